Background: an optimization exercise with open tools, aiming at small area, a short achievable clock period and few clock cycles. Do not read the settings as production practice.
Function was checked by simulation only, so behaviour that the tests miss may differ from the original.
Runs are listed by start time; runs that overlapped did not see each other's results, and the first one shown may already differ from the original design.
Some runs may be left out. An edit can pass the tests and still lose a function that they never use.
Power figures rest on the tool's default switching activity, not on a simulated workload.

### flow/design.v
module rde_sieve (
    input  wire        clk,
    input  wire        rst,
    input  wire        ld_en,
    input  wire [5:0]  ld_idx,
    input  wire [15:0] ld_data,
    input  wire        set_en,
    input  wire [63:0] set_lsb,
    input  wire [2:0]  set_mod6,
    input  wire        go,
    input  wire [1:0]  go_mode,
    input  wire [7:0]  go_count,
    output reg         out_valid,
    output reg  [63:0] out_lsb,
    output reg         done,
    output wire [63:0] lsb
);
  localparam NB = 1;                
  localparam NL = 64 * NB;          
  localparam NG = 4 * NB;           
  localparam GW = $clog2(NG);
  localparam [1:0] M_PLAIN = 2'd0, M_TWIN = 2'd1;    
  localparam [2:0] S_IDLE  = 3'd0,
                   S_ENTRY = 3'd1,
                   S_TEST  = 3'd2,    
                   S_ADVP  = 3'd3,    
                   S_SKIP  = 3'd4,    
                   S_CATCH = 3'd5,    
                   S_REST  = 3'd6,    
                   S_ADV6  = 3'd7;    
  function automatic [15:0] tbl_inv(input integer i);
    case (i)
      0: tbl_inv = 16'd52429;
      1: tbl_inv = 16'd28087;
      2: tbl_inv = 16'd35747;
      3: tbl_inv = 16'd20165;
      4: tbl_inv = 16'd61681;
      5: tbl_inv = 16'd51739;
      6: tbl_inv = 16'd14247;
      7: tbl_inv = 16'd49717;
      8: tbl_inv = 16'd31711;
      9: tbl_inv = 16'd7085;
      10: tbl_inv = 16'd39961;
      11: tbl_inv = 16'd48771;
      12: tbl_inv = 16'd18127;
      13: tbl_inv = 16'd21021;
      14: tbl_inv = 16'd55539;
      15: tbl_inv = 16'd38677;
      16: tbl_inv = 16'd19563;
      17: tbl_inv = 16'd43383;
      18: tbl_inv = 16'd61945;
      19: tbl_inv = 16'd5807;
      20: tbl_inv = 16'd17371;
      21: tbl_inv = 16'd18409;
      22: tbl_inv = 16'd41889;
      23: tbl_inv = 16'd45421;
      24: tbl_inv = 16'd6999;
      25: tbl_inv = 16'd44099;
      26: tbl_inv = 16'd2405;
      27: tbl_inv = 16'd49297;
      28: tbl_inv = 16'd49023;
      29: tbl_inv = 16'd20011;
      30: tbl_inv = 16'd30137;
      31: tbl_inv = 16'd26403;
      32: tbl_inv = 16'd51901;
      33: tbl_inv = 16'd32551;
      34: tbl_inv = 16'd34229;
      35: tbl_inv = 16'd45835;
      36: tbl_inv = 16'd42775;
      37: tbl_inv = 16'd25381;
      38: tbl_inv = 16'd44667;
      39: tbl_inv = 16'd60829;
      40: tbl_inv = 16'd28479;
      41: tbl_inv = 16'd36673;
      42: tbl_inv = 16'd32269;
      43: tbl_inv = 16'd49399;
      44: tbl_inv = 16'd22363;
      45: tbl_inv = 16'd47903;
      46: tbl_inv = 16'd17611;
      47: tbl_inv = 16'd48365;
      48: tbl_inv = 16'd55129;
      49: tbl_inv = 16'd11791;
      50: tbl_inv = 16'd61457;
      51: tbl_inv = 16'd2611;
      52: tbl_inv = 16'd65281;
      53: tbl_inv = 16'd40119;
      54: tbl_inv = 16'd46533;
      55: tbl_inv = 16'd52719;
      56: tbl_inv = 16'd17981;
      57: tbl_inv = 16'd52009;
      58: tbl_inv = 16'd28947;
      59: tbl_inv = 16'd12973;
      60: tbl_inv = 16'd57851;
      61: tbl_inv = 16'd33927;
      62: tbl_inv = 16'd40201;
      63: tbl_inv = 16'd56853;
      default: tbl_inv = 16'd0;
    endcase
  endfunction
  function automatic [15:0] tbl_limit(input integer i);
    case (i)
      0: tbl_limit = 16'd13107;
      1: tbl_limit = 16'd9362;
      2: tbl_limit = 16'd5957;
      3: tbl_limit = 16'd5041;
      4: tbl_limit = 16'd3855;
      5: tbl_limit = 16'd3449;
      6: tbl_limit = 16'd2849;
      7: tbl_limit = 16'd2259;
      8: tbl_limit = 16'd2114;
      9: tbl_limit = 16'd1771;
      10: tbl_limit = 16'd1598;
      11: tbl_limit = 16'd1524;
      12: tbl_limit = 16'd1394;
      13: tbl_limit = 16'd1236;
      14: tbl_limit = 16'd1110;
      15: tbl_limit = 16'd1074;
      16: tbl_limit = 16'd978;
      17: tbl_limit = 16'd923;
      18: tbl_limit = 16'd897;
      19: tbl_limit = 16'd829;
      20: tbl_limit = 16'd789;
      21: tbl_limit = 16'd736;
      22: tbl_limit = 16'd675;
      23: tbl_limit = 16'd648;
      24: tbl_limit = 16'd636;
      25: tbl_limit = 16'd612;
      26: tbl_limit = 16'd601;
      27: tbl_limit = 16'd579;
      28: tbl_limit = 16'd516;
      29: tbl_limit = 16'd500;
      30: tbl_limit = 16'd478;
      31: tbl_limit = 16'd471;
      32: tbl_limit = 16'd439;
      33: tbl_limit = 16'd434;
      34: tbl_limit = 16'd417;
      35: tbl_limit = 16'd402;
      36: tbl_limit = 16'd392;
      37: tbl_limit = 16'd378;
      38: tbl_limit = 16'd366;
      39: tbl_limit = 16'd362;
      40: tbl_limit = 16'd343;
      41: tbl_limit = 16'd339;
      42: tbl_limit = 16'd332;
      43: tbl_limit = 16'd329;
      44: tbl_limit = 16'd310;
      45: tbl_limit = 16'd293;
      46: tbl_limit = 16'd288;
      47: tbl_limit = 16'd286;
      48: tbl_limit = 16'd281;
      49: tbl_limit = 16'd274;
      50: tbl_limit = 16'd271;
      51: tbl_limit = 16'd261;
      52: tbl_limit = 16'd255;
      53: tbl_limit = 16'd249;
      54: tbl_limit = 16'd243;
      55: tbl_limit = 16'd241;
      56: tbl_limit = 16'd236;
      57: tbl_limit = 16'd233;
      58: tbl_limit = 16'd231;
      59: tbl_limit = 16'd223;
      60: tbl_limit = 16'd213;
      61: tbl_limit = 16'd210;
      62: tbl_limit = 16'd209;
      63: tbl_limit = 16'd206;
      default: tbl_limit = 16'd0;
    endcase
  endfunction
  function automatic [15:0] tbl_m2r(input integer i);
    case (i)
      0: tbl_m2r = 16'd32771;
      1: tbl_m2r = 16'd32769;
      2: tbl_m2r = 16'd32778;
      3: tbl_m2r = 16'd32776;
      4: tbl_m2r = 16'd32777;
      5: tbl_m2r = 16'd32780;
      6: tbl_m2r = 16'd32784;
      7: tbl_m2r = 16'd32795;
      8: tbl_m2r = 16'd32769;
      9: tbl_m2r = 16'd32791;
      10: tbl_m2r = 16'd32777;
      11: tbl_m2r = 16'd32770;
      12: tbl_m2r = 16'd32777;
      13: tbl_m2r = 16'd32782;
      14: tbl_m2r = 16'd32791;
      15: tbl_m2r = 16'd32779;
      16: tbl_m2r = 16'd32773;
      17: tbl_m2r = 16'd32805;
      18: tbl_m2r = 16'd32832;
      19: tbl_m2r = 16'd32830;
      20: tbl_m2r = 16'd32834;
      21: tbl_m2r = 16'd32784;
      22: tbl_m2r = 16'd32847;
      23: tbl_m2r = 16'd32812;
      24: tbl_m2r = 16'd32782;
      25: tbl_m2r = 16'd32794;
      26: tbl_m2r = 16'd32836;
      27: tbl_m2r = 16'd32879;
      28: tbl_m2r = 16'd32770;
      29: tbl_m2r = 16'd32786;
      30: tbl_m2r = 16'd32793;
      31: tbl_m2r = 16'd32871;
      32: tbl_m2r = 16'd32905;
      33: tbl_m2r = 16'd32769;
      34: tbl_m2r = 16'd32880;
      35: tbl_m2r = 16'd32773;
      36: tbl_m2r = 16'd32804;
      37: tbl_m2r = 16'd32839;
      38: tbl_m2r = 16'd32779;
      39: tbl_m2r = 16'd32775;
      40: tbl_m2r = 16'd32875;
      41: tbl_m2r = 16'd32919;
      42: tbl_m2r = 16'd32834;
      43: tbl_m2r = 16'd32900;
      44: tbl_m2r = 16'd32831;
      45: tbl_m2r = 16'd32978;
      46: tbl_m2r = 16'd32848;
      47: tbl_m2r = 16'd32789;
      48: tbl_m2r = 16'd32916;
      49: tbl_m2r = 16'd32793;
      50: tbl_m2r = 16'd33001;
      51: tbl_m2r = 16'd32906;
      52: tbl_m2r = 16'd32897;
      53: tbl_m2r = 16'd32924;
      54: tbl_m2r = 16'd32987;
      55: tbl_m2r = 16'd33016;
      56: tbl_m2r = 16'd32850;
      57: tbl_m2r = 16'd32940;
      58: tbl_m2r = 16'd32991;
      59: tbl_m2r = 16'd33013;
      60: tbl_m2r = 16'd32994;
      61: tbl_m2r = 16'd32881;
      62: tbl_m2r = 16'd32984;
      63: tbl_m2r = 16'd32885;
      default: tbl_m2r = 16'd0;
    endcase
  endfunction
  function automatic [15:0] tbl_prime(input integer i);
    case (i)
      0: tbl_prime = 16'd5;
      1: tbl_prime = 16'd7;
      2: tbl_prime = 16'd11;
      3: tbl_prime = 16'd13;
      4: tbl_prime = 16'd17;
      5: tbl_prime = 16'd19;
      6: tbl_prime = 16'd23;
      7: tbl_prime = 16'd29;
      8: tbl_prime = 16'd31;
      9: tbl_prime = 16'd37;
      10: tbl_prime = 16'd41;
      11: tbl_prime = 16'd43;
      12: tbl_prime = 16'd47;
      13: tbl_prime = 16'd53;
      14: tbl_prime = 16'd59;
      15: tbl_prime = 16'd61;
      16: tbl_prime = 16'd67;
      17: tbl_prime = 16'd71;
      18: tbl_prime = 16'd73;
      19: tbl_prime = 16'd79;
      20: tbl_prime = 16'd83;
      21: tbl_prime = 16'd89;
      22: tbl_prime = 16'd97;
      23: tbl_prime = 16'd101;
      24: tbl_prime = 16'd103;
      25: tbl_prime = 16'd107;
      26: tbl_prime = 16'd109;
      27: tbl_prime = 16'd113;
      28: tbl_prime = 16'd127;
      29: tbl_prime = 16'd131;
      30: tbl_prime = 16'd137;
      31: tbl_prime = 16'd139;
      32: tbl_prime = 16'd149;
      33: tbl_prime = 16'd151;
      34: tbl_prime = 16'd157;
      35: tbl_prime = 16'd163;
      36: tbl_prime = 16'd167;
      37: tbl_prime = 16'd173;
      38: tbl_prime = 16'd179;
      39: tbl_prime = 16'd181;
      40: tbl_prime = 16'd191;
      41: tbl_prime = 16'd193;
      42: tbl_prime = 16'd197;
      43: tbl_prime = 16'd199;
      44: tbl_prime = 16'd211;
      45: tbl_prime = 16'd223;
      46: tbl_prime = 16'd227;
      47: tbl_prime = 16'd229;
      48: tbl_prime = 16'd233;
      49: tbl_prime = 16'd239;
      50: tbl_prime = 16'd241;
      51: tbl_prime = 16'd251;
      52: tbl_prime = 16'd257;
      53: tbl_prime = 16'd263;
      54: tbl_prime = 16'd269;
      55: tbl_prime = 16'd271;
      56: tbl_prime = 16'd277;
      57: tbl_prime = 16'd281;
      58: tbl_prime = 16'd283;
      59: tbl_prime = 16'd293;
      60: tbl_prime = 16'd307;
      61: tbl_prime = 16'd311;
      62: tbl_prime = 16'd313;
      63: tbl_prime = 16'd317;
      default: tbl_prime = 16'd0;
    endcase
  endfunction
  reg [2:0]    state;
  reg [1:0]    mode;
  reg [7:0]    left;         
  reg [GW-1:0] g;            
  reg [14:0]   skip;         
  reg [63:0]   lsb_r;
  reg [2:0]    mod6;
  reg [15:0]   r [0:NL-1];
  assign lsb = lsb_r;
  reg [15:0] grp_r   [0:15];
  reg [15:0] grp_inv [0:15];
  reg [15:0] grp_lim [0:15];
  reg [15:0] hit;
  reg [15:0] u, t, w;
  integer l;
  always @* begin
    for (l = 0; l < 16; l = l + 1) begin
      grp_r[l]   = r[g * 16 + l];
      grp_inv[l] = tbl_inv(g * 16 + l);
      grp_lim[l] = tbl_limit(g * 16 + l);
      u = grp_r[l] * grp_inv[l];
      if (mode == M_TWIN)
        t = {grp_inv[l][14:0], 1'b0} + u;        
      else
        t = {u[14:0], 1'b0} + grp_inv[l];        
      if (mode == M_PLAIN)
        w = u;
      else
        w = (t < u) ? t : u;
      hit[l] = (w <= grp_lim[l]);
    end
  end
  wire grp_pass = ~|hit;
  reg        adv_b0;         
  reg        adv_rest;       
  reg [15:0] inc;
  reg [2:0] delta_plain, delta_ts;
  always @* begin
    case (mod6)
      3'd0: delta_plain = 3'd1;
      3'd1: delta_plain = 3'd0;
      3'd2: delta_plain = 3'd3;
      3'd3: delta_plain = 3'd2;
      3'd4: delta_plain = 3'd1;
      default: delta_plain = 3'd0;
    endcase
    case (mod6)
      3'd0: delta_ts = 3'd5;
      3'd1: delta_ts = 3'd4;
      3'd2: delta_ts = 3'd3;
      3'd3: delta_ts = 3'd2;
      3'd4: delta_ts = 3'd1;
      default: delta_ts = 3'd0;
    endcase
  end
  always @* begin
    adv_b0   = 1'b0;
    adv_rest = 1'b0;
    inc      = 16'd0;
    case (state)
      S_ENTRY: begin
        adv_b0 = 1'b1; adv_rest = 1'b1;
        inc = {13'd0, (mode == M_PLAIN) ? delta_plain : delta_ts};
      end
      S_ADVP: begin
        adv_b0 = 1'b1; adv_rest = 1'b1;
        inc = (mod6 == 3'd1) ? 16'd4 : 16'd2;
      end
      S_SKIP: begin
        if (!skip[14] && !grp_pass) begin
          adv_b0 = 1'b1;
          inc = 16'd6;
        end
      end
      S_CATCH: begin
        adv_rest = 1'b1;
        inc = {1'b0, skip};
      end
      S_ADV6: begin
        adv_b0 = 1'b1; adv_rest = 1'b1;
        inc = 16'd6;
      end
      default: ;
    endcase
  end
  genvar gi;
  generate
    for (gi = 0; gi < NL; gi = gi + 1) begin : lane
      wire [15:0] s   = r[gi] + inc;
      wire [15:0] fs  = s[15] ? s + tbl_m2r(gi) : s;
      wire        adv = (gi < 64) ? adv_b0 : adv_rest;
      always @(posedge clk) begin
        if (state == S_IDLE) begin
          if (ld_en && ld_idx == gi)
            r[gi] <= ld_data;
        end else if (adv) begin
          r[gi] <= fs;
        end
      end
    end
  endgenerate
  always @(posedge clk) begin
    if (rst) begin
      state     <= S_IDLE;
      out_valid <= 1'b0;
      done      <= 1'b0;
      g         <= {GW{1'b0}};
      skip      <= 15'd0;
    end else begin
      out_valid <= 1'b0;
      done      <= 1'b0;
      case (state)
        S_IDLE: begin
          if (set_en) begin
            lsb_r <= set_lsb;
            mod6  <= set_mod6;
          end
          if (go) begin
            mode <= go_mode;
            left <= go_count;
            if (go_mode == 2'd3 || go_count == 8'd0)
              done <= 1'b1;
            else
              state <= S_ENTRY;
          end
        end
        S_ENTRY: begin
          g    <= {GW{1'b0}};
          skip <= 15'd0;
          if (mode == M_PLAIN) begin
            lsb_r <= lsb_r + {61'd0, delta_plain};
            mod6  <= (mod6 <= 3'd1) ? 3'd1 : 3'd5;
            state <= S_TEST;
          end else begin
            lsb_r <= lsb_r + {61'd0, delta_ts};
            mod6  <= 3'd5;
            state <= S_SKIP;
          end
        end
        S_TEST: begin
          if (!grp_pass) begin
            state <= S_ADVP;
          end else if (g == NG - 1) begin
            out_valid <= 1'b1;
            out_lsb   <= lsb_r;
            left      <= left - 8'd1;
            state     <= S_ADVP;
          end else begin
            g <= g + 1'b1;
          end
        end
        S_ADVP: begin
          g <= {GW{1'b0}};
          if (mod6 == 3'd1) begin
            lsb_r <= lsb_r + 64'd4;
            mod6  <= 3'd5;
          end else begin
            lsb_r <= lsb_r + 64'd2;
            mod6  <= 3'd1;
          end
          if (left == 8'd0) begin
            done  <= 1'b1;
            state <= S_IDLE;
          end else begin
            state <= S_TEST;
          end
        end
        S_SKIP: begin
          if (skip[14]) begin
            state <= S_CATCH;
          end else if (!grp_pass) begin
            skip <= skip + 15'd6;
            g    <= {GW{1'b0}};
          end else if (g == 3) begin
            state <= S_CATCH;
          end else begin
            g <= g + 1'b1;
          end
        end
        S_CATCH: begin
          lsb_r <= lsb_r + {49'd0, skip};
          if (skip[14]) begin
            skip  <= 15'd0;
            g     <= {GW{1'b0}};
            state <= S_SKIP;
          end else if (NB == 1) begin
            out_valid <= 1'b1;
            out_lsb   <= lsb_r + {49'd0, skip};
            left      <= left - 8'd1;
            state     <= S_ADV6;
          end else begin
            g     <= 4;
            state <= S_REST;
          end
        end
        S_REST: begin
          if (!grp_pass) begin
            state <= S_ADV6;
          end else if (g == NG - 1) begin
            out_valid <= 1'b1;
            out_lsb   <= lsb_r;
            left      <= left - 8'd1;
            state     <= S_ADV6;
          end else begin
            g <= g + 1'b1;
          end
        end
        S_ADV6: begin
          lsb_r <= lsb_r + 64'd6;
          g     <= {GW{1'b0}};
          skip  <= 15'd0;
          if (left == 8'd0) begin
            done  <= 1'b1;
            state <= S_IDLE;
          end else begin
            state <= S_SKIP;
          end
        end
        default: state <= S_IDLE;
      endcase
    end
  end
endmodule
### flow/run.sh
#!/bin/bash
# synth_recipe.tcl (not shown) runs the flow's synth.tcl, then flattens the netlist and writes it again
# the make line also repeats each setting of config.mk as NAME=value (left out here)
make -C /OpenROAD-flow-scripts/flow DESIGN_CONFIG=/design/flow/config.mk WORK_HOME=/design/flow/orfs CLKGATE_MAP_FILE= SYNTH_SCRIPT=/design/flow/synth_recipe.tcl finish
### flow/config.mk
export PLATFORM = sky130hd
export DESIGN_NAME = rde_sieve
export DESIGN_NICKNAME = rde_sieve
export VERILOG_FILES = /design/flow/design.v
export SDC_FILE = /design/flow/constraint.sdc
export NUM_CORES = 8
export LEC_CHECK = 0
export CAP_MARGIN = 20
export CORE_MARGIN = 2
export CORE_UTILIZATION = 35
export SLEW_MARGIN = 20
### flow/constraint.sdc
create_clock -name core_clock -period 25.0 [get_ports {clk}]
set_input_delay 5.0000 -clock core_clock [delete_from_list [all_inputs] [get_ports {clk}]]
set_output_delay 5.0000 -clock core_clock [all_outputs]
set_load 0.01 [all_outputs]
==> parameters.txt, run 1 <==
Parameter                              Value

Outcome
  Outcome ... complete, no violations

Yosys
  Post-synth EDFFs ... 1,165
  Synth Area per Inst ... 8.36 um2
  Cell count after synthesis ... 24,675
  Commonest register cell after synthesis ... edfxtp_1
  Cell accounting for the most synthesized area ... edfxtp_1
  Library cells used by synthesis ... 126
  Fraction of post-synthesis cell area in the top cell type by area ... 0.170
  Count leader, synth ... inv_1
  Mapped cell area ... 206,000 um2
  Yosys warnings ... 5
  Leading post-synthesis cells by cell area ... edfxtp_1 (17%), ha_1 (16%), fa_1 (12%), xnor2_1 (7.7%), a21oi_1 (5.3%)
  Top cell types by occurrence after synthesis ... inv_1 (2,816), ha_1 (2,584), a21oi_1 (2,177)
  Proportion of synthesized chip area in sequential cells ... 0.173
  Post-synth ARST share ... 0
  Synthesized flop and latch total ... roughly 1,200

Critical path
  Endpoint kind of the worst setup timing path ... flip-flop
  Cell seen most often among critical-path stages ... ha_1
  Peak per-stage delay on the critical path ... 0.97 ns
  Worst Setup Start Kind ... flip-flop
  Largest driver fanout on the critical path ... 89
  Kind of cell adding the most delay to the critical path ... simple AND/OR/NAND/NOR gates
  Arrival time at the worst endpoint ... 22.99 ns
  Kind of critical path ... reg -> reg
  Buf+Inv Stages, Crit Path ... 11
  Required time worst endpoint ... 25.55 ns
  Slowest cell on the critical path ... and2_1

Die
  Number of rows in the core area ... 281
  Die width ... 772 um
  Starting Density ... 0.352
  Placeable Area ... between 500,000 and 600,000 um2
  Top Ports ... 234
  Die ar. ... 596,000 um2
  Die Y ... slightly below 800 um

GRT
  Number of antenna violations at the first check in global routing ... 70
  Largest net degree at the start of global routing ... 98
  GRT Residual Overflow ... 0
  Wire length of the first global-routing pass ... 1230 mm
  Vias in the first global route ... 181,675
  Overall routing resource usage ... 0.275

STA
  Achievable clock frequency ... 44.6 MHz
  Worst slew margin relative to its limit ... 0.125
  Number of hold violations in the final report ... 0
  Final critical path time including I/O delays and setup ... 22.44 ns
  Setup clock skew after layout ... 0.0830 ns
  Slew @ Worst Pin ... between 1 and 1.5 ns
  Setup Viol. Count Final ... 0
  Ratio of final minimum period to clock period ... 0.898
  Final Max Tran Viols ... 0
  Total negative slack for setup checks ... 0 ns
  RSZ-0062 raised after global routing ... no

Final layout
  Number of fill cells ... 59,743
  Area Overhead vs Synth ... 8.48%
  Filler-free cell count of the finished design ... between 30,000 and 40,000
  Top flop regs ... r: 1024 flops, lsb_r: 64 flops, out_lsb: 64 flops
  Most flops, register ... r
  Layout Nets ... 28,470
  Number of flip-flops under the largest register name ... between 1,000 and 1,500
  Fraction of layout cells with a size suffix above 1 ... 0.0473

CTS
  Num Clock Sinks ... around 1,200
  Clk pin slew, worst setup/hold paths ... approximately 0.070 ns
  CTS Buf Count ... 150
  Bufs on Longest Clock Path ... 4
  Count of buffers added by post-CTS timing repair for setup ... 0
  Hold buffer count at cts ... 0
  # resized after CTS ... 0
  H-Tree Depth ... 4
  Clk Tree Root Cell ... clkbuf_16
  Latest clock arrival within the worst-skew pair ... 0.91 ns
  Clock tree from TritonCTS ... done

Routing
  DR vias ... 191,372
  Sum of routed wire length over all layers ... 852 mm
  DRC violations left ... 0
  Antenna-violating nets left ... 0
  First-pass iteration count of the detailed router ... 8
  Detailed Route Iter0 Violations ... 22,882
  Routed wirelength normalized by instance count ... 26.2 um
  Via density per instance ... 5.89

Placed design
  HPWL reported at the end of detailed placement ... 633 mm
  Input/output buffers ... 233
  Dpl cells ... 32,203
  Final RePlAce weighted congestion ... 1.01

Min path
  Hold Crit Class ... reg -> reg

Job
  Max-cap violations ... 0
==> cells by family after synthesis <==
group | Yosys count | share of synthesized area
AO/OA/AOI/OAI | 6323 | 0.194
XOR/XNOR | 2804 | 0.124
adder cells (fa/ha/maj) | 3919 | 0.280
buffers and inverters | 3781 | 0.0705
flip-flops | 1197 | 0.173
multiplexers | 230 | 0.0123
AND/OR/NAND/NOR | 6421 | 0.147
==> worst paths after layout <==
path / start / to / slack [ns] / cells past startpoint
worst max-delay path: g[0] / r[61][14] / 2.56 / 65
worst min-delay path: skip[2] / skip[2] / 0.54 / 2
worst max register to register: g[0] / r[61][14] / 2.56 / 65
worst min register to register: skip[2] / skip[2] / 0.54 / 2
==> per-layer routing <==
layer | GRT usage | up-vias | share of wire
met5 | 0 | - | 0.00030
met4 | 0.130 | 38 | 0.054
met3 | 0.0667 | 1819 | 0.12
met2 | 0.408 | 10147 | 0.42
met1 | 0.375 | 93372 | 0.41
li1 | - | 85996 | -
==> cell type report <==
type | count | area [um2] | area share
Antenna cell | 56 | 140 | 0.000626
Sequential cell | 1197 | 35600 | 0.159
Clock inverter | 68 | 638 | 0.00285
Timing Repair Buffer | 703 | 6070 | 0.0271
Multi-Input combinational cell | 19697 | 157000 | 0.701
Inverter | 2831 | 10700 | 0.0477
Clock buffer | 183 | 3960 | 0.0177
Tap cell | 7782 | 9740 | 0.0435
==> through the flow <==
step / worst slack, ns / area, um2 / hold slack, ns / util
finish: 2.56 / 224000 / 0.539 / 0.382
global route: 1.82 / 224000 / 0.576 / 0.381
global placement: 3.16 / 219000 / 0.515 / 0.373
CTS: 3.22 / 224000 / 0.533 / 0.381
detailed placement: 3.32 / 219000 / 0.521 / 0.373
floorplan: 3.17 / 206000 / 0.479 / -
==> tightest hold or removal path, delay by kind of cell (launching register included) <==
family,cells,cell delay [ns]
DFF,1,0.36
AOI/OAI and AO/OA,1,0.05
and+or+nand+nor,1,0.08
==> cell usage in the layout, fill, tap and decap left out, drive strengths merged, types with 56 or more instances in the layout <==
cell	count
a211oi	135
a21boi	130
a21o	537
a21oi	2197
a221oi	139
a22oi	365
a31oi	166
and2	421
and3	200
buf	467
clkbuf	186
clkdlybuf4s50	233
diode	56
edfxtp	1165
fa	1202
ha	2584
inv	2832
maj3	133
mux2	97
mux2i	124
nand2	2043
nand2b	254
nand3	536
nand4	186
nor2	1675
nor2b	230
nor3	356
nor4	66
o211ai	121
o21a	252
o21ai	1284
o21bai	182
o22ai	57
o31ai	109
or2	82
or3	119
xnor2	1807
xnor3	67
xor2	928
Testbench counts, summed over its fixed seeds: cycles 26,978.
Power of run 1 is not shown: default switching activity piles up to over one toggle a cycle in this logic, so the estimate is an artifact.
--- run 2: outline of the changes from run 1 ---
flow/design.v: 529 -> 2085 lines; modules unchanged: 0
  rde_sieve: edited, 529 -> 2085 lines, shown in part
==> module rde_sieve as of run 2, first 84 of 2085 lines <==
module rde_sieve (
    input  wire        clk,
    input  wire        rst,
    input  wire        ld_en,
    input  wire [5:0]  ld_idx,
    input  wire [15:0] ld_data,
    input  wire        set_en,
    input  wire [63:0] set_lsb,
    input  wire [2:0]  set_mod6,
    input  wire        go,
    input  wire [1:0]  go_mode,
    input  wire [7:0]  go_count,
    output reg         out_valid,
    output reg  [63:0] out_lsb,
    output reg         done,
    output wire [63:0] lsb
);
  localparam [1:0] S_IDLE = 2'd0, S_PREP = 2'd1, S_REN = 2'd2, S_RUN = 2'd3;
  reg [1:0]  state;
  reg [1:0]  mode;
  reg [7:0]  left;
  reg [5:0]  ip;
  reg [3:0]  k;         
  reg [2:0]  e;         
  reg [2:0]  eL, eH;    
  reg [6:0]  ptr;
  reg [63:0] lsb_r;
  assign lsb = lsb_r;
  wire        step;
  wire [63:0] wr_en;
  wire [8:0]  wdata;
  reg  [5:0]  rn_i;
  reg  [8:0]  rd_t;      
  reg  [2:0] t0;
  reg  [2:0] t1;
  reg  [3:0] t2;
  reg  [3:0] t3;
  reg  [4:0] t4;
  reg  [4:0] t5;
  reg  [4:0] t6;
  reg  [4:0] t7;
  reg  [4:0] t8;
  reg  [5:0] t9;
  reg  [5:0] t10;
  reg  [5:0] t11;
  reg  [5:0] t12;
  reg  [5:0] t13;
  reg  [5:0] t14;
  reg  [5:0] t15;
  reg  [6:0] t16;
  reg  [6:0] t17;
  reg  [6:0] t18;
  reg  [6:0] t19;
  reg  [6:0] t20;
  reg  [6:0] t21;
  reg  [6:0] t22;
  reg  [6:0] t23;
  reg  [6:0] t24;
  reg  [6:0] t25;
  reg  [6:0] t26;
  reg  [6:0] t27;
  reg  [6:0] t28;
  reg  [7:0] t29;
  reg  [7:0] t30;
  reg  [7:0] t31;
  reg  [7:0] t32;
  reg  [7:0] t33;
  reg  [7:0] t34;
  reg  [7:0] t35;
  reg  [7:0] t36;
  reg  [7:0] t37;
  reg  [7:0] t38;
  reg  [7:0] t39;
  reg  [7:0] t40;
  reg  [7:0] t41;
  reg  [7:0] t42;
  reg  [7:0] t43;
  reg  [7:0] t44;
  reg  [7:0] t45;
  reg  [7:0] t46;
  reg  [7:0] t47;
  reg  [7:0] t48;
  reg  [7:0] t49;
  reg  [7:0] t50;
==> run 2 against run 1 <==
The run now fails in 5_1_grt; synthesized cell count down 55%; synthesized area decreased by 59%.
==> parameters.txt, run 2 <==
Parameter                              Value

Outcome
  Outcome ... aborted with a tool error
  Failing step ... 5_1_grt
  First logged error message ... [ERROR GRT-0116] Global routing finished with congestion. Check the congestion regions in the DRC Viewer.

Placed design
  Final RePlAce weighted congestion ... 1.68 (+66%)
  Input/output buffers ... 226 (-3.0%)
  HPWL reported at the end of detailed placement ... 803 mm (+27%)
  Post-placement cell area ... 94,300 um2 (-57%)
  Dpl cells ... 14,284 (-56%)

Yosys
  Yosys warnings ... 1 (-4)
  Top cell types by occurrence after synthesis ... nor2_1 (972), nand2_1 (904), clkbuf_1 (723)
  Count leader, synth ... nor2_1
  Post-synth ARST share ... 0 (unchanged)
  Cell accounting for the most synthesized area ... edfxtp_1
  Proportion of synthesized chip area in sequential cells ... 0.227 (+0.0547)
  Cell count after synthesis ... 11,085 (-55%)
  Mapped cell area ... 85,400 um2 (-59%)
  Synth Area per Inst ... 7.71 um2 (-7.8%)
  Post-synth EDFFs ... 551 (-53%)
  Leading post-synthesis cells by cell area ... edfxtp_1 (19%), ha_1 (9.4%), o22ai_1 (4.9%), nor2_1 (4.3%), nand2_1 (4.0%)
  Fraction of post-synthesis cell area in the top cell type by area ... 0.194 (+0.0241)
  Library cells used by synthesis ... 115 (-8.7%)
  Commonest register cell after synthesis ... edfxtp_1
  Synthesized flop and latch total ... 695 (-42%)

CTS
  # resized after CTS ... 0 (unchanged)
  Count of buffers added by post-CTS timing repair for setup ... 0 (unchanged)
  Num Clock Sinks ... 695 (-42%)
  Hold buffer count at cts ... 0 (unchanged)
  Bufs on Longest Clock Path ... 3 (-1)
  CTS Buf Count ... 92 (-39%)
  Clk Tree Root Cell ... clkbuf_16
  H-Tree Depth ... 3 (-1)

GRT
  Largest net degree at the start of global routing ... 60

Die
  Number of rows in the core area ... 181 (-36%)
  Top Ports ... 234 (unchanged)
  Die Y ... 498 um (-35%)
  Starting Density ... 0.352 (about the same)
  Die width ... 498 um (-35%)
run 2: cell count changes after synthesis, moves of 614 or more:
cell	change
a21oi_1	-1761
ha_1	-1944
inv_1	-2305
edfxtp_1	-614
fa_1	-1145
xnor2_1	-1531
nor2_1	-696
nand2_1	-1138
xor2_1	-759
run 2: cell families after synthesis:
| kind of cell | share of synthesized area |
|---|---|
| flops | 0.227 |
| compound gates | 0.232 |
| simple gates | 0.306 |
| fa+ha+maj | 0.107 |
| xor+xnor | 0.0449 |
| mux | 0.0179 |
| buf+inv | 0.0639 |
run 2: worst max-delay path by stage:
stage,endpoint,depth (start not counted),slack (ns),startpoint
global placement,z_z[10],61,10.57,c_idx[1]
floorplan,z_z[10],68,12.31,ptr[1]
detailed placement,z_z[10],61,10.36,c_idx[1]
CTS,z_z[10],61,10.35,c_idx[1]
run 2: stage by stage:
| stage | hold WS, ns | worst slack, ns | util |
|---|---|---|---|
| after CTS | 0.540 | 10.35 | 0.401 |
| after detailed placement | 0.508 | 10.36 | 0.388 |
| after global placement | 0.513 | 10.57 | 0.387 |
| after floorplan | 0.500 | 12.31 | - |
Testbench counts for the RTL of run 2, summed over its fixed seeds: cycles 2,165.
## Run 3: large edit since run 2, in outline
flow/design.v: 2085 -> 3446 lines; modules unchanged: 0
  rde_sieve: edited, 2085 -> 905 lines, shown in part
  rde_sieve_grp0: new, 252 lines, not shown
  rde_sieve_grp1: new, 319 lines, not shown
  rde_sieve_grp2: new, 324 lines, not shown
  rde_sieve_grp3: new, 329 lines, not shown
  rde_sieve_grp4: new, 331 lines, not shown
  rde_sieve_grp5: new, 328 lines, not shown
  rde_sieve_grp6: new, 329 lines, not shown
  rde_sieve_grp7: new, 329 lines, not shown
==> module rde_sieve, changes in run 3, first 56 of 2560 lines <==
@@ -16,20 +16,22 @@
     output wire [63:0] lsb
 );
-  localparam [1:0] S_IDLE = 2'd0, S_PREP = 2'd1, S_REN = 2'd2, S_RUN = 2'd3;
-  reg [1:0]  state;
+  localparam [2:0] S_IDLE = 3'd0, S_PREP = 3'd1, S_REN = 3'd2, S_FILL = 3'd3, S_RUN = 3'd4;
+  reg [2:0]  state;
   reg [1:0]  mode;
   reg [7:0]  left;
-  reg [5:0]  ip;
-  reg [3:0]  k;         
-  reg [2:0]  e;         
-  reg [2:0]  eL, eH;    
+  reg [5:0]  ip;         
+  reg [3:0]  k;          
+  reg [2:0]  e;          
+  reg        kv_ok;      
+  reg [2:0]  eL, eH;
+  reg        aL, aH;
   reg [6:0]  ptr;
-  reg [63:0] lsb_r;
+  reg [63:0] lsb_r;      
   assign lsb = lsb_r;
-  wire        step;
+  wire        step;      
   wire [63:0] wr_en;
   wire [8:0]  wdata;
   reg  [5:0]  rn_i;
-  reg  [8:0]  rd_t;      
+  reg  [5:0]  z_idx;
   reg  [2:0] t0;
   reg  [2:0] t1;
@@ -96,1751 +98,511 @@
   reg  [8:0] t62;
   reg  [8:0] t63;
+  wire [33:0] ts_g0;
+  wire [7:0] z_g0;
+  wire [15:0] hA_g0, hB_g0, hS_g0;
+  wire [8:0] rd_g0;
+  rde_sieve_grp0 u_grp0 (.tv({t7, t6, t5, t4, t3, t2, t1, t0}), .rn_i(rn_i), .tsv(ts_g0), .zv(z_g0),
+    .hA(hA_g0), .hB(hB_g0), .hS(hS_g0), .rd(rd_g0));
   always @(posedge clk)
     if (wr_en[0]) t0 <= wdata[2:0];
-    else if (step) t0 <= (t0 >= 3'd1) ? t0 - 3'd1 : t0 + 3'd4;
+    else if (step) t0 <= ts_g0[2:0];
   always @(posedge clk)
     if (wr_en[1]) t1 <= wdata[2:0];
-    else if (step) t1 <= (t1 >= 3'd2) ? t1 - 3'd2 : t1 + 3'd5;
+    else if (step) t1 <= ts_g0[5:3];
   always @(posedge clk)
     if (wr_en[2]) t2 <= wdata[3:0];
-    else if (step) t2 <= (t2 >= 4'd5) ? t2 - 4'd5 : t2 + 4'd6;
+    else if (step) t2 <= ts_g0[9:6];
   always @(posedge clk)
     if (wr_en[3]) t3 <= wdata[3:0];
-    else if (step) t3 <= (t3 >= 4'd3) ? t3 - 4'd3 : t3 + 4'd10;
removed: flow/run.sh
==> flow/flow/run.sh (new file) <==
#!/bin/bash
# Own layout flow: the standard ORFS flow (standard.sh, standard synthesis
# unchanged), with timing repair aiming at a setup slack margin so that the
# achieved period shrinks, and with ABC's buffers removed before placement
# (the resizer buffers the design itself). The ORFS tools write their full
# logs under orfs/logs; this script's own output goes to run.log.
exec > run.log 2>&1
set -x
export SETUP_SLACK_MARGIN=19
export REMOVE_ABC_BUFFERS=1
bash standard.sh finish
==> flow/standard.sh (new file) <==
#!/bin/bash
# synth_recipe.tcl (not shown) runs the flow's synth.tcl, then flattens the netlist and writes it again
# the make line also repeats each setting of config.mk as NAME=value (left out here)
make -C /OpenROAD-flow-scripts/flow DESIGN_CONFIG=/design/flow/config.mk WORK_HOME=/design/flow/orfs CLKGATE_MAP_FILE= SYNTH_SCRIPT=/design/flow/synth_recipe.tcl "${@:-finish}"
--- a/flow/config.mk
+++ b/flow/config.mk
@@ -6,6 +6,7 @@
 export NUM_CORES = 8
 export LEC_CHECK = 0
-export CAP_MARGIN = 20
+export CAP_MARGIN = 40
 export CORE_MARGIN = 2
 export CORE_UTILIZATION = 35
-export SLEW_MARGIN = 20
+export SLEW_MARGIN = 30
+export SYNTH_HIERARCHICAL = 1
==> run 3 against run 2 <==
Now fails the layout checks on antenna violations, max-capacitance violations, max-slew violations; synthesized cell count decreased by 3.2%; synthesized area decreased by 4.6%.
==> parameters.txt, run 3 <==
Parameter                              Value

Outcome
  Outcome ... failed layout checks
  Layout violations ..... antenna violations, max-capacitance violations, max-slew violations

Job
  Max-cap violations ... 1

CTS
  Bufs on Longest Clock Path ... 3 (unchanged)
  Hold buffer count at cts ... 0 (unchanged)
  Clk Tree Root Cell ... clkbuf_16
  CTS Buf Count ... 99 (+7.6%)
  Clock tree from TritonCTS ... done
  Clk pin slew, worst setup/hold paths ... 0.06 ns
  Latest clock arrival within the worst-skew pair ... 0.84 ns
  Num Clock Sinks ... 762 (+9.6%)
  H-Tree Depth ... 3 (unchanged)

STA
  Final hold slack ... roughly 0.56 ns
  Achievable clock frequency ... 157 MHz
  Final Max Tran Viols ... 3
  Worst setup slack after layout ... 18.61 ns
  Worst slew margin relative to its limit ... -0.101
  RSZ-0062 raised after global routing ... yes
  Final critical path time including I/O delays and setup ... 6.39 ns
  Slew @ Worst Pin ... 1.63 ns
  Setup clock skew after layout ... 0.0976 ns
  Total negative slack for setup checks ... 0 ns
  Setup Viol. Count Final ... 0
  Ratio of final minimum period to clock period ... 0.255
  Number of hold violations in the final report ... 0

Routing
  Routed wirelength normalized by instance count ... 39.6 um
  Detailed Route Iter0 Violations ... 16,174
  Sum of routed wire length over all layers ... between 500 and 600 mm
  Antenna-violating nets left ... 1
  First-pass iteration count of the detailed router ... 7
  DRC violations left ... 0
  Via density per instance ... 7.02
  DR vias ... 97,422

Placed design
  HPWL reported at the end of detailed placement ... 418 mm (-48%)
  Input/output buffers ... 226 (unchanged)
  Final RePlAce weighted congestion ... 1.12 (-33%)
  Post-Place Worst Slack ... 16.78 ns (+6.42 ns)
  Post-placement cell area ... 87,000 um2 (-7.7%)

Final layout
  Post-route standard cell area excluding fillers ... 93,600 um2
  Fraction of layout cells with a size suffix above 1 ... 0.147
  Number of fill cells ... 23,676
  Area Overhead vs Synth ... 14.9%
  Most frequent standard cell in the layout excluding fill and tap cells ... nand2_1
  Top flop regs ... lsb_r: 64 flops, out_lsb: 64 flops
  Most frequent cells in the layout ... nand2_1 (1,567), nor2_1 (834), o21ai_0 (686), edfxtp_1 (542), o22ai_1 (474)
  Layout Nets ... 11,189

Power
  P per Cell Area ... 112 nW/um2
  Peak supply drop ... 0.590 mV
  Leakage dissipation ... 0.0355 uW

Critical path
  Largest driver fanout on the critical path ... 4
  Arrival time at the worst endpoint ... 7.09 ns
  Register-to-register path setup slack ... 18.61 ns
  Launch point of the worst reg-to-reg path ... c_v
  Endpoint kind of the worst setup timing path ... flip-flop
  Kind of critical path ... reg -> reg
  Worst Setup Start Kind ... flip-flop
  Peak per-stage delay on the critical path ... 0.57 ns
  Required time worst endpoint ... 25.70 ns
  Buf+Inv Stages, Crit Path ... 6
  Slowest cell on the critical path ... fa_1
  Crit path launch ... c_v
  Kind of cell adding the most delay to the critical path ... compound AO/OA/AOI/OAI gates

Die
  Die ar. ... between 200,000 and 250,000 um2
  Starting Density ... 0.351 (-0.000370)
  Top Ports ... 234 (unchanged)
  Placeable Area ... 232,000 um2
  Die width ... 487 um (-2.3%)
  Die Y ... 487 um (-2.3%)
  Number of rows in the core area ... 177 (-2.2%)

GRT
  GRT Residual Overflow ... 0
  Overall routing resource usage ... 0.439
  Wire length of the first global-routing pass ... roughly 740 mm
  Vias in the first global route ... 88,386
  Largest net degree at the start of global routing ... 64
  Number of antenna violations at the first check in global routing ... 63

Yosys
  Mapped cell area ... 81,500 um2 (-4.6%)
  Cell count after synthesis ... 10,725 (-3.2%)
  Synth Area per Inst ... 7.60 um2 (-1.4%)
  Yosys warnings ... 7 (+6)

Min path
  Worst min-delay path startpoint ... lsb_r[9]
  Hold Crit Class ... reg -> reg
-- run 3: final timing paths --
path / to / depth (start not counted)
setup / recovery: z_v6[8] / 36
hold / removal: lsb_r[9] / 2
setup reg to reg: z_v6[8] / 36
hold reg to reg: lsb_r[9] / 2
-- run 3: area by class of cell --
type,count,area [um2],share of cell area
antenna,47,118,0.00126
multi-input combinational,8567,56100,0.599
timing repair inverter,1,5.00,0.0000535
clock inverter,54,505,0.00540
sequential,762,21000,0.224
inverter,466,1760,0.0188
timing repair buffer,810,7560,0.0808
tap,3043,3810,0.0407
clock buffer,130,2790,0.0298
-- run 3: timing repair --
item | CTS | global route
resized for setup | 964 | 122
pin swaps | 41 | 22
cloned | 6 | 9
endpoints found under the setup margin | 528 | 563
setup buffers | 116 | 37
-- run 3: metrics by stage --
stage,power [uW],util,cells
2_1_floorplan,4070,-,9793
3_3_place_gp,7670,0.370,13368
3_5_place_dp,7780,0.375,13452
4_1_cts,9640,0.398,13758
5_1_grt,10600,0.403,13836
6_report,10400,0.403,13880
-- run 3: power by group --
| part | internal, uW | switching, uW |
|---|---|---|
| Sequential | 1570 | 159 |
| Clock | 809 | 653 |
| Combinational | 1930 | 5320 |
-- run 3: worst reg2reg max path, delay by kind of cell, from the launching register on --
kind,cells,cell delay (ns)
mux,1,0.08
flops,1,0.35
simple gates,8,0.91
xor+xnor,2,0.33
buf+inv,6,0.71
fa+ha+maj,5,1.59
compound gates,14,2.34
-- run 3: per-layer routing --
metal / global-route usage / part of all wire / vias up
li1: - / - / 40064
met3: 0.156 / 0.13 / 1847
met1: 0.555 / 0.39 / 47616
met2: 0.636 / 0.41 / 7855
met5: 0 / 0.00053 / -
met4: 0.268 / 0.076 / 40
Testbench counts for the RTL of run 3, summed over its fixed seeds: cycles 2,213.
## Run 4: large edit since run 3, in outline
flow/design.v: 3446 -> 3504 lines; modules unchanged: 1
  rde_sieve: edited, 905 -> 963 lines, shown in part
  rde_sieve_grp1: edited, 319 -> 319 lines
  rde_sieve_grp2: edited, 324 -> 324 lines, not shown
  rde_sieve_grp3: edited, 329 -> 329 lines, not shown
  rde_sieve_grp4: edited, 331 -> 331 lines, not shown
  rde_sieve_grp5: edited, 328 -> 328 lines, not shown
  rde_sieve_grp6: edited, 329 -> 329 lines, not shown
  rde_sieve_grp7: edited, 329 -> 329 lines, not shown
==> module rde_sieve, changes in run 4, first 22 of 89 lines <==
@@ -32,4 +32,7 @@
   wire [63:0] wr_en;
   wire [8:0]  wdata;
+  wire [8:0]  wbin;      
+  wire [8:0]  rd_t;      
+  wire [4:0]  rd_q;
   reg  [5:0]  rn_i;
   reg  [5:0]  z_idx;
@@ -521,5 +524,6 @@
   wire [15:0] hB = hB_g0 | hB_g1 | hB_g2 | hB_g3 | hB_g4 | hB_g5 | hB_g6 | hB_g7;
   wire [15:0] hS = hS_g0 | hS_g1 | hS_g2 | hS_g3 | hS_g4 | hS_g5 | hS_g6 | hS_g7;
-  wire [8:0] rd_t = rd_g0 | rd_g1 | rd_g2 | rd_g3 | rd_g4 | rd_g5 | rd_g6 | rd_g7;
+  assign rd_t = rd_g0 | rd_g1 | rd_g2 | rd_g3 | rd_g4 | rd_g5 | rd_g6 | rd_g7;
+  assign rd_q = rd_t[8:4];
   reg  [15:0] kA, kB, kS;
   always @(posedge clk)
@@ -529,4 +533,55 @@
       kS <= hS;
     end
+  wire [2:0] z_cls;
+  assign z_cls[0] = (z_idx == 6'd16) | (z_idx == 6'd17) | (z_idx == 6'd18) | (z_idx == 6'd19) | (z_idx == 6'd20) | (z_idx == 6'd21) | (z_idx == 6'd22) | (z_idx == 6'd23) | (z_idx == 6'd24) | (z_idx == 6'd25) | (z_idx == 6'd26) | (z_idx == 6'd52) | (z_idx == 6'd53) | (z_idx == 6'd54) | (z_idx == 6'd55) | (z_idx == 6'd56) | (z_idx == 6'd57) | (z_idx == 6'd58) | (z_idx == 6'd59) | (z_idx == 6'd60) | (z_idx == 6'd61) | (z_idx == 6'd62) | (z_idx == 6'd63);
+  assign z_cls[1] = (z_idx == 6'd9) | (z_idx == 6'd10) | (z_idx == 6'd11) | (z_idx == 6'd12) | (z_idx == 6'd16) | (z_idx == 6'd17) | (z_idx == 6'd18) | (z_idx == 6'd19) | (z_idx == 6'd20) | (z_idx == 6'd21) | (z_idx == 6'd22) | (z_idx == 6'd23) | (z_idx == 6'd24) | (z_idx == 6'd25) | (z_idx == 6'd26);
==> module rde_sieve_grp1, changes in run 4 <==
@@ -42,6 +42,6 @@
   wire [1:0] q9 = t9[5:4];
   wire [3:0] r9 = t9[3:0];
-  wire z9 = ~|q9;
-  wire [1:0] qd9 = {q9[1] ^ ~|q9[0:0], ~q9[0]};
+  wire z9 = (q9 == 2'd1);
+  wire [1:0] qd9 = {q9[0:0], q9[1] ^ q9[0]};
   wire [4:0] rw9;
   assign rw9[0] = (r9 == 4'd0) | (r9 == 4'd2) | (r9 == 4'd4) | (r9 == 4'd6) | (r9 == 4'd8) | (r9 == 4'd10) | (r9 == 4'd12) | (r9 == 4'd14);
@@ -50,5 +50,5 @@
   assign rw9[3] = (r9 == 4'd3) | (r9 == 4'd4) | (r9 == 4'd5) | (r9 == 4'd6) | (r9 == 4'd7) | (r9 == 4'd8) | (r9 == 4'd9) | (r9 == 4'd10);
   assign rw9[4] = (r9 == 4'd11) | (r9 == 4'd12) | (r9 == 4'd13) | (r9 == 4'd14) | (r9 == 4'd15);
-  wire [1:0] qw9 = rw9[4] ? 2'd2 : 2'd1;
+  wire [1:0] qw9 = rw9[4] ? 2'd3 : 2'd2;
   assign tsv[10:5] = {z9 ? qw9 : qd9, rw9[3:0]};
   assign zv[1] = z9;
@@ -70,11 +70,11 @@
   wire d9_15 = (r9 == 4'd15);
   wire e9_0 = z9;
-  wire e9_1 = (q9 == 2'd1);
-  wire e9_2 = (q9 == 2'd2);
+  wire e9_1 = (q9 == 2'd2);
+  wire e9_2 = (q9 == 2'd3);
   wire [5:0] t10 = tv[16:11];
   wire [1:0] q10 = t10[5:4];
   wire [3:0] r10 = t10[3:0];
-  wire z10 = ~|q10;
-  wire [1:0] qd10 = {q10[1] ^ ~|q10[0:0], ~q10[0]};
+  wire z10 = (q10 == 2'd1);
+  wire [1:0] qd10 = {q10[0:0], q10[1] ^ q10[0]};
   wire [4:0] rw10;
   assign rw10[0] = (r10 == 4'd0) | (r10 == 4'd2) | (r10 == 4'd4) | (r10 == 4'd6) | (r10 == 4'd8) | (r10 == 4'd10) | (r10 == 4'd12) | (r10 == 4'd14);
@@ -83,5 +83,5 @@
   assign rw10[3] = (r10 == 4'd0) | (r10 == 4'd1) | (r10 == 4'd2) | (r10 == 4'd3) | (r10 == 4'd4) | (r10 == 4'd5) | (r10 == 4'd6) | (r10 == 4'd15);
   assign rw10[4] = (r10 == 4'd7) | (r10 == 4'd8) | (r10 == 4'd9) | (r10 == 4'd10) | (r10 == 4'd11) | (r10 == 4'd12) | (r10 == 4'd13) | (r10 == 4'd14) | (r10 == 4'd15);
-  wire [1:0] qw10 = rw10[4] ? 2'd2 : 2'd1;
+  wire [1:0] qw10 = rw10[4] ? 2'd3 : 2'd2;
   assign tsv[16:11] = {z10 ? qw10 : qd10, rw10[3:0]};
   assign zv[2] = z10;
@@ -103,11 +103,11 @@
   wire d10_15 = (r10 == 4'd15);
   wire e10_0 = z10;
-  wire e10_1 = (q10 == 2'd1);
-  wire e10_2 = (q10 == 2'd2);
+  wire e10_1 = (q10 == 2'd2);
+  wire e10_2 = (q10 == 2'd3);
   wire [5:0] t11 = tv[22:17];
   wire [1:0] q11 = t11[5:4];
   wire [3:0] r11 = t11[3:0];
-  wire z11 = ~|q11;
-  wire [1:0] qd11 = {q11[1] ^ ~|q11[0:0], ~q11[0]};
+  wire z11 = (q11 == 2'd1);
+  wire [1:0] qd11 = {q11[0:0], q11[1] ^ q11[0]};
   wire [4:0] rw11;
   assign rw11[0] = (r11 == 4'd0) | (r11 == 4'd2) | (r11 == 4'd4) | (r11 == 4'd6) | (r11 == 4'd8) | (r11 == 4'd10) | (r11 == 4'd12) | (r11 == 4'd14);
@@ -116,5 +116,5 @@
   assign rw11[3] = (r11 == 4'd0) | (r11 == 4'd1) | (r11 == 4'd2) | (r11 == 4'd3) | (r11 == 4'd4) | (r11 == 4'd13) | (r11 == 4'd14) | (r11 == 4'd15);
   assign rw11[4] = (r11 == 4'd5) | (r11 == 4'd6) | (r11 == 4'd7) | (r11 == 4'd8) | (r11 == 4'd9) | (r11 == 4'd10) | (r11 == 4'd11) | (r11 == 4'd12) | (r11 == 4'd13) | (r11 == 4'd14) | (r11 == 4'd15);
-  wire [1:0] qw11 = rw11[4] ? 2'd2 : 2'd1;
+  wire [1:0] qw11 = rw11[4] ? 2'd3 : 2'd2;
   assign tsv[22:17] = {z11 ? qw11 : qd11, rw11[3:0]};
   assign zv[3] = z11;
@@ -136,11 +136,11 @@
   wire d11_15 = (r11 == 4'd15);
   wire e11_0 = z11;
-  wire e11_1 = (q11 == 2'd1);
-  wire e11_2 = (q11 == 2'd2);
+  wire e11_1 = (q11 == 2'd2);
+  wire e11_2 = (q11 == 2'd3);
   wire [5:0] t12 = tv[28:23];
   wire [1:0] q12 = t12[5:4];
   wire [3:0] r12 = t12[3:0];
-  wire z12 = ~|q12;
-  wire [1:0] qd12 = {q12[1] ^ ~|q12[0:0], ~q12[0]};
+  wire z12 = (q12 == 2'd1);
+  wire [1:0] qd12 = {q12[0:0], q12[1] ^ q12[0]};
   wire [4:0] rw12;
   assign rw12[0] = (r12 == 4'd0) | (r12 == 4'd2) | (r12 == 4'd4) | (r12 == 4'd6) | (r12 == 4'd8) | (r12 == 4'd10) | (r12 == 4'd12) | (r12 == 4'd14);
@@ -149,5 +149,5 @@
   assign rw12[3] = (r12 == 4'd0) | (r12 == 4'd9) | (r12 == 4'd10) | (r12 == 4'd11) | (r12 == 4'd12) | (r12 == 4'd13) | (r12 == 4'd14) | (r12 == 4'd15);
   assign rw12[4] = (r12 == 4'd1) | (r12 == 4'd2) | (r12 == 4'd3) | (r12 == 4'd4) | (r12 == 4'd5) | (r12 == 4'd6) | (r12 == 4'd7) | (r12 == 4'd8) | (r12 == 4'd9) | (r12 == 4'd10) | (r12 == 4'd11) | (r12 == 4'd12) | (r12 == 4'd13) | (r12 == 4'd14) | (r12 == 4'd15);
-  wire [1:0] qw12 = rw12[4] ? 2'd2 : 2'd1;
+  wire [1:0] qw12 = rw12[4] ? 2'd3 : 2'd2;
   assign tsv[28:23] = {z12 ? qw12 : qd12, rw12[3:0]};
   assign zv[4] = z12;
@@ -169,5 +169,5 @@
   wire d12_15 = (r12 == 4'd15);
   wire e12_0 = z12;
-  wire e12_1 = (q12 == 2'd1);
+  wire e12_1 = (q12 == 2'd2);
   wire [5:0] t13 = tv[34:29];
   wire [1:0] q13 = t13[5:4];
==> flow/flow/run.sh (replaced) <==
#!/bin/bash
# Own layout flow: the standard ORFS flow (standard.sh, standard synthesis
# unchanged), with timing repair aiming at a setup slack margin so that the
# achieved period shrinks, ABC's buffers removed before placement (the
# resizer buffers the design itself), and more antenna repair iterations.
# The ORFS tools write their full logs under orfs/logs; this script's own
# output goes to run.log.
exec > run.log 2>&1
set -x
export SETUP_SLACK_MARGIN=19
export REMOVE_ABC_BUFFERS=1
export MAX_REPAIR_ANTENNAS_ITER_DRT=20
export MAX_REPAIR_ANTENNAS_ITER_GRT=10
bash standard.sh finish
--- a/flow/config.mk
+++ b/flow/config.mk
@@ -6,7 +6,7 @@
 export NUM_CORES = 8
 export LEC_CHECK = 0
-export CAP_MARGIN = 40
+export CAP_MARGIN = 50
 export CORE_MARGIN = 2
 export CORE_UTILIZATION = 35
-export SLEW_MARGIN = 30
+export SLEW_MARGIN = 50
 export SYNTH_HIERARCHICAL = 1
==> run 4 against run 3 <==
Now clean on timing, DRC and antenna; hold slack worse by 0.039 ns; highest routed layer unchanged; cell count down 0.86%; critical path depth is 10 lower; first-iteration DRC count is 8.5% lower; synthesized area is 0.80% lower.
==> parameters.txt, run 4 <==
Parameter                              Value

Outcome
  Outcome ... complete, no violations

Power
  Net switching fraction of the power ... 0.573 (-0.0150)
  Leakage dissipation ... 0.0349 uW (-1.6%)
  Clock group share of total power ... 0.112 (-0.028)
  Sw Pwr ... 7340 uW (+20%)
  PnR Total Power ... 12,800 uW (+23%)
  P per Cell Area ... 136 nW/um2 (+22%)
  Cell Int Power ... 5480 uW (+27%)
  Peak supply drop ... 0.740 mV (+25%)
  Flop pwr share ... 0.141 (-0.025)
  Power share of the combinational group ... 0.747 (+0.053)

Routing
  DRC violations left ... 0 (unchanged)
  Routed wirelength normalized by instance count ... 38.5 um (-2.9%)
  Sum of routed wire length over all layers ... 530 mm (-3.8%)
  Detailed Route Iter0 Violations ... 14,804 (-8.5%)
  DR vias ... 95,206 (-2.3%)
  Antenna-violating nets left ... 0 (-1)
  Via density per instance ... 6.92 (-1.4%)
  First-pass iteration count of the detailed router ... 7 (unchanged)

GRT
  Largest net degree at the start of global routing ... 47 (-27%)
  GRT Residual Overflow ... 0 (unchanged)
  Number of antenna violations at the first check in global routing ... 32 (-49%)
  Vias in the first global route ... 87,478 (-1.0%)
  Wire length of the first global-routing pass ... 715 mm (-2.9%)
  Overall routing resource usage ... 0.426 (-0.0128)

Die
  Die width ... 485 um (-0.40%)
  Die ar. ... 235,000 um2 (-0.79%)
  Starting Density ... 0.352 (+0.000524)
  Number of rows in the core area ... 176 (-0.56%)
  Top Ports ... 234 (unchanged)
  Placeable Area ... 230,000 um2 (-0.94%)
  Die Y ... 485 um (-0.40%)

Final layout
  Most frequent standard cell in the layout excluding fill and tap cells ... nand2_1
  Top flop regs ... lsb_r: 64 flops, out_lsb: 64 flops
  Most frequent cells in the layout ... nand2_1 (1,499), nor2_1 (861), o22ai_1 (596), o21ai_0 (565), edfxtp_1 (542)
  Area Overhead vs Synth ... 16.6%
  Layout Nets ... 11,048 (-1.3%)
  Fraction of layout cells with a size suffix above 1 ... 0.165 (+0.0182)
  End-of-flow core utilization ... 0.410 (+0.00682)

Min path
  Hold Crit Class ... reg -> reg

CTS
  Num Clock Sinks ... 762 (unchanged)
  Hold buffer count at cts ... 0 (unchanged)
  Clk Tree Root Cell ... clkbuf_16
  Clock tree from TritonCTS ... done
  CTS Buf Count ... 95 (-4.0%)
  Bufs on Longest Clock Path ... 3 (unchanged)
  Clk pin slew, worst setup/hold paths ... 0.06 ns (about the same)
  Latest clock arrival within the worst-skew pair ... 0.77 ns (-0.07 ns)
  H-Tree Depth ... 3 (unchanged)

Yosys
  Synth Area per Inst ... 7.55 um2 (-0.62%)
  Yosys warnings ... 7 (unchanged)
  Mapped cell area ... 80,900 um2 (-0.80%)
  Cell count after synthesis ... 10,706 (-0.18%)

Critical path
  Arrival time at the worst endpoint ... 7.16 ns (+0.07 ns)
  Kind of critical path ... reg -> reg
  Largest driver fanout on the critical path ... 6 (+2)
  Endpoint kind of the worst setup timing path ... flip-flop
  Worst Setup Start Kind ... flip-flop
  Required time worst endpoint ... 25.65 ns (-0.05 ns)

STA
  Ratio of final minimum period to clock period ... 0.260 (+0.00487)
  Achievable clock frequency ... 154 MHz (-1.9%)
  Final Max Tran Viols ... 0 (-3)
  Slew @ Worst Pin ... 0.847 ns (-0.787 ns)
  Setup clock skew after layout ... 0.0433 ns (-0.0544 ns)
  Final critical path time including I/O delays and setup ... 6.51 ns (+0.122 ns)
  Setup Viol. Count Final ... 0 (unchanged)
  Total negative slack for setup checks ... 0 ns (unchanged)
  RSZ-0062 raised after global routing ... yes
  Worst slew margin relative to its limit ... 0.431 (+0.532)
  Number of hold violations in the final report ... 0 (unchanged)

Job
  Max-cap violations ... 0 (-1)

Placed design
  Input/output buffers ... 226 (unchanged)
  HPWL reported at the end of detailed placement ... 401 mm (-4.1%)
  Final RePlAce weighted congestion ... 1.13 (+0.91%)
==> run 4: changes by cell type in the layout (fill, tap and decap cells not counted), sizes merged, moves of 59 or more <==
cell	previous run	this run
nor2	856	916
o22ai	476	600
inv	472	394
nor4	292	222
ha	351	269
o21ai	720	641
a22oi	150	308
o32ai	100	41
==> run 4: final timing paths <==
check                           slack (ns)     from  depth (start not counted)        to
worst max-delay path                 18.49  rn_i[0]                         26  z_add[1]
worst max register to register       18.49  rn_i[0]                         26  z_add[1]
worst min register to register        0.52       aH                          2        aH
worst min-delay path                  0.52       aH                          2        aH
==> run 4: per-layer routing <==
layer / global-route usage / up-vias / share of wire
li1: - / 39880 / -
met1: 0.543 / 46466 / 0.38
met2: 0.623 / 7261 / 0.41
met3: 0.130 / 1575 / 0.13
met4: 0.273 / 24 / 0.080
met5: 0 / - / 0.00032
==> run 4: repair_timing <==
item	in CTS	in global routing
pin swaps	44	92
setup endpoints to repair	711	627
cloned	17	10
setup buffers	153	94
resized for setup	1012	182
hold endpoints to repair	0	0
==> run 4: power groups by stage <==
| stage | clock [uW] | combinational, uW | sequential [uW] |
|---|---|---|---|
| CTS | 1450 | 8530 | 1800 |
| detailed placement | 0 | 7550 | 1860 |
| finish | 1430 | 9580 | 1810 |
| global placement | 0 | 7270 | 1850 |
| global route | 1500 | 9860 | 1820 |
| floorplan | 0 | 3500 | 1850 |
==> run 4: critical path, stage by stage (launching register included) <==
cell	delay [ns]
dfxtp_4	0.45
buf_16	0.19
buf_16	0.19
buf_16	0.18
mux2i_2	0.27
o22ai_2	0.16
or2_2	0.38
or4_4	0.59
or2_4	0.32
nor2_4	0.18
a21oi_2	0.08
o21ai_2	0.16
a221oi_2	0.08
o211ai_1	0.23
a31oi_1	0.14
ha_2	0.42
a31oi_4	0.12
buf_6	0.14
a2111oi_4	0.35
xnor2_2	0.20
ha_4	0.25
a21o_1	0.19
a21o_4	0.24
xor2_4	0.16
buf_6	0.17
mux2i_4	0.21
mux2_2	0.27
==> run 4: through the flow <==
stage / hold slack, ns / worst slack, ns / instances / cell area [um2]
after floorplan: 0.466 / 11.82 / 9780 / 76300
after global placement: 0.491 / 15.79 / 13252 / 84400
after detailed placement: 0.504 / 16.00 / 13289 / 86200
after CTS: 0.521 / 18.58 / 13631 / 92300
after global routing: 0.539 / 18.38 / 13750 / 94300
final: 0.519 / 18.49 / 13760 / 94300
==> run 4: area by class of cell <==
class                   count  area [um2]
well taps                3026        3790
clock buffers             108        2460
fillers                 23453      136000
inverters                 388        1490
flip-flops and latches    762       21000
multi-input cells        8633       57400
diodes                     11        27.5
repair buffers            768        7450
clock inverters            64         699
Testbench counts for the RTL of run 4, summed over its fixed seeds: cycles 2,213.
==> run 5: changes to the inputs <==
--- a/flow/config.mk
+++ b/flow/config.mk
@@ -8,5 +8,5 @@
 export CAP_MARGIN = 50
 export CORE_MARGIN = 2
-export CORE_UTILIZATION = 35
+export CORE_UTILIZATION = 30
 export SLEW_MARGIN = 50
 export SYNTH_HIERARCHICAL = 1
==> run 5 against run 4 <==
Hold slack better by 0.020 ns; sequential cell count did not move; critical path type is now reg -> out; still clean on timing, DRC and antenna; sequential share of layout area shrank 0.22 points; highest routed layer unchanged.
==> parameters.txt, run 5 <==
Parameter                              Value

Outcome
  Outcome ... complete, no violations

Critical path
  Required time worst endpoint ... 20.00 ns (-5.65 ns)
  Largest driver fanout on the critical path ... 2 (-4)
  CP cell instances ... buf_6 -> buf_6
  Kind of cell adding the most delay to the critical path ... flip-flops
  Buf+Inv Stages, Crit Path ... 2 (-3)
  Arrival time at the worst endpoint ... 1.46 ns (-5.70 ns)
  Cell seen most often among critical-path stages ... buf_6
  Endpoint kind of the worst setup timing path ... output port
  Kind of critical path ... reg -> out
  Slowest cell on the critical path ... dfxtp_2
  Peak per-stage delay on the critical path ... 0.32 ns (-0.27 ns)
  Worst Setup Start Kind ... flip-flop

Routing
  Routed wirelength normalized by instance count ... 35.7 um (-7.4%)
  Antenna-violating nets left ... 0 (unchanged)
  Via density per instance ... 6.56 (-5.3%)
  First-pass iteration count of the detailed router ... 9 (+2)
  DRC violations left ... 0 (unchanged)
  Sum of routed wire length over all layers ... 511 mm (-3.5%)
  Detailed Route Iter0 Violations ... 14,481 (-2.2%)
  DR vias ... 93,947 (-1.3%)

Die
  Number of rows in the core area ... 190 (+8.0%)
  Die Y ... 523 um (+7.9%)
  Starting Density ... 0.302 (-0.0499)
  Top Ports ... 234 (unchanged)
  Die ar. ... 274,000 um2 (+17%)
  Die width ... 523 um (+7.9%)
  Placeable Area ... 268,000 um2 (+17%)

GRT
  Wire length of the first global-routing pass ... 699 mm (-2.3%)
  Vias in the first global route ... 86,216 (-1.4%)
  GRT Residual Overflow ... 0 (unchanged)
  Number of antenna violations at the first check in global routing ... 36 (+13%)
  Largest net degree at the start of global routing ... 47 (unchanged)
  Overall routing resource usage ... 0.356 (-0.0705)

Placed design
  Dpl cells ... 13,852 (+4.2%)
  HPWL reported at the end of detailed placement ... 385 mm (-4.2%)
  Final RePlAce weighted congestion ... 1.12 (-1.3%)
  Input/output buffers ... 226 (unchanged)

CTS
  H-Tree Depth ... 3 (unchanged)
  Latest clock arrival within the worst-skew pair ... 0.90 ns (+0.13 ns)
  CTS Buf Count ... 102 (+7.4%)
  Clk pin slew, worst setup/hold paths ... 0.06 ns (about the same)
  Bufs on Longest Clock Path ... 4 (+1)
  Num Clock Sinks ... 762 (unchanged)
  Clock tree from TritonCTS ... done
  Clk Tree Root Cell ... clkbuf_16

Final layout
  Top flop regs ... lsb_r: 64 flops, out_lsb: 64 flops
  Area Overhead vs Synth ... 17.9%
  Fraction of layout cells with a size suffix above 1 ... 0.164 (-0.00147)
  Area of the multi-input gates ... 57,200 um2 (-0.36%)
  Most frequent cells in the layout ... nand2_1 (1,502), nor2_1 (863), o22ai_1 (592), o21ai_0 (564), edfxtp_1 (542)
  Filler-free cell count of the finished design ... 14,331 (+4.1%)
  Number of fill cells ... 28,319 (+21%)
  Layout Nets ... 11,076 (+0.25%)
  Most frequent standard cell in the layout excluding fill and tap cells ... nand2_1
  Footprint of the flip-flops and latches ... 21,000 um2 (about the same)

Yosys
  Yosys warnings ... 7 (unchanged)
  Mapped cell area ... 80,900 um2 (unchanged)
  Cell count after synthesis ... 10,706 (unchanged)
  Synth Area per Inst ... 7.55 um2 (unchanged)

STA
  Number of hold violations in the final report ... 0 (unchanged)
  Achievable clock frequency ... 155 MHz (+0.74%)
  Slew @ Worst Pin ... 0.897 ns (+0.0501 ns)
  Total negative slack for setup checks ... 0 ns (unchanged)
  Final Max Tran Viols ... 0 (unchanged)
  RSZ-0062 raised after global routing ... yes
  Setup Viol. Count Final ... 0 (unchanged)
  Ratio of final minimum period to clock period ... 0.258 (-0.00190)
  Final critical path time including I/O delays and setup ... 6.46 ns (-0.0476 ns)
  Worst slew margin relative to its limit ... 0.397 (-0.0337)
  Setup clock skew after layout ... 0.106 ns (+0.0624 ns)

Power
  Peak supply drop ... 0.473 mV (-36%)
  P per Cell Area ... 127 nW/um2 (-6.7%)
  PnR Total Power ... 12,100 uW (-5.7%)
  Leakage dissipation ... 0.0352 uW (+0.69%)

Min path
  Hold Crit Class ... reg -> reg

Job
  Max-cap violations ... 0 (unchanged)
run 5: area by class of cell:
cell class	count	area share
multi-input combinational	8630	0.600
sequential	762	0.220
inverter	388	0.0155
timing repair buffer	792	0.0818
antenna	21	0.000551
tap	3552	0.0466
clock inverter	72	0.00785
clock buffer	114	0.0273
run 5: worst paths after layout:
path	from	end	slack (ns)	cells past startpoint
worst max-delay path	lsb_r[29]	lsb[29]	18.54	2
worst min-delay path	lsb_r[0]	lsb_r[0]	0.54	2
worst max register to register	rn_i[0]	z_add[6]	18.68	30
worst min register to register	lsb_r[0]	lsb_r[0]	0.54	2
run 5: stage by stage:
step                instance area, um2  worst slack (ns)  hold slack, ns  utilization
global placement                 85300             16.21           0.460        0.318
floorplan                        76300             11.82           0.466            -
detailed placement               87000             16.65           0.458        0.325
global route                     95300             18.49           0.563        0.356
finish                           95300             18.54           0.539        0.356
CTS                              93600             18.51           0.544        0.349
run 5: timing repair:
action,in CTS,in global routing
resized for setup,1028,173
pin swaps,52,81
hold buffers,0,0
setup endpoints to repair,652,534
gates cloned,18,4
setup buffers,172,67
run 5: power breakdown:
part | leakage, uW | internal, uW | switching (uW)
clock | 0.00163 | 884 | 645
combinational | 0.0268 | 2790 | 5960
sequential | 0.00677 | 1610 | 200
total | 0.0352 | 5280 | 6810
run 5: per-layer routing:
layer,track usage,up-vias,part of all wire,routed length (um)
li1,-,39929,-,-
met1,0.459,45804,0.39,201000
met2,0.518,6610,0.41,208000
met3,0.104,1578,0.12,60300
met4,0.225,26,0.081,41400
met5,0,-,0.00034,175
run 5: tightest hold or removal path: cells and delay by family, from the launching register on:
kind                   cells  cell delay [ns]
AO/OA/AOI/OAI              1             0.09
buffers and inverters      1             0.07
flip-flops                 1             0.32
==> run 6: changes to the inputs <==
--- a/flow/flow/run.sh
+++ b/flow/flow/run.sh
@@ -8,5 +8,5 @@
 exec > run.log 2>&1
 set -x
-export SETUP_SLACK_MARGIN=19
+export SETUP_SLACK_MARGIN=18.5
 export REMOVE_ABC_BUFFERS=1
 export MAX_REPAIR_ANTENNAS_ITER_DRT=20
==> run 6 against run 5 <==
Worst setup slack improved by 0.00090 ns; critical path type unchanged; clock power barely moved; routed wire length fell by 1.7%; die area did not move; combinational power fell by 8.8%; total power fell by 6.5%; clock skew fell by 0.0059 ns; fmax barely moved; sequential power barely moved; still clean on timing, DRC and antenna; register-to-register slack improved by 0.04 ns; via count fell by 1.6%; utilization fell by 0.90 points.
==> parameters.txt, run 6 <==
Parameter                              Value

STA
  Setup Viol. Count Final ... 0 (unchanged)
  Worst setup slack after layout ... 18.54 ns (+0.000900 ns)
  Worst slew margin relative to its limit ... 0.415 (+0.0179)
  Ratio of final minimum period to clock period ... 0.258 (about the same)
  Total negative slack for setup checks ... 0 ns (unchanged)
  RSZ-0062 raised after global routing ... yes
  Setup clock skew after layout ... 0.0998 ns (-0.00587 ns)
  Slew @ Worst Pin ... 0.876 ns (-0.0202 ns)
  Number of hold violations in the final report ... 0 (unchanged)
  Final Max Tran Viols ... 0 (unchanged)
  Final critical path time including I/O delays and setup ... 6.46 ns (-0.000900 ns)
  Achievable clock frequency ... 155 MHz (about the same)

Power
  Cell Int Power ... 4770 uW (-9.8%)
  Clock group share of total power ... 0.135 (+0.009)
  Power share of the combinational group ... 0.706 (-0.018)
  Leakage dissipation ... 0.0340 uW (-3.4%)
  Sw Pwr ... 6530 uW (-4.0%)
  Peak supply drop ... 0.470 mV (-0.59%)
  PnR Total Power ... 11,300 uW (-6.5%)
  Net switching fraction of the power ... 0.578 (+0.0152)
  P per Cell Area ... 122 nW/um2 (-4.1%)
  Flop pwr share ... 0.159 (+0.010)

Final layout
  Top flop regs ... lsb_r: 64 flops, out_lsb: 64 flops
  Most frequent cells in the layout ... nand2_1 (1,508), nor2_1 (870), o22ai_1 (597), o21ai_0 (572), edfxtp_1 (542)
  Most frequent standard cell in the layout excluding fill and tap cells ... nand2_1
  Area Overhead vs Synth ... 14.9%
  Filler-free cell count of the finished design ... 14,179 (-1.1%)
  Post-route standard cell area excluding fillers ... 92,900 um2 (-2.5%)
  Fraction of layout cells with a size suffix above 1 ... 0.136 (-0.0279)
  Layout Nets ... 10,937 (-1.3%)

Critical path
  Peak per-stage delay on the critical path ... 0.35 ns (+0.03 ns)
  Kind of cell adding the most delay to the critical path ... flip-flops
  Register-to-register path setup slack ... 18.72 ns (+0.04 ns)
  Arrival time at the worst endpoint ... 1.46 ns (about the same)
  Endpoint kind of the worst setup timing path ... output port
  CP cell instances ... clkdlybuf4s15_2
  Largest driver fanout on the critical path ... 2 (unchanged)
  Kind of critical path ... reg -> out
  Worst Setup Start Kind ... flip-flop
  Slowest cell on the critical path ... dfxtp_4
  Required time worst endpoint ... 20.00 ns (about the same)
  Buf+Inv Stages, Crit Path ... 1 (-1)

Yosys
  Yosys warnings ... 7 (unchanged)
  Cell count after synthesis ... 10,706 (unchanged)
  Mapped cell area ... 80,900 um2 (unchanged)
  Synth Area per Inst ... 7.55 um2 (unchanged)

GRT
  Wire length of the first global-routing pass ... 687 mm (-1.7%)
  Vias in the first global route ... 85,081 (-1.3%)
  Overall routing resource usage ... 0.350 (-0.00641)
  Largest net degree at the start of global routing ... 70 (+49%)
  Number of antenna violations at the first check in global routing ... 34 (-5.6%)
  GRT Residual Overflow ... 0 (unchanged)

Die
  Die Y ... 523 um (unchanged)
  Die width ... 523 um (unchanged)
  Placeable Area ... 268,000 um2 (unchanged)
  Starting Density ... 0.302 (unchanged)
  Top Ports ... 234 (unchanged)
  Number of rows in the core area ... 190 (unchanged)
  Die ar. ... 274,000 um2 (unchanged)

Placed design
  Final RePlAce weighted congestion ... 1.12 (unchanged)
  Post-placement cell area ... 87,000 um2 (unchanged)
  Post-Place Worst Slack ... 16.65 ns (unchanged)
  HPWL reported at the end of detailed placement ... 385 mm (unchanged)
  Input/output buffers ... 226 (unchanged)
  Dpl cells ... 13,852 (unchanged)

CTS
  Latest clock arrival within the worst-skew pair ... 0.89 ns (about the same)
  Clk Tree Root Cell ... clkbuf_16
  H-Tree Depth ... 3 (unchanged)
  Clk pin slew, worst setup/hold paths ... 0.06 ns (about the same)
  Bufs on Longest Clock Path ... 4 (unchanged)
  Clock tree from TritonCTS ... done
  Num Clock Sinks ... 762 (unchanged)
  CTS Buf Count ... 102 (unchanged)

Routing
  Routed wirelength normalized by instance count ... 35.4 um (-0.68%)
  DR vias ... 92,419 (-1.6%)
  Via density per instance ... 6.52 (-0.57%)
  DRC violations left ... 0 (unchanged)
  Antenna-violating nets left ... 0 (unchanged)
  Detailed Route Iter0 Violations ... 14,139 (-2.4%)
  Sum of routed wire length over all layers ... 502 mm (-1.7%)
  First-pass iteration count of the detailed router ... 9 (unchanged)

Job
  Max-cap violations ... 0 (unchanged)

Outcome
  Outcome ... complete, no violations

Min path
  Hold Crit Class ... reg -> reg
## run 6: path summary, 6_finish.rpt
check                           cells past startpoint  startpoint       end
worst max-delay path                                1   lsb_r[24]   lsb[24]
worst min-delay path                                2    lsb_r[2]  lsb_r[2]
worst max register to register                     28     rn_i[4]  z_add[2]
worst min register to register                      2    lsb_r[2]  lsb_r[2]
## run 6: repair_timing
| action | CTS | global route |
|---|---|---|
| cloned | 3 | 8 |
| pin swaps | 4 | 38 |
| resized for setup | 546 | 143 |
| setup buffers | 67 | 47 |
| hold buffers | 0 | 0 |
| setup endpoints to repair | 243 | 308 |
## run 6: metrics by stage
stage	utilization	hold slack, ns
4_1_cts	0.341	0.465
2_1_floorplan	-	0.466
5_1_grt	0.347	0.482
6_report	0.347	0.467
3_5_place_dp	0.325	0.458
3_3_place_gp	0.318	0.460
## run 6: layout make-up
type,count,area (um2)
Antenna cell,8,20.0
Clock buffer,114,2610
Clock inverter,72,748
Fill cell,28547,175000
Inverter,388,1470
Multi-Input combinational cell,8630,56700
Sequential cell,762,20900
Tap cell,3552,4440
Timing Repair Buffer,653,6010
## run 6: power groups by stage
stage               Clock (uW)  Combinational [uW]  Sequential (uW)
floorplan                    0                3500             1850
global placement             0                7290             1860
detailed placement           0                7530             1860
CTS                       1550                7720             1800
global route              1590                8380             1820
finish                    1530                7980             1800
## run 6: layer usage
metal / track usage / part of all wire
met2: 0.507 / 0.41
met5: 0 / 0.00049
met1: 0.453 / 0.40
met3: 0.100 / 0.12
met4: 0.220 / 0.080
==> run 7: changes to the inputs <==
--- a/flow/flow/run.sh
+++ b/flow/flow/run.sh
@@ -8,5 +8,5 @@
 exec > run.log 2>&1
 set -x
-export SETUP_SLACK_MARGIN=18.5
+export SETUP_SLACK_MARGIN=19
 export REMOVE_ABC_BUFFERS=1
 export MAX_REPAIR_ANTENNAS_ITER_DRT=20
--- a/flow/config.mk
+++ b/flow/config.mk
@@ -6,7 +6,7 @@
 export NUM_CORES = 8
 export LEC_CHECK = 0
-export CAP_MARGIN = 50
+export CAP_MARGIN = 35
 export CORE_MARGIN = 2
 export CORE_UTILIZATION = 30
-export SLEW_MARGIN = 50
+export SLEW_MARGIN = 35
 export SYNTH_HIERARCHICAL = 1
==> run 7 against run 6 <==
Fmax about the same; synthesized cell count did not move; critical path depth up 1; die area is the same; via count up 1.4%; global-route usage grew 0.60 points; design area grew 1.3%; sequential cell count stayed put; critical endpoint is now lsb[29]; largest cell class unchanged; largest power group unchanged; highest routed layer unchanged.
==> parameters.txt, run 7 <==
Parameter                              Value

Outcome
  Outcome ... complete, no violations

Routing
  DRC violations left ... 0 (unchanged)
  Routed wirelength normalized by instance count ... 35.8 um (+1.0%)
  Via density per instance ... 6.57 (+0.73%)
  Sum of routed wire length over all layers ... 511 mm (+1.7%)
  Detailed Route Iter0 Violations ... 13,884 (-1.8%)
  DR vias ... 93,746 (+1.4%)
  Antenna-violating nets left ... 0 (unchanged)
  First-pass iteration count of the detailed router ... 7 (-2)

STA
  Slew @ Worst Pin ... 1.15 ns (+0.272 ns)
  Worst slew margin relative to its limit ... 0.227 (-0.188)
  Setup clock skew after layout ... 0.109 ns (+0.00965 ns)
  RSZ-0062 raised after global routing ... yes
  Achievable clock frequency ... 155 MHz (about the same)
  Setup Viol. Count Final ... 0 (unchanged)
  Final critical path time including I/O delays and setup ... 6.46 ns (+0.00490 ns)
  Final Max Tran Viols ... 0 (unchanged)
  Number of hold violations in the final report ... 0 (unchanged)
  Ratio of final minimum period to clock period ... 0.259 (about the same)
  Total negative slack for setup checks ... 0 ns (unchanged)

Critical path
  Arrival time at the worst endpoint ... 1.46 ns (about the same)
  Launch point of the worst reg-to-reg path ... rn_i[0]
  Reg-to-reg endpoint ... z_add[2]
  Register-to-register path setup slack ... 18.78 ns (+0.06 ns)
  Endpoint kind of the worst setup timing path ... output port
  Worst Setup Start Kind ... flip-flop
  Required time worst endpoint ... 20.00 ns (about the same)
  Largest driver fanout on the critical path ... 2 (unchanged)
  Length in cells of the worst reg-to-reg path ... 26 (-7.1%)
  Kind of critical path ... reg -> out

CTS
  Bufs on Longest Clock Path ... 4 (unchanged)
  Clock tree from TritonCTS ... done
  Num Clock Sinks ... 762 (unchanged)
  Clk Tree Root Cell ... clkbuf_16
  Clk pin slew, worst setup/hold paths ... 0.06 ns (about the same)
  H-Tree Depth ... 3 (unchanged)
  CTS Buf Count ... 104 (+2.0%)
  Hold buffer count at cts ... 0 (unchanged)
  Latest clock arrival within the worst-skew pair ... 0.90 ns (about the same)

Final layout
  Most frequent standard cell in the layout excluding fill and tap cells ... nand2_1
  Area of the multi-input gates ... 56,600 um2 (-0.27%)
  Most frequent cells in the layout ... nand2_1 (1,505), nor2_1 (872), o22ai_1 (591), o21ai_0 (565), edfxtp_1 (542)
  Number of fill cells ... 28,272 (-0.96%)
  Fraction of layout cells with a size suffix above 1 ... 0.150 (+0.0145)
  Top flop regs ... lsb_r: 64 flops, out_lsb: 64 flops
  Post-route standard cell area excluding fillers ... 94,200 um2 (+1.3%)
  Layout Nets ... 11,031 (+0.86%)
  Area Overhead vs Synth ... 16.5%
  Footprint of the flip-flops and latches ... 21,000 um2 (+0.39%)

Min path
  Hold Path Cell Cnt ... 2 (unchanged)
  Hold Crit Class ... reg -> reg
  Worst min-delay path startpoint ... aH
  Hold Path End ... aH

Placed design
  Final RePlAce weighted congestion ... 1.12 (unchanged)
  Post-placement cell area ... 85,900 um2 (-1.3%)
  HPWL reported at the end of detailed placement ... 382 mm (-0.67%)
  Input/output buffers ... 226 (unchanged)

GRT
  Overall routing resource usage ... 0.356 (+0.00605)
  GRT Residual Overflow ... 0 (unchanged)
  Wire length of the first global-routing pass ... 697 mm (+1.4%)
  Vias in the first global route ... 85,519 (+0.51%)
  Number of antenna violations at the first check in global routing ... 36 (+5.9%)
  Largest net degree at the start of global routing ... 47 (-33%)

Power
  P per Cell Area ... 130 nW/um2 (+6.5%)
  Peak supply drop ... 0.490 mV (+4.1%)
  Leakage dissipation ... 0.0347 uW (+2.1%)

Die
  Die Y ... 523 um (unchanged)
  Number of rows in the core area ... 190 (unchanged)
  Die ar. ... 274,000 um2 (unchanged)
  Die width ... 523 um (unchanged)
  Starting Density ... 0.302 (unchanged)
  Top Ports ... 234 (unchanged)
  Placeable Area ... 268,000 um2 (unchanged)

Yosys
  Cell count after synthesis ... 10,706 (unchanged)
  Mapped cell area ... 80,900 um2 (unchanged)
  Synth Area per Inst ... 7.55 um2 (unchanged)
  Yosys warnings ... 7 (unchanged)

Job
  Max-cap violations ... 0 (unchanged)
-- run 7: cell types whose count changed in the layout (fill, tap and decap cells not counted), sizes merged, moves of 11 or more --
cell / before / now
buf: 452 / 630
bufbuf: 3 / 15
clkdlybuf4s15: 69 / 0
clkinv: 51 / 31
diode: 8 / 19
dlygate4sd2: 18 / 1
-- run 7: what timing repair did --
action                                  in CTS  in global routing
pin swaps                                   34                 93
endpoints found under the setup margin     902                715
resized for setup                         1015                228
gates cloned                                20                  4
setup buffers                              155                 82
-- run 7: worst max-delay path by stage --
| stage | startpoint | end | slack, ns | cells past startpoint |
|---|---|---|---|---|
| floorplan | rn_i[0] | z_v6[8] | 11.82 | 21 |
| global placement | rn_i[0] | z_add[4] | 16.21 | 23 |
| detailed placement | rn_i[0] | z_add[4] | 16.16 | 23 |
| CTS | lsb_r[29] | lsb[29] | 18.50 | 2 |
| global route | lsb_r[29] | lsb[29] | 18.51 | 2 |
| finish | lsb_r[29] | lsb[29] | 18.54 | 2 |
-- run 7: report_power, final --
part	internal (uW)	switching (uW)	total [uW]
combinational	2870	6030	8900
clock	861	634	1490
sequential	1610	196	1800
-- run 7: layer usage --
| layer | track usage | part of all wire | up-vias |
|---|---|---|---|
| li1 | - | - | 39801 |
| met1 | 0.456 | 0.39 | 45697 |
| met2 | 0.520 | 0.41 | 6636 |
| met3 | 0.101 | 0.12 | 1576 |
| met4 | 0.229 | 0.080 | 36 |
| met5 | 0 | 0.00050 | - |
-- run 7: cell type report --
class / instances / area share
antenna: 19 / 0.000505
clock buffer: 132 / 0.0297
clock inverter: 51 / 0.00512
inverter: 388 / 0.0158
multi-input combinational: 8631 / 0.601
sequential: 762 / 0.223
tap: 3552 / 0.0472
timing repair buffer: 744 / 0.0781
-- run 7: worst max-delay path, cell delays in order, from the launching register on --
cell	delay (ns)
dfxtp_2	0.31
buf_6	0.13
buf_6	0.12
-- run 7: per-stage QoR --
stage / hold slack, ns / total power (uW) / std cells / util / worst slack, ns
floorplan: 0.466 / 5350 / 9780 / - / 11.82
global placement: 0.460 / 9150 / 13799 / 0.318 / 16.21
detailed placement: 0.461 / 9270 / 13815 / 0.321 / 16.16
CTS: 0.538 / 11600 / 14173 / 0.344 / 18.50
global route: 0.573 / 12700 / 14262 / 0.351 / 18.51
finish: 0.534 / 12200 / 14279 / 0.351 / 18.54
==> run 8: changes to the inputs <==
--- a/flow/design.v
+++ b/flow/design.v
@@ -747,90 +747,169 @@
   assign wr_en[62] = z_v & (z_idx == 6'd62);
   assign wr_en[63] = z_v & (z_idx == 6'd63);
-  wire m_plain = (mode == 2'd0);
-  wire m_safe  = (mode == 2'd2);
-  wire [15:0] k2 = m_safe ? kS : kB;
-  reg  [31:0] m;
+  function [5:0] ip_init(input [1:0] md, input [3:0] kk, input [2:0] ee);
+    if (ee == 3'd0) ip_init = {1'b0, kk, 1'b0};
+    else if (md == 2'd0 && ee <= 3'd2) ip_init = {1'b0, kk, 1'b1};
+    else ip_init = {1'b0, kk, 1'b0} + 6'd2;
+  endfunction
+  wire idle = (state == S_IDLE);
+  wire [1:0] sel = idle ? go_mode : mode;
+  wire [5:0] ip_p = idle ? ip_init(2'd0, k, e) : ip;
+  wire [5:0] ip_t = idle ? ip_init(2'd1, k, e) : ip;
+  reg  [31:0] m0, m1, m2;
   integer jj;
   always @* begin
     for (jj = 0; jj < 16; jj = jj + 1) begin
-      m[2*jj]   = ~kA[jj] & (m_plain | ~k2[jj]) & (2*jj >= ip);
-      m[2*jj+1] = ~k2[jj] & m_plain & (2*jj+1 >= ip);
+      m0[2*jj]   = ~kA[jj] & (2*jj >= ip_p);
+      m0[2*jj+1] = ~kB[jj] & (2*jj+1 >= ip_p);
+      m1[2*jj]   = ~kA[jj] & ~kB[jj] & (2*jj >= ip_t);
+      m1[2*jj+1] = 1'b0;
+      m2[2*jj]   = ~kA[jj] & ~kS[jj] & (2*jj >= ip_t);
+      m2[2*jj+1] = 1'b0;
+    end
+  end
+  reg  [31:0] below0, f1_0;
+  reg              more0;
+  integer ii0;
+  always @* begin
+    below0[0] = 1'b0;
+    for (ii0 = 1; ii0 < 32; ii0 = ii0 + 1)
+      below0[ii0] = below0[ii0-1] | m0[ii0-1];
+    more0 = 1'b0;
+    for (ii0 = 0; ii0 < 32; ii0 = ii0 + 1) begin
+      f1_0[ii0] = m0[ii0] & ~below0[ii0];
+      if (m0[ii0] & below0[ii0]) more0 = 1'b1;
+    end
+  end
+  wire any0 = |m0;
+  reg  [31:0] below1, f1_1;
+  reg              more1;
+  integer ii1;
+  always @* begin
+    below1[0] = 1'b0;
+    for (ii1 = 1; ii1 < 32; ii1 = ii1 + 1)
+      below1[ii1] = below1[ii1-1] | m1[ii1-1];
+    more1 = 1'b0;
+    for (ii1 = 0; ii1 < 32; ii1 = ii1 + 1) begin
+      f1_1[ii1] = m1[ii1] & ~below1[ii1];
+      if (m1[ii1] & below1[ii1]) more1 = 1'b1;
     end
   end
-  reg  [31:0] below, f1;
-  reg              more;
-  integer ii;
+  wire any1 = |m1;
+  reg  [31:0] below2, f1_2;
+  reg              more2;
+  integer ii2;
   always @* begin
-    below[0] = 1'b0;
-    for (ii = 1; ii < 32; ii = ii + 1)
-      below[ii] = below[ii-1] | m[ii-1];
-    more = 1'b0;
-    for (ii = 0; ii < 32; ii = ii + 1) begin
-      f1[ii] = m[ii] & ~below[ii];
-      if (m[ii] & below[ii]) more = 1'b1;
+    below2[0] = 1'b0;
+    for (ii2 = 1; ii2 < 32; ii2 = ii2 + 1)
+      below2[ii2] = below2[ii2-1] | m2[ii2-1];
+    more2 = 1'b0;
+    for (ii2 = 0; ii2 < 32; ii2 = ii2 + 1) begin
+      f1_2[ii2] = m2[ii2] & ~below2[ii2];
+      if (m2[ii2] & below2[ii2]) more2 = 1'b1;
     end
   end
-  wire any  = |m;
-  wire last = (left == 8'd1);
-  wire [5:0] ipn_p;
-  assign ipn_p[0] = f1[0] | f1[2] | f1[4] | f1[6] | f1[8] | f1[10] | f1[12] | f1[14] | f1[16] | f1[18] | f1[20] | f1[22] | f1[24] | f1[26] | f1[28] | f1[30];
-  assign ipn_p[1] = f1[1] | f1[2] | f1[5] | f1[6] | f1[9] | f1[10] | f1[13] | f1[14] | f1[17] | f1[18] | f1[21] | f1[22] | f1[25] | f1[26] | f1[29] | f1[30];
-  assign ipn_p[2] = f1[3] | f1[4] | f1[5] | f1[6] | f1[11] | f1[12] | f1[13] | f1[14] | f1[19] | f1[20] | f1[21] | f1[22] | f1[27] | f1[28] | f1[29] | f1[30];
-  assign ipn_p[3] = f1[7] | f1[8] | f1[9] | f1[10] | f1[11] | f1[12] | f1[13] | f1[14] | f1[23] | f1[24] | f1[25] | f1[26] | f1[27] | f1[28] | f1[29] | f1[30];
-  assign ipn_p[4] = f1[15] | f1[16] | f1[17] | f1[18] | f1[19] | f1[20] | f1[21] | f1[22] | f1[23] | f1[24] | f1[25] | f1[26] | f1[27] | f1[28] | f1[29] | f1[30];
-  assign ipn_p[5] = f1[31];
-  wire [5:0] ipn_t;
-  assign ipn_t[0] = f1[1] | f1[3] | f1[5] | f1[7] | f1[9] | f1[11] | f1[13] | f1[15] | f1[17] | f1[19] | f1[21] | f1[23] | f1[25] | f1[27] | f1[29];
-  assign ipn_t[1] = f1[0] | f1[1] | f1[4] | f1[5] | f1[8] | f1[9] | f1[12] | f1[13] | f1[16] | f1[17] | f1[20] | f1[21] | f1[24] | f1[25] | f1[28] | f1[29];
-  assign ipn_t[2] = f1[2] | f1[3] | f1[4] | f1[5] | f1[10] | f1[11] | f1[12] | f1[13] | f1[18] | f1[19] | f1[20] | f1[21] | f1[26] | f1[27] | f1[28] | f1[29];
-  assign ipn_t[3] = f1[6] | f1[7] | f1[8] | f1[9] | f1[10] | f1[11] | f1[12] | f1[13] | f1[22] | f1[23] | f1[24] | f1[25] | f1[26] | f1[27] | f1[28] | f1[29];
-  assign ipn_t[4] = f1[14] | f1[15] | f1[16] | f1[17] | f1[18] | f1[19] | f1[20] | f1[21] | f1[22] | f1[23] | f1[24] | f1[25] | f1[26] | f1[27] | f1[28] | f1[29];
-  assign ipn_t[5] = f1[30] | f1[31];
-  wire [7:0] off_f;
-  assign off_f[0] = 1'b0;
-  assign off_f[1] = f1[1] | f1[2] | f1[5] | f1[6] | f1[9] | f1[10] | f1[13] | f1[14] | f1[17] | f1[18] | f1[21] | f1[22] | f1[25] | f1[26] | f1[29] | f1[30];
-  assign off_f[2] = f1[2] | f1[4] | f1[5] | f1[7] | f1[10] | f1[12] | f1[13] | f1[15] | f1[18] | f1[20] | f1[21] | f1[23] | f1[26] | f1[28] | f1[29] | f1[31];
-  assign off_f[3] = f1[3] | f1[4] | f1[5] | f1[8] | f1[9] | f1[10] | f1[14] | f1[15] | f1[19] | f1[20] | f1[21] | f1[24] | f1[25] | f1[26] | f1[30] | f1[31];
-  assign off_f[4] = f1[6] | f1[7] | f1[8] | f1[9] | f1[10] | f1[16] | f1[17] | f1[18] | f1[19] | f1[20] | f1[21] | f1[27] | f1[28] | f1[29] | f1[30] | f1[31];
-  assign off_f[5] = f1[11] | f1[12] | f1[13] | f1[14] | f1[15] | f1[16] | f1[17] | f1[18] | f1[19] | f1[20] | f1[21];
-  assign off_f[6] = f1[22] | f1[23] | f1[24] | f1[25] | f1[26] | f1[27] | f1[28] | f1[29] | f1[30] | f1[31];
-  assign off_f[7] = 1'b0;
-  wire [7:0] off_np;
-  assign off_np[0] = 1'b0;
-  assign off_np[1] = f1[0] | f1[1] | f1[4] | f1[5] | f1[8] | f1[9] | f1[12] | f1[13] | f1[16] | f1[17] | f1[20] | f1[21] | f1[24] | f1[25] | f1[28] | f1[29];
-  assign off_np[2] = f1[1] | f1[3] | f1[4] | f1[6] | f1[9] | f1[11] | f1[12] | f1[14] | f1[17] | f1[19] | f1[20] | f1[22] | f1[25] | f1[27] | f1[28] | f1[30];
-  assign off_np[3] = f1[2] | f1[3] | f1[4] | f1[7] | f1[8] | f1[9] | f1[13] | f1[14] | f1[18] | f1[19] | f1[20] | f1[23] | f1[24] | f1[25] | f1[29] | f1[30];
-  assign off_np[4] = f1[5] | f1[6] | f1[7] | f1[8] | f1[9] | f1[15] | f1[16] | f1[17] | f1[18] | f1[19] | f1[20] | f1[26] | f1[27] | f1[28] | f1[29] | f1[30];
-  assign off_np[5] = f1[10] | f1[11] | f1[12] | f1[13] | f1[14] | f1[15] | f1[16] | f1[17] | f1[18] | f1[19] | f1[20] | f1[31];
-  assign off_np[6] = f1[21] | f1[22] | f1[23] | f1[24] | f1[25] | f1[26] | f1[27] | f1[28] | f1[29] | f1[30] | f1[31];
-  assign off_np[7] = 1'b0;
-  wire [7:0] off_nt;
-  assign off_nt[0] = 1'b0;
-  assign off_nt[1] = f1[0] | f1[3] | f1[4] | f1[7] | f1[8] | f1[11] | f1[12] | f1[15] | f1[16] | f1[19] | f1[20] | f1[23] | f1[24] | f1[27] | f1[28];
-  assign off_nt[2] = f1[0] | f1[2] | f1[3] | f1[5] | f1[8] | f1[10] | f1[11] | f1[13] | f1[16] | f1[18] | f1[19] | f1[21] | f1[24] | f1[26] | f1[27] | f1[29];
-  assign off_nt[3] = f1[1] | f1[2] | f1[3] | f1[6] | f1[7] | f1[8] | f1[12] | f1[13] | f1[17] | f1[18] | f1[19] | f1[22] | f1[23] | f1[24] | f1[28] | f1[29];
-  assign off_nt[4] = f1[4] | f1[5] | f1[6] | f1[7] | f1[8] | f1[14] | f1[15] | f1[16] | f1[17] | f1[18] | f1[19] | f1[25] | f1[26] | f1[27] | f1[28] | f1[29];
-  assign off_nt[5] = f1[9] | f1[10] | f1[11] | f1[12] | f1[13] | f1[14] | f1[15] | f1[16] | f1[17] | f1[18] | f1[19] | f1[30] | f1[31];
-  assign off_nt[6] = f1[20] | f1[21] | f1[22] | f1[23] | f1[24] | f1[25] | f1[26] | f1[27] | f1[28] | f1[29] | f1[30] | f1[31];
-  assign off_nt[7] = 1'b0;
-  wire wend_p = f1[31];
-  wire wend_t = f1[30] | f1[31];
-  wire [5:0] ip_next = m_plain ? ipn_p : ipn_t;
-  wire [7:0]  off_n  = m_plain ? off_np : off_nt;
-  wire wrap_end = m_plain ? wend_p : wend_t;
+  wire any2 = |m2;
+  wire [5:0] ipn_0;
+  assign ipn_0[0] = f1_0[0] | f1_0[2] | f1_0[4] | f1_0[6] | f1_0[8] | f1_0[10] | f1_0[12] | f1_0[14] | f1_0[16] | f1_0[18] | f1_0[20] | f1_0[22] | f1_0[24] | f1_0[26] | f1_0[28] | f1_0[30];
+  assign ipn_0[1] = f1_0[1] | f1_0[2] | f1_0[5] | f1_0[6] | f1_0[9] | f1_0[10] | f1_0[13] | f1_0[14] | f1_0[17] | f1_0[18] | f1_0[21] | f1_0[22] | f1_0[25] | f1_0[26] | f1_0[29] | f1_0[30];
+  assign ipn_0[2] = f1_0[3] | f1_0[4] | f1_0[5] | f1_0[6] | f1_0[11] | f1_0[12] | f1_0[13] | f1_0[14] | f1_0[19] | f1_0[20] | f1_0[21] | f1_0[22] | f1_0[27] | f1_0[28] | f1_0[29] | f1_0[30];
+  assign ipn_0[3] = f1_0[7] | f1_0[8] | f1_0[9] | f1_0[10] | f1_0[11] | f1_0[12] | f1_0[13] | f1_0[14] | f1_0[23] | f1_0[24] | f1_0[25] | f1_0[26] | f1_0[27] | f1_0[28] | f1_0[29] | f1_0[30];
+  assign ipn_0[4] = f1_0[15] | f1_0[16] | f1_0[17] | f1_0[18] | f1_0[19] | f1_0[20] | f1_0[21] | f1_0[22] | f1_0[23] | f1_0[24] | f1_0[25] | f1_0[26] | f1_0[27] | f1_0[28] | f1_0[29] | f1_0[30];
+  assign ipn_0[5] = f1_0[31];
+  wire [7:0] offn_0;
+  assign offn_0[0] = 1'b0;
+  assign offn_0[1] = f1_0[0] | f1_0[1] | f1_0[4] | f1_0[5] | f1_0[8] | f1_0[9] | f1_0[12] | f1_0[13] | f1_0[16] | f1_0[17] | f1_0[20] | f1_0[21] | f1_0[24] | f1_0[25] | f1_0[28] | f1_0[29];
+  assign offn_0[2] = f1_0[1] | f1_0[3] | f1_0[4] | f1_0[6] | f1_0[9] | f1_0[11] | f1_0[12] | f1_0[14] | f1_0[17] | f1_0[19] | f1_0[20] | f1_0[22] | f1_0[25] | f1_0[27] | f1_0[28] | f1_0[30];
+  assign offn_0[3] = f1_0[2] | f1_0[3] | f1_0[4] | f1_0[7] | f1_0[8] | f1_0[9] | f1_0[13] | f1_0[14] | f1_0[18] | f1_0[19] | f1_0[20] | f1_0[23] | f1_0[24] | f1_0[25] | f1_0[29] | f1_0[30];
+  assign offn_0[4] = f1_0[5] | f1_0[6] | f1_0[7] | f1_0[8] | f1_0[9] | f1_0[15] | f1_0[16] | f1_0[17] | f1_0[18] | f1_0[19] | f1_0[20] | f1_0[26] | f1_0[27] | f1_0[28] | f1_0[29] | f1_0[30];
+  assign offn_0[5] = f1_0[10] | f1_0[11] | f1_0[12] | f1_0[13] | f1_0[14] | f1_0[15] | f1_0[16] | f1_0[17] | f1_0[18] | f1_0[19] | f1_0[20] | f1_0[31];
+  assign offn_0[6] = f1_0[21] | f1_0[22] | f1_0[23] | f1_0[24] | f1_0[25] | f1_0[26] | f1_0[27] | f1_0[28] | f1_0[29] | f1_0[30] | f1_0[31];
+  assign offn_0[7] = 1'b0;
+  wire wend_0 = f1_0[31];
+  wire [7:0] offf_0;
+  assign offf_0[0] = 1'b0;
+  assign offf_0[1] = f1_0[1] | f1_0[2] | f1_0[5] | f1_0[6] | f1_0[9] | f1_0[10] | f1_0[13] | f1_0[14] | f1_0[17] | f1_0[18] | f1_0[21] | f1_0[22] | f1_0[25] | f1_0[26] | f1_0[29] | f1_0[30];
+  assign offf_0[2] = f1_0[2] | f1_0[4] | f1_0[5] | f1_0[7] | f1_0[10] | f1_0[12] | f1_0[13] | f1_0[15] | f1_0[18] | f1_0[20] | f1_0[21] | f1_0[23] | f1_0[26] | f1_0[28] | f1_0[29] | f1_0[31];
+  assign offf_0[3] = f1_0[3] | f1_0[4] | f1_0[5] | f1_0[8] | f1_0[9] | f1_0[10] | f1_0[14] | f1_0[15] | f1_0[19] | f1_0[20] | f1_0[21] | f1_0[24] | f1_0[25] | f1_0[26] | f1_0[30] | f1_0[31];
+  assign offf_0[4] = f1_0[6] | f1_0[7] | f1_0[8] | f1_0[9] | f1_0[10] | f1_0[16] | f1_0[17] | f1_0[18] | f1_0[19] | f1_0[20] | f1_0[21] | f1_0[27] | f1_0[28] | f1_0[29] | f1_0[30] | f1_0[31];
+  assign offf_0[5] = f1_0[11] | f1_0[12] | f1_0[13] | f1_0[14] | f1_0[15] | f1_0[16] | f1_0[17] | f1_0[18] | f1_0[19] | f1_0[20] | f1_0[21];
+  assign offf_0[6] = f1_0[22] | f1_0[23] | f1_0[24] | f1_0[25] | f1_0[26] | f1_0[27] | f1_0[28] | f1_0[29] | f1_0[30] | f1_0[31];
+  assign offf_0[7] = 1'b0;
+  wire [5:0] ipn_1;
+  assign ipn_1[0] = 1'b0;
+  assign ipn_1[1] = f1_1[0] | f1_1[4] | f1_1[8] | f1_1[12] | f1_1[16] | f1_1[20] | f1_1[24] | f1_1[28];
+  assign ipn_1[2] = f1_1[2] | f1_1[4] | f1_1[10] | f1_1[12] | f1_1[18] | f1_1[20] | f1_1[26] | f1_1[28];
+  assign ipn_1[3] = f1_1[6] | f1_1[8] | f1_1[10] | f1_1[12] | f1_1[22] | f1_1[24] | f1_1[26] | f1_1[28];
+  assign ipn_1[4] = f1_1[14] | f1_1[16] | f1_1[18] | f1_1[20] | f1_1[22] | f1_1[24] | f1_1[26] | f1_1[28];
+  assign ipn_1[5] = f1_1[30];
+  wire [7:0] offn_1;
+  assign offn_1[0] = 1'b0;
+  assign offn_1[1] = f1_1[0] | f1_1[4] | f1_1[8] | f1_1[12] | f1_1[16] | f1_1[20] | f1_1[24] | f1_1[28];
+  assign offn_1[2] = f1_1[0] | f1_1[2] | f1_1[8] | f1_1[10] | f1_1[16] | f1_1[18] | f1_1[24] | f1_1[26];
+  assign offn_1[3] = f1_1[2] | f1_1[6] | f1_1[8] | f1_1[12] | f1_1[18] | f1_1[22] | f1_1[24] | f1_1[28];
+  assign offn_1[4] = f1_1[4] | f1_1[6] | f1_1[8] | f1_1[14] | f1_1[16] | f1_1[18] | f1_1[26] | f1_1[28];
+  assign offn_1[5] = f1_1[10] | f1_1[12] | f1_1[14] | f1_1[16] | f1_1[18] | f1_1[30];
+  assign offn_1[6] = f1_1[20] | f1_1[22] | f1_1[24] | f1_1[26] | f1_1[28] | f1_1[30];
+  assign offn_1[7] = 1'b0;
+  wire wend_1 = f1_1[30];
+  wire [7:0] offf_1;
+  assign offf_1[0] = 1'b0;
+  assign offf_1[1] = f1_1[2] | f1_1[6] | f1_1[10] | f1_1[14] | f1_1[18] | f1_1[22] | f1_1[26] | f1_1[30];
+  assign offf_1[2] = f1_1[2] | f1_1[4] | f1_1[10] | f1_1[12] | f1_1[18] | f1_1[20] | f1_1[26] | f1_1[28];
+  assign offf_1[3] = f1_1[4] | f1_1[8] | f1_1[10] | f1_1[14] | f1_1[20] | f1_1[24] | f1_1[26] | f1_1[30];
+  assign offf_1[4] = f1_1[6] | f1_1[8] | f1_1[10] | f1_1[16] | f1_1[18] | f1_1[20] | f1_1[28] | f1_1[30];
+  assign offf_1[5] = f1_1[12] | f1_1[14] | f1_1[16] | f1_1[18] | f1_1[20];
+  assign offf_1[6] = f1_1[22] | f1_1[24] | f1_1[26] | f1_1[28] | f1_1[30];
+  assign offf_1[7] = 1'b0;
+  wire [5:0] ipn_2;
+  assign ipn_2[0] = 1'b0;
+  assign ipn_2[1] = f1_2[0] | f1_2[4] | f1_2[8] | f1_2[12] | f1_2[16] | f1_2[20] | f1_2[24] | f1_2[28];
+  assign ipn_2[2] = f1_2[2] | f1_2[4] | f1_2[10] | f1_2[12] | f1_2[18] | f1_2[20] | f1_2[26] | f1_2[28];
+  assign ipn_2[3] = f1_2[6] | f1_2[8] | f1_2[10] | f1_2[12] | f1_2[22] | f1_2[24] | f1_2[26] | f1_2[28];
+  assign ipn_2[4] = f1_2[14] | f1_2[16] | f1_2[18] | f1_2[20] | f1_2[22] | f1_2[24] | f1_2[26] | f1_2[28];
+  assign ipn_2[5] = f1_2[30];
+  wire [7:0] offn_2;
+  assign offn_2[0] = 1'b0;
+  assign offn_2[1] = f1_2[0] | f1_2[4] | f1_2[8] | f1_2[12] | f1_2[16] | f1_2[20] | f1_2[24] | f1_2[28];
+  assign offn_2[2] = f1_2[0] | f1_2[2] | f1_2[8] | f1_2[10] | f1_2[16] | f1_2[18] | f1_2[24] | f1_2[26];
+  assign offn_2[3] = f1_2[2] | f1_2[6] | f1_2[8] | f1_2[12] | f1_2[18] | f1_2[22] | f1_2[24] | f1_2[28];
+  assign offn_2[4] = f1_2[4] | f1_2[6] | f1_2[8] | f1_2[14] | f1_2[16] | f1_2[18] | f1_2[26] | f1_2[28];
+  assign offn_2[5] = f1_2[10] | f1_2[12] | f1_2[14] | f1_2[16] | f1_2[18] | f1_2[30];
+  assign offn_2[6] = f1_2[20] | f1_2[22] | f1_2[24] | f1_2[26] | f1_2[28] | f1_2[30];
+  assign offn_2[7] = 1'b0;
+  wire wend_2 = f1_2[30];
+  wire [7:0] offf_2;
+  assign offf_2[0] = 1'b0;
+  assign offf_2[1] = f1_2[2] | f1_2[6] | f1_2[10] | f1_2[14] | f1_2[18] | f1_2[22] | f1_2[26] | f1_2[30];
+  assign offf_2[2] = f1_2[2] | f1_2[4] | f1_2[10] | f1_2[12] | f1_2[18] | f1_2[20] | f1_2[26] | f1_2[28];
+  assign offf_2[3] = f1_2[4] | f1_2[8] | f1_2[10] | f1_2[14] | f1_2[20] | f1_2[24] | f1_2[26] | f1_2[30];
+  assign offf_2[4] = f1_2[6] | f1_2[8] | f1_2[10] | f1_2[16] | f1_2[18] | f1_2[20] | f1_2[28] | f1_2[30];
+  assign offf_2[5] = f1_2[12] | f1_2[14] | f1_2[16] | f1_2[18] | f1_2[20];
+  assign offf_2[6] = f1_2[22] | f1_2[24] | f1_2[26] | f1_2[28] | f1_2[30];
+  assign offf_2[7] = 1'b0;
+  wire any  = (sel == 2'd1) ? any1  : (sel == 2'd2) ? any2  : any0;
+  wire more = (sel == 2'd1) ? more1 : (sel == 2'd2) ? more2 : more0;
+  wire wrap_end = (sel == 2'd1) ? wend_1 : (sel == 2'd2) ? wend_2 : wend_0;
+  wire [5:0] ip_next = (sel == 2'd1) ? ipn_1 : (sel == 2'd2) ? ipn_2 : ipn_0;
+  wire [7:0] off_f = (sel == 2'd1) ? offf_1 : (sel == 2'd2) ? offf_2 : offf_0;
+  wire [7:0] off_n = (sel == 2'd1) ? offn_1 : (sel == 2'd2) ? offn_2 : offn_0;
+  wire [7:0]  lft  = idle ? go_count : left;
+  wire        last = (lft == 8'd1);
+  wire        refused = (mode == 2'd3) || (left == 8'd0);
+  wire        run_ok = (state == S_RUN) & ~refused;
+  wire        act = idle ? (go & kv_ok & (go_mode != 2'd3) & (go_count != 8'd0)) : run_ok;
   wire fill = (state == S_FILL);
-  assign step = fill | (run_ok & (~any | (last ? wrap_end : ~more)));
+  assign step = fill | (act & (~any | (last ? wrap_end : ~more)));
   reg  [7:0]  o_pend;
+  wire [7:0]  o = {k, 2'b0} + {k, 1'b0} + {5'd0, e};
+  wire [7:0]  o_cur = idle ? o : o_pend;
   wire [55:0] hi_inc = lsb_r[63:8] + 56'd1;
-  wire [9:0]  lo_base = {2'b0, lsb_r[7:0]} - {2'b0, o_pend};
+  wire [9:0]  lo_base = {2'b0, lsb_r[7:0]} - {2'b0, o_cur};
   wire [9:0]  lo_out = lo_base + {2'b0, off_f};
   wire [9:0]  lo_adv = lo_base + ((any & last) ? {2'b0, off_n} : 10'd96);
   wire [63:0] lsb_out = {lo_out[8] ? hi_inc : lsb_r[63:8], lo_out[7:0]};
   wire [63:0] lsb_adv = {lo_adv[8] ? hi_inc : lsb_r[63:8], lo_adv[7:0]};
-  wire [7:0]  o = {k, 2'b0} + {k, 1'b0} + {5'd0, e};
-  wire        refused = (mode == 2'd3) || (left == 8'd0);
-  wire        run_ok = (state == S_RUN) & ~refused;
-  wire        set_l = (state == S_IDLE) & set_en;
-  wire        adv_l = run_ok & (~any | last | ~more);
+  wire        set_l = idle & set_en;
+  wire        adv_l = act & (~any | last | ~more);
   always @(posedge clk)
     lsb_r <= ({64{set_l}} & set_lsb) | ({64{adv_l}} & lsb_adv) | ({64{~(set_l | adv_l)}} & lsb_r);
@@ -842,9 +921,4 @@
   wire       ld_adv = c_v && (c_idx == ptr[5:0]) && !ptr[6];
   wire [6:0] ptr1 = ptr + {6'd0, ld_adv};
-  function [5:0] ip_init(input [1:0] md, input [3:0] kk, input [2:0] ee);
-    if (ee == 3'd0) ip_init = {1'b0, kk, 1'b0};
-    else if (md == 2'd0 && ee <= 3'd2) ip_init = {1'b0, kk, 1'b1};
-    else ip_init = {1'b0, kk, 1'b0} + 6'd2;
-  endfunction
   always @(posedge clk) begin
     out_lsb <= lsb_out;
@@ -884,9 +958,13 @@
           end
           if (go) begin
-            mode   <= go_mode;
-            left   <= go_count;
-            ip     <= ip_init(go_mode, k, e);
-            o_pend <= o;
-            state  <= kv_ok ? S_RUN : S_PREP;
+            mode <= go_mode;
+            left <= go_count;
+            if (go_mode == 2'd3 || go_count == 8'd0) begin
+              done <= 1'b1;
+            end else if (!kv_ok) begin
+              ip     <= ip_init(go_mode, k, e);
+              o_pend <= o;
+              state  <= S_PREP;
+            end
           end
         end
@@ -925,38 +1003,43 @@
             done  <= 1'b1;
             state <= S_IDLE;
-          end else if (!any) begin
-            ip     <= 6'd0;
-            o_pend <= 8'd0;
-          end else begin
-            out_valid <= 1'b1;
-            left      <= left - 8'd1;
-            if (last) begin
-              done  <= 1'b1;
-              state <= S_IDLE;
-              kv_ok <= 1'b1;
-              ptr   <= 7'd0;
-              aL    <= 1'b0;
-              aH    <= 1'b1;
-              if (wrap_end) begin
-                k  <= 4'd0;
-                e  <= 3'd0;
-                eL <= 3'd0;
-                eH <= 3'd0;
-              end else begin
-                k  <= ip_next[4:1];
-                e  <= {ip_next[0], 1'b0};
-                eL <= {ip_next[0], 1'b0};
-                eH <= {ip_next[0], 1'b0};
-              end
-            end else if (more) begin
-              ip <= ip_next;
-            end else begin
-              ip     <= 6'd0;
-              o_pend <= 8'd0;
-            end
           end
         end
         default: state <= S_IDLE;
       endcase
+      if (act) begin
+        if (idle) state <= S_RUN;
+        if (!any) begin
+          ip     <= 6'd0;
+          o_pend <= 8'd0;
+        end else begin
+          out_valid <= 1'b1;
+          left      <= lft - 8'd1;
+          if (last) begin
+            done  <= 1'b1;
+            state <= S_IDLE;
+            kv_ok <= 1'b1;
+            ptr   <= 7'd0;
+            aL    <= 1'b0;
+            aH    <= 1'b1;
+            if (wrap_end) begin
+              k  <= 4'd0;
+              e  <= 3'd0;
+              eL <= 3'd0;
+              eH <= 3'd0;
+            end else begin
+              k  <= ip_next[4:1];
+              e  <= {ip_next[0], 1'b0};
+              eL <= {ip_next[0], 1'b0};
+              eH <= {ip_next[0], 1'b0};
+            end
+          end else if (more) begin
+            ip     <= ip_next;
+            o_pend <= o_cur;
+          end else begin
+            ip     <= 6'd0;
+            o_pend <= 8'd0;
+          end
+        end
+      end
     end
   end
==> run 8 against run 7 <==
Global-route usage rose by 0.19 points; hold slack lost 0.052 ns; via count increased by 5.3%; synthesized area increased by 2.2%; non-clock buffer count is 102 higher; combinational power up 2.6%; fmax down 22%.
==> parameters.txt, run 8 <==
Parameter                              Value

Die
  Number of rows in the core area ... 192 (+1.1%)
  Top Ports ... 234 (unchanged)
  Die ar. ... 280,000 um2 (+2.2%)
  Placeable Area ... 274,000 um2 (+2.2%)
  Die Y ... 529 um (+1.1%)
  Die width ... 529 um (+1.1%)
  Starting Density ... 0.302 (about the same)

Final layout
  Area of the multi-input gates ... 61,100 um2 (+7.9%)
  Number of fill cells ... 28,404 (+0.47%)
  Area Overhead vs Synth ... 22.7%
  Top flop regs ... lsb_r: 64 flops, out_lsb: 64 flops
  Fraction of layout cells with a size suffix above 1 ... 0.195 (+0.0449)
  Most frequent cells in the layout ... nand2_1 (1,339), nor2_1 (853), o22ai_1 (588), o21ai_0 (582), edfxtp_1 (543)
  Layout Nets ... 11,402 (+3.4%)
  Most frequent standard cell in the layout excluding fill and tap cells ... nand2_1
  Footprint of the flip-flops and latches ... 21,100 um2 (+0.34%)

Outcome
  Outcome ... complete, no violations

Power
  P per Cell Area ... 121 nW/um2 (-6.6%)
  PnR Total Power ... 12,300 uW (+0.56%)
  Leakage dissipation ... 0.0379 uW (+9.3%)
  Clock group share of total power ... 0.131 (+0.008)
  Flop pwr share ... 0.124 (-0.024)
  Sw Pwr ... 7230 uW (+5.5%)
  Peak supply drop ... 0.701 mV (+43%)
  Net switching fraction of the power ... 0.590 (+0.0276)
  Cell Int Power ... 5030 uW (-5.8%)
  Power share of the combinational group ... 0.745 (+0.015)

STA
  Ratio of final minimum period to clock period ... 0.332 (+0.0738)
  Number of hold violations in the final report ... 0 (unchanged)
  Final critical path time including I/O delays and setup ... 8.31 ns (+1.84 ns)
  Setup clock skew after layout ... 0.0364 ns (-0.0731 ns)
  Achievable clock frequency ... 120 MHz (-22%)
  Final Max Tran Viols ... 0 (unchanged)
  Worst slew margin relative to its limit ... 0.220 (-0.00743)
  Slew @ Worst Pin ... 1.16 ns (+0.0110 ns)
  Total negative slack for setup checks ... 0 ns (unchanged)
  RSZ-0062 raised after global routing ... yes
  Setup Viol. Count Final ... 0 (unchanged)

CTS
  Clock tree from TritonCTS ... done
  Hold buffer count at cts ... 0 (unchanged)
  Clk pin slew, worst setup/hold paths ... 0.06 ns (about the same)
  Clk Tree Root Cell ... clkbuf_16
  Latest clock arrival within the worst-skew pair ... 0.88 ns (-0.02 ns)
  H-Tree Depth ... 3 (unchanged)
  CTS Buf Count ... 106 (+1.9%)
  Bufs on Longest Clock Path ... 4 (unchanged)
  Num Clock Sinks ... 764 (+0.26%)

GRT
  Wire length of the first global-routing pass ... 720 mm (+3.4%)
  GRT Residual Overflow ... 0 (unchanged)
  Number of antenna violations at the first check in global routing ... 39 (+8.3%)
  Largest net degree at the start of global routing ... 73 (+55%)
  Vias in the first global route ... 89,552 (+4.7%)
  Overall routing resource usage ... 0.357 (+0.00188)

Placed design
  HPWL reported at the end of detailed placement ... 381 mm (-0.36%)
  Input/output buffers ... 226 (unchanged)
  Final RePlAce weighted congestion ... 1.14 (+2.2%)

Routing
  Routed wirelength normalized by instance count ... 36.2 um (+1.1%)
  Sum of routed wire length over all layers ... 531 mm (+4.0%)
  Highest layer used for signal routing ... met5
  Antenna-violating nets left ... 0 (unchanged)
  Detailed Route Iter0 Violations ... 15,699 (+13%)
  First-pass iteration count of the detailed router ... 10 (+3)
  Met2 routed wirelength ... 210 mm (+0.28%)
  Total length of routed met3 wires ... 69.4 mm (+18%)
  Via density per instance ... 6.72 (+2.3%)
  DRC violations left ... 0 (unchanged)
  WL met1 ... 207 mm (+2.9%)
  DR vias ... 98,701 (+5.3%)

Critical path
  Required time worst endpoint ... 25.80 ns (+5.80 ns)
  Arrival time at the worst endpoint ... 9.11 ns (+7.65 ns)
  Largest driver fanout on the critical path ... 4 (+2)
  Peak per-stage delay on the critical path ... 0.45 ns (+0.14 ns)
  Slowest cell on the critical path ... or4_4
  Worst Setup Start Kind ... input port
  Cell seen most often among critical-path stages ... buf_6
  Kind of critical path ... in -> reg
  Endpoint kind of the worst setup timing path ... flip-flop

Yosys
  Yosys warnings ... 7 (unchanged)
  Synth Area per Inst ... 7.54 um2 (-0.13%)
  Cell count after synthesis ... 10,957 (+2.3%)
  Mapped cell area ... 82,600 um2 (+2.2%)

Job
  Max-cap violations ... 0 (unchanged)

Min path
  Hold Crit Class ... reg -> reg
run 8: layout make-up:
type,count,area share
Antenna cell,23,0.000568
Clock buffer,126,0.0287
Clock inverter,59,0.00642
Inverter,423,0.0161
Multi-Input combinational cell,8856,0.602
Sequential cell,764,0.208
Tap cell,3589,0.0443
Timing Repair Buffer,846,0.0936
Timing Repair inverter,3,0.000642
run 8: final timing paths:
kind	start	endpoint	slack, ns	cells after the start
worst max-delay path	go_mode[1]	lsb_r[43]	16.69	27
worst min-delay path	lsb_r[60]	out_lsb[60]	0.48	1
worst max register to register	k[0]	lsb_r[43]	17.12	27
worst min register to register	lsb_r[60]	out_lsb[60]	0.48	1
run 8: layer usage:
layer,track usage,vias up
met5,0,-
met4,0.228,36
met3,0.119,1891
met2,0.505,7630
met1,0.462,47898
li1,-,41246
run 8: metrics by stage:
step           cell area (um2)  worst slack, ns  std cells  utilization  hold slack, ns
6_report                101000            16.69      14689        0.370           0.481
5_1_grt                 101000            16.60      14673        0.370           0.495
4_1_cts                  98800            16.79      14551        0.361           0.518
3_5_place_dp             87600            13.88      14082        0.320           0.509
3_3_place_gp             87100            13.99      14078        0.318           0.501
2_1_floorplan            78200            12.78      10040            -           0.479
run 8: timing repair:
item                        CTS  global route
cloned                       56            11
pin swaps                   193           165
hold endpoints to repair      0             0
gates resized for setup    1774           335
setup endpoints to repair  1163          1149
setup buffers               228           102
run 8: worst max-delay path, delay by kind of cell:
| family | cells | cell delay, ns |
|---|---|---|
| AOI/OAI and AO/OA | 10 | 1.65 |
| xor gates and xnor gates | 1 | 0.18 |
| adders and majority gates | 1 | 0.19 |
| buffers and inverters | 8 | 1.07 |
| and+or+nand+nor | 7 | 0.99 |
run 8: power groups by stage:
stage	sequential (uW)	combinational [uW]	clock (uW)
2_1_floorplan	1540	2590	0
3_3_place_gp	1550	6510	0
3_5_place_dp	1550	6530	0
4_1_cts	1510	7670	1630
5_1_grt	1530	9320	1670
6_report	1520	9130	1610
Testbench counts for the RTL of run 8, summed over its fixed seeds: cycles 2,069.
==> run 9: too many edits to list; what changed since run 8 <==
flow/design.v: 3587 -> 3509 lines; modules unchanged: 8
  rde_sieve: edited, 1046 -> 968 lines, shown in part
==> module rde_sieve as of run 9, first 81 of 968 lines <==
module rde_sieve (
    input  wire        clk,
    input  wire        rst,
    input  wire        ld_en,
    input  wire [5:0]  ld_idx,
    input  wire [15:0] ld_data,
    input  wire        set_en,
    input  wire [63:0] set_lsb,
    input  wire [2:0]  set_mod6,
    input  wire        go,
    input  wire [1:0]  go_mode,
    input  wire [7:0]  go_count,
    output reg         out_valid,
    output reg  [63:0] out_lsb,
    output reg         done,
    output wire [63:0] lsb
);
  localparam [2:0] S_IDLE = 3'd0, S_PREP = 3'd1, S_REN = 3'd2, S_FILL = 3'd3, S_RUN = 3'd4;
  reg [2:0]  state;
  reg [1:0]  mode;
  reg [7:0]  left;
  reg [5:0]  ip;         
  reg [3:0]  k;          
  reg [2:0]  e;          
  reg        kv_ok;      
  reg [2:0]  eL, eH;
  reg        aL, aH;
  reg [6:0]  ptr;
  reg [63:0] lsb_r;      
  assign lsb = lsb_r;
  wire        step;      
  wire [63:0] wr_en;
  wire [8:0]  wdata;
  wire [8:0]  wbin;      
  wire [8:0]  rd_t;      
  wire [4:0]  rd_q;
  reg  [5:0]  rn_i;
  reg  [2:0] t0;
  reg  [2:0] t1;
  reg  [3:0] t2;
  reg  [3:0] t3;
  reg  [4:0] t4;
  reg  [4:0] t5;
  reg  [4:0] t6;
  reg  [4:0] t7;
  reg  [4:0] t8;
  reg  [5:0] t9;
  reg  [5:0] t10;
  reg  [5:0] t11;
  reg  [5:0] t12;
  reg  [5:0] t13;
  reg  [5:0] t14;
  reg  [5:0] t15;
  reg  [6:0] t16;
  reg  [6:0] t17;
  reg  [6:0] t18;
  reg  [6:0] t19;
  reg  [6:0] t20;
  reg  [6:0] t21;
  reg  [6:0] t22;
  reg  [6:0] t23;
  reg  [6:0] t24;
  reg  [6:0] t25;
  reg  [6:0] t26;
  reg  [6:0] t27;
  reg  [6:0] t28;
  reg  [7:0] t29;
  reg  [7:0] t30;
  reg  [7:0] t31;
  reg  [7:0] t32;
  reg  [7:0] t33;
  reg  [7:0] t34;
  reg  [7:0] t35;
  reg  [7:0] t36;
  reg  [7:0] t37;
  reg  [7:0] t38;
  reg  [7:0] t39;
  reg  [7:0] t40;
  reg  [7:0] t41;
  reg  [7:0] t42;
  reg  [7:0] t43;
--- a/flow/flow/run.sh
+++ b/flow/flow/run.sh
@@ -8,5 +8,5 @@
 exec > run.log 2>&1
 set -x
-export SETUP_SLACK_MARGIN=19
+export SETUP_SLACK_MARGIN=18.5
 export REMOVE_ABC_BUFFERS=1
 export MAX_REPAIR_ANTENNAS_ITER_DRT=20
--- a/flow/config.mk
+++ b/flow/config.mk
@@ -6,7 +6,7 @@
 export NUM_CORES = 8
 export LEC_CHECK = 0
-export CAP_MARGIN = 35
+export CAP_MARGIN = 50
 export CORE_MARGIN = 2
 export CORE_UTILIZATION = 30
-export SLEW_MARGIN = 35
+export SLEW_MARGIN = 50
 export SYNTH_HIERARCHICAL = 1
==> run 9 against run 8 <==
Sequential cell count increased by 1; still clean; hold slack got worse by 0.0042 ns; first-iteration DRC count decreased by 10%.
==> parameters.txt, run 9 <==
Parameter                              Value

Routing
  Antenna-violating nets left ... 0 (unchanged)
  First-pass iteration count of the detailed router ... 7 (-3)
  Routed wirelength normalized by instance count ... 37.6 um (+4.1%)
  Highest layer used for signal routing ... met5
  WL met1 ... 218 mm (+5.2%)
  Total length of routed met3 wires ... 63.4 mm (-8.6%)
  Met2 routed wirelength ... 215 mm (+2.3%)
  DRC violations left ... 0 (unchanged)
  Sum of routed wire length over all layers ... 536 mm (+0.87%)
  DR vias ... 94,422 (-4.3%)
  Via density per instance ... 6.64 (-1.2%)
  Detailed Route Iter0 Violations ... 14,060 (-10%)

Critical path
  Launch point of the worst reg-to-reg path ... c_v
  Worst Setup Start Kind ... flip-flop
  Kind of critical path ... reg -> reg
  Required time worst endpoint ... 25.59 ns (-0.21 ns)
  Slowest cell on the critical path ... fa_1
  Reg-to-reg endpoint ... t62[6]
  Peak per-stage delay on the critical path ... 0.55 ns (+0.10 ns)
  Register-to-register path setup slack ... 16.46 ns (-0.66 ns)
  Largest driver fanout on the critical path ... 29 (+25)
  Length in cells of the worst reg-to-reg path ... 34 (+26%)
  Endpoint kind of the worst setup timing path ... flip-flop
  Cell seen most often among critical-path stages ... buf_4
  Arrival time at the worst endpoint ... 9.13 ns (+0.02 ns)

Die
  Die width ... 520 um (-1.7%)
  Placeable Area ... 265,000 um2 (-3.3%)
  Die ar. ... 270,000 um2 (-3.3%)
  Number of rows in the core area ... 189 (-1.6%)
  Die Y ... 520 um (-1.7%)
  Starting Density ... 0.302 (about the same)
  Top Ports ... 234 (unchanged)

Final layout
  Number of fill cells ... 27,688 (-2.5%)
  Most frequent cells in the layout ... nand2_1 (1,487), nor2_1 (840), o22ai_1 (577), edfxtp_1 (542), buf_4 (444)
  Area Overhead vs Synth ... 21.8%
  Layout Nets ... 10,976 (-3.7%)
  Fraction of layout cells with a size suffix above 1 ... 0.196 (+0.00146)
  Filler-free cell count of the finished design ... 14,228 (-3.1%)
  Top flop regs ... lsb_r: 64 flops, out_lsb: 64 flops
  End-of-flow core utilization ... 0.367 (-0.00289)
  Most frequent standard cell in the layout excluding fill and tap cells ... nand2_1

STA
  RSZ-0062 raised after global routing ... yes
  Setup clock skew after layout ... 0.124 ns (+0.0879 ns)
  Final critical path time including I/O delays and setup ... 8.54 ns (+0.227 ns)
  Total negative slack for setup checks ... 0 ns (unchanged)
  Final hold slack ... 0.477 ns (-0.00425 ns)
  Slew @ Worst Pin ... 0.894 ns (-0.266 ns)
  Final Max Tran Viols ... 0 (unchanged)
  Worst slew margin relative to its limit ... 0.389 (+0.169)
  Number of hold violations in the final report ... 0 (unchanged)
  Setup Viol. Count Final ... 0 (unchanged)
  Ratio of final minimum period to clock period ... 0.341 (+0.00910)
  Achievable clock frequency ... 117 MHz (-2.7%)

Job
  Max-cap violations ... 0 (unchanged)

GRT
  Wire length of the first global-routing pass ... 725 mm (+0.61%)
  Overall routing resource usage ... 0.376 (+0.0184)
  GRT Residual Overflow ... 0 (unchanged)
  Largest net degree at the start of global routing ... 75 (+2.7%)
  Number of antenna violations at the first check in global routing ... 43 (+10%)
  Vias in the first global route ... 86,447 (-3.5%)

Min path
  Hold Path End ... out_lsb[34]
  Worst min-delay path startpoint ... lsb_r[34]
  Hold Crit Class ... reg -> reg
  Hold Path Cell Cnt ... 1 (unchanged)

Outcome
  Outcome ... complete, no violations

Yosys
  Cell count after synthesis ... 10,502 (-4.2%)
  Synth Area per Inst ... 7.60 um2 (+0.82%)
  Yosys warnings ... 7 (unchanged)
  Mapped cell area ... 79,900 um2 (-3.4%)

CTS
  CTS Buf Count ... 104 (-1.9%)
  Clock tree from TritonCTS ... done
  H-Tree Depth ... 3 (unchanged)
  Clk Tree Root Cell ... clkbuf_16
  Bufs on Longest Clock Path ... 4 (unchanged)
  Latest clock arrival within the worst-skew pair ... 0.93 ns (+0.05 ns)
  Clk pin slew, worst setup/hold paths ... 0.06 ns (about the same)
  Hold buffer count at cts ... 0 (unchanged)
  Num Clock Sinks ... 765 (+0.13%)

Placed design
  Final RePlAce weighted congestion ... 1.07 (-6.1%)
  HPWL reported at the end of detailed placement ... 387 mm (+1.7%)
  Input/output buffers ... 226 (unchanged)
  Dpl cells ... 13,610 (-3.4%)
[run 9: what timing repair did]
| action | in CTS | in global routing |
|---|---|---|
| setup buffers | 229 | 91 |
| pin swaps | 273 | 129 |
| gates cloned | 66 | 3 |
| gates resized for setup | 1415 | 279 |
| endpoints found under the setup margin | 750 | 659 |
[run 9: worst max-delay path by stage]
stage	startpoint	endpoint	slack, ns	depth (start not counted)
global placement	c_v	t26[4]	14.02	35
CTS	c_v	t43[6]	16.54	34
finish	c_v	t62[6]	16.46	34
detailed placement	c_v	t27[6]	14.28	34
global route	c_v	t43[6]	16.22	37
floorplan	rn_i[0]	r_add[2]	13.78	20
[run 9: metrics by stage]
step           area (um2)  setup slack [ns]
2_1_floorplan       75400             13.78
6_report            97300             16.46
4_1_cts             95300             16.54
5_1_grt             97300             16.22
3_5_place_dp        85700             14.28
3_3_place_gp        84200             14.02
[run 9: worst max-delay path, delay by kind of cell, from the launching register on]
family,cells,cell delay (ns)
flip-flops,1,0.35
buffers and inverters,7,0.89
multiplexers,2,0.54
XOR/XNOR,1,0.10
AO/OA/AOI/OAI,12,2.70
adder cells (fa/ha/maj),6,1.99
AND/OR/NAND/NOR,6,1.48
[run 9: layout make-up]
type | count | area, um2 | share of cell area
Multi-Input combinational cell | 8458 | 57600 | 0.592
Sequential cell | 765 | 21000 | 0.216
Timing Repair Buffer | 887 | 9350 | 0.0960
Tap cell | 3533 | 4420 | 0.0454
Clock buffer | 136 | 2920 | 0.0300
Inverter | 368 | 1410 | 0.0145
Clock inverter | 50 | 556 | 0.00571
Antenna cell | 31 | 77.6 | 0.000797
[run 9: layer usage]
metal  vias to the layer above  GRT usage
li1                      39674          -
met2                      6688      0.533
met3                      1533      0.122
met4                        20      0.219
met5                         -          0
met1                     46507      0.495
Testbench counts for the RTL of run 9, summed over its fixed seeds: cycles 2,165.
Power of run 9 is not shown: default switching activity piles up to over one toggle a cycle in this logic, so the estimate is an artifact.
==> run 10: changes to the inputs <==
--- a/flow/flow/run.sh
+++ b/flow/flow/run.sh
@@ -8,5 +8,5 @@
 exec > run.log 2>&1
 set -x
-export SETUP_SLACK_MARGIN=18.5
+export SETUP_SLACK_MARGIN=18.2
 export REMOVE_ABC_BUFFERS=1
 export MAX_REPAIR_ANTENNAS_ITER_DRT=20
==> run 10 against run 9 <==
Still clean; hold slack improved by 0.0042 ns; via count is 0.39% lower; design area decreased by 0.49%; die area unchanged; cell count is 0.31% lower; synthesized cell count did not move; routed wire length about the same; register-to-register slack worse by 0.10 ns; first-iteration DRC count is 0.41% lower; sequential cell count is the same.
==> parameters.txt, run 10 <==
Parameter                              Value

CTS
  Hold buffer count at cts ... 0 (unchanged)
  Bufs on Longest Clock Path ... 4 (unchanged)
  CTS Buf Count ... 104 (unchanged)
  Clk pin slew, worst setup/hold paths ... 0.06 ns (about the same)
  Num Clock Sinks ... 765 (unchanged)
  H-Tree Depth ... 3 (unchanged)
  Clock tree from TritonCTS ... done
  Latest clock arrival within the worst-skew pair ... 0.92 ns (about the same)
  Clk Tree Root Cell ... clkbuf_16

Routing
  DR vias ... 94,058 (-0.39%)
  First-pass iteration count of the detailed router ... 10 (+3)
  Routed wirelength normalized by instance count ... 37.7 um (+0.25%)
  Sum of routed wire length over all layers ... 535 mm (about the same)
  Detailed Route Iter0 Violations ... 14,002 (-0.41%)
  Via density per instance ... 6.63 (about the same)
  Antenna-violating nets left ... 0 (unchanged)
  DRC violations left ... 0 (unchanged)

Final layout
  Most frequent standard cell in the layout excluding fill and tap cells ... nand2_1
  Filler-free cell count of the finished design ... 14,184 (-0.31%)
  Fraction of layout cells with a size suffix above 1 ... 0.175 (-0.0211)
  Area Overhead vs Synth ... 21.2%
  Layout Nets ... 10,930 (-0.42%)
  Top flop regs ... lsb_r: 64 flops, out_lsb: 64 flops
  Number of fill cells ... 27,689 (+0.0036%)
  End-of-flow core utilization ... 0.366 (-0.00181)
  Most frequent cells in the layout ... nand2_1 (1,487), nor2_1 (841), o22ai_1 (577), edfxtp_1 (542), buf_4 (390)

STA
  Ratio of final minimum period to clock period ... 0.345 (+0.00403)
  RSZ-0062 raised after global routing ... yes
  Slew @ Worst Pin ... 0.938 ns (+0.0440 ns)
  Number of hold violations in the final report ... 0 (unchanged)
  Worst slew margin relative to its limit ... 0.359 (-0.0301)
  Setup clock skew after layout ... 0.118 ns (-0.00673 ns)
  Final hold slack ... 0.481 ns (+0.00417 ns)
  Achievable clock frequency ... 116 MHz (-1.2%)
  Final critical path time including I/O delays and setup ... 8.64 ns (+0.101 ns)
  Setup Viol. Count Final ... 0 (unchanged)
  Final Max Tran Viols ... 0 (unchanged)
  Total negative slack for setup checks ... 0 ns (unchanged)

Critical path
  Worst Setup Start Kind ... flip-flop
  Arrival time at the worst endpoint ... 9.34 ns (+0.21 ns)
  Path length in cells of the critical path ... 37 (+8.8%)
  Peak per-stage delay on the critical path ... 0.53 ns (-0.02 ns)
  Kind of cell adding the most delay to the critical path ... compound AO/OA/AOI/OAI gates
  Slowest cell on the critical path ... fa_1
  Required time worst endpoint ... 25.70 ns (+0.11 ns)
  Largest driver fanout on the critical path ... 9 (-69%)
  Endpoint kind of the worst setup timing path ... flip-flop
  Kind of critical path ... reg -> reg
  Cell seen most often among critical-path stages ... buf_6
  Length in cells of the worst reg-to-reg path ... 37 (+8.8%)
  Buf+Inv Stages, Crit Path ... 11 (+4)

Yosys
  Mapped cell area ... 79,900 um2 (unchanged)
  Yosys warnings ... 7 (unchanged)
  Cell count after synthesis ... 10,502 (unchanged)
  Synth Area per Inst ... 7.60 um2 (unchanged)

Die
  Die Y ... 520 um (unchanged)
  Die width ... 520 um (unchanged)
  Placeable Area ... 265,000 um2 (unchanged)
  Starting Density ... 0.302 (unchanged)
  Number of rows in the core area ... 189 (unchanged)
  Top Ports ... 234 (unchanged)
  Die ar. ... 270,000 um2 (unchanged)

Placed design
  HPWL reported at the end of detailed placement ... 387 mm (unchanged)
  Dpl cells ... 13,610 (unchanged)
  Final RePlAce weighted congestion ... 1.07 (unchanged)
  Input/output buffers ... 226 (unchanged)

Outcome
  Outcome ... complete, no violations

GRT
  Number of antenna violations at the first check in global routing ... 46 (+7.0%)
  Largest net degree at the start of global routing ... 75 (unchanged)
  Most heavily used metal layer in global routing ... met2
  Overall routing resource usage ... 0.375 (-0.000823)
  Wire length of the first global-routing pass ... 723 mm (-0.25%)
  GRT Residual Overflow ... 0 (unchanged)
  Vias in the first global route ... 85,991 (-0.53%)
  Met1 track demand over resource in global routing ... 0.496 (+0.000573)
  Met2 track utilization from global routing ... 0.531 (-0.00171)
  Met3 Resource Use GR ... 0.120 (-0.00228)

Min path
  Hold Crit Class ... reg -> reg
  Hold Path Cell Cnt ... 1 (unchanged)

Job
  Max-cap violations ... 0 (unchanged)
[run 10: cell types whose count changed in the layout (fill, tap and decap cells not counted), moves of 19 or more]
| cell | previous run | this run |
|---|---|---|
| clkdlybuf4s50_1 | 85 | 104 |
| o21ai_2 | 227 | 199 |
| dfxtp_1 | 146 | 165 |
| dfxtp_2 | 17 | 45 |
| o21ai_0 | 324 | 349 |
| dlygate4sd2_1 | 0 | 103 |
| buf_4 | 444 | 390 |
| dfxtp_4 | 60 | 13 |
| buf_2 | 82 | 8 |
[run 10: path summary, 6_finish.rpt]
check / startpoint / end / slack [ns]
hold reg to reg: lsb_r[34] / out_lsb[34] / 0.48
setup / recovery: c_v / t55[6] / 16.36
setup reg to reg: c_v / t55[6] / 16.36
hold / removal: lsb_r[34] / out_lsb[34] / 0.48
[run 10: metrics by stage]
step           setup slack [ns]  cell area, um2
3_5_place_dp              14.28           85700
4_1_cts                   16.54           94800
3_3_place_gp              14.02           84200
6_report                  16.36           96800
2_1_floorplan             13.78           75400
5_1_grt                   16.20           96800
[run 10: routing by layer]
metal | share of wire | wire length [um]
met1 | 0.41 | 217000
met2 | 0.40 | 214000
met3 | 0.12 | 64800
met4 | 0.074 | 39600
met5 | 0.00021 | 115
[run 10: timing repair]
| action | 4_1_cts | 5_1_grt |
|---|---|---|
| endpoints found under the hold margin | 0 | 0 |
| pin swaps | 255 | 139 |
| setup buffers | 190 | 82 |
| gates resized for setup | 963 | 196 |
| gates cloned | 66 | 4 |
| endpoints found under the setup margin | 650 | 569 |
[run 10: cell type report]
| class | instances | area (um2) | share of cell area |
|---|---|---|---|
| flip-flops and latches | 765 | 20800 | 0.215 |
| clock buffers | 136 | 2920 | 0.0301 |
| repair buffers | 841 | 9300 | 0.0960 |
| clock inverters | 50 | 556 | 0.00574 |
| diodes | 33 | 82.6 | 0.000853 |
| inverters | 368 | 1410 | 0.0145 |
| well taps | 3533 | 4420 | 0.0457 |
| multi-input cells | 8458 | 57300 | 0.592 |
Power of run 10 is left out for the same reason.
==> run 11: changes to the inputs <==
--- a/flow/design.v
+++ b/flow/design.v
@@ -36,4 +36,5 @@
   wire [4:0]  rd_q;
   reg  [5:0]  rn_i;
+  reg  [5:0]  z_idx;
   reg  [2:0] t0;
   reg  [2:0] t1;
@@ -532,39 +533,12 @@
       kS <= hS;
     end
-  wire [5:0] t_idx = (state == S_REN) ? rn_i : ld_idx;
-  wire [8:0] t_p;
-  assign t_p[0] = (t_idx == 6'd0) | (t_idx == 6'd1) | (t_idx == 6'd2) | (t_idx == 6'd3) | (t_idx == 6'd4) | (t_idx == 6'd5) | (t_idx == 6'd6) | (t_idx == 6'd7) | (t_idx == 6'd8) | (t_idx == 6'd9) | (t_idx == 6'd10) | (t_idx == 6'd11) | (t_idx == 6'd12) | (t_idx == 6'd13) | (t_idx == 6'd14) | (t_idx == 6'd15) | (t_idx == 6'd16) | (t_idx == 6'd17) | (t_idx == 6'd18) | (t_idx == 6'd19) | (t_idx == 6'd20) | (t_idx == 6'd21) | (t_idx == 6'd22) | (t_idx == 6'd23) | (t_idx == 6'd24) | (t_idx == 6'd25) | (t_idx == 6'd26) | (t_idx == 6'd27) | (t_idx == 6'd28) | (t_idx == 6'd29) | (t_idx == 6'd30) | (t_idx == 6'd31) | (t_idx == 6'd32) | (t_idx == 6'd33) | (t_idx == 6'd34) | (t_idx == 6'd35) | (t_idx == 6'd36) | (t_idx == 6'd37) | (t_idx == 6'd38) | (t_idx == 6'd39) | (t_idx == 6'd40) | (t_idx == 6'd41) | (t_idx == 6'd42) | (t_idx == 6'd43) | (t_idx == 6'd44) | (t_idx == 6'd45) | (t_idx == 6'd46) | (t_idx == 6'd47) | (t_idx == 6'd48) | (t_idx == 6'd49) | (t_idx == 6'd50) | (t_idx == 6'd51) | (t_idx == 6'd52) | (t_idx == 6'd53) | (t_idx == 6'd54) | (t_idx == 6'd55) | (t_idx == 6'd56) | (t_idx == 6'd57) | (t_idx == 6'd58) | (t_idx == 6'd59) | (t_idx == 6'd60) | (t_idx == 6'd61) | (t_idx == 6'd62) | (t_idx == 6'd63);
-  assign t_p[1] = (t_idx == 6'd1) | (t_idx == 6'd2) | (t_idx == 6'd5) | (t_idx == 6'd6) | (t_idx == 6'd8) | (t_idx == 6'd11) | (t_idx == 6'd12) | (t_idx == 6'd14) | (t_idx == 6'd16) | (t_idx == 6'd17) | (t_idx == 6'd19) | (t_idx == 6'd20) | (t_idx == 6'd24) | (t_idx == 6'd25) | (t_idx == 6'd28) | (t_idx == 6'd29) | (t_idx == 6'd31) | (t_idx == 6'd33) | (t_idx == 6'd35) | (t_idx == 6'd36) | (t_idx == 6'd38) | (t_idx == 6'd40) | (t_idx == 6'd43) | (t_idx == 6'd44) | (t_idx == 6'd45) | (t_idx == 6'd46) | (t_idx == 6'd49) | (t_idx == 6'd51) | (t_idx == 6'd53) | (t_idx == 6'd55) | (t_idx == 6'd58) | (t_idx == 6'd60) | (t_idx == 6'd61);
-  assign t_p[2] = (t_idx == 6'd0) | (t_idx == 6'd1) | (t_idx == 6'd3) | (t_idx == 6'd6) | (t_idx == 6'd7) | (t_idx == 6'd8) | (t_idx == 6'd9) | (t_idx == 6'd12) | (t_idx == 6'd13) | (t_idx == 6'd15) | (t_idx == 6'd17) | (t_idx == 6'd19) | (t_idx == 6'd23) | (t_idx == 6'd24) | (t_idx == 6'd26) | (t_idx == 6'd28) | (t_idx == 6'd32) | (t_idx == 6'd33) | (t_idx == 6'd34) | (t_idx == 6'd36) | (t_idx == 6'd37) | (t_idx == 6'd39) | (t_idx == 6'd40) | (t_idx == 6'd42) | (t_idx == 6'd43) | (t_idx == 6'd45) | (t_idx == 6'd47) | (t_idx == 6'd49) | (t_idx == 6'd53) | (t_idx == 6'd54) | (t_idx == 6'd55) | (t_idx == 6'd56) | (t_idx == 6'd59) | (t_idx == 6'd61) | (t_idx == 6'd63);
-  assign t_p[3] = (t_idx == 6'd2) | (t_idx == 6'd3) | (t_idx == 6'd7) | (t_idx == 6'd8) | (t_idx == 6'd10) | (t_idx == 6'd11) | (t_idx == 6'd12) | (t_idx == 6'd14) | (t_idx == 6'd15) | (t_idx == 6'd18) | (t_idx == 6'd19) | (t_idx == 6'd21) | (t_idx == 6'd25) | (t_idx == 6'd26) | (t_idx == 6'd28) | (t_idx == 6'd30) | (t_idx == 6'd31) | (t_idx == 6'd34) | (t_idx == 6'd37) | (t_idx == 6'd40) | (t_idx == 6'd45) | (t_idx == 6'd48) | (t_idx == 6'd49) | (t_idx == 6'd51) | (t_idx == 6'd54) | (t_idx == 6'd55) | (t_idx == 6'd57) | (t_idx == 6'd58) | (t_idx == 6'd62) | (t_idx == 6'd63);
-  assign t_p[4] = (t_idx == 6'd4) | (t_idx == 6'd5) | (t_idx == 6'd6) | (t_idx == 6'd7) | (t_idx == 6'd8) | (t_idx == 6'd13) | (t_idx == 6'd14) | (t_idx == 6'd15) | (t_idx == 6'd20) | (t_idx == 6'd21) | (t_idx == 6'd27) | (t_idx == 6'd28) | (t_idx == 6'd32) | (t_idx == 6'd33) | (t_idx == 6'd34) | (t_idx == 6'd38) | (t_idx == 6'd39) | (t_idx == 6'd40) | (t_idx == 6'd44) | (t_idx == 6'd45) | (t_idx == 6'd50) | (t_idx == 6'd51) | (t_idx == 6'd56) | (t_idx == 6'd57) | (t_idx == 6'd58) | (t_idx == 6'd60) | (t_idx == 6'd61) | (t_idx == 6'd62) | (t_idx == 6'd63);
-  assign t_p[5] = (t_idx == 6'd9) | (t_idx == 6'd10) | (t_idx == 6'd11) | (t_idx == 6'd12) | (t_idx == 6'd13) | (t_idx == 6'd14) | (t_idx == 6'd15) | (t_idx == 6'd22) | (t_idx == 6'd23) | (t_idx == 6'd24) | (t_idx == 6'd25) | (t_idx == 6'd26) | (t_idx == 6'd27) | (t_idx == 6'd28) | (t_idx == 6'd35) | (t_idx == 6'd36) | (t_idx == 6'd37) | (t_idx == 6'd38) | (t_idx == 6'd39) | (t_idx == 6'd40) | (t_idx == 6'd46) | (t_idx == 6'd47) | (t_idx == 6'd48) | (t_idx == 6'd49) | (t_idx == 6'd50) | (t_idx == 6'd51) | (t_idx == 6'd59) | (t_idx == 6'd60) | (t_idx == 6'd61) | (t_idx == 6'd62) | (t_idx == 6'd63);
-  assign t_p[6] = (t_idx == 6'd16) | (t_idx == 6'd17) | (t_idx == 6'd18) | (t_idx == 6'd19) | (t_idx == 6'd20) | (t_idx == 6'd21) | (t_idx == 6'd22) | (t_idx == 6'd23) | (t_idx == 6'd24) | (t_idx == 6'd25) | (t_idx == 6'd26) | (t_idx == 6'd27) | (t_idx == 6'd28) | (t_idx == 6'd41) | (t_idx == 6'd42) | (t_idx == 6'd43) | (t_idx == 6'd44) | (t_idx == 6'd45) | (t_idx == 6'd46) | (t_idx == 6'd47) | (t_idx == 6'd48) | (t_idx == 6'd49) | (t_idx == 6'd50) | (t_idx == 6'd51);
-  assign t_p[7] = (t_idx == 6'd29) | (t_idx == 6'd30) | (t_idx == 6'd31) | (t_idx == 6'd32) | (t_idx == 6'd33) | (t_idx == 6'd34) | (t_idx == 6'd35) | (t_idx == 6'd36) | (t_idx == 6'd37) | (t_idx == 6'd38) | (t_idx == 6'd39) | (t_idx == 6'd40) | (t_idx == 6'd41) | (t_idx == 6'd42) | (t_idx == 6'd43) | (t_idx == 6'd44) | (t_idx == 6'd45) | (t_idx == 6'd46) | (t_idx == 6'd47) | (t_idx == 6'd48) | (t_idx == 6'd49) | (t_idx == 6'd50) | (t_idx == 6'd51);
-  assign t_p[8] = (t_idx == 6'd52) | (t_idx == 6'd53) | (t_idx == 6'd54) | (t_idx == 6'd55) | (t_idx == 6'd56) | (t_idx == 6'd57) | (t_idx == 6'd58) | (t_idx == 6'd59) | (t_idx == 6'd60) | (t_idx == 6'd61) | (t_idx == 6'd62) | (t_idx == 6'd63);
-  wire [5:0] t_p6;
-  assign t_p6[0] = (t_idx == 6'd1) | (t_idx == 6'd2) | (t_idx == 6'd5) | (t_idx == 6'd6) | (t_idx == 6'd8) | (t_idx == 6'd11) | (t_idx == 6'd12) | (t_idx == 6'd14) | (t_idx == 6'd16) | (t_idx == 6'd17) | (t_idx == 6'd19) | (t_idx == 6'd20) | (t_idx == 6'd24) | (t_idx == 6'd25) | (t_idx == 6'd28) | (t_idx == 6'd29) | (t_idx == 6'd31) | (t_idx == 6'd33) | (t_idx == 6'd35) | (t_idx == 6'd36) | (t_idx == 6'd38) | (t_idx == 6'd40) | (t_idx == 6'd43) | (t_idx == 6'd44) | (t_idx == 6'd45) | (t_idx == 6'd46) | (t_idx == 6'd49) | (t_idx == 6'd51) | (t_idx == 6'd53) | (t_idx == 6'd55) | (t_idx == 6'd58) | (t_idx == 6'd60) | (t_idx == 6'd61);
-  assign t_p6[1] = (t_idx == 6'd3) | (t_idx == 6'd4) | (t_idx == 6'd5) | (t_idx == 6'd6) | (t_idx == 6'd9) | (t_idx == 6'd10) | (t_idx == 6'd11) | (t_idx == 6'd12) | (t_idx == 6'd15) | (t_idx == 6'd16) | (t_idx == 6'd17) | (t_idx == 6'd21) | (t_idx == 6'd26) | (t_idx == 6'd27) | (t_idx == 6'd30) | (t_idx == 6'd31) | (t_idx == 6'd34) | (t_idx == 6'd35) | (t_idx == 6'd36) | (t_idx == 6'd39) | (t_idx == 6'd40) | (t_idx == 6'd44) | (t_idx == 6'd47) | (t_idx == 6'd48) | (t_idx == 6'd49) | (t_idx == 6'd52) | (t_idx == 6'd53) | (t_idx == 6'd56) | (t_idx == 6'd57) | (t_idx == 6'd58) | (t_idx == 6'd60) | (t_idx == 6'd61);
-  assign t_p6[2] = (t_idx == 6'd7) | (t_idx == 6'd8) | (t_idx == 6'd9) | (t_idx == 6'd10) | (t_idx == 6'd11) | (t_idx == 6'd12) | (t_idx == 6'd18) | (t_idx == 6'd19) | (t_idx == 6'd20) | (t_idx == 6'd21) | (t_idx == 6'd28) | (t_idx == 6'd29) | (t_idx == 6'd30) | (t_idx == 6'd31) | (t_idx == 6'd37) | (t_idx == 6'd38) | (t_idx == 6'd39) | (t_idx == 6'd40) | (t_idx == 6'd45) | (t_idx == 6'd46) | (t_idx == 6'd47) | (t_idx == 6'd48) | (t_idx == 6'd49) | (t_idx == 6'd54) | (t_idx == 6'd55) | (t_idx == 6'd56) | (t_idx == 6'd57) | (t_idx == 6'd58) | (t_idx == 6'd62) | (t_idx == 6'd63);
-  assign t_p6[3] = (t_idx == 6'd13) | (t_idx == 6'd14) | (t_idx == 6'd15) | (t_idx == 6'd16) | (t_idx == 6'd17) | (t_idx == 6'd18) | (t_idx == 6'd19) | (t_idx == 6'd20) | (t_idx == 6'd21) | (t_idx == 6'd32) | (t_idx == 6'd33) | (t_idx == 6'd34) | (t_idx == 6'd35) | (t_idx == 6'd36) | (t_idx == 6'd37) | (t_idx == 6'd38) | (t_idx == 6'd39) | (t_idx == 6'd40) | (t_idx == 6'd50) | (t_idx == 6'd51) | (t_idx == 6'd52) | (t_idx == 6'd53) | (t_idx == 6'd54) | (t_idx == 6'd55) | (t_idx == 6'd56) | (t_idx == 6'd57) | (t_idx == 6'd58);
-  assign t_p6[4] = (t_idx == 6'd22) | (t_idx == 6'd23) | (t_idx == 6'd24) | (t_idx == 6'd25) | (t_idx == 6'd26) | (t_idx == 6'd27) | (t_idx == 6'd28) | (t_idx == 6'd29) | (t_idx == 6'd30) | (t_idx == 6'd31) | (t_idx == 6'd32) | (t_idx == 6'd33) | (t_idx == 6'd34) | (t_idx == 6'd35) | (t_idx == 6'd36) | (t_idx == 6'd37) | (t_idx == 6'd38) | (t_idx == 6'd39) | (t_idx == 6'd40) | (t_idx == 6'd59) | (t_idx == 6'd60) | (t_idx == 6'd61) | (t_idx == 6'd62) | (t_idx == 6'd63);
-  assign t_p6[5] = (t_idx == 6'd41) | (t_idx == 6'd42) | (t_idx == 6'd43) | (t_idx == 6'd44) | (t_idx == 6'd45) | (t_idx == 6'd46) | (t_idx == 6'd47) | (t_idx == 6'd48) | (t_idx == 6'd49) | (t_idx == 6'd50) | (t_idx == 6'd51) | (t_idx == 6'd52) | (t_idx == 6'd53) | (t_idx == 6'd54) | (t_idx == 6'd55) | (t_idx == 6'd56) | (t_idx == 6'd57) | (t_idx == 6'd58) | (t_idx == 6'd59) | (t_idx == 6'd60) | (t_idx == 6'd61) | (t_idx == 6'd62) | (t_idx == 6'd63);
-  wire [0:0] t_pm5;
-  assign t_pm5[0] = (t_idx == 6'd0) | (t_idx == 6'd2) | (t_idx == 6'd4) | (t_idx == 6'd6) | (t_idx == 6'd7) | (t_idx == 6'd10) | (t_idx == 6'd12) | (t_idx == 6'd13) | (t_idx == 6'd14) | (t_idx == 6'd17) | (t_idx == 6'd20) | (t_idx == 6'd21) | (t_idx == 6'd23) | (t_idx == 6'd25) | (t_idx == 6'd27) | (t_idx == 6'd29) | (t_idx == 6'd30) | (t_idx == 6'd32) | (t_idx == 6'd36) | (t_idx == 6'd37) | (t_idx == 6'd38) | (t_idx == 6'd40) | (t_idx == 6'd42) | (t_idx == 6'd46) | (t_idx == 6'd48) | (t_idx == 6'd49) | (t_idx == 6'd51) | (t_idx == 6'd52) | (t_idx == 6'd53) | (t_idx == 6'd54) | (t_idx == 6'd57) | (t_idx == 6'd59) | (t_idx == 6'd61) | (t_idx == 6'd63);
-  wire [2:0] t_cls;
-  assign t_cls[0] = (t_idx == 6'd16) | (t_idx == 6'd17) | (t_idx == 6'd18) | (t_idx == 6'd19) | (t_idx == 6'd20) | (t_idx == 6'd21) | (t_idx == 6'd22) | (t_idx == 6'd23) | (t_idx == 6'd24) | (t_idx == 6'd25) | (t_idx == 6'd26) | (t_idx == 6'd52) | (t_idx == 6'd53) | (t_idx == 6'd54) | (t_idx == 6'd55) | (t_idx == 6'd56) | (t_idx == 6'd57) | (t_idx == 6'd58) | (t_idx == 6'd59) | (t_idx == 6'd60) | (t_idx == 6'd61) | (t_idx == 6'd62) | (t_idx == 6'd63);
-  assign t_cls[1] = (t_idx == 6'd9) | (t_idx == 6'd10) | (t_idx == 6'd11) | (t_idx == 6'd12) | (t_idx == 6'd16) | (t_idx == 6'd17) | (t_idx == 6'd18) | (t_idx == 6'd19) | (t_idx == 6'd20) | (t_idx == 6'd21) | (t_idx == 6'd22) | (t_idx == 6'd23) | (t_idx == 6'd24) | (t_idx == 6'd25) | (t_idx == 6'd26);
-  assign t_cls[2] = (t_idx == 6'd29) | (t_idx == 6'd30) | (t_idx == 6'd31) | (t_idx == 6'd32) | (t_idx == 6'd33) | (t_idx == 6'd34) | (t_idx == 6'd35) | (t_idx == 6'd36) | (t_idx == 6'd37) | (t_idx == 6'd38) | (t_idx == 6'd39) | (t_idx == 6'd40) | (t_idx == 6'd41) | (t_idx == 6'd42) | (t_idx == 6'd43) | (t_idx == 6'd44) | (t_idx == 6'd45) | (t_idx == 6'd46) | (t_idx == 6'd47) | (t_idx == 6'd48) | (t_idx == 6'd49) | (t_idx == 6'd52) | (t_idx == 6'd53) | (t_idx == 6'd54) | (t_idx == 6'd55) | (t_idx == 6'd56) | (t_idx == 6'd57) | (t_idx == 6'd58) | (t_idx == 6'd59) | (t_idx == 6'd60) | (t_idx == 6'd61) | (t_idx == 6'd62) | (t_idx == 6'd63);
-  wire [3:0] tr_pws;
-  assign tr_pws[0] = (rn_i == 6'd0) | (rn_i == 6'd2) | (rn_i == 6'd3);
-  assign tr_pws[1] = (rn_i == 6'd1) | (rn_i == 6'd3);
-  assign tr_pws[2] = (rn_i == 6'd2);
-  assign tr_pws[3] = 1'b0;
-  wire       ah_in;
-  wire [3:0] ti_kks;
-  assign ti_kks[0] = ({ld_idx[1:0], ah_in, k} == 7'd1) | ({ld_idx[1:0], ah_in, k} == 7'd3) | ({ld_idx[1:0], ah_in, k} == 7'd6) | ({ld_idx[1:0], ah_in, k} == 7'd8) | ({ld_idx[1:0], ah_in, k} == 7'd11) | ({ld_idx[1:0], ah_in, k} == 7'd13) | ({ld_idx[1:0], ah_in, k} == 7'd18) | ({ld_idx[1:0], ah_in, k} == 7'd20) | ({ld_idx[1:0], ah_in, k} == 7'd23) | ({ld_idx[1:0], ah_in, k} == 7'd25) | ({ld_idx[1:0], ah_in, k} == 7'd28) | ({ld_idx[1:0], ah_in, k} == 7'd30) | ({ld_idx[1:0], ah_in, k} == 7'd33) | ({ld_idx[1:0], ah_in, k} == 7'd35) | ({ld_idx[1:0], ah_in, k} == 7'd37) | ({ld_idx[1:0], ah_in, k} == 7'd40) | ({ld_idx[1:0], ah_in, k} == 7'd42) | ({ld_idx[1:0], ah_in, k} == 7'd44) | ({ld_idx[1:0], ah_in, k} == 7'd47) | ({ld_idx[1:0], ah_in, k} == 7'd48) | ({ld_idx[1:0], ah_in, k} == 7'd51) | ({ld_idx[1:0], ah_in, k} == 7'd53) | ({ld_idx[1:0], ah_in, k} == 7'd55) | ({ld_idx[1:0], ah_in, k} == 7'd58) | ({ld_idx[1:0], ah_in, k} == 7'd60) | ({ld_idx[1:0], ah_in, k} == 7'd62) | ({ld_idx[1:0], ah_in, k} == 7'd65) | ({ld_idx[1:0], ah_in, k} == 7'd67) | ({ld_idx[1:0], ah_in, k} == 7'd69) | ({ld_idx[1:0], ah_in, k} == 7'd71) | ({ld_idx[1:0], ah_in, k} == 7'd73) | ({ld_idx[1:0], ah_in, k} == 7'd76) | ({ld_idx[1:0], ah_in, k} == 7'd78) | ({ld_idx[1:0], ah_in, k} == 7'd81) | ({ld_idx[1:0], ah_in, k} == 7'd83) | ({ld_idx[1:0], ah_in, k} == 7'd86) | ({ld_idx[1:0], ah_in, k} == 7'd88) | ({ld_idx[1:0], ah_in, k} == 7'd90) | ({ld_idx[1:0], ah_in, k} == 7'd92) | ({ld_idx[1:0], ah_in, k} == 7'd94) | ({ld_idx[1:0], ah_in, k} == 7'd97) | ({ld_idx[1:0], ah_in, k} == 7'd99) | ({ld_idx[1:0], ah_in, k} == 7'd101) | ({ld_idx[1:0], ah_in, k} == 7'd103) | ({ld_idx[1:0], ah_in, k} == 7'd105) | ({ld_idx[1:0], ah_in, k} == 7'd107) | ({ld_idx[1:0], ah_in, k} == 7'd110) | ({ld_idx[1:0], ah_in, k} == 7'd113) | ({ld_idx[1:0], ah_in, k} == 7'd116) | ({ld_idx[1:0], ah_in, k} == 7'd118) | ({ld_idx[1:0], ah_in, k} == 7'd120) | ({ld_idx[1:0], ah_in, k} == 7'd122) | ({ld_idx[1:0], ah_in, k} == 7'd124) | ({ld_idx[1:0], ah_in, k} == 7'd126);
-  assign ti_kks[1] = ({ld_idx[1:0], ah_in, k} == 7'd2) | ({ld_idx[1:0], ah_in, k} == 7'd3) | ({ld_idx[1:0], ah_in, k} == 7'd7) | ({ld_idx[1:0], ah_in, k} == 7'd8) | ({ld_idx[1:0], ah_in, k} == 7'd12) | ({ld_idx[1:0], ah_in, k} == 7'd13) | ({ld_idx[1:0], ah_in, k} == 7'd19) | ({ld_idx[1:0], ah_in, k} == 7'd20) | ({ld_idx[1:0], ah_in, k} == 7'd24) | ({ld_idx[1:0], ah_in, k} == 7'd25) | ({ld_idx[1:0], ah_in, k} == 7'd29) | ({ld_idx[1:0], ah_in, k} == 7'd30) | ({ld_idx[1:0], ah_in, k} == 7'd34) | ({ld_idx[1:0], ah_in, k} == 7'd35) | ({ld_idx[1:0], ah_in, k} == 7'd38) | ({ld_idx[1:0], ah_in, k} == 7'd41) | ({ld_idx[1:0], ah_in, k} == 7'd42) | ({ld_idx[1:0], ah_in, k} == 7'd45) | ({ld_idx[1:0], ah_in, k} == 7'd49) | ({ld_idx[1:0], ah_in, k} == 7'd52) | ({ld_idx[1:0], ah_in, k} == 7'd53) | ({ld_idx[1:0], ah_in, k} == 7'd56) | ({ld_idx[1:0], ah_in, k} == 7'd59) | ({ld_idx[1:0], ah_in, k} == 7'd60) | ({ld_idx[1:0], ah_in, k} == 7'd63) | ({ld_idx[1:0], ah_in, k} == 7'd66) | ({ld_idx[1:0], ah_in, k} == 7'd67) | ({ld_idx[1:0], ah_in, k} == 7'd70) | ({ld_idx[1:0], ah_in, k} == 7'd71) | ({ld_idx[1:0], ah_in, k} == 7'd74) | ({ld_idx[1:0], ah_in, k} == 7'd77) | ({ld_idx[1:0], ah_in, k} == 7'd78) | ({ld_idx[1:0], ah_in, k} == 7'd80) | ({ld_idx[1:0], ah_in, k} == 7'd81) | ({ld_idx[1:0], ah_in, k} == 7'd84) | ({ld_idx[1:0], ah_in, k} == 7'd87) | ({ld_idx[1:0], ah_in, k} == 7'd88) | ({ld_idx[1:0], ah_in, k} == 7'd91) | ({ld_idx[1:0], ah_in, k} == 7'd92) | ({ld_idx[1:0], ah_in, k} == 7'd95) | ({ld_idx[1:0], ah_in, k} == 7'd98) | ({ld_idx[1:0], ah_in, k} == 7'd99) | ({ld_idx[1:0], ah_in, k} == 7'd102) | ({ld_idx[1:0], ah_in, k} == 7'd103) | ({ld_idx[1:0], ah_in, k} == 7'd106) | ({ld_idx[1:0], ah_in, k} == 7'd107) | ({ld_idx[1:0], ah_in, k} == 7'd111) | ({ld_idx[1:0], ah_in, k} == 7'd112) | ({ld_idx[1:0], ah_in, k} == 7'd113) | ({ld_idx[1:0], ah_in, k} == 7'd117) | ({ld_idx[1:0], ah_in, k} == 7'd118) | ({ld_idx[1:0], ah_in, k} == 7'd121) | ({ld_idx[1:0], ah_in, k} == 7'd122) | ({ld_idx[1:0], ah_in, k} == 7'd125) | ({ld_idx[1:0], ah_in, k} == 7'd126);
-  assign ti_kks[2] = ({ld_idx[1:0], ah_in, k} == 7'd4) | ({ld_idx[1:0], ah_in, k} == 7'd9) | ({ld_idx[1:0], ah_in, k} == 7'd14) | ({ld_idx[1:0], ah_in, k} == 7'd16) | ({ld_idx[1:0], ah_in, k} == 7'd21) | ({ld_idx[1:0], ah_in, k} == 7'd26) | ({ld_idx[1:0], ah_in, k} == 7'd31) | ({ld_idx[1:0], ah_in, k} == 7'd36) | ({ld_idx[1:0], ah_in, k} == 7'd37) | ({ld_idx[1:0], ah_in, k} == 7'd38) | ({ld_idx[1:0], ah_in, k} == 7'd43) | ({ld_idx[1:0], ah_in, k} == 7'd44) | ({ld_idx[1:0], ah_in, k} == 7'd45) | ({ld_idx[1:0], ah_in, k} == 7'd48) | ({ld_idx[1:0], ah_in, k} == 7'd49) | ({ld_idx[1:0], ah_in, k} == 7'd54) | ({ld_idx[1:0], ah_in, k} == 7'd55) | ({ld_idx[1:0], ah_in, k} == 7'd56) | ({ld_idx[1:0], ah_in, k} == 7'd61) | ({ld_idx[1:0], ah_in, k} == 7'd62) | ({ld_idx[1:0], ah_in, k} == 7'd63) | ({ld_idx[1:0], ah_in, k} == 7'd68) | ({ld_idx[1:0], ah_in, k} == 7'd69) | ({ld_idx[1:0], ah_in, k} == 7'd70) | ({ld_idx[1:0], ah_in, k} == 7'd71) | ({ld_idx[1:0], ah_in, k} == 7'd79) | ({ld_idx[1:0], ah_in, k} == 7'd80) | ({ld_idx[1:0], ah_in, k} == 7'd81) | ({ld_idx[1:0], ah_in, k} == 7'd89) | ({ld_idx[1:0], ah_in, k} == 7'd90) | ({ld_idx[1:0], ah_in, k} == 7'd91) | ({ld_idx[1:0], ah_in, k} == 7'd92) | ({ld_idx[1:0], ah_in, k} == 7'd100) | ({ld_idx[1:0], ah_in, k} == 7'd101) | ({ld_idx[1:0], ah_in, k} == 7'd102) | ({ld_idx[1:0], ah_in, k} == 7'd103) | ({ld_idx[1:0], ah_in, k} == 7'd108) | ({ld_idx[1:0], ah_in, k} == 7'd114) | ({ld_idx[1:0], ah_in, k} == 7'd119) | ({ld_idx[1:0], ah_in, k} == 7'd120) | ({ld_idx[1:0], ah_in, k} == 7'd121) | ({ld_idx[1:0], ah_in, k} == 7'd122) | ({ld_idx[1:0], ah_in, k} == 7'd127);
-  assign ti_kks[3] = ({ld_idx[1:0], ah_in, k} == 7'd72) | ({ld_idx[1:0], ah_in, k} == 7'd73) | ({ld_idx[1:0], ah_in, k} == 7'd74) | ({ld_idx[1:0], ah_in, k} == 7'd82) | ({ld_idx[1:0], ah_in, k} == 7'd83) | ({ld_idx[1:0], ah_in, k} == 7'd84) | ({ld_idx[1:0], ah_in, k} == 7'd93) | ({ld_idx[1:0], ah_in, k} == 7'd94) | ({ld_idx[1:0], ah_in, k} == 7'd95) | ({ld_idx[1:0], ah_in, k} == 7'd104) | ({ld_idx[1:0], ah_in, k} == 7'd105) | ({ld_idx[1:0], ah_in, k} == 7'd106) | ({ld_idx[1:0], ah_in, k} == 7'd107) | ({ld_idx[1:0], ah_in, k} == 7'd108) | ({ld_idx[1:0], ah_in, k} == 7'd112) | ({ld_idx[1:0], ah_in, k} == 7'd113) | ({ld_idx[1:0], ah_in, k} == 7'd114) | ({ld_idx[1:0], ah_in, k} == 7'd123) | ({ld_idx[1:0], ah_in, k} == 7'd124) | ({ld_idx[1:0], ah_in, k} == 7'd125) | ({ld_idx[1:0], ah_in, k} == 7'd126) | ({ld_idx[1:0], ah_in, k} == 7'd127);
+  wire [2:0] z_cls;
+  assign z_cls[0] = (z_idx == 6'd16) | (z_idx == 6'd17) | (z_idx == 6'd18) | (z_idx == 6'd19) | (z_idx == 6'd20) | (z_idx == 6'd21) | (z_idx == 6'd22) | (z_idx == 6'd23) | (z_idx == 6'd24) | (z_idx == 6'd25) | (z_idx == 6'd26) | (z_idx == 6'd52) | (z_idx == 6'd53) | (z_idx == 6'd54) | (z_idx == 6'd55) | (z_idx == 6'd56) | (z_idx == 6'd57) | (z_idx == 6'd58) | (z_idx == 6'd59) | (z_idx == 6'd60) | (z_idx == 6'd61) | (z_idx == 6'd62) | (z_idx == 6'd63);
+  assign z_cls[1] = (z_idx == 6'd9) | (z_idx == 6'd10) | (z_idx == 6'd11) | (z_idx == 6'd12) | (z_idx == 6'd16) | (z_idx == 6'd17) | (z_idx == 6'd18) | (z_idx == 6'd19) | (z_idx == 6'd20) | (z_idx == 6'd21) | (z_idx == 6'd22) | (z_idx == 6'd23) | (z_idx == 6'd24) | (z_idx == 6'd25) | (z_idx == 6'd26);
+  assign z_cls[2] = (z_idx == 6'd29) | (z_idx == 6'd30) | (z_idx == 6'd31) | (z_idx == 6'd32) | (z_idx == 6'd33) | (z_idx == 6'd34) | (z_idx == 6'd35) | (z_idx == 6'd36) | (z_idx == 6'd37) | (z_idx == 6'd38) | (z_idx == 6'd39) | (z_idx == 6'd40) | (z_idx == 6'd41) | (z_idx == 6'd42) | (z_idx == 6'd43) | (z_idx == 6'd44) | (z_idx == 6'd45) | (z_idx == 6'd46) | (z_idx == 6'd47) | (z_idx == 6'd48) | (z_idx == 6'd49) | (z_idx == 6'd52) | (z_idx == 6'd53) | (z_idx == 6'd54) | (z_idx == 6'd55) | (z_idx == 6'd56) | (z_idx == 6'd57) | (z_idx == 6'd58) | (z_idx == 6'd59) | (z_idx == 6'd60) | (z_idx == 6'd61) | (z_idx == 6'd62) | (z_idx == 6'd63);
+  wire [2:0] r_cls;
+  assign r_cls[0] = (rn_i == 6'd16) | (rn_i == 6'd17) | (rn_i == 6'd18) | (rn_i == 6'd19) | (rn_i == 6'd20) | (rn_i == 6'd21) | (rn_i == 6'd22) | (rn_i == 6'd23) | (rn_i == 6'd24) | (rn_i == 6'd25) | (rn_i == 6'd26) | (rn_i == 6'd52) | (rn_i == 6'd53) | (rn_i == 6'd54) | (rn_i == 6'd55) | (rn_i == 6'd56) | (rn_i == 6'd57) | (rn_i == 6'd58) | (rn_i == 6'd59) | (rn_i == 6'd60) | (rn_i == 6'd61) | (rn_i == 6'd62) | (rn_i == 6'd63);
+  assign r_cls[1] = (rn_i == 6'd9) | (rn_i == 6'd10) | (rn_i == 6'd11) | (rn_i == 6'd12) | (rn_i == 6'd16) | (rn_i == 6'd17) | (rn_i == 6'd18) | (rn_i == 6'd19) | (rn_i == 6'd20) | (rn_i == 6'd21) | (rn_i == 6'd22) | (rn_i == 6'd23) | (rn_i == 6'd24) | (rn_i == 6'd25) | (rn_i == 6'd26);
+  assign r_cls[2] = (rn_i == 6'd29) | (rn_i == 6'd30) | (rn_i == 6'd31) | (rn_i == 6'd32) | (rn_i == 6'd33) | (rn_i == 6'd34) | (rn_i == 6'd35) | (rn_i == 6'd36) | (rn_i == 6'd37) | (rn_i == 6'd38) | (rn_i == 6'd39) | (rn_i == 6'd40) | (rn_i == 6'd41) | (rn_i == 6'd42) | (rn_i == 6'd43) | (rn_i == 6'd44) | (rn_i == 6'd45) | (rn_i == 6'd46) | (rn_i == 6'd47) | (rn_i == 6'd48) | (rn_i == 6'd49) | (rn_i == 6'd52) | (rn_i == 6'd53) | (rn_i == 6'd54) | (rn_i == 6'd55) | (rn_i == 6'd56) | (rn_i == 6'd57) | (rn_i == 6'd58) | (rn_i == 6'd59) | (rn_i == 6'd60) | (rn_i == 6'd61) | (rn_i == 6'd62) | (rn_i == 6'd63);
   wire [1:0] wenc2;
   assign wenc2[0] = (wbin[8:4] == 5'd0) | (wbin[8:4] == 5'd2);
@@ -609,10 +583,46 @@
   assign rdec5[3] = (rd_q[4:0] == 5'd2) | (rd_q[4:0] == 5'd3) | (rd_q[4:0] == 5'd4) | (rd_q[4:0] == 5'd5) | (rd_q[4:0] == 5'd6) | (rd_q[4:0] == 5'd9) | (rd_q[4:0] == 5'd11) | (rd_q[4:0] == 5'd13) | (rd_q[4:0] == 5'd14) | (rd_q[4:0] == 5'd17) | (rd_q[4:0] == 5'd18) | (rd_q[4:0] == 5'd22) | (rd_q[4:0] == 5'd23) | (rd_q[4:0] == 5'd24) | (rd_q[4:0] == 5'd27);
   assign rdec5[4] = (rd_q[4:0] == 5'd2) | (rd_q[4:0] == 5'd4) | (rd_q[4:0] == 5'd5) | (rd_q[4:0] == 5'd7) | (rd_q[4:0] == 5'd9) | (rd_q[4:0] == 5'd11) | (rd_q[4:0] == 5'd12) | (rd_q[4:0] == 5'd15) | (rd_q[4:0] == 5'd18) | (rd_q[4:0] == 5'd19) | (rd_q[4:0] == 5'd22) | (rd_q[4:0] == 5'd25) | (rd_q[4:0] == 5'd28) | (rd_q[4:0] == 5'd30) | (rd_q[4:0] == 5'd31);
-  wire [8:0] rd_tb = {t_cls == 3'd2 ? rdec2 : t_cls == 3'd3 ? rdec3 : t_cls == 3'd4 ? rdec4 : t_cls == 3'd5 ? rdec5 : rd_q, rd_t[3:0]};
-  function [8:0] f_v6(input [5:0] xq, input [2:0] xm, input [5:0] p6, input pm5);
-    reg [2:0] j;
+  wire [8:0] rd_tb = {r_cls == 3'd2 ? rdec2 : r_cls == 3'd3 ? rdec3 : r_cls == 3'd4 ? rdec4 : r_cls == 3'd5 ? rdec5 : rd_q, rd_t[3:0]};
+  wire [5:0] s1_idx;
+  wire [8:0] s1_p;
+  assign s1_p[0] = (s1_idx == 6'd0) | (s1_idx == 6'd1) | (s1_idx == 6'd2) | (s1_idx == 6'd3) | (s1_idx == 6'd4) | (s1_idx == 6'd5) | (s1_idx == 6'd6) | (s1_idx == 6'd7) | (s1_idx == 6'd8) | (s1_idx == 6'd9) | (s1_idx == 6'd10) | (s1_idx == 6'd11) | (s1_idx == 6'd12) | (s1_idx == 6'd13) | (s1_idx == 6'd14) | (s1_idx == 6'd15) | (s1_idx == 6'd16) | (s1_idx == 6'd17) | (s1_idx == 6'd18) | (s1_idx == 6'd19) | (s1_idx == 6'd20) | (s1_idx == 6'd21) | (s1_idx == 6'd22) | (s1_idx == 6'd23) | (s1_idx == 6'd24) | (s1_idx == 6'd25) | (s1_idx == 6'd26) | (s1_idx == 6'd27) | (s1_idx == 6'd28) | (s1_idx == 6'd29) | (s1_idx == 6'd30) | (s1_idx == 6'd31) | (s1_idx == 6'd32) | (s1_idx == 6'd33) | (s1_idx == 6'd34) | (s1_idx == 6'd35) | (s1_idx == 6'd36) | (s1_idx == 6'd37) | (s1_idx == 6'd38) | (s1_idx == 6'd39) | (s1_idx == 6'd40) | (s1_idx == 6'd41) | (s1_idx == 6'd42) | (s1_idx == 6'd43) | (s1_idx == 6'd44) | (s1_idx == 6'd45) | (s1_idx == 6'd46) | (s1_idx == 6'd47) | (s1_idx == 6'd48) | (s1_idx == 6'd49) | (s1_idx == 6'd50) | (s1_idx == 6'd51) | (s1_idx == 6'd52) | (s1_idx == 6'd53) | (s1_idx == 6'd54) | (s1_idx == 6'd55) | (s1_idx == 6'd56) | (s1_idx == 6'd57) | (s1_idx == 6'd58) | (s1_idx == 6'd59) | (s1_idx == 6'd60) | (s1_idx == 6'd61) | (s1_idx == 6'd62) | (s1_idx == 6'd63);
+  assign s1_p[1] = (s1_idx == 6'd1) | (s1_idx == 6'd2) | (s1_idx == 6'd5) | (s1_idx == 6'd6) | (s1_idx == 6'd8) | (s1_idx == 6'd11) | (s1_idx == 6'd12) | (s1_idx == 6'd14) | (s1_idx == 6'd16) | (s1_idx == 6'd17) | (s1_idx == 6'd19) | (s1_idx == 6'd20) | (s1_idx == 6'd24) | (s1_idx == 6'd25) | (s1_idx == 6'd28) | (s1_idx == 6'd29) | (s1_idx == 6'd31) | (s1_idx == 6'd33) | (s1_idx == 6'd35) | (s1_idx == 6'd36) | (s1_idx == 6'd38) | (s1_idx == 6'd40) | (s1_idx == 6'd43) | (s1_idx == 6'd44) | (s1_idx == 6'd45) | (s1_idx == 6'd46) | (s1_idx == 6'd49) | (s1_idx == 6'd51) | (s1_idx == 6'd53) | (s1_idx == 6'd55) | (s1_idx == 6'd58) | (s1_idx == 6'd60) | (s1_idx == 6'd61);
+  assign s1_p[2] = (s1_idx == 6'd0) | (s1_idx == 6'd1) | (s1_idx == 6'd3) | (s1_idx == 6'd6) | (s1_idx == 6'd7) | (s1_idx == 6'd8) | (s1_idx == 6'd9) | (s1_idx == 6'd12) | (s1_idx == 6'd13) | (s1_idx == 6'd15) | (s1_idx == 6'd17) | (s1_idx == 6'd19) | (s1_idx == 6'd23) | (s1_idx == 6'd24) | (s1_idx == 6'd26) | (s1_idx == 6'd28) | (s1_idx == 6'd32) | (s1_idx == 6'd33) | (s1_idx == 6'd34) | (s1_idx == 6'd36) | (s1_idx == 6'd37) | (s1_idx == 6'd39) | (s1_idx == 6'd40) | (s1_idx == 6'd42) | (s1_idx == 6'd43) | (s1_idx == 6'd45) | (s1_idx == 6'd47) | (s1_idx == 6'd49) | (s1_idx == 6'd53) | (s1_idx == 6'd54) | (s1_idx == 6'd55) | (s1_idx == 6'd56) | (s1_idx == 6'd59) | (s1_idx == 6'd61) | (s1_idx == 6'd63);
+  assign s1_p[3] = (s1_idx == 6'd2) | (s1_idx == 6'd3) | (s1_idx == 6'd7) | (s1_idx == 6'd8) | (s1_idx == 6'd10) | (s1_idx == 6'd11) | (s1_idx == 6'd12) | (s1_idx == 6'd14) | (s1_idx == 6'd15) | (s1_idx == 6'd18) | (s1_idx == 6'd19) | (s1_idx == 6'd21) | (s1_idx == 6'd25) | (s1_idx == 6'd26) | (s1_idx == 6'd28) | (s1_idx == 6'd30) | (s1_idx == 6'd31) | (s1_idx == 6'd34) | (s1_idx == 6'd37) | (s1_idx == 6'd40) | (s1_idx == 6'd45) | (s1_idx == 6'd48) | (s1_idx == 6'd49) | (s1_idx == 6'd51) | (s1_idx == 6'd54) | (s1_idx == 6'd55) | (s1_idx == 6'd57) | (s1_idx == 6'd58) | (s1_idx == 6'd62) | (s1_idx == 6'd63);
+  assign s1_p[4] = (s1_idx == 6'd4) | (s1_idx == 6'd5) | (s1_idx == 6'd6) | (s1_idx == 6'd7) | (s1_idx == 6'd8) | (s1_idx == 6'd13) | (s1_idx == 6'd14) | (s1_idx == 6'd15) | (s1_idx == 6'd20) | (s1_idx == 6'd21) | (s1_idx == 6'd27) | (s1_idx == 6'd28) | (s1_idx == 6'd32) | (s1_idx == 6'd33) | (s1_idx == 6'd34) | (s1_idx == 6'd38) | (s1_idx == 6'd39) | (s1_idx == 6'd40) | (s1_idx == 6'd44) | (s1_idx == 6'd45) | (s1_idx == 6'd50) | (s1_idx == 6'd51) | (s1_idx == 6'd56) | (s1_idx == 6'd57) | (s1_idx == 6'd58) | (s1_idx == 6'd60) | (s1_idx == 6'd61) | (s1_idx == 6'd62) | (s1_idx == 6'd63);
+  assign s1_p[5] = (s1_idx == 6'd9) | (s1_idx == 6'd10) | (s1_idx == 6'd11) | (s1_idx == 6'd12) | (s1_idx == 6'd13) | (s1_idx == 6'd14) | (s1_idx == 6'd15) | (s1_idx == 6'd22) | (s1_idx == 6'd23) | (s1_idx == 6'd24) | (s1_idx == 6'd25) | (s1_idx == 6'd26) | (s1_idx == 6'd27) | (s1_idx == 6'd28) | (s1_idx == 6'd35) | (s1_idx == 6'd36) | (s1_idx == 6'd37) | (s1_idx == 6'd38) | (s1_idx == 6'd39) | (s1_idx == 6'd40) | (s1_idx == 6'd46) | (s1_idx == 6'd47) | (s1_idx == 6'd48) | (s1_idx == 6'd49) | (s1_idx == 6'd50) | (s1_idx == 6'd51) | (s1_idx == 6'd59) | (s1_idx == 6'd60) | (s1_idx == 6'd61) | (s1_idx == 6'd62) | (s1_idx == 6'd63);
+  assign s1_p[6] = (s1_idx == 6'd16) | (s1_idx == 6'd17) | (s1_idx == 6'd18) | (s1_idx == 6'd19) | (s1_idx == 6'd20) | (s1_idx == 6'd21) | (s1_idx == 6'd22) | (s1_idx == 6'd23) | (s1_idx == 6'd24) | (s1_idx == 6'd25) | (s1_idx == 6'd26) | (s1_idx == 6'd27) | (s1_idx == 6'd28) | (s1_idx == 6'd41) | (s1_idx == 6'd42) | (s1_idx == 6'd43) | (s1_idx == 6'd44) | (s1_idx == 6'd45) | (s1_idx == 6'd46) | (s1_idx == 6'd47) | (s1_idx == 6'd48) | (s1_idx == 6'd49) | (s1_idx == 6'd50) | (s1_idx == 6'd51);
+  assign s1_p[7] = (s1_idx == 6'd29) | (s1_idx == 6'd30) | (s1_idx == 6'd31) | (s1_idx == 6'd32) | (s1_idx == 6'd33) | (s1_idx == 6'd34) | (s1_idx == 6'd35) | (s1_idx == 6'd36) | (s1_idx == 6'd37) | (s1_idx == 6'd38) | (s1_idx == 6'd39) | (s1_idx == 6'd40) | (s1_idx == 6'd41) | (s1_idx == 6'd42) | (s1_idx == 6'd43) | (s1_idx == 6'd44) | (s1_idx == 6'd45) | (s1_idx == 6'd46) | (s1_idx == 6'd47) | (s1_idx == 6'd48) | (s1_idx == 6'd49) | (s1_idx == 6'd50) | (s1_idx == 6'd51);
+  assign s1_p[8] = (s1_idx == 6'd52) | (s1_idx == 6'd53) | (s1_idx == 6'd54) | (s1_idx == 6'd55) | (s1_idx == 6'd56) | (s1_idx == 6'd57) | (s1_idx == 6'd58) | (s1_idx == 6'd59) | (s1_idx == 6'd60) | (s1_idx == 6'd61) | (s1_idx == 6'd62) | (s1_idx == 6'd63);
+  wire [5:0] s1_p6;
+  assign s1_p6[0] = (s1_idx == 6'd1) | (s1_idx == 6'd2) | (s1_idx == 6'd5) | (s1_idx == 6'd6) | (s1_idx == 6'd8) | (s1_idx == 6'd11) | (s1_idx == 6'd12) | (s1_idx == 6'd14) | (s1_idx == 6'd16) | (s1_idx == 6'd17) | (s1_idx == 6'd19) | (s1_idx == 6'd20) | (s1_idx == 6'd24) | (s1_idx == 6'd25) | (s1_idx == 6'd28) | (s1_idx == 6'd29) | (s1_idx == 6'd31) | (s1_idx == 6'd33) | (s1_idx == 6'd35) | (s1_idx == 6'd36) | (s1_idx == 6'd38) | (s1_idx == 6'd40) | (s1_idx == 6'd43) | (s1_idx == 6'd44) | (s1_idx == 6'd45) | (s1_idx == 6'd46) | (s1_idx == 6'd49) | (s1_idx == 6'd51) | (s1_idx == 6'd53) | (s1_idx == 6'd55) | (s1_idx == 6'd58) | (s1_idx == 6'd60) | (s1_idx == 6'd61);
+  assign s1_p6[1] = (s1_idx == 6'd3) | (s1_idx == 6'd4) | (s1_idx == 6'd5) | (s1_idx == 6'd6) | (s1_idx == 6'd9) | (s1_idx == 6'd10) | (s1_idx == 6'd11) | (s1_idx == 6'd12) | (s1_idx == 6'd15) | (s1_idx == 6'd16) | (s1_idx == 6'd17) | (s1_idx == 6'd21) | (s1_idx == 6'd26) | (s1_idx == 6'd27) | (s1_idx == 6'd30) | (s1_idx == 6'd31) | (s1_idx == 6'd34) | (s1_idx == 6'd35) | (s1_idx == 6'd36) | (s1_idx == 6'd39) | (s1_idx == 6'd40) | (s1_idx == 6'd44) | (s1_idx == 6'd47) | (s1_idx == 6'd48) | (s1_idx == 6'd49) | (s1_idx == 6'd52) | (s1_idx == 6'd53) | (s1_idx == 6'd56) | (s1_idx == 6'd57) | (s1_idx == 6'd58) | (s1_idx == 6'd60) | (s1_idx == 6'd61);
+  assign s1_p6[2] = (s1_idx == 6'd7) | (s1_idx == 6'd8) | (s1_idx == 6'd9) | (s1_idx == 6'd10) | (s1_idx == 6'd11) | (s1_idx == 6'd12) | (s1_idx == 6'd18) | (s1_idx == 6'd19) | (s1_idx == 6'd20) | (s1_idx == 6'd21) | (s1_idx == 6'd28) | (s1_idx == 6'd29) | (s1_idx == 6'd30) | (s1_idx == 6'd31) | (s1_idx == 6'd37) | (s1_idx == 6'd38) | (s1_idx == 6'd39) | (s1_idx == 6'd40) | (s1_idx == 6'd45) | (s1_idx == 6'd46) | (s1_idx == 6'd47) | (s1_idx == 6'd48) | (s1_idx == 6'd49) | (s1_idx == 6'd54) | (s1_idx == 6'd55) | (s1_idx == 6'd56) | (s1_idx == 6'd57) | (s1_idx == 6'd58) | (s1_idx == 6'd62) | (s1_idx == 6'd63);
+  assign s1_p6[3] = (s1_idx == 6'd13) | (s1_idx == 6'd14) | (s1_idx == 6'd15) | (s1_idx == 6'd16) | (s1_idx == 6'd17) | (s1_idx == 6'd18) | (s1_idx == 6'd19) | (s1_idx == 6'd20) | (s1_idx == 6'd21) | (s1_idx == 6'd32) | (s1_idx == 6'd33) | (s1_idx == 6'd34) | (s1_idx == 6'd35) | (s1_idx == 6'd36) | (s1_idx == 6'd37) | (s1_idx == 6'd38) | (s1_idx == 6'd39) | (s1_idx == 6'd40) | (s1_idx == 6'd50) | (s1_idx == 6'd51) | (s1_idx == 6'd52) | (s1_idx == 6'd53) | (s1_idx == 6'd54) | (s1_idx == 6'd55) | (s1_idx == 6'd56) | (s1_idx == 6'd57) | (s1_idx == 6'd58);
+  assign s1_p6[4] = (s1_idx == 6'd22) | (s1_idx == 6'd23) | (s1_idx == 6'd24) | (s1_idx == 6'd25) | (s1_idx == 6'd26) | (s1_idx == 6'd27) | (s1_idx == 6'd28) | (s1_idx == 6'd29) | (s1_idx == 6'd30) | (s1_idx == 6'd31) | (s1_idx == 6'd32) | (s1_idx == 6'd33) | (s1_idx == 6'd34) | (s1_idx == 6'd35) | (s1_idx == 6'd36) | (s1_idx == 6'd37) | (s1_idx == 6'd38) | (s1_idx == 6'd39) | (s1_idx == 6'd40) | (s1_idx == 6'd59) | (s1_idx == 6'd60) | (s1_idx == 6'd61) | (s1_idx == 6'd62) | (s1_idx == 6'd63);
+  assign s1_p6[5] = (s1_idx == 6'd41) | (s1_idx == 6'd42) | (s1_idx == 6'd43) | (s1_idx == 6'd44) | (s1_idx == 6'd45) | (s1_idx == 6'd46) | (s1_idx == 6'd47) | (s1_idx == 6'd48) | (s1_idx == 6'd49) | (s1_idx == 6'd50) | (s1_idx == 6'd51) | (s1_idx == 6'd52) | (s1_idx == 6'd53) | (s1_idx == 6'd54) | (s1_idx == 6'd55) | (s1_idx == 6'd56) | (s1_idx == 6'd57) | (s1_idx == 6'd58) | (s1_idx == 6'd59) | (s1_idx == 6'd60) | (s1_idx == 6'd61) | (s1_idx == 6'd62) | (s1_idx == 6'd63);
+  wire [0:0] s1_pm5;
+  assign s1_pm5[0] = (s1_idx == 6'd0) | (s1_idx == 6'd2) | (s1_idx == 6'd4) | (s1_idx == 6'd6) | (s1_idx == 6'd7) | (s1_idx == 6'd10) | (s1_idx == 6'd12) | (s1_idx == 6'd13) | (s1_idx == 6'd14) | (s1_idx == 6'd17) | (s1_idx == 6'd20) | (s1_idx == 6'd21) | (s1_idx == 6'd23) | (s1_idx == 6'd25) | (s1_idx == 6'd27) | (s1_idx == 6'd29) | (s1_idx == 6'd30) | (s1_idx == 6'd32) | (s1_idx == 6'd36) | (s1_idx == 6'd37) | (s1_idx == 6'd38) | (s1_idx == 6'd40) | (s1_idx == 6'd42) | (s1_idx == 6'd46) | (s1_idx == 6'd48) | (s1_idx == 6'd49) | (s1_idx == 6'd51) | (s1_idx == 6'd52) | (s1_idx == 6'd53) | (s1_idx == 6'd54) | (s1_idx == 6'd57) | (s1_idx == 6'd59) | (s1_idx == 6'd61) | (s1_idx == 6'd63);
+  wire       s1_sm = (s1_idx < 6'd4);
+  wire [3:0] s1_pws;
+  assign s1_pws[0] = (s1_idx == 6'd0) | (s1_idx == 6'd2) | (s1_idx == 6'd3);
+  assign s1_pws[1] = (s1_idx == 6'd1) | (s1_idx == 6'd3);
+  assign s1_pws[2] = (s1_idx == 6'd2);
+  assign s1_pws[3] = 1'b0;
+  reg  [5:0] c_idx;
+  wire       s1_ah;
+  wire [3:0] s1_kks;
+  assign s1_kks[0] = ({c_idx[1:0], s1_ah, k} == 7'd1) | ({c_idx[1:0], s1_ah, k} == 7'd3) | ({c_idx[1:0], s1_ah, k} == 7'd6) | ({c_idx[1:0], s1_ah, k} == 7'd8) | ({c_idx[1:0], s1_ah, k} == 7'd11) | ({c_idx[1:0], s1_ah, k} == 7'd13) | ({c_idx[1:0], s1_ah, k} == 7'd18) | ({c_idx[1:0], s1_ah, k} == 7'd20) | ({c_idx[1:0], s1_ah, k} == 7'd23) | ({c_idx[1:0], s1_ah, k} == 7'd25) | ({c_idx[1:0], s1_ah, k} == 7'd28) | ({c_idx[1:0], s1_ah, k} == 7'd30) | ({c_idx[1:0], s1_ah, k} == 7'd33) | ({c_idx[1:0], s1_ah, k} == 7'd35) | ({c_idx[1:0], s1_ah, k} == 7'd37) | ({c_idx[1:0], s1_ah, k} == 7'd40) | ({c_idx[1:0], s1_ah, k} == 7'd42) | ({c_idx[1:0], s1_ah, k} == 7'd44) | ({c_idx[1:0], s1_ah, k} == 7'd47) | ({c_idx[1:0], s1_ah, k} == 7'd48) | ({c_idx[1:0], s1_ah, k} == 7'd51) | ({c_idx[1:0], s1_ah, k} == 7'd53) | ({c_idx[1:0], s1_ah, k} == 7'd55) | ({c_idx[1:0], s1_ah, k} == 7'd58) | ({c_idx[1:0], s1_ah, k} == 7'd60) | ({c_idx[1:0], s1_ah, k} == 7'd62) | ({c_idx[1:0], s1_ah, k} == 7'd65) | ({c_idx[1:0], s1_ah, k} == 7'd67) | ({c_idx[1:0], s1_ah, k} == 7'd69) | ({c_idx[1:0], s1_ah, k} == 7'd71) | ({c_idx[1:0], s1_ah, k} == 7'd73) | ({c_idx[1:0], s1_ah, k} == 7'd76) | ({c_idx[1:0], s1_ah, k} == 7'd78) | ({c_idx[1:0], s1_ah, k} == 7'd81) | ({c_idx[1:0], s1_ah, k} == 7'd83) | ({c_idx[1:0], s1_ah, k} == 7'd86) | ({c_idx[1:0], s1_ah, k} == 7'd88) | ({c_idx[1:0], s1_ah, k} == 7'd90) | ({c_idx[1:0], s1_ah, k} == 7'd92) | ({c_idx[1:0], s1_ah, k} == 7'd94) | ({c_idx[1:0], s1_ah, k} == 7'd97) | ({c_idx[1:0], s1_ah, k} == 7'd99) | ({c_idx[1:0], s1_ah, k} == 7'd101) | ({c_idx[1:0], s1_ah, k} == 7'd103) | ({c_idx[1:0], s1_ah, k} == 7'd105) | ({c_idx[1:0], s1_ah, k} == 7'd107) | ({c_idx[1:0], s1_ah, k} == 7'd110) | ({c_idx[1:0], s1_ah, k} == 7'd113) | ({c_idx[1:0], s1_ah, k} == 7'd116) | ({c_idx[1:0], s1_ah, k} == 7'd118) | ({c_idx[1:0], s1_ah, k} == 7'd120) | ({c_idx[1:0], s1_ah, k} == 7'd122) | ({c_idx[1:0], s1_ah, k} == 7'd124) | ({c_idx[1:0], s1_ah, k} == 7'd126);
+  assign s1_kks[1] = ({c_idx[1:0], s1_ah, k} == 7'd2) | ({c_idx[1:0], s1_ah, k} == 7'd3) | ({c_idx[1:0], s1_ah, k} == 7'd7) | ({c_idx[1:0], s1_ah, k} == 7'd8) | ({c_idx[1:0], s1_ah, k} == 7'd12) | ({c_idx[1:0], s1_ah, k} == 7'd13) | ({c_idx[1:0], s1_ah, k} == 7'd19) | ({c_idx[1:0], s1_ah, k} == 7'd20) | ({c_idx[1:0], s1_ah, k} == 7'd24) | ({c_idx[1:0], s1_ah, k} == 7'd25) | ({c_idx[1:0], s1_ah, k} == 7'd29) | ({c_idx[1:0], s1_ah, k} == 7'd30) | ({c_idx[1:0], s1_ah, k} == 7'd34) | ({c_idx[1:0], s1_ah, k} == 7'd35) | ({c_idx[1:0], s1_ah, k} == 7'd38) | ({c_idx[1:0], s1_ah, k} == 7'd41) | ({c_idx[1:0], s1_ah, k} == 7'd42) | ({c_idx[1:0], s1_ah, k} == 7'd45) | ({c_idx[1:0], s1_ah, k} == 7'd49) | ({c_idx[1:0], s1_ah, k} == 7'd52) | ({c_idx[1:0], s1_ah, k} == 7'd53) | ({c_idx[1:0], s1_ah, k} == 7'd56) | ({c_idx[1:0], s1_ah, k} == 7'd59) | ({c_idx[1:0], s1_ah, k} == 7'd60) | ({c_idx[1:0], s1_ah, k} == 7'd63) | ({c_idx[1:0], s1_ah, k} == 7'd66) | ({c_idx[1:0], s1_ah, k} == 7'd67) | ({c_idx[1:0], s1_ah, k} == 7'd70) | ({c_idx[1:0], s1_ah, k} == 7'd71) | ({c_idx[1:0], s1_ah, k} == 7'd74) | ({c_idx[1:0], s1_ah, k} == 7'd77) | ({c_idx[1:0], s1_ah, k} == 7'd78) | ({c_idx[1:0], s1_ah, k} == 7'd80) | ({c_idx[1:0], s1_ah, k} == 7'd81) | ({c_idx[1:0], s1_ah, k} == 7'd84) | ({c_idx[1:0], s1_ah, k} == 7'd87) | ({c_idx[1:0], s1_ah, k} == 7'd88) | ({c_idx[1:0], s1_ah, k} == 7'd91) | ({c_idx[1:0], s1_ah, k} == 7'd92) | ({c_idx[1:0], s1_ah, k} == 7'd95) | ({c_idx[1:0], s1_ah, k} == 7'd98) | ({c_idx[1:0], s1_ah, k} == 7'd99) | ({c_idx[1:0], s1_ah, k} == 7'd102) | ({c_idx[1:0], s1_ah, k} == 7'd103) | ({c_idx[1:0], s1_ah, k} == 7'd106) | ({c_idx[1:0], s1_ah, k} == 7'd107) | ({c_idx[1:0], s1_ah, k} == 7'd111) | ({c_idx[1:0], s1_ah, k} == 7'd112) | ({c_idx[1:0], s1_ah, k} == 7'd113) | ({c_idx[1:0], s1_ah, k} == 7'd117) | ({c_idx[1:0], s1_ah, k} == 7'd118) | ({c_idx[1:0], s1_ah, k} == 7'd121) | ({c_idx[1:0], s1_ah, k} == 7'd122) | ({c_idx[1:0], s1_ah, k} == 7'd125) | ({c_idx[1:0], s1_ah, k} == 7'd126);
+  assign s1_kks[2] = ({c_idx[1:0], s1_ah, k} == 7'd4) | ({c_idx[1:0], s1_ah, k} == 7'd9) | ({c_idx[1:0], s1_ah, k} == 7'd14) | ({c_idx[1:0], s1_ah, k} == 7'd16) | ({c_idx[1:0], s1_ah, k} == 7'd21) | ({c_idx[1:0], s1_ah, k} == 7'd26) | ({c_idx[1:0], s1_ah, k} == 7'd31) | ({c_idx[1:0], s1_ah, k} == 7'd36) | ({c_idx[1:0], s1_ah, k} == 7'd37) | ({c_idx[1:0], s1_ah, k} == 7'd38) | ({c_idx[1:0], s1_ah, k} == 7'd43) | ({c_idx[1:0], s1_ah, k} == 7'd44) | ({c_idx[1:0], s1_ah, k} == 7'd45) | ({c_idx[1:0], s1_ah, k} == 7'd48) | ({c_idx[1:0], s1_ah, k} == 7'd49) | ({c_idx[1:0], s1_ah, k} == 7'd54) | ({c_idx[1:0], s1_ah, k} == 7'd55) | ({c_idx[1:0], s1_ah, k} == 7'd56) | ({c_idx[1:0], s1_ah, k} == 7'd61) | ({c_idx[1:0], s1_ah, k} == 7'd62) | ({c_idx[1:0], s1_ah, k} == 7'd63) | ({c_idx[1:0], s1_ah, k} == 7'd68) | ({c_idx[1:0], s1_ah, k} == 7'd69) | ({c_idx[1:0], s1_ah, k} == 7'd70) | ({c_idx[1:0], s1_ah, k} == 7'd71) | ({c_idx[1:0], s1_ah, k} == 7'd79) | ({c_idx[1:0], s1_ah, k} == 7'd80) | ({c_idx[1:0], s1_ah, k} == 7'd81) | ({c_idx[1:0], s1_ah, k} == 7'd89) | ({c_idx[1:0], s1_ah, k} == 7'd90) | ({c_idx[1:0], s1_ah, k} == 7'd91) | ({c_idx[1:0], s1_ah, k} == 7'd92) | ({c_idx[1:0], s1_ah, k} == 7'd100) | ({c_idx[1:0], s1_ah, k} == 7'd101) | ({c_idx[1:0], s1_ah, k} == 7'd102) | ({c_idx[1:0], s1_ah, k} == 7'd103) | ({c_idx[1:0], s1_ah, k} == 7'd108) | ({c_idx[1:0], s1_ah, k} == 7'd114) | ({c_idx[1:0], s1_ah, k} == 7'd119) | ({c_idx[1:0], s1_ah, k} == 7'd120) | ({c_idx[1:0], s1_ah, k} == 7'd121) | ({c_idx[1:0], s1_ah, k} == 7'd122) | ({c_idx[1:0], s1_ah, k} == 7'd127);
+  assign s1_kks[3] = ({c_idx[1:0], s1_ah, k} == 7'd72) | ({c_idx[1:0], s1_ah, k} == 7'd73) | ({c_idx[1:0], s1_ah, k} == 7'd74) | ({c_idx[1:0], s1_ah, k} == 7'd82) | ({c_idx[1:0], s1_ah, k} == 7'd83) | ({c_idx[1:0], s1_ah, k} == 7'd84) | ({c_idx[1:0], s1_ah, k} == 7'd93) | ({c_idx[1:0], s1_ah, k} == 7'd94) | ({c_idx[1:0], s1_ah, k} == 7'd95) | ({c_idx[1:0], s1_ah, k} == 7'd104) | ({c_idx[1:0], s1_ah, k} == 7'd105) | ({c_idx[1:0], s1_ah, k} == 7'd106) | ({c_idx[1:0], s1_ah, k} == 7'd107) | ({c_idx[1:0], s1_ah, k} == 7'd108) | ({c_idx[1:0], s1_ah, k} == 7'd112) | ({c_idx[1:0], s1_ah, k} == 7'd113) | ({c_idx[1:0], s1_ah, k} == 7'd114) | ({c_idx[1:0], s1_ah, k} == 7'd123) | ({c_idx[1:0], s1_ah, k} == 7'd124) | ({c_idx[1:0], s1_ah, k} == 7'd125) | ({c_idx[1:0], s1_ah, k} == 7'd126) | ({c_idx[1:0], s1_ah, k} == 7'd127);
+  function [8:0] f_div6(input [8:0] x, input [5:0] p6, input pm5);
+    reg [5:0] xq;
+    reg [2:0] xm, j;
     reg [2:0] f;
     reg [8:0] jp;
     begin
+      xq = x / 6;
+      xm = x - xq * 6;
       if (pm5) begin
         j = xm;
@@ -630,131 +640,116 @@
         default: jp = 9'd0;
       endcase
-      f_v6 = {3'd0, xq} + jp + {6'd0, f};
+      f_div6 = {3'd0, xq} + jp + {6'd0, f};
     end
   endfunction
-  reg        c_v, r_v;
-  reg [5:0]  c_idx, r_idx;
-  reg [5:0]  c_xq;
-  reg [2:0]  c_xm, c_a, r_b;
-  reg        c_ah, c_sm;
-  reg [8:0]  c_km, c_p, r_add, r_p;
-  reg [5:0]  c_p6, r_p6;
-  reg        c_pm5, r_pm5;
-  reg [2:0]  c_cls, r_cls;
-  wire       lo_in = ({1'b0, ld_idx} <= ptr);          
-  assign     ah_in = lo_in ? aL : aH;
-  wire       sm_in = (ld_idx < 6'd4);
+  reg        c_v;
+  reg [8:0]  c_dat;
+  reg        z_v;
+  reg [8:0]  z_ca, z_add, z_v6, z_p;
+  wire       ren_issue = (state == S_REN);
+  wire       c_lo  = ({1'b0, c_idx} <= ptr);           
   wire       r_lo  = ({1'b0, rn_i} < ptr);
-  wire       rn_ah = r_lo ? aL : aH;
-  wire       rn_sm = (rn_i < 6'd4);
-  wire [9:0] rn_rr = {1'b0, rd_tb} + (rn_ah ? (rn_sm ? {6'd0, tr_pws} : 10'd16) : 10'd0);
-  wire [9:0] rn_rm = rn_rr - {1'b0, t_p};
+  assign     s1_idx = c_v ? c_idx : rn_i;
+  wire [2:0] s1_a   = c_v ? (c_lo ? eL : eH) : e;
+  wire [8:0] s1_b   = c_v ? c_dat : {6'd0, (r_lo ? eL : eH)};
+  assign     s1_ah  = c_v ? (c_lo ? aL : aH) : (r_lo ? aL : aH);
+  wire [8:0] s1_kb  = s1_ah ? {{(9-4){1'b0}}, k} + s1_p - 9'd16 : {{(9-4){1'b0}}, k};
+  wire [8:0] s1_ld  = s1_sm ? {5'd0, s1_kks} : s1_kb;
+  wire [9:0] s1_rr  = {1'b0, rd_tb} + (s1_ah ? (s1_sm ? {6'd0, s1_pws} : 10'd16) : 10'd0);
+  wire [9:0] s1_rm  = s1_rr - {1'b0, s1_p};
+  wire [8:0] s1_rn  = s1_rm[9] ? s1_rr[8:0] : s1_rm[8:0];
+  wire [8:0] s1_add = c_v ? s1_ld : s1_rn;
   always @(posedge clk) begin
     if (rst) begin
       c_v <= 1'b0;
-      r_v <= 1'b0;
+      z_v <= 1'b0;
     end else begin
       c_v <= ld_en;
-      r_v <= (state == S_REN);
+      z_v <= c_v | ren_issue;
     end
     c_idx <= ld_idx;
-    c_xq  <= ld_data[8:0] / 6;
-    c_xm  <= ld_data[8:0] % 6;
-    c_a   <= lo_in ? eL : eH;
-    c_ah  <= ah_in;
-    c_sm  <= sm_in;
-    c_km  <= sm_in ? {5'd0, ti_kks} : {{(9-4){1'b0}}, k};
-    c_p   <= t_p;
-    c_p6  <= t_p6;
-    c_pm5 <= t_pm5[0];
-    c_cls <= t_cls;
-    r_idx <= rn_i;
-    r_b   <= r_lo ? eL : eH;
-    r_add <= rn_rm[9] ? rn_rr[8:0] : rn_rm[8:0];
-    r_p   <= t_p;
-    r_p6  <= t_p6;
-    r_pm5 <= t_pm5[0];
-    r_cls <= t_cls;
+    c_dat <= ld_data[8:0];
+    z_idx <= s1_idx;
+    z_ca  <= f_div6({6'd0, s1_a}, s1_p6, s1_pm5[0]);
+    z_v6  <= f_div6(s1_b, s1_p6, s1_pm5[0]);
+    z_add <= s1_add;
+    z_p   <= s1_p;
   end
-  wire       x_v   = c_v | r_v;
-  wire [5:0] x_idx = c_v ? c_idx : r_idx;
-  wire [8:0] x_p   = c_v ? c_p : r_p;
-  wire [5:0] x_p6  = c_v ? c_p6 : r_p6;
-  wire       x_pm5 = c_v ? c_pm5 : r_pm5;
-  wire [2:0] x_cls = c_v ? c_cls : r_cls;
-  wire [8:0] x_ca  = f_v6(6'd0, c_v ? c_a : e, x_p6, x_pm5);
-  wire [8:0] x_v6  = f_v6(c_v ? c_xq : 6'd0, c_v ? c_xm : r_b, x_p6, x_pm5);
-  wire [8:0] x_add = c_v ? c_km + ((c_ah & ~c_sm) ? c_p - 9'd16 : 9'd0) : r_add;
-  wire [10:0] x_s  = {2'd0, x_ca} + {2'd0, x_add} - {2'd0, x_v6};    
-  wire [10:0] x_m  = x_s - {2'd0, x_p};
-  wire [10:0] x_a  = x_s + {2'd0, x_p};
-  assign wbin = x_s[10] ? x_a[8:0] : (x_m[10] ? x_s[8:0] : x_m[8:0]);
+  wire [10:0] s2_s = {2'd0, z_ca} + {2'd0, z_add} - {2'd0, z_v6};    
+  wire [10:0] s2_m = s2_s - {2'd0, z_p};
+  wire [10:0] s2_a = s2_s + {2'd0, z_p};
+  assign wbin = s2_s[10] ? s2_a[8:0] : (s2_m[10] ? s2_s[8:0] : s2_m[8:0]);
   wire [4:0] wq = wbin[8:4];
-  assign wdata = {x_cls == 3'd2 ? {{(5-2){1'b0}}, wenc2} : x_cls == 3'd3 ? {{(5-3){1'b0}}, wenc3} :
-                  x_cls == 3'd4 ? {{(5-4){1'b0}}, wenc4} : x_cls == 3'd5 ? wenc5 : wq, wbin[3:0]};
-  assign wr_en[0] = x_v & (x_idx == 6'd0);
-  assign wr_en[1] = x_v & (x_idx == 6'd1);
-  assign wr_en[2] = x_v & (x_idx == 6'd2);
-  assign wr_en[3] = x_v & (x_idx == 6'd3);
-  assign wr_en[4] = x_v & (x_idx == 6'd4);
-  assign wr_en[5] = x_v & (x_idx == 6'd5);
-  assign wr_en[6] = x_v & (x_idx == 6'd6);
-  assign wr_en[7] = x_v & (x_idx == 6'd7);
-  assign wr_en[8] = x_v & (x_idx == 6'd8);
-  assign wr_en[9] = x_v & (x_idx == 6'd9);
-  assign wr_en[10] = x_v & (x_idx == 6'd10);
-  assign wr_en[11] = x_v & (x_idx == 6'd11);
-  assign wr_en[12] = x_v & (x_idx == 6'd12);
-  assign wr_en[13] = x_v & (x_idx == 6'd13);
-  assign wr_en[14] = x_v & (x_idx == 6'd14);
-  assign wr_en[15] = x_v & (x_idx == 6'd15);
-  assign wr_en[16] = x_v & (x_idx == 6'd16);
-  assign wr_en[17] = x_v & (x_idx == 6'd17);
-  assign wr_en[18] = x_v & (x_idx == 6'd18);
-  assign wr_en[19] = x_v & (x_idx == 6'd19);
-  assign wr_en[20] = x_v & (x_idx == 6'd20);
-  assign wr_en[21] = x_v & (x_idx == 6'd21);
-  assign wr_en[22] = x_v & (x_idx == 6'd22);
-  assign wr_en[23] = x_v & (x_idx == 6'd23);
-  assign wr_en[24] = x_v & (x_idx == 6'd24);
-  assign wr_en[25] = x_v & (x_idx == 6'd25);
-  assign wr_en[26] = x_v & (x_idx == 6'd26);
-  assign wr_en[27] = x_v & (x_idx == 6'd27);
-  assign wr_en[28] = x_v & (x_idx == 6'd28);
-  assign wr_en[29] = x_v & (x_idx == 6'd29);
-  assign wr_en[30] = x_v & (x_idx == 6'd30);
-  assign wr_en[31] = x_v & (x_idx == 6'd31);
-  assign wr_en[32] = x_v & (x_idx == 6'd32);
-  assign wr_en[33] = x_v & (x_idx == 6'd33);
-  assign wr_en[34] = x_v & (x_idx == 6'd34);
-  assign wr_en[35] = x_v & (x_idx == 6'd35);
-  assign wr_en[36] = x_v & (x_idx == 6'd36);
-  assign wr_en[37] = x_v & (x_idx == 6'd37);
-  assign wr_en[38] = x_v & (x_idx == 6'd38);
-  assign wr_en[39] = x_v & (x_idx == 6'd39);
-  assign wr_en[40] = x_v & (x_idx == 6'd40);
-  assign wr_en[41] = x_v & (x_idx == 6'd41);
-  assign wr_en[42] = x_v & (x_idx == 6'd42);
-  assign wr_en[43] = x_v & (x_idx == 6'd43);
-  assign wr_en[44] = x_v & (x_idx == 6'd44);
-  assign wr_en[45] = x_v & (x_idx == 6'd45);
-  assign wr_en[46] = x_v & (x_idx == 6'd46);
-  assign wr_en[47] = x_v & (x_idx == 6'd47);
-  assign wr_en[48] = x_v & (x_idx == 6'd48);
-  assign wr_en[49] = x_v & (x_idx == 6'd49);
-  assign wr_en[50] = x_v & (x_idx == 6'd50);
-  assign wr_en[51] = x_v & (x_idx == 6'd51);
-  assign wr_en[52] = x_v & (x_idx == 6'd52);
-  assign wr_en[53] = x_v & (x_idx == 6'd53);
-  assign wr_en[54] = x_v & (x_idx == 6'd54);
-  assign wr_en[55] = x_v & (x_idx == 6'd55);
-  assign wr_en[56] = x_v & (x_idx == 6'd56);
-  assign wr_en[57] = x_v & (x_idx == 6'd57);
-  assign wr_en[58] = x_v & (x_idx == 6'd58);
-  assign wr_en[59] = x_v & (x_idx == 6'd59);
-  assign wr_en[60] = x_v & (x_idx == 6'd60);
-  assign wr_en[61] = x_v & (x_idx == 6'd61);
-  assign wr_en[62] = x_v & (x_idx == 6'd62);
-  assign wr_en[63] = x_v & (x_idx == 6'd63);
+  assign wdata = {z_cls == 3'd2 ? {{(5-2){1'b0}}, wenc2} : z_cls == 3'd3 ? {{(5-3){1'b0}}, wenc3} :
+                  z_cls == 3'd4 ? {{(5-4){1'b0}}, wenc4} : z_cls == 3'd5 ? wenc5 : wq, wbin[3:0]};
+  assign wr_en[0] = z_v & (z_idx == 6'd0);
+  assign wr_en[1] = z_v & (z_idx == 6'd1);
+  assign wr_en[2] = z_v & (z_idx == 6'd2);
+  assign wr_en[3] = z_v & (z_idx == 6'd3);
+  assign wr_en[4] = z_v & (z_idx == 6'd4);
+  assign wr_en[5] = z_v & (z_idx == 6'd5);
+  assign wr_en[6] = z_v & (z_idx == 6'd6);
+  assign wr_en[7] = z_v & (z_idx == 6'd7);
+  assign wr_en[8] = z_v & (z_idx == 6'd8);
+  assign wr_en[9] = z_v & (z_idx == 6'd9);
+  assign wr_en[10] = z_v & (z_idx == 6'd10);
+  assign wr_en[11] = z_v & (z_idx == 6'd11);
+  assign wr_en[12] = z_v & (z_idx == 6'd12);
+  assign wr_en[13] = z_v & (z_idx == 6'd13);
+  assign wr_en[14] = z_v & (z_idx == 6'd14);
+  assign wr_en[15] = z_v & (z_idx == 6'd15);
+  assign wr_en[16] = z_v & (z_idx == 6'd16);
+  assign wr_en[17] = z_v & (z_idx == 6'd17);
+  assign wr_en[18] = z_v & (z_idx == 6'd18);
+  assign wr_en[19] = z_v & (z_idx == 6'd19);
+  assign wr_en[20] = z_v & (z_idx == 6'd20);
+  assign wr_en[21] = z_v & (z_idx == 6'd21);
+  assign wr_en[22] = z_v & (z_idx == 6'd22);
+  assign wr_en[23] = z_v & (z_idx == 6'd23);
+  assign wr_en[24] = z_v & (z_idx == 6'd24);
+  assign wr_en[25] = z_v & (z_idx == 6'd25);
+  assign wr_en[26] = z_v & (z_idx == 6'd26);
+  assign wr_en[27] = z_v & (z_idx == 6'd27);
+  assign wr_en[28] = z_v & (z_idx == 6'd28);
+  assign wr_en[29] = z_v & (z_idx == 6'd29);
+  assign wr_en[30] = z_v & (z_idx == 6'd30);
+  assign wr_en[31] = z_v & (z_idx == 6'd31);
+  assign wr_en[32] = z_v & (z_idx == 6'd32);
+  assign wr_en[33] = z_v & (z_idx == 6'd33);
+  assign wr_en[34] = z_v & (z_idx == 6'd34);
+  assign wr_en[35] = z_v & (z_idx == 6'd35);
+  assign wr_en[36] = z_v & (z_idx == 6'd36);
+  assign wr_en[37] = z_v & (z_idx == 6'd37);
+  assign wr_en[38] = z_v & (z_idx == 6'd38);
+  assign wr_en[39] = z_v & (z_idx == 6'd39);
+  assign wr_en[40] = z_v & (z_idx == 6'd40);
+  assign wr_en[41] = z_v & (z_idx == 6'd41);
+  assign wr_en[42] = z_v & (z_idx == 6'd42);
+  assign wr_en[43] = z_v & (z_idx == 6'd43);
+  assign wr_en[44] = z_v & (z_idx == 6'd44);
+  assign wr_en[45] = z_v & (z_idx == 6'd45);
+  assign wr_en[46] = z_v & (z_idx == 6'd46);
+  assign wr_en[47] = z_v & (z_idx == 6'd47);
+  assign wr_en[48] = z_v & (z_idx == 6'd48);
+  assign wr_en[49] = z_v & (z_idx == 6'd49);
+  assign wr_en[50] = z_v & (z_idx == 6'd50);
+  assign wr_en[51] = z_v & (z_idx == 6'd51);
+  assign wr_en[52] = z_v & (z_idx == 6'd52);
+  assign wr_en[53] = z_v & (z_idx == 6'd53);
+  assign wr_en[54] = z_v & (z_idx == 6'd54);
+  assign wr_en[55] = z_v & (z_idx == 6'd55);
+  assign wr_en[56] = z_v & (z_idx == 6'd56);
+  assign wr_en[57] = z_v & (z_idx == 6'd57);
+  assign wr_en[58] = z_v & (z_idx == 6'd58);
+  assign wr_en[59] = z_v & (z_idx == 6'd59);
+  assign wr_en[60] = z_v & (z_idx == 6'd60);
+  assign wr_en[61] = z_v & (z_idx == 6'd61);
+  assign wr_en[62] = z_v & (z_idx == 6'd62);
+  assign wr_en[63] = z_v & (z_idx == 6'd63);
+  function [5:0] ip_init(input [1:0] md, input [3:0] kk, input [2:0] ee);
+    if (ee == 3'd0) ip_init = {1'b0, kk, 1'b0};
+    else if (md == 2'd0 && ee <= 3'd2) ip_init = {1'b0, kk, 1'b1};
+    else ip_init = {1'b0, kk, 1'b0} + 6'd2;
+  endfunction
   wire m_plain = (mode == 2'd0);
   wire m_safe  = (mode == 2'd2);
@@ -782,4 +777,19 @@
   end
   wire any  = |m;
+  wire idle = (state == S_IDLE);
+  wire [5:0] ip_p = ip_init(2'd0, k, e);
+  wire [5:0] ip_t = ip_init(2'd1, k, e);
+  reg g0, g1, g2;
+  integer gg;
+  always @* begin
+    g0 = 1'b0; g1 = 1'b0; g2 = 1'b0;
+    for (gg = 0; gg < 16; gg = gg + 1) begin
+      g0 = g0 | (~kA[gg] & (2*gg >= ip_p)) | (~kB[gg] & (2*gg+1 >= ip_p));
+      g1 = g1 | (~kA[gg] & ~kB[gg] & (2*gg >= ip_t));
+      g2 = g2 | (~kA[gg] & ~kS[gg] & (2*gg >= ip_t));
+    end
+  end
+  wire gany  = (go_mode == 2'd1) ? g1 : (go_mode == 2'd2) ? g2 : g0;
+  wire gskip = idle & go & kv_ok & (go_mode != 2'd3) & (go_count != 8'd0) & ~gany;
   wire last = (left == 8'd1);
   wire [5:0] ipn_p;
@@ -830,17 +840,17 @@
   wire wrap_end = m_plain ? wend_p : wend_t;
   wire        refused = (mode == 2'd3) || (left == 8'd0);
-  wire fill = (state == S_FILL) & ~refused;
-  assign step = fill | (run_ok & (~any | (last ? wrap_end : ~more)));
+  wire        run_ok = (state == S_RUN) & ~refused;
+  wire fill = (state == S_FILL);
+  assign step = fill | gskip | (run_ok & (~any | (last ? wrap_end : ~more)));
   reg  [7:0]  o_pend;
   wire [55:0] hi_inc = lsb_r[63:8] + 56'd1;
-  wire [9:0]  lo_base = {2'b0, lsb_r[7:0]} - {2'b0, o_pend};
+  wire [7:0]  o = {k, 2'b0} + {k, 1'b0} + {5'd0, e};
+  wire [9:0]  lo_base = {2'b0, lsb_r[7:0]} - {2'b0, idle ? o : o_pend};
   wire [9:0]  lo_out = lo_base + {2'b0, off_f};
-  wire [9:0]  lo_adv = lo_base + ((any & last) ? {2'b0, off_n} : 10'd96);
+  wire [9:0]  lo_adv = lo_base + ((run_ok & any & last) ? {2'b0, off_n} : 10'd96);
   wire [63:0] lsb_out = {lo_out[8] ? hi_inc : lsb_r[63:8], lo_out[7:0]};
   wire [63:0] lsb_adv = {lo_adv[8] ? hi_inc : lsb_r[63:8], lo_adv[7:0]};
-  wire [7:0]  o = {k, 2'b0} + {k, 1'b0} + {5'd0, e};
-  wire        run_ok = (state == S_RUN) & ~refused;
   wire        set_l = (state == S_IDLE) & set_en;
-  wire        adv_l = run_ok & (~any | last | ~more);
+  wire        adv_l = gskip | (run_ok & (~any | last | ~more));
   always @(posedge clk)
     lsb_r <= ({64{set_l}} & set_lsb) | ({64{adv_l}} & lsb_adv) | ({64{~(set_l | adv_l)}} & lsb_r);
@@ -850,11 +860,6 @@
   wire       need_ren = need_lo | need_hi;
   reg  [6:0] rn_hi;
-  wire       ld_adv = ld_en && (ld_idx == ptr[5:0]) && !ptr[6];
+  wire       ld_adv = c_v && (c_idx == ptr[5:0]) && !ptr[6];
   wire [6:0] ptr1 = ptr + {6'd0, ld_adv};
-  function [5:0] ip_init(input [1:0] md, input [3:0] kk, input [2:0] ee);
-    if (ee == 3'd0) ip_init = {1'b0, kk, 1'b0};
-    else if (md == 2'd0 && ee <= 3'd2) ip_init = {1'b0, kk, 1'b1};
-    else ip_init = {1'b0, kk, 1'b0} + 6'd2;
-  endfunction
   always @(posedge clk) begin
     out_lsb <= lsb_out;
@@ -896,18 +901,24 @@
             mode   <= go_mode;
             left   <= go_count;
-            ip     <= ip_init(go_mode, k, e);
-            o_pend <= o;
-            if (kv_ok)
-              state <= S_RUN;
-            else if (need_ren) begin
-              state <= S_REN;
-              rn_i  <= need_lo ? 6'd0 : ptr[5:0];
-              rn_hi <= need_hi ? 7'd64 : ptr;
-            end else
-              state <= S_FILL;
+            ip     <= gskip ? 6'd0 : ip_init(go_mode, k, e);
+            o_pend <= gskip ? 8'd0 : o;
+            state  <= kv_ok ? S_RUN : S_PREP;
           end
         end
-        S_PREP: begin                  
-          state <= S_FILL;
+        S_PREP: begin
+          if (refused) begin
+            done  <= 1'b1;
+            state <= S_IDLE;
+          end else if (!c_v) begin
+            if (need_ren) begin
+              if (!z_v) begin
+                state <= S_REN;
+                rn_i  <= need_lo ? 6'd0 : ptr[5:0];
+                rn_hi <= need_hi ? 7'd64 : ptr;
+              end
+            end else begin
+              state <= S_FILL;
+            end
+          end
         end
         S_REN: begin
@@ -923,6 +934,5 @@
         end
         S_FILL: begin
-          state <= refused ? S_IDLE : S_RUN;
-          if (refused) done <= 1'b1;
+          state <= S_RUN;
         end
         S_RUN: begin
--- a/flow/flow/run.sh
+++ b/flow/flow/run.sh
@@ -8,5 +8,5 @@
 exec > run.log 2>&1
 set -x
-export SETUP_SLACK_MARGIN=18.2
+export SETUP_SLACK_MARGIN=18.5
 export REMOVE_ABC_BUFFERS=1
 export MAX_REPAIR_ANTENNAS_ITER_DRT=20
==> run 11 against run 10 <==
Still clean; sequential share of layout area down 0.11 points; die area up 1.8%; cell count up 1.4%; count of clock-buffer cells in the layout down 11; clock skew down 0.072 ns; sequential cell count down 3; non-clock buffer count down 138; worst setup slack better by 1.8 ns; fmax up 27%; global-route usage down 1.8 points.
==> parameters.txt, run 11 <==
Parameter                              Value

Routing
  DRC violations left ... 0 (unchanged)
  Routed wirelength normalized by instance count ... 36.6 um (-3.0%)
  DR vias ... 95,319 (+1.3%)
  Via density per instance ... 6.63 (about the same)
  Sum of routed wire length over all layers ... 526 mm (-1.7%)
  Detailed Route Iter0 Violations ... 14,443 (+3.1%)
  First-pass iteration count of the detailed router ... 9 (-1)
  Antenna-violating nets left ... 0 (unchanged)

Yosys
  Mapped cell area ... 81,300 um2 (+1.8%)
  Yosys warnings ... 7 (unchanged)
  Synth Area per Inst ... 7.51 um2 (-1.2%)
  Cell count after synthesis ... 10,824 (+3.1%)

Critical path
  Required time worst endpoint ... 25.46 ns (-0.24 ns)
  Launch point of the worst reg-to-reg path ... c_dat[8]
  Endpoint kind of the worst setup timing path ... flip-flop
  Worst Setup Start Kind ... input port
  Kind of critical path ... in -> reg
  Slowest cell on the critical path ... o32ai_2
  Length in cells of the worst reg-to-reg path ... 35 (-5.4%)
  Register-to-register path setup slack ... 18.21 ns (+1.85 ns)
  Peak per-stage delay on the critical path ... 0.28 ns (-0.25 ns)
  Arrival time at the worst endpoint ... 7.27 ns (-2.07 ns)
  Reg-to-reg endpoint ... z_v6[8]
  CP cell instances ... buf_8 -> nor2b_4 -> o31ai_2 -> nor3_1 -> nand3_1 -> o32ai_2 -> a22o_4 -> nand3_4 -> o221a_4 -> inv_16 -> buf_16 -> buf_16 -> nand2_4 -> nand2_4
  Largest driver fanout on the critical path ... 7 (-2)

STA
  Total negative slack for setup checks ... 0 ns (unchanged)
  Setup Viol. Count Final ... 0 (unchanged)
  Ratio of final minimum period to clock period ... 0.272 (-0.0732)
  Achievable clock frequency ... 147 MHz (+27%)
  Number of hold violations in the final report ... 0 (unchanged)
  RSZ-0062 raised after global routing ... yes
  Slew @ Worst Pin ... 0.876 ns (-0.0618 ns)
  Final critical path time including I/O delays and setup ... 6.81 ns (-1.83 ns)
  Final Max Tran Viols ... 0 (unchanged)
  Worst slew margin relative to its limit ... 0.416 (+0.0574)
  Final hold slack ... 0.479 ns (-0.00201 ns)
  Setup clock skew after layout ... 0.0456 ns (-0.0720 ns)

Final layout
  Top flop regs ... lsb_r: 64 flops, out_lsb: 64 flops
  Layout Nets ... 11,107 (+1.6%)
  Number of fill cells ... 28,302 (+2.2%)
  Most frequent cells in the layout ... nand2_1 (1,318), nor2_1 (880), o22ai_1 (595), o21ai_0 (593), edfxtp_1 (542)
  Most frequent standard cell in the layout excluding fill and tap cells ... nand2_1
  Fraction of layout cells with a size suffix above 1 ... 0.162 (-0.0133)
  End-of-flow core utilization ... 0.361 (-0.00449)
  Area Overhead vs Synth ... 20.0%

Min path
  Worst min-delay path startpoint ... lsb_r[63]
  Hold Crit Class ... reg -> reg
  Hold Path End ... out_lsb[63]
  Hold Path Cell Cnt ... 1 (unchanged)

GRT
  Wire length of the first global-routing pass ... 710 mm (-1.8%)
  GRT Residual Overflow ... 0 (unchanged)
  Number of antenna violations at the first check in global routing ... 42 (-8.7%)
  Largest net degree at the start of global routing ... 67 (-11%)
  Overall routing resource usage ... 0.357 (-0.0175)
  Vias in the first global route ... 87,540 (+1.8%)

Die
  Starting Density ... 0.301 (-0.000689)
  Die width ... 525 um (+0.90%)
  Number of rows in the core area ... 191 (+1.1%)
  Top Ports ... 234 (unchanged)
  Die Y ... 525 um (+0.90%)
  Die ar. ... 275,000 um2 (+1.8%)
  Placeable Area ... 270,000 um2 (+2.1%)

CTS
  CTS Buf Count ... 98 (-5.8%)
  Clk Tree Root Cell ... clkbuf_16
  Num Clock Sinks ... 762 (-0.39%)
  Latest clock arrival within the worst-skew pair ... 0.79 ns (-0.13 ns)
  Clock tree from TritonCTS ... done
  Clk pin slew, worst setup/hold paths ... 0.06 ns (about the same)
  H-Tree Depth ... 3 (unchanged)
  Bufs on Longest Clock Path ... 3 (-1)
  Hold buffer count at cts ... 0 (unchanged)

Placed design
  Final RePlAce weighted congestion ... 1.12 (+4.8%)
  HPWL reported at the end of detailed placement ... 389 mm (+0.45%)
  Input/output buffers ... 226 (unchanged)

Power
  P per Cell Area ... around 140 nW/um2
  Leakage dissipation ... 0.0363 uW
  Peak supply drop ... 0.386 mV

Outcome
  Outcome ... complete, no violations

Job
  Max-cap violations ... 0 (unchanged)
## run 11: how the worst max path moves through the flow
stage,start,to,slack [ns],depth (start not counted)
floorplan,rn_i[0],z_v6[8],12.54,21
global placement,go_mode[1],t25[2],14.69,14
detailed placement,go_mode[1],t8[1],15.08,14
CTS,go_mode[1],t25[2],18.22,14
global route,c_dat[8],z_v6[8],17.92,34
finish,go_mode[1],t25[2],18.19,14
## run 11: metrics by stage
stage          instances  setup WS, ns  total power (uW)  area (um2)
3_3_place_gp       13921         14.69             10400       85700
2_1_floorplan       9899         12.54              6000       76800
4_1_cts            14261         18.22             12600       94600
6_report           14378         18.19             13600       97600
3_5_place_dp       13956         15.08             10500       87200
5_1_grt            14366         17.92             14200       97600
## run 11: critical path: cells and delay by family
kind	cells	cell delay (ns)
AO/OA/AOI/OAI	4	0.83
AND/OR/NAND/NOR	6	0.71
buffers and inverters	4	0.66
## run 11: timing repair
| item | 4_1_cts | 5_1_grt |
|---|---|---|
| setup buffers | 95 | 68 |
| pin swaps | 166 | 130 |
| gates cloned | 26 | 20 |
| setup endpoints to repair | 943 | 855 |
| resized for setup | 867 | 365 |
## run 11: power breakdown
group	switching (uW)	internal (uW)	total, uW
sequential	363	1680	2040
clock	647	889	1540
combinational	7130	2900	10000
## run 11: area by class of cell
type,instances,area (um2),share of cell area
well taps,3570,4470,0.0458
flip-flops and latches,762,20900,0.214
repair buffers,703,7500,0.0769
repair inverters,2,60.1,0.000615
multi-input cells,8744,59700,0.612
clock buffers,125,2690,0.0275
diodes,14,35.0,0.000359
clock inverters,59,729,0.00747
inverters,399,1520,0.0156
## run 11: per-layer routing
layer,vias up,track usage,wire length (um)
met5,-,0.00208,233
met4,38,0.230,43400
met3,1711,0.111,62900
met2,6788,0.515,213000
met1,46504,0.458,206000
li1,40278,-,-
Testbench counts for the RTL of run 11, summed over its fixed seeds: cycles 2,160.
==> run 12: changes to the inputs <==
--- a/flow/config.mk
+++ b/flow/config.mk
@@ -8,5 +8,5 @@
 export CAP_MARGIN = 50
 export CORE_MARGIN = 2
-export CORE_UTILIZATION = 30
+export CORE_UTILIZATION = 35
 export SLEW_MARGIN = 50
 export SYNTH_HIERARCHICAL = 1
==> run 12 against run 11 <==
Still clean on timing, DRC and antenna; first-iteration DRC count grew 5.4%; synthesized cell count unchanged; cell count decreased by 3.5%; design area barely moved; global-route usage increased by 7.2 points; utilization is 6.2 points higher; sequential power about the same; total power fell by 1.1%; hold slack worse by 0.0026 ns; critical path type unchanged; critical endpoint is now lsb_r[20].
==> parameters.txt, run 12 <==
Parameter                              Value

Outcome
  Outcome ... complete, no violations

Die
  Placeable Area ... 231,000 um2 (-15%)
  Die Y ... 486 um (-7.4%)
  Die width ... 486 um (-7.4%)
  Number of rows in the core area ... 176 (-7.9%)
  Starting Density ... 0.353 (+0.0518)
  Die ar. ... 236,000 um2 (-14%)
  Top Ports ... 234 (unchanged)

GRT
  Vias in the first global route ... 88,891 (+1.5%)
  GRT Residual Overflow ... 0 (unchanged)
  Number of antenna violations at the first check in global routing ... 39 (-7.1%)
  Wire length of the first global-routing pass ... 724 mm (+1.9%)
  Overall routing resource usage ... 0.429 (+0.0717)
  Largest net degree at the start of global routing ... 60 (-10%)

Final layout
  Number of fill cells ... 23,095 (-18%)
  Footprint of the flip-flops and latches ... 20,900 um2 (about the same)
  Most frequent standard cell in the layout excluding fill and tap cells ... nand2_1
  Fraction of layout cells with a size suffix above 1 ... 0.170 (+0.00834)
  Area Overhead vs Synth ... 20.0% (about the same)
  Most frequent cells in the layout ... nand2_1 (1,325), nor2_1 (880), o22ai_1 (593), o21ai_0 (586), edfxtp_1 (542)
  Top flop regs ... lsb_r: 64 flops, out_lsb: 64 flops
  Area of the multi-input gates ... 60,000 um2 (+0.48%)
  End-of-flow core utilization ... 0.423 (+0.0622)
  Layout Nets ... 11,140 (+0.30%)

STA
  Setup Viol. Count Final ... 0 (unchanged)
  Setup clock skew after layout ... 0.0419 ns (-0.00362 ns)
  RSZ-0062 raised after global routing ... yes
  Achievable clock frequency ... 147 MHz (about the same)
  Final critical path time including I/O delays and setup ... 6.81 ns (+0.00430 ns)
  Worst slew margin relative to its limit ... 0.426 (+0.0103)
  Number of hold violations in the final report ... 0 (unchanged)
  Total negative slack for setup checks ... 0 ns (unchanged)
  Final Max Tran Viols ... 0 (unchanged)
  Slew @ Worst Pin ... 0.854 ns (-0.0220 ns)
  Ratio of final minimum period to clock period ... 0.272 (about the same)

Critical path
  Slowest cell on the critical path ... nor2_4
  Required time worst endpoint ... 25.69 ns (+0.23 ns)
  Worst Setup Start Kind ... input port
  Kind of critical path ... in -> reg
  CP cell instances ... buf_8 -> nor2b_4 -> buf_4 -> nor2_2 -> o31ai_2 -> o32ai_2 -> a22o_4 -> a32o_2 -> buf_12 -> buf_12 -> buf_12 -> buf_4 -> nor2_4 -> nor3_1 -> a221o_1
  Endpoint kind of the worst setup timing path ... flip-flop
  Kind of cell adding the most delay to the critical path ... compound AO/OA/AOI/OAI gates
  Buf+Inv Stages, Crit Path ... 6 (+2)
  Peak per-stage delay on the critical path ... 0.32 ns (+0.04 ns)
  Arrival time at the worst endpoint ... 7.50 ns (+0.23 ns)
  Cell seen most often among critical-path stages ... buf_12
  Largest driver fanout on the critical path ... 5 (-2)

CTS
  Latest clock arrival within the worst-skew pair ... 0.81 ns (+0.02 ns)
  CTS Buf Count ... 98 (unchanged)
  Clock tree from TritonCTS ... done
  H-Tree Depth ... 3 (unchanged)
  Bufs on Longest Clock Path ... 3 (unchanged)
  Clk Tree Root Cell ... clkbuf_16
  Num Clock Sinks ... 762 (unchanged)
  Hold buffer count at cts ... 0 (unchanged)
  Clk pin slew, worst setup/hold paths ... 0.06 ns (about the same)

Yosys
  Yosys warnings ... 7 (unchanged)
  Mapped cell area ... 81,300 um2 (unchanged)
  Cell count after synthesis ... 10,824 (unchanged)
  Synth Area per Inst ... 7.51 um2 (unchanged)

Routing
  Detailed Route Iter0 Violations ... 15,221 (+5.4%)
  DR vias ... 96,815 (+1.6%)
  Routed wirelength normalized by instance count ... 38.7 um (+5.8%)
  Antenna-violating nets left ... 0 (unchanged)
  First-pass iteration count of the detailed router ... 7 (-2)
  Via density per instance ... 6.98 (+5.3%)
  Sum of routed wire length over all layers ... 537 mm (+2.1%)
  DRC violations left ... 0 (unchanged)

Power
  Peak supply drop ... 0.975 mV (+150%)
  Leakage dissipation ... 0.0365 uW (+0.47%)
  P per Cell Area ... 138 nW/um2 (-1.1%)

Placed design
  HPWL reported at the end of detailed placement ... 404 mm (+3.8%)
  Input/output buffers ... 226 (unchanged)
  Final RePlAce weighted congestion ... 1.13 (+0.73%)

Job
  Max-cap violations ... 0 (unchanged)

Min path
  Hold Crit Class ... reg -> reg
==> run 12: cell types whose count changed in the layout (fill, tap and decap cells not counted), moves of 10 or more <==
cell             change
nand2_2             -10
clkdlybuf4s15_2     +10
buf_4               +27
nor3_2              +10
dlygate4sd2_1       -23
buf_2               +10
==> run 12: stage by stage <==
step	setup slack [ns]	power (uW)	hold slack, ns	cell area [um2]	cells
after detailed placement	14.97	10600	0.502	87000	13431
after floorplan	12.54	6000	0.470	76800	9899
after global routing	18.03	13900	0.487	97600	13855
after CTS	18.25	12600	0.477	94500	13748
final	18.19	13500	0.477	97600	13869
after global placement	14.46	10300	0.500	85000	13376
==> run 12: worst min-delay path: cells and delay by family, from the launching register on <==
family,cells,cell delay [ns]
flip-flops,1,0.35
AND/OR/NAND/NOR,2,0.10
==> run 12: power breakdown <==
group / total, uW / leakage [uW] / switching (uW) / internal (uW)
Sequential: 2040 / 0.00676 / 364 / 1680
Combinational: 9880 / 0.0280 / 7050 / 2840
Clock: 1540 / 0.00166 / 653 / 884
Total: 13500 / 0.0365 / 8070 / 5400
==> run 12: layer usage <==
metal,vias up,global-route usage,routed length (um),part of all wire
met5,-,0,103,0.00019
met4,16,0.289,45300,0.084
met3,1714,0.125,63300,0.12
met2,7169,0.630,222000,0.41
met1,47554,0.542,206000,0.38
li1,40362,-,-,-
==> run 12: repair_timing <==
action / 4_1_cts / 5_1_grt
setup buffers: 103 / 72
resized for setup: 893 / 416
setup endpoints to repair: 923 / 805
cloned: 34 / 10
pin swaps: 118 / 142
==> run 12: path summary, 6_finish.rpt <==
path	from	slack, ns	end	depth (start not counted)
setup / recovery	go_mode[1]	18.19	lsb_r[20]	15
hold / removal	lsb_r[7]	0.48	lsb_r[7]	2
setup reg to reg	c_v	18.33	z_v6[7]	37
hold reg to reg	lsb_r[7]	0.48	lsb_r[7]	2
==> run 12: layout make-up <==
cell class | count | share of cell area
diodes | 20 | 0.000513
flip-flops and latches | 762 | 0.214
repair buffers | 737 | 0.0805
clock inverters | 56 | 0.00742
clock buffers | 124 | 0.0276
repair inverters | 3 | 0.000923
inverters | 399 | 0.0156
multi-input cells | 8742 | 0.615
well taps | 3026 | 0.0388
==> run 13: changes to the inputs <==
==> flow/design.v: back to that of run 4 <==
==> flow/flow/run.sh (replaced) <==
#!/bin/bash
# Own layout flow: the standard ORFS flow (standard.sh) with
#  - the standard synthesis script (synth_recipe.tcl), except that ABC maps
#    with flow/area.abc (area-oriented; the registers are unchanged),
#  - timing repair aiming at a setup slack margin (the achieved period shrinks),
#  - ABC's buffers removed before placement, more antenna repair iterations.
# The ORFS tools write their full logs under orfs/logs; this script's own
# output goes to run.log.
exec > run.log 2>&1
set -x
HERE=$(pwd)
cat > my_synth.tcl <<EOT
proc abc {args} {
  set i [lsearch -exact \$args -script]
  if {\$i >= 0} { lset args [expr {\$i + 1}] $HERE/flow/area.abc }
  yosys abc {*}\$args
}
source $HERE/synth_recipe.tcl
EOT
sed "s|SYNTH_SCRIPT=[^ ]*synth_recipe.tcl|SYNTH_SCRIPT=$HERE/my_synth.tcl|" standard.sh > my_standard.sh
grep -c my_synth.tcl my_standard.sh
export SETUP_SLACK_MARGIN=18.5
export REMOVE_ABC_BUFFERS=1
export MAX_REPAIR_ANTENNAS_ITER_DRT=20
export MAX_REPAIR_ANTENNAS_ITER_GRT=10
bash my_standard.sh finish
==> flow/flow/area.abc (new file) <==
&get -n
&st
&dch
&nf
&st
&syn2
&dch
&nf
&put
--- a/flow/config.mk
+++ b/flow/config.mk
@@ -8,5 +8,5 @@
 export CAP_MARGIN = 50
 export CORE_MARGIN = 2
-export CORE_UTILIZATION = 35
+export CORE_UTILIZATION = 30
 export SLEW_MARGIN = 50
 export SYNTH_HIERARCHICAL = 1
==> run 13 against run 12 <==
Utilization fell by 5.0 points; first-iteration DRC count fell by 3.3%; highest routed layer unchanged; count of clock-buffer cells in the layout fell by 1; global-route usage fell by 1.7 points; non-clock buffer count rose by 71; synthesized cell count fell by 8.3%; hold slack improved by 0.015 ns; clock skew rose by 0.047 ns; via count fell by 0.82%; sequential cell count did not move; cell count rose by 2.2%.
==> parameters.txt, run 13 <==
Parameter                              Value

STA
  Slew @ Worst Pin ... 0.902 ns (+0.0478 ns)
  Number of hold violations in the final report ... 0 (unchanged)
  Ratio of final minimum period to clock period ... 0.262 (-0.0103)
  Final critical path time including I/O delays and setup ... 6.55 ns (-0.258 ns)
  Achievable clock frequency ... 153 MHz (+3.9%)
  Setup Viol. Count Final ... 0 (unchanged)
  Setup clock skew after layout ... 0.0891 ns (+0.0472 ns)
  Worst slew margin relative to its limit ... 0.397 (-0.0293)
  Worst setup slack after layout ... 18.45 ns (+0.258 ns)
  Total negative slack for setup checks ... 0 ns (unchanged)
  Final Max Tran Viols ... 0 (unchanged)
  RSZ-0062 raised after global routing ... yes

CTS
  Clk pin slew, worst setup/hold paths ... 0.06 ns (about the same)
  Num Clock Sinks ... 762 (unchanged)
  Clock tree from TritonCTS ... done
  CTS Buf Count ... 98 (unchanged)
  Latest clock arrival within the worst-skew pair ... 0.83 ns (+0.02 ns)
  Clk Tree Root Cell ... clkbuf_16
  Bufs on Longest Clock Path ... 3 (unchanged)
  H-Tree Depth ... 3 (unchanged)

Placed design
  Post-placement cell area ... 85,800 um2 (-1.4%)
  Input/output buffers ... 226 (unchanged)
  HPWL reported at the end of detailed placement ... 419 mm (+3.9%)
  Final RePlAce weighted congestion ... 1.08 (-4.2%)
  Post-Place Worst Slack ... 16.44 ns (+1.47 ns)

Final layout
  Layout Nets ... 11,152 (+0.11%)
  End-of-flow core utilization ... 0.374 (-0.0496)
  Post-route standard cell area excluding fillers ... 93,100 um2 (-4.6%)
  Most frequent cells in the layout ... nand2_1 (1,190), nor2_1 (1,084), edfxtp_1 (542), o21ai_0 (537), nor3_1 (528)
  Top flop regs ... lsb_r: 64 flops, out_lsb: 64 flops
  Area Overhead vs Synth ... 23.6%
  Number of fill cells ... 26,457 (+15%)
  Fraction of layout cells with a size suffix above 1 ... 0.129 (-0.0415)
  Most frequent standard cell in the layout excluding fill and tap cells ... nand2_1

Critical path
  Largest driver fanout on the critical path ... 6 (+1)
  Endpoint kind of the worst setup timing path ... flip-flop
  Cell seen most often among critical-path stages ... a21oi_2
  Peak per-stage delay on the critical path ... 0.50 ns (+0.18 ns)
  Slowest cell on the critical path ... fa_1
  Required time worst endpoint ... 25.70 ns (about the same)
  Kind of critical path ... reg -> reg
  Kind of cell adding the most delay to the critical path ... compound AO/OA/AOI/OAI gates
  Buf+Inv Stages, Crit Path ... 6 (unchanged)
  Worst Setup Start Kind ... flip-flop
  Arrival time at the worst endpoint ... 7.25 ns (-0.25 ns)

Die
  Placeable Area ... 249,000 um2 (+8.0%)
  Die Y ... 505 um (+3.9%)
  Die width ... 505 um (+3.9%)
  Top Ports ... 234 (unchanged)
  Starting Density ... 0.302 (-0.0504)
  Die ar. ... 255,000 um2 (+8.0%)
  Number of rows in the core area ... 183 (+4.0%)

Min path
  Hold Crit Class ... reg -> reg

GRT
  GRT Residual Overflow ... 0 (unchanged)
  Overall routing resource usage ... 0.412 (-0.0173)
  Vias in the first global route ... 87,522 (-1.5%)
  Number of antenna violations at the first check in global routing ... 38 (-2.6%)
  Largest net degree at the start of global routing ... 73 (+22%)
  Wire length of the first global-routing pass ... 747 mm (+3.2%)

Yosys
  Synth Area per Inst ... 7.59 um2 (+1.0%)
  Yosys warnings ... 7 (unchanged)
  Cell count after synthesis ... 9,925 (-8.3%)
  Mapped cell area ... 75,300 um2 (-7.4%)

Routing
  Detailed Route Iter0 Violations ... 14,722 (-3.3%)
  Routed wirelength normalized by instance count ... 39.2 um (+1.3%)
  Via density per instance ... 6.77 (-3.0%)
  Sum of routed wire length over all layers ... 557 mm (+3.6%)
  Antenna-violating nets left ... 0 (unchanged)
  DRC violations left ... 0 (unchanged)
  DR vias ... 96,023 (-0.82%)
  First-pass iteration count of the detailed router ... 7 (unchanged)

Outcome
  Outcome ... complete, no violations

Job
  Max-cap violations ... 0 (unchanged)
[run 13: path summary, 6_finish.rpt]
check / startpoint / endpoint / slack, ns / depth (start not counted)
max reg2reg: c_v / z_v6[7] / 18.45 / 34
min reg2reg: lsb_r[13] / out_lsb[13] / 0.49 / 1
min: lsb_r[13] / out_lsb[13] / 0.49 / 1
max: c_v / z_v6[7] / 18.45 / 34
[run 13: area by class of cell]
| type | count | area, um2 | area share |
|---|---|---|---|
| antenna | 18 | 45.0 | 0.000484 |
| inverter | 385 | 1480 | 0.0159 |
| sequential | 762 | 20900 | 0.225 |
| timing repair buffer | 808 | 7340 | 0.0788 |
| clock inverter | 58 | 790 | 0.00848 |
| multi-input combinational | 8697 | 55700 | 0.598 |
| tap | 3330 | 4170 | 0.0447 |
| clock buffer | 123 | 2650 | 0.0285 |
[run 13: routing by layer]
metal	up-vias	share of wire	track usage
met5	-	0.00045	0
met4	28	0.078	0.239
met3	1651	0.12	0.120
met2	6943	0.41	0.598
met1	47015	0.40	0.539
li1	40386	-	-
[run 13: repair_timing]
item / 4_1_cts / 5_1_grt
setup buffers: 103 / 65
cloned: 3 / 12
gates resized for setup: 629 / 186
hold buffers: 0 / 0
pin swaps: 62 / 95
setup endpoints to repair: 693 / 328
[run 13: metrics by stage]
stage,hold slack [ns],cells
2_1_floorplan,0.444,9841
4_1_cts,0.488,14068
3_3_place_gp,0.473,13738
3_5_place_dp,0.481,13781
5_1_grt,0.503,14167
6_report,0.492,14181
Testbench counts for the RTL of run 13, summed over its fixed seeds: cycles 2,213.
Power of run 13 is not shown: the default activity estimate is doubtful for this run.
==> run 14: changes to the inputs <==
--- a/flow/flow/run.sh
+++ b/flow/flow/run.sh
@@ -1,6 +1,7 @@
 #!/bin/bash
 # Own layout flow: the standard ORFS flow (standard.sh) with
-#  - the standard synthesis script (synth_recipe.tcl), except that ABC maps
-#    with flow/area.abc (area-oriented; the registers are unchanged),
+#  - the standard synthesis script (synth_recipe.tcl), except that ABC maps the
+#    lane group modules (rde_sieve_grp*) with flow/area.abc, an area-oriented
+#    script; the top module keeps ORFS's script, and the registers are unchanged,
 #  - timing repair aiming at a setup slack margin (the achieved period shrinks),
 #  - ABC's buffers removed before placement, more antenna repair iterations.
@@ -13,6 +14,12 @@
 proc abc {args} {
   set i [lsearch -exact \$args -script]
-  if {\$i >= 0} { lset args [expr {\$i + 1}] $HERE/flow/area.abc }
+  set ga \$args
+  if {\$i >= 0} { lset ga [expr {\$i + 1}] $HERE/flow/area.abc }
+  yosys select rde_sieve_grp*
+  yosys abc {*}\$ga
+  yosys select -clear
+  yosys select rde_sieve
   yosys abc {*}\$args
+  yosys select -clear
 }
 source $HERE/synth_recipe.tcl
==> flow/flow/area.abc (replaced) <==
&get -n
&st
&dc2
&syn2
&dch -f
&nf -R 1000 -a
&put
==> run 14 against run 13 <==
Still clean on timing, DRC and antenna; fmax fell by 0.39%; count of clock-buffer cells in the layout rose by 7; design area decreased by 3.4%; first-iteration DRC count increased by 2.4%; global-route usage is 4.3 points lower.
==> parameters.txt, run 14 <==
Parameter                              Value

Final layout
  Most frequent standard cell in the layout excluding fill and tap cells ... nand2_1
  Area Overhead vs Synth ... 17.7%
  Number of fill cells ... 27,373 (+3.5%)
  Footprint of the flip-flops and latches ... 20,900 um2 (-0.16%)
  Layout Nets ... 11,333 (+1.6%)
  End-of-flow core utilization ... 0.355 (-0.0192)
  Top flop regs ... lsb_r: 64 flops, out_lsb: 64 flops
  Most frequent cells in the layout ... nand2_1 (1,853), nor2_1 (1,143), o21ai_0 (689), nand3_1 (565), edfxtp_1 (542)
  Fraction of layout cells with a size suffix above 1 ... 0.0994 (-0.0294)
  Area of the multi-input gates ... 54,700 um2 (-1.8%)

Yosys
  Mapped cell area ... 76,400 um2 (+1.5%)
  Yosys warnings ... 7 (unchanged)
  Cell count after synthesis ... 10,642 (+7.2%)
  Synth Area per Inst ... 7.18 um2 (-5.4%)

STA
  Number of hold violations in the final report ... 0 (unchanged)
  Total negative slack for setup checks ... 0 ns (unchanged)
  Achievable clock frequency ... 152 MHz (-0.39%)
  RSZ-0062 raised after global routing ... yes
  Worst setup slack after layout ... 18.42 ns (-0.0257 ns)
  Slew @ Worst Pin ... 0.988 ns (+0.0860 ns)
  Setup Viol. Count Final ... 0 (unchanged)
  Ratio of final minimum period to clock period ... 0.263 (+0.00103)
  Final critical path time including I/O delays and setup ... 6.58 ns (+0.0257 ns)
  Final Max Tran Viols ... 0 (unchanged)
  Setup clock skew after layout ... 0.0781 ns (-0.0110 ns)
  Worst slew margin relative to its limit ... 0.340 (-0.0571)

Critical path
  Length in cells of the worst reg-to-reg path ... 25 (-26%)
  Endpoint kind of the worst setup timing path ... flip-flop
  Peak per-stage delay on the critical path ... 0.67 ns (+0.17 ns)
  Crit path launch ... rn_i[5]
  Largest driver fanout on the critical path ... 9 (+3)
  Worst Setup Start Kind ... flip-flop
  Kind of critical path ... reg -> reg
  Required time worst endpoint ... 25.67 ns (-0.03 ns)
  Arrival time at the worst endpoint ... 7.25 ns (about the same)
  Slowest cell on the critical path ... nor4_2
  Launch point of the worst reg-to-reg path ... rn_i[5]

Min path
  Hold Crit Class ... reg -> reg
  Worst min-delay path startpoint ... lsb_r[63]
  Hold Path Cell Cnt ... 1 (unchanged)

CTS
  Clk Tree Root Cell ... clkbuf_16
  Clock tree from TritonCTS ... done
  Bufs on Longest Clock Path ... 3 (unchanged)
  CTS Buf Count ... 98 (unchanged)
  Clk pin slew, worst setup/hold paths ... 0.07 ns (about the same)
  Hold buffer count at cts ... 0 (unchanged)
  Num Clock Sinks ... 762 (unchanged)
  Latest clock arrival within the worst-skew pair ... 0.82 ns (about the same)
  H-Tree Depth ... 3 (unchanged)

GRT
  Largest net degree at the start of global routing ... 66 (-9.6%)
  Vias in the first global route ... 85,638 (-2.2%)
  Wire length of the first global-routing pass ... 684 mm (-8.5%)
  GRT Residual Overflow ... 0 (unchanged)
  Number of antenna violations at the first check in global routing ... 34 (-11%)
  Overall routing resource usage ... 0.369 (-0.0432)

Die
  Die width ... 509 um (+0.72%)
  Starting Density ... 0.301 (-0.00114)
  Number of rows in the core area ... 185 (+1.1%)
  Top Ports ... 234 (unchanged)
  Die ar. ... 259,000 um2 (+1.4%)
  Die Y ... 509 um (+0.72%)
  Placeable Area ... 254,000 um2 (+1.8%)

Placed design
  Input/output buffers ... 226 (unchanged)
  HPWL reported at the end of detailed placement ... 386 mm (-7.9%)
  Final RePlAce weighted congestion ... 1.20 (+10%)
  Post-Place Worst Slack ... 17.10 ns (+0.657 ns)

Power
  Peak supply drop ... 0.610 mV
  Cell Int Power ... roughly 4600 uW
  Net switching fraction of the power ... 0.592
  Power share of the combinational group ... 0.705
  Clock group share of total power ... 0.133
  P per Cell Area ... between 100 and 150 nW/um2
  Flop pwr share ... 0.162
  Leakage dissipation ... 0.0324 uW
  Sw Pwr ... about 6600 uW

Job
  Max-cap violations ... 0 (unchanged)

Routing
  DRC violations left ... 0 (unchanged)
  Sum of routed wire length over all layers ... 503 mm (-9.6%)
  DR vias ... 94,845 (-1.2%)
  Antenna-violating nets left ... 0 (unchanged)
  Routed wirelength normalized by instance count ... 35.0 um (-11%)
  Detailed Route Iter0 Violations ... 15,071 (+2.4%)
  First-pass iteration count of the detailed router ... 10 (+3)
  Via density per instance ... 6.59 (-2.7%)

Outcome
  Outcome ... complete, no violations
## run 14: worst max-delay path, delay by kind of cell, from the launching register on
family	cells	cell delay, ns
xor+xnor	2	0.44
mux	1	0.24
simple gates	6	1.91
flops	1	0.35
compound gates	10	2.15
buf+inv	4	0.63
fa+ha+maj	2	0.67
## run 14: worst paths after layout
path	to	slack, ns
max	z_add[6]	18.42
min	out_lsb[63]	0.45
max reg2reg	z_add[6]	18.42
min reg2reg	out_lsb[63]	0.45
## run 14: final cells by class
cell class,instances,share of cell area
antenna,16,0.000445
clock buffer,130,0.0304
clock inverter,50,0.00641
inverter,375,0.0158
multi-input combinational,9110,0.608
sequential,762,0.232
tap,3366,0.0468
timing repair buffer,586,0.0599
## run 14: what timing repair did
| item | 4_1_cts | 5_1_grt |
|---|---|---|
| gates resized for setup | 427 | 161 |
| gates cloned | 2 | 6 |
| pin swaps | 19 | 46 |
| setup endpoints to repair | 204 | 187 |
| setup buffers | 48 | 51 |
## run 14: power groups by stage
| stage | Combinational [uW] | Sequential, uW | Clock, uW |
|---|---|---|---|
| global placement | 7320 | 1840 | 0 |
| global route | 8330 | 1840 | 1550 |
| detailed placement | 7470 | 1840 | 0 |
| finish | 7910 | 1820 | 1490 |
| CTS | 7540 | 1810 | 1520 |
| floorplan | 3380 | 1810 | 0 |
## run 14: through the flow
step                      cells  area (um2)  power [uW]  hold WS [ns]
after floorplan           10246       74500        5190         0.466
after global placement    14065       83100        9160         0.499
after detailed placement  14081       84100        9310         0.500
after CTS                 14311       88400       10900         0.455
after global routing      14381       89900       11700         0.466
final                     14395       90000       11200         0.452
## run 14: routing by layer
layer	GRT usage	vias up	routed length, um	share of wire
li1	-	40312	-	-
met1	0.466	45390	193000	0.38
met5	0.00315	-	292	0.00058
met3	0.129	1903	65400	0.13
met2	0.523	7212	200000	0.40
met4	0.249	28	44400	0.088
==> run 15: changes to the inputs <==
--- a/flow/design.v
+++ b/flow/design.v
@@ -525,5 +525,10 @@
   wire [15:0] hS = hS_g0 | hS_g1 | hS_g2 | hS_g3 | hS_g4 | hS_g5 | hS_g6 | hS_g7;
   assign rd_t = rd_g0 | rd_g1 | rd_g2 | rd_g3 | rd_g4 | rd_g5 | rd_g6 | rd_g7;
-  assign rd_q = rd_t[8:4];
+  reg  [8:0] rd_reg;      
+  reg  [5:0] rn_d;
+  reg        r_v;
+  reg  [2:0] rb_reg;      
+  reg        rah_reg;
+  assign rd_q = rd_reg[8:4];
   reg  [15:0] kA, kB, kS;
   always @(posedge clk)
@@ -538,7 +543,7 @@
   assign z_cls[2] = (z_idx == 6'd29) | (z_idx == 6'd30) | (z_idx == 6'd31) | (z_idx == 6'd32) | (z_idx == 6'd33) | (z_idx == 6'd34) | (z_idx == 6'd35) | (z_idx == 6'd36) | (z_idx == 6'd37) | (z_idx == 6'd38) | (z_idx == 6'd39) | (z_idx == 6'd40) | (z_idx == 6'd41) | (z_idx == 6'd42) | (z_idx == 6'd43) | (z_idx == 6'd44) | (z_idx == 6'd45) | (z_idx == 6'd46) | (z_idx == 6'd47) | (z_idx == 6'd48) | (z_idx == 6'd49) | (z_idx == 6'd52) | (z_idx == 6'd53) | (z_idx == 6'd54) | (z_idx == 6'd55) | (z_idx == 6'd56) | (z_idx == 6'd57) | (z_idx == 6'd58) | (z_idx == 6'd59) | (z_idx == 6'd60) | (z_idx == 6'd61) | (z_idx == 6'd62) | (z_idx == 6'd63);
   wire [2:0] r_cls;
-  assign r_cls[0] = (rn_i == 6'd16) | (rn_i == 6'd17) | (rn_i == 6'd18) | (rn_i == 6'd19) | (rn_i == 6'd20) | (rn_i == 6'd21) | (rn_i == 6'd22) | (rn_i == 6'd23) | (rn_i == 6'd24) | (rn_i == 6'd25) | (rn_i == 6'd26) | (rn_i == 6'd52) | (rn_i == 6'd53) | (rn_i == 6'd54) | (rn_i == 6'd55) | (rn_i == 6'd56) | (rn_i == 6'd57) | (rn_i == 6'd58) | (rn_i == 6'd59) | (rn_i == 6'd60) | (rn_i == 6'd61) | (rn_i == 6'd62) | (rn_i == 6'd63);
-  assign r_cls[1] = (rn_i == 6'd9) | (rn_i == 6'd10) | (rn_i == 6'd11) | (rn_i == 6'd12) | (rn_i == 6'd16) | (rn_i == 6'd17) | (rn_i == 6'd18) | (rn_i == 6'd19) | (rn_i == 6'd20) | (rn_i == 6'd21) | (rn_i == 6'd22) | (rn_i == 6'd23) | (rn_i == 6'd24) | (rn_i == 6'd25) | (rn_i == 6'd26);
-  assign r_cls[2] = (rn_i == 6'd29) | (rn_i == 6'd30) | (rn_i == 6'd31) | (rn_i == 6'd32) | (rn_i == 6'd33) | (rn_i == 6'd34) | (rn_i == 6'd35) | (rn_i == 6'd36) | (rn_i == 6'd37) | (rn_i == 6'd38) | (rn_i == 6'd39) | (rn_i == 6'd40) | (rn_i == 6'd41) | (rn_i == 6'd42) | (rn_i == 6'd43) | (rn_i == 6'd44) | (rn_i == 6'd45) | (rn_i == 6'd46) | (rn_i == 6'd47) | (rn_i == 6'd48) | (rn_i == 6'd49) | (rn_i == 6'd52) | (rn_i == 6'd53) | (rn_i == 6'd54) | (rn_i == 6'd55) | (rn_i == 6'd56) | (rn_i == 6'd57) | (rn_i == 6'd58) | (rn_i == 6'd59) | (rn_i == 6'd60) | (rn_i == 6'd61) | (rn_i == 6'd62) | (rn_i == 6'd63);
+  assign r_cls[0] = (rn_d == 6'd16) | (rn_d == 6'd17) | (rn_d == 6'd18) | (rn_d == 6'd19) | (rn_d == 6'd20) | (rn_d == 6'd21) | (rn_d == 6'd22) | (rn_d == 6'd23) | (rn_d == 6'd24) | (rn_d == 6'd25) | (rn_d == 6'd26) | (rn_d == 6'd52) | (rn_d == 6'd53) | (rn_d == 6'd54) | (rn_d == 6'd55) | (rn_d == 6'd56) | (rn_d == 6'd57) | (rn_d == 6'd58) | (rn_d == 6'd59) | (rn_d == 6'd60) | (rn_d == 6'd61) | (rn_d == 6'd62) | (rn_d == 6'd63);
+  assign r_cls[1] = (rn_d == 6'd9) | (rn_d == 6'd10) | (rn_d == 6'd11) | (rn_d == 6'd12) | (rn_d == 6'd16) | (rn_d == 6'd17) | (rn_d == 6'd18) | (rn_d == 6'd19) | (rn_d == 6'd20) | (rn_d == 6'd21) | (rn_d == 6'd22) | (rn_d == 6'd23) | (rn_d == 6'd24) | (rn_d == 6'd25) | (rn_d == 6'd26);
+  assign r_cls[2] = (rn_d == 6'd29) | (rn_d == 6'd30) | (rn_d == 6'd31) | (rn_d == 6'd32) | (rn_d == 6'd33) | (rn_d == 6'd34) | (rn_d == 6'd35) | (rn_d == 6'd36) | (rn_d == 6'd37) | (rn_d == 6'd38) | (rn_d == 6'd39) | (rn_d == 6'd40) | (rn_d == 6'd41) | (rn_d == 6'd42) | (rn_d == 6'd43) | (rn_d == 6'd44) | (rn_d == 6'd45) | (rn_d == 6'd46) | (rn_d == 6'd47) | (rn_d == 6'd48) | (rn_d == 6'd49) | (rn_d == 6'd52) | (rn_d == 6'd53) | (rn_d == 6'd54) | (rn_d == 6'd55) | (rn_d == 6'd56) | (rn_d == 6'd57) | (rn_d == 6'd58) | (rn_d == 6'd59) | (rn_d == 6'd60) | (rn_d == 6'd61) | (rn_d == 6'd62) | (rn_d == 6'd63);
   wire [1:0] wenc2;
   assign wenc2[0] = (wbin[8:4] == 5'd0) | (wbin[8:4] == 5'd2);
@@ -583,5 +588,5 @@
   assign rdec5[3] = (rd_q[4:0] == 5'd2) | (rd_q[4:0] == 5'd3) | (rd_q[4:0] == 5'd4) | (rd_q[4:0] == 5'd5) | (rd_q[4:0] == 5'd6) | (rd_q[4:0] == 5'd9) | (rd_q[4:0] == 5'd11) | (rd_q[4:0] == 5'd13) | (rd_q[4:0] == 5'd14) | (rd_q[4:0] == 5'd17) | (rd_q[4:0] == 5'd18) | (rd_q[4:0] == 5'd22) | (rd_q[4:0] == 5'd23) | (rd_q[4:0] == 5'd24) | (rd_q[4:0] == 5'd27);
   assign rdec5[4] = (rd_q[4:0] == 5'd2) | (rd_q[4:0] == 5'd4) | (rd_q[4:0] == 5'd5) | (rd_q[4:0] == 5'd7) | (rd_q[4:0] == 5'd9) | (rd_q[4:0] == 5'd11) | (rd_q[4:0] == 5'd12) | (rd_q[4:0] == 5'd15) | (rd_q[4:0] == 5'd18) | (rd_q[4:0] == 5'd19) | (rd_q[4:0] == 5'd22) | (rd_q[4:0] == 5'd25) | (rd_q[4:0] == 5'd28) | (rd_q[4:0] == 5'd30) | (rd_q[4:0] == 5'd31);
-  wire [8:0] rd_tb = {r_cls == 3'd2 ? rdec2 : r_cls == 3'd3 ? rdec3 : r_cls == 3'd4 ? rdec4 : r_cls == 3'd5 ? rdec5 : rd_q, rd_t[3:0]};
+  wire [8:0] rd_tb = {r_cls == 3'd2 ? rdec2 : r_cls == 3'd3 ? rdec3 : r_cls == 3'd4 ? rdec4 : r_cls == 3'd5 ? rdec5 : rd_q, rd_reg[3:0]};
   wire [5:0] s1_idx;
   wire [8:0] s1_p;
@@ -650,8 +655,8 @@
   wire       c_lo  = ({1'b0, c_idx} <= ptr);           
   wire       r_lo  = ({1'b0, rn_i} < ptr);
-  assign     s1_idx = c_v ? c_idx : rn_i;
+  assign     s1_idx = c_v ? c_idx : rn_d;
   wire [2:0] s1_a   = c_v ? (c_lo ? eL : eH) : e;
-  wire [8:0] s1_b   = c_v ? c_dat : {6'd0, (r_lo ? eL : eH)};
-  assign     s1_ah  = c_v ? (c_lo ? aL : aH) : (r_lo ? aL : aH);
+  wire [8:0] s1_b   = c_v ? c_dat : {6'd0, rb_reg};
+  assign     s1_ah  = c_v ? (c_lo ? aL : aH) : rah_reg;
   wire [8:0] s1_kb  = s1_ah ? {{(9-4){1'b0}}, k} + s1_p - 9'd16 : {{(9-4){1'b0}}, k};
   wire [8:0] s1_ld  = s1_sm ? {5'd0, s1_kks} : s1_kb;
@@ -664,8 +669,14 @@
       c_v <= 1'b0;
       z_v <= 1'b0;
+      r_v <= 1'b0;
     end else begin
       c_v <= ld_en;
-      z_v <= c_v | ren_issue;
+      r_v <= ren_issue;
+      z_v <= c_v | r_v;
     end
+    rd_reg <= rd_t;
+    rn_d   <= rn_i;
+    rb_reg <= r_lo ? eL : eH;
+    rah_reg <= r_lo ? aL : aH;
     c_idx <= ld_idx;
     c_dat <= ld_data[8:0];
@@ -831,5 +842,5 @@
   wire        refused = (mode == 2'd3) || (left == 8'd0);
   wire        run_ok = (state == S_RUN) & ~refused;
-  wire        set_l = (state == S_IDLE) & set_en;
+  wire        set_l = set_en;           
   wire        adv_l = run_ok & (~any | last | ~more);
   always @(posedge clk)
@@ -847,4 +858,6 @@
     else ip_init = {1'b0, kk, 1'b0} + 6'd2;
   endfunction
+  wire [5:0] ip_i0 = ip_init(2'd0, k, e);    
+  wire [5:0] ip_i1 = ip_init(2'd1, k, e);    
   always @(posedge clk) begin
     out_lsb <= lsb_out;
@@ -867,24 +880,24 @@
       ptr       <= ptr1;
       if (ld_en) kv_ok <= 1'b0;
+      if (set_en) begin
+        e     <= e_set;
+        if (e_set != e) kv_ok <= 1'b0;
+        if (ptr1 == 7'd0) begin
+          eL <= e_set;
+          aL <= 1'b0;
+        end else if (ptr1 == 7'd64) begin
+          ptr <= 7'd0;
+          eH  <= eL;
+          aH  <= aL;
+          eL  <= e_set;
+          aL  <= 1'b0;
+        end
+      end
       case (state)
         S_IDLE: begin
-          if (set_en) begin
-            e     <= e_set;
-            if (e_set != e) kv_ok <= 1'b0;
-            if (ptr1 == 7'd0) begin
-              eL <= e_set;
-              aL <= 1'b0;
-            end else if (ptr1 == 7'd64) begin
-              ptr <= 7'd0;
-              eH  <= eL;
-              aH  <= aL;
-              eL  <= e_set;
-              aL  <= 1'b0;
-            end
-          end
           if (go) begin
             mode   <= go_mode;
             left   <= go_count;
-            ip     <= ip_init(go_mode, k, e);
+            ip     <= (go_mode == 2'd0) ? ip_i0 : ip_i1;
             o_pend <= o;
             state  <= kv_ok ? S_RUN : S_PREP;
@@ -895,5 +908,5 @@
             done  <= 1'b1;
             state <= S_IDLE;
-          end else if (!c_v) begin
+          end else if (!c_v && !r_v) begin
             if (need_ren) begin
               if (!z_v) begin
==> run 15 against run 14 <==
Count of clock-buffer cells in the layout up 1; hold slack better by 0.032 ns; synthesized cell count down 0.96%; sequential cell count up 21.
==> parameters.txt, run 15 <==
Parameter                              Value

Min path
  Hold Crit Class ... reg -> reg
  Hold Path Cell Cnt ... 2 (+1)

Power
  Peak supply drop ... 0.600 mV (-1.8%)
  P per Cell Area ... 96.4 nW/um2 (-23%)
  PnR Total Power ... 8510 uW (-24%)
  Leakage dissipation ... 0.0321 uW (-0.90%)

STA
  RSZ-0062 raised after global routing ... no
  Ratio of final minimum period to clock period ... 0.259 (-0.00376)
  Setup Viol. Count Final ... 0 (unchanged)
  Number of hold violations in the final report ... 0 (unchanged)
  Final hold slack ... 0.484 ns (+0.0323 ns)
  Setup clock skew after layout ... 0.0627 ns (-0.0155 ns)
  Total negative slack for setup checks ... 0 ns (unchanged)
  Final Max Tran Viols ... 0 (unchanged)
  Achievable clock frequency ... 154 MHz (+1.4%)
  Worst slew margin relative to its limit ... 0.393 (+0.0536)
  Final critical path time including I/O delays and setup ... 6.48 ns (-0.0939 ns)
  Slew @ Worst Pin ... 0.904 ns (-0.0840 ns)

Routing
  Via density per instance ... 6.55 (-0.63%)
  DR vias ... 93,119 (-1.8%)
  Detailed Route Iter0 Violations ... 15,487 (+2.8%)
  First-pass iteration count of the detailed router ... 9 (-1)
  Sum of routed wire length over all layers ... 501 mm (-0.49%)
  Antenna-violating nets left ... 0 (unchanged)
  DRC violations left ... 0 (unchanged)
  Routed wirelength normalized by instance count ... 35.2 um (+0.72%)

Critical path
  Required time worst endpoint ... 25.68 ns (about the same)
  Arrival time at the worst endpoint ... 7.17 ns (-0.08 ns)
  Endpoint kind of the worst setup timing path ... flip-flop
  Kind of critical path ... in -> reg
  Worst Setup Start Kind ... input port
  Length in cells of the worst reg-to-reg path ... 23 (-8.0%)
  Largest driver fanout on the critical path ... 39 (+30)
  Register-to-register path setup slack ... 18.77 ns (+0.35 ns)

Die
  Top Ports ... 234 (unchanged)
  Die width ... 508 um (-0.21%)
  Placeable Area ... 252,000 um2 (-0.72%)
  Die ar. ... 258,000 um2 (-0.43%)
  Number of rows in the core area ... 184 (-0.54%)
  Die Y ... 508 um (-0.21%)
  Starting Density ... 0.302 (+0.000889)

Placed design
  Input/output buffers ... 226 (unchanged)
  HPWL reported at the end of detailed placement ... 391 mm (+1.2%)
  Final RePlAce weighted congestion ... 1.14 (-4.4%)
  Post-placement cell area ... 83,700 um2 (-0.54%)

GRT
  Wire length of the first global-routing pass ... 682 mm (-0.22%)
  GRT Residual Overflow ... 0 (unchanged)
  Met1 track demand over resource in global routing ... 0.488 (+0.0222)
  Number of antenna violations at the first check in global routing ... 38 (+12%)
  Largest net degree at the start of global routing ... 57 (-14%)
  Overall routing resource usage ... 0.370 (+0.00121)
  Vias in the first global route ... 84,237 (-1.6%)
  Most heavily used metal layer in global routing ... met2
  Met3 Resource Use GR ... 0.116 (-0.0136)
  Met2 track utilization from global routing ... 0.517 (-0.00674)

CTS
  Bufs on Longest Clock Path ... 3 (unchanged)
  Clk pin slew, worst setup/hold paths ... 0.06 ns (about the same)
  Latest clock arrival within the worst-skew pair ... 0.82 ns (about the same)
  CTS Buf Count ... 100 (+2.0%)
  H-Tree Depth ... 3 (unchanged)
  Num Clock Sinks ... 783 (+2.8%)
  Clock tree from TritonCTS ... done
  Clk Tree Root Cell ... clkbuf_16
  Hold buffer count at cts ... 0 (unchanged)

Final layout
  Fraction of layout cells with a size suffix above 1 ... 0.0897 (-0.00975)
  Most frequent standard cell in the layout excluding fill and tap cells ... nand2_1
  Layout Nets ... 11,168 (-1.5%)
  Top flop regs ... lsb_r: 64 flops, out_lsb: 64 flops
  Area Overhead vs Synth ... 16.1%
  Most frequent cells in the layout ... nand2_1 (1,885), nor2_1 (1,122), o21ai_0 (758), nand3_1 (553), edfxtp_1 (542)
  Post-route standard cell area excluding fillers ... 88,300 um2 (-1.8%)

Yosys
  Yosys warnings ... 7 (unchanged)
  Cell count after synthesis ... 10,540 (-0.96%)
  Synth Area per Inst ... 7.22 um2 (+0.53%)
  Mapped cell area ... 76,100 um2 (-0.43%)

Outcome
  Outcome ... complete, no violations

Job
  Max-cap violations ... 0 (unchanged)
run 15: area by class of cell:
class	count	area, um2
antenna	13	32.5
clock buffer	131	2730
clock inverter	57	559
fill	27278	164000
inverter	374	1410
multi-input combinational	9015	53700
sequential	783	21300
tap	3348	4190
timing repair buffer	501	4410
run 15: stage by stage:
| stage | utilization | cells | setup WS (ns) |
|---|---|---|---|
| floorplan | - | 10172 | 17.92 |
| global placement | 0.327 | 13934 | 17.32 |
| detailed placement | 0.332 | 13959 | 17.55 |
| CTS | 0.347 | 14170 | 18.48 |
| global route | 0.350 | 14212 | 18.49 |
| finish | 0.351 | 14222 | 18.52 |
run 15: what timing repair did:
action                                  4_1_cts  5_1_grt
endpoints found under the setup margin      249      233
setup buffers                                21       23
cloned                                        2        0
hold endpoints to repair                      0        0
pin swaps                                     8       15
gates resized for setup                     389       63
run 15: path summary, 6_finish.rpt:
path                                     to  startpoint
worst min register to register          z_v         r_v
worst max-delay path              lsb_r[46]      set_en
worst max register to register  out_lsb[51]       ip[3]
worst min-delay path                    z_v         r_v
run 15: power breakdown:
part | internal (uW) | switching (uW) | leakage (uW) | total (uW)
clock | 828 | 656 | 0.00159 | 1480
sequential | 1450 | 69.6 | 0.00692 | 1520
combinational | 1280 | 4230 | 0.0236 | 5500
run 15: critical path, stage by stage:
cell and delay, ns:
buf_2 0.08, buf_4 0.46, inv_1 0.40, nand2_1 0.63
o21ai_0 0.22, a221o_1 0.33
run 15: routing by layer:
layer  share of wire  up-vias  wire length (um)
met5         0.00022        -               111
met4           0.080       20             40000
met3            0.12     1618             61400
met2            0.39     6837            197000
met1            0.40    44827            202000
li1                -    39817                 -
Testbench counts for the RTL of run 15, summed over its fixed seeds: cycles 2,213.
==> run 16: changes to the inputs <==
--- a/flow/config.mk
+++ b/flow/config.mk
@@ -9,4 +9,6 @@
 export CORE_MARGIN = 2
 export CORE_UTILIZATION = 30
+export CTS_CLUSTER_DIAMETER = 80
+export CTS_CLUSTER_SIZE = 24
 export SLEW_MARGIN = 50
 export SYNTH_HIERARCHICAL = 1
==> run 16 against run 15 <==
Synthesized area is the same; sequential share of layout area grew 0.17 points; via count shrank 0.37%; combinational power is essentially flat; first-iteration DRC count shrank 0.34%; non-clock buffer count shrank 11; global-route usage shrank 0.095 points; cell count shrank 0.43%; clock power shrank 12%; critical path type is now reg -> out; critical endpoint is now lsb[9].
==> parameters.txt, run 16 <==
Parameter                              Value

CTS
  Bufs on Longest Clock Path ... 3 (unchanged)
  Clock tree from TritonCTS ... done
  Latest clock arrival within the worst-skew pair ... 0.76 ns (-0.06 ns)
  Clk Tree Root Cell ... clkbuf_16
  Clk pin slew, worst setup/hold paths ... 0.09 ns (+0.03 ns)
  CTS Buf Count ... 76 (-24%)
  Num Clock Sinks ... 783 (unchanged)
  Hold buffer count at cts ... 0 (unchanged)
  H-Tree Depth ... 3 (unchanged)

STA
  Worst slew margin relative to its limit ... 0.406 (+0.0125)
  Setup Viol. Count Final ... 0 (unchanged)
  Total negative slack for setup checks ... 0 ns (unchanged)
  Ratio of final minimum period to clock period ... 0.258 (-0.00106)
  Final critical path time including I/O delays and setup ... 6.46 ns (-0.0264 ns)
  Slew @ Worst Pin ... 0.882 ns (-0.0220 ns)
  Setup clock skew after layout ... 0.0441 ns (-0.0186 ns)
  RSZ-0062 raised after global routing ... yes
  Final Max Tran Viols ... 0 (unchanged)
  Achievable clock frequency ... 155 MHz (+0.41%)
  Number of hold violations in the final report ... 0 (unchanged)

Routing
  Detailed Route Iter0 Violations ... 15,434 (-0.34%)
  DR vias ... 92,776 (-0.37%)
  Sum of routed wire length over all layers ... 499 mm (-0.27%)
  Antenna-violating nets left ... 0 (unchanged)
  DRC violations left ... 0 (unchanged)
  Via density per instance ... 6.55 (about the same)
  First-pass iteration count of the detailed router ... 7 (-2)
  Routed wirelength normalized by instance count ... 35.3 um (+0.16%)

Job
  Max-cap violations ... 0 (unchanged)

Power
  Leakage dissipation ... 0.0318 uW (-0.99%)
  Power share of the combinational group ... 0.661 (+0.014)
  Cell Int Power ... 3360 uW (-5.6%)
  Net switching fraction of the power ... 0.597 (+0.0151)
  Clock group share of total power ... 0.156 (-0.018)
  Sw Pwr ... 4970 uW (+0.46%)
  P per Cell Area ... 95.1 nW/um2 (-1.3%)
  Peak supply drop ... 0.612 mV (+2.0%)
  Flop pwr share ... 0.183 (+0.004)

Die
  Die Y ... 508 um (unchanged)
  Starting Density ... 0.302 (unchanged)
  Die width ... 508 um (unchanged)
  Number of rows in the core area ... 184 (unchanged)
  Placeable Area ... 252,000 um2 (unchanged)
  Die ar. ... 258,000 um2 (unchanged)
  Top Ports ... 234 (unchanged)

Yosys
  Mapped cell area ... 76,100 um2 (unchanged)
  Synth Area per Inst ... 7.22 um2 (unchanged)
  Cell count after synthesis ... 10,540 (unchanged)
  Yosys warnings ... 7 (unchanged)

Critical path
  Kind of critical path ... reg -> out
  Endpoint kind of the worst setup timing path ... output port
  Buf+Inv Stages, Crit Path ... 1 (-2)
  Length in cells of the worst reg-to-reg path ... 29 (+26%)
  Largest driver fanout on the critical path ... 7 (-82%)
  CP cell instances ... dlygate4sd2_1
  Worst Setup Start Kind ... flip-flop
  Peak per-stage delay on the critical path ... 0.40 ns (-0.23 ns)
  Register-to-register path setup slack ... 18.67 ns (-0.10 ns)
  Slowest cell on the critical path ... dfxtp_2
  Launch point of the worst reg-to-reg path ... c_v
  Required time worst endpoint ... 20.00 ns (-5.68 ns)
  Reg-to-reg endpoint ... z_v6[7]
  Kind of cell adding the most delay to the critical path ... flip-flops
  Arrival time at the worst endpoint ... 1.46 ns (-5.71 ns)

Final layout
  Fraction of layout cells with a size suffix above 1 ... 0.0860 (-0.00369)
  Top flop regs ... lsb_r: 64 flops, out_lsb: 64 flops
  Most frequent standard cell in the layout excluding fill and tap cells ... nand2_1
  Area Overhead vs Synth ... 15.1%
  Most frequent cells in the layout ... nand2_1 (1,884), nor2_1 (1,123), o21ai_0 (760), nand3_1 (553), edfxtp_1 (542)
  Post-route standard cell area excluding fillers ... 87,600 um2 (-0.78%)
  Number of fill cells ... 27,319 (+0.15%)
  Layout Nets ... 11,133 (-0.31%)

Min path
  Worst min-delay path startpoint ... lsb_r[38]
  Hold Path End ... out_lsb[38]
  Hold Crit Class ... reg -> reg
  Hold Path Cell Cnt ... 1 (-1)

GRT
  Number of antenna violations at the first check in global routing ... 28 (-26%)
  Overall routing resource usage ... 0.369 (-0.000946)
  GRT Residual Overflow ... 0 (unchanged)
  Largest net degree at the start of global routing ... 57 (unchanged)
  Wire length of the first global-routing pass ... 681 mm (-0.20%)
  Vias in the first global route ... 84,022 (-0.26%)

Placed design
  Post-placement cell area ... 83,700 um2 (unchanged)
  Final RePlAce weighted congestion ... 1.14 (unchanged)
  HPWL reported at the end of detailed placement ... 391 mm (unchanged)
  Input/output buffers ... 226 (unchanged)

Outcome
  Outcome ... complete, no violations
## run 16: power by group through the flow
stage / Sequential, uW / Combinational (uW) / Clock (uW)
after floorplan: 1550 / 2120 / 0
after global placement: 1550 / 5180 / 0
after detailed placement: 1550 / 5260 / 0
after CTS: 1520 / 5340 / 1330
after global routing: 1530 / 5730 / 1370
final: 1520 / 5510 / 1300
## run 16: cell type report
class                   count  area (um2)  area share
repair buffers            490        4350      0.0497
diodes                      9        22.5    0.000257
clock inverters            61         766     0.00874
clock buffers              81        1960      0.0224
well taps                3348        4190      0.0478
multi-input cells        9015       53600       0.612
inverters                 374        1410      0.0161
flip-flops and latches    783       21300       0.243
## run 16: worst max-delay path by stage
| stage | endpoint | startpoint | cells past startpoint | slack [ns] |
|---|---|---|---|---|
| final | lsb[9] | lsb_r[9] | 1 | 18.54 |
| after global routing | z_v6[7] | c_v | 29 | 18.36 |
| after CTS | lsb[42] | lsb_r[42] | 1 | 18.50 |
| after detailed placement | lsb_r[33] | mode[0] | 27 | 17.55 |
| after global placement | lsb_r[33] | mode[0] | 24 | 17.32 |
| after floorplan | z_v6[8] | c_v | 30 | 17.92 |
## run 16: routing by layer
| metal | wire length [um] | up-vias | global-route usage |
|---|---|---|---|
| met5 | 106 | - | 0 |
| met4 | 39200 | 16 | 0.231 |
| met3 | 60900 | 1562 | 0.107 |
| met2 | 197000 | 6836 | 0.518 |
| met1 | 202000 | 44668 | 0.492 |
| li1 | - | 39694 | - |
## run 16: what timing repair did
action	CTS	global route
cloned	2	0
resized for setup	322	53
endpoints found under the setup margin	254	223
setup buffers	14	22
pin swaps	8	14
## run 16: metrics by stage
step | hold slack (ns) | setup slack (ns) | utilization | power [uW] | instances
after CTS | 0.476 | 18.50 | 0.345 | 8190 | 14117
after floorplan | 0.445 | 17.92 | - | 3660 | 10172
after global routing | 0.485 | 18.36 | 0.348 | 8630 | 14153
after global placement | 0.460 | 17.32 | 0.327 | 6730 | 13934
after detailed placement | 0.477 | 17.55 | 0.332 | 6810 | 13959
final | 0.491 | 18.54 | 0.348 | 8330 | 14161
==> run 17: changes to the inputs <==
--- a/flow/flow/run.sh
+++ b/flow/flow/run.sh
@@ -5,5 +5,6 @@
 #    script; the top module keeps ORFS's script, and the registers are unchanged,
 #  - timing repair aiming at a setup slack margin (the achieved period shrinks),
-#  - ABC's buffers removed before placement, more antenna repair iterations.
+#  - ABC's buffers removed before placement, more antenna repair iterations,
+#  - gate sizing not restricted to cells of the same footprint.
 # The ORFS tools write their full logs under orfs/logs; this script's own
 # output goes to run.log.
@@ -25,5 +26,6 @@
 source $HERE/synth_recipe.tcl
 EOT
-sed "s|SYNTH_SCRIPT=[^ ]*synth_recipe.tcl|SYNTH_SCRIPT=$HERE/my_synth.tcl|" standard.sh > my_standard.sh
+sed -e "s|SYNTH_SCRIPT=[^ ]*synth_recipe.tcl|SYNTH_SCRIPT=$HERE/my_synth.tcl|" \
+    -e 's|"\${@:-finish}"|MATCH_CELL_FOOTPRINT=0 "\${@:-finish}"|' standard.sh > my_standard.sh
 grep -c my_synth.tcl my_standard.sh
 export SETUP_SLACK_MARGIN=18.5
==> run 17 against run 16 <==
Critical path depth increased by 3; sequential cell count unchanged; synthesized area unchanged; fmax increased by 0.17%; combinational power increased by 0.9%; sequential power about the same; count of clock-buffer cells in the layout increased by 2; cell count about the same; register-to-register slack improved by 0.09 ns; design area increased by 0.53%; sequential share of layout area decreased by 0.15 points; critical endpoint is now o_pend[6].
==> parameters.txt, run 17 <==
Parameter                              Value

Die
  Die ar. ... 258,000 um2 (unchanged)
  Number of rows in the core area ... 184 (unchanged)
  Placeable Area ... 252,000 um2 (unchanged)
  Die Y ... 508 um (unchanged)
  Starting Density ... 0.302 (unchanged)
  Top Ports ... 234 (unchanged)
  Die width ... 508 um (unchanged)

Critical path
  Arrival time at the worst endpoint ... 6.83 ns (+5.37 ns)
  Worst Setup Start Kind ... input port
  Length in cells of the worst reg-to-reg path ... 23 (-21%)
  Reg-to-reg endpoint ... out_lsb[51]
  Largest driver fanout on the critical path ... 28 (+21)
  Endpoint kind of the worst setup timing path ... flip-flop
  Required time worst endpoint ... 25.38 ns (+5.38 ns)
  Register-to-register path setup slack ... 18.76 ns (+0.09 ns)
  Launch point of the worst reg-to-reg path ... ip[2]
  Kind of critical path ... in -> reg

Power
  Sw Pwr ... 5010 uW (+0.78%)
  Flop pwr share ... 0.182 (about the same)
  Clock group share of total power ... 0.155 (about the same)
  Leakage dissipation ... 0.0330 uW (+3.6%)
  Net switching fraction of the power ... 0.598 (+0.00156)
  Power share of the combinational group ... 0.664 (+0.003)
  P per Cell Area ... 95.1 nW/um2 (about the same)
  Cell Int Power ... 3360 uW (+0.13%)
  Peak supply drop ... 0.575 mV (-6.0%)
  PnR Total Power ... 8380 uW (+0.52%)

Final layout
  Number of fill cells ... 27,192 (-0.46%)
  Fraction of layout cells with a size suffix above 1 ... 0.0847 (-0.00128)
  Most frequent standard cell in the layout excluding fill and tap cells ... nand2_1
  Area Overhead vs Synth ... 15.8%
  End-of-flow core utilization ... 0.350 (+0.00183)
  Top flop regs ... lsb_r: 64 flops, out_lsb: 64 flops
  Layout Nets ... 11,142 (+0.081%)
  Most frequent cells in the layout ... nand2_1 (1,885), nor2_1 (1,122), o21ai_0 (758), nand3_1 (553), edfxtp_1 (542)

STA
  Number of hold violations in the final report ... 0 (unchanged)
  Final Max Tran Viols ... 0 (unchanged)
  Setup clock skew after layout ... 0.0528 ns (+0.00873 ns)
  Ratio of final minimum period to clock period ... 0.258 (-0.000444)
  Final critical path time including I/O delays and setup ... 6.45 ns (-0.0111 ns)
  Worst slew margin relative to its limit ... 0.401 (-0.00470)
  Final hold slack ... 0.482 ns (-0.00931 ns)
  Total negative slack for setup checks ... 0 ns (unchanged)
  RSZ-0062 raised after global routing ... no
  Setup Viol. Count Final ... 0 (unchanged)
  Slew @ Worst Pin ... 0.889 ns (+0.00697 ns)
  Achievable clock frequency ... 155 MHz (+0.17%)

GRT
  Overall routing resource usage ... 0.368 (-0.000418)
  Largest net degree at the start of global routing ... 57 (unchanged)
  GRT Residual Overflow ... 0 (unchanged)
  Vias in the first global route ... 84,168 (+0.17%)
  Wire length of the first global-routing pass ... 680 mm (about the same)
  Number of antenna violations at the first check in global routing ... 31 (+11%)

Min path
  Hold Crit Class ... reg -> reg
  Hold Path Cell Cnt ... 1 (unchanged)
  Worst min-delay path startpoint ... lsb_r[24]
  Hold Path End ... out_lsb[24]

Routing
  Via density per instance ... 6.56 (+0.14%)
  Antenna-violating nets left ... 0 (unchanged)
  DRC violations left ... 0 (unchanged)
  Sum of routed wire length over all layers ... 499 mm (about the same)
  DR vias ... 92,981 (+0.22%)
  Detailed Route Iter0 Violations ... 15,134 (-1.9%)
  First-pass iteration count of the detailed router ... 9 (+2)
  Routed wirelength normalized by instance count ... 35.2 um (-0.15%)

Yosys
  Yosys warnings ... 7 (unchanged)
  Mapped cell area ... 76,100 um2 (unchanged)
  Cell count after synthesis ... 10,540 (unchanged)
  Synth Area per Inst ... 7.22 um2 (unchanged)

CTS
  Num Clock Sinks ... 783 (unchanged)
  Clk Tree Root Cell ... clkbuf_16
  Bufs on Longest Clock Path ... 3 (unchanged)
  Clk pin slew, worst setup/hold paths ... 0.09 ns (about the same)
  Latest clock arrival within the worst-skew pair ... 0.77 ns (about the same)
  CTS Buf Count ... 77 (+1.3%)
  Clock tree from TritonCTS ... done
  H-Tree Depth ... 3 (unchanged)
  Hold buffer count at cts ... 0 (unchanged)

Placed design
  HPWL reported at the end of detailed placement ... 391 mm (about the same)
  Final RePlAce weighted congestion ... 1.14 (unchanged)
  Input/output buffers ... 226 (unchanged)

Job
  Max-cap violations ... 0 (unchanged)

Outcome
  Outcome ... complete, no violations
==> run 17: cell type report <==
class	instances	area (um2)	share of cell area
antenna	10	25.0	0.000284
clock buffer	83	1990	0.0226
clock inverter	61	706	0.00801
inverter	374	1410	0.0160
multi-input combinational	9015	53700	0.610
sequential	783	21200	0.241
tap	3348	4190	0.0476
timing repair buffer	498	4810	0.0547
==> run 17: per-stage QoR <==
stage                     instance area (um2)  setup slack [ns]  std cells
after floorplan                         74300             17.92      10172
after global placement                  82500             17.32      13934
after detailed placement                83700             17.63      13959
after CTS                               87100             18.48      14111
after global routing                    88000             18.48      14164
final                                   88100             18.55      14172
==> run 17: worst max-delay path, stage by stage <==
cell and delay (ns):
clkdlybuf4s50_1 0.40, buf_4 0.24, or4_1 0.60, nor3_2 0.56
==> run 17: what timing repair did <==
action | 4_1_cts | 5_1_grt
gates cloned | 2 | 0
pin swaps | 4 | 19
setup endpoints to repair | 269 | 267
resized for setup | 261 | 62
setup buffers | 6 | 30
==> run 17: power by group through the flow <==
stage / sequential (uW) / combinational (uW) / clock (uW)
after floorplan: 1550 / 2120 / 0
after global placement: 1550 / 5180 / 0
after global routing: 1530 / 5750 / 1360
final: 1520 / 5560 / 1290
after detailed placement: 1550 / 5270 / 0
after CTS: 1520 / 5370 / 1320
==> run 17: metal layers <==
layer  GRT usage  share of wire  vias up
li1            -              -    39752
met1       0.487           0.40    45004
met2       0.522           0.40     6730
met3       0.114           0.12     1483
met4       0.221          0.074       12
met5           0        0.00016        -
==> run 17: worst max path at each step <==
stage	startpoint	end	slack, ns	depth (start not counted)
global placement	mode[0]	lsb_r[33]	17.32	24
finish	rst	o_pend[6]	18.55	4
global route	mode[0]	lsb_r[49]	18.48	28
CTS	ip[2]	out_lsb[53]	18.48	22
detailed placement	mode[0]	lsb_r[33]	17.63	27
floorplan	c_v	z_v6[8]	17.92	30
==> run 18: changes to the inputs <==
--- a/flow/config.mk
+++ b/flow/config.mk
@@ -8,5 +8,5 @@
 export CAP_MARGIN = 50
 export CORE_MARGIN = 2
-export CORE_UTILIZATION = 30
+export CORE_UTILIZATION = 35
 export CTS_CLUSTER_DIAMETER = 80
 export CTS_CLUSTER_SIZE = 24
==> run 18 against run 17 <==
Die area fell by 14%; global-route usage grew 9.2 points; via count up 4.1%; routed wire length is 7.3% higher; sequential share of layout area rose by 0.051 points; utilization grew 5.6 points; still clean; clock power grew 5%; design area shrank 0.17%; register-to-register slack worse by 0.17 ns; non-clock buffer count is 11 higher; combinational power grew 8.5%.
==> parameters.txt, run 18 <==
Parameter                              Value

Outcome
  Outcome ... complete, no violations

Critical path
  Register-to-register path setup slack ... 18.59 ns (-0.17 ns)
  Largest driver fanout on the critical path ... 7 (-75%)
  Endpoint kind of the worst setup timing path ... output port
  Peak per-stage delay on the critical path ... 0.41 ns (-0.19 ns)
  Launch point of the worst reg-to-reg path ... mode[0]
  Length in cells of the worst reg-to-reg path ... 23 (unchanged)
  Arrival time at the worst endpoint ... 1.46 ns (-5.37 ns)
  CP cell instances ... clkbuf_2
  Required time worst endpoint ... 20.00 ns (-5.38 ns)
  Slowest cell on the critical path ... dfxtp_2
  Buf+Inv Stages, Crit Path ... 1 (-1)
  Reg-to-reg endpoint ... out_lsb[29]
  Kind of critical path ... reg -> out
  Kind of cell adding the most delay to the critical path ... flip-flops
  Worst Setup Start Kind ... flip-flop

Min path
  Hold Path End ... z_v
  Hold Crit Class ... reg -> reg
  Worst min-delay path startpoint ... r_v
  Hold Path Cell Cnt ... 2 (+1)

Routing
  DRC violations left ... 0 (unchanged)
  Detailed Route Iter0 Violations ... 17,073 (+13%)
  Sum of routed wire length over all layers ... 535 mm (+7.3%)
  DR vias ... 96,807 (+4.1%)
  First-pass iteration count of the detailed router ... 10 (+1)
  Routed wirelength normalized by instance count ... 39.0 um (+11%)
  Via density per instance ... 7.05 (+7.5%)
  Antenna-violating nets left ... 0 (unchanged)

Placed design
  Post-Place Worst Slack ... 17.45 ns (-0.182 ns)
  Dpl cells ... 13,473 (-3.5%)
  Final RePlAce weighted congestion ... 1.17 (+2.0%)
  HPWL reported at the end of detailed placement ... 424 mm (+8.3%)
  Input/output buffers ... 226 (unchanged)

GRT
  Wire length of the first global-routing pass ... 722 mm (+6.2%)
  Largest net degree at the start of global routing ... 62 (+8.8%)
  Met3 Resource Use GR ... 0.151 (+0.0370)
  Met2 track utilization from global routing ... 0.674 (+0.152)
  Met1 track demand over resource in global routing ... 0.564 (+0.0765)
  Vias in the first global route ... 87,823 (+4.3%)
  Number of antenna violations at the first check in global routing ... 39 (+26%)
  Most heavily used metal layer in global routing ... met2
  GRT Residual Overflow ... 0 (unchanged)
  Overall routing resource usage ... 0.461 (+0.0922)

Die
  Die ar. ... 221,000 um2 (-14%)
  Starting Density ... 0.351 (+0.0493)
  Top Ports ... 234 (unchanged)
  Number of rows in the core area ... 171 (-7.1%)
  Placeable Area ... 217,000 um2 (-14%)
  Die Y ... 470 um (-7.4%)
  Die width ... 470 um (-7.4%)

Yosys
  Mapped cell area ... 76,100 um2 (unchanged)
  Yosys warnings ... 7 (unchanged)
  Synth Area per Inst ... 7.22 um2 (unchanged)
  Cell count after synthesis ... 10,540 (unchanged)

Final layout
  Top flop regs ... lsb_r: 64 flops, out_lsb: 64 flops
  Filler-free cell count of the finished design ... 13,723 (-3.2%)
  Fraction of layout cells with a size suffix above 1 ... 0.0885 (+0.00375)
  Footprint of the flip-flops and latches ... 21,300 um2 (about the same)
  End-of-flow core utilization ... 0.406 (+0.0564)
  Most frequent cells in the layout ... nand2_1 (1,889), nor2_1 (1,117), o21ai_0 (760), nand3_1 (550), edfxtp_1 (542)
  Most frequent standard cell in the layout excluding fill and tap cells ... nand2_1
  Area of the multi-input gates ... 53,900 um2 (+0.32%)
  Number of fill cells ... 22,131 (-19%)
  Area Overhead vs Synth ... 15.6%
  Layout Nets ... 11,151 (+0.081%)

STA
  Final Max Tran Viols ... 0 (unchanged)
  Final critical path time including I/O delays and setup ... 6.46 ns (+0.0162 ns)
  Setup Viol. Count Final ... 0 (unchanged)
  RSZ-0062 raised after global routing ... no
  Worst slew margin relative to its limit ... 0.428 (+0.0267)
  Slew @ Worst Pin ... 0.851 ns (-0.0377 ns)
  Number of hold violations in the final report ... 0 (unchanged)
  Ratio of final minimum period to clock period ... 0.259 (+0.000648)
  Setup clock skew after layout ... 0.0693 ns (+0.0165 ns)
  Worst setup slack after layout ... 18.54 ns (-0.0162 ns)
  Achievable clock frequency ... 155 MHz (-0.25%)
  Total negative slack for setup checks ... 0 ns (unchanged)
  Final hold slack ... 0.497 ns (+0.0150 ns)

CTS
  CTS Buf Count ... 74 (-3.9%)
  Clock tree from TritonCTS ... done
  Clk pin slew, worst setup/hold paths ... 0.09 ns (about the same)
  Hold buffer count at cts ... 0 (unchanged)
  H-Tree Depth ... 3 (unchanged)
  Num Clock Sinks ... 783 (unchanged)
  Bufs on Longest Clock Path ... 3 (unchanged)
  Clk Tree Root Cell ... clkbuf_16
  Latest clock arrival within the worst-skew pair ... 0.81 ns (+0.04 ns)

Job
  Max-cap violations ... 0 (unchanged)

Power
  Leakage dissipation ... 0.0331 uW (+0.42%)
  P per Cell Area ... 101 nW/um2 (+6.5%)
  Peak supply drop ... 0.518 mV (-9.9%)
==> run 18: metrics by stage <==
stage	power (uW)	cell area [um2]
2_1_floorplan	3660	74300
3_3_place_gp	6750	81900
3_5_place_dp	7020	83400
4_1_cts	8450	87000
5_1_grt	8960	87800
6_report	8910	87900
==> run 18: cell type report <==
cell class | instances | share of cell area
diodes | 50 | 0.00142
well taps | 2854 | 0.0406
flip-flops and latches | 783 | 0.242
multi-input cells | 9016 | 0.613
clock buffers | 77 | 0.0214
inverters | 374 | 0.0160
repair buffers | 509 | 0.0552
clock inverters | 60 | 0.0109
==> run 18: routing by layer <==
| metal | wire, um | share of wire |
|---|---|---|
| met3 | 68900 | 0.13 |
| met1 | 196000 | 0.37 |
| met5 | 197 | 0.00037 |
| met2 | 220000 | 0.41 |
| met4 | 49800 | 0.093 |
==> run 18: worst max-delay path by stage <==
| stage | startpoint | to | slack (ns) | cells after the start |
|---|---|---|---|---|
| 2_1_floorplan | c_v | z_v6[8] | 17.92 | 30 |
| 3_3_place_gp | mode[0] | lsb_r[36] | 17.27 | 23 |
| 3_5_place_dp | mode[0] | lsb_r[40] | 17.45 | 25 |
| 4_1_cts | z_ca[1] | t62[4] | 18.50 | 22 |
| 5_1_grt | z_ca[1] | t38[4] | 18.46 | 24 |
| 6_report | lsb_r[25] | lsb[25] | 18.54 | 1 |
==> run 18: power breakdown <==
group | total, uW | switching, uW | internal [uW]
logic | 6030 | 4650 | 1370
clock network | 1350 | 699 | 651
registers | 1530 | 78.7 | 1450
==> run 18: repair_timing <==
item,CTS,global route
endpoints found under the setup margin,407,241
gates cloned,0,1
setup buffers,18,33
resized for setup,262,63
pin swaps,7,19
==> run 19: changes to the inputs <==
--- a/flow/flow/run.sh
+++ b/flow/flow/run.sh
@@ -6,5 +6,6 @@
 #  - timing repair aiming at a setup slack margin (the achieved period shrinks),
 #  - ABC's buffers removed before placement, more antenna repair iterations,
-#  - gate sizing not restricted to cells of the same footprint.
+#  - gate sizing not restricted to cells of the same footprint,
+#  - ports buffered with buf_2 (every port still gets its buffer).
 # The ORFS tools write their full logs under orfs/logs; this script's own
 # output goes to run.log.
@@ -29,5 +30,6 @@
     -e 's|"\${@:-finish}"|MATCH_CELL_FOOTPRINT=0 "\${@:-finish}"|' standard.sh > my_standard.sh
 grep -c my_synth.tcl my_standard.sh
-export SETUP_SLACK_MARGIN=18.5
+export SETUP_SLACK_MARGIN=18.7
+export BUFFER_PORTS_ARGS="-buffer_cell sky130_fd_sc_hd__buf_2"
 export REMOVE_ABC_BUFFERS=1
 export MAX_REPAIR_ANTENNAS_ITER_DRT=20
--- a/flow/config.mk
+++ b/flow/config.mk
@@ -8,5 +8,5 @@
 export CAP_MARGIN = 50
 export CORE_MARGIN = 2
-export CORE_UTILIZATION = 35
+export CORE_UTILIZATION = 30
 export CTS_CLUSTER_DIAMETER = 80
 export CTS_CLUSTER_SIZE = 24
==> run 19 against run 18 <==
Via count shrank 2.8%; sequential share of layout area shrank 0.068 points; worst setup slack gained 0.082 ns; register-to-register slack gained 0.21 ns; fmax grew 1.3%; still clean; clock skew grew 0.031 ns; critical path type unchanged; sequential power is essentially flat; synthesized area is the same; critical path depth grew 1; sequential cell count is the same; critical endpoint is now lsb[53]; cell count grew 4.2%.
==> parameters.txt, run 19 <==
Parameter                              Value

GRT
  Overall routing resource usage ... 0.403 (-0.0574)
  Most heavily used metal layer in global routing ... met2
  Met1 track demand over resource in global routing ... 0.551 (-0.0129)
  GRT Residual Overflow ... 0 (unchanged)
  Number of antenna violations at the first check in global routing ... 60 (+54%)
  Vias in the first global route ... 85,146 (-3.0%)
  Largest net degree at the start of global routing ... 57 (-8.1%)
  Wire length of the first global-routing pass ... 731 mm (+1.3%)
  Met2 track utilization from global routing ... 0.576 (-0.0972)
  Met3 Resource Use GR ... 0.111 (-0.0398)

Yosys
  Cell count after synthesis ... 10,540 (unchanged)
  Yosys warnings ... 7 (unchanged)
  Mapped cell area ... 76,100 um2 (unchanged)
  Synth Area per Inst ... 7.22 um2 (unchanged)

Critical path
  Arrival time at the worst endpoint ... 1.38 ns (-0.08 ns)
  Launch point of the worst reg-to-reg path ... z_add[1]
  Crit path launch ... lsb_r[53]
  Endpoint kind of the worst setup timing path ... output port
  Worst Setup Start Kind ... flip-flop
  Largest driver fanout on the critical path ... 2 (-5)
  Required time worst endpoint ... 20.00 ns (about the same)
  Kind of critical path ... reg -> out

Routing
  Routed wirelength normalized by instance count ... 38.1 um (-2.3%)
  First-pass iteration count of the detailed router ... 9 (-1)
  Detailed Route Iter0 Violations ... 15,008 (-12%)
  DRC violations left ... 0 (unchanged)
  Antenna-violating nets left ... 0 (unchanged)
  Sum of routed wire length over all layers ... 545 mm (+1.7%)
  DR vias ... 94,101 (-2.8%)
  Via density per instance ... 6.58 (-6.7%)

Final layout
  Layout Nets ... 11,259 (+0.97%)
  Most frequent cells in the layout ... nand2_1 (1,877), nor2_1 (1,117), o21ai_0 (758), nand3_1 (548), edfxtp_1 (542)
  Top flop regs ... lsb_r: 64 flops, out_lsb: 64 flops
  Area Overhead vs Synth ... 16.4%
  Number of fill cells ... 27,397 (+24%)
  Fraction of layout cells with a size suffix above 1 ... 0.121 (+0.0324)
  Filler-free cell count of the finished design ... 14,295 (+4.2%)
  Most frequent standard cell in the layout excluding fill and tap cells ... nand2_1

STA
  Ratio of final minimum period to clock period ... 0.255 (-0.00330)
  Achievable clock frequency ... 157 MHz (+1.3%)
  Setup Viol. Count Final ... 0 (unchanged)
  Final critical path time including I/O delays and setup ... 6.38 ns (-0.0825 ns)
  RSZ-0062 raised after global routing ... yes
  Final Max Tran Viols ... 0 (unchanged)
  Total negative slack for setup checks ... 0 ns (unchanged)
  Setup clock skew after layout ... 0.100 ns (+0.0312 ns)
  Number of hold violations in the final report ... 0 (unchanged)
  Slew @ Worst Pin ... 0.949 ns (+0.0979 ns)
  Worst slew margin relative to its limit ... 0.363 (-0.0648)

Power
  PnR Total Power ... 8950 uW (+0.48%)
  P per Cell Area ... 101 nW/um2 (-0.25%)
  Peak supply drop ... 0.491 mV (-5.3%)
  Leakage dissipation ... 0.0325 uW (-1.8%)

Die
  Number of rows in the core area ... 184 (+7.6%)
  Placeable Area ... 252,000 um2 (+16%)
  Die width ... 508 um (+7.9%)
  Top Ports ... 234 (unchanged)
  Die ar. ... 258,000 um2 (+17%)
  Starting Density ... 0.302 (-0.0493)
  Die Y ... 508 um (+7.9%)

CTS
  Latest clock arrival within the worst-skew pair ... 0.79 ns (-0.02 ns)
  H-Tree Depth ... 3 (unchanged)
  Bufs on Longest Clock Path ... 3 (unchanged)
  Num Clock Sinks ... 783 (unchanged)
  Clock tree from TritonCTS ... done
  Clk pin slew, worst setup/hold paths ... 0.10 ns (about the same)
  CTS Buf Count ... 76 (+2.7%)
  Clk Tree Root Cell ... clkbuf_16

Min path
  Hold Crit Class ... reg -> reg
  Worst min-delay path startpoint ... r_v

Placed design
  Final RePlAce weighted congestion ... 1.09 (-6.3%)
  Dpl cells ... 13,981 (+3.8%)
  Input/output buffers ... 226 (unchanged)
  HPWL reported at the end of detailed placement ... 433 mm (+2.3%)

Outcome
  Outcome ... complete, no violations

Job
  Max-cap violations ... 0 (unchanged)
==> run 19: area by class of cell <==
type	count	area (um2)	share of cell area
multi-input cells	9015	53900	0.609
flip-flops and latches	783	21300	0.241
repair buffers	616	4790	0.0541
well taps	3348	4190	0.0473
clock buffers	85	1970	0.0222
inverters	374	1410	0.0160
clock inverters	57	851	0.00961
diodes	17	42.5	0.000480
==> run 19: repair_timing <==
item	in CTS	in global routing
gates cloned	2	2
endpoints found under the setup margin	488	274
hold buffers	0	0
gates resized for setup	280	82
pin swaps	18	29
setup buffers	100	33
==> run 19: layer usage <==
metal	wire, um	up-vias	part of all wire
met5	257	-	0.00047
met4	35300	36	0.065
met3	62400	1336	0.11
met2	219000	6639	0.40
met1	228000	46149	0.42
li1	-	39941	-
==> run 19: per-stage QoR <==
step           hold WS [ns]  setup slack [ns]   util  cell area, um2
6_report              0.491             18.62  0.352           88600
3_5_place_dp          0.475             17.41  0.329           83000
4_1_cts               0.497             18.59  0.348           87600
3_3_place_gp          0.473             17.14  0.324           81500
5_1_grt               0.512             18.57  0.351           88500
2_1_floorplan         0.445             17.92      -           74300
==> run 19: path summary, 6_finish.rpt <==
path                                end  slack [ns]  cells after the start
worst max-delay path            lsb[53]       18.62                      2
worst min-delay path                z_v        0.49                      2
worst max register to register   t60[4]       18.80                     24
worst min register to register      z_v        0.49                      2
==> run 19: power breakdown <==
| group | internal (uW) | total, uW | switching [uW] |
|---|---|---|---|
| clock network | 652 | 1340 | 686 |
| registers | 1450 | 1520 | 68.9 |
| logic | 1560 | 6090 | 4530 |
==> run 19: worst max-delay path, stage by stage, from the launching register on <==
cell and delay (ns):
dfxtp_2 0.33, buf_8 0.14, buf_6 0.12
==> run 20: changes to the inputs <==
--- a/flow/flow/run.sh
+++ b/flow/flow/run.sh
@@ -1,7 +1,6 @@
 #!/bin/bash
 # Own layout flow: the standard ORFS flow (standard.sh) with
-#  - the standard synthesis script (synth_recipe.tcl), except that ABC maps the
-#    lane group modules (rde_sieve_grp*) with flow/area.abc, an area-oriented
-#    script; the top module keeps ORFS's script, and the registers are unchanged,
+#  - the standard synthesis script (synth_recipe.tcl), except that ABC maps
+#    with flow/area.abc, an area-oriented script (the registers are unchanged),
 #  - timing repair aiming at a setup slack margin (the achieved period shrinks),
 #  - ABC's buffers removed before placement, more antenna repair iterations,
@@ -22,5 +21,5 @@
   yosys select -clear
   yosys select rde_sieve
-  yosys abc {*}\$args
+  yosys abc {*}\$ga
   yosys select -clear
 }
==> run 20 against run 19 <==
Still clean; worst setup slack worse by 0.98 ns; routed wire length up 0.92%; critical path depth grew 41; design area rose by 1.5%; non-clock buffer count grew 184; total power increased by 55%; register-to-register slack got worse by 1.2 ns; synthesized area fell by 4.1%; cell count decreased by 1.1%.
==> parameters.txt, run 20 <==
Parameter                              Value

Outcome
  Outcome ... complete, no violations

Power
  Net switching fraction of the power ... 0.595 (+0.00453)
  Clock group share of total power ... 0.096 (-0.054)
  Sw Pwr ... 8260 uW (+56%)
  Cell Int Power ... 5620 uW (+53%)
  Power share of the combinational group ... 0.786 (+0.106)
  Flop pwr share ... 0.118 (-0.052)
  P per Cell Area ... 154 nW/um2 (+53%)
  Peak supply drop ... 0.476 mV (-3.1%)
  Leakage dissipation ... 0.0326 uW (+0.41%)

Final layout
  Post-route standard cell area excluding fillers ... 89,900 um2 (+1.5%)
  Number of fill cells ... 25,738 (-6.1%)
  End-of-flow core utilization ... 0.373 (+0.0211)
  Most frequent standard cell in the layout excluding fill and tap cells ... nand2_1
  Fraction of layout cells with a size suffix above 1 ... 0.150 (+0.0293)
  Most frequent cells in the layout ... nand2_1 (1,686), nor2_1 (1,259), nand3_1 (546), o21ai_0 (545), edfxtp_1 (542)
  Top flop regs ... lsb_r: 64 flops, out_lsb: 64 flops
  Area Overhead vs Synth ... 23.3%
  Layout Nets ... 11,267 (+0.071%)

Critical path
  Kind of critical path ... reg -> reg
  Worst Setup Start Kind ... flip-flop
  Largest driver fanout on the critical path ... 5 (+3)
  Slowest cell on the critical path ... fa_1
  Cell seen most often among critical-path stages ... a21oi_2
  Arrival time at the worst endpoint ... 8.05 ns (+6.67 ns)
  Peak per-stage delay on the critical path ... 0.44 ns (+0.11 ns)
  Required time worst endpoint ... 25.69 ns (+5.69 ns)
  Endpoint kind of the worst setup timing path ... flip-flop

STA
  Final hold slack ... 0.489 ns (-0.00181 ns)
  Worst slew margin relative to its limit ... 0.415 (+0.0522)
  Total negative slack for setup checks ... 0 ns (unchanged)
  Worst setup slack after layout ... 17.64 ns (-0.975 ns)
  Final Max Tran Viols ... 0 (unchanged)
  Achievable clock frequency ... 136 MHz (-13%)
  Number of hold violations in the final report ... 0 (unchanged)
  Final critical path time including I/O delays and setup ... 7.36 ns (+0.975 ns)
  Setup Viol. Count Final ... 0 (unchanged)
  RSZ-0062 raised after global routing ... yes
  Setup clock skew after layout ... 0.0627 ns (-0.0377 ns)
  Slew @ Worst Pin ... 0.866 ns (-0.0832 ns)
  Ratio of final minimum period to clock period ... 0.294 (+0.0390)

Routing
  Antenna-violating nets left ... 0 (unchanged)
  Via density per instance ... 6.58 (about the same)
  DRC violations left ... 0 (unchanged)
  DR vias ... 93,032 (-1.1%)
  First-pass iteration count of the detailed router ... 9 (unchanged)
  Detailed Route Iter0 Violations ... 14,806 (-1.3%)
  Routed wirelength normalized by instance count ... 38.9 um (+2.0%)
  Sum of routed wire length over all layers ... 550 mm (+0.92%)

Die
  Number of rows in the core area ... 180 (-2.2%)
  Die Y ... 497 um (-2.1%)
  Top Ports ... 234 (unchanged)
  Die ar. ... 247,000 um2 (-4.1%)
  Starting Density ... 0.302 (about the same)
  Die width ... 497 um (-2.1%)
  Placeable Area ... 241,000 um2 (-4.2%)

Min path
  Hold Crit Class ... reg -> reg

Placed design
  Final RePlAce weighted congestion ... 1.11 (+1.5%)
  Post-placement cell area ... 81,000 um2 (-2.4%)
  Input/output buffers ... 226 (unchanged)
  HPWL reported at the end of detailed placement ... 421 mm (-2.7%)
  Post-Place Worst Slack ... 15.35 ns (-2.06 ns)

CTS
  Hold buffer count at cts ... 0 (unchanged)
  CTS Buf Count ... 78 (+2.6%)
  Num Clock Sinks ... 783 (unchanged)
  Clk pin slew, worst setup/hold paths ... 0.08 ns (-0.02 ns)
  Clk Tree Root Cell ... clkbuf_16
  Clock tree from TritonCTS ... done
  H-Tree Depth ... 3 (unchanged)
  Latest clock arrival within the worst-skew pair ... 0.82 ns (+0.03 ns)
  Bufs on Longest Clock Path ... 3 (unchanged)

GRT
  Overall routing resource usage ... 0.419 (+0.0160)
  Largest net degree at the start of global routing ... 50 (-12%)
  Number of antenna violations at the first check in global routing ... 28 (-53%)
  Wire length of the first global-routing pass ... 730 mm (-0.20%)
  GRT Residual Overflow ... 0 (unchanged)
  Vias in the first global route ... 84,299 (-0.99%)

Yosys
  Mapped cell area ... 72,900 um2 (-4.1%)
  Synth Area per Inst ... 7.24 um2 (+0.27%)
  Yosys warnings ... 7 (unchanged)
  Cell count after synthesis ... 10,076 (-4.4%)

Job
  Max-cap violations ... 0 (unchanged)
-- run 20: what timing repair did --
item                       in CTS  in global routing
pin swaps                      96                179
resized for setup             525                373
setup buffers                 196                 92
cloned                         16                 10
setup endpoints to repair     965                560
-- run 20: metrics by stage --
step           instances  power, uW
6_report           14138      13900
5_1_grt            14125      14100
4_1_cts            14012      11600
3_5_place_dp       13657       8240
3_3_place_gp       13626       8100
2_1_floorplan       9992       4450
-- run 20: worst max-delay path: cells and delay by family (launching register included) --
kind            cells  cell delay [ns]
compound gates     16             2.38
simple gates       15             2.01
fa+ha+maj           4             1.32
xor+xnor            4             0.74
buf+inv             4             0.43
flops               1             0.37
-- run 20: power groups by stage --
| stage | Clock (uW) | Sequential [uW] | Combinational (uW) |
|---|---|---|---|
| after floorplan | 0 | 1640 | 2810 |
| after global placement | 0 | 1670 | 6430 |
| after detailed placement | 0 | 1670 | 6570 |
| after CTS | 1360 | 1630 | 8570 |
| after global routing | 1390 | 1650 | 11100 |
| final | 1330 | 1640 | 10900 |
-- run 20: metal layers --
| metal | vias to the layer above | GRT usage | wire [um] |
|---|---|---|---|
| li1 | 39521 | - | - |
| met2 | 6497 | 0.599 | 221000 |
| met4 | 24 | 0.234 | 39800 |
| met1 | 45576 | 0.560 | 225000 |
| met3 | 1414 | 0.125 | 63300 |
| met5 | - | 0 | 146 |
-- run 20: final timing paths --
check | start | endpoint | slack, ns | cells after the start
worst max-delay path | c_v | z_v6[7] | 17.64 | 43
worst min-delay path | r_v | z_v | 0.49 | 2
worst max register to register | c_v | z_v6[7] | 17.64 | 43
worst min register to register | r_v | z_v | 0.49 | 2
-- run 20: final cells by class --
| type | count | area, um2 | share of cell area |
|---|---|---|---|
| Sequential cell | 783 | 21400 | 0.238 |
| Clock buffer | 81 | 1980 | 0.0221 |
| Tap cell | 3185 | 3990 | 0.0443 |
| Clock inverter | 62 | 816 | 0.00907 |
| Multi-Input combinational cell | 8829 | 53200 | 0.592 |
| Inverter | 382 | 1480 | 0.0164 |
| Antenna cell | 16 | 40.0 | 0.000445 |
| Timing Repair Buffer | 800 | 6990 | 0.0778 |
==> run 21: changes to the inputs <==
--- a/flow/flow/run.sh
+++ b/flow/flow/run.sh
@@ -1,6 +1,7 @@
 #!/bin/bash
 # Own layout flow: the standard ORFS flow (standard.sh) with
-#  - the standard synthesis script (synth_recipe.tcl), except that ABC maps
-#    with flow/area.abc, an area-oriented script (the registers are unchanged),
+#  - the standard synthesis script (synth_recipe.tcl), except that ABC maps the
+#    lane group modules (rde_sieve_grp*) with flow/area.abc, an area-oriented
+#    script; the top module keeps ORFS's script, and the registers are unchanged,
 #  - timing repair aiming at a setup slack margin (the achieved period shrinks),
 #  - ABC's buffers removed before placement, more antenna repair iterations,
@@ -21,5 +22,5 @@
   yosys select -clear
   yosys select rde_sieve
-  yosys abc {*}\$ga
+  yosys abc {*}\$args
   yosys select -clear
 }
@@ -29,5 +30,5 @@
     -e 's|"\${@:-finish}"|MATCH_CELL_FOOTPRINT=0 "\${@:-finish}"|' standard.sh > my_standard.sh
 grep -c my_synth.tcl my_standard.sh
-export SETUP_SLACK_MARGIN=18.7
+export SETUP_SLACK_MARGIN=19.0
 export BUFFER_PORTS_ARGS="-buffer_cell sky130_fd_sc_hd__buf_2"
 export REMOVE_ABC_BUFFERS=1
==> run 21 against run 20 <==
Still clean; via count grew 1.2%; clock skew is 0.036 ns higher; critical path depth shrank 41; clock power hardly changed; first-iteration DRC count up 0.72%; synthesized area increased by 4.3%; sequential power is 7% lower; worst setup slack better by 0.98 ns; total power down 34%; register-to-register slack better by 1.2 ns; die area up 4.3%; count of clock-buffer cells in the layout is 4 higher; critical path type is now reg -> out.
==> parameters.txt, run 21 <==
Parameter                              Value

Outcome
  Outcome ... complete, no violations

Routing
  DRC violations left ... 0 (unchanged)
  Sum of routed wire length over all layers ... 546 mm (-0.75%)
  Routed wirelength normalized by instance count ... 38.1 um (-2.1%)
  First-pass iteration count of the detailed router ... 10 (+1)
  Detailed Route Iter0 Violations ... 14,912 (+0.72%)
  Via density per instance ... 6.57 (-0.16%)
  DR vias ... 94,124 (+1.2%)
  Antenna-violating nets left ... 0 (unchanged)

Die
  Number of rows in the core area ... 184 (+2.2%)
  Die ar. ... 258,000 um2 (+4.3%)
  Die width ... 508 um (+2.1%)
  Placeable Area ... 252,000 um2 (+4.4%)
  Die Y ... 508 um (+2.1%)
  Top Ports ... 234 (unchanged)
  Starting Density ... 0.302 (about the same)

GRT
  Number of antenna violations at the first check in global routing ... 47 (+68%)
  Largest net degree at the start of global routing ... 57 (+14%)
  Wire length of the first global-routing pass ... 733 mm (+0.46%)
  GRT Residual Overflow ... 0 (unchanged)
  Vias in the first global route ... 85,251 (+1.1%)
  Overall routing resource usage ... 0.405 (-0.0147)

CTS
  Hold buffer count at cts ... 0 (unchanged)
  Clk Tree Root Cell ... clkbuf_16
  Latest clock arrival within the worst-skew pair ... 0.79 ns (-0.03 ns)
  Clk pin slew, worst setup/hold paths ... 0.10 ns (+0.02 ns)
  H-Tree Depth ... 3 (unchanged)
  Clock tree from TritonCTS ... done
  Bufs on Longest Clock Path ... 3 (unchanged)
  CTS Buf Count ... 76 (-2.6%)
  Num Clock Sinks ... 783 (unchanged)

Critical path
  Launch point of the worst reg-to-reg path ... c_v
  Length in cells of the worst reg-to-reg path ... 32 (-26%)
  Arrival time at the worst endpoint ... 1.38 ns (-6.67 ns)
  Endpoint kind of the worst setup timing path ... output port
  Register-to-register path setup slack ... 18.88 ns (+1.24 ns)
  Kind of critical path ... reg -> out
  Reg-to-reg endpoint ... z_v6[4]
  Largest driver fanout on the critical path ... 2 (-3)
  Worst Setup Start Kind ... flip-flop
  Required time worst endpoint ... 20.00 ns (-5.69 ns)

STA
  Number of hold violations in the final report ... 0 (unchanged)
  Final critical path time including I/O delays and setup ... 6.38 ns (-0.979 ns)
  Slew @ Worst Pin ... 0.898 ns (+0.0325 ns)
  Final hold slack ... 0.490 ns (+0.000726 ns)
  Total negative slack for setup checks ... 0 ns (unchanged)
  Setup Viol. Count Final ... 0 (unchanged)
  Ratio of final minimum period to clock period ... 0.255 (-0.0392)
  RSZ-0062 raised after global routing ... yes
  Setup clock skew after layout ... 0.0983 ns (+0.0357 ns)
  Final Max Tran Viols ... 0 (unchanged)
  Worst slew margin relative to its limit ... 0.397 (-0.0182)
  Achievable clock frequency ... 157 MHz (+15%)

Power
  Leakage dissipation ... 0.0328 uW (+0.47%)
  Peak supply drop ... 0.498 mV (+4.6%)
  PnR Total Power ... 9100 uW (-34%)
  P per Cell Area ... 102 nW/um2 (-34%)

Final layout
  Layout Nets ... 11,287 (+0.18%)
  End-of-flow core utilization ... 0.355 (-0.0178)
  Top flop regs ... lsb_r: 64 flops, out_lsb: 64 flops
  Number of fill cells ... 27,269 (+5.9%)
  Area Overhead vs Synth ... 17.5%
  Most frequent standard cell in the layout excluding fill and tap cells ... nand2_1
  Most frequent cells in the layout ... nand2_1 (1,875), nor2_1 (1,111), o21ai_0 (751), nand3_1 (546), edfxtp_1 (542)
  Fraction of layout cells with a size suffix above 1 ... 0.129 (-0.0208)

Job
  Max-cap violations ... 0 (unchanged)

Yosys
  Cell count after synthesis ... 10,540 (+4.6%)
  Synth Area per Inst ... 7.22 um2 (-0.27%)
  Yosys warnings ... 7 (unchanged)
  Mapped cell area ... 76,100 um2 (+4.3%)

Placed design
  Input/output buffers ... 226 (unchanged)
  HPWL reported at the end of detailed placement ... 433 mm (+2.8%)
  Final RePlAce weighted congestion ... 1.09 (-1.4%)

Min path
  Worst min-delay path startpoint ... r_v
  Hold Crit Class ... reg -> reg
  Hold Path Cell Cnt ... 2 (unchanged)
  Hold Path End ... z_v
run 21: cell types whose count changed in the layout (fill, tap and decap cells not counted), moves of 32 or more:
cell and delta:
o21ai_0 +206, nor2_1 -148, a21oi_1 -59, a21oi_2 -32, inv_1 +146, o21ai_2 -52, and2_1 +35, nand2_1 +189
clkinv_1 -148, o21ai_1 -51, mux2_2 +60, buf_4 -106
run 21: repair_timing:
item,4_1_cts,5_1_grt
setup endpoints to repair,729,474
pin swaps,29,51
cloned,3,3
gates resized for setup,391,124
setup buffers,122,39
run 21: metal layers:
layer / up-vias / track usage / share of wire
met3: 1213 / 0.106 / 0.11
met4: 28 / 0.205 / 0.063
met1: 46371 / 0.555 / 0.42
li1: 40037 / - / -
met5: - / 0 / 0.00036
met2: 6475 / 0.579 / 0.40
run 21: worst max path at each step:
stage | start | to | depth (start not counted)
after floorplan | c_v | z_v6[8] | 30
after global placement | z_add[1] | t39[4] | 23
after detailed placement | mode[1] | lsb_r[33] | 24
after CTS | lsb_r[53] | lsb[53] | 2
after global routing | lsb_r[53] | lsb[53] | 2
final | lsb_r[53] | lsb[53] | 2
run 21: worst max-delay path, cell delays in order, from the launching register on:
cell and delay (ns):
dfxtp_2 0.33, buf_8 0.14, buf_6 0.12
run 21: cell type report:
type / instances / area (um2) / share of cell area
Antenna cell: 21 / 52.6 / 0.000588
Clock buffer: 85 / 1970 / 0.0220
Clock inverter: 57 / 851 / 0.00952
Inverter: 374 / 1420 / 0.0159
Multi-Input combinational cell: 9015 / 54200 / 0.606
Sequential cell: 783 / 21400 / 0.239
Tap cell: 3348 / 4190 / 0.0469
Timing Repair Buffer: 643 / 5320 / 0.0595
Timing Repair inverter: 1 / 5.00 / 0.0000560
run 21: metrics by stage:
| stage | setup slack (ns) | std cells | instance area, um2 |
|---|---|---|---|
| finish | 18.62 | 14327 | 89400 |
| global route | 18.58 | 14308 | 89300 |
| floorplan | 17.92 | 10172 | 74300 |
| detailed placement | 17.41 | 13981 | 83000 |
| global placement | 17.14 | 13945 | 81500 |
| CTS | 18.59 | 14248 | 88200 |
run 21: where the power goes:
group          internal, uW  switching, uW  total, uW
clock network           652            687       1340
logic                  1670           4570       6230
registers              1450           71.9       1530
total                  3770           5330       9100
==> run 22: changes to the inputs <==
--- a/flow/flow/run.sh
+++ b/flow/flow/run.sh
@@ -30,5 +30,5 @@
     -e 's|"\${@:-finish}"|MATCH_CELL_FOOTPRINT=0 "\${@:-finish}"|' standard.sh > my_standard.sh
 grep -c my_synth.tcl my_standard.sh
-export SETUP_SLACK_MARGIN=19.0
+export SETUP_SLACK_MARGIN=18.7
 export BUFFER_PORTS_ARGS="-buffer_cell sky130_fd_sc_hd__buf_2"
 export REMOVE_ABC_BUFFERS=1
--- a/flow/config.mk
+++ b/flow/config.mk
@@ -9,6 +9,6 @@
 export CORE_MARGIN = 2
 export CORE_UTILIZATION = 30
-export CTS_CLUSTER_DIAMETER = 80
-export CTS_CLUSTER_SIZE = 24
+export CTS_CLUSTER_DIAMETER = 90
+export CTS_CLUSTER_SIZE = 28
 export SLEW_MARGIN = 50
 export SYNTH_HIERARCHICAL = 1
==> run 22 against run 21 <==
Still clean on timing, DRC and antenna; largest power group unchanged; clock skew is 0.043 ns lower; synthesized cell count stayed put; via count is 0.18% lower; total power is 2.8% lower; critical endpoint is now lsb[17]; die area stayed put; register-to-register slack worse by 0.02 ns; worst setup slack worse by 0.00050 ns; synthesized area stayed put.
==> parameters.txt, run 22 <==
Parameter                              Value

Outcome
  Outcome ... complete, no violations

Final layout
  Most frequent cells in the layout ... nand2_1 (1,879), nor2_1 (1,116), o21ai_0 (757), nand3_1 (548), edfxtp_1 (542)
  Footprint of the flip-flops and latches ... 21,400 um2 (-0.18%)
  Area Overhead vs Synth ... 16.0%
  Fraction of layout cells with a size suffix above 1 ... 0.120 (-0.00977)
  Area of the multi-input gates ... 54,000 um2 (-0.43%)
  Filler-free cell count of the finished design ... 14,270 (-0.40%)
  Number of fill cells ... 27,434 (+0.61%)
  Layout Nets ... 11,247 (-0.35%)
  End-of-flow core utilization ... 0.350 (-0.00460)
  Most frequent standard cell in the layout excluding fill and tap cells ... nand2_1
  Top flop regs ... lsb_r: 64 flops, out_lsb: 64 flops

Routing
  Via density per instance ... 6.58 (+0.22%)
  Routed wirelength normalized by instance count ... 38.2 um (+0.18%)
  First-pass iteration count of the detailed router ... 9 (-1)
  Antenna-violating nets left ... 0 (unchanged)
  DR vias ... 93,959 (-0.18%)
  Sum of routed wire length over all layers ... 544 mm (-0.22%)
  Detailed Route Iter0 Violations ... 15,329 (+2.8%)
  DRC violations left ... 0 (unchanged)

Power
  Peak supply drop ... 0.493 mV (-1.0%)
  P per Cell Area ... 100 nW/um2 (-1.5%)
  Leakage dissipation ... 0.0324 uW (-1.3%)

STA
  Achievable clock frequency ... 157 MHz (about the same)
  Setup clock skew after layout ... 0.0553 ns (-0.0430 ns)
  Total negative slack for setup checks ... 0 ns (unchanged)
  Setup Viol. Count Final ... 0 (unchanged)
  Slew @ Worst Pin ... 0.963 ns (+0.0646 ns)
  Number of hold violations in the final report ... 0 (unchanged)
  RSZ-0062 raised after global routing ... yes
  Final hold slack ... 0.490 ns (+0.000570 ns)
  Final Max Tran Viols ... 0 (unchanged)
  Final critical path time including I/O delays and setup ... 6.38 ns (+0.000500 ns)
  Ratio of final minimum period to clock period ... 0.255 (about the same)
  Worst slew margin relative to its limit ... 0.354 (-0.0434)

GRT
  Number of antenna violations at the first check in global routing ... 60 (+28%)
  Overall routing resource usage ... 0.403 (-0.00117)
  Vias in the first global route ... 85,006 (-0.29%)
  Largest net degree at the start of global routing ... 57 (unchanged)
  Wire length of the first global-routing pass ... 731 mm (-0.30%)
  GRT Residual Overflow ... 0 (unchanged)

CTS
  Clock tree from TritonCTS ... done
  CTS Buf Count ... 67 (-12%)
  Bufs on Longest Clock Path ... 3 (unchanged)
  Clk Tree Root Cell ... clkbuf_16
  Clk pin slew, worst setup/hold paths ... 0.12 ns (+0.02 ns)
  H-Tree Depth ... 3 (unchanged)
  Num Clock Sinks ... 783 (unchanged)
  Latest clock arrival within the worst-skew pair ... 0.78 ns (about the same)

Yosys
  Yosys warnings ... 7 (unchanged)
  Cell count after synthesis ... 10,540 (unchanged)
  Mapped cell area ... 76,100 um2 (unchanged)
  Synth Area per Inst ... 7.22 um2 (unchanged)

Critical path
  Launch point of the worst reg-to-reg path ... ip[5]
  Largest driver fanout on the critical path ... 2 (unchanged)
  Crit path launch ... lsb_r[17]
  Kind of critical path ... reg -> out
  Arrival time at the worst endpoint ... 1.38 ns (about the same)
  Worst Setup Start Kind ... flip-flop
  Endpoint kind of the worst setup timing path ... output port
  Required time worst endpoint ... 20.00 ns (about the same)

Min path
  Worst min-delay path startpoint ... r_v
  Hold Crit Class ... reg -> reg

Die
  Starting Density ... 0.302 (unchanged)
  Number of rows in the core area ... 184 (unchanged)
  Top Ports ... 234 (unchanged)
  Die Y ... 508 um (unchanged)
  Placeable Area ... 252,000 um2 (unchanged)
  Die width ... 508 um (unchanged)
  Die ar. ... 258,000 um2 (unchanged)

Placed design
  Final RePlAce weighted congestion ... 1.09 (unchanged)
  Input/output buffers ... 226 (unchanged)
  HPWL reported at the end of detailed placement ... 433 mm (unchanged)
  Dpl cells ... 13,981 (unchanged)

Job
  Max-cap violations ... 0 (unchanged)
## run 22: repair_timing
action | 4_1_cts | 5_1_grt
resized for setup | 273 | 98
setup endpoints to repair | 480 | 374
pin swaps | 18 | 31
cloned | 2 | 2
hold buffers | 0 | 0
setup buffers | 102 | 31
## run 22: path summary, 6_finish.rpt
check,endpoint,slack (ns),cells past startpoint
max,lsb[17],18.62,2
min,z_v,0.49,2
max reg2reg,out_lsb[60],18.86,22
min reg2reg,z_v,0.49,2
## run 22: stage by stage
stage | cell area (um2) | total power (uW) | setup WS, ns
after floorplan | 74300 | 3660 | 17.92
after global placement | 81500 | 6860 | 17.14
after detailed placement | 83000 | 7100 | 17.41
after CTS | 87200 | 8560 | 18.59
after global routing | 88200 | 9070 | 18.60
final | 88200 | 8850 | 18.62
## run 22: metal layers
layer | global-route usage | vias up | part of all wire
met3 | 0.108 | 1365 | 0.11
li1 | - | 39914 | -
met4 | 0.207 | 42 | 0.065
met1 | 0.553 | 46150 | 0.42
met5 | 0 | - | 0.00045
met2 | 0.575 | 6488 | 0.40
## run 22: cell type report
cell class,count,share of cell area
multi-input combinational,9015,0.612
sequential,783,0.242
timing repair buffer,613,0.0539
tap,3348,0.0475
clock buffer,71,0.0194
inverter,374,0.0160
clock inverter,52,0.00915
antenna,14,0.000397
## run 22: where the power goes
part	total (uW)	internal, uW	leakage, uW	switching (uW)
Sequential	1520	1450	0.00693	69.1
Clock	1240	574	0.00121	669
Combinational	6080	1550	0.0242	4530
## run 22: critical path, stage by stage (launching register included)
cell and delay, ns:
dfxtp_2 0.34, buf_6 0.12, buf_6 0.11
==> run 23: changes to the inputs <==
--- a/flow/flow/run.sh
+++ b/flow/flow/run.sh
@@ -30,5 +30,5 @@
     -e 's|"\${@:-finish}"|MATCH_CELL_FOOTPRINT=0 "\${@:-finish}"|' standard.sh > my_standard.sh
 grep -c my_synth.tcl my_standard.sh
-export SETUP_SLACK_MARGIN=18.7
+export SETUP_SLACK_MARGIN=18.6
 export BUFFER_PORTS_ARGS="-buffer_cell sky130_fd_sc_hd__buf_2"
 export REMOVE_ABC_BUFFERS=1
--- a/flow/config.mk
+++ b/flow/config.mk
@@ -9,6 +9,6 @@
 export CORE_MARGIN = 2
 export CORE_UTILIZATION = 30
-export CTS_CLUSTER_DIAMETER = 90
-export CTS_CLUSTER_SIZE = 28
+export CTS_CLUSTER_DIAMETER = 80
+export CTS_CLUSTER_SIZE = 24
 export SLEW_MARGIN = 50
 export SYNTH_HIERARCHICAL = 1
==> run 23 against run 22 <==
Register-to-register slack worse by 0.10 ns; critical path depth unchanged; highest routed layer unchanged; design area down 0.93%; non-clock buffer count down 70; fmax up 0.22%; sequential power about the same; hold slack worse by 0.0020 ns; sequential cell count unchanged; largest cell class unchanged; combinational power down 1%; utilization down 0.33 points; worst setup slack better by 0.014 ns; cell count down 0.34%.
==> parameters.txt, run 23 <==
Parameter                              Value

Outcome
  Outcome ... complete, no violations

Power
  Cell Int Power ... 3630 uW (+1.4%)
  Net switching fraction of the power ... 0.591 (-0.00400)
  PnR Total Power ... 8880 uW (+0.40%)
  Sw Pwr ... 5250 uW (-0.27%)
  Peak supply drop ... 0.489 mV (-0.80%)
  Power share of the combinational group ... 0.677 (-0.010)
  Leakage dissipation ... 0.0320 uW (-1.1%)
  P per Cell Area ... 102 nW/um2 (+1.3%)
  Flop pwr share ... 0.172 (about the same)
  Clock group share of total power ... 0.151 (+0.010)

CTS
  Bufs on Longest Clock Path ... 3 (unchanged)
  Clk pin slew, worst setup/hold paths ... 0.10 ns (-0.02 ns)
  Latest clock arrival within the worst-skew pair ... 0.79 ns (about the same)
  Num Clock Sinks ... 783 (unchanged)
  H-Tree Depth ... 3 (unchanged)
  CTS Buf Count ... 76 (+13%)
  Clk Tree Root Cell ... clkbuf_16
  Clock tree from TritonCTS ... done

GRT
  Wire length of the first global-routing pass ... 729 mm (-0.30%)
  GRT Residual Overflow ... 0 (unchanged)
  Vias in the first global route ... 84,605 (-0.47%)
  Number of antenna violations at the first check in global routing ... 60 (unchanged)
  Overall routing resource usage ... 0.402 (-0.00134)
  Largest net degree at the start of global routing ... 57 (unchanged)

STA
  Setup clock skew after layout ... 0.101 ns (+0.0459 ns)
  Ratio of final minimum period to clock period ... 0.255 (-0.000564)
  Final Max Tran Viols ... 0 (unchanged)
  Achievable clock frequency ... 157 MHz (+0.22%)
  Setup Viol. Count Final ... 0 (unchanged)
  RSZ-0062 raised after global routing ... yes
  Final critical path time including I/O delays and setup ... 6.36 ns (-0.0141 ns)
  Worst slew margin relative to its limit ... 0.435 (+0.0809)
  Number of hold violations in the final report ... 0 (unchanged)
  Slew @ Worst Pin ... 0.846 ns (-0.118 ns)
  Total negative slack for setup checks ... 0 ns (unchanged)

Job
  Max-cap violations ... 0 (unchanged)

Placed design
  Input/output buffers ... 226 (unchanged)
  HPWL reported at the end of detailed placement ... 433 mm (unchanged)
  Final RePlAce weighted congestion ... 1.09 (unchanged)

Critical path
  CP cell instances ... buf_6 -> buf_6
  Endpoint kind of the worst setup timing path ... output port
  Required time worst endpoint ... 20.00 ns (about the same)
  Kind of critical path ... reg -> out
  Worst Setup Start Kind ... flip-flop
  Arrival time at the worst endpoint ... 1.36 ns (-0.02 ns)
  Register-to-register path setup slack ... 18.76 ns (-0.10 ns)
  Cell seen most often among critical-path stages ... buf_6
  Peak per-stage delay on the critical path ... 0.33 ns (about the same)
  Largest driver fanout on the critical path ... 2 (unchanged)
  Slowest cell on the critical path ... dfxtp_2

Routing
  Detailed Route Iter0 Violations ... 15,029 (-2.0%)
  Antenna-violating nets left ... 0 (unchanged)
  Via density per instance ... 6.57 (-0.24%)
  Sum of routed wire length over all layers ... 542 mm (-0.46%)
  First-pass iteration count of the detailed router ... 7 (-2)
  Routed wirelength normalized by instance count ... 38.1 um (-0.11%)
  DR vias ... 93,408 (-0.59%)
  DRC violations left ... 0 (unchanged)

Final layout
  Top flop regs ... lsb_r: 64 flops, out_lsb: 64 flops
  Layout Nets ... 11,186 (-0.54%)
  Area Overhead vs Synth ... 14.9%
  Fraction of layout cells with a size suffix above 1 ... 0.113 (-0.00699)
  Most frequent cells in the layout ... nand2_1 (1,877), nor2_1 (1,118), o21ai_0 (758), nand3_1 (548), edfxtp_1 (542)
  Most frequent standard cell in the layout excluding fill and tap cells ... nand2_1

Die
  Die ar. ... 258,000 um2 (unchanged)
  Die Y ... 508 um (unchanged)
  Placeable Area ... 252,000 um2 (unchanged)
  Starting Density ... 0.302 (unchanged)
  Die width ... 508 um (unchanged)
  Number of rows in the core area ... 184 (unchanged)
  Top Ports ... 234 (unchanged)

Yosys
  Mapped cell area ... 76,100 um2 (unchanged)
  Synth Area per Inst ... 7.22 um2 (unchanged)
  Cell count after synthesis ... 10,540 (unchanged)
  Yosys warnings ... 7 (unchanged)

Min path
  Hold Crit Class ... reg -> reg
## run 23: repair_timing
action                                  in CTS  in global routing
gates resized for setup                    161                 68
endpoints found under the setup margin     385                248
gates cloned                                 2                  0
setup buffers                               41                 21
pin swaps                                   15                 22
hold buffers                                 0                  0
## run 23: final timing paths
path	start	end	depth (start not counted)
hold / removal	r_v	z_v	2
setup / recovery	lsb_r[53]	lsb[53]	2
setup reg to reg	z_add[1]	t60[4]	24
hold reg to reg	r_v	z_v	2
## run 23: final cells by class
| class | count | area [um2] |
|---|---|---|
| tap | 3348 | 4190 |
| fill | 27514 | 164000 |
| timing repair buffer | 543 | 3820 |
| inverter | 374 | 1410 |
| antenna | 16 | 40.0 |
| sequential | 783 | 21300 |
| multi-input combinational | 9015 | 53900 |
| clock buffer | 85 | 1970 |
| clock inverter | 57 | 851 |
## run 23: power by group through the flow
stage | Clock [uW] | Sequential (uW) | Combinational, uW
6_report | 1340 | 1530 | 6010
5_1_grt | 1400 | 1540 | 6190
4_1_cts | 1370 | 1530 | 5730
3_5_place_dp | 0 | 1560 | 5540
3_3_place_gp | 0 | 1560 | 5300
2_1_floorplan | 0 | 1550 | 2120
## run 23: layer usage
| metal | global-route usage | vias up | routed length (um) |
|---|---|---|---|
| met1 | 0.551 | 46129 | 229000 |
| met3 | 0.109 | 1218 | 60300 |
| met2 | 0.574 | 6245 | 218000 |
| met5 | 0 | - | 196 |
| met4 | 0.203 | 30 | 34400 |
| li1 | - | 39786 | - |
## run 23: per-stage QoR
| step | std cells | utilization | hold slack (ns) | worst slack, ns | area, um2 |
|---|---|---|---|---|---|
| 4_1_cts | 14166 | 0.344 | 0.487 | 18.59 | 86600 |
| 2_1_floorplan | 10172 | - | 0.445 | 17.92 | 74300 |
| 6_report | 14221 | 0.347 | 0.488 | 18.64 | 87400 |
| 3_3_place_gp | 13945 | 0.324 | 0.473 | 17.14 | 81500 |
| 5_1_grt | 14209 | 0.347 | 0.502 | 18.55 | 87400 |
| 3_5_place_dp | 13981 | 0.329 | 0.475 | 17.41 | 83000 |
## run 23: critical path: cells and delay by family (launching register included)
| family | cells | cell delay (ns) |
|---|---|---|
| buffers and inverters | 2 | 0.25 |
| DFF | 1 | 0.33 |
==> run 24: changes to the inputs <==
--- a/flow/flow/run.sh
+++ b/flow/flow/run.sh
@@ -30,5 +30,5 @@
     -e 's|"\${@:-finish}"|MATCH_CELL_FOOTPRINT=0 "\${@:-finish}"|' standard.sh > my_standard.sh
 grep -c my_synth.tcl my_standard.sh
-export SETUP_SLACK_MARGIN=18.6
+export SETUP_SLACK_MARGIN=18.55
 export BUFFER_PORTS_ARGS="-buffer_cell sky130_fd_sc_hd__buf_2"
 export REMOVE_ABC_BUFFERS=1
==> run 24 against run 23 <==
Cell count about the same; worst setup slack worse by 0.054 ns; sequential share of layout area about the same; synthesized cell count unchanged; still clean; sequential cell count unchanged; non-clock buffer count down 17; clock power about the same.
==> parameters.txt, run 24 <==
Parameter                              Value

STA
  Setup clock skew after layout ... 0.103 ns (+0.00137 ns)
  Achievable clock frequency ... 156 MHz (-0.84%)
  Ratio of final minimum period to clock period ... 0.257 (+0.00216)
  Setup Viol. Count Final ... 0 (unchanged)
  Worst slew margin relative to its limit ... 0.440 (+0.00516)
  Worst setup slack after layout ... 18.58 ns (-0.0541 ns)
  Total negative slack for setup checks ... 0 ns (unchanged)
  Final Max Tran Viols ... 0 (unchanged)
  RSZ-0062 raised after global routing ... no
  Slew @ Worst Pin ... 0.837 ns (-0.00881 ns)
  Final critical path time including I/O delays and setup ... 6.42 ns (+0.0541 ns)
  Number of hold violations in the final report ... 0 (unchanged)

Routing
  First-pass iteration count of the detailed router ... 10 (+3)
  DR vias ... 93,353 (-0.059%)
  Sum of routed wire length over all layers ... 541 mm (-0.13%)
  Routed wirelength normalized by instance count ... 38.1 um (about the same)
  Via density per instance ... 6.57 (about the same)
  Detailed Route Iter0 Violations ... 14,704 (-2.2%)
  DRC violations left ... 0 (unchanged)
  Antenna-violating nets left ... 0 (unchanged)

Yosys
  Mapped cell area ... 76,100 um2 (unchanged)
  Synth Area per Inst ... 7.22 um2 (unchanged)
  Yosys warnings ... 7 (unchanged)
  Cell count after synthesis ... 10,540 (unchanged)

Final layout
  Most frequent standard cell in the layout excluding fill and tap cells ... nand2_1
  Layout Nets ... 11,170 (-0.14%)
  Top flop regs ... lsb_r: 64 flops, out_lsb: 64 flops
  Area Overhead vs Synth ... 14.6%
  Number of fill cells ... 27,541 (+0.098%)
  Most frequent cells in the layout ... nand2_1 (1,877), nor2_1 (1,118), o21ai_0 (758), nand3_1 (548), edfxtp_1 (542)
  Fraction of layout cells with a size suffix above 1 ... 0.110 (-0.00223)

Critical path
  Required time worst endpoint ... 20.00 ns (about the same)
  Buf+Inv Stages, Crit Path ... 1 (-1)
  Largest driver fanout on the critical path ... 6 (+4)
  Slowest cell on the critical path ... dfxtp_2
  Peak per-stage delay on the critical path ... 0.45 ns (+0.12 ns)
  Kind of critical path ... reg -> out
  Worst Setup Start Kind ... flip-flop
  CP cell instances ... buf_2
  Kind of cell adding the most delay to the critical path ... flip-flops
  Arrival time at the worst endpoint ... 1.42 ns (+0.06 ns)
  Endpoint kind of the worst setup timing path ... output port

CTS
  Num Clock Sinks ... 783 (unchanged)
  Clock tree from TritonCTS ... done
  CTS Buf Count ... 76 (unchanged)
  Latest clock arrival within the worst-skew pair ... 0.79 ns (about the same)
  Clk pin slew, worst setup/hold paths ... 0.10 ns (about the same)
  Hold buffer count at cts ... 0 (unchanged)
  Clk Tree Root Cell ... clkbuf_16
  Bufs on Longest Clock Path ... 3 (unchanged)
  H-Tree Depth ... 3 (unchanged)

Die
  Top Ports ... 234 (unchanged)
  Die ar. ... 258,000 um2 (unchanged)
  Die Y ... 508 um (unchanged)
  Die width ... 508 um (unchanged)
  Starting Density ... 0.302 (unchanged)
  Placeable Area ... 252,000 um2 (unchanged)
  Number of rows in the core area ... 184 (unchanged)

GRT
  GRT Residual Overflow ... 0 (unchanged)
  Number of antenna violations at the first check in global routing ... 59 (-1.7%)
  Vias in the first global route ... 84,514 (-0.11%)
  Largest net degree at the start of global routing ... 57 (unchanged)
  Wire length of the first global-routing pass ... 728 mm (-0.18%)
  Overall routing resource usage ... 0.401 (-0.000805)

Placed design
  HPWL reported at the end of detailed placement ... 433 mm (unchanged)
  Post-Place Worst Slack ... 17.41 ns (unchanged)
  Input/output buffers ... 226 (unchanged)
  Final RePlAce weighted congestion ... 1.09 (unchanged)

Power
  Leakage dissipation ... 0.0319 uW (-0.31%)
  Peak supply drop ... 0.477 mV (-2.5%)
  P per Cell Area ... 101 nW/um2 (-0.31%)

Min path
  Hold Crit Class ... reg -> reg

Job
  Max-cap violations ... 0 (unchanged)

Outcome
  Outcome ... complete, no violations
[run 24: changes by cell type in the layout (fill, tap and decap cells not counted), sizes merged]
cell / change
diode: +3
buf: -17
nor2b: +1
[run 24: final timing paths]
path              startpoint     endpoint  slack [ns]  depth (start not counted)
setup / recovery   lsb_r[14]      lsb[14]       18.58                          1
hold / removal           r_v          z_v        0.49                          2
hold reg to reg          r_v          z_v        0.49                          2
setup reg to reg       ip[5]  out_lsb[60]       18.73                         22
[run 24: metrics by stage]
step / util / power, uW / cell area [um2] / hold WS [ns] / instances
after floorplan: - / 3660 / 74300 / 0.445 / 10172
after global placement: 0.324 / 6860 / 81500 / 0.473 / 13945
after detailed placement: 0.329 / 7100 / 83000 / 0.475 / 13981
after CTS: 0.343 / 8590 / 86400 / 0.497 / 14152
after global routing: 0.346 / 9100 / 87200 / 0.512 / 14193
final: 0.346 / 8830 / 87200 / 0.488 / 14208
[run 24: report_power, final]
part | internal (uW) | leakage (uW) | switching (uW)
clock network | 652 | 0.00133 | 684
registers | 1450 | 0.00691 | 81.0
logic | 1500 | 0.0237 | 4460
[run 24: layout make-up]
| class | count | area [um2] | share of cell area |
|---|---|---|---|
| Antenna cell | 19 | 47.5 | 0.000545 |
| Clock buffer | 85 | 1970 | 0.0226 |
| Clock inverter | 57 | 851 | 0.00976 |
| Inverter | 374 | 1410 | 0.0161 |
| Multi-Input combinational cell | 9016 | 53900 | 0.618 |
| Sequential cell | 783 | 21200 | 0.243 |
| Tap cell | 3348 | 4190 | 0.0480 |
| Timing Repair Buffer | 526 | 3670 | 0.0421 |
[run 24: per-layer routing]
layer  global-route usage  wire [um]  share of wire  up-vias
li1                     -          -              -    39745
met1                0.550     229000           0.42    45948
met2                0.574     218000           0.40     6424
met3                0.109      60900           0.11     1206
met4                0.200      33800          0.062       30
met5                    0        223        0.00041        -
[run 24: timing repair]
action	4_1_cts	5_1_grt
pin swaps	14	21
endpoints found under the setup margin	333	228
gates cloned	2	1
gates resized for setup	118	77
setup buffers	27	18
==> run 25: changes to the inputs <==
--- a/flow/flow/run.sh
+++ b/flow/flow/run.sh
@@ -30,5 +30,5 @@
     -e 's|"\${@:-finish}"|MATCH_CELL_FOOTPRINT=0 "\${@:-finish}"|' standard.sh > my_standard.sh
 grep -c my_synth.tcl my_standard.sh
-export SETUP_SLACK_MARGIN=18.55
+export SETUP_SLACK_MARGIN=18.6
 export BUFFER_PORTS_ARGS="-buffer_cell sky130_fd_sc_hd__buf_2"
 export REMOVE_ABC_BUFFERS=1
--- a/flow/config.mk
+++ b/flow/config.mk
@@ -8,5 +8,5 @@
 export CAP_MARGIN = 50
 export CORE_MARGIN = 2
-export CORE_UTILIZATION = 30
+export CORE_UTILIZATION = 38
 export CTS_CLUSTER_DIAMETER = 80
 export CTS_CLUSTER_SIZE = 24
==> run 25 against run 24 <==
Via count grew 3.6%; synthesized cell count is the same; sequential power is essentially flat; hold slack gained 0.0019 ns; clock power shrank about 10%; die area shrank 21%; first-iteration DRC count grew 26%; combinational power grew 0.7%; fmax grew 0.25%; clock skew shrank 0.044 ns; largest cell class unchanged; critical endpoint is now lsb[40]; largest power group unchanged; critical path depth is the same; cell count shrank 5.1%.
==> parameters.txt, run 25 <==
Parameter                              Value

Outcome
  Outcome ... complete, no violations

Routing
  Via density per instance ... 7.18 (+9.2%)
  Detailed Route Iter0 Violations ... 18,511 (+26%)
  DR vias ... 96,756 (+3.6%)
  First-pass iteration count of the detailed router ... 8 (-2)
  DRC violations left ... 0 (unchanged)
  Sum of routed wire length over all layers ... 517 mm (-4.5%)
  Routed wirelength normalized by instance count ... 38.3 um (+0.63%)
  Antenna-violating nets left ... 0 (unchanged)

Yosys
  Mapped cell area ... 76,100 um2 (unchanged)
  Yosys warnings ... 7 (unchanged)
  Cell count after synthesis ... 10,540 (unchanged)
  Synth Area per Inst ... 7.22 um2 (unchanged)

Final layout
  Number of fill cells ... 20,303 (-26%)
  Most frequent cells in the layout ... nand2_1 (1,884), nor2_1 (1,116), o21ai_0 (754), nand3_1 (550), edfxtp_1 (542)
  Fraction of layout cells with a size suffix above 1 ... 0.108 (-0.00231)
  Filler-free cell count of the finished design ... 13,485 (-5.1%)
  Layout Nets ... 11,142 (-0.25%)
  Most frequent standard cell in the layout excluding fill and tap cells ... nand2_1
  Post-route standard cell area excluding fillers ... 85,800 um2 (-1.6%)
  Top flop regs ... lsb_r: 64 flops, out_lsb: 64 flops
  Area Overhead vs Synth ... 12.8%

Placed design
  Post-placement cell area ... 81,700 um2 (-1.5%)
  Final RePlAce weighted congestion ... 1.19 (+9.3%)
  Input/output buffers ... 226 (unchanged)
  Dpl cells ... 13,256 (-5.2%)
  HPWL reported at the end of detailed placement ... 405 mm (-6.6%)
  Post-Place Worst Slack ... 17.44 ns (+0.0304 ns)

CTS
  Clk pin slew, worst setup/hold paths ... 0.09 ns (about the same)
  CTS Buf Count ... 68 (-11%)
  Clk Tree Root Cell ... clkbuf_16
  Bufs on Longest Clock Path ... 3 (unchanged)
  Latest clock arrival within the worst-skew pair ... 0.80 ns (about the same)
  H-Tree Depth ... 3 (unchanged)
  Clock tree from TritonCTS ... done
  Num Clock Sinks ... 783 (unchanged)
  Hold buffer count at cts ... 0 (unchanged)

Critical path
  Peak per-stage delay on the critical path ... 0.42 ns (-0.03 ns)
  Reg-to-reg endpoint ... z_v6[8]
  Buf+Inv Stages, Crit Path ... 1 (unchanged)
  Worst Setup Start Kind ... flip-flop
  Endpoint kind of the worst setup timing path ... output port
  Launch point of the worst reg-to-reg path ... c_v
  Register-to-register path setup slack ... 18.63 ns (-0.10 ns)
  Arrival time at the worst endpoint ... 1.40 ns (-0.02 ns)
  Slowest cell on the critical path ... dfxtp_2
  CP cell instances ... buf_6
  Required time worst endpoint ... 20.00 ns (about the same)
  Kind of cell adding the most delay to the critical path ... flip-flops
  Length in cells of the worst reg-to-reg path ... 31 (+41%)
  Kind of critical path ... reg -> out
  Largest driver fanout on the critical path ... 6 (unchanged)

Min path
  Worst min-delay path startpoint ... lsb_r[24]
  Hold Path Cell Cnt ... 1 (-1)
  Hold Crit Class ... reg -> reg
  Hold Path End ... out_lsb[24]

STA
  Ratio of final minimum period to clock period ... 0.256 (-0.000648)
  Worst slew margin relative to its limit ... 0.448 (+0.00870)
  Slew @ Worst Pin ... 0.821 ns (-0.0162 ns)
  Number of hold violations in the final report ... 0 (unchanged)
  RSZ-0062 raised after global routing ... yes
  Final Max Tran Viols ... 0 (unchanged)
  Achievable clock frequency ... 156 MHz (+0.25%)
  Setup Viol. Count Final ... 0 (unchanged)
  Final critical path time including I/O delays and setup ... 6.40 ns (-0.0162 ns)
  Worst setup slack after layout ... 18.60 ns (+0.0162 ns)
  Total negative slack for setup checks ... 0 ns (unchanged)
  Setup clock skew after layout ... 0.0590 ns (-0.0437 ns)

Power
  Cell Int Power ... 3350 uW (-7.1%)
  Leakage dissipation ... 0.0316 uW (-0.79%)
  P per Cell Area ... 102 nW/um2 (+0.36%)
  PnR Total Power ... 8720 uW (-1.2%)
  Power share of the combinational group ... 0.687 (+0.012)
  Clock group share of total power ... 0.138 (-0.013)
  Sw Pwr ... 5370 uW (+2.8%)
  Flop pwr share ... 0.175 (+0.002)
  Peak supply drop ... 0.788 mV (+65%)
  Net switching fraction of the power ... 0.616 (+0.0243)

Job
  Max-cap violations ... 0 (unchanged)

Die
  Die Y ... 451 um (-11%)
  Top Ports ... 234 (unchanged)
  Number of rows in the core area ... 164 (-11%)
  Die ar. ... 204,000 um2 (-21%)
  Placeable Area ... 199,000 um2 (-21%)
  Die width ... 451 um (-11%)
  Starting Density ... 0.381 (+0.0794)

GRT
  Largest net degree at the start of global routing ... 48 (-16%)
  Number of antenna violations at the first check in global routing ... 48 (-19%)
  GRT Residual Overflow ... 0 (unchanged)
  Overall routing resource usage ... 0.483 (+0.0816)
  Wire length of the first global-routing pass ... 699 mm (-4.0%)
  Vias in the first global route ... 87,106 (+3.1%)
[run 25: changes by cell type in the layout (fill, tap and decap cells not counted), sizes merged]
| cell | change |
|---|---|
| buf | -24 |
| clkinv | -7 |
| clkinvlp | -4 |
| nor2 | +1 |
| bufinv | -3 |
| dlymetal6s2s | +1 |
| clkbuf | -8 |
| inv | +8 |
| diode | +6 |
| nor2b | -1 |
[run 25: through the flow]
step	utilization	hold WS, ns
final	0.430	0.490
after global routing	0.430	0.507
after CTS	0.425	0.485
after detailed placement	0.410	0.478
after global placement	0.403	0.458
after floorplan	-	0.445
[run 25: final cells by class]
type                       count  area, um2  share of cell area
timing repair buffer         506       3480              0.0405
sequential                   783      21300               0.248
antenna                       25       62.6            0.000729
tap                         2656       3320              0.0387
clock buffer                  74       1730              0.0202
inverter                     374       1410              0.0164
multi-input combinational   9016      53900               0.628
clock inverter                51        699             0.00815
[run 25: worst max-delay path by stage]
stage                     startpoint   endpoint  slack (ns)  cells past startpoint
after floorplan                  c_v    z_v6[8]       17.92                     30
after global placement       mode[0]  lsb_r[33]       17.38                     23
after detailed placement      set_en      eH[1]       17.44                      9
after CTS                   c_dat[8]    z_v6[8]       18.51                     30
after global routing        c_dat[7]    z_v6[8]       18.44                     31
final                      lsb_r[40]    lsb[40]       18.60                      1
[run 25: power groups by stage]
stage / combinational [uW] / sequential (uW) / clock, uW
6_report: 6000 / 1530 / 1200
5_1_grt: 6030 / 1530 / 1250
4_1_cts: 5510 / 1520 / 1210
3_5_place_dp: 5420 / 1550 / 0
3_3_place_gp: 5160 / 1550 / 0
2_1_floorplan: 2120 / 1550 / 0
[run 25: metal layers]
layer,up-vias,global-route usage,wire (um)
li1,39727,-,-
met1,46245,0.600,191000
met2,8661,0.664,201000
met3,2073,0.210,78500
met4,50,0.337,46100
met5,-,0,387
[run 25: worst register-to-register path: cells and delay by family (launching register included)]
| family | cells | cell delay, ns |
|---|---|---|
| xor gates and xnor gates | 1 | 0.42 |
| and+or+nand+nor | 3 | 0.50 |
| buffers and inverters | 5 | 0.43 |
| adders and majority gates | 4 | 1.34 |
| DFF | 1 | 0.38 |
| muxes | 2 | 0.63 |
| AOI/OAI and AO/OA | 16 | 2.59 |
[run 25: repair_timing]
| item | in CTS | in global routing |
|---|---|---|
| endpoints found under the setup margin | 245 | 271 |
| cloned | 1 | 0 |
| setup buffers | 28 | 31 |
| gates resized for setup | 126 | 100 |
| pin swaps | 7 | 11 |
==> run 26: changes to the inputs <==
--- a/flow/config.mk
+++ b/flow/config.mk
@@ -8,5 +8,5 @@
 export CAP_MARGIN = 50
 export CORE_MARGIN = 2
-export CORE_UTILIZATION = 38
+export CORE_UTILIZATION = 33
 export CTS_CLUSTER_DIAMETER = 80
 export CTS_CLUSTER_SIZE = 24
==> run 26 against run 25 <==
Still clean; clock power up 6%; routed wire length up 3.2%; non-clock buffer count up 39; first-iteration DRC count down 20%; hold slack worse by 0.0044 ns; die area up 15%; fmax up 0.44%; worst setup slack better by 0.028 ns; clock skew up 0.029 ns; register-to-register slack better by 0.12 ns; sequential power about the same; combinational power down 2%; largest cell class unchanged; largest power group unchanged; highest routed layer unchanged.
==> parameters.txt, run 26 <==
Parameter                              Value

Outcome
  Outcome ... complete, no violations

Routing
  Antenna-violating nets left ... 0 (unchanged)
  DR vias ... 94,454 (-2.4%)
  Via density per instance ... 6.80 (-5.3%)
  Detailed Route Iter0 Violations ... 14,877 (-20%)
  First-pass iteration count of the detailed router ... 9 (+1)
  Sum of routed wire length over all layers ... 533 mm (+3.2%)
  DRC violations left ... 0 (unchanged)
  Routed wirelength normalized by instance count ... 38.4 um (about the same)

STA
  Final Max Tran Viols ... 0 (unchanged)
  Achievable clock frequency ... 157 MHz (+0.44%)
  Slew @ Worst Pin ... 0.881 ns (+0.0606 ns)
  Setup Viol. Count Final ... 0 (unchanged)
  Final critical path time including I/O delays and setup ... 6.37 ns (-0.0283 ns)
  Ratio of final minimum period to clock period ... 0.255 (-0.00113)
  RSZ-0062 raised after global routing ... yes
  Number of hold violations in the final report ... 0 (unchanged)
  Worst slew margin relative to its limit ... 0.407 (-0.0413)
  Setup clock skew after layout ... 0.0880 ns (+0.0290 ns)
  Total negative slack for setup checks ... 0 ns (unchanged)
  Worst setup slack after layout ... 18.63 ns (+0.0283 ns)

Power
  P per Cell Area ... 100 nW/um2 (-1.3%)
  Leakage dissipation ... 0.0320 uW (+0.99%)
  Peak supply drop ... 0.672 mV (-15%)
  PnR Total Power ... 8700 uW (-0.30%)

Yosys
  Yosys warnings ... 7 (unchanged)
  Mapped cell area ... 76,100 um2 (unchanged)
  Cell count after synthesis ... 10,540 (unchanged)
  Synth Area per Inst ... 7.22 um2 (unchanged)

Critical path
  CP cell instances ... buf_6 -> buf_6
  Slowest cell on the critical path ... dfxtp_2
  Worst Setup Start Kind ... flip-flop
  Kind of critical path ... reg -> out
  Required time worst endpoint ... 20.00 ns (about the same)
  Endpoint kind of the worst setup timing path ... output port
  Cell seen most often among critical-path stages ... buf_6
  Peak per-stage delay on the critical path ... 0.34 ns (-0.08 ns)
  Largest driver fanout on the critical path ... 2 (-4)
  Arrival time at the worst endpoint ... 1.37 ns (-0.03 ns)

Die
  Top Ports ... 234 (unchanged)
  Die width ... 484 um (+7.2%)
  Die Y ... 484 um (+7.2%)
  Placeable Area ... 230,000 um2 (+15%)
  Number of rows in the core area ... 176 (+7.3%)
  Starting Density ... 0.331 (-0.0502)
  Die ar. ... 234,000 um2 (+15%)

CTS
  CTS Buf Count ... 70 (+2.9%)
  Clock tree from TritonCTS ... done
  Bufs on Longest Clock Path ... 3 (unchanged)
  Hold buffer count at cts ... 0 (unchanged)
  Num Clock Sinks ... 783 (unchanged)
  Clk pin slew, worst setup/hold paths ... 0.09 ns (about the same)
  Clk Tree Root Cell ... clkbuf_16
  Latest clock arrival within the worst-skew pair ... 0.79 ns (about the same)
  H-Tree Depth ... 3 (unchanged)

Placed design
  Final RePlAce weighted congestion ... 1.14 (-4.6%)
  Post-placement cell area ... 82,500 um2 (+0.91%)
  Post-Place Worst Slack ... 17.73 ns (+0.289 ns)
  HPWL reported at the end of detailed placement ... 426 mm (+5.3%)
  Input/output buffers ... 226 (unchanged)

GRT
  Met1 track demand over resource in global routing ... 0.532 (-0.0681)
  Number of antenna violations at the first check in global routing ... 47 (-2.1%)
  GRT Residual Overflow ... 0 (unchanged)
  Wire length of the first global-routing pass ... 718 mm (+2.7%)
  Met2 track utilization from global routing ... 0.648 (-0.0159)
  Met3 Resource Use GR ... 0.128 (-0.0815)
  Overall routing resource usage ... 0.433 (-0.0499)
  Most heavily used metal layer in global routing ... met2
  Largest net degree at the start of global routing ... 56 (+17%)
  Vias in the first global route ... 86,590 (-0.59%)

Final layout
  Fraction of layout cells with a size suffix above 1 ... 0.109 (+0.00124)
  End-of-flow core utilization ... 0.377 (-0.0529)
  Area Overhead vs Synth ... 13.9%
  Most frequent cells in the layout ... nand2_1 (1,889), nor2_1 (1,120), o21ai_0 (753), nand3_1 (549), edfxtp_1 (542)
  Top flop regs ... lsb_r: 64 flops, out_lsb: 64 flops
  Layout Nets ... 11,182 (+0.36%)
  Post-route standard cell area excluding fillers ... 86,700 um2 (+0.99%)
  Most frequent standard cell in the layout excluding fill and tap cells ... nand2_1

Min path
  Hold Crit Class ... reg -> reg

Job
  Max-cap violations ... 0 (unchanged)
run 26: where the power goes:
| part | switching, uW | leakage (uW) | internal, uW |
|---|---|---|---|
| logic | 4580 | 0.0238 | 1320 |
| clock network | 667 | 0.00128 | 603 |
| registers | 76.7 | 0.00692 | 1450 |
| total | 5330 | 0.0320 | 3370 |
run 26: layout make-up:
class | instances | area [um2]
Antenna cell | 25 | 62.6
Timing Repair Buffer | 545 | 3770
Fill cell | 24282 | 143000
Multi-Input combinational cell | 9015 | 53700
Clock buffer | 73 | 1770
Clock inverter | 56 | 900
Sequential cell | 783 | 21300
Inverter | 374 | 1410
Tap cell | 3026 | 3790
run 26: final timing paths:
check | cells past startpoint | from | slack [ns] | end
worst min-delay path | 1 | lsb_r[29] | 0.49 | lsb_r[29]
worst max register to register | 24 | z_ca[1] | 18.75 | t55[4]
worst min register to register | 1 | lsb_r[29] | 0.49 | lsb_r[29]
worst max-delay path | 2 | lsb_r[49] | 18.63 | lsb[49]
run 26: metrics by stage:
step	cells	hold slack, ns
after floorplan	10172	0.445
after global placement	13621	0.479
after detailed placement	13660	0.472
after CTS	13831	0.483
after global routing	13878	0.508
final	13897	0.486
run 26: worst max-delay path: cells and delay by family, from the launching register on:
family   cells  cell delay [ns]
flops        1             0.34
buf+inv      2             0.26
run 26: per-layer routing:
| metal | share of wire | wire length, um |
|---|---|---|
| met5 | 0.00022 | 117 |
| met1 | 0.38 | 200000 |
| met3 | 0.12 | 63000 |
| met2 | 0.42 | 223000 |
| met4 | 0.088 | 47000 |
run 26: what timing repair did:
action / 4_1_cts / 5_1_grt
gates resized for setup: 144 / 78
pin swaps: 8 / 23
setup buffers: 42 / 31
setup endpoints to repair: 486 / 317
==> run 27: changes to the inputs <==
--- a/flow/design.v
+++ b/flow/design.v
@@ -758,4 +758,11 @@
   assign wr_en[62] = z_v & (z_idx == 6'd62);
   assign wr_en[63] = z_v & (z_idx == 6'd63);
+  function [5:0] ip_init(input [1:0] md, input [3:0] kk, input [2:0] ee);
+    if (ee == 3'd0) ip_init = {1'b0, kk, 1'b0};
+    else if (md == 2'd0 && ee <= 3'd2) ip_init = {1'b0, kk, 1'b1};
+    else ip_init = {1'b0, kk, 1'b0} + 6'd2;
+  endfunction
+  wire [5:0] ip_i0 = ip_init(2'd0, k, e);    
+  wire [5:0] ip_i1 = ip_init(2'd1, k, e);    
   wire m_plain = (mode == 2'd0);
   wire m_safe  = (mode == 2'd2);
@@ -783,4 +790,18 @@
   end
   wire any  = |m;
+  wire idle = (state == S_IDLE);
+  reg g0, g1, g2;
+  integer gg;
+  always @* begin
+    g0 = 1'b0; g1 = 1'b0; g2 = 1'b0;
+    for (gg = 0; gg < 16; gg = gg + 1) begin
+      g0 = g0 | (~kA[gg] & (2*gg >= ip_i0)) | (~kB[gg] & (2*gg+1 >= ip_i0));
+      g1 = g1 | (~kA[gg] & ~kB[gg] & (2*gg >= ip_i1));
+      g2 = g2 | (~kA[gg] & ~kS[gg] & (2*gg >= ip_i1));
+    end
+  end
+  wire gskip;
+  rde_sieve_gosel u_gosel (.go(go), .go_mode(go_mode), .go_count(go_count),
+    .sp(idle & kv_ok & ~g0), .st(idle & kv_ok & ~g1), .ss(idle & kv_ok & ~g2), .gskip(gskip));
   wire last = (left == 8'd1);
   wire [5:0] ipn_p;
@@ -831,17 +852,17 @@
   wire wrap_end = m_plain ? wend_p : wend_t;
   wire fill = (state == S_FILL);
-  assign step = fill | (run_ok & (~any | (last ? wrap_end : ~more)));
+  assign step = fill | gskip | (run_ok & (~any | (last ? wrap_end : ~more)));
   reg  [7:0]  o_pend;
+  wire [7:0]  o = {k, 2'b0} + {k, 1'b0} + {5'd0, e};
   wire [55:0] hi_inc = lsb_r[63:8] + 56'd1;
-  wire [9:0]  lo_base = {2'b0, lsb_r[7:0]} - {2'b0, o_pend};
+  wire [9:0]  lo_base = {2'b0, lsb_r[7:0]} - {2'b0, idle ? o : o_pend};
   wire [9:0]  lo_out = lo_base + {2'b0, off_f};
-  wire [9:0]  lo_adv = lo_base + ((any & last) ? {2'b0, off_n} : 10'd96);
+  wire [9:0]  lo_adv = lo_base + ((run_ok & any & last) ? {2'b0, off_n} : 10'd96);
   wire [63:0] lsb_out = {lo_out[8] ? hi_inc : lsb_r[63:8], lo_out[7:0]};
   wire [63:0] lsb_adv = {lo_adv[8] ? hi_inc : lsb_r[63:8], lo_adv[7:0]};
-  wire [7:0]  o = {k, 2'b0} + {k, 1'b0} + {5'd0, e};
   wire        refused = (mode == 2'd3) || (left == 8'd0);
   wire        run_ok = (state == S_RUN) & ~refused;
   wire        set_l = set_en;           
-  wire        adv_l = run_ok & (~any | last | ~more);
+  wire        adv_l = gskip | (run_ok & (~any | last | ~more));
   always @(posedge clk)
     lsb_r <= ({64{set_l}} & set_lsb) | ({64{adv_l}} & lsb_adv) | ({64{~(set_l | adv_l)}} & lsb_r);
@@ -853,11 +874,4 @@
   wire       ld_adv = c_v && (c_idx == ptr[5:0]) && !ptr[6];
   wire [6:0] ptr1 = ptr + {6'd0, ld_adv};
-  function [5:0] ip_init(input [1:0] md, input [3:0] kk, input [2:0] ee);
-    if (ee == 3'd0) ip_init = {1'b0, kk, 1'b0};
-    else if (md == 2'd0 && ee <= 3'd2) ip_init = {1'b0, kk, 1'b1};
-    else ip_init = {1'b0, kk, 1'b0} + 6'd2;
-  endfunction
-  wire [5:0] ip_i0 = ip_init(2'd0, k, e);    
-  wire [5:0] ip_i1 = ip_init(2'd1, k, e);    
   always @(posedge clk) begin
     out_lsb <= lsb_out;
@@ -899,6 +913,6 @@
             mode   <= go_mode;
             left   <= go_count;
-            ip     <= (go_mode == 2'd0) ? ip_i0 : ip_i1;
-            o_pend <= o;
+            ip     <= gskip ? 6'd0 : (go_mode == 2'd0) ? ip_i0 : ip_i1;
+            o_pend <= gskip ? 8'd0 : o;
             state  <= kv_ok ? S_RUN : S_PREP;
           end
@@ -3516,2 +3530,11 @@
   assign rd = ({9{rn_i == 6'd56}} & t56) | ({9{rn_i == 6'd57}} & t57) | ({9{rn_i == 6'd58}} & t58) | ({9{rn_i == 6'd59}} & t59) | ({9{rn_i == 6'd60}} & t60) | ({9{rn_i == 6'd61}} & t61) | ({9{rn_i == 6'd62}} & t62) | ({9{rn_i == 6'd63}} & t63);
 endmodule
+module rde_sieve_gosel (
+    input  wire       go,
+    input  wire [1:0] go_mode,
+    input  wire [7:0] go_count,
+    input  wire       sp, st, ss,
+    output wire       gskip
+);
+  assign gskip = go & (|go_count) & ((go_mode == 2'd0) ? sp : (go_mode == 2'd1) ? st : (go_mode == 2'd2) ? ss : 1'b0);
+endmodule
--- a/flow/flow/run.sh
+++ b/flow/flow/run.sh
@@ -21,5 +21,5 @@
   yosys abc {*}\$ga
   yosys select -clear
-  yosys select rde_sieve
+  yosys select rde_sieve rde_sieve_gosel
   yosys abc {*}\$args
   yosys select -clear
--- a/flow/config.mk
+++ b/flow/config.mk
@@ -8,5 +8,5 @@
 export CAP_MARGIN = 50
 export CORE_MARGIN = 2
-export CORE_UTILIZATION = 33
+export CORE_UTILIZATION = 30
 export CTS_CLUSTER_DIAMETER = 80
 export CTS_CLUSTER_SIZE = 24
==> run 27 against run 26 <==
Critical endpoint is now lsb_r[63]; still clean on timing, DRC and antenna; sequential power grew 5%; largest cell class unchanged; cell count increased by 4.6%; register-to-register slack about the same; global-route usage decreased by 2.9 points.
==> parameters.txt, run 27 <==
Parameter                              Value

Outcome
  Outcome ... complete, no violations

Die
  Placeable Area ... 257,000 um2 (+12%)
  Starting Density ... 0.302 (-0.0297)
  Die width ... 512 um (+5.7%)
  Top Ports ... 234 (unchanged)
  Die ar. ... 262,000 um2 (+12%)
  Number of rows in the core area ... 186 (+5.7%)
  Die Y ... 512 um (+5.7%)

CTS
  Num Clock Sinks ... 783 (unchanged)
  Clock tree from TritonCTS ... done
  Latest clock arrival within the worst-skew pair ... 0.82 ns (+0.03 ns)
  Clk Tree Root Cell ... clkbuf_16
  H-Tree Depth ... 3 (unchanged)
  CTS Buf Count ... 72 (+2.9%)
  Hold buffer count at cts ... 0 (unchanged)
  Clk pin slew, worst setup/hold paths ... 0.10 ns (about the same)
  Bufs on Longest Clock Path ... 3 (unchanged)

Final layout
  Most frequent cells in the layout ... nand2_1 (1,754), nor2_1 (1,184), o21ai_0 (776), nand3_1 (548), edfxtp_1 (542)
  Area of the multi-input gates ... 55,300 um2 (+3.0%)
  Top flop regs ... lsb_r: 64 flops, out_lsb: 64 flops
  Footprint of the flip-flops and latches ... 21,300 um2 (unchanged)
  Fraction of layout cells with a size suffix above 1 ... 0.118 (+0.00874)
  Number of fill cells ... 27,751 (+14%)
  Area Overhead vs Synth ... 16.3%
  Layout Nets ... 11,445 (+2.4%)
  End-of-flow core utilization ... 0.351 (-0.0266)
  Most frequent standard cell in the layout excluding fill and tap cells ... nand2_1

STA
  Final hold slack ... 0.479 ns (-0.00672 ns)
  Total negative slack for setup checks ... 0 ns (unchanged)
  Slew @ Worst Pin ... 0.877 ns (-0.00412 ns)
  Setup clock skew after layout ... 0.103 ns (+0.0149 ns)
  Final Max Tran Viols ... 0 (unchanged)
  Achievable clock frequency ... 154 MHz (-1.9%)
  Number of hold violations in the final report ... 0 (unchanged)
  RSZ-0062 raised after global routing ... yes
  Final critical path time including I/O delays and setup ... 6.50 ns (+0.123 ns)
  Setup Viol. Count Final ... 0 (unchanged)
  Ratio of final minimum period to clock period ... 0.260 (+0.00493)
  Worst slew margin relative to its limit ... 0.411 (+0.00366)

Routing
  DR vias ... 96,862 (+2.5%)
  Sum of routed wire length over all layers ... 560 mm (+5.0%)
  DRC violations left ... 0 (unchanged)
  Via density per instance ... 6.67 (-1.9%)
  Detailed Route Iter0 Violations ... 15,680 (+5.4%)
  Antenna-violating nets left ... 0 (unchanged)
  First-pass iteration count of the detailed router ... 10 (+1)
  Routed wirelength normalized by instance count ... 38.6 um (+0.47%)

Yosys
  Yosys warnings ... 7 (unchanged)
  Cell count after synthesis ... 10,754 (+2.0%)
  Mapped cell area ... 77,400 um2 (+1.7%)
  Synth Area per Inst ... 7.20 um2 (-0.29%)

GRT
  Overall routing resource usage ... 0.404 (-0.0290)
  Number of antenna violations at the first check in global routing ... 71 (+51%)
  Vias in the first global route ... 87,160 (+0.66%)
  GRT Residual Overflow ... 0 (unchanged)
  Most heavily used metal layer in global routing ... met2
  Met1 track demand over resource in global routing ... 0.536 (+0.00439)
  Largest net degree at the start of global routing ... 83 (+48%)
  Wire length of the first global-routing pass ... 748 mm (+4.3%)
  Met2 track utilization from global routing ... 0.570 (-0.0783)
  Met3 Resource Use GR ... 0.133 (+0.00406)

Placed design
  Input/output buffers ... 226 (unchanged)
  HPWL reported at the end of detailed placement ... 437 mm (+2.6%)
  Final RePlAce weighted congestion ... 1.12 (-2.1%)

Power
  Leakage dissipation ... 0.0332 uW (+3.8%)
  P per Cell Area ... 122 nW/um2 (+22%)
  Peak supply drop ... 0.640 mV (-4.8%)

Critical path
  Endpoint kind of the worst setup timing path ... flip-flop
  Required time worst endpoint ... 25.71 ns (+5.71 ns)
  Largest driver fanout on the critical path ... 10 (+8)
  Arrival time at the worst endpoint ... 7.20 ns (+5.83 ns)
  Worst Setup Start Kind ... input port
  Kind of critical path ... in -> reg

Min path
  Hold Crit Class ... reg -> reg

Job
  Max-cap violations ... 0 (unchanged)
## run 27: stage by stage
step           instance area [um2]  setup WS (ns)  instances  power [uW]
2_1_floorplan                75500          15.12      10365        4710
3_3_place_gp                 82900          16.42      14186        8500
3_5_place_dp                 84300          16.35      14238        8820
4_1_cts                      88500          18.50      14428       10200
5_1_grt                      90000          18.46      14507       11300
6_report                     90000          18.50      14530       11000
## run 27: what timing repair did
| item | 4_1_cts | 5_1_grt |
|---|---|---|
| gates cloned | 21 | 11 |
| pin swaps | 19 | 62 |
| setup buffers | 36 | 49 |
| endpoints found under the setup margin | 721 | 555 |
| resized for setup | 266 | 189 |
## run 27: power breakdown
group	switching, uW	internal, uW	leakage (uW)
Combinational	6100	2010	0.0250
Sequential	123	1480	0.00692
Clock	676	632	0.00128
Total	6900	4120	0.0332
## run 27: layout make-up
cell class / count / area share
Clock inverter: 55 / 0.00878
Tap cell: 3384 / 0.0470
Multi-Input combinational cell: 9212 / 0.614
Sequential cell: 783 / 0.236
Clock buffer: 78 / 0.0207
Timing Repair Buffer: 611 / 0.0562
Inverter: 371 / 0.0157
Antenna cell: 36 / 0.00100
## run 27: metal layers
| layer | up-vias | wire length [um] |
|---|---|---|
| met5 | - | 579 |
| met4 | 60 | 41400 |
| met3 | 1706 | 69300 |
| met2 | 7058 | 221000 |
| met1 | 47189 | 228000 |
| li1 | 40849 | - |
## run 27: final timing paths
check	start	to	slack, ns	cells after the start
setup / recovery	go_count[1]	lsb_r[63]	18.50	10
hold / removal	lsb_r[51]	out_lsb[51]	0.48	1
setup reg to reg	mode[1]	lsb_r[49]	18.76	24
hold reg to reg	lsb_r[51]	out_lsb[51]	0.48	1
## run 27: worst max-delay path: stages
cell and delay, ns:
buf_8 0.10, nor4_4 0.34, nand2_4 0.18, and3_4 0.23, a211oi_4 0.26, or2_4 0.26
buf_6 0.18, buf_6 0.18, o21ai_1 0.10, a221o_1 0.34
Testbench counts for the RTL of run 27, summed over its fixed seeds: cycles 2,160.
==> run 28: changes to the inputs <==
==> flow/design.v: back to that of run 15 <==
--- a/flow/flow/run.sh
+++ b/flow/flow/run.sh
@@ -21,5 +21,5 @@
   yosys abc {*}\$ga
   yosys select -clear
-  yosys select rde_sieve rde_sieve_gosel
+  yosys select rde_sieve
   yosys abc {*}\$args
   yosys select -clear
--- a/flow/config.mk
+++ b/flow/config.mk
@@ -6,9 +6,9 @@
 export NUM_CORES = 8
 export LEC_CHECK = 0
-export CAP_MARGIN = 50
+export CAP_MARGIN = 40
 export CORE_MARGIN = 2
 export CORE_UTILIZATION = 30
 export CTS_CLUSTER_DIAMETER = 80
 export CTS_CLUSTER_SIZE = 24
-export SLEW_MARGIN = 50
+export SLEW_MARGIN = 40
 export SYNTH_HIERARCHICAL = 1
==> run 28 against run 27 <==
Sequential cell count unchanged; global-route usage decreased by 0.20 points; critical path type is now reg -> out; count of clock-buffer cells in the layout increased by 1; synthesized area decreased by 1.7%; hold slack got worse by 0.0071 ns; clock power increased by 3%.
==> parameters.txt, run 28 <==
Parameter                              Value

CTS
  CTS Buf Count ... 74 (+2.8%)
  H-Tree Depth ... 3 (unchanged)
  Hold buffer count at cts ... 0 (unchanged)
  Clock tree from TritonCTS ... done
  Clk pin slew, worst setup/hold paths ... 0.10 ns (about the same)
  Latest clock arrival within the worst-skew pair ... 0.79 ns (-0.03 ns)
  Bufs on Longest Clock Path ... 3 (unchanged)
  Num Clock Sinks ... 783 (unchanged)
  Clk Tree Root Cell ... clkbuf_16

Yosys
  Cell count after synthesis ... 10,540 (-2.0%)
  Yosys warnings ... 7 (unchanged)
  Mapped cell area ... 76,100 um2 (-1.7%)
  Synth Area per Inst ... 7.22 um2 (+0.29%)

Critical path
  Endpoint kind of the worst setup timing path ... output port
  Required time worst endpoint ... 20.00 ns (-5.71 ns)
  CP cell instances ... buf_2
  Arrival time at the worst endpoint ... 1.38 ns (-5.82 ns)
  Largest driver fanout on the critical path ... 2 (-8)
  Peak per-stage delay on the critical path ... 0.43 ns (+0.09 ns)
  Buf+Inv Stages, Crit Path ... 1 (-2)
  Kind of critical path ... reg -> out
  Slowest cell on the critical path ... dfxtp_4
  Kind of cell adding the most delay to the critical path ... flip-flops
  Worst Setup Start Kind ... flip-flop

Die
  Number of rows in the core area ... 184 (-1.1%)
  Placeable Area ... 252,000 um2 (-1.9%)
  Top Ports ... 234 (unchanged)
  Die ar. ... 258,000 um2 (-1.7%)
  Die Y ... 508 um (-0.85%)
  Die width ... 508 um (-0.85%)
  Starting Density ... 0.302 (+0.000549)

Routing
  First-pass iteration count of the detailed router ... 9 (-1)
  Sum of routed wire length over all layers ... 543 mm (-3.0%)
  Detailed Route Iter0 Violations ... 14,935 (-4.8%)
  Via density per instance ... 6.60 (-0.95%)
  DRC violations left ... 0 (unchanged)
  Antenna-violating nets left ... 0 (unchanged)
  Routed wirelength normalized by instance count ... 38.3 um (-0.70%)
  DR vias ... 93,685 (-3.3%)

Final layout
  Most frequent cells in the layout ... nand2_1 (1,895), nor2_1 (1,138), o21ai_0 (761), nand3_1 (556), edfxtp_1 (542)
  Fraction of layout cells with a size suffix above 1 ... 0.0977 (-0.0203)
  Most frequent standard cell in the layout excluding fill and tap cells ... nand2_1
  Top flop regs ... lsb_r: 64 flops, out_lsb: 64 flops
  Layout Nets ... 11,154 (-2.5%)
  Area Overhead vs Synth ... 13.9%

Power
  Cell Int Power ... 3470 uW (-16%)
  PnR Total Power ... 8730 uW (-21%)
  P per Cell Area ... 101 nW/um2 (-18%)
  Flop pwr share ... 0.175 (+0.030)
  Sw Pwr ... 5260 uW (-24%)
  Clock group share of total power ... 0.154 (+0.035)
  Net switching fraction of the power ... 0.603 (-0.0235)
  Peak supply drop ... 0.621 mV (-3.0%)
  Power share of the combinational group ... 0.671 (-0.065)
  Leakage dissipation ... 0.0318 uW (-4.3%)

STA
  Setup clock skew after layout ... 0.0668 ns (-0.0361 ns)
  RSZ-0062 raised after global routing ... yes
  Slew @ Worst Pin ... 1.04 ns (+0.162 ns)
  Ratio of final minimum period to clock period ... 0.255 (-0.00458)
  Final Max Tran Viols ... 0 (unchanged)
  Setup Viol. Count Final ... 0 (unchanged)
  Achievable clock frequency ... 157 MHz (+1.8%)
  Final critical path time including I/O delays and setup ... 6.38 ns (-0.114 ns)
  Number of hold violations in the final report ... 0 (unchanged)
  Total negative slack for setup checks ... 0 ns (unchanged)
  Worst slew margin relative to its limit ... 0.301 (-0.110)

Placed design
  Input/output buffers ... 226 (unchanged)
  HPWL reported at the end of detailed placement ... 432 mm (-1.1%)
  Final RePlAce weighted congestion ... 1.09 (-2.0%)

GRT
  Number of antenna violations at the first check in global routing ... 48 (-32%)
  Wire length of the first global-routing pass ... 728 mm (-2.8%)
  GRT Residual Overflow ... 0 (unchanged)
  Overall routing resource usage ... 0.402 (-0.00204)
  Largest net degree at the start of global routing ... 57 (-31%)
  Vias in the first global route ... 84,444 (-3.1%)

Min path
  Hold Crit Class ... reg -> reg

Job
  Max-cap violations ... 0 (unchanged)

Outcome
  Outcome ... complete, no violations
==> run 28: per-stage QoR <==
| step | setup WS, ns | hold WS (ns) | instances | instance area, um2 | util |
|---|---|---|---|---|---|
| 3_5_place_dp | 17.15 | 0.467 | 13957 | 82200 | 0.326 |
| 5_1_grt | 18.48 | 0.480 | 14173 | 86600 | 0.344 |
| 6_report | 18.62 | 0.472 | 14188 | 86600 | 0.344 |
| 2_1_floorplan | 17.92 | 0.445 | 10172 | 74300 | - |
| 3_3_place_gp | 17.14 | 0.473 | 13945 | 81500 | 0.324 |
| 4_1_cts | 18.56 | 0.476 | 14148 | 86100 | 0.342 |
==> run 28: final cells by class <==
cell class | instances | area [um2]
Timing Repair Buffer | 513 | 3600
Clock buffer | 79 | 1870
Tap cell | 3348 | 4190
Clock inverter | 59 | 968
Fill cell | 27472 | 165000
Multi-Input combinational cell | 9015 | 53200
Antenna cell | 17 | 42.5
Sequential cell | 783 | 21300
Inverter | 374 | 1410
==> run 28: path summary, 6_finish.rpt <==
path	endpoint	slack [ns]	cells after the start	startpoint
worst max-delay path	lsb[14]	18.62	1	lsb_r[14]
worst min-delay path	out_lsb[24]	0.47	1	lsb_r[24]
worst max register to register	out_lsb[58]	18.73	21	mode[1]
worst min register to register	out_lsb[24]	0.47	1	lsb_r[24]
==> run 28: per-layer routing <==
layer,GRT usage,part of all wire,vias up
met5,0,0.00043,-
met3,0.106,0.11,1323
met2,0.571,0.40,6500
met1,0.550,0.42,46064
li1,-,-,39760
met4,0.217,0.067,38
==> run 28: power groups by stage <==
stage / combinational (uW) / clock (uW) / sequential (uW)
after floorplan: 2120 / 0 / 1550
after global placement: 5300 / 0 / 1560
after detailed placement: 5410 / 0 / 1560
after CTS: 5600 / 1380 / 1520
after global routing: 5990 / 1410 / 1530
final: 5850 / 1350 / 1530
==> run 28: repair_timing <==
item / 4_1_cts / 5_1_grt
hold endpoints to repair: 0 / 0
setup buffers: 51 / 19
pin swaps: 12 / 21
gates resized for setup: 202 / 63
endpoints found under the setup margin: 565 / 413
cloned: 2 / 0
Testbench counts for the RTL of run 28, summed over its fixed seeds: cycles 2,213.
==> run 29: changes to the inputs <==
--- a/flow/config.mk
+++ b/flow/config.mk
@@ -6,9 +6,9 @@
 export NUM_CORES = 8
 export LEC_CHECK = 0
-export CAP_MARGIN = 40
+export CAP_MARGIN = 30
 export CORE_MARGIN = 2
 export CORE_UTILIZATION = 30
 export CTS_CLUSTER_DIAMETER = 80
 export CTS_CLUSTER_SIZE = 24
-export SLEW_MARGIN = 40
+export SLEW_MARGIN = 30
 export SYNTH_HIERARCHICAL = 1
==> run 29 against run 28 <==
Critical path type unchanged; combinational power hardly changed; first-iteration DRC count is 1.3% higher; critical path depth up 1; cell count barely moved; total power fell by 0.23%; clock power about the same; non-clock buffer count increased by 2; count of clock-buffer cells in the layout unchanged; largest power group unchanged; routed wire length is essentially flat; worst setup slack got worse by 0.019 ns.
==> parameters.txt, run 29 <==
Parameter                              Value

STA
  Final Max Tran Viols ... 0 (unchanged)
  Number of hold violations in the final report ... 0 (unchanged)
  Ratio of final minimum period to clock period ... 0.256 (+0.000772)
  Total negative slack for setup checks ... 0 ns (unchanged)
  Achievable clock frequency ... 156 MHz (-0.30%)
  Setup clock skew after layout ... 0.0674 ns (+0.000549 ns)
  Slew @ Worst Pin ... 1.21 ns (+0.174 ns)
  RSZ-0062 raised after global routing ... yes
  Setup Viol. Count Final ... 0 (unchanged)
  Final critical path time including I/O delays and setup ... 6.40 ns (+0.0193 ns)
  Worst slew margin relative to its limit ... 0.184 (-0.117)
  Worst setup slack after layout ... 18.60 ns (-0.0193 ns)

Critical path
  Arrival time at the worst endpoint ... 1.40 ns (+0.02 ns)
  Kind of critical path ... reg -> out
  Required time worst endpoint ... 20.00 ns (about the same)
  Worst Setup Start Kind ... flip-flop
  Register-to-register path setup slack ... 18.81 ns (+0.08 ns)
  Reg-to-reg endpoint ... t7[3]
  Largest driver fanout on the critical path ... 2 (unchanged)
  Launch point of the worst reg-to-reg path ... ip[1]
  Length in cells of the worst reg-to-reg path ... 17 (-19%)
  Endpoint kind of the worst setup timing path ... output port

Routing
  Via density per instance ... 6.57 (-0.44%)
  Antenna-violating nets left ... 0 (unchanged)
  First-pass iteration count of the detailed router ... 9 (unchanged)
  Detailed Route Iter0 Violations ... 15,135 (+1.3%)
  Sum of routed wire length over all layers ... 543 mm (about the same)
  DRC violations left ... 0 (unchanged)
  Routed wirelength normalized by instance count ... 38.2 um (-0.11%)
  DR vias ... 93,287 (-0.42%)

GRT
  Overall routing resource usage ... 0.402 (about the same)
  Wire length of the first global-routing pass ... 727 mm (-0.11%)
  Largest net degree at the start of global routing ... 57 (unchanged)
  GRT Residual Overflow ... 0 (unchanged)
  Number of antenna violations at the first check in global routing ... 59 (+23%)
  Vias in the first global route ... 84,232 (-0.25%)

Outcome
  Outcome ... complete, no violations

Yosys
  Cell count after synthesis ... 10,540 (unchanged)
  Mapped cell area ... 76,100 um2 (unchanged)
  Yosys warnings ... 7 (unchanged)
  Synth Area per Inst ... 7.22 um2 (unchanged)

Min path
  Hold Crit Class ... reg -> reg
  Hold Path End ... out_lsb[43]
  Hold Path Cell Cnt ... 1 (unchanged)
  Worst min-delay path startpoint ... lsb_r[43]

CTS
  Clk Tree Root Cell ... clkbuf_16
  Num Clock Sinks ... 783 (unchanged)
  Latest clock arrival within the worst-skew pair ... 0.82 ns (+0.03 ns)
  Clk pin slew, worst setup/hold paths ... 0.10 ns (about the same)
  Hold buffer count at cts ... 0 (unchanged)
  Clock tree from TritonCTS ... done
  Bufs on Longest Clock Path ... 3 (unchanged)
  CTS Buf Count ... 74 (unchanged)
  H-Tree Depth ... 3 (unchanged)

Power
  Peak supply drop ... 0.824 mV (+33%)
  P per Cell Area ... 101 nW/um2 (+0.15%)
  Leakage dissipation ... 0.0317 uW (-0.26%)

Placed design
  Post-Place Worst Slack ... 17.17 ns (+0.0169 ns)
  HPWL reported at the end of detailed placement ... 431 mm (-0.24%)
  Post-placement cell area ... 81,700 um2 (-0.56%)
  Input/output buffers ... 226 (unchanged)
  Final RePlAce weighted congestion ... 1.09 (unchanged)

Die
  Starting Density ... 0.302 (unchanged)
  Die ar. ... 258,000 um2 (unchanged)
  Placeable Area ... 252,000 um2 (unchanged)
  Top Ports ... 234 (unchanged)
  Number of rows in the core area ... 184 (unchanged)
  Die width ... 508 um (unchanged)
  Die Y ... 508 um (unchanged)

Final layout
  Layout Nets ... 11,157 (+0.027%)
  Area Overhead vs Synth ... 13.5%
  Post-route standard cell area excluding fillers ... 86,300 um2 (-0.37%)
  Footprint of the flip-flops and latches ... 21,300 um2 (about the same)
  Top flop regs ... lsb_r: 64 flops, out_lsb: 64 flops
  Most frequent standard cell in the layout excluding fill and tap cells ... nand2_1
  Area of the multi-input gates ... 52,900 um2 (-0.57%)
  Number of fill cells ... 27,565 (+0.34%)
  Most frequent cells in the layout ... nand2_1 (1,896), nor2_1 (1,142), o21ai_0 (761), nand3_1 (559), edfxtp_1 (542)
  Fraction of layout cells with a size suffix above 1 ... 0.0921 (-0.00557)

Job
  Max-cap violations ... 0 (unchanged)
-- run 29: critical path, cell delays in order, from the launching register on --
cell and delay, ns:
dfxtp_2 0.33, buf_6 0.13, buf_6 0.12
-- run 29: metrics by stage --
step / hold WS (ns) / total power [uW] / utilization / std cells
floorplan: 0.445 / 3660 / - / 10172
global placement: 0.473 / 6860 / 0.324 / 13945
global route: 0.498 / 8930 / 0.343 / 14177
detailed placement: 0.474 / 6960 / 0.324 / 13947
CTS: 0.476 / 8480 / 0.340 / 14145
finish: 0.487 / 8710 / 0.343 / 14190
-- run 29: worst max path at each step --
stage | end | slack [ns] | startpoint
6_report | lsb[17] | 18.60 | lsb_r[17]
4_1_cts | lsb[53] | 18.56 | lsb_r[53]
2_1_floorplan | z_v6[8] | 17.92 | c_v
3_3_place_gp | t39[4] | 17.14 | z_add[1]
5_1_grt | z_v6[8] | 18.50 | c_v
3_5_place_dp | t33[4] | 17.17 | z_add[1]
-- run 29: layout make-up --
| type | count | share of cell area |
|---|---|---|
| sequential | 783 | 0.247 |
| tap | 3348 | 0.0485 |
| antenna | 16 | 0.000464 |
| multi-input combinational | 9016 | 0.613 |
| timing repair buffer | 515 | 0.0413 |
| clock buffer | 79 | 0.0217 |
| inverter | 374 | 0.0163 |
| clock inverter | 59 | 0.0113 |
-- run 29: routing by layer --
| layer | global-route usage | part of all wire |
|---|---|---|
| met1 | 0.551 | 0.42 |
| met2 | 0.579 | 0.40 |
| met3 | 0.104 | 0.11 |
| met4 | 0.199 | 0.063 |
| met5 | 0 | 0.00042 |
-- run 29: where the power goes --
part	switching, uW	total, uW	internal (uW)
clock network	706	1350	642
logic	4460	5840	1380
registers	71.8	1520	1450
-- run 29: timing repair --
| action | CTS | global route |
|---|---|---|
| pin swaps | 13 | 24 |
| gates cloned | 2 | 1 |
| gates resized for setup | 197 | 77 |
| setup buffers | 58 | 27 |
| endpoints found under the setup margin | 652 | 479 |
==> run 30: changes to the inputs <==
--- a/flow/config.mk
+++ b/flow/config.mk
@@ -6,9 +6,9 @@
 export NUM_CORES = 8
 export LEC_CHECK = 0
-export CAP_MARGIN = 30
+export CAP_MARGIN = 20
 export CORE_MARGIN = 2
 export CORE_UTILIZATION = 30
 export CTS_CLUSTER_DIAMETER = 80
 export CTS_CLUSTER_SIZE = 24
-export SLEW_MARGIN = 30
+export SLEW_MARGIN = 20
 export SYNTH_HIERARCHICAL = 1
==> run 30 against run 29 <==
Still clean; sequential cell count unchanged; design area decreased by 0.37%; hold slack worse by 0.0011 ns; combinational power down 3%; utilization down 0.13 points; critical path depth shrank 1; routed wire length is essentially flat; synthesized cell count is the same; count of clock-buffer cells in the layout increased by 1; register-to-register slack got worse by 0.06 ns.
==> parameters.txt, run 30 <==
Parameter                              Value

Die
  Placeable Area ... 252,000 um2 (unchanged)
  Number of rows in the core area ... 184 (unchanged)
  Top Ports ... 234 (unchanged)
  Starting Density ... 0.302 (unchanged)
  Die Y ... 508 um (unchanged)
  Die ar. ... 258,000 um2 (unchanged)
  Die width ... 508 um (unchanged)

STA
  Total negative slack for setup checks ... 0 ns (unchanged)
  Setup clock skew after layout ... 0.0941 ns (+0.0267 ns)
  Setup Viol. Count Final ... 0 (unchanged)
  RSZ-0062 raised after global routing ... no
  Worst slew margin relative to its limit ... 0.0916 (-0.0923)
  Final critical path time including I/O delays and setup ... 6.37 ns (-0.0346 ns)
  Achievable clock frequency ... 157 MHz (+0.54%)
  Ratio of final minimum period to clock period ... 0.255 (-0.00138)
  Final Max Tran Viols ... 0 (unchanged)
  Slew @ Worst Pin ... 1.36 ns (+0.145 ns)
  Number of hold violations in the final report ... 0 (unchanged)

Yosys
  Mapped cell area ... 76,100 um2 (unchanged)
  Cell count after synthesis ... 10,540 (unchanged)
  Synth Area per Inst ... 7.22 um2 (unchanged)
  Yosys warnings ... 7 (unchanged)

Critical path
  Reg-to-reg endpoint ... out_lsb[60]
  Kind of cell adding the most delay to the critical path ... flip-flops
  Kind of critical path ... reg -> out
  Endpoint kind of the worst setup timing path ... output port
  Slowest cell on the critical path ... dfxtp_4
  Worst Setup Start Kind ... flip-flop
  Arrival time at the worst endpoint ... 1.37 ns (-0.03 ns)
  Largest driver fanout on the critical path ... 6 (+4)
  Launch point of the worst reg-to-reg path ... mode[1]
  Crit path launch ... lsb_r[56]
  Length in cells of the worst reg-to-reg path ... 24 (+7)
  Required time worst endpoint ... 20.00 ns (about the same)
  Peak per-stage delay on the critical path ... 0.43 ns (+0.10 ns)
  CP cell instances ... buf_2
  Buf+Inv Stages, Crit Path ... 1 (-1)
  Register-to-register path setup slack ... 18.75 ns (-0.06 ns)

Power
  Leakage dissipation ... 0.0316 uW (-0.33%)
  Peak supply drop ... 0.629 mV (-24%)
  P per Cell Area ... 99.8 nW/um2 (-1.1%)

Final layout
  Area Overhead vs Synth ... 13.0%
  Most frequent cells in the layout ... nand2_1 (1,898), nor2_1 (1,144), o21ai_0 (761), nand3_1 (558), edfxtp_1 (542)
  Post-route standard cell area excluding fillers ... 86,000 um2 (-0.37%)
  Fraction of layout cells with a size suffix above 1 ... 0.0893 (-0.00281)
  Top flop regs ... lsb_r: 64 flops, out_lsb: 64 flops
  Most frequent standard cell in the layout excluding fill and tap cells ... nand2_1
  Layout Nets ... 11,148 (-0.081%)

Routing
  DRC violations left ... 0 (unchanged)
  Sum of routed wire length over all layers ... 542 mm (about the same)
  First-pass iteration count of the detailed router ... 9 (unchanged)
  Routed wirelength normalized by instance count ... 38.2 um (about the same)
  Detailed Route Iter0 Violations ... 15,229 (+0.62%)
  DR vias ... 93,558 (+0.29%)
  Via density per instance ... 6.59 (+0.30%)
  Antenna-violating nets left ... 0 (unchanged)

CTS
  CTS Buf Count ... 76 (+2.7%)
  Clk pin slew, worst setup/hold paths ... 0.10 ns (about the same)
  H-Tree Depth ... 3 (unchanged)
  Clk Tree Root Cell ... clkbuf_16
  Clock tree from TritonCTS ... done
  Num Clock Sinks ... 783 (unchanged)
  Latest clock arrival within the worst-skew pair ... 0.79 ns (-0.03 ns)
  Bufs on Longest Clock Path ... 3 (unchanged)

Placed design
  HPWL reported at the end of detailed placement ... 431 mm (-0.14%)
  Post-placement cell area ... 81,500 um2 (-0.25%)
  Final RePlAce weighted congestion ... 1.09 (unchanged)
  Input/output buffers ... 226 (unchanged)

Min path
  Hold Crit Class ... reg -> reg
  Worst min-delay path startpoint ... r_v
  Hold Path End ... z_v
  Hold Path Cell Cnt ... 2 (+1)

Outcome
  Outcome ... complete, no violations

GRT
  Vias in the first global route ... 84,380 (+0.18%)
  Overall routing resource usage ... 0.401 (about the same)
  Largest net degree at the start of global routing ... 57 (unchanged)
  Number of antenna violations at the first check in global routing ... 61 (+3.4%)
  Wire length of the first global-routing pass ... 728 mm (about the same)
  GRT Residual Overflow ... 0 (unchanged)

Job
  Max-cap violations ... 0 (unchanged)
run 30: metal layers:
metal	routed length, um	global-route usage	part of all wire	vias up
met5	305	0	0.00056	-
met1	229000	0.552	0.42	46013
li1	-	-	-	39691
met2	218000	0.577	0.40	6511
met3	60600	0.103	0.11	1303
met4	33900	0.198	0.063	40
run 30: per-stage QoR:
stage	worst slack (ns)	power [uW]	cells	hold slack [ns]	util
2_1_floorplan	17.92	3660	10172	0.445	-
3_3_place_gp	17.14	6860	13945	0.473	0.324
3_5_place_dp	17.20	6830	13945	0.471	0.324
4_1_cts	18.58	8370	14137	0.496	0.339
5_1_grt	18.58	8790	14168	0.503	0.341
6_report	18.63	8580	14189	0.486	0.341
run 30: final cells by class:
cell class | instances | area (um2)
tap | 3348 | 4190
timing repair buffer | 504 | 3460
clock inverter | 62 | 941
clock buffer | 80 | 1940
multi-input combinational | 9016 | 52700
inverter | 374 | 1410
antenna | 22 | 55.1
fill | 27584 | 166000
sequential | 783 | 21300
run 30: worst max path at each step:
stage / endpoint / slack, ns / depth (start not counted)
after global placement: t39[4] / 17.14 / 23
after CTS: lsb[53] / 18.58 / 2
after global routing: z_v6[8] / 18.58 / 31
after detailed placement: t39[4] / 17.20 / 23
after floorplan: z_v6[8] / 17.92 / 30
final: lsb[56] / 18.63 / 1
run 30: timing repair:
action / CTS / global route
setup endpoints to repair: 716 / 468
pin swaps: 15 / 26
hold endpoints to repair: 0 / 0
hold buffers: 0 / 0
gates resized for setup: 171 / 80
setup buffers: 49 / 24
gates cloned: 1 / 3
run 30: power by group:
group / switching, uW / internal [uW] / leakage, uW
registers: 76.9 / 1450 / 0.00692
clock network: 712 / 650 / 0.00137
logic: 4410 / 1280 / 0.0233
==> run 31: changes to the inputs <==
--- a/flow/config.mk
+++ b/flow/config.mk
@@ -6,9 +6,9 @@
 export NUM_CORES = 8
 export LEC_CHECK = 0
-export CAP_MARGIN = 20
+export CAP_MARGIN = 25
 export CORE_MARGIN = 2
 export CORE_UTILIZATION = 30
 export CTS_CLUSTER_DIAMETER = 80
 export CTS_CLUSTER_SIZE = 24
-export SLEW_MARGIN = 20
+export SLEW_MARGIN = 25
 export SYNTH_HIERARCHICAL = 1
==> run 31 against run 30 <==
Sequential share of layout area is 0.052 points lower; still clean on timing, DRC and antenna; sequential cell count stayed put; routed wire length is 0.18% higher; via count is 0.42% lower; cell count hardly changed; worst setup slack worse by 0.017 ns; total power hardly changed; hold slack better by 0.00068 ns.
==> parameters.txt, run 31 <==
Parameter                              Value

Min path
  Hold Path Cell Cnt ... 2 (unchanged)
  Hold Crit Class ... reg -> reg

Die
  Die Y ... 508 um (unchanged)
  Number of rows in the core area ... 184 (unchanged)
  Die ar. ... 258,000 um2 (unchanged)
  Starting Density ... 0.302 (unchanged)
  Placeable Area ... 252,000 um2 (unchanged)
  Top Ports ... 234 (unchanged)
  Die width ... 508 um (unchanged)

Routing
  Routed wirelength normalized by instance count ... 38.3 um (about the same)
  Detailed Route Iter0 Violations ... 14,979 (-1.6%)
  First-pass iteration count of the detailed router ... 8 (-1)
  Antenna-violating nets left ... 0 (unchanged)
  DR vias ... 93,164 (-0.42%)
  DRC violations left ... 0 (unchanged)
  Via density per instance ... 6.56 (-0.50%)
  Sum of routed wire length over all layers ... 543 mm (+0.18%)

Yosys
  Synth Area per Inst ... 7.22 um2 (unchanged)
  Cell count after synthesis ... 10,540 (unchanged)
  Yosys warnings ... 7 (unchanged)
  Mapped cell area ... 76,100 um2 (unchanged)

GRT
  Largest net degree at the start of global routing ... 57 (unchanged)
  GRT Residual Overflow ... 0 (unchanged)
  Overall routing resource usage ... 0.403 (+0.00155)
  Number of antenna violations at the first check in global routing ... 62 (+1.6%)
  Vias in the first global route ... 84,425 (+0.053%)
  Wire length of the first global-routing pass ... 730 mm (+0.33%)

CTS
  Clk pin slew, worst setup/hold paths ... 0.10 ns (about the same)
  CTS Buf Count ... 75 (-1.3%)
  Num Clock Sinks ... 783 (unchanged)
  Clk Tree Root Cell ... clkbuf_16
  Latest clock arrival within the worst-skew pair ... 0.81 ns (+0.02 ns)
  Bufs on Longest Clock Path ... 3 (unchanged)
  Clock tree from TritonCTS ... done
  H-Tree Depth ... 3 (unchanged)

Power
  PnR Total Power ... 8580 uW (about the same)
  Peak supply drop ... 0.604 mV (-4.0%)
  Leakage dissipation ... 0.0317 uW (+0.30%)
  P per Cell Area ... 99.4 nW/um2 (-0.35%)

Placed design
  HPWL reported at the end of detailed placement ... 431 mm (about the same)
  Dpl cells ... 13,947 (+0.014%)
  Final RePlAce weighted congestion ... 1.09 (unchanged)
  Input/output buffers ... 226 (unchanged)

Critical path
  Worst Setup Start Kind ... flip-flop
  Kind of critical path ... reg -> out
  Length in cells of the worst reg-to-reg path ... 21 (-13%)
  Endpoint kind of the worst setup timing path ... output port
  Largest driver fanout on the critical path ... 2 (-4)
  Arrival time at the worst endpoint ... 1.38 ns (about the same)
  Required time worst endpoint ... 20.00 ns (about the same)

Final layout
  Area Overhead vs Synth ... 13.4%
  Fraction of layout cells with a size suffix above 1 ... 0.0919 (+0.00266)
  End-of-flow core utilization ... 0.343 (+0.00112)
  Filler-free cell count of the finished design ... 14,200 (+0.078%)
  Most frequent cells in the layout ... nand2_1 (1,898), nor2_1 (1,142), o21ai_0 (761), nand3_1 (559), edfxtp_1 (542)
  Layout Nets ... 11,162 (+0.13%)
  Most frequent standard cell in the layout excluding fill and tap cells ... nand2_1
  Top flop regs ... lsb_r: 64 flops, out_lsb: 64 flops

STA
  RSZ-0062 raised after global routing ... yes
  Setup clock skew after layout ... 0.0722 ns (-0.0218 ns)
  Total negative slack for setup checks ... 0 ns (unchanged)
  Final critical path time including I/O delays and setup ... 6.38 ns (+0.0167 ns)
  Achievable clock frequency ... 157 MHz (-0.26%)
  Slew @ Worst Pin ... 1.31 ns (-0.0509 ns)
  Number of hold violations in the final report ... 0 (unchanged)
  Ratio of final minimum period to clock period ... 0.255 (+0.000668)
  Setup Viol. Count Final ... 0 (unchanged)
  Worst slew margin relative to its limit ... 0.121 (+0.0293)
  Final Max Tran Viols ... 0 (unchanged)

Job
  Max-cap violations ... 0 (unchanged)

Outcome
  Outcome ... complete, no violations
-- run 31: worst paths after layout --
path / endpoint / start / slack (ns)
worst max-delay path: lsb[53] / lsb_r[53] / 18.62
worst min-delay path: rn_i[5] / ptr[5] / 0.49
worst max register to register: out_lsb[60] / mode[1] / 18.78
worst min register to register: rn_i[5] / ptr[5] / 0.49
-- run 31: cell type report --
| class | instances | area (um2) |
|---|---|---|
| Antenna cell | 20 | 50.0 |
| Clock inverter | 63 | 972 |
| Sequential cell | 783 | 21300 |
| Multi-Input combinational cell | 9016 | 52900 |
| Clock buffer | 77 | 1880 |
| Timing Repair Buffer | 519 | 3610 |
| Fill cell | 27621 | 166000 |
| Tap cell | 3348 | 4190 |
| Inverter | 374 | 1410 |
-- run 31: worst max-delay path: stages (launching register included) --
cell	delay (ns)
dfxtp_2	0.33
buf_6	0.13
buf_6	0.12
-- run 31: metrics by stage --
stage / setup slack, ns / hold WS [ns] / area, um2
2_1_floorplan: 17.92 / 0.445 / 74300
3_3_place_gp: 17.14 / 0.473 / 81500
4_1_cts: 18.55 / 0.489 / 85600
5_1_grt: 18.48 / 0.500 / 86200
3_5_place_dp: 17.20 / 0.474 / 81600
6_report: 18.62 / 0.486 / 86300
-- run 31: timing repair --
item                                    in CTS  in global routing
hold buffers                                 0                  0
endpoints found under the setup margin     717                497
pin swaps                                   15                 29
resized for setup                          186                 90
gates cloned                                 2                  2
setup buffers                               70                 19
-- run 31: power by group --
part	internal [uW]	switching [uW]	total [uW]	leakage, uW
logic	1280	4420	5710	0.0234
clock network	630	718	1350	0.00136
registers	1450	72.4	1520	0.00692
total	3370	5210	8580	0.0317
-- run 31: routing by layer --
layer,track usage,vias to the layer above,wire [um]
met5,0.000741,-,279
met4,0.209,42,35300
met3,0.107,1296,60600
met2,0.574,6298,218000
met1,0.553,45777,229000
li1,-,39751,-
==> run 32: changes to the inputs <==
--- a/flow/config.mk
+++ b/flow/config.mk
@@ -6,9 +6,9 @@
 export NUM_CORES = 8
 export LEC_CHECK = 0
-export CAP_MARGIN = 25
+export CAP_MARGIN = 20
 export CORE_MARGIN = 2
-export CORE_UTILIZATION = 30
+export CORE_UTILIZATION = 33
 export CTS_CLUSTER_DIAMETER = 80
 export CTS_CLUSTER_SIZE = 24
-export SLEW_MARGIN = 25
+export SLEW_MARGIN = 20
 export SYNTH_HIERARCHICAL = 1
==> run 32 against run 31 <==
Still clean; fmax up 0.14%; hold slack better by 0.0063 ns; sequential power about the same; clock power down 8%; non-clock buffer count down 26; clock skew up 0.019 ns; critical endpoint is now lsb_r[51]; largest cell class unchanged.
==> parameters.txt, run 32 <==
Parameter                              Value

Outcome
  Outcome ... complete, no violations

Routing
  DR vias ... 94,429 (+1.4%)
  Highest layer used for signal routing ... met5
  First-pass iteration count of the detailed router ... 10 (+2)
  Routed wirelength normalized by instance count ... 38.5 um (+0.64%)
  Detailed Route Iter0 Violations ... 15,226 (+1.6%)
  Via density per instance ... 6.82 (+4.0%)
  Antenna-violating nets left ... 0 (unchanged)
  Sum of routed wire length over all layers ... 533 mm (-1.9%)
  WL met1 ... 203 mm (-11%)
  Met2 routed wirelength ... 225 mm (+3.2%)
  Total length of routed met3 wires ... 60.4 mm (-0.29%)
  DRC violations left ... 0 (unchanged)

Critical path
  Slowest cell on the critical path ... buf_4
  Arrival time at the worst endpoint ... 6.99 ns (+5.61 ns)
  CP cell instances ... clkbuf_4 -> buf_4 -> nor2_2 -> buf_4 -> o21ai_0 -> o311ai_0
  Peak per-stage delay on the critical path ... 0.55 ns (+0.22 ns)
  Kind of critical path ... in -> reg
  Largest driver fanout on the critical path ... 43 (+41)
  Endpoint kind of the worst setup timing path ... flip-flop
  Length in cells of the worst reg-to-reg path ... 23 (+9.5%)
  Register-to-register path setup slack ... 18.76 ns (-0.02 ns)
  Worst Setup Start Kind ... input port
  Cell seen most often among critical-path stages ... buf_4
  Required time worst endpoint ... 25.61 ns (+5.61 ns)
  Kind of cell adding the most delay to the critical path ... buffers and inverters
  Buf+Inv Stages, Crit Path ... 3 (+1)
  Path length in cells of the critical path ... 6 (+4)

Final layout
  Layout Nets ... 11,129 (-0.30%)
  Filler-free cell count of the finished design ... 13,845 (-2.5%)
  Top flop regs ... lsb_r: 64 flops, out_lsb: 64 flops
  Most frequent cells in the layout ... nand2_1 (1,896), nor2_1 (1,142), o21ai_0 (761), nand3_1 (556), edfxtp_1 (542)
  Fraction of layout cells with a size suffix above 1 ... 0.0883 (-0.00364)
  Area Overhead vs Synth ... 11.9%
  End-of-flow core utilization ... 0.371 (+0.0281)
  Most frequent standard cell in the layout excluding fill and tap cells ... nand2_1
  Post-route standard cell area excluding fillers ... 85,100 um2 (-1.3%)

CTS
  CTS Buf Count ... 69 (-8.0%)
  Clk Tree Root Cell ... clkbuf_16
  Latest clock arrival within the worst-skew pair ... 0.80 ns (about the same)
  Bufs on Longest Clock Path ... 3 (unchanged)
  Clock tree from TritonCTS ... done
  Num Clock Sinks ... 783 (unchanged)
  Hold buffer count at cts ... 0 (unchanged)
  H-Tree Depth ... 3 (unchanged)
  Clk pin slew, worst setup/hold paths ... 0.09 ns (about the same)

Min path
  Hold Path Cell Cnt ... 1 (-1)
  Hold Crit Class ... reg -> reg

GRT
  Number of antenna violations at the first check in global routing ... 45 (-27%)
  GRT Residual Overflow ... 0 (unchanged)
  Wire length of the first global-routing pass ... 718 mm (-1.7%)
  Largest net degree at the start of global routing ... 56 (-1.8%)
  Overall routing resource usage ... 0.433 (+0.0303)
  Vias in the first global route ... 86,394 (+2.3%)

Job
  Max-cap violations ... 0 (unchanged)

STA
  Total negative slack for setup checks ... 0 ns (unchanged)
  Setup Viol. Count Final ... 0 (unchanged)
  Setup clock skew after layout ... 0.0915 ns (+0.0193 ns)
  Slew @ Worst Pin ... 1.37 ns (+0.0652 ns)
  Worst setup slack after layout ... 18.63 ns (+0.00900 ns)
  Number of hold violations in the final report ... 0 (unchanged)
  RSZ-0062 raised after global routing ... yes
  Final critical path time including I/O delays and setup ... 6.37 ns (-0.00900 ns)
  Worst slew margin relative to its limit ... 0.0771 (-0.0438)
  Ratio of final minimum period to clock period ... 0.255 (-0.000360)
  Final Max Tran Viols ... 0 (unchanged)
  Achievable clock frequency ... 157 MHz (+0.14%)

Die
  Placeable Area ... 230,000 um2 (-8.8%)
  Number of rows in the core area ... 176 (-4.3%)
  Starting Density ... 0.331 (+0.0292)
  Top Ports ... 234 (unchanged)
  Die width ... 484 um (-4.6%)
  Die ar. ... 234,000 um2 (-9.0%)
  Die Y ... 484 um (-4.6%)

Placed design
  Input/output buffers ... 226 (unchanged)
  Final RePlAce weighted congestion ... 1.14 (+4.2%)
  Dpl cells ... 13,621 (-2.3%)
  HPWL reported at the end of detailed placement ... 423 mm (-1.9%)
  Post-Place Worst Slack ... 17.41 ns (+0.216 ns)
  Post-placement cell area ... 81,200 um2 (-0.56%)

Power
  Net switching fraction of the power ... 0.616 (+0.00848)
  P per Cell Area ... 99.2 nW/um2 (-0.20%)
  Power share of the combinational group ... 0.672 (+0.007)
  Clock group share of total power ... 0.147 (-0.010)
  Leakage dissipation ... 0.0313 uW (-1.1%)
  Peak supply drop ... 0.601 mV (-0.60%)
  Sw Pwr ... 5210 uW (-0.14%)
  Cell Int Power ... 3240 uW (-3.6%)
  Flop pwr share ... 0.181 (+0.003)

Yosys
  Cell count after synthesis ... 10,540 (unchanged)
  Yosys warnings ... 7 (unchanged)
  Mapped cell area ... 76,100 um2 (unchanged)
  Synth Area per Inst ... 7.22 um2 (unchanged)
[run 32: repair_timing]
item | 4_1_cts | 5_1_grt
setup buffers | 46 | 20
pin swaps | 6 | 18
gates resized for setup | 153 | 92
endpoints found under the setup margin | 632 | 447
[run 32: layout make-up]
type,count,area [um2]
inverters,374,1410
diodes,27,67.6
multi-input cells,9015,52700
fillers,24418,145000
clock buffers,74,1780
flip-flops and latches,783,21300
well taps,3026,3790
repair buffers,493,3330
clock inverters,53,790
[run 32: worst reg2reg max path: cells and delay by family, from the launching register on]
kind                     cells  cell delay (ns)
AO/OA/AOI/OAI               12             2.87
XOR/XNOR                     1             0.17
adder cells (fa/ha/maj)      3             1.20
buffers and inverters        3             0.35
flip-flops                   1             0.31
AND/OR/NAND/NOR              4             1.12
[run 32: per-layer routing]
metal,vias up,GRT usage
li1,39696,-
met1,46084,0.535
met2,7047,0.654
met3,1572,0.124
met4,30,0.290
met5,-,0
[run 32: path summary, 6_finish.rpt]
| path | to | from |
|---|---|---|
| hold / removal | out_lsb[53] | lsb_r[53] |
| setup / recovery | lsb_r[51] | set_en |
| hold reg to reg | out_lsb[53] | lsb_r[53] |
| setup reg to reg | t55[4] | z_ca[1] |
[run 32: through the flow]
stage          hold WS (ns)  total power (uW)
2_1_floorplan         0.445              3660
5_1_grt               0.504              8630
3_3_place_gp          0.479              6710
3_5_place_dp          0.480              6790
6_report              0.493              8450
4_1_cts               0.487              8180
[run 32: power groups by stage]
stage | logic [uW] | clock network, uW | registers (uW)
after floorplan | 2120 | 0 | 1550
after global placement | 5150 | 0 | 1560
after detailed placement | 5240 | 0 | 1560
after CTS | 5390 | 1260 | 1530
after global routing | 5790 | 1300 | 1540
final | 5680 | 1240 | 1530
==> run 33: changes to the inputs <==
--- a/flow/flow/run.sh
+++ b/flow/flow/run.sh
@@ -30,5 +30,5 @@
     -e 's|"\${@:-finish}"|MATCH_CELL_FOOTPRINT=0 "\${@:-finish}"|' standard.sh > my_standard.sh
 grep -c my_synth.tcl my_standard.sh
-export SETUP_SLACK_MARGIN=18.6
+export SETUP_SLACK_MARGIN=18.7
 export BUFFER_PORTS_ARGS="-buffer_cell sky130_fd_sc_hd__buf_2"
 export REMOVE_ABC_BUFFERS=1
--- a/flow/config.mk
+++ b/flow/config.mk
@@ -8,5 +8,5 @@
 export CAP_MARGIN = 20
 export CORE_MARGIN = 2
-export CORE_UTILIZATION = 33
+export CORE_UTILIZATION = 30
 export CTS_CLUSTER_DIAMETER = 80
 export CTS_CLUSTER_SIZE = 24
==> run 33 against run 32 <==
Still clean on timing, DRC and antenna; clock power is 9.7% higher; sequential share of layout area is 0.50 points lower; hold slack worse by 0.0064 ns; via count is 0.23% lower; die area is 9.9% higher; non-clock buffer count is 80 higher.
==> parameters.txt, run 33 <==
Parameter                              Value

STA
  Setup Viol. Count Final ... 0 (unchanged)
  Slew @ Worst Pin ... 1.28 ns (-0.0887 ns)
  Ratio of final minimum period to clock period ... 0.254 (-0.000644)
  Final Max Tran Viols ... 0 (unchanged)
  Total negative slack for setup checks ... 0 ns (unchanged)
  Setup clock skew after layout ... 0.0900 ns (-0.00147 ns)
  Number of hold violations in the final report ... 0 (unchanged)
  Final critical path time including I/O delays and setup ... 6.36 ns (-0.0161 ns)
  Worst slew margin relative to its limit ... 0.142 (+0.0644)
  RSZ-0062 raised after global routing ... yes
  Achievable clock frequency ... 157 MHz (+0.25%)

Power
  Sw Pwr ... 5240 uW (+0.57%)
  Peak supply drop ... 0.637 mV (+6.0%)
  Net switching fraction of the power ... 0.603 (-0.0133)
  Leakage dissipation ... 0.0321 uW (+2.4%)
  Clock group share of total power ... 0.157 (+0.010)
  Cell Int Power ... 3450 uW (+6.3%)
  Power share of the combinational group ... 0.668 (-0.004)
  Flop pwr share ... 0.175 (-0.006)
  P per Cell Area ... 99.6 nW/um2 (+0.31%)

Min path
  Worst min-delay path startpoint ... r_v
  Hold Crit Class ... reg -> reg
  Hold Path Cell Cnt ... 2 (+1)
  Hold Path End ... z_v

Die
  Die Y ... 508 um (+4.8%)
  Placeable Area ... 252,000 um2 (+9.7%)
  Die width ... 508 um (+4.8%)
  Starting Density ... 0.302 (-0.0292)
  Top Ports ... 234 (unchanged)
  Number of rows in the core area ... 184 (+4.5%)
  Die ar. ... 258,000 um2 (+9.9%)

Critical path
  Largest driver fanout on the critical path ... 2 (-95%)
  Length in cells of the worst reg-to-reg path ... 22 (-4.3%)
  Required time worst endpoint ... 20.00 ns (-5.61 ns)
  Endpoint kind of the worst setup timing path ... output port
  Reg-to-reg endpoint ... t52[5]
  Arrival time at the worst endpoint ... 1.36 ns (-5.63 ns)
  Worst Setup Start Kind ... flip-flop
  Launch point of the worst reg-to-reg path ... z_add[1]
  Register-to-register path setup slack ... 18.89 ns (+0.13 ns)
  Kind of critical path ... reg -> out

CTS
  H-Tree Depth ... 3 (unchanged)
  Clk pin slew, worst setup/hold paths ... 0.10 ns (about the same)
  Num Clock Sinks ... 783 (unchanged)
  Clock tree from TritonCTS ... done
  CTS Buf Count ... 76 (+10%)
  Clk Tree Root Cell ... clkbuf_16
  Latest clock arrival within the worst-skew pair ... 0.79 ns (about the same)
  Bufs on Longest Clock Path ... 3 (unchanged)
  Hold buffer count at cts ... 0 (unchanged)

Final layout
  Most frequent standard cell in the layout excluding fill and tap cells ... nand2_1
  End-of-flow core utilization ... 0.346 (-0.0243)
  Footprint of the flip-flops and latches ... 21,400 um2 (+0.41%)
  Area Overhead vs Synth ... 14.7%
  Most frequent cells in the layout ... nand2_1 (1,896), nor2_1 (1,143), o21ai_0 (761), nand3_1 (558), edfxtp_1 (542)
  Area of the multi-input gates ... 52,900 um2 (+0.32%)
  Number of fill cells ... 27,424 (+12%)
  Layout Nets ... 11,217 (+0.79%)
  Top flop regs ... lsb_r: 64 flops, out_lsb: 64 flops
  Fraction of layout cells with a size suffix above 1 ... 0.0980 (+0.00969)
  Filler-free cell count of the finished design ... 14,262 (+3.0%)
  Post-route standard cell area excluding fillers ... 87,200 um2 (+2.5%)

GRT
  Largest net degree at the start of global routing ... 57 (+1.8%)
  Vias in the first global route ... 84,875 (-1.8%)
  Overall routing resource usage ... 0.402 (-0.0307)
  GRT Residual Overflow ... 0 (unchanged)
  Wire length of the first global-routing pass ... 730 mm (+1.7%)
  Number of antenna violations at the first check in global routing ... 62 (+38%)

Routing
  Via density per instance ... 6.61 (-3.2%)
  DR vias ... 94,208 (-0.23%)
  First-pass iteration count of the detailed router ... 8 (-2)
  Sum of routed wire length over all layers ... 544 mm (+2.0%)
  DRC violations left ... 0 (unchanged)
  Detailed Route Iter0 Violations ... 15,165 (-0.40%)
  Antenna-violating nets left ... 0 (unchanged)
  Routed wirelength normalized by instance count ... 38.1 um (-0.94%)

Placed design
  Post-placement cell area ... 81,500 um2 (+0.44%)
  HPWL reported at the end of detailed placement ... 431 mm (+1.9%)
  Dpl cells ... 13,945 (+2.4%)
  Input/output buffers ... 226 (unchanged)
  Final RePlAce weighted congestion ... 1.09 (-4.0%)

Yosys
  Mapped cell area ... 76,100 um2 (unchanged)
  Synth Area per Inst ... 7.22 um2 (unchanged)
  Yosys warnings ... 7 (unchanged)
  Cell count after synthesis ... 10,540 (unchanged)

Job
  Max-cap violations ... 0 (unchanged)

Outcome
  Outcome ... complete, no violations
-- run 33: cell count changes in the layout (fill, tap and decap cells not counted), moves of 5 or more --
cell	previous run	this run
buf_4	246	317
buf_6	15	85
buf_2	217	153
dfxtp_4	31	60
dfxtp_2	40	22
dfxtp_1	170	159
nor4_1	182	193
clkbuf_16	70	80
nor4_2	19	9
nor2_4	10	5
-- run 33: per-layer routing --
layer	vias up	GRT usage	share of wire
met1	46248	0.552	0.42
met5	-	0	0.00057
li1	39867	-	-
met4	40	0.202	0.064
met2	6712	0.578	0.40
met3	1341	0.104	0.11
-- run 33: repair_timing --
item / CTS / global route
gates resized for setup: 308 / 99
setup buffers: 104 / 37
pin swaps: 17 / 36
cloned: 1 / 4
endpoints found under the setup margin: 736 / 538
-- run 33: power by group through the flow --
stage | registers (uW) | clock network, uW | logic (uW)
5_1_grt | 1530 | 1420 | 5930
2_1_floorplan | 1550 | 0 | 2120
3_3_place_gp | 1560 | 0 | 5300
3_5_place_dp | 1560 | 0 | 5270
4_1_cts | 1520 | 1390 | 5560
6_report | 1520 | 1360 | 5800
-- run 33: worst max-delay path by stage --
| stage | startpoint | endpoint | slack [ns] | cells past startpoint |
|---|---|---|---|---|
| 2_1_floorplan | c_v | z_v6[8] | 17.92 | 30 |
| 4_1_cts | lsb_r[53] | lsb[53] | 18.58 | 2 |
| 3_3_place_gp | z_add[1] | t39[4] | 17.14 | 23 |
| 3_5_place_dp | z_add[1] | t39[4] | 17.20 | 23 |
| 5_1_grt | lsb_r[53] | lsb[53] | 18.60 | 2 |
| 6_report | lsb_r[53] | lsb[53] | 18.64 | 2 |
-- run 33: cell type report --
class | count | share of cell area
diodes | 26 | 0.000746
clock buffers | 80 | 0.0222
clock inverters | 62 | 0.0108
inverters | 374 | 0.0162
multi-input cells | 9016 | 0.606
flip-flops and latches | 783 | 0.245
well taps | 3348 | 0.0480
repair buffers | 573 | 0.0511
-- run 33: stage by stage --
stage | hold WS [ns] | setup WS (ns) | total power (uW)
2_1_floorplan | 0.445 | 17.92 | 3660
3_3_place_gp | 0.473 | 17.14 | 6860
3_5_place_dp | 0.471 | 17.20 | 6830
4_1_cts | 0.496 | 18.58 | 8460
5_1_grt | 0.503 | 18.60 | 8880
6_report | 0.486 | 18.64 | 8690
-- run 33: critical path, stage by stage (launching register included) --
cell	delay (ns)
dfxtp_2	0.33
buf_6	0.13
buf_6	0.12
==> run 34: changes to the inputs <==
--- a/flow/flow/run.sh
+++ b/flow/flow/run.sh
@@ -3,5 +3,6 @@
 #  - the standard synthesis script (synth_recipe.tcl), except that ABC maps the
 #    lane group modules (rde_sieve_grp*) with flow/area.abc, an area-oriented
-#    script; the top module keeps ORFS's script, and the registers are unchanged,
+#    script, and the top module with flow/top.abc, one round of ORFS's speed
+#    script; the registers are unchanged,
 #  - timing repair aiming at a setup slack margin (the achieved period shrinks),
 #  - ABC's buffers removed before placement, more antenna repair iterations,
@@ -17,10 +18,14 @@
   set i [lsearch -exact \$args -script]
   set ga \$args
-  if {\$i >= 0} { lset ga [expr {\$i + 1}] $HERE/flow/area.abc }
+  set ta \$args
+  if {\$i >= 0} {
+    lset ga [expr {\$i + 1}] $HERE/flow/area.abc
+    lset ta [expr {\$i + 1}] $HERE/flow/top.abc
+  }
   yosys select rde_sieve_grp*
   yosys abc {*}\$ga
   yosys select -clear
   yosys select rde_sieve
-  yosys abc {*}\$args
+  yosys abc {*}\$ta
   yosys select -clear
 }
@@ -30,5 +35,5 @@
     -e 's|"\${@:-finish}"|MATCH_CELL_FOOTPRINT=0 "\${@:-finish}"|' standard.sh > my_standard.sh
 grep -c my_synth.tcl my_standard.sh
-export SETUP_SLACK_MARGIN=18.7
+export SETUP_SLACK_MARGIN=18.6
 export BUFFER_PORTS_ARGS="-buffer_cell sky130_fd_sc_hd__buf_2"
 export REMOVE_ABC_BUFFERS=1
==> flow/flow/top.abc (new file) <==
&get -n
&st
&dch
&nf
&st
&syn2
&if -g -K 6
&synch2
&nf
&put
buffer -c
topo
stime -c
upsize -c
dnsize -c
==> run 34 against run 33 <==
Critical endpoint is now z_v6[8]; largest cell class unchanged; non-clock buffer count decreased by 73; routed wire length decreased by 10%; cell count decreased by 0.91%; still clean; sequential power increased by 4%; count of clock-buffer cells in the layout increased by 1; worst setup slack got worse by 0.15 ns; clock power decreased by 5%; register-to-register slack got worse by 0.40 ns; largest power group unchanged; total power increased by 16%.
==> parameters.txt, run 34 <==
Parameter                              Value

Critical path
  Buf+Inv Stages, Crit Path ... 4 (+2)
  Cell seen most often among critical-path stages ... a21oi_2
  Kind of cell adding the most delay to the critical path ... compound AO/OA/AOI/OAI gates
  Slowest cell on the critical path ... fa_1
  Peak per-stage delay on the critical path ... 0.53 ns (+0.20 ns)
  Kind of critical path ... reg -> reg
  Endpoint kind of the worst setup timing path ... flip-flop
  Arrival time at the worst endpoint ... 7.16 ns (+5.80 ns)
  Largest driver fanout on the critical path ... 5 (+3)
  Worst Setup Start Kind ... flip-flop
  Required time worst endpoint ... 25.66 ns (+5.66 ns)

Power
  P per Cell Area ... 119 nW/um2 (+19%)
  Leakage dissipation ... 0.0313 uW (-2.4%)
  Peak supply drop ... 0.452 mV (-29%)

CTS
  Clk Tree Root Cell ... clkbuf_16
  H-Tree Depth ... 3 (unchanged)
  CTS Buf Count ... 73 (-3.9%)
  Bufs on Longest Clock Path ... 3 (unchanged)
  Hold buffer count at cts ... 0 (unchanged)
  Num Clock Sinks ... 783 (unchanged)
  Clk pin slew, worst setup/hold paths ... 0.09 ns (about the same)
  Clock tree from TritonCTS ... done
  Latest clock arrival within the worst-skew pair ... 0.79 ns (about the same)

Final layout
  Most frequent cells in the layout ... nand2_1 (1,929), nor2_1 (1,176), o21ai_0 (803), nand3_1 (559), edfxtp_1 (542)
  Most frequent standard cell in the layout excluding fill and tap cells ... nand2_1
  Area Overhead vs Synth ... 13.1%
  Layout Nets ... 11,116 (-0.90%)
  Post-route standard cell area excluding fillers ... 85,000 um2 (-2.6%)
  Fraction of layout cells with a size suffix above 1 ... 0.0829 (-0.0151)
  Filler-free cell count of the finished design ... 14,132 (-0.91%)
  End-of-flow core utilization ... 0.342 (-0.00484)
  Top flop regs ... lsb_r: 64 flops, out_lsb: 64 flops

Routing
  WL met1 ... 195 mm (-14%)
  Sum of routed wire length over all layers ... 488 mm (-10%)
  First-pass iteration count of the detailed router ... 10 (+2)
  Routed wirelength normalized by instance count ... 34.5 um (-9.5%)
  Total length of routed met3 wires ... 61.3 mm (+0.28%)
  DR vias ... 92,265 (-2.1%)
  Via density per instance ... 6.53 (-1.2%)
  Detailed Route Iter0 Violations ... 15,582 (+2.7%)
  Met2 routed wirelength ... 192 mm (-13%)
  DRC violations left ... 0 (unchanged)
  Highest layer used for signal routing ... met5
  Antenna-violating nets left ... 0 (unchanged)

GRT
  Overall routing resource usage ... 0.362 (-0.0408)
  Number of antenna violations at the first check in global routing ... 37 (-40%)
  Vias in the first global route ... 82,993 (-2.2%)
  Wire length of the first global-routing pass ... 665 mm (-8.9%)
  Largest net degree at the start of global routing ... 75 (+32%)
  GRT Residual Overflow ... 0 (unchanged)

Die
  Number of rows in the core area ... 183 (-0.54%)
  Starting Density ... 0.302 (about the same)
  Placeable Area ... 249,000 um2 (-1.2%)
  Top Ports ... 234 (unchanged)
  Die width ... 505 um (-0.60%)
  Die Y ... 505 um (-0.60%)
  Die ar. ... 255,000 um2 (-1.2%)

Min path
  Hold Crit Class ... reg -> reg

STA
  Setup clock skew after layout ... 0.0743 ns (-0.0157 ns)
  Number of hold violations in the final report ... 0 (unchanged)
  Worst slew margin relative to its limit ... 0.0989 (-0.0426)
  Setup Viol. Count Final ... 0 (unchanged)
  Ratio of final minimum period to clock period ... 0.260 (+0.00592)
  Final critical path time including I/O delays and setup ... 6.51 ns (+0.148 ns)
  Total negative slack for setup checks ... 0 ns (unchanged)
  Achievable clock frequency ... 154 MHz (-2.3%)
  Slew @ Worst Pin ... 1.35 ns (+0.0645 ns)
  RSZ-0062 raised after global routing ... yes
  Final Max Tran Viols ... 0 (unchanged)

Placed design
  HPWL reported at the end of detailed placement ... 378 mm (-12%)
  Post-placement cell area ... 80,300 um2 (-1.5%)
  Input/output buffers ... 226 (unchanged)
  Dpl cells ... 13,870 (-0.54%)
  Final RePlAce weighted congestion ... 1.15 (+5.5%)

Yosys
  Yosys warnings ... 7 (unchanged)
  Synth Area per Inst ... 7.16 um2 (-0.81%)
  Mapped cell area ... 75,200 um2 (-1.2%)
  Cell count after synthesis ... 10,497 (-0.41%)

Outcome
  Outcome ... complete, no violations

Job
  Max-cap violations ... 0 (unchanged)
run 34: layer usage:
layer / track usage / vias up
li1: - / 39462
met1: 0.476 / 44233
met2: 0.506 / 6993
met3: 0.114 / 1559
met4: 0.229 / 18
met5: 0.00732 / -
run 34: repair_timing:
item	CTS	global route
setup endpoints to repair	708	495
resized for setup	167	112
cloned	6	8
setup buffers	46	47
pin swaps	28	49
run 34: final cells by class:
class	count	area (um2)
clock inverter	54	718
inverter	381	1440
timing repair buffer	500	3520
sequential	783	21200
tap	3330	4170
clock buffer	81	1930
multi-input combinational	8984	51900
antenna	19	47.5
fill	27211	164000
run 34: path summary, 6_finish.rpt:
path         startpoint  endpoint  cells past startpoint  slack (ns)
min reg2reg         r_v       z_v                      2        0.47
min                 r_v       z_v                      2        0.47
max                 c_v   z_v6[8]                     33       18.49
max reg2reg         c_v   z_v6[8]                     33       18.49
run 34: per-stage QoR:
stage / worst slack (ns) / power, uW / hold WS, ns
3_5_place_dp: 16.66 / 7410 / 0.465
5_1_grt: 18.22 / 10500 / 0.502
3_3_place_gp: 16.48 / 7370 / 0.451
4_1_cts: 18.49 / 9330 / 0.481
2_1_floorplan: 17.34 / 4190 / 0.432
6_report: 18.49 / 10100 / 0.474
run 34: power by group:
part | leakage (uW) | total [uW] | internal (uW) | switching [uW]
clock network | 0.00129 | 1290 | 642 | 648
logic | 0.0231 | 7240 | 2080 | 5160
registers | 0.00691 | 1580 | 1480 | 99.4
run 34: tightest hold or removal path, stage by stage (launching register included):
cell and delay (ns):
dfxtp_1 0.31, nor2_1 0.06, nor2_1 0.08

[what the ideal ports hide]
The results above use ideal ports. As a check the final layouts listed here were re-extracted and re-timed, cells and wires unchanged.
Step 1, drivers: a clkbuf_16 drives clk and a buf_2 each remaining input, both assumed.
Step 2, shift: input delay + t, output delay - t, t = (earliest + latest rising clock arrival at the registers) / 2. This alone moves slack from input paths to output paths.
a / b / c = no drivers / after step 1 / after step 2; a / b = the first two.
run | t (ns) | slack for setup (ns) | worst hold slack (ns) | worst setup path after step 2 | slew at the worst register clock pin (ns)
run 1 | 1.004 | 2.560 / 2.560 / 2.560 | 0.539 / 0.539 / 0.539 | register to register | 0.08 / 0.08
run 3 | 0.887 | 18.613 / 18.613 / 18.242 | 0.558 / 0.558 / 0.558 | input to register | 0.08 / 0.08
run 4 | 0.853 | 18.492 / 18.492 / 18.243 | 0.519 / 0.519 / 0.519 | input to register | 0.07 / 0.07
run 5 | 0.941 | 18.539 / 18.442 / 18.128 | 0.539 / 0.539 / 0.539 | input to register | 0.07 / 0.07
run 6 | 0.937 | 18.540 / 18.444 / 17.684 | 0.467 / 0.467 / 0.467 | input to register | 0.07 / 0.07
run 7 | 0.945 | 18.535 / 18.441 / 18.082 | 0.534 / 0.534 / 0.534 | input to register | 0.07 / 0.07
run 8 | 0.974 | 16.691 / 16.667 / 15.693 | 0.481 / 0.481 / 0.481 | input to register | 0.07 / 0.07
run 9 | 0.964 | 16.464 / 16.464 / 15.877 | 0.477 / 0.477 / 0.477 | input to register | 0.09 / 0.09
run 10 | 0.960 | 16.363 / 16.363 / 15.901 | 0.481 / 0.481 / 0.481 | input to register | 0.09 / 0.09
run 11 | 0.879 | 18.193 / 18.187 / 17.309 | 0.479 / 0.479 / 0.479 | input to register | 0.07 / 0.07
run 12 | 0.901 | 18.189 / 18.240 / 17.338 | 0.477 / 0.477 / 0.477 | input to register | 0.07 / 0.07
run 13 | 0.893 | 18.447 / 18.445 / 17.787 | 0.492 / 0.492 / 0.492 | input to register | 0.07 / 0.07
run 14 | 0.894 | 18.422 / 18.422 / 17.716 | 0.452 / 0.452 / 0.452 | input to register | 0.08 / 0.08
run 15 | 0.897 | 18.515 / 18.449 / 17.697 | 0.484 / 0.484 / 0.484 | input to register | 0.07 / 0.07
run 16 | 0.841 | 18.542 / 18.444 / 17.826 | 0.491 / 0.491 / 0.491 | input to register | 0.10 / 0.10
run 17 | 0.853 | 18.553 / 18.448 / 17.783 | 0.482 / 0.482 / 0.482 | input to register | 0.10 / 0.10
run 18 | 0.861 | 18.537 / 18.449 / 17.890 | 0.497 / 0.497 / 0.497 | input to register | 0.10 / 0.10
run 19 | 0.848 | 18.619 / 18.514 / 18.117 | 0.491 / 0.491 / 0.491 | input to register | 0.10 / 0.10
run 20 | 0.881 | 17.644 / 17.644 / 17.644 | 0.489 / 0.489 / 0.489 | register to register | 0.09 / 0.09
run 21 | 0.835 | 18.623 / 18.529 / 18.228 | 0.490 / 0.490 / 0.490 | input to register | 0.10 / 0.10
run 22 | 0.851 | 18.622 / 18.534 / 18.095 | 0.490 / 0.490 / 0.490 | input to register | 0.12 / 0.12
run 23 | 0.831 | 18.636 / 18.543 / 17.995 | 0.488 / 0.488 / 0.488 | input to register | 0.10 / 0.10
run 24 | 0.850 | 18.582 / 18.476 / 17.997 | 0.488 / 0.488 / 0.488 | input to register | 0.10 / 0.10
run 25 | 0.877 | 18.598 / 18.493 / 17.918 | 0.490 / 0.490 / 0.490 | input to register | 0.10 / 0.10
run 26 | 0.838 | 18.627 / 18.538 / 17.863 | 0.486 / 0.486 / 0.486 | input to register | 0.10 / 0.10
run 27 | 0.863 | 18.504 / 18.490 / 17.697 | 0.479 / 0.479 / 0.479 | input to register | 0.10 / 0.10
run 28 | 0.855 | 18.618 / 18.523 / 17.970 | 0.472 / 0.472 / 0.472 | input to register | 0.10 / 0.10
run 29 | 0.867 | 18.599 / 18.513 / 17.979 | 0.487 / 0.487 / 0.487 | input to register | 0.10 / 0.10
run 30 | 0.840 | 18.633 / 18.541 / 17.975 | 0.486 / 0.486 / 0.486 | input to register | 0.10 / 0.10
run 31 | 0.871 | 18.617 / 18.519 / 17.896 | 0.486 / 0.486 / 0.486 | input to register | 0.10 / 0.10
run 32 | 0.865 | 18.626 / 18.526 / 17.841 | 0.493 / 0.493 / 0.493 | input to register | 0.10 / 0.10
run 33 | 0.840 | 18.642 / 18.549 / 18.040 | 0.486 / 0.486 / 0.486 | input to register | 0.10 / 0.10
run 34 | 0.857 | 18.494 / 18.494 / 17.948 | 0.474 / 0.474 / 0.474 | input to register | 0.10 / 0.10
The setup slack of run 8, which loses most, moves by -0.024 ns with the drivers and by -0.998 ns with both steps.
